Context: an optimization exercise on an open-source flow, tuned for small area, a short achievable clock period and few clock cycles. The choices shown serve that exercise and are no tape-out recipe. Where RTL was checked, it was by simulation tests only, not by an equivalence proof against the original. Runs are listed by start time; runs that overlapped did not see each other's results, and the first one shown may already differ from the original design. Some runs may be left out. An edit can pass the tests and still lose a function that they never use. The RTL of runs 1 to 8 and 20 to 22 was laid out without a check of its function. No activity file was given, so power comes from the tool's default toggle rates.

==> design.v <==
module crc16_step (
    input  wire [15:0] crc_in,
    input  wire [7:0]  data,
    output wire [15:0] crc_out
);
    wire [7:0] idx = crc_in[15:8] ^ data;
    reg  [15:0] crc_table;
    always @(*) begin
        case (idx)
        8'h00: crc_table = 16'h0000;
        8'h01: crc_table = 16'h1021;
        8'h02: crc_table = 16'h2042;
        8'h03: crc_table = 16'h3063;
        8'h04: crc_table = 16'h4084;
        8'h05: crc_table = 16'h50A5;
        8'h06: crc_table = 16'h60C6;
        8'h07: crc_table = 16'h70E7;
        8'h08: crc_table = 16'h8108;
        8'h09: crc_table = 16'h9129;
        8'h0A: crc_table = 16'hA14A;
        8'h0B: crc_table = 16'hB16B;
        8'h0C: crc_table = 16'hC18C;
        8'h0D: crc_table = 16'hD1AD;
        8'h0E: crc_table = 16'hE1CE;
        8'h0F: crc_table = 16'hF1EF;
        8'h10: crc_table = 16'h1231;
        8'h11: crc_table = 16'h0210;
        8'h12: crc_table = 16'h3273;
        8'h13: crc_table = 16'h2252;
        8'h14: crc_table = 16'h52B5;
        8'h15: crc_table = 16'h4294;
        8'h16: crc_table = 16'h72F7;
        8'h17: crc_table = 16'h62D6;
        8'h18: crc_table = 16'h9339;
        8'h19: crc_table = 16'h8318;
        8'h1A: crc_table = 16'hB37B;
        8'h1B: crc_table = 16'hA35A;
        8'h1C: crc_table = 16'hD3BD;
        8'h1D: crc_table = 16'hC39C;
        8'h1E: crc_table = 16'hF3FF;
        8'h1F: crc_table = 16'hE3DE;
        8'h20: crc_table = 16'h2462;
        8'h21: crc_table = 16'h3443;
        8'h22: crc_table = 16'h0420;
        8'h23: crc_table = 16'h1401;
        8'h24: crc_table = 16'h64E6;
        8'h25: crc_table = 16'h74C7;
        8'h26: crc_table = 16'h44A4;
        8'h27: crc_table = 16'h5485;
        8'h28: crc_table = 16'hA56A;
        8'h29: crc_table = 16'hB54B;
        8'h2A: crc_table = 16'h8528;
        8'h2B: crc_table = 16'h9509;
        8'h2C: crc_table = 16'hE5EE;
        8'h2D: crc_table = 16'hF5CF;
        8'h2E: crc_table = 16'hC5AC;
        8'h2F: crc_table = 16'hD58D;
        8'h30: crc_table = 16'h3653;
        8'h31: crc_table = 16'h2672;
        8'h32: crc_table = 16'h1611;
        8'h33: crc_table = 16'h0630;
        8'h34: crc_table = 16'h76D7;
        8'h35: crc_table = 16'h66F6;
        8'h36: crc_table = 16'h5695;
        8'h37: crc_table = 16'h46B4;
        8'h38: crc_table = 16'hB75B;
        8'h39: crc_table = 16'hA77A;
        8'h3A: crc_table = 16'h9719;
        8'h3B: crc_table = 16'h8738;
        8'h3C: crc_table = 16'hF7DF;
        8'h3D: crc_table = 16'hE7FE;
        8'h3E: crc_table = 16'hD79D;
        8'h3F: crc_table = 16'hC7BC;
        8'h40: crc_table = 16'h48C4;
        8'h41: crc_table = 16'h58E5;
        8'h42: crc_table = 16'h6886;
        8'h43: crc_table = 16'h78A7;
        8'h44: crc_table = 16'h0840;
        8'h45: crc_table = 16'h1861;
        8'h46: crc_table = 16'h2802;
        8'h47: crc_table = 16'h3823;
        8'h48: crc_table = 16'hC9CC;
        8'h49: crc_table = 16'hD9ED;
        8'h4A: crc_table = 16'hE98E;
        8'h4B: crc_table = 16'hF9AF;
        8'h4C: crc_table = 16'h8948;
        8'h4D: crc_table = 16'h9969;
        8'h4E: crc_table = 16'hA90A;
        8'h4F: crc_table = 16'hB92B;
        8'h50: crc_table = 16'h5AF5;
        8'h51: crc_table = 16'h4AD4;
        8'h52: crc_table = 16'h7AB7;
        8'h53: crc_table = 16'h6A96;
        8'h54: crc_table = 16'h1A71;
        8'h55: crc_table = 16'h0A50;
        8'h56: crc_table = 16'h3A33;
        8'h57: crc_table = 16'h2A12;
        8'h58: crc_table = 16'hDBFD;
        8'h59: crc_table = 16'hCBDC;
        8'h5A: crc_table = 16'hFBBF;
        8'h5B: crc_table = 16'hEB9E;
        8'h5C: crc_table = 16'h9B79;
        8'h5D: crc_table = 16'h8B58;
        8'h5E: crc_table = 16'hBB3B;
        8'h5F: crc_table = 16'hAB1A;
        8'h60: crc_table = 16'h6CA6;
        8'h61: crc_table = 16'h7C87;
        8'h62: crc_table = 16'h4CE4;
        8'h63: crc_table = 16'h5CC5;
        8'h64: crc_table = 16'h2C22;
        8'h65: crc_table = 16'h3C03;
        8'h66: crc_table = 16'h0C60;
        8'h67: crc_table = 16'h1C41;
        8'h68: crc_table = 16'hEDAE;
        8'h69: crc_table = 16'hFD8F;
        8'h6A: crc_table = 16'hCDEC;
        8'h6B: crc_table = 16'hDDCD;
        8'h6C: crc_table = 16'hAD2A;
        8'h6D: crc_table = 16'hBD0B;
        8'h6E: crc_table = 16'h8D68;
        8'h6F: crc_table = 16'h9D49;
        8'h70: crc_table = 16'h7E97;
        8'h71: crc_table = 16'h6EB6;
        8'h72: crc_table = 16'h5ED5;
        8'h73: crc_table = 16'h4EF4;
        8'h74: crc_table = 16'h3E13;
        8'h75: crc_table = 16'h2E32;
        8'h76: crc_table = 16'h1E51;
        8'h77: crc_table = 16'h0E70;
        8'h78: crc_table = 16'hFF9F;
        8'h79: crc_table = 16'hEFBE;
        8'h7A: crc_table = 16'hDFDD;
        8'h7B: crc_table = 16'hCFFC;
        8'h7C: crc_table = 16'hBF1B;
        8'h7D: crc_table = 16'hAF3A;
        8'h7E: crc_table = 16'h9F59;
        8'h7F: crc_table = 16'h8F78;
        8'h80: crc_table = 16'h9188;
        8'h81: crc_table = 16'h81A9;
        8'h82: crc_table = 16'hB1CA;
        8'h83: crc_table = 16'hA1EB;
        8'h84: crc_table = 16'hD10C;
        8'h85: crc_table = 16'hC12D;
        8'h86: crc_table = 16'hF14E;
        8'h87: crc_table = 16'hE16F;
        8'h88: crc_table = 16'h1080;
        8'h89: crc_table = 16'h00A1;
        8'h8A: crc_table = 16'h30C2;
        8'h8B: crc_table = 16'h20E3;
        8'h8C: crc_table = 16'h5004;
        8'h8D: crc_table = 16'h4025;
        8'h8E: crc_table = 16'h7046;
        8'h8F: crc_table = 16'h6067;
        8'h90: crc_table = 16'h83B9;
        8'h91: crc_table = 16'h9398;
        8'h92: crc_table = 16'hA3FB;
        8'h93: crc_table = 16'hB3DA;
        8'h94: crc_table = 16'hC33D;
        8'h95: crc_table = 16'hD31C;
        8'h96: crc_table = 16'hE37F;
        8'h97: crc_table = 16'hF35E;
        8'h98: crc_table = 16'h02B1;
        8'h99: crc_table = 16'h1290;
        8'h9A: crc_table = 16'h22F3;
        8'h9B: crc_table = 16'h32D2;
        8'h9C: crc_table = 16'h4235;
        8'h9D: crc_table = 16'h5214;
        8'h9E: crc_table = 16'h6277;
        8'h9F: crc_table = 16'h7256;
        8'hA0: crc_table = 16'hB5EA;
        8'hA1: crc_table = 16'hA5CB;
        8'hA2: crc_table = 16'h95A8;
        8'hA3: crc_table = 16'h8589;
        8'hA4: crc_table = 16'hF56E;
        8'hA5: crc_table = 16'hE54F;
        8'hA6: crc_table = 16'hD52C;
        8'hA7: crc_table = 16'hC50D;
        8'hA8: crc_table = 16'h34E2;
        8'hA9: crc_table = 16'h24C3;
        8'hAA: crc_table = 16'h14A0;
        8'hAB: crc_table = 16'h0481;
        8'hAC: crc_table = 16'h7466;
        8'hAD: crc_table = 16'h6447;
        8'hAE: crc_table = 16'h5424;
        8'hAF: crc_table = 16'h4405;
        8'hB0: crc_table = 16'hA7DB;
        8'hB1: crc_table = 16'hB7FA;
        8'hB2: crc_table = 16'h8799;
        8'hB3: crc_table = 16'h97B8;
        8'hB4: crc_table = 16'hE75F;
        8'hB5: crc_table = 16'hF77E;
        8'hB6: crc_table = 16'hC71D;
        8'hB7: crc_table = 16'hD73C;
        8'hB8: crc_table = 16'h26D3;
        8'hB9: crc_table = 16'h36F2;
        8'hBA: crc_table = 16'h0691;
        8'hBB: crc_table = 16'h16B0;
        8'hBC: crc_table = 16'h6657;
        8'hBD: crc_table = 16'h7676;
        8'hBE: crc_table = 16'h4615;
        8'hBF: crc_table = 16'h5634;
        8'hC0: crc_table = 16'hD94C;
        8'hC1: crc_table = 16'hC96D;
        8'hC2: crc_table = 16'hF90E;
        8'hC3: crc_table = 16'hE92F;
        8'hC4: crc_table = 16'h99C8;
        8'hC5: crc_table = 16'h89E9;
        8'hC6: crc_table = 16'hB98A;
        8'hC7: crc_table = 16'hA9AB;
        8'hC8: crc_table = 16'h5844;
        8'hC9: crc_table = 16'h4865;
        8'hCA: crc_table = 16'h7806;
        8'hCB: crc_table = 16'h6827;
        8'hCC: crc_table = 16'h18C0;
        8'hCD: crc_table = 16'h08E1;
        8'hCE: crc_table = 16'h3882;
        8'hCF: crc_table = 16'h28A3;
        8'hD0: crc_table = 16'hCB7D;
        8'hD1: crc_table = 16'hDB5C;
        8'hD2: crc_table = 16'hEB3F;
        8'hD3: crc_table = 16'hFB1E;
        8'hD4: crc_table = 16'h8BF9;
        8'hD5: crc_table = 16'h9BD8;
        8'hD6: crc_table = 16'hABBB;
        8'hD7: crc_table = 16'hBB9A;
        8'hD8: crc_table = 16'h4A75;
        8'hD9: crc_table = 16'h5A54;
        8'hDA: crc_table = 16'h6A37;
        8'hDB: crc_table = 16'h7A16;
        8'hDC: crc_table = 16'h0AF1;
        8'hDD: crc_table = 16'h1AD0;
        8'hDE: crc_table = 16'h2AB3;
        8'hDF: crc_table = 16'h3A92;
        8'hE0: crc_table = 16'hFD2E;
        8'hE1: crc_table = 16'hED0F;
        8'hE2: crc_table = 16'hDD6C;
        8'hE3: crc_table = 16'hCD4D;
        8'hE4: crc_table = 16'hBDAA;
        8'hE5: crc_table = 16'hAD8B;
        8'hE6: crc_table = 16'h9DE8;
        8'hE7: crc_table = 16'h8DC9;
        8'hE8: crc_table = 16'h7C26;
        8'hE9: crc_table = 16'h6C07;
        8'hEA: crc_table = 16'h5C64;
        8'hEB: crc_table = 16'h4C45;
        8'hEC: crc_table = 16'h3CA2;
        8'hED: crc_table = 16'h2C83;
        8'hEE: crc_table = 16'h1CE0;
        8'hEF: crc_table = 16'h0CC1;
        8'hF0: crc_table = 16'hEF1F;
        8'hF1: crc_table = 16'hFF3E;
        8'hF2: crc_table = 16'hCF5D;
        8'hF3: crc_table = 16'hDF7C;
        8'hF4: crc_table = 16'hAF9B;
        8'hF5: crc_table = 16'hBFBA;
        8'hF6: crc_table = 16'h8FD9;
        8'hF7: crc_table = 16'h9FF8;
        8'hF8: crc_table = 16'h6E17;
        8'hF9: crc_table = 16'h7E36;
        8'hFA: crc_table = 16'h4E55;
        8'hFB: crc_table = 16'h5E74;
        8'hFC: crc_table = 16'h2E93;
        8'hFD: crc_table = 16'h3EB2;
        8'hFE: crc_table = 16'h0ED1;
        8'hFF: crc_table = 16'h1EF0;
        default: crc_table = 16'h0000;
        endcase
    end
    assign crc_out = {crc_in[7:0], 8'h00} ^ crc_table;
endmodule
module nabu_engine (
    input  wire        clk,
    input  wire        rst,
    input  wire        rx_valid,
    output wire        rx_ready,
    input  wire [7:0]  rx_data,
    output wire        tx_valid,
    input  wire        tx_ready,
    output wire [7:0]  tx_data,
    output wire        st_req_valid,
    input  wire        st_req_ready,
    output wire [23:0] st_seg,
    output wire [7:0]  st_pkt,
    input  wire        st_rsp_valid,
    output wire        st_rsp_ready,
    input  wire [1:0]  st_rsp_kind,      
    input  wire [15:0] st_rsp_len,       
    input  wire [15:0] st_rsp_offset,    
    input  wire        st_rsp_last,      
    input  wire        st_dat_valid,
    output wire        st_dat_ready,
    input  wire [7:0]  st_dat,
    input  wire [7:0]  tod_wd,
    input  wire [7:0]  tod_mo,
    input  wire [7:0]  tod_dd,
    input  wire [7:0]  tod_hh,
    input  wire [7:0]  tod_mi,
    input  wire [7:0]  tod_ss
);
    localparam [3:0] S_RX    = 4'd0,     
                     S_ACK   = 4'd1,     
                     S_LKREQ = 4'd2,     
                     S_LKRSP = 4'd3,     
                     S_HDR   = 4'd4,     
                     S_PAY   = 4'd5,     
                     S_CRCH  = 4'd6,
                     S_CRCL  = 4'd7,
                     S_END1  = 4'd8,     
                     S_END2  = 4'd9;     
    localparam [1:0] K_NOTFOUND = 2'd0,
                     K_FRAMED   = 2'd1,
                     K_RAW      = 2'd2,
                     K_ABORT    = 2'd3;
    localparam [1:0] L_TIME   = 2'd0,
                     L_FRAMED = 2'd1,
                     L_RAW    = 2'd2;
    reg  [3:0]  state;
    reg  [7:0]  active;
    reg         active_v;
    reg  [7:0]  last;
    reg  [3:0]  stage;
    reg  [7:0]  pkt;
    reg  [23:0] seg;
    reg  [23:0] ack_buf;
    reg  [1:0]  ack_n;
    reg  [3:0]  ack_next;
    reg  [1:0]  ld_kind;
    reg  [15:0] ld_len;
    reg  [15:0] ld_off;
    reg         ld_last;
    reg  [7:0]  r_wd, r_mo, r_dd, r_hh, r_mi, r_ss;
    reg  [4:0]  idx;
    reg  [15:0] cnt;
    reg  [15:0] crc;
    reg         dup;
    reg         o_valid;
    reg  [7:0]  o_data;
    wire        rx_fire = (state == S_RX) && rx_valid;
    wire [7:0]  b = rx_data;
    reg  [7:0]  n_active;
    reg         n_active_v;
    reg  [7:0]  n_last;
    reg  [3:0]  n_stage;
    reg  [7:0]  cmd;             
    reg  [3:0]  stg;             
    reg  [23:0] n_ack_buf;
    reg  [1:0]  n_ack_n;
    reg  [3:0]  n_after;         
    reg         pkt_we, seg_we;
    reg  [23:0] n_seg;
    reg         tod_we;
    reg         send;            
    wire known_b      = (b == 8'h85) || (b == 8'h84) || (b == 8'h83) ||
                        (b == 8'h82) || (b == 8'h81) || (b == 8'h1E) ||
                        (b == 8'h05) || (b == 8'h0F);
    wire known_active = (active == 8'h85) || (active == 8'h84) || (active == 8'h83) ||
                        (active == 8'h82) || (active == 8'h81) || (active == 8'h1E) ||
                        (active == 8'h05) || (active == 8'h0F);
    always @(*) begin
        n_active   = active;
        n_active_v = active_v;
        n_last     = last;
        n_stage    = stage;
        cmd        = active;
        stg        = stage;
        n_ack_buf  = 24'h000000;
        n_ack_n    = 2'd0;
        n_after    = S_RX;
        pkt_we     = 1'b0;
        seg_we     = 1'b0;
        n_seg      = seg;
        tod_we     = 1'b0;
        send       = 1'b0;
        if (!active_v) begin
            n_last     = active;
            n_active   = b;
            n_active_v = 1'b1;
            n_stage    = 4'd0;
            cmd        = b;
            stg        = 4'd0;
            if (!known_b) begin
                n_active_v = 1'b0;
                if (known_active) begin
                    n_last     = b;
                    n_active   = active;
                    n_active_v = 1'b1;
                    cmd        = active;
                end
            end
        end
        if (n_active_v) begin
            case (cmd)
            8'h85, 8'h81: begin
                case (stg)
                4'd0: begin n_ack_buf = 24'h1006_00; n_ack_n = 2'd2; n_stage = 4'd1; end
                4'd1: begin n_stage = 4'd2; end
                default: begin n_ack_buf = 24'hE4_0000; n_ack_n = 2'd1;
                               n_active_v = 1'b0; n_stage = 4'd0; end
                endcase
            end
            8'h82: begin
                case (stg)
                4'd0: begin n_ack_buf = 24'h1006_00; n_ack_n = 2'd2; n_stage = 4'd1; end
                default: begin n_ack_buf = 24'h1F10E1; n_ack_n = 2'd3;
                               n_active_v = 1'b0; n_stage = 4'd0; end
                endcase
            end
            8'h83: begin
                n_ack_buf = 24'h1006E4; n_ack_n = 2'd3;
                n_active_v = 1'b0; n_stage = 4'd0;
            end
            8'h1E: begin
                n_ack_buf = 24'h10E1_00; n_ack_n = 2'd2;
                n_active_v = 1'b0; n_stage = 4'd0;
            end
            8'h05: begin
                n_ack_buf = 24'hE4_0000; n_ack_n = 2'd1;
                n_active_v = 1'b0; n_stage = 4'd0;
            end
            8'h0F: begin
                n_active_v = 1'b0; n_stage = 4'd0;
            end
            8'h84: begin
                case (stg)
                4'd0: begin n_ack_buf = 24'h1006_00; n_ack_n = 2'd2; n_stage = 4'd1; end
                4'd1: begin pkt_we = 1'b1; n_stage = 4'd2; end
                4'd2: begin seg_we = 1'b1; n_seg = {16'h0000, b}; n_stage = 4'd3; end
                4'd3: begin seg_we = 1'b1; n_seg = seg | {8'h00, b, 8'h00}; n_stage = 4'd4; end
                4'd4: begin
                    seg_we    = 1'b1;
                    n_seg     = seg | {b, 16'h0000};
                    n_ack_buf = 24'hE4_0000;
                    n_ack_n   = 2'd1;
                    if ((seg | {b, 16'h0000}) == 24'h7FFFFF) begin
                        tod_we    = 1'b1;
                        n_ack_buf = 24'hE491_00;
                        n_ack_n   = 2'd2;
                        n_stage   = 4'd7;
                    end else if ((seg | {b, 16'h0000}) == 24'h000083 || pkt == 8'h83) begin
                        n_active_v = 1'b0;
                        n_stage    = 4'd0;
                    end else begin
                        n_after = S_LKREQ;
                    end
                end
                4'd5: begin
                    if (b == 8'h10) n_stage = 4'd6;
                    else begin n_active_v = 1'b0; n_stage = 4'd0; end
                end
                4'd6: begin n_active_v = 1'b0; n_stage = 4'd0; end
                4'd7: begin
                    if (b == 8'h10) n_stage = 4'd8;
                    else begin
                        n_ack_buf = 24'h1006E4; n_ack_n = 2'd3;
                        n_active_v = 1'b0; n_stage = 4'd0;
                    end
                end
                default: begin
                    if (b == 8'h06) send = 1'b1;
                    n_active_v = 1'b0; n_stage = 4'd0;
                end
                endcase
            end
            default: ;
            endcase
        end
    end
    wire [7:0] pkt_type = ld_last        ? 8'h30 :
                          (pkt == 8'h00) ? 8'hA1 : 8'h20;
    wire [7:0] hh_mod12 = r_hh % 8'd12;
    reg [7:0] raw_hdr_byte;
    always @(*) begin
        case (idx[3:0])
        4'd0:  raw_hdr_byte = seg[23:16];
        4'd1:  raw_hdr_byte = seg[15:8];
        4'd2:  raw_hdr_byte = seg[7:0];
        4'd3:  raw_hdr_byte = pkt;
        4'd4:  raw_hdr_byte = 8'h01;
        4'd5:  raw_hdr_byte = 8'h7F;
        4'd6:  raw_hdr_byte = 8'hFF;
        4'd7:  raw_hdr_byte = 8'hFF;
        4'd8:  raw_hdr_byte = 8'hFF;
        4'd9:  raw_hdr_byte = 8'h7F;
        4'd10: raw_hdr_byte = 8'h80;
        4'd11: raw_hdr_byte = pkt_type;
        4'd12: raw_hdr_byte = pkt;
        4'd13: raw_hdr_byte = 8'h00;
        4'd14: raw_hdr_byte = ld_off[15:8];
        default: raw_hdr_byte = ld_off[7:0];
        endcase
    end
    reg [7:0] time_hdr_byte;
    always @(*) begin
        case (idx)
        5'd0:  time_hdr_byte = 8'h7F;
        5'd1:  time_hdr_byte = 8'hFF;
        5'd2:  time_hdr_byte = 8'hFF;
        5'd3:  time_hdr_byte = 8'h00;
        5'd4:  time_hdr_byte = 8'h00;
        5'd5:  time_hdr_byte = 8'h7F;
        5'd6:  time_hdr_byte = 8'hFF;
        5'd7:  time_hdr_byte = 8'hFF;
        5'd8:  time_hdr_byte = 8'hFF;
        5'd9:  time_hdr_byte = 8'h7F;
        5'd10: time_hdr_byte = 8'h80;
        5'd11: time_hdr_byte = 8'h30;
        5'd12: time_hdr_byte = 8'h00;
        5'd13: time_hdr_byte = 8'h00;
        5'd14: time_hdr_byte = 8'h00;
        5'd15: time_hdr_byte = 8'h00;
        5'd16: time_hdr_byte = 8'h02;
        5'd17: time_hdr_byte = 8'h02;
        5'd18: time_hdr_byte = r_wd;
        5'd19: time_hdr_byte = 8'h54;
        5'd20: time_hdr_byte = r_mo;
        5'd21: time_hdr_byte = r_dd;
        5'd22: time_hdr_byte = hh_mod12;
        5'd23: time_hdr_byte = r_mi;
        5'd24: time_hdr_byte = r_ss;
        default: time_hdr_byte = 8'h00;
        endcase
    end
    wire       is_time  = (ld_kind == L_TIME);
    wire [7:0] hdr_byte = is_time ? time_hdr_byte : raw_hdr_byte;
    wire       hdr_done = is_time ? (idx == 5'd26) : (idx == 5'd15);
    reg [7:0] cur;
    always @(*) begin
        case (state)
        S_ACK:   cur = ack_buf[23:16];
        S_HDR:   cur = hdr_byte;
        S_PAY:   cur = st_dat;
        S_CRCH:  cur = ~crc[15:8];
        S_CRCL:  cur = ~crc[7:0];
        S_END1:  cur = 8'h10;
        default: cur = 8'hE1;
        endcase
    end
    wire sending   = (state == S_ACK) || (state == S_HDR) || (state == S_PAY) ||
                     (state == S_CRCH) || (state == S_CRCL) ||
                     (state == S_END1) || (state == S_END2);
    wire have      = (state == S_PAY) ? st_dat_valid : sending;
    wire escapable = (state == S_HDR) || (state == S_PAY) ||
                     (state == S_CRCH) || (state == S_CRCL);
    wire need_dup  = escapable && (cur == 8'h10) && !dup;
    wire can_load  = !o_valid || tx_ready;
    wire fire      = can_load && have;
    wire advance   = fire && !need_dup;
    wire [15:0] crc_next;
    crc16_step u_crc (
        .crc_in  (crc),
        .data    (cur),
        .crc_out (crc_next)
    );
    assign rx_ready     = (state == S_RX);
    assign tx_valid     = o_valid;
    assign tx_data      = o_data;
    assign st_req_valid = (state == S_LKREQ);
    assign st_seg       = seg;
    assign st_pkt       = pkt;
    assign st_rsp_ready = (state == S_LKRSP);
    assign st_dat_ready = (state == S_PAY) && can_load && !need_dup;
    always @(posedge clk) begin
        if (rx_fire && pkt_we) pkt <= b;
        if (rx_fire && seg_we) seg <= n_seg;
        if (rx_fire && tod_we) begin
            ld_kind <= L_TIME;
            r_wd    <= tod_wd;
            r_mo    <= tod_mo;
            r_dd    <= tod_dd;
            r_hh    <= tod_hh;
            r_mi    <= tod_mi;
            r_ss    <= tod_ss;
        end
        if (state == S_LKRSP && st_rsp_valid) begin
            ld_kind <= (st_rsp_kind == K_FRAMED) ? L_FRAMED : L_RAW;
            ld_len  <= st_rsp_len;
            ld_off  <= st_rsp_offset;
            ld_last <= st_rsp_last;
        end
    end
    always @(posedge clk) begin
        if (rst) begin
            state    <= S_RX;
            active   <= 8'h00;
            active_v <= 1'b0;
            last     <= 8'h00;
            stage    <= 4'd0;
            dup      <= 1'b0;
            o_valid  <= 1'b0;
        end else begin
            if (fire) begin
                o_valid <= 1'b1;
                o_data  <= cur;
                dup     <= need_dup;
            end else if (tx_ready) begin
                o_valid <= 1'b0;
            end
            case (state)
            S_RX: begin
                if (rx_valid) begin
                    active   <= n_active;
                    active_v <= n_active_v;
                    last     <= n_last;
                    stage    <= n_stage;
                    ack_buf  <= n_ack_buf;
                    ack_n    <= n_ack_n;
                    ack_next <= n_after;
                    crc      <= 16'hFFFF;
                    idx      <= 5'd0;
                    dup      <= 1'b0;
                    if (send) begin
                        if (ld_kind != L_FRAMED) begin
                            state <= S_HDR;
                        end else if (ld_len == 16'd0) begin
                            state <= S_END1;
                        end else begin
                            cnt   <= ld_len;
                            state <= S_PAY;
                        end
                    end else if (n_ack_n != 2'd0) begin
                        state <= S_ACK;
                    end else begin
                        state <= n_after;
                    end
                end
            end
            S_ACK: begin
                if (advance) begin
                    ack_buf <= {ack_buf[15:0], 8'h00};
                    ack_n   <= ack_n - 2'd1;
                    if (ack_n == 2'd1)
                        state <= ack_next;
                end
            end
            S_LKREQ: begin
                if (st_req_ready)
                    state <= S_LKRSP;
            end
            S_LKRSP: begin
                if (st_rsp_valid) begin
                    case (st_rsp_kind)
                    K_FRAMED, K_RAW: begin
                        ack_buf  <= 24'h91_0000;
                        ack_n    <= 2'd1;
                        ack_next <= S_RX;
                        stage    <= 4'd7;
                        state    <= S_ACK;
                    end
                    K_NOTFOUND: begin
                        ack_buf  <= 24'h90_0000;
                        ack_n    <= 2'd1;
                        ack_next <= S_RX;
                        stage    <= 4'd5;
                        state    <= S_ACK;
                    end
                    default: begin
                        active_v <= 1'b0;
                        stage    <= 4'd0;
                        state    <= S_RX;
                    end
                    endcase
                end
            end
            S_HDR: begin
                if (advance) begin
                    crc <= crc_next;
                    idx <= idx + 5'd1;
                    if (hdr_done) begin
                        if (is_time || ld_len == 16'd0) begin
                            state <= S_CRCH;
                        end else begin
                            cnt   <= ld_len;
                            state <= S_PAY;
                        end
                    end
                end
            end
            S_PAY: begin
                if (advance) begin
                    crc <= crc_next;
                    cnt <= cnt - 16'd1;
                    if (cnt == 16'd1)
                        state <= (ld_kind == L_FRAMED) ? S_END1 : S_CRCH;
                end
            end
            S_CRCH: if (advance) state <= S_CRCL;
            S_CRCL: if (advance) state <= S_END1;
            S_END1: if (advance) state <= S_END2;
            S_END2: if (advance) state <= S_RX;
            default: state <= S_RX;
            endcase
        end
    end
endmodule
==> run.sh <==
#!/bin/bash
# synth_recipe.tcl (not shown) runs the flow's synth.tcl, then flattens the netlist and writes it again
# the make line also repeats each setting of config.mk as NAME=value (left out here)
make -C /OpenROAD-flow-scripts/flow DESIGN_CONFIG=/design/flow/config.mk WORK_HOME=/design/flow/orfs CLKGATE_MAP_FILE= SYNTH_SCRIPT=/design/flow/synth_recipe.tcl finish
==> config.mk <==
export PLATFORM = sky130hd
export DESIGN_NAME = nabu_engine
export DESIGN_NICKNAME = nabu_engine
export VERILOG_FILES = /design/flow/design.v
export SDC_FILE = /design/flow/constraint.sdc
export NUM_CORES = 4
export LEC_CHECK = 0
export CAP_MARGIN = 20
export CORE_MARGIN = 2
export CORE_UTILIZATION = 40
export SLEW_MARGIN = 20
==> constraint.sdc <==
create_clock -name core_clock -period 5.0 [get_ports {clk}]
set_input_delay 1.0000 -clock core_clock [delete_from_list [all_inputs] [get_ports {clk}]]
set_output_delay 1.0000 -clock core_clock [all_outputs]
set_load 0.01 [all_outputs]
==> flow_summary.toml, run 1 <==
[logic_synthesis]
synth_warnings = 2
synth-compound-area-share_pct = 15.9
yosys.area_share.xor_xnor_pct = 3.37
avgSynthCellArea_um2 = 10.3
yosysMostFrequentCell = "edfxtp_1"
synth_edf_count = 178
syn_nets = 1176
syn_inst = 1059
synth_fa_ha_area_share_pct = 1.27
synthTopCellsByArea = "edfxtp_1 (49%), nor2_1 (4.6%), dfxtp_1 (3.5%)"
ys_types = 88
synth_comb_area_leader = "simple AND/OR/NAND/NOR gates"
muxShareOfSynthArea_pct = 2.18
ys_top_cells_by_count = "edfxtp_1 (178), nor2_1 (134), nand2_1 (88)"
synth_ff_type = "edfxtp_1"
synth_area_um2 = 10900
synth_top_area_share_pct = 49.2
yosysSeqAreaShare_pct = 52.7
synthArstFlopShare_pct = 0
synth-simple-area-share_pct = 20.8
yosysTopAreaCell = "edfxtp_1"
ys_ff_latch = 197

[timing]
hold_viol_final = 0
fin_skew_ps = 18.4
post-route-min-period_ps = 4630
timing.fmax_mhz = 216
slew_violations = 0
fin_setup_tns_ps = 0
setup_viol = 0
maxSlewHeadroom_pct = 37.8
worst_pin_slew_ps = 924
rsz0062_at_grt = "false"
post-route-period-util_pct = 92.7

[outcome]
status = "complete, no violations"

[floorplan]
start_util_pct = 40.5
core_um2 = 26800
fp.dieH_um = 169
ios = 151
die_area_um2 = 28500
num_rows = 60
die_w_um = 169

[clock_network]
htreeDepth = 4
cts_made_buffers = 17
cts_num_sinks = 197
hold_buffers = 0
cts_tree = "built"
ctsLongestPathBuffers = 2
clk_pin_slew_worst_paths_ps = 80
clockRootBuffer = "clkbuf_16"
insertion_delay_ps = 450

[placement]
routabilityCongestion = 0.953
hpwl_mm = 24.5
io_buffers = 150

[routing]
ant_nets = 0
first_pass_iters = 8
vias_per_cell = 5.83
wire_per_inst_um = 20.8
drt_iter0_drc = 1006
wirelength_mm = 32.6
post-route-drc-count = 0
routed-via-count = 9149

[setup_path]
arrival_ps = 3630
crit_path_start_kind = "register"
crit_fanout = 18
end_kind = "primary output"
critical_path_class = "reg -> out"
worst-endpoint-required_ps = 4000

[grt]
grt_pass1_vias = 8851
grtUsageTotal_pct = 23.0
grt_pass1_wl_mm = 50.7
grt_max_degree = 49
overflow = 0
antenna_found_initial = 0

[finish]
fin_util_pct = 50.6
fin_nets = 1333
area_delta_synth_final_pct = 24.9
multi_input_area_um2 = 4790
seqCellArea_um2 = 5730
antenna_cells = 0
fillers = 2404
drive_gt1_share_pct = 9.77

[worst_hold_path]
hp-class = "reg -> reg"

[power_and_ir_drop]
ir_drop_uv = 234
p_leak_uw = 0.00458
p_per_area_nw_per_um2 = 364

[flow_run]
drv_cap = 0
[state kept, by name (all words and copies together) (netlist names), 2 cells and up]
register  flops
r_dd          8
ack_n         2
ld_kind       2
r_ss          8
idx           5
pkt           8
ld_len       16
ld_off       16
r_wd          8
state         4
r_mo          8
active        8
stage         4
cnt          16
r_hh          8
crc          16
ack_buf      15
r_mi          8
o_data        8
seg          24
[cell families (layout without fill, tap and decap cells)]
kind of cell	after synthesis	after routing
adder cells (fa/ha/maj)	11	11
multiplexers	22	22
AO/OA/AOI/OAI	249	249
buffers and inverters	97	266
XOR/XNOR	40	40
flip-flops	197	197
AND/OR/NAND/NOR	443	443
[routing by layer]
layer / track usage (%) / up-vias / wire length, µm
met5: 0 / - / 0
met4: 4.39 / 0 / 363
met3: 3.83 / 36 / 1920
met2: 38.7 / 353 / 16000
met1: 31.7 / 4440 / 14300
li1: - / 4320 / -
[repair_timing]
action                     4_1_cts  5_1_grt
setup endpoints to repair        0        1
resized for setup                0       12
setup buffers                    0        9
hold endpoints to repair         0        0
[worst max-delay path, cell delays in order (launching register included)]
cell,delay [ps]
edfxtp_1,520
inv_1,110
ha_1,320
buf_4,240
a222oi_1,380
nor2_1,80
a211oi_1,360
a221o_1,240
and2_1,220
nand3_1,140
nor4_4,320
nor2_1,90
dlymetal6s2s_1,180
[worst paths after layout]
path                                from                      to  slack [ps]  cells past startpoint
setup reg to reg    idx[0]$_SDFFCE_PN0P_    crc[7]$_SDFFCE_PP1P_         810                     13
hold / removal    active[6]$_SDFFE_PP0P_  active[6]$_SDFFE_PP0P_         490                      2
setup / recovery    idx[0]$_SDFFCE_PN0P_            st_dat_ready         370                     12
hold reg to reg   active[6]$_SDFFE_PP0P_  active[6]$_SDFFE_PP0P_         490                      2
[where the power goes]
part	total [µW]	leakage (µW)	switching, µW	internal (µW)
registers	2050	0.00172	107	1940
clock network	1380	0.000281	673	703
logic	1500	0.00258	877	628
[cell type report]
class                      count  area share (%)
inverter                      33           0.913
timing repair buffer         202            14.2
sequential                   197            42.2
clock inverter                14            1.09
tap                          341            3.15
multi-input combinational    765            35.3
clock buffer                  17            3.14
[metrics by stage]
stage	power, µW	hold WS [ps]	worst slack (ps)	std cells	instance area (µm²)
detailed placement	3560	490	519	1529	12900
floorplan	3060	452	630	1059	10900
finish	4930	495	365	1569	13600
CTS	4930	507	34.9	1560	13400
global route	5170	528	174	1569	13600
global placement	3560	465	545	1529	12900
[placed cells by master, fill, tap and decap left out, types with 9 or more instances in the layout]
cell type / n
inv_1: 32
nand2_1: 88
nor2_1: 132
nor2b_1: 16
a211oi_1: 11
dfxtp_1: 19
edfxtp_1: 178
mux2i_1: 18
clkdlybuf4s50_1: 149
nor4_1: 22
clkbuf_16: 17
nand2b_1: 20
xor2_1: 14
and2_1: 11
o31ai_1: 9
xnor2_1: 24
buf_4: 50
a22oi_1: 14
nand4_1: 17
o21ai_0: 37
a21oi_1: 63
nor3_1: 37
a31oi_1: 12
and3_1: 15
a21o_1: 9
nand3_1: 24
==> run 2: changes to the inputs <==
==> design.v (replaced) <==
module crc16_step (
    input  wire [15:0] crc_in,
    input  wire [7:0]  data,
    output reg  [15:0] crc_out
);
    integer k;
    always @(*) begin
        crc_out = crc_in ^ {data, 8'h00};
        for (k = 0; k < 8; k = k + 1)
            crc_out = crc_out[15] ? ({crc_out[14:0], 1'b0} ^ 16'h1021)
                                  : {crc_out[14:0], 1'b0};
    end
endmodule
module nabu_engine (
    input  wire        clk,
    input  wire        rst,
    input  wire        rx_valid,
    output wire        rx_ready,
    input  wire [7:0]  rx_data,
    output wire        tx_valid,
    input  wire        tx_ready,
    output wire [7:0]  tx_data,
    output wire        st_req_valid,
    input  wire        st_req_ready,
    output wire [23:0] st_seg,
    output wire [7:0]  st_pkt,
    input  wire        st_rsp_valid,
    output wire        st_rsp_ready,
    input  wire [1:0]  st_rsp_kind,
    input  wire [15:0] st_rsp_len,
    input  wire [15:0] st_rsp_offset,
    input  wire        st_rsp_last,
    input  wire        st_dat_valid,
    output wire        st_dat_ready,
    input  wire [7:0]  st_dat,
    input  wire [7:0]  tod_wd,
    input  wire [7:0]  tod_mo,
    input  wire [7:0]  tod_dd,
    input  wire [7:0]  tod_hh,
    input  wire [7:0]  tod_mi,
    input  wire [7:0]  tod_ss
);
    localparam [2:0] C_NONE = 3'd0,      
                     C_A    = 3'd1,      
                     C_82   = 3'd2,
                     C_83   = 3'd3,
                     C_1E   = 3'd4,
                     C_05   = 3'd5,
                     C_84   = 3'd6;
    reg         m_rx, m_ack, m_lkr, m_hdr, m_pay, m_crch, m_crcl;
    reg         req_v;           
    reg         dat_rdy;         
    reg  [2:0]  cls;             
    reg  [3:0]  stage;           
    reg  [2:0]  aptr;            
    reg  [1:0]  acnt;            
    reg         alk;             
    reg  [7:0]  pkt;             
    reg  [23:0] seg;             
    reg  [15:0] off;             
    reg         ld_last;
    reg         ld_time;
    reg         ld_framed;
    reg  [15:0] cnt;             
    reg  [4:0]  idx;             
    reg  [15:0] crc;
    reg         s_valid, s_esc, s_abs;
    reg  [7:0]  s_data;
    reg         o_valid, o_stall, o_abs;
    reg  [7:0]  o_data;
    wire [7:0] b = rx_data;
    wire       rx_fire = m_rx & rx_valid;
    reg        b_known;
    reg  [2:0] b_cls;
    always @(*) begin
        b_known = 1'b1;
        case (b)
        8'h85, 8'h81: b_cls = C_A;
        8'h82:        b_cls = C_82;
        8'h83:        b_cls = C_83;
        8'h1E:        b_cls = C_1E;
        8'h05:        b_cls = C_05;
        8'h84:        b_cls = C_84;
        8'h0F:        b_cls = C_NONE;
        default: begin b_cls = C_NONE; b_known = 1'b0; end
        endcase
    end
    wire [2:0] eff = (stage != 4'd0) ? cls : (b_known ? b_cls : cls);
    wire       is_time_seg = (b == 8'h7F) && (seg[15:0] == 16'hFFFF);
    wire       is_rst_pat  = ((b == 8'h00) && (seg[15:0] == 16'h0083)) || (pkt == 8'h83);
    reg  [3:0] n_stage;
    reg        ack_go;
    reg  [2:0] n_aptr;
    reg  [1:0] n_acnt;
    reg        lk_go;
    reg        pkt_we, seg0_we, seg1_we, seg2_we, tod_we;
    reg        send;
    always @(*) begin
        n_stage = 4'd0;
        ack_go  = 1'b0;
        n_aptr  = 3'd0;
        n_acnt  = 2'd0;
        lk_go   = 1'b0;
        pkt_we  = 1'b0;
        seg0_we = 1'b0;
        seg1_we = 1'b0;
        seg2_we = 1'b0;
        tod_we  = 1'b0;
        send    = 1'b0;
        if (stage == 4'd0) begin
            case (eff)
            C_A, C_82, C_84: begin ack_go = 1'b1; n_aptr = 3'd0; n_acnt = 2'd1; n_stage = 4'd1; end
            C_83:            begin ack_go = 1'b1; n_aptr = 3'd0; n_acnt = 2'd2; end
            C_1E:            begin ack_go = 1'b1; n_aptr = 3'd5; n_acnt = 2'd1; end
            C_05:            begin ack_go = 1'b1; n_aptr = 3'd2; n_acnt = 2'd0; end
            default: ;
            endcase
        end else if (cls == C_A) begin
            if (stage == 4'd1) n_stage = 4'd2;
            else begin ack_go = 1'b1; n_aptr = 3'd2; n_acnt = 2'd0; end
        end else if (cls == C_82) begin
            ack_go = 1'b1; n_aptr = 3'd4; n_acnt = 2'd2;
        end else begin
            case (stage)
            4'd1: begin pkt_we = 1'b1; n_stage = 4'd2; end
            4'd2: begin seg0_we = 1'b1; n_stage = 4'd3; end
            4'd3: begin seg1_we = 1'b1; n_stage = 4'd4; end
            4'd4: begin
                seg2_we = 1'b1;
                ack_go  = 1'b1;
                n_aptr  = 3'd2;
                if (is_time_seg) begin
                    tod_we  = 1'b1;
                    n_acnt  = 2'd1;
                    n_stage = 4'd7;
                end else if (!is_rst_pat) begin
                    lk_go   = 1'b1;
                    n_stage = 4'd4;
                end
            end
            4'd5: begin if (b == 8'h10) n_stage = 4'd6; end
            4'd7: begin
                if (b == 8'h10) n_stage = 4'd8;
                else begin ack_go = 1'b1; n_aptr = 3'd0; n_acnt = 2'd2; end
            end
            4'd8: begin if (b == 8'h06) send = 1'b1; end
            default: ;
            endcase
        end
    end
    wire [5:0] hh_hi  = tod_hh[7:2];
    wire [1:0] hh_m3  = hh_hi % 6'd3;
    reg [7:0] ack_byte;
    always @(*) begin
        case (aptr)
        3'd0: ack_byte = 8'h10;
        3'd1: ack_byte = 8'h06;
        3'd2: ack_byte = 8'hE4;
        3'd3: ack_byte = 8'h91;
        3'd4: ack_byte = 8'h1F;
        3'd5: ack_byte = 8'h10;
        3'd6: ack_byte = 8'hE1;
        default: ack_byte = 8'h90;
        endcase
    end
    wire [7:0] ptype = ld_last ? 8'h30 : (pkt == 8'h00) ? 8'hA1 : 8'h20;
    reg [7:0] hdr_byte;
    always @(*) begin
        if (ld_time) begin
            case (idx)
            5'd0:  hdr_byte = 8'h7F;
            5'd1:  hdr_byte = 8'hFF;
            5'd2:  hdr_byte = 8'hFF;
            5'd5:  hdr_byte = 8'h7F;
            5'd6:  hdr_byte = 8'hFF;
            5'd7:  hdr_byte = 8'hFF;
            5'd8:  hdr_byte = 8'hFF;
            5'd9:  hdr_byte = 8'h7F;
            5'd10: hdr_byte = 8'h80;
            5'd11: hdr_byte = 8'h30;
            5'd16: hdr_byte = 8'h02;
            5'd17: hdr_byte = 8'h02;
            5'd18: hdr_byte = seg[23:16];
            5'd19: hdr_byte = 8'h54;
            5'd20: hdr_byte = seg[15:8];
            5'd21: hdr_byte = seg[7:0];
            5'd22: hdr_byte = pkt;
            5'd23: hdr_byte = off[15:8];
            5'd24: hdr_byte = off[7:0];
            default: hdr_byte = 8'h00;
            endcase
        end else begin
            case (idx[3:0])
            4'd0:  hdr_byte = seg[23:16];
            4'd1:  hdr_byte = seg[15:8];
            4'd2:  hdr_byte = seg[7:0];
            4'd3:  hdr_byte = pkt;
            4'd4:  hdr_byte = 8'h01;
            4'd5:  hdr_byte = 8'h7F;
            4'd6:  hdr_byte = 8'hFF;
            4'd7:  hdr_byte = 8'hFF;
            4'd8:  hdr_byte = 8'hFF;
            4'd9:  hdr_byte = 8'h7F;
            4'd10: hdr_byte = 8'h80;
            4'd11: hdr_byte = ptype;
            4'd12: hdr_byte = pkt;
            4'd13: hdr_byte = 8'h00;
            4'd14: hdr_byte = off[15:8];
            default: hdr_byte = off[7:0];
            endcase
        end
    end
    wire hdr_last = ld_time ? (idx == 5'd26) : (idx[3:0] == 4'd15);
    wire [7:0] cur = ({8{m_ack}}  & ack_byte)  |
                     ({8{m_hdr}}  & hdr_byte)  |
                     ({8{m_pay}}  & st_dat)    |
                     ({8{m_crch}} & ~crc[15:8]) |
                     ({8{m_crcl}} & ~crc[7:0]);
    wire cur_abs = m_hdr | m_pay;
    wire cur_esc = m_hdr | m_pay | m_crch | m_crcl;
    wire have = m_ack | m_hdr | (m_pay & st_dat_valid & dat_rdy) |
                (m_crch & ~o_abs) | m_crcl;
    wire push = have & ~s_valid;
    wire cnt_one  = (cnt == 16'd1);
    wire cnt_zero = (cnt == 16'd0);
    wire o_free = ~o_valid | (tx_ready & ~o_stall);
    wire s_valid_n = o_free ? 1'b0 : (s_valid | push);
    wire [15:0] crc_nx;
    crc16_step u_crc (
        .crc_in  (crc),
        .data    (o_data),
        .crc_out (crc_nx)
    );
    wire rsp_fire = m_lkr & st_rsp_valid;
    wire ack_done = m_ack & push & (acnt == 2'd0);
    wire hdr_done = m_hdr & push & hdr_last;
    wire pay_done = m_pay & push & cnt_one;
    wire st_hdr   = send & ~ld_framed;
    wire st_pay   = send & ld_framed & ~cnt_zero;
    wire st_close = send & ld_framed & cnt_zero;
    wire rx_to_ack = rx_fire & (ack_go | st_close);
    wire rx_stay   = rx_fire ? ~(ack_go | send) : 1'b1;
    wire n_m_rx   = (m_rx & rx_stay) | (ack_done & ~alk) |
                    (rsp_fire & (st_rsp_kind == 2'd3));
    wire n_m_ack  = (m_ack & ~ack_done) | rx_to_ack |
                    (rsp_fire & (st_rsp_kind != 2'd3)) |
                    (pay_done & ld_framed) | (m_crcl & push);
    wire n_m_lkr  = (m_lkr & ~st_rsp_valid) | (ack_done & alk);
    wire n_m_hdr  = (m_hdr & ~hdr_done) | (rx_fire & st_hdr);
    wire n_m_pay  = (m_pay & ~pay_done) | (rx_fire & st_pay) |
                    (hdr_done & ~ld_time & ~cnt_zero);
    wire n_m_crch = (m_crch & ~push) | (pay_done & ~ld_framed) |
                    (hdr_done & (ld_time | cnt_zero));
    wire n_m_crcl = (m_crcl & ~push) | (m_crch & push);
    always @(posedge clk) begin
        if (rst) begin
            m_rx    <= 1'b1;
            m_ack   <= 1'b0;
            m_lkr   <= 1'b0;
            m_hdr   <= 1'b0;
            m_pay   <= 1'b0;
            m_crch  <= 1'b0;
            m_crcl  <= 1'b0;
            req_v   <= 1'b0;
            dat_rdy <= 1'b0;
            cls     <= C_NONE;
            stage   <= 4'd0;
            s_valid <= 1'b0;
            o_valid <= 1'b0;
            o_stall <= 1'b0;
            o_abs   <= 1'b0;
        end else begin
            m_rx    <= n_m_rx;
            m_ack   <= n_m_ack;
            m_lkr   <= n_m_lkr;
            m_hdr   <= n_m_hdr;
            m_pay   <= n_m_pay;
            m_crch  <= n_m_crch;
            m_crcl  <= n_m_crcl;
            dat_rdy <= n_m_pay & ~s_valid_n;
            if (rx_fire & lk_go)
                req_v <= 1'b1;
            else if (st_req_ready)
                req_v <= 1'b0;
            if (rx_fire) begin
                cls   <= eff;
                stage <= n_stage;
            end else if (rsp_fire) begin
                case (st_rsp_kind)
                2'd0:    stage <= 4'd5;
                2'd3:    stage <= 4'd0;
                default: stage <= 4'd7;
                endcase
            end
            if (o_free) begin
                if (s_valid) begin
                    o_valid <= 1'b1;
                    o_data  <= s_data;
                    o_stall <= s_esc & (s_data == 8'h10);
                    o_abs   <= s_abs;
                end else if (push) begin
                    o_valid <= 1'b1;
                    o_data  <= cur;
                    o_stall <= cur_esc & (cur == 8'h10);
                    o_abs   <= cur_abs;
                end else begin
                    o_valid <= 1'b0;
                    o_abs   <= 1'b0;
                end
            end else begin
                o_abs <= 1'b0;
                if (tx_ready)
                    o_stall <= 1'b0;
            end
            s_valid <= s_valid_n;
        end
    end
    always @(posedge clk) begin
        if (!o_free && push) begin
            s_data <= cur;
            s_esc  <= cur_esc;
            s_abs  <= cur_abs;
        end
        if (rx_fire) begin
            if (st_close) begin
                aptr <= 3'd5;
                acnt <= 2'd1;
            end else begin
                aptr <= n_aptr;
                acnt <= n_acnt;
            end
            alk <= lk_go;
        end else if (rsp_fire) begin
            aptr <= (st_rsp_kind == 2'd0) ? 3'd7 : 3'd3;
            acnt <= 2'd0;
            alk  <= 1'b0;
        end else if ((pay_done & ld_framed) | (m_crcl & push)) begin
            aptr <= 3'd5;
            acnt <= 2'd1;
        end else if (m_ack & push) begin
            aptr <= aptr + 3'd1;
            acnt <= acnt - 2'd1;
        end
        if (rx_fire & pkt_we) pkt <= b;
        if (rx_fire & seg0_we) seg[7:0] <= b;
        if (rx_fire & seg1_we) seg[15:8] <= b;
        if (rx_fire & tod_we) begin
            seg <= {tod_wd, tod_mo, tod_dd};
            pkt <= {4'h0, hh_m3, tod_hh[1:0]};
            off <= {tod_mi, tod_ss};
            ld_time   <= 1'b1;
            ld_framed <= 1'b0;
        end else if (rx_fire & seg2_we) begin
            seg[23:16] <= b;
        end
        if (rsp_fire) begin
            off       <= st_rsp_offset;
            ld_last   <= st_rsp_last;
            ld_time   <= 1'b0;
            ld_framed <= (st_rsp_kind == 2'd1);
        end
        if (rsp_fire)
            cnt <= st_rsp_len;
        else if (m_pay & push)
            cnt <= cnt - 16'd1;
        if (rx_fire)
            idx <= 5'd0;
        else if (m_hdr & push)
            idx <= idx + 5'd1;
        if (rx_fire)
            crc <= 16'hFFFF;
        else if (o_abs)
            crc <= crc_nx;
    end
    assign rx_ready     = m_rx;
    assign tx_valid     = o_valid;
    assign tx_data      = o_data;
    assign st_req_valid = req_v;
    assign st_seg       = seg;
    assign st_pkt       = pkt;
    assign st_rsp_ready = m_lkr;
    assign st_dat_ready = dat_rdy;
endmodule
==> run 2 against run 1 <==
  * Cell area shrank 22%
  * Worst setup slack improved by 1200 ps
  * Largest power group unchanged
  * Total power down 36%
  * First-iteration DRC count down 20%
==> flow_summary.toml, run 2 <==
[outcome]
status = "complete, no violations"

[clock_network]
clk_pin_slew_worst_paths_ps = 60
cts_tree = "built"
cts.repair.resized = 0
cts_num_sinks = 132
ctsLongestPathBuffers = 2
clockRootBuffer = "clkbuf_16"
hold_buffers = 0
htreeDepth = 4
cts_made_buffers = 17
insertion_delay_ps = 420
cts_setup_buffers = 0

[timing]
setup_viol = 0
timing.fmax_mhz = 291
fin_skew_ps = 10.9
maxSlewHeadroom_pct = 33.4
slew_violations = 0
fin_setup_tns_ps = 0
timing.final.ws_setup_ps = 1570
post-route-period-util_pct = 68.6
worst_pin_slew_ps = 998
post-route-min-period_ps = 3430
rsz0062_at_grt = "false"
hold_viol_final = 0

[routing]
drt_iter0_drc = 809
wire_per_inst_um = 20.3
wirelength_mm = 27.3
post-route-drc-count = 0
routed-via-count = 7783
first_pass_iters = 6
ant_nets = 0
vias_per_cell = 5.78

[flow_run]
drv_cap = 0

[placement]
dpl_worst_slack_ps = 1300
routabilityCongestion = 0.923
hpwl_mm = 20.0
io_buffers = 150
dp_cells = 1314

[logic_synthesis]
synth_edf_count = 86
yosysSeqAreaShare_pct = 42.5
synth-compound-area-share_pct = 19.3
synthTopCellsByArea = "edfxtp_1 (31%), dfxtp_1 (11%), nand2_1 (8.9%)"
avgSynthCellArea_um2 = 8.74
yosysTopAreaCell = "edfxtp_1"
yosys.area_share.xor_xnor_pct = 4.68
synth_warnings = 2
yosysMostFrequentCell = "nand2_1"
synth_area_um2 = 8230
muxShareOfSynthArea_pct = 2.75
syn_inst = 942
synth_top_area_share_pct = 31.4
ys_types = 83
syn_nets = 1065
ys_top_cells_by_count = "nand2_1 (196), edfxtp_1 (86), nor2_1 (57)"
synth_ff_type = "edfxtp_1"
synth_comb_area_leader = "simple AND/OR/NAND/NOR gates"
synthArstFlopShare_pct = 0
synth-simple-area-share_pct = 23.7
ys_ff_latch = 132
synth_fa_ha_area_share_pct = 2.58

[setup_path]
end_kind = "register"
crit_path_start_kind = "register"
critical_path_class = "reg -> reg"
crit_fanout = 20
arrival_ps = 3740
worst-endpoint-required_ps = 5310

[power_and_ir_drop]
p_leak_uw = 0.00378
ir_drop_uv = 197
comb_power_share_pct = 17.6
pwr-share-seq_pct = 42.5
p_per_area_nw_per_um2 = 299
p_sw_uw = 871
clockPowerShare_pct = 39.9
swShare_pct = 27.7
power.internal_uw = 2270

[floorplan]
die_area_um2 = 21700
die_w_um = 147
num_rows = 52
fp.dieH_um = 147
ios = 151
core_um2 = 20200
start_util_pct = 40.7

[finish]
drive_gt1_share_pct = 6.41
largest_reg_flops = 24
fin_cells = 1346
fin_nets = 1186
fillers = 1918
layout_common_cells = "nand2_1 (196), clkdlybuf4s50_1 (150), edfxtp_1 (86), nor2_1 (57)"
antenna_cells = 0
layout_commonest_cell = "nand2_1"
fin_util_pct = 51.9
area_delta_synth_final_pct = 27.7
top_register = "seg"

[grt]
grtUsageTotal_pct = 25.0
grt_max_degree = 47
busiest_layer = "met2"
use_met3_pct = 4.63
antenna_found_initial = 0
met1_usage_pct = 36.2
grt_pass1_vias = 7330
grt_pass1_wl_mm = 42.1
gr-usage-met2_pct = 38.6
overflow = 0

[worst_hold_path]
hp-class = "reg -> reg"
==> run 2: cell types whose count changed in the layout (fill, tap and decap cells not counted), moves of 8 or more <==
cell / before / now
nand2_1: 88 / 196
edfxtp_1: 178 / 86
nor2_1: 132 / 57
buf_4: 50 / 11
dfxtp_1: 19 / 45
a21oi_1: 63 / 38
nor3_1: 37 / 19
nor4_1: 22 / 11
mux2i_1: 18 / 8
ha_1: 8 / 17
nand4_1: 17 / 8
and3_1: 15 / 7
mux2_2: 3 / 11
o21ai_0: 37 / 45
==> run 2: layout make-up <==
type / instances / area, µm² / area share, %
Clock inverter: 9 / 103 / 0.976
Multi-Input combinational cell: 716 / 4370 / 41.6
Timing Repair Buffer: 161 / 1580 / 15.1
Tap cell: 270 / 338 / 3.21
Clock buffer: 23 / 478 / 4.55
Sequential cell: 132 / 3500 / 33.3
Inverter: 35 / 131 / 1.25
==> run 2: worst max-delay path: stages (launching register included) <==
cell and delay, ps:
dfxtp_1 410, ha_1 690, nor2b_1 210, o21ai_1 180, nor4b_1 690, o311a_1 330, a211o_1 230, and4bb_1 240
a41oi_1 270, nor3_2 70
==> run 2: power by group through the flow <==
| stage | clock network, µW | logic, µW | registers [µW] |
|---|---|---|---|
| floorplan | 0 | 310 | 1310 |
| global placement | 0 | 544 | 1350 |
| detailed placement | 0 | 546 | 1350 |
| CTS | 1260 | 550 | 1330 |
| global route | 1310 | 608 | 1340 |
| finish | 1250 | 554 | 1330 |
==> run 2: per-layer routing <==
metal	vias up	share of wire [%]
met5	-	0
met4	0	1.8
met3	44	7.6
met2	343	45
met1	3713	46
li1	3683	-
==> run 2: path summary, 6_finish.rpt <==
| check | start | slack, ps | cells after the start | to |
|---|---|---|---|---|
| min | req_v$_SDFFE_PP0P_ | 510 | 2 | req_v$_SDFFE_PP0P_ |
| max | idx[0]$_SDFFE_PP0P_ | 1570 | 9 | o_stall$_SDFFE_PP0P_ |
| min reg2reg | req_v$_SDFFE_PP0P_ | 510 | 2 | req_v$_SDFFE_PP0P_ |
| max reg2reg | idx[0]$_SDFFE_PP0P_ | 1570 | 9 | o_stall$_SDFFE_PP0P_ |
==> run 2: kinds of logic after synthesis <==
logic type,Yosys count
and+or+nand+nor,407
adders and majority gates,17
muxes,21
buffers and inverters,94
AOI/OAI and AO/OA,227
xor gates and xnor gates,44
DFF,132
==> run 2: stage by stage <==
stage,area [µm²],total power (µW),hold slack [ps]
5_1_grt,10500,3260,542
3_5_place_dp,9920,1900,492
6_report,10500,3140,506
3_3_place_gp,9920,1900,483
4_1_cts,10500,3140,509
2_1_floorplan,8230,1620,476
==> run 3: changes to the inputs <==
--- a/design.v
+++ b/design.v
@@ -57,5 +57,3 @@
     reg         alk;             
-    reg  [7:0]  pkt;             
-    reg  [23:0] seg;             
-    reg  [15:0] off;             
+    reg  [7:0]  r0, r1, r2, r3, r4, r5;
     reg         ld_last;
@@ -68,3 +66,3 @@
     reg  [7:0]  s_data;
-    reg         o_valid, o_stall, o_abs;
+    reg         o_valid, o_esc, o_dup, o_abs;
     reg  [7:0]  o_data;
@@ -88,4 +86,4 @@
     wire [2:0] eff = (stage != 4'd0) ? cls : (b_known ? b_cls : cls);
-    wire       is_time_seg = (b == 8'h7F) && (seg[15:0] == 16'hFFFF);
-    wire       is_rst_pat  = ((b == 8'h00) && (seg[15:0] == 16'h0083)) || (pkt == 8'h83);
+    wire       is_time_seg = (b == 8'h7F) && ({r1, r2} == 16'hFFFF);
+    wire       is_rst_pat  = ((b == 8'h00) && ({r1, r2} == 16'h0083)) || (r3 == 8'h83);
     reg  [3:0] n_stage;
@@ -165,27 +163,20 @@
     end
-    wire [7:0] ptype = ld_last ? 8'h30 : (pkt == 8'h00) ? 8'hA1 : 8'h20;
-    reg [7:0] hdr_byte;
+    wire [7:0] ptype = ld_last ? 8'h30 : (r0 == 8'h00) ? 8'hA1 : 8'h20;
+    reg  [7:0] hdr_const;
+    reg        v_r0, v_rot, v_pt;
     always @(*) begin
+        hdr_const = 8'h00;
+        v_r0  = 1'b0;
+        v_rot = 1'b0;
+        v_pt  = 1'b0;
         if (ld_time) begin
             case (idx)
-            5'd0:  hdr_byte = 8'h7F;
-            5'd1:  hdr_byte = 8'hFF;
-            5'd2:  hdr_byte = 8'hFF;
-            5'd5:  hdr_byte = 8'h7F;
-            5'd6:  hdr_byte = 8'hFF;
-            5'd7:  hdr_byte = 8'hFF;
-            5'd8:  hdr_byte = 8'hFF;
-            5'd9:  hdr_byte = 8'h7F;
-            5'd10: hdr_byte = 8'h80;
-            5'd11: hdr_byte = 8'h30;
-            5'd16: hdr_byte = 8'h02;
-            5'd17: hdr_byte = 8'h02;
-            5'd18: hdr_byte = seg[23:16];
-            5'd19: hdr_byte = 8'h54;
-            5'd20: hdr_byte = seg[15:8];
-            5'd21: hdr_byte = seg[7:0];
-            5'd22: hdr_byte = pkt;
-            5'd23: hdr_byte = off[15:8];
-            5'd24: hdr_byte = off[7:0];
-            default: hdr_byte = 8'h00;
+            5'd0, 5'd5, 5'd9:             hdr_const = 8'h7F;
+            5'd1, 5'd2, 5'd6, 5'd7, 5'd8: hdr_const = 8'hFF;
+            5'd10:                        hdr_const = 8'h80;
+            5'd11:                        hdr_const = 8'h30;
+            5'd16, 5'd17:                 hdr_const = 8'h02;
+            5'd19:                        hdr_const = 8'h54;
+            5'd18, 5'd20, 5'd21, 5'd22, 5'd23, 5'd24: begin v_r0 = 1'b1; v_rot = 1'b1; end
+            default: ;
             endcase
@@ -193,18 +184,10 @@
             case (idx[3:0])
-            4'd0:  hdr_byte = seg[23:16];
-            4'd1:  hdr_byte = seg[15:8];
-            4'd2:  hdr_byte = seg[7:0];
-            4'd3:  hdr_byte = pkt;
-            4'd4:  hdr_byte = 8'h01;
-            4'd5:  hdr_byte = 8'h7F;
-            4'd6:  hdr_byte = 8'hFF;
-            4'd7:  hdr_byte = 8'hFF;
-            4'd8:  hdr_byte = 8'hFF;
-            4'd9:  hdr_byte = 8'h7F;
-            4'd10: hdr_byte = 8'h80;
-            4'd11: hdr_byte = ptype;
-            4'd12: hdr_byte = pkt;
-            4'd13: hdr_byte = 8'h00;
-            4'd14: hdr_byte = off[15:8];
-            default: hdr_byte = off[7:0];
+            4'd0, 4'd1, 4'd2, 4'd12, 4'd14, 4'd15: begin v_r0 = 1'b1; v_rot = 1'b1; end
+            4'd3:            v_r0 = 1'b1;
+            4'd4:            hdr_const = 8'h01;
+            4'd5, 4'd9:      hdr_const = 8'h7F;
+            4'd6, 4'd7, 4'd8: hdr_const = 8'hFF;
+            4'd10:           hdr_const = 8'h80;
+            4'd11:           v_pt = 1'b1;
+            default: ;
             endcase
@@ -212,2 +195,3 @@
     end
+    wire [7:0] hdr_byte = hdr_const | ({8{v_r0}} & r0) | ({8{v_pt}} & ptype);
     wire hdr_last = ld_time ? (idx == 5'd26) : (idx[3:0] == 4'd15);
@@ -225,3 +209,4 @@
     wire cnt_zero = (cnt == 16'd0);
-    wire o_free = ~o_valid | (tx_ready & ~o_stall);
+    wire o_stall = o_esc & ~o_dup & (o_data == 8'h10);
+    wire o_free  = ~o_valid | (tx_ready & ~o_stall);
     wire s_valid_n = o_free ? 1'b0 : (s_valid | push);
@@ -269,3 +254,4 @@
             o_valid <= 1'b0;
-            o_stall <= 1'b0;
+            o_esc   <= 1'b0;
+            o_dup   <= 1'b0;
             o_abs   <= 1'b0;
@@ -295,2 +281,3 @@
             if (o_free) begin
+                o_dup <= 1'b0;
                 if (s_valid) begin
@@ -298,3 +285,3 @@
                     o_data  <= s_data;
-                    o_stall <= s_esc & (s_data == 8'h10);
+                    o_esc   <= s_esc;
                     o_abs   <= s_abs;
@@ -303,3 +290,3 @@
                     o_data  <= cur;
-                    o_stall <= cur_esc & (cur == 8'h10);
+                    o_esc   <= cur_esc;
                     o_abs   <= cur_abs;
@@ -312,3 +299,3 @@
                 if (tx_ready)
-                    o_stall <= 1'b0;
+                    o_dup <= 1'b1;
             end
@@ -343,16 +330,29 @@
         end
-        if (rx_fire & pkt_we) pkt <= b;
-        if (rx_fire & seg0_we) seg[7:0] <= b;
-        if (rx_fire & seg1_we) seg[15:8] <= b;
         if (rx_fire & tod_we) begin
-            seg <= {tod_wd, tod_mo, tod_dd};
-            pkt <= {4'h0, hh_m3, tod_hh[1:0]};
-            off <= {tod_mi, tod_ss};
+            r0 <= tod_wd;
+            r1 <= tod_mo;
+            r2 <= tod_dd;
+            r3 <= {4'h0, hh_m3, tod_hh[1:0]};
+            r4 <= tod_mi;
+            r5 <= tod_ss;
+        end else if (rsp_fire) begin
+            r4 <= st_rsp_offset[15:8];
+            r5 <= st_rsp_offset[7:0];
+        end else if (m_hdr & push & v_rot) begin
+            r0 <= r1;
+            r1 <= r2;
+            r2 <= r3;
+            r3 <= r4;
+            r4 <= r5;
+            r5 <= r0;
+        end else begin
+            if (rx_fire & pkt_we)  r3 <= b;
+            if (rx_fire & seg0_we) r2 <= b;
+            if (rx_fire & seg1_we) r1 <= b;
+            if (rx_fire & seg2_we) r0 <= b;
+        end
+        if (rx_fire & tod_we) begin
             ld_time   <= 1'b1;
             ld_framed <= 1'b0;
-        end else if (rx_fire & seg2_we) begin
-            seg[23:16] <= b;
-        end
-        if (rsp_fire) begin
-            off       <= st_rsp_offset;
+        end else if (rsp_fire) begin
             ld_last   <= st_rsp_last;
@@ -378,4 +378,4 @@
     assign st_req_valid = req_v;
-    assign st_seg       = seg;
-    assign st_pkt       = pkt;
+    assign st_seg       = {r0, r1, r2};
+    assign st_pkt       = r3;
     assign st_rsp_ready = m_lkr;
==> run 3 against run 2 <==
  * Still clean
  * Fmax is 15% lower
  * Clock power is 13% higher
  * Sequential power is 7% higher
  * Wire length is 10% lower
  * Register-to-register slack better by 150 ps
  * Critical path type is now in -> reg
  * Critical endpoint is now r4[6]$_DFFE_PP_
  * Largest power group unchanged
==> flow_summary.toml, run 3 <==
[routing]
wirelength_mm = 24.5
ant_nets = 0
drt_iter0_drc = 561
wire_per_inst_um = 18.4
vias_per_cell = 5.54
first_pass_iters = 8
routed-via-count = 7360
post-route-drc-count = 0

[logic_synthesis]
yosysTopAreaCell = "edfxtp_1"
syn_nets = 1037
ys_ff_latch = 146
synthTopCellsByArea = "edfxtp_1 (31%), dfxtp_1 (15%), a21oi_1 (5.3%)"
syn_inst = 911
synth_ff_type = "edfxtp_1"
ys_types = 73
synth_area_um2 = 8260
yosysMostFrequentCell = "nor2_1"
synthArstFlopShare_pct = 0
synth_top_area_share_pct = 30.9
ys_top_cells_by_count = "nor2_1 (117), nand2_1 (93), a21oi_1 (88)"
yosysSeqAreaShare_pct = 45.7
synth_warnings = 2
synth_edf_count = 85
avgSynthCellArea_um2 = 9.07

[timing]
timing.fmax_mhz = 249
maxSlewHeadroom_pct = 38.4
fin_skew_ps = 8.02
post-route-period-util_pct = 80.5
slew_violations = 0
fin_setup_tns_ps = 0
holdWs_ps = 498
post-route-min-period_ps = 4020
hold_viol_final = 0
rsz0062_at_grt = "false"
setup_viol = 0
worst_pin_slew_ps = 922

[grt]
grt_pass1_vias = 6968
overflow = 0
grtUsageTotal_pct = 22.3
grt_max_degree = 52
antenna_found_initial = 1
grt_pass1_wl_mm = 38.0

[finish]
fin_nets = 1171
multi_input_area_um2 = 4180
fillers = 1840
final_area_um2 = 10700
drive_gt1_share_pct = 6.33
area_delta_synth_final_pct = 29.3
layout_commonest_cell = "clkdlybuf4s50_1"
layout_common_cells = "clkdlybuf4s50_1 (150), nor2_1 (117), nand2_1 (93), a21oi_1 (87), edfxtp_1 (85)"
seqCellArea_um2 = 3770
fin_cells = 1329
reg_top3 = "cnt: 16 flops, crc: 16 flops"

[clock_network]
cts_made_buffers = 17
htreeDepth = 4
clockRootBuffer = "clkbuf_16"
clk_pin_slew_worst_paths_ps = 60
ctsLongestPathBuffers = 2
cts_num_sinks = 146
cts_tree = "built"
cts.repair.resized = 0
hold_buffers = 0
insertion_delay_ps = 430
cts_setup_buffers = 0

[power_and_ir_drop]
power_uw = 3350
p_per_area_nw_per_um2 = 313
ir_drop_uv = 230
p_leak_uw = 0.00376

[placement]
dpl_cell_area_um2 = 10000
dp_cells = 1296
io_buffers = 150
routabilityCongestion = 0.875
hpwl_mm = 17.9

[setup_path]
critical_path_class = "in -> reg"
crit_path_start_kind = "input port"
worst-endpoint-required_ps = 5150
arrival_ps = 4180
end_kind = "register"
crit_fanout = 51

[floorplan]
core_um2 = 20200
num_rows = 52
start_util_pct = 40.8
fp.dieH_um = 148
ios = 151
die_w_um = 148
die_area_um2 = 21800

[flow_run]
drv_cap = 0

[outcome]
status = "complete, no violations"

[worst_hold_path]
hp-class = "reg -> reg"
-- run 3: changes by cell type after synthesis, sizes merged, moves of 8 or more --
| cell | delta |
|---|---|
| a21oi | +50 |
| a222oi | -8 |
| a22oi | -18 |
| buf | -9 |
| dfxtp | +15 |
| mux2i | +19 |
| nand2 | -103 |
| nand2b | -9 |
| nor2 | +60 |
-- run 3: final timing paths --
| path | from | end | slack, ps | cells after the start |
|---|---|---|---|---|
| worst min-delay path | m_crch$_SDFF_PP0_ | register | 500 | 2 |
| worst max-delay path | rx_data[7] | r4[6]$_DFFE_PP_ | 980 | 8 |
| worst max register to register | r1[4]$_DFFE_PP_ | r4[6]$_DFFE_PP_ | 1720 | 7 |
| worst min register to register | m_crch$_SDFF_PP0_ | register | 500 | 2 |
-- run 3: cells by family after synthesis --
kind of cell | count (synthesis) | share of synthesized area (%)
AO/OA/AOI/OAI | 231 | 17.8
XOR/XNOR | 42 | 4.45
adder cells (fa/ha/maj) | 20 | 3.03
buffers and inverters | 86 | 3.91
flip-flops | 146 | 45.7
multiplexers | 38 | 4.86
AND/OR/NAND/NOR | 348 | 20.2
-- run 3: final cells by class --
type / count / share of cell area (%)
Multi-Input combinational cell: 679 / 39.1
Sequential cell: 146 / 35.3
Timing Repair Buffer: 164 / 15.0
Tap cell: 270 / 3.16
Inverter: 37 / 1.30
Antenna cell: 1 / 0.0234
Clock buffer: 19 / 4.05
Clock inverter: 13 / 1.97
-- run 3: metal layers --
metal	GRT usage (%)	routed length, µm	up-vias
li1	-	-	3587
met1	31.0	11400	3442
met2	34.3	10900	294
met3	5.25	1740	37
met4	7.79	518	0
met5	0	0	-
-- run 3: critical path: stages --
cell             delay [ps]
clkdlybuf4s50_1         600
nand4b_1                270
or4_1                   430
nor4_2                  540
nand3_2                 590
buf_4                   500
nor2_1                  180
a21oi_1                  60
-- run 3: where the power goes --
part	switching (µW)	internal [µW]	total, µW
Combinational	255	263	518
Sequential	84.7	1340	1420
Clock	520	886	1410
Total	860	2490	3350
-- run 3: metrics by stage --
| step | worst slack [ps] | util (%) |
|---|---|---|
| finish | 977 | 52.8 |
| global route | 787 | 52.8 |
| detailed placement | 556 | 49.6 |
| floorplan | 1420 | - |
| CTS | 1010 | 52.8 |
| global placement | 715 | 49.6 |
==> run 4: changes to the inputs <==
==> design.v (replaced) <==
module crc16_step (
    input  wire [15:0] crc_in,
    input  wire [7:0]  data,
    output reg  [15:0] crc_out
);
    integer k;
    always @(*) begin
        crc_out = crc_in ^ {data, 8'h00};
        for (k = 0; k < 8; k = k + 1)
            crc_out = crc_out[15] ? ({crc_out[14:0], 1'b0} ^ 16'h1021)
                                  : {crc_out[14:0], 1'b0};
    end
endmodule
module nabu_engine (
    input  wire        clk,
    input  wire        rst,
    input  wire        rx_valid,
    output wire        rx_ready,
    input  wire [7:0]  rx_data,
    output wire        tx_valid,
    input  wire        tx_ready,
    output wire [7:0]  tx_data,
    output wire        st_req_valid,
    input  wire        st_req_ready,
    output wire [23:0] st_seg,
    output wire [7:0]  st_pkt,
    input  wire        st_rsp_valid,
    output wire        st_rsp_ready,
    input  wire [1:0]  st_rsp_kind,
    input  wire [15:0] st_rsp_len,
    input  wire [15:0] st_rsp_offset,
    input  wire        st_rsp_last,
    input  wire        st_dat_valid,
    output wire        st_dat_ready,
    input  wire [7:0]  st_dat,
    input  wire [7:0]  tod_wd,
    input  wire [7:0]  tod_mo,
    input  wire [7:0]  tod_dd,
    input  wire [7:0]  tod_hh,
    input  wire [7:0]  tod_mi,
    input  wire [7:0]  tod_ss
);
    localparam [2:0] C_NONE = 3'd0,      
                     C_A    = 3'd1,      
                     C_82   = 3'd2,
                     C_83   = 3'd3,
                     C_1E   = 3'd4,
                     C_05   = 3'd5,
                     C_84   = 3'd6;
    localparam [3:0] ST_LOOK = 4'd9;
    reg         m_rx, m_ack, m_lkr, m_hdr, m_pay, m_crch, m_crcl;
    reg         rx_rdy;          
    reg         req_v;           
    reg         dat_rdy;         
    reg         q_v;             
    reg  [7:0]  q;
    reg  [2:0]  cls;             
    reg  [3:0]  stage;           
    reg         ffff;            
    reg  [2:0]  aptr;            
    reg  [1:0]  acnt;            
    reg         alk;             
    reg  [7:0]  r0, r1, r2, r3, r4, r5;
    reg         ld_last;
    reg         ld_time;
    reg         ld_framed;
    reg  [15:0] cnt;             
    reg  [4:0]  idx;             
    reg  [15:0] crc;
    reg         s_valid, s_esc, s_abs;
    reg  [7:0]  s_data;
    reg         o_valid, o_esc, o_dup, o_abs;
    reg  [7:0]  o_data;
    reg [7:0] ack_byte;
    always @(*) begin
        case (aptr)
        3'd0: ack_byte = 8'h10;
        3'd1: ack_byte = 8'h06;
        3'd2: ack_byte = 8'hE4;
        3'd3: ack_byte = 8'h91;
        3'd4: ack_byte = 8'h1F;
        3'd5: ack_byte = 8'h10;
        3'd6: ack_byte = 8'hE1;
        default: ack_byte = 8'h90;
        endcase
    end
    wire [7:0] ptype = ld_last ? 8'h30 : (r0 == 8'h00) ? 8'hA1 : 8'h20;
    reg  [7:0] hdr_const;
    reg        v_r0, v_rot, v_pt;
    always @(*) begin
        hdr_const = 8'h00;
        v_r0  = 1'b0;
        v_rot = 1'b0;
        v_pt  = 1'b0;
        if (ld_time) begin
            case (idx)
            5'd0, 5'd5, 5'd9:             hdr_const = 8'h7F;
            5'd1, 5'd2, 5'd6, 5'd7, 5'd8: hdr_const = 8'hFF;
            5'd10:                        hdr_const = 8'h80;
            5'd11:                        hdr_const = 8'h30;
            5'd16, 5'd17:                 hdr_const = 8'h02;
            5'd19:                        hdr_const = 8'h54;
            5'd18, 5'd20, 5'd21, 5'd22, 5'd23, 5'd24: begin v_r0 = 1'b1; v_rot = 1'b1; end
            default: ;
            endcase
        end else begin
            case (idx[3:0])
            4'd0, 4'd1, 4'd2, 4'd12, 4'd14, 4'd15: begin v_r0 = 1'b1; v_rot = 1'b1; end
            4'd3:             v_r0 = 1'b1;
            4'd4:             hdr_const = 8'h01;
            4'd5, 4'd9:       hdr_const = 8'h7F;
            4'd6, 4'd7, 4'd8: hdr_const = 8'hFF;
            4'd10:            hdr_const = 8'h80;
            4'd11:            v_pt = 1'b1;
            default: ;
            endcase
        end
    end
    wire [7:0] hdr_byte = hdr_const | ({8{v_r0}} & r0) | ({8{v_pt}} & ptype);
    wire       hdr_last = ld_time ? (idx == 5'd26) : (idx[3:0] == 4'd15);
    wire [7:0] cur = ({8{m_ack}}  & ack_byte)   |
                     ({8{m_hdr}}  & hdr_byte)   |
                     ({8{m_pay}}  & st_dat)     |
                     ({8{m_crch}} & ~crc[15:8]) |
                     ({8{m_crcl}} & ~crc[7:0]);
    wire cur_abs = m_hdr | m_pay;
    wire cur_esc = m_hdr | m_pay | m_crch | m_crcl;
    wire take = st_dat_valid & dat_rdy;
    wire have = m_ack | m_hdr | (m_pay & take) | (m_crch & ~o_abs) | m_crcl;
    wire push = have & ~s_valid;
    wire cnt_one  = (cnt == 16'd1);
    wire cnt_zero = (cnt == 16'd0);
    wire ack_last = m_ack & push & (acnt == 2'd0);
    wire proc     = q_v & (m_rx | (ack_last & ~alk));
    reg        q_known;
    reg  [2:0] q_cls;
    always @(*) begin
        q_known = 1'b1;
        case (q)
        8'h85, 8'h81: q_cls = C_A;
        8'h82:        q_cls = C_82;
        8'h83:        q_cls = C_83;
        8'h1E:        q_cls = C_1E;
        8'h05:        q_cls = C_05;
        8'h84:        q_cls = C_84;
        8'h0F:        q_cls = C_NONE;
        default: begin q_cls = C_NONE; q_known = 1'b0; end
        endcase
    end
    wire [2:0] eff = (stage != 4'd0) ? cls : (q_known ? q_cls : cls);
    wire is_time_seg = (q == 8'h7F) & ffff;
    wire is_rst_pat  = ((q == 8'h00) & ({r1, r2} == 16'h0083)) | (r3 == 8'h83);
    reg  [3:0] n_stage;
    reg        ack_go;
    reg  [2:0] n_aptr;
    reg  [1:0] n_acnt;
    reg        lk_go;
    reg        r3_we, r2_we, r1_we, r0_we, time_go;
    reg        send;
    always @(*) begin
        n_stage = 4'd0;
        ack_go  = 1'b0;
        n_aptr  = 3'd0;
        n_acnt  = 2'd0;
        lk_go   = 1'b0;
        r3_we   = 1'b0;
        r2_we   = 1'b0;
        r1_we   = 1'b0;
        r0_we   = 1'b0;
        time_go = 1'b0;
        send    = 1'b0;
        if (stage == 4'd0) begin
            case (eff)
            C_A, C_82, C_84: begin ack_go = 1'b1; n_aptr = 3'd0; n_acnt = 2'd1; n_stage = 4'd1; end
            C_83:            begin ack_go = 1'b1; n_aptr = 3'd0; n_acnt = 2'd2; end
            C_1E:            begin ack_go = 1'b1; n_aptr = 3'd5; n_acnt = 2'd1; end
            C_05:            begin ack_go = 1'b1; n_aptr = 3'd2; n_acnt = 2'd0; end
            default: ;
            endcase
        end else if (cls == C_A) begin
            if (stage == 4'd1) n_stage = 4'd2;
            else begin ack_go = 1'b1; n_aptr = 3'd2; n_acnt = 2'd0; end
        end else if (cls == C_82) begin
            ack_go = 1'b1; n_aptr = 3'd4; n_acnt = 2'd2;
        end else begin
            case (stage)
            4'd1: begin r3_we = 1'b1; n_stage = 4'd2; end
            4'd2: begin r2_we = 1'b1; n_stage = 4'd3; end
            4'd3: begin r1_we = 1'b1; n_stage = 4'd4; end
            4'd4: begin
                ack_go = 1'b1;
                n_aptr = 3'd2;
                if (is_time_seg) begin
                    time_go = 1'b1;
                    n_acnt  = 2'd1;
                    n_stage = 4'd7;
                end else begin
                    r0_we = 1'b1;
                    if (!is_rst_pat) begin
                        lk_go   = 1'b1;
                        n_stage = ST_LOOK;
                    end
                end
            end
            4'd5: begin if (q == 8'h10) n_stage = 4'd6; end
            4'd7: begin
                if (q == 8'h10) n_stage = 4'd8;
                else begin ack_go = 1'b1; n_aptr = 3'd0; n_acnt = 2'd2; end
            end
            4'd8: begin if (q == 8'h06) send = 1'b1; end
            default: ;
            endcase
        end
    end
    wire st_hdr   = send & ~ld_framed;
    wire st_pay   = send & ld_framed & ~cnt_zero;
    wire st_close = send & ld_framed & cnt_zero;
    wire rx_fire = rx_valid & rx_rdy;
    wire p4      = (stage == 4'd4) & (cls == C_84) & ffff & ~q_v;
    wire tod_cap = rx_fire & p4 & (rx_data == 8'h7F);
    wire [5:0] hh_hi = tod_hh[7:2];
    wire [1:0] hh_m3 = hh_hi % 6'd3;
    wire o_stall   = o_esc & ~o_dup & (o_data == 8'h10);
    wire o_free    = ~o_valid | (tx_ready & ~o_stall);
    wire s_valid_n = o_free ? 1'b0 : (s_valid | push);
    wire [15:0] crc_nx;
    crc16_step u_crc (
        .crc_in  (crc),
        .data    (o_data),
        .crc_out (crc_nx)
    );
    wire rsp_fire = m_lkr & st_rsp_valid;
    wire hdr_done = m_hdr & push & hdr_last;
    wire pay_done = m_pay & push & cnt_one;
    wire close_go = (pay_done & ld_framed) | (m_crcl & push);
    wire p_ack = proc & (ack_go | st_close);
    wire p_hdr = proc & st_hdr;
    wire p_pay = proc & st_pay;
    wire p_rx  = proc & ~(ack_go | send);
    wire n_m_rx   = p_rx | (m_rx & ~proc) | (ack_last & ~alk & ~proc) |
                    (rsp_fire & (st_rsp_kind == 2'd3));
    wire n_m_ack  = p_ack | (m_ack & ~ack_last) |
                    (rsp_fire & (st_rsp_kind != 2'd3)) | close_go;
    wire n_m_lkr  = (m_lkr & ~st_rsp_valid) | (ack_last & alk);
    wire n_m_hdr  = p_hdr | (m_hdr & ~hdr_done);
    wire n_m_pay  = p_pay | (m_pay & ~pay_done) |
                    (hdr_done & ~ld_time & ~cnt_zero);
    wire n_m_crch = (m_crch & ~push) | (pay_done & ~ld_framed) |
                    (hdr_done & (ld_time | cnt_zero));
    wire n_m_crcl = (m_crcl & ~push) | (m_crch & push);
    wire [3:0] stage_n = proc ? n_stage :
                         rsp_fire ? ((st_rsp_kind == 2'd0) ? 4'd5 :
                                     (st_rsp_kind == 2'd3) ? 4'd0 : 4'd7) :
                         stage;
    wire [2:0] cls_n   = proc ? eff : cls;
    wire       q_v_n   = rx_fire | (q_v & ~proc);
    wire [2:0] aptr_n = proc ? (st_close ? 3'd5 : n_aptr) :
                        rsp_fire ? ((st_rsp_kind == 2'd0) ? 3'd7 : 3'd3) :
                        close_go ? 3'd5 :
                        (m_ack & push) ? aptr + 3'd1 : aptr;
    wire [1:0] acnt_n = proc ? (st_close ? 2'd1 : n_acnt) :
                        rsp_fire ? 2'd0 :
                        close_go ? 2'd1 :
                        (m_ack & push) ? acnt - 2'd1 : acnt;
    wire       alk_n  = proc ? lk_go : rsp_fire ? 1'b0 : alk;
    wire consume_n = n_m_rx | (n_m_ack & (acnt_n == 2'd0) & ~alk_n & ~s_valid_n);
    wire rx_rdy_n  = ~q_v_n | (consume_n & ~((stage_n == 4'd3) & (cls_n == C_84)));
    always @(posedge clk) begin
        if (rst) begin
            m_rx    <= 1'b1;
            m_ack   <= 1'b0;
            m_lkr   <= 1'b0;
            m_hdr   <= 1'b0;
            m_pay   <= 1'b0;
            m_crch  <= 1'b0;
            m_crcl  <= 1'b0;
            rx_rdy  <= 1'b0;
            req_v   <= 1'b0;
            dat_rdy <= 1'b0;
            q_v     <= 1'b0;
            cls     <= C_NONE;
            stage   <= 4'd0;
            s_valid <= 1'b0;
            o_valid <= 1'b0;
            o_esc   <= 1'b0;
            o_dup   <= 1'b0;
            o_abs   <= 1'b0;
        end else begin
            m_rx    <= n_m_rx;
            m_ack   <= n_m_ack;
            m_lkr   <= n_m_lkr;
            m_hdr   <= n_m_hdr;
            m_pay   <= n_m_pay;
            m_crch  <= n_m_crch;
            m_crcl  <= n_m_crcl;
            rx_rdy  <= rx_rdy_n;
            dat_rdy <= n_m_pay & ~s_valid_n;
            q_v     <= q_v_n;
            stage   <= stage_n;
            cls     <= cls_n;
            if (proc & lk_go)
                req_v <= 1'b1;
            else if (st_req_ready)
                req_v <= 1'b0;
            if (o_free) begin
                o_dup <= 1'b0;
                if (s_valid) begin
                    o_valid <= 1'b1;
                    o_data  <= s_data;
                    o_esc   <= s_esc;
                    o_abs   <= s_abs;
                end else if (push) begin
                    o_valid <= 1'b1;
                    o_data  <= cur;
                    o_esc   <= cur_esc;
                    o_abs   <= cur_abs;
                end else begin
                    o_valid <= 1'b0;
                    o_abs   <= 1'b0;
                end
            end else begin
                o_abs <= 1'b0;
                if (tx_ready)
                    o_dup <= 1'b1;
            end
            s_valid <= s_valid_n;
        end
    end
    always @(posedge clk) begin
        if (rx_fire)
            q <= rx_data;
        if (!o_free && push) begin
            s_data <= cur;
            s_esc  <= cur_esc;
            s_abs  <= cur_abs;
        end
        aptr <= aptr_n;
        acnt <= acnt_n;
        alk  <= alk_n;
        if (tod_cap) begin
            r0 <= tod_wd;
            r1 <= tod_mo;
            r2 <= tod_dd;
            r3 <= {4'h0, hh_m3, tod_hh[1:0]};
            r4 <= tod_mi;
            r5 <= tod_ss;
        end else if (rsp_fire) begin
            r4 <= st_rsp_offset[15:8];
            r5 <= st_rsp_offset[7:0];
        end else if (m_hdr & push & v_rot) begin
            r0 <= r1;
            r1 <= r2;
            r2 <= r3;
            r3 <= r4;
            r4 <= r5;
            r5 <= r0;
        end else if (proc) begin
            if (r3_we) r3 <= q;
            if (r2_we) r2 <= q;
            if (r1_we) r1 <= q;
            if (r0_we) r0 <= q;
        end
        if (proc & r1_we)
            ffff <= (q == 8'hFF) & (r2 == 8'hFF);
        if (proc & time_go) begin
            ld_time   <= 1'b1;
            ld_framed <= 1'b0;
        end else if (rsp_fire) begin
            ld_last   <= st_rsp_last;
            ld_time   <= 1'b0;
            ld_framed <= (st_rsp_kind == 2'd1);
        end
        if (rsp_fire)
            cnt <= st_rsp_len;
        else if (m_pay & push)
            cnt <= cnt - 16'd1;
        if (proc)
            idx <= 5'd0;
        else if (m_hdr & push)
            idx <= idx + 5'd1;
        if (proc)
            crc <= 16'hFFFF;
        else if (o_abs)
            crc <= crc_nx;
    end
    assign rx_ready     = rx_rdy;
    assign tx_valid     = o_valid;
    assign tx_data      = o_data;
    assign st_req_valid = req_v;
    assign st_seg       = {r0, r1, r2};
    assign st_pkt       = r3;
    assign st_rsp_ready = m_lkr;
    assign st_dat_ready = dat_rdy;
endmodule
==> run 4 against run 3 <==
  * Global-route usage fell by 0.19 points
  * Combinational power fell by 47%
  * Wire length rose by 6.2%
  * Flip-flop and latch count rose by 11
  * Sequential share of layout area rose by 1.2 points
  * Critical path depth did not move
  * Hold slack improved by 3.5 ps
  * Count of clock-buffer cells in the layout fell by 2
  * First-iteration DRC count fell by 8.9%
  * Non-clock buffer count fell by 5
  * Cell count rose by 5.1%
  * Critical endpoint is now rx_rdy$_SDFF_PP0_
  * Highest routed layer unchanged
==> flow_summary.toml, run 4 <==
[power_and_ir_drop]
ir_drop_uv = 194
swShare_pct = 25.1
p_sw_uw = 751
p_per_area_nw_per_um2 = 269
comb_power_share_pct = 9.3
clockPowerShare_pct = 43.1
power.internal_uw = 2240
p_leak_uw = 0.00397
pwr-share-seq_pct = 47.6

[logic_synthesis]
yosysTopAreaCell = "edfxtp_1"
synthArstFlopShare_pct = 0
ys_ff_latch = 157
yosysSeqAreaShare_pct = 46.2
synth_area_um2 = 8780
synth_ff_type = "edfxtp_1"
synth_warnings = 2
synth_top_area_share_pct = 31.1
synthTopCellsByArea = "edfxtp_1 (31%), dfxtp_1 (15%), nand2_1 (5.7%)"
synth_edf_count = 91
yosysMostFrequentCell = "nand2_1"
ys_types = 77
avgSynthCellArea_um2 = 8.97
syn_inst = 978
syn_nets = 1104
ys_top_cells_by_count = "nand2_1 (133), nor2_1 (105), edfxtp_1 (91)"

[timing]
post-route-period-util_pct = 62.6
timing.fmax_mhz = 320
post-route-min-period_ps = 3130
maxSlewHeadroom_pct = 38.3
timing.final.ws_setup_ps = 1870
rsz0062_at_grt = "false"
setup_viol = 0
worst_pin_slew_ps = 922
fin_setup_tns_ps = 0
hold_viol_final = 0
fin_skew_ps = 10.6
slew_violations = 0

[finish]
final_area_um2 = 11100
layout_commonest_cell = "clkdlybuf4s50_1"
fin_nets = 1230
area_delta_synth_final_pct = 26.5
reg_top3 = "cnt: 16 flops, crc: 16 flops"
antenna_cells = 0
fillers = 2041
drive_gt1_share_pct = 6.27
layout_common_cells = "clkdlybuf4s50_1 (150), nand2_1 (133), nor2_1 (105), edfxtp_1 (91), a21oi_1 (89)"

[floorplan]
start_util_pct = 40.5
ios = 151
core_um2 = 21700
die_w_um = 152
die_area_um2 = 23100
fp.dieH_um = 152
num_rows = 54

[grt]
grt_pass1_wl_mm = 40.9
grtUsageTotal_pct = 22.2
overflow = 0
met1_usage_pct = 28.9
use_met3_pct = 5.16
busiest_layer = "met2"
grt_max_degree = 89
grt_pass1_vias = 7548
antenna_found_initial = 0
gr-usage-met2_pct = 36.7

[clock_network]
ctsLongestPathBuffers = 2
cts_num_sinks = 157
clk_pin_slew_worst_paths_ps = 70
cts_made_buffers = 17
cts.repair.resized = 0
hold_buffers = 0
cts_tree = "built"
clockRootBuffer = "clkbuf_16"
htreeDepth = 4
cts_setup_buffers = 0
insertion_delay_ps = 430

[setup_path]
r2r-start = "m_ack$_SDFF_PP0_"
critical_path_class = "reg -> reg"
slowest_stage = "dfxtp_1"
reg2reg_slack_ps = 1870
worst-endpoint-required_ps = 5320
end_kind = "register"
crit_path_start = "m_ack$_SDFF_PP0_"
critical_path.cell_chain = "nor4bb_1 > o21ai_1 > or3_1 > nor3_1 > a211oi_1 > nand3_1 > nor4_1 > o311a_1"
arrival_ps = 3450
crit_path_start_kind = "register"
cpPeakStageDelay_ps = 610
crit_fanout = 13

[routing]
vias_per_cell = 5.60
wire_per_inst_um = 18.6
first_pass_iters = 5
ant_nets = 0
wirelength_mm = 26.0
post-route-drc-count = 0
drt_iter0_drc = 511
routed-via-count = 7818

[placement]
io_buffers = 150
dpl_worst_slack_ps = 1490
routabilityCongestion = 0.883
hpwl_mm = 19.3
dpl_cell_area_um2 = 10500

[outcome]
status = "complete, no violations"

[worst_hold_path]
hold_start = "o_dup$_SDFFE_PP0P_"
hp-class = "reg -> reg"

[flow_run]
drv_cap = 0
-- run 4: changes by cell type in the layout (fill, tap and decap cells not counted), moves of 7 or more --
cell and delta:
a31oi_1 +15, mux2i_1 -14, nand2_1 +40, nor2_1 -12, nor2b_1 +9, o21ai_0 +7
-- run 4: stage by stage --
step,hold slack [ps],instances,power (µW),utilization (%)
final,502,1397,2990,51.2
after global routing,529,1397,3090,51.2
after CTS,504,1396,3010,51.0
after detailed placement,486,1364,1730,48.4
after global placement,479,1364,1730,48.4
after floorplan,460,978,1570,-
-- run 4: cell families (layout without fill, tap and decap cells) --
kind of cell    after synthesis  count (layout)  synth area share (%)
xor+xnor                     42              42                  4.19
fa+ha+maj                    20              20                  2.85
buf+inv                      86             225                  3.84
simple gates                397             397                  21.9
flops                       157             157                  46.2
mux                          22              22                  2.64
compound gates              254             254                  18.3
-- run 4: cell type report --
type	count	area [µm²]	share of cell area (%)
well taps	280	350	3.16
multi-input cells	735	4400	39.6
flip-flops and latches	157	4050	36.5
clock buffers	17	425	3.83
inverters	34	128	1.15
clock inverters	15	154	1.39
repair buffers	159	1590	14.3
-- run 4: power by group through the flow --
| stage | registers (µW) | logic (µW) | clock network (µW) |
|---|---|---|---|
| 2_1_floorplan | 1430 | 133 | 0 |
| 3_3_place_gp | 1450 | 275 | 0 |
| 3_5_place_dp | 1450 | 275 | 0 |
| 4_1_cts | 1420 | 278 | 1310 |
| 5_1_grt | 1430 | 304 | 1360 |
| 6_report | 1420 | 277 | 1290 |
-- run 4: layer usage --
layer	share of wire [%]	wire length [µm]
met1	44	11300
met2	47	12200
met3	7.1	1850
met4	2.4	632
met5	0	0
-- run 4: critical path, delay by kind of cell (launching register included) --
kind / cells / cell delay [ps]
AOI/OAI and AO/OA: 3 / 750
DFF: 1 / 610
and+or+nand+nor: 5 / 1660
-- run 4: path summary, 6_finish.rpt --
| kind | end | cells after the start |
|---|---|---|
| worst max register to register | rx_rdy$_SDFF_PP0_ | 8 |
| worst min-delay path | o_dup$_SDFFE_PP0P_ | 2 |
| worst min register to register | o_dup$_SDFFE_PP0P_ | 2 |
| worst max-delay path | rx_rdy$_SDFF_PP0_ | 8 |
==> run 5: changes to the inputs <==
--- a/config.mk
+++ b/config.mk
@@ -10,2 +10,3 @@
 export CORE_UTILIZATION = 40
+export SETUP_SLACK_MARGIN = 2.6
 export SLEW_MARGIN = 20
==> run 5 against run 4 <==
  * Critical endpoint unchanged
  * Largest power group unchanged
  * Total power is 3.6% higher
  * Utilization rose by 8.5 points
  * Still clean
  * Synthesized cell count unchanged
==> flow_summary.toml, run 5 <==
[setup_path]
end_kind = "register"
cp_num_buf_inv = 0
critical_path.cell_chain = "nor4_4 > nand4_1 > o31a_1 > and3_4 > a31o_2 > or2_2 > nor4_2 > o311a_1"
cpPeakStageDelay_ps = 500
slowest_stage = "edfxtp_1"
worst-endpoint-required_ps = 5370
crit_fanout = 4
cp_top_family = "simple AND/OR/NAND/NOR gates"
crit_path_start_kind = "register"
critical_path_class = "reg -> reg"
arrival_ps = 3020

[logic_synthesis]
synth_area_um2 = 8780
synth_warnings = 2
yosysTopAreaCell = "edfxtp_1"
synth_edf_count = 91
ys_types = 77
synthArstFlopShare_pct = 0
synthTopCellsByArea = "edfxtp_1 (31%), dfxtp_1 (15%), nand2_1 (5.7%)"
avgSynthCellArea_um2 = 8.97
synth_top_area_share_pct = 31.1
yosysSeqAreaShare_pct = 46.2
syn_nets = 1104
synth_ff_type = "edfxtp_1"
ys_ff_latch = 157
syn_inst = 978
yosysMostFrequentCell = "nand2_1"
ys_top_cells_by_count = "nand2_1 (133), nor2_1 (105), edfxtp_1 (91)"

[timing]
setup_viol = 0
worst_pin_slew_ps = 615
fin_setup_tns_ps = 0
post-route-period-util_pct = 52.9
maxSlewHeadroom_pct = 58.6
post-route-min-period_ps = 2640
slew_violations = 0
timing.fmax_mhz = 378
rsz0062_at_grt = "true"
fin_skew_ps = 9.58
holdWs_ps = 487
hold_viol_final = 0

[floorplan]
ios = 151
start_util_pct = 40.5
num_rows = 54
die_w_um = 152
core_um2 = 21700
die_area_um2 = 23100
fp.dieH_um = 152

[finish]
reg_top3 = "cnt: 16 flops, crc: 16 flops"
layout_common_cells = "nand2_1 (127), clkdlybuf4s50_1 (102), edfxtp_1 (91), buf_4 (91), nor2_1 (78)"
drive_gt1_share_pct = 24.0
fillers = 1835
area_delta_synth_final_pct = 47.4
antenna_cells = 0
seqCellArea_um2 = 4080
layout_commonest_cell = "nand2_1"
multi_input_area_um2 = 5040
fin_nets = 1342

[placement]
routabilityCongestion = 0.893
io_buffers = 150
hpwl_mm = 18.7

[power_and_ir_drop]
swShare_pct = 23.8
pwr-share-seq_pct = 45.6
power.internal_uw = 2360
p_leak_uw = 0.00496
ir_drop_uv = 218
p_per_area_nw_per_um2 = 239
clockPowerShare_pct = 43.1
comb_power_share_pct = 11.2
p_sw_uw = 737

[clock_network]
cts_made_buffers = 17
clk_pin_slew_worst_paths_ps = 60
htreeDepth = 4
ctsLongestPathBuffers = 2
cts_tree = "built"
cts_num_sinks = 157
insertion_delay_ps = 430
clockRootBuffer = "clkbuf_16"

[routing]
routed-via-count = 8538
wirelength_mm = 29.3
vias_per_cell = 5.66
first_pass_iters = 5
drt_iter0_drc = 718
wire_per_inst_um = 19.4
post-route-drc-count = 0
ant_nets = 0

[flow_run]
drv_cap = 0

[worst_hold_path]
hp-class = "reg -> reg"

[outcome]
status = "complete, no violations"

[grt]
grtUsageTotal_pct = 24.0
grt_max_degree = 38
antenna_found_initial = 2
grt_pass1_vias = 7908
grt_pass1_wl_mm = 44.0
overflow = 0
[run 5: stage by stage]
stage | util (%) | worst slack [ps] | std cells | total power [µW] | instance area, µm²
after floorplan | - | 2320 | 978 | 1580 | 9060
after global placement | 49.4 | 1480 | 1364 | 1730 | 10700
after detailed placement | 49.4 | 1420 | 1364 | 1730 | 10700
after CTS | 57.1 | 2390 | 1477 | 3080 | 12400
final | 59.7 | 2360 | 1509 | 3100 | 12900
after global routing | 59.7 | 2250 | 1509 | 3180 | 12900
[run 5: final cells by class]
class                   count  area share [%]
repair buffers            268            21.1
well taps                 280            2.71
clock buffers              17            3.29
multi-input cells         738            38.9
inverters                  34            1.14
flip-flops and latches    157            31.6
clock inverters            15            1.30
[run 5: path summary, 6_finish.rpt]
check,startpoint,to,slack [ps],cells past startpoint
min,req_v$_SDFFE_PP0P_,req_v$_SDFFE_PP0P_,490,2
min reg2reg,req_v$_SDFFE_PP0P_,req_v$_SDFFE_PP0P_,490,2
max reg2reg,q[0]$_DFFE_PP_,rx_rdy$_SDFF_PP0_,2360,8
max,q[0]$_DFFE_PP_,rx_rdy$_SDFF_PP0_,2360,8
[run 5: worst register-to-register path, delay by kind of cell (launching register included)]
kind	cells	cell delay, ps
and+or+nand+nor	5	1360
AOI/OAI and AO/OA	3	740
DFF	1	500
[run 5: power by group through the flow]
stage	clock network (µW)	logic [µW]	registers, µW
floorplan	0	147	1430
global placement	0	286	1450
detailed placement	0	287	1440
CTS	1350	319	1410
global route	1390	375	1410
finish	1340	348	1410
[run 5: timing repair]
action | 4_1_cts | 5_1_grt
hold buffers | 0 | 0
endpoints found under the setup margin | 191 | 147
setup buffers | 70 | 30
gates resized for setup | 136 | 79
gates cloned | 11 | 2
pin swaps | 34 | 28
[run 5: routing by layer]
metal	wire length, µm	track usage [%]	vias to the layer above
met3	2090	3.99	69
met4	1240	11.4	0
met1	12600	32.7	4018
li1	-	-	4052
met5	0	0	-
met2	13400	37.5	399
[run 5: kinds of logic after synthesis]
| group | Yosys count | share of synthesized area, % |
|---|---|---|
| buffers and inverters | 86 | 3.84 |
| and+or+nand+nor | 397 | 21.9 |
| xor gates and xnor gates | 42 | 4.19 |
| AOI/OAI and AO/OA | 254 | 18.3 |
| adders and majority gates | 20 | 2.85 |
| muxes | 22 | 2.64 |
| DFF | 157 | 46.2 |
==> run 6: changes to the inputs <==
--- a/config.mk
+++ b/config.mk
@@ -10,3 +10,3 @@
 export CORE_UTILIZATION = 40
-export SETUP_SLACK_MARGIN = 2.6
+export CTS_BUF_LIST = sky130_fd_sc_hd__clkbuf_8
 export SLEW_MARGIN = 20
==> run 6 against run 5 <==
  * Die area stayed put
  * Sequential share of layout area grew 5.6 points
  * First-iteration DRC count decreased by 25%
  * Count of clock-buffer cells in the layout is the same
  * Sequential power about the same
  * Clock skew increased by 4.2 ps
  * Via count shrank 8.3%
  * Non-clock buffer count fell by 109
  * Fmax decreased by 16%
  * Global-route usage fell by 2.0 points
  * Clock power fell by 28%
  * Critical path type unchanged
  * Highest routed layer unchanged
==> flow_summary.toml, run 6 <==
[worst_hold_path]
hp-class = "reg -> reg"

[floorplan]
fp.dieH_um = 152
ios = 151
num_rows = 54
die_area_um2 = 23100
start_util_pct = 40.5
die_w_um = 152
core_um2 = 21700

[power_and_ir_drop]
ir_drop_uv = 116
pwr-share-seq_pct = 53.5
clockPowerShare_pct = 36.1
swShare_pct = 26.9
power.internal_uw = 1950
p_sw_uw = 716
p_per_area_nw_per_um2 = 244
comb_power_share_pct = 10.4
p_leak_uw = 0.00388

[setup_path]
cp_top_family = "simple AND/OR/NAND/NOR gates"
crit_fanout = 13
slowest_stage = "dfxtp_1"
critical_path.cell_chain = "nor4bb_1 > o21ai_1 > or3_1 > nor3_1 > a211oi_1 > nand3_1 > nor4_1 > o311a_1"
arrival_ps = 3500
worst-endpoint-required_ps = 5370
cpPeakStageDelay_ps = 610
critical_path_class = "reg -> reg"
crit_path_start_kind = "register"
cp_num_buf_inv = 0
end_kind = "register"

[logic_synthesis]
synth_area_um2 = 8780
yosysSeqAreaShare_pct = 46.2
synthArstFlopShare_pct = 0
ys_top_cells_by_count = "nand2_1 (133), nor2_1 (105), edfxtp_1 (91)"
synth_ff_type = "edfxtp_1"
synth_warnings = 2
synthTopCellsByArea = "edfxtp_1 (31%), dfxtp_1 (15%), nand2_1 (5.7%)"
avgSynthCellArea_um2 = 8.97
yosysMostFrequentCell = "nand2_1"
ys_types = 77
syn_inst = 978
synth_edf_count = 91
synth_top_area_share_pct = 31.1
ys_ff_latch = 157
syn_nets = 1104
yosysTopAreaCell = "edfxtp_1"

[routing]
drt_iter0_drc = 541
ant_nets = 0
first_pass_iters = 5
post-route-drc-count = 0
routed-via-count = 7832
wirelength_mm = 25.9
wire_per_inst_um = 18.5
vias_per_cell = 5.61

[placement]
dp_cells = 1364
hpwl_mm = 19.3
io_buffers = 150
routabilityCongestion = 0.883

[finish]
layout_commonest_cell = "clkdlybuf4s50_1"
reg_top3 = "cnt: 16 flops, crc: 16 flops"
layout_common_cells = "clkdlybuf4s50_1 (150), nand2_1 (133), nor2_1 (105), edfxtp_1 (91), a21oi_1 (89)"
area_delta_synth_final_pct = 24.3
drive_gt1_share_pct = 6.27
fin_cells = 1397
fin_nets = 1230
antenna_cells = 0

[clock_network]
clk_pin_slew_worst_paths_ps = 100
ctsLongestPathBuffers = 2
insertion_delay_ps = 470
hold_buffers = 0
cts_setup_buffers = 0
htreeDepth = 4
clockRootBuffer = "clkbuf_8"
cts_made_buffers = 17
cts_num_sinks = 157
cts_tree = "built"
cts.repair.resized = 0

[timing]
post-route-min-period_ps = 3130
post-route-period-util_pct = 62.6
maxSlewHeadroom_pct = 37.2
fin_skew_ps = 13.7
timing.fmax_mhz = 319
worst_pin_slew_ps = 934
setup_viol = 0
fin_setup_tns_ps = 0
slew_violations = 0
hold_viol_final = 0
rsz0062_at_grt = "false"

[flow_run]
drv_cap = 0

[grt]
grt_pass1_wl_mm = 40.8
grtUsageTotal_pct = 22.1
grt_pass1_vias = 7518
grt_max_degree = 89
antenna_found_initial = 0
overflow = 0

[outcome]
status = "complete, no violations"
[run 6: cell counts after synthesis]
No cell type changed its count.
[run 6: worst paths after layout]
kind,depth (start not counted),start,slack (ps),endpoint
worst max register to register,8,m_ack$_SDFF_PP0_,1870,rx_rdy$_SDFF_PP0_
worst min-delay path,2,o_dup$_SDFFE_PP0P_,500,o_dup$_SDFFE_PP0P_
worst max-delay path,8,m_ack$_SDFF_PP0_,1870,rx_rdy$_SDFF_PP0_
worst min register to register,2,o_dup$_SDFFE_PP0P_,500,o_dup$_SDFFE_PP0P_
[run 6: final cells by class]
| cell class | instances | area (µm²) |
|---|---|---|
| Sequential cell | 157 | 4050 |
| Clock inverter | 15 | 154 |
| Clock buffer | 17 | 234 |
| Fill cell | 2063 | 10800 |
| Inverter | 34 | 128 |
| Timing Repair Buffer | 159 | 1590 |
| Tap cell | 280 | 350 |
| Multi-Input combinational cell | 735 | 4400 |
[run 6: tightest hold or removal path: stages (launching register included)]
cell	delay (ps)
dfxtp_1	320
nor2_1	100
nor3_1	50
[run 6: power by group through the flow]
stage	Sequential [µW]	Combinational, µW	Clock (µW)
2_1_floorplan	1430	133	0
3_3_place_gp	1450	275	0
3_5_place_dp	1450	275	0
4_1_cts	1420	277	973
5_1_grt	1430	304	1030
6_report	1420	277	961
[run 6: kinds of logic after synthesis]
group / after synthesis / share of synthesized area (%)
simple gates: 397 / 21.9
flops: 157 / 46.2
xor+xnor: 42 / 4.19
mux: 22 / 2.64
buf+inv: 86 / 3.84
fa+ha+maj: 20 / 2.85
compound gates: 254 / 18.3
[run 6: metrics by stage]
step                      area [µm²]  total power (µW)  util [%]  hold WS [ps]  setup slack [ps]
final                          10900              2660      50.3           505              1870
after global placement         10500              1730      48.4           479              1570
after detailed placement       10500              1730      48.4           486              1490
after floorplan                 8780              1570         -           460              2060
after CTS                      10900              2670      50.2           507              1790
after global routing           10900              2760      50.3           532              1600
[run 6: metal layers]
metal	vias up	part of all wire, %	track usage (%)
met2	312	47	36.6
met5	-	0	0
met3	38	6.6	4.59
met4	0	2.3	6.50
met1	3675	44	29.2
li1	3807	-	-
==> run 7: changes to the inputs <==
==> flow/run.sh (new file) <==
#!/bin/bash
# The standard layout, with the port buffers made of buf_2 cells instead of
# the cell buffer_ports picks by default. The output of the whole run goes to
# standard.log in the folder this runs in.
export BUFFER_PORTS_ARGS="-buffer_cell sky130_fd_sc_hd__buf_2"
bash standard.sh > standard.log 2>&1
==> standard.sh (new file) <==
#!/bin/bash
# synth_recipe.tcl (not shown) runs the flow's synth.tcl, then flattens the netlist and writes it again
# the make line also repeats each setting of config.mk as NAME=value (left out here)
make -C /OpenROAD-flow-scripts/flow DESIGN_CONFIG=/design/flow/config.mk WORK_HOME=/design/flow/orfs CLKGATE_MAP_FILE= SYNTH_SCRIPT=/design/flow/synth_recipe.tcl "${@:-finish}"
--- a/config.mk
+++ b/config.mk
@@ -10,3 +10,2 @@
 export CORE_UTILIZATION = 40
-export CTS_BUF_LIST = sky130_fd_sc_hd__clkbuf_8
 export SLEW_MARGIN = 20
removed: run.sh
==> run 7 against run 6 <==
  * Count of clock-buffer cells in the layout is the same
  * Still clean
  * Via count shrank 0.26%
  * Total power grew 11%
  * Cell count is the same
  * Combinational power shrank 19%
  * Sequential power is essentially flat
  * Clock power grew 35%
  * Synthesized cell count is the same
  * Critical path type unchanged
==> flow_summary.toml, run 7 <==
[logic_synthesis]
yosysSeqAreaShare_pct = 46.2
synth-simple-area-share_pct = 21.9
avgSynthCellArea_um2 = 8.97
synthArstFlopShare_pct = 0
ys_types = 77
synthTopCellsByArea = "edfxtp_1 (31%), dfxtp_1 (15%), nand2_1 (5.7%)"
synth_ff_type = "edfxtp_1"
synth_comb_area_leader = "simple AND/OR/NAND/NOR gates"
synth-compound-area-share_pct = 18.3
yosysMostFrequentCell = "nand2_1"
ys_top_cells_by_count = "nand2_1 (133), nor2_1 (105), edfxtp_1 (91)"
syn_inst = 978
synth_area_um2 = 8780
synth_fa_ha_area_share_pct = 2.85
syn_nets = 1104
synth_warnings = 2
muxShareOfSynthArea_pct = 2.64
ys_ff_latch = 157
yosysTopAreaCell = "edfxtp_1"
synth_edf_count = 91
synth_top_area_share_pct = 31.1
yosys.area_share.xor_xnor_pct = 4.19

[grt]
grt_pass1_wl_mm = 40.8
grtUsageTotal_pct = 22.0
grt_pass1_vias = 7525
antenna_found_initial = 0
grt_max_degree = 50
overflow = 0

[timing]
post-route-period-util_pct = 65.0
rsz0062_at_grt = "false"
fin_setup_tns_ps = 0
fin_skew_ps = 17.5
timing.fmax_mhz = 308
post-route-min-period_ps = 3250
hold_viol_final = 0
maxSlewHeadroom_pct = 31.7
setup_viol = 0
slew_violations = 0
worst_pin_slew_ps = 1010

[clock_network]
cts.repair.resized = 0
insertion_delay_ps = 440
hold_buffers = 0
htreeDepth = 4
cts_num_sinks = 157
clk_pin_slew_worst_paths_ps = 70
ctsLongestPathBuffers = 2
cts_tree = "built"
cts_setup_buffers = 0
cts_made_buffers = 17
clockRootBuffer = "clkbuf_16"

[power_and_ir_drop]
ir_drop_uv = 218
p_sw_uw = 790
clockPowerShare_pct = 44.2
p_leak_uw = 0.00398
p_per_area_nw_per_um2 = 285
power.internal_uw = 2160
comb_power_share_pct = 7.6
swShare_pct = 26.8
pwr-share-seq_pct = 48.2

[routing]
first_pass_iters = 5
post-route-drc-count = 0
drt_iter0_drc = 524
ant_nets = 0
vias_per_cell = 5.59
wire_per_inst_um = 18.3
routed-via-count = 7812
wirelength_mm = 25.6

[finish]
drive_gt1_share_pct = 19.8
final_area_um2 = 10300
fin_util_pct = 47.7
antenna_cells = 0
fillers = 2112
area_delta_synth_final_pct = 17.9
reg_top3 = "cnt: 16 flops, crc: 16 flops"
layout_common_cells = "buf_2 (150), nand2_1 (133), nor2_1 (105), edfxtp_1 (91), a21oi_1 (89)"
fin_nets = 1230
layout_commonest_cell = "buf_2"

[worst_hold_path]
hold_start = "o_dup$_SDFFE_PP0P_"
hp-class = "reg -> reg"

[placement]
routabilityCongestion = 0.915
dpl_cell_area_um2 = 9750
io_buffers = 150
hpwl_mm = 19.1

[setup_path]
crit_path_start = "stage[1]$_SDFF_PP0_"
critical_path.cell_chain = "or2_2 > nor3b_1 > nand2_1 > nor4_1 > nand4_1 > buf_4 > clkinv_1 > or3_1"
end_kind = "register"
cpPeakStageDelay_ps = 590
arrival_ps = 3320
critical_path_class = "reg -> reg"
crit_fanout = 49
r2r_cells = 8
worst-endpoint-required_ps = 5070
reg2reg_slack_ps = 1750
crit_path_end = "r4[5]$_DFFE_PP_"
crit_path_start_kind = "register"
reg2reg_to = "r4[5]$_DFFE_PP_"
slowest_stage = "or3_1"
r2r-start = "stage[1]$_SDFF_PP0_"

[floorplan]
fp.dieH_um = 152
num_rows = 54
die_area_um2 = 23100
core_um2 = 21700
start_util_pct = 40.5
ios = 151
die_w_um = 152

[flow_run]
drv_cap = 0

[outcome]
status = "complete, no violations"
run 7: cell counts after synthesis:
Identical to the previous run, type by type.
run 7: how the worst min path moves through the flow:
stage | cells past startpoint | endpoint
after floorplan | 2 | o_esc$_SDFFE_PP0P_
after global placement | 2 | o_dup$_SDFFE_PP0P_
after detailed placement | 2 | o_dup$_SDFFE_PP0P_
after CTS | 2 | o_dup$_SDFFE_PP0P_
after global routing | 2 | o_dup$_SDFFE_PP0P_
final | 2 | o_dup$_SDFFE_PP0P_
run 7: worst max-delay path: cells and delay by family (launching register included):
family / cells / cell delay, ps
flip-flops: 1 / 450
AND/OR/NAND/NOR: 6 / 1910
buffers and inverters: 2 / 500
run 7: kinds of logic after synthesis:
logic type      Yosys count
flops                   157
fa+ha+maj                20
mux                      22
simple gates            397
xor+xnor                 42
buf+inv                  86
compound gates          254
run 7: layout make-up:
| cell class | instances | area (µm²) | area share, % |
|---|---|---|---|
| multi-input cells | 735 | 4400 | 42.6 |
| inverters | 34 | 128 | 1.23 |
| well taps | 280 | 350 | 3.39 |
| clock buffers | 17 | 425 | 4.11 |
| repair buffers | 159 | 818 | 7.91 |
| clock inverters | 15 | 166 | 1.61 |
| flip-flops and latches | 157 | 4050 | 39.2 |
run 7: metal layers:
layer	wire length, µm	global-route usage [%]	part of all wire (%)	vias to the layer above
met2	12100	36.7	47	301
met4	534	6.45	2.1	0
met5	0	0	0	-
li1	-	-	-	3824
met3	1630	4.36	6.4	38
met1	11300	29.1	44	3649
run 7: per-stage QoR:
stage	hold slack (ps)	power [µW]	cells	setup slack, ps
4_1_cts	504	2960	1397	1750
2_1_floorplan	460	1570	978	2060
6_report	498	2950	1397	1750
3_3_place_gp	489	1670	1365	1680
3_5_place_dp	492	1670	1365	1620
5_1_grt	528	3050	1397	1330
run 7: power by group through the flow:
stage | clock [µW] | combinational [µW] | sequential [µW]
after floorplan | 0 | 133 | 1430
after global placement | 0 | 220 | 1450
after detailed placement | 0 | 222 | 1450
after CTS | 1320 | 223 | 1420
after global routing | 1370 | 249 | 1420
final | 1300 | 223 | 1420
==> run 8: changes to the inputs <==
--- a/design.v
+++ b/design.v
@@ -49,3 +49,17 @@
                      C_84   = 3'd6;
-    localparam [3:0] ST_LOOK = 4'd9;
+    localparam [2:0] A_1006 = 3'd0,
+                     A_E4   = 3'd2,
+                     A_91   = 3'd3,
+                     A_1F   = 3'd4,
+                     A_10E1 = 3'd5,
+                     A_90   = 3'd7;
+    function [1:0] mod3;     
+        input [5:0] v;
+        reg   [3:0] s;
+        begin
+            s = v[1:0] + v[3:2] + v[5:4];
+            s = s[1:0] + s[3:2];
+            mod3 = (s == 4'd3) ? 2'd0 : (s == 4'd4) ? 2'd1 : s[1:0];
+        end
+    endfunction
     reg         m_rx, m_ack, m_lkr, m_hdr, m_pay, m_crch, m_crcl;
@@ -54,7 +68,15 @@
     reg         dat_rdy;         
-    reg         q_v;             
+    reg         q_v;
     reg  [7:0]  q;
-    reg  [2:0]  cls;             
-    reg  [3:0]  stage;           
-    reg         ffff;            
+    reg  [2:0]  q_cls;           
+    reg         q_known;         
+    reg         q_10, q_06, q_7f, q_00, q_ff;
+    reg  [2:0]  cls;
+    reg         f_idle;                  
+    reg         f_a1, f_a2;              
+    reg         f_b1;                    
+    reg         f_r1, f_r2, f_r3, f_r4;  
+    reg         f_r5, f_r6, f_r7, f_r8;  
+    reg         f_lk;                    
+    reg         ffff;                    
     reg  [2:0]  aptr;            
@@ -134,82 +156,26 @@
     wire proc     = q_v & (m_rx | (ack_last & ~alk));
-    reg        q_known;
-    reg  [2:0] q_cls;
-    always @(*) begin
-        q_known = 1'b1;
-        case (q)
-        8'h85, 8'h81: q_cls = C_A;
-        8'h82:        q_cls = C_82;
-        8'h83:        q_cls = C_83;
-        8'h1E:        q_cls = C_1E;
-        8'h05:        q_cls = C_05;
-        8'h84:        q_cls = C_84;
-        8'h0F:        q_cls = C_NONE;
-        default: begin q_cls = C_NONE; q_known = 1'b0; end
-        endcase
-    end
-    wire [2:0] eff = (stage != 4'd0) ? cls : (q_known ? q_cls : cls);
-    wire is_time_seg = (q == 8'h7F) & ffff;
-    wire is_rst_pat  = ((q == 8'h00) & ({r1, r2} == 16'h0083)) | (r3 == 8'h83);
-    reg  [3:0] n_stage;
-    reg        ack_go;
-    reg  [2:0] n_aptr;
-    reg  [1:0] n_acnt;
-    reg        lk_go;
-    reg        r3_we, r2_we, r1_we, r0_we, time_go;
-    reg        send;
-    always @(*) begin
-        n_stage = 4'd0;
-        ack_go  = 1'b0;
-        n_aptr  = 3'd0;
-        n_acnt  = 2'd0;
-        lk_go   = 1'b0;
-        r3_we   = 1'b0;
-        r2_we   = 1'b0;
-        r1_we   = 1'b0;
-        r0_we   = 1'b0;
-        time_go = 1'b0;
-        send    = 1'b0;
-        if (stage == 4'd0) begin
-            case (eff)
-            C_A, C_82, C_84: begin ack_go = 1'b1; n_aptr = 3'd0; n_acnt = 2'd1; n_stage = 4'd1; end
-            C_83:            begin ack_go = 1'b1; n_aptr = 3'd0; n_acnt = 2'd2; end
-            C_1E:            begin ack_go = 1'b1; n_aptr = 3'd5; n_acnt = 2'd1; end
-            C_05:            begin ack_go = 1'b1; n_aptr = 3'd2; n_acnt = 2'd0; end
-            default: ;
-            endcase
-        end else if (cls == C_A) begin
-            if (stage == 4'd1) n_stage = 4'd2;
-            else begin ack_go = 1'b1; n_aptr = 3'd2; n_acnt = 2'd0; end
-        end else if (cls == C_82) begin
-            ack_go = 1'b1; n_aptr = 3'd4; n_acnt = 2'd2;
-        end else begin
-            case (stage)
-            4'd1: begin r3_we = 1'b1; n_stage = 4'd2; end
-            4'd2: begin r2_we = 1'b1; n_stage = 4'd3; end
-            4'd3: begin r1_we = 1'b1; n_stage = 4'd4; end
-            4'd4: begin
-                ack_go = 1'b1;
-                n_aptr = 3'd2;
-                if (is_time_seg) begin
-                    time_go = 1'b1;
-                    n_acnt  = 2'd1;
-                    n_stage = 4'd7;
-                end else begin
-                    r0_we = 1'b1;
-                    if (!is_rst_pat) begin
-                        lk_go   = 1'b1;
-                        n_stage = ST_LOOK;
-                    end
-                end
-            end
-            4'd5: begin if (q == 8'h10) n_stage = 4'd6; end
-            4'd7: begin
-                if (q == 8'h10) n_stage = 4'd8;
-                else begin ack_go = 1'b1; n_aptr = 3'd0; n_acnt = 2'd2; end
-            end
-            4'd8: begin if (q == 8'h06) send = 1'b1; end
-            default: ;
-            endcase
-        end
-    end
+    wire [2:0] eff = q_known ? q_cls : cls;
+    wire sel_a  = f_idle & (eff == C_A);
+    wire sel_82 = f_idle & (eff == C_82);
+    wire sel_83 = f_idle & (eff == C_83);
+    wire sel_1e = f_idle & (eff == C_1E);
+    wire sel_05 = f_idle & (eff == C_05);
+    wire sel_84 = f_idle & (eff == C_84);
+    wire r4_time = f_r4 & q_7f & ffff;
+    wire r4_rst  = f_r4 & ~r4_time &
+                   ((q_00 & (r1 == 8'h00) & (r2 == 8'h83)) | (r3 == 8'h83));
+    wire r4_look = f_r4 & ~r4_time & ~r4_rst;
+    wire send    = f_r8 & q_06;
+    wire ack_1006   = sel_a | sel_82 | sel_84;                   
+    wire ack_1006e4 = sel_83 | (f_r7 & ~q_10);                   
+    wire ack_10e1   = sel_1e;                                    
+    wire ack_e4     = sel_05 | f_a2 | r4_rst | r4_look;          
+    wire ack_e491   = r4_time;                                   
+    wire ack_1f     = f_b1;                                      
+    wire ack_go     = ack_1006 | ack_1006e4 | ack_10e1 | ack_e4 | ack_e491 | ack_1f;
+    wire [2:0] n_aptr = (ack_1006 | ack_1006e4) ? A_1006 :
+                        ack_10e1 ? A_10E1 :
+                        ack_1f   ? A_1F   : A_E4;
+    wire [1:0] n_acnt = (ack_1006e4 | ack_1f) ? 2'd2 :
+                        (ack_1006 | ack_10e1 | ack_e491) ? 2'd1 : 2'd0;
     wire st_hdr   = send & ~ld_framed;
@@ -218,6 +184,5 @@
     wire rx_fire = rx_valid & rx_rdy;
-    wire p4      = (stage == 4'd4) & (cls == C_84) & ffff & ~q_v;
-    wire tod_cap = rx_fire & p4 & (rx_data == 8'h7F);
-    wire [5:0] hh_hi = tod_hh[7:2];
-    wire [1:0] hh_m3 = hh_hi % 6'd3;
+    wire p4      = f_r4 & ffff & ~q_v;
+    wire tod_cap = rx_fire & p4;
+    wire tod_all = tod_cap & (rx_data == 8'h7F);
     wire o_stall   = o_esc & ~o_dup & (o_data == 8'h10);
@@ -232,2 +197,5 @@
     wire rsp_fire = m_lkr & st_rsp_valid;
+    wire rsp_nf   = rsp_fire & (st_rsp_kind == 2'd0);
+    wire rsp_ab   = rsp_fire & (st_rsp_kind == 2'd3);
+    wire rsp_fd   = rsp_fire & (st_rsp_kind[0] ^ st_rsp_kind[1]);
     wire hdr_done = m_hdr & push & hdr_last;
@@ -239,6 +207,4 @@
     wire p_rx  = proc & ~(ack_go | send);
-    wire n_m_rx   = p_rx | (m_rx & ~proc) | (ack_last & ~alk & ~proc) |
-                    (rsp_fire & (st_rsp_kind == 2'd3));
-    wire n_m_ack  = p_ack | (m_ack & ~ack_last) |
-                    (rsp_fire & (st_rsp_kind != 2'd3)) | close_go;
+    wire n_m_rx   = p_rx | (m_rx & ~proc) | (ack_last & ~alk & ~proc) | rsp_ab;
+    wire n_m_ack  = p_ack | (m_ack & ~ack_last) | (rsp_fire & ~rsp_ab) | close_go;
     wire n_m_lkr  = (m_lkr & ~st_rsp_valid) | (ack_last & alk);
@@ -250,19 +216,4 @@
     wire n_m_crcl = (m_crcl & ~push) | (m_crch & push);
-    wire [3:0] stage_n = proc ? n_stage :
-                         rsp_fire ? ((st_rsp_kind == 2'd0) ? 4'd5 :
-                                     (st_rsp_kind == 2'd3) ? 4'd0 : 4'd7) :
-                         stage;
-    wire [2:0] cls_n   = proc ? eff : cls;
-    wire       q_v_n   = rx_fire | (q_v & ~proc);
-    wire [2:0] aptr_n = proc ? (st_close ? 3'd5 : n_aptr) :
-                        rsp_fire ? ((st_rsp_kind == 2'd0) ? 3'd7 : 3'd3) :
-                        close_go ? 3'd5 :
-                        (m_ack & push) ? aptr + 3'd1 : aptr;
-    wire [1:0] acnt_n = proc ? (st_close ? 2'd1 : n_acnt) :
-                        rsp_fire ? 2'd0 :
-                        close_go ? 2'd1 :
-                        (m_ack & push) ? acnt - 2'd1 : acnt;
-    wire       alk_n  = proc ? lk_go : rsp_fire ? 1'b0 : alk;
-    wire consume_n = n_m_rx | (n_m_ack & (acnt_n == 2'd0) & ~alk_n & ~s_valid_n);
-    wire rx_rdy_n  = ~q_v_n | (consume_n & ~((stage_n == 4'd3) & (cls_n == C_84)));
+    wire q_v_n = rx_fire | (q_v & ~proc);
+    wire rx_rdy_n = ~q_v_n | (n_m_rx & ~(f_r2 | f_r3));
     always @(posedge clk) begin
@@ -281,3 +232,15 @@
             cls     <= C_NONE;
-            stage   <= 4'd0;
+            f_idle  <= 1'b1;
+            f_a1    <= 1'b0;
+            f_a2    <= 1'b0;
+            f_b1    <= 1'b0;
+            f_r1    <= 1'b0;
+            f_r2    <= 1'b0;
+            f_r3    <= 1'b0;
+            f_r4    <= 1'b0;
+            f_r5    <= 1'b0;
+            f_r6    <= 1'b0;
+            f_r7    <= 1'b0;
+            f_r8    <= 1'b0;
+            f_lk    <= 1'b0;
             s_valid <= 1'b0;
@@ -298,5 +261,25 @@
             q_v     <= q_v_n;
-            stage   <= stage_n;
-            cls     <= cls_n;
-            if (proc & lk_go)
+            if (proc) begin
+                if (f_idle) cls <= eff;
+                f_idle <= ~(sel_a | sel_82 | sel_84 | f_a1 | f_r1 | f_r2 | f_r3 |
+                            r4_time | r4_look | (f_r5 & q_10) | (f_r7 & q_10));
+                f_a1   <= sel_a;
+                f_a2   <= f_a1;
+                f_b1   <= sel_82;
+                f_r1   <= sel_84;
+                f_r2   <= f_r1;
+                f_r3   <= f_r2;
+                f_r4   <= f_r3;
+                f_r5   <= 1'b0;
+                f_r6   <= f_r5 & q_10;
+                f_r7   <= r4_time;
+                f_r8   <= f_r7 & q_10;
+                f_lk   <= r4_look;
+            end else if (rsp_fire) begin
+                f_lk   <= 1'b0;
+                f_idle <= rsp_ab;
+                f_r5   <= rsp_nf;
+                f_r7   <= rsp_fd;
+            end
+            if (proc & r4_look)
                 req_v <= 1'b1;
@@ -329,4 +312,21 @@
     always @(posedge clk) begin
-        if (rx_fire)
-            q <= rx_data;
+        if (rx_fire) begin
+            q       <= rx_data;
+            q_known <= 1'b1;
+            case (rx_data)
+            8'h85, 8'h81: q_cls <= C_A;
+            8'h82:        q_cls <= C_82;
+            8'h83:        q_cls <= C_83;
+            8'h1E:        q_cls <= C_1E;
+            8'h05:        q_cls <= C_05;
+            8'h84:        q_cls <= C_84;
+            8'h0F:        q_cls <= C_NONE;
+            default: begin q_cls <= C_NONE; q_known <= 1'b0; end
+            endcase
+            q_10 <= (rx_data == 8'h10);
+            q_06 <= (rx_data == 8'h06);
+            q_7f <= (rx_data == 8'h7F);
+            q_00 <= (rx_data == 8'h00);
+            q_ff <= (rx_data == 8'hFF);
+        end
         if (!o_free && push) begin
@@ -336,10 +336,24 @@
         end
-        aptr <= aptr_n;
-        acnt <= acnt_n;
-        alk  <= alk_n;
+        if (proc) begin
+            aptr <= st_close ? A_10E1 : n_aptr;
+            acnt <= st_close ? 2'd1 : n_acnt;
+            alk  <= r4_look;
+        end else if (rsp_fire) begin
+            aptr <= rsp_nf ? A_90 : A_91;
+            acnt <= 2'd0;
+            alk  <= 1'b0;
+        end else if (close_go) begin
+            aptr <= A_10E1;
+            acnt <= 2'd1;
+        end else if (m_ack & push) begin
+            aptr <= aptr + 3'd1;
+            acnt <= acnt - 2'd1;
+        end
         if (tod_cap) begin
-            r0 <= tod_wd;
-            r1 <= tod_mo;
-            r2 <= tod_dd;
-            r3 <= {4'h0, hh_m3, tod_hh[1:0]};
+            if (tod_all) begin
+                r0 <= tod_wd;
+                r1 <= tod_mo;
+                r2 <= tod_dd;
+                r3 <= {4'h0, mod3(tod_hh[7:2]), tod_hh[1:0]};
+            end
             r4 <= tod_mi;
@@ -357,10 +371,10 @@
         end else if (proc) begin
-            if (r3_we) r3 <= q;
-            if (r2_we) r2 <= q;
-            if (r1_we) r1 <= q;
-            if (r0_we) r0 <= q;
+            if (f_r1) r3 <= q;
+            if (f_r2) r2 <= q;
+            if (f_r3) r1 <= q;
+            if (f_r4 & ~r4_time) r0 <= q;
         end
-        if (proc & r1_we)
-            ffff <= (q == 8'hFF) & (r2 == 8'hFF);
-        if (proc & time_go) begin
+        if (proc & f_r3)
+            ffff <= q_ff & (r2 == 8'hFF);
+        if (proc & r4_time) begin
             ld_time   <= 1'b1;
==> run.sh (new file) <==
#!/bin/bash
# synth_recipe.tcl (not shown) runs the flow's synth.tcl, then flattens the netlist and writes it again
# the make line also repeats each setting of config.mk as NAME=value (left out here)
make -C /OpenROAD-flow-scripts/flow DESIGN_CONFIG=/design/flow/config.mk WORK_HOME=/design/flow/orfs CLKGATE_MAP_FILE= SYNTH_SCRIPT=/design/flow/synth_recipe.tcl finish
--- a/config.mk
+++ b/config.mk
@@ -10,2 +10,3 @@
 export CORE_UTILIZATION = 40
+export CTS_BUF_LIST = sky130_fd_sc_hd__clkbuf_8
 export SLEW_MARGIN = 20
removed: flow/run.sh
removed: standard.sh
==> run 8 against run 7 <==
  * Worst setup slack gained 51 ps
  * Fmax is 1.6% higher
  * Synthesized area grew 4.3%
  * Cell area rose by 9.2%
  * Wire length is 1.6% lower
  * First-iteration DRC count grew 27%
  * Register-to-register slack better by 300 ps
==> flow_summary.toml, run 8 <==
[logic_synthesis]
yosysSeqAreaShare_pct = 49.5
yosysTopAreaCell = "edfxtp_1"
muxShareOfSynthArea_pct = 4.95
synth_area_um2 = 9150
synth_fa_ha_area_share_pct = 3.53
synth_edf_count = 107
yosys.area_share.xor_xnor_pct = 4.02
synth_warnings = 2
ys_types = 72
ys_top_cells_by_count = "nand2_1 (127), edfxtp_1 (107), o21ai_0 (87)"
yosysMostFrequentCell = "nand2_1"
synth-compound-area-share_pct = 16.8
synth-simple-area-share_pct = 17.2
synth_comb_area_leader = "simple AND/OR/NAND/NOR gates"
syn_nets = 1068
ys_ff_latch = 173
syn_inst = 938
synthArstFlopShare_pct = 0
synth_ff_type = "edfxtp_1"
synthTopCellsByArea = "edfxtp_1 (35%), dfxtp_1 (14%), nand2_1 (5.2%)"
avgSynthCellArea_um2 = 9.76
synth_top_area_share_pct = 35.1

[timing]
timing.final.ws_setup_ps = 1800
post-route-period-util_pct = 64.0
setup_viol = 0
slew_violations = 0
rsz0062_at_grt = "false"
post-route-min-period_ps = 3200
fin_skew_ps = 23.0
timing.fmax_mhz = 313
maxSlewHeadroom_pct = 33.0
fin_setup_tns_ps = 0
worst_pin_slew_ps = 1000
hold_viol_final = 0

[placement]
dpl_cell_area_um2 = 10900
routabilityCongestion = 0.869
hpwl_mm = 18.9
dp_cells = 1335
io_buffers = 150
dpl_worst_slack_ps = 1350

[power_and_ir_drop]
power.internal_uw = 2080
comb_power_share_pct = 10.8
clockPowerShare_pct = 34.5
swShare_pct = 27.3
p_leak_uw = 0.00393
p_sw_uw = 778
ir_drop_uv = 163
pwr-share-seq_pct = 54.7
p_per_area_nw_per_um2 = 253

[clock_network]
cts_tree = "built"
insertion_delay_ps = 470
clk_pin_slew_worst_paths_ps = 100
clockRootBuffer = "clkbuf_8"
cts_setup_buffers = 0
hold_buffers = 0
ctsLongestPathBuffers = 2
cts_num_sinks = 173
cts.repair.resized = 0
htreeDepth = 4
cts_made_buffers = 17

[floorplan]
fp.dieH_um = 155
die_area_um2 = 24100
num_rows = 55
core_um2 = 22600
ios = 151
die_w_um = 155
start_util_pct = 40.5

[outcome]
status = "complete, no violations"

[finish]
layout_commonest_cell = "clkdlybuf4s50_1"
antenna_cells = 0
fillers = 2123
area_delta_synth_final_pct = 23.4
drive_gt1_share_pct = 6.93
final_area_um2 = 11300
fin_cells = 1367
reg_top3 = "cnt: 16 flops, crc: 16 flops"
layout_common_cells = "clkdlybuf4s50_1 (150), nand2_1 (127), edfxtp_1 (107), o21ai_0 (86), a21oi_1 (78)"
fin_nets = 1199

[setup_path]
arrival_ps = 3380
slowest_stage = "clkdlybuf4s50_1"
critical_path_class = "in -> reg"
worst-endpoint-required_ps = 5180
cpPeakStageDelay_ps = 490
crit_fanout = 3
cp_top_family = "adder cells"
crit_path_frequent_cell = "ha_1"
cp_num_buf_inv = 2
crit_path_start_kind = "input port"
critical_path.cell_chain = "clkdlybuf4s50_1 > fa_1 > ha_1 > ha_1 > ha_1 > inv_1 > fa_1 > o21ai_0 > a31oi_1"
end_kind = "register"

[grt]
grt_max_degree = 95
grt_pass1_wl_mm = 38.9
grtUsageTotal_pct = 20.7
busiest_layer = "met2"
met1_usage_pct = 28.8
gr-usage-met2_pct = 33.5
grt_pass1_vias = 7076
use_met3_pct = 3.40
overflow = 0
antenna_found_initial = 0

[routing]
ant_nets = 0
vias_per_cell = 5.50
drt_iter0_drc = 664
post-route-drc-count = 0
first_pass_iters = 5
routed-via-count = 7521
wirelength_mm = 25.1
wire_per_inst_um = 18.4

[flow_run]
drv_cap = 0

[worst_hold_path]
hp-class = "reg -> reg"
-- run 8: cell types whose count changed after synthesis, moves of 5 or more --
cell / before / now
nor2b_1: 24 / 15
nor4_1: 15 / 10
buf_2: 5 / 14
a211oi_1: 12 / 3
clkbuf_1: 42 / 29
nor2_1: 105 / 50
mux2i_1: 13 / 31
nand2_1: 133 / 127
a31oi_1: 25 / 4
edfxtp_1: 91 / 107
inv_1: 33 / 38
a21oi_1: 90 / 78
o21ai_0: 53 / 87
-- run 8: cell families after synthesis --
kind of cell               after synthesis
and+or+nand+nor                        317
AOI/OAI and AO/OA                      252
DFF                                    173
buffers and inverters                   87
muxes                                   43
xor gates and xnor gates                42
adders and majority gates               24
-- run 8: power groups by stage --
stage | combinational, µW | clock (µW) | sequential [µW]
2_1_floorplan | 167 | 0 | 1580
3_3_place_gp | 303 | 0 | 1590
3_5_place_dp | 305 | 0 | 1590
4_1_cts | 307 | 1010 | 1560
5_1_grt | 338 | 1060 | 1570
6_report | 308 | 985 | 1560
-- run 8: metal layers --
layer  vias to the layer above  share of wire (%)
li1                       3678                  -
met1                      3607                 46
met2                       208                 47
met3                        28                4.9
met4                         0                2.0
met5                         -                  0
-- run 8: final timing paths --
kind                                     endpoint          startpoint  cells past startpoint  slack (ps)
worst max-delay path              r3[2]$_DFFE_PP_           tod_hh[5]                      9        1800
worst min-delay path            f_a2$_SDFFE_PP0P_   f_a2$_SDFFE_PP0P_                      2         460
worst max register to register           register  s_valid$_SDFF_PP0_                      8        2050
worst min register to register  f_a2$_SDFFE_PP0P_   f_a2$_SDFFE_PP0P_                      2         460
-- run 8: layout make-up --
class                           instances  area [µm²]  share of cell area (%)
Timing Repair Buffer                  161        1580                    14.0
Multi-Input combinational cell        678        4280                    37.9
Tap cell                              285         357                    3.16
Clock inverter                         15         163                    1.44
Inverter                               38         143                    1.26
Clock buffer                           17         234                    2.07
Sequential cell                       173        4530                    40.1
-- run 8: worst reg2reg max path: stages, from the launching register on --
cell and delay (ps):
dfxtp_1 600, and4bb_2 320, o21ai_2 520, and2_1 290, inv_1 100, ha_1 200
nor4_1 520, a21oi_1 150, o211ai_1 190
-- run 8: metrics by stage --
stage                     hold WS, ps  power, µW  utilization (%)
after global routing              476       2970             50.0
after detailed placement          450       1900             48.3
after floorplan                   432       1750                -
after CTS                         462       2870             50.0
final                             458       2860             50.0
after global placement            447       1900             48.3
==> run 9: changes to the inputs <==
--- a/design.v
+++ b/design.v
@@ -57,7 +57,70 @@
         input [5:0] v;
-        reg   [3:0] s;
         begin
-            s = v[1:0] + v[3:2] + v[5:4];
-            s = s[1:0] + s[3:2];
-            mod3 = (s == 4'd3) ? 2'd0 : (s == 4'd4) ? 2'd1 : s[1:0];
+            case (v)
+            6'd0: mod3 = 2'd0;
+            6'd1: mod3 = 2'd1;
+            6'd2: mod3 = 2'd2;
+            6'd3: mod3 = 2'd0;
+            6'd4: mod3 = 2'd1;
+            6'd5: mod3 = 2'd2;
+            6'd6: mod3 = 2'd0;
+            6'd7: mod3 = 2'd1;
+            6'd8: mod3 = 2'd2;
+            6'd9: mod3 = 2'd0;
+            6'd10: mod3 = 2'd1;
+            6'd11: mod3 = 2'd2;
+            6'd12: mod3 = 2'd0;
+            6'd13: mod3 = 2'd1;
+            6'd14: mod3 = 2'd2;
+            6'd15: mod3 = 2'd0;
+            6'd16: mod3 = 2'd1;
+            6'd17: mod3 = 2'd2;
+            6'd18: mod3 = 2'd0;
+            6'd19: mod3 = 2'd1;
+            6'd20: mod3 = 2'd2;
+            6'd21: mod3 = 2'd0;
+            6'd22: mod3 = 2'd1;
+            6'd23: mod3 = 2'd2;
+            6'd24: mod3 = 2'd0;
+            6'd25: mod3 = 2'd1;
+            6'd26: mod3 = 2'd2;
+            6'd27: mod3 = 2'd0;
+            6'd28: mod3 = 2'd1;
+            6'd29: mod3 = 2'd2;
+            6'd30: mod3 = 2'd0;
+            6'd31: mod3 = 2'd1;
+            6'd32: mod3 = 2'd2;
+            6'd33: mod3 = 2'd0;
+            6'd34: mod3 = 2'd1;
+            6'd35: mod3 = 2'd2;
+            6'd36: mod3 = 2'd0;
+            6'd37: mod3 = 2'd1;
+            6'd38: mod3 = 2'd2;
+            6'd39: mod3 = 2'd0;
+            6'd40: mod3 = 2'd1;
+            6'd41: mod3 = 2'd2;
+            6'd42: mod3 = 2'd0;
+            6'd43: mod3 = 2'd1;
+            6'd44: mod3 = 2'd2;
+            6'd45: mod3 = 2'd0;
+            6'd46: mod3 = 2'd1;
+            6'd47: mod3 = 2'd2;
+            6'd48: mod3 = 2'd0;
+            6'd49: mod3 = 2'd1;
+            6'd50: mod3 = 2'd2;
+            6'd51: mod3 = 2'd0;
+            6'd52: mod3 = 2'd1;
+            6'd53: mod3 = 2'd2;
+            6'd54: mod3 = 2'd0;
+            6'd55: mod3 = 2'd1;
+            6'd56: mod3 = 2'd2;
+            6'd57: mod3 = 2'd0;
+            6'd58: mod3 = 2'd1;
+            6'd59: mod3 = 2'd2;
+            6'd60: mod3 = 2'd0;
+            6'd61: mod3 = 2'd1;
+            6'd62: mod3 = 2'd2;
+            6'd63: mod3 = 2'd0;
+            default: mod3 = 2'd0;
+            endcase
         end
==> flow/run.sh (new file) <==
#!/bin/bash
# The standard layout, with the port buffers made of buf_2 cells instead of
# the cell buffer_ports picks by default. The output of the whole run goes to
# standard.log in the folder this runs in.
export BUFFER_PORTS_ARGS="-buffer_cell sky130_fd_sc_hd__buf_2"
bash standard.sh > standard.log 2>&1
==> standard.sh (new file) <==
#!/bin/bash
# synth_recipe.tcl (not shown) runs the flow's synth.tcl, then flattens the netlist and writes it again
# the make line also repeats each setting of config.mk as NAME=value (left out here)
make -C /OpenROAD-flow-scripts/flow DESIGN_CONFIG=/design/flow/config.mk WORK_HOME=/design/flow/orfs CLKGATE_MAP_FILE= SYNTH_SCRIPT=/design/flow/synth_recipe.tcl "${@:-finish}"
removed: run.sh
==> run 9 against run 8 <==
  * Still clean on timing, DRC and antenna
  * Die area fell by 0.71%
  * Non-clock buffer count fell by 5
  * Count of clock-buffer cells in the layout is 1 higher
  * Register-to-register slack got worse by 110 ps
  * Sequential share of layout area up 3.1 points
  * Utilization down 3.3 points
  * Combinational power decreased by 24%
  * Synthesized cell count up 2.0%
  * Flip-flop and latch count unchanged
  * Largest power group unchanged
  * Highest routed layer unchanged
==> flow_summary.toml, run 9 <==
[logic_synthesis]
synthTopCellsByArea = "edfxtp_1 (35%), dfxtp_1 (15%), nand2_1 (6.3%)"
ys_top_cells_by_count = "nand2_1 (153), edfxtp_1 (107), nor2_1 (81)"
synthArstFlopShare_pct = 0
yosysMostFrequentCell = "nand2_1"
ys_ff_latch = 173
avgSynthCellArea_um2 = 9.49
synth_warnings = 2
synth_edf_count = 107
syn_inst = 957
syn_nets = 1083
yosysTopAreaCell = "edfxtp_1"
ys_types = 77
yosysSeqAreaShare_pct = 49.9
synth_top_area_share_pct = 35.4
synth_ff_type = "edfxtp_1"
synth_area_um2 = 9080

[worst_hold_path]
holdPathStages = 2
hold_start = "f_a2$_SDFFE_PP0P_"
holdPathEnd = "f_a2$_SDFFE_PP0P_"
hp-class = "reg -> reg"

[grt]
grt_max_degree = 66
grt_pass1_wl_mm = 37.9
overflow = 0
grtUsageTotal_pct = 20.3
grt_pass1_vias = 7096
antenna_found_initial = 2

[power_and_ir_drop]
power_uw = 2910
ir_drop_uv = 150
p_per_area_nw_per_um2 = 277
p_leak_uw = 0.00394

[routing]
post-route-drc-count = 0
vias_per_cell = 5.43
routed-via-count = 7495
first_pass_iters = 5
drt_iter0_drc = 625
wirelength_mm = 24.1
wire_per_inst_um = 17.4
ant_nets = 0

[timing]
rsz0062_at_grt = "false"
timing.fmax_mhz = 326
holdWs_ps = 466
hold_viol_final = 0
post-route-min-period_ps = 3060
worst_pin_slew_ps = 1030
maxSlewHeadroom_pct = 31.5
slew_violations = 0
post-route-period-util_pct = 61.3
fin_setup_tns_ps = 0
fin_skew_ps = 15.5
setup_viol = 0
timing.final.ws_setup_ps = 1940

[setup_path]
end_kind = "register"
arrival_ps = 3430
critical_path.cell_chain = "inv_1 > ha_1 > and4bb_1 > o21a_1 > buf_4 > or2_2 > inv_2 > ha_1 > o211a_1 > a222oi_1"
r2r_cells = 10
cpPeakStageDelay_ps = 510
worst-endpoint-required_ps = 5360
slowest_stage = "o21a_1"
r2r-start = "acnt[0]$_DFFE_PP_"
crit_path_frequent_cell = "ha_1"
cp_top_family = "compound AO/OA/AOI/OAI gates"
cp_num_buf_inv = 3
critical_path_class = "reg -> reg"
crit_fanout = 22
reg2reg_slack_ps = 1940
crit_path_start_kind = "register"

[clock_network]
htreeDepth = 4
insertion_delay_ps = 470
cts.repair.resized = 0
ctsLongestPathBuffers = 2
cts_num_sinks = 173
cts_tree = "built"
clockRootBuffer = "clkbuf_8"
cts_made_buffers = 17
clk_pin_slew_worst_paths_ps = 90
cts_setup_buffers = 0
hold_buffers = 0

[floorplan]
core_um2 = 22400
die_w_um = 155
num_rows = 55
start_util_pct = 40.5
fp.dieH_um = 155
ios = 151
die_area_um2 = 23900

[placement]
routabilityCongestion = 0.898
io_buffers = 150
hpwl_mm = 18.1
dpl_cell_area_um2 = 10000
dpl_worst_slack_ps = 1450

[finish]
seqCellArea_um2 = 4530
drive_gt1_share_pct = 19.9
multi_input_area_um2 = 4230
final_area_um2 = 10500
layout_common_cells = "nand2_1 (153), buf_2 (150), edfxtp_1 (107), nor2_1 (80), a21oi_1 (71)"
fillers = 2227
fin_nets = 1206
area_delta_synth_final_pct = 15.5
layout_commonest_cell = "nand2_1"
reg_top3 = "cnt: 16 flops, crc: 16 flops"

[outcome]
status = "complete, no violations"

[flow_run]
drv_cap = 0
==> run 9: cell type report <==
type	instances	area share, %
timing repair buffer	156	7.58
antenna	2	0.0477
sequential	173	43.2
tap	285	3.40
multi-input combinational	702	40.3
clock buffer	18	2.36
clock inverter	14	1.98
inverter	30	1.07
==> run 9: logic make-up after synthesis <==
logic type | after synthesis | synth area share [%]
multiplexers | 30 | 3.48
AND/OR/NAND/NOR | 364 | 18.7
XOR/XNOR | 42 | 4.05
flip-flops | 173 | 49.9
adder cells (fa/ha/maj) | 20 | 2.75
AO/OA/AOI/OAI | 246 | 17.4
buffers and inverters | 82 | 3.69
==> run 9: worst max-delay path by stage <==
stage,from,endpoint,slack [ps],depth (start not counted)
global route,m_hdr$_SDFF_PP0_,r0[7]$_DFFE_PP_,1700,5
finish,acnt[0]$_DFFE_PP_,register,1940,10
global placement,rx_valid,r0[4]$_DFFE_PP_,1610,7
floorplan,rx_data[4],r0[0]$_DFFE_PP_,2160,6
detailed placement,rx_valid,r0[5]$_DFFE_PP_,1450,7
CTS,m_hdr$_SDFF_PP0_,r0[7]$_DFFE_PP_,1650,5
==> run 9: power breakdown <==
part	internal (µW)	leakage, µW	switching (µW)	total [µW]
Sequential	1540	0.00151	20.3	1560
Combinational	98.4	0.00220	135	233
Clock	569	0.000225	552	1120
Total	2200	0.00394	707	2910
==> run 9: tightest hold or removal path: cells and delay by family, from the launching register on <==
kind               cells  cell delay [ps]
and+or+nand+nor        1               50
AOI/OAI and AO/OA      1               50
DFF                    1              320
==> run 9: layer usage <==
| layer | track usage [%] | vias to the layer above | part of all wire (%) |
|---|---|---|---|
| met5 | 0 | - | 0 |
| met2 | 32.4 | 238 | 47 |
| met1 | 28.4 | 3501 | 45 |
| met4 | 6.61 | 0 | 2.3 |
| met3 | 3.33 | 38 | 5.6 |
| li1 | - | 3718 | - |
==> run 9: through the flow <==
stage	cells	utilization [%]
final	1380	46.8
after CTS	1378	46.7
after global placement	1346	44.7
after global routing	1380	46.8
after floorplan	957	-
after detailed placement	1346	44.7
Testbench counts for the RTL of run 9, summed over its fixed seeds: cycles 192,988.
==> run 10: changes to the inputs <==
--- a/config.mk
+++ b/config.mk
@@ -11,2 +11,3 @@
 export CTS_BUF_LIST = sky130_fd_sc_hd__clkbuf_8
+export SETUP_SLACK_MARGIN = 2.4
 export SLEW_MARGIN = 20
==> run 10 against run 9 <==
  * Hold slack lost 1.2 ps
  * Cell count is 0.29% higher
  * Clock skew grew 7.2 ps
  * Combinational power barely moved
  * Worst setup slack better by 610 ps
  * Total power fell by 2.8%
  * Highest routed layer unchanged
  * Still clean on timing, DRC and antenna
  * Sequential share of layout area fell by 0.38 points
==> flow_summary.toml, run 10 <==
[outcome]
status = "complete, no violations"

[finish]
layout_commonest_cell = "nand2_1"
area_delta_synth_final_pct = 16.7
fin_cells = 1384
reg_top3 = "cnt: 16 flops, crc: 16 flops"
fin_util_pct = 47.2
drive_gt1_share_pct = 21.3
fin_nets = 1210
layout_common_cells = "nand2_1 (153), buf_2 (150), edfxtp_1 (107), nor2_1 (80), a21oi_1 (71)"

[routing]
wire_per_inst_um = 17.4
post-route-drc-count = 0
vias_per_cell = 5.44
ant_nets = 0
first_pass_iters = 5
routed-via-count = 7532
wirelength_mm = 24.1
drt_iter0_drc = 492

[placement]
io_buffers = 150
dp_cells = 1345
routabilityCongestion = 0.891
hpwl_mm = 17.8

[clock_network]
cts_made_buffers = 17
htreeDepth = 4
ctsLongestPathBuffers = 2
clk_pin_slew_worst_paths_ps = 100
insertion_delay_ps = 470
cts_tree = "built"
clockRootBuffer = "clkbuf_8"
hold_buffers = 0
cts_num_sinks = 173

[power_and_ir_drop]
ir_drop_uv = 166
pwr-share-seq_pct = 55.0
swShare_pct = 27.0
comb_power_share_pct = 8.3
p_leak_uw = 0.00396
power.internal_uw = 2070
p_sw_uw = 763
clockPowerShare_pct = 36.7
p_per_area_nw_per_um2 = 267

[setup_path]
worst-endpoint-required_ps = 5180
crit_fanout = 31
end_kind = "register"
arrival_ps = 2640
crit_path_start_kind = "register"
critical_path_class = "reg -> reg"

[timing]
maxSlewHeadroom_pct = 39.0
timing.fmax_mhz = 407
worst_pin_slew_ps = 912
post-route-min-period_ps = 2460
rsz0062_at_grt = "false"
setup_viol = 0
slew_violations = 0
fin_skew_ps = 22.7
hold_viol_final = 0
post-route-period-util_pct = 49.2
fin_setup_tns_ps = 0

[logic_synthesis]
yosysTopAreaCell = "edfxtp_1"
ys_types = 77
synth-compound-area-share_pct = 17.4
avgSynthCellArea_um2 = 9.49
ys_top_cells_by_count = "nand2_1 (153), edfxtp_1 (107), nor2_1 (81)"
synthTopCellsByArea = "edfxtp_1 (35%), dfxtp_1 (15%), nand2_1 (6.3%)"
synth_area_um2 = 9080
synth_edf_count = 107
synth_ff_type = "edfxtp_1"
synth-simple-area-share_pct = 18.7
yosys.area_share.xor_xnor_pct = 4.05
synth_comb_area_leader = "simple AND/OR/NAND/NOR gates"
synthArstFlopShare_pct = 0
synth_warnings = 2
yosysSeqAreaShare_pct = 49.9
muxShareOfSynthArea_pct = 3.48
syn_nets = 1083
synth_top_area_share_pct = 35.4
syn_inst = 957
synth_fa_ha_area_share_pct = 2.75
yosysMostFrequentCell = "nand2_1"
ys_ff_latch = 173

[grt]
overflow = 0
grtUsageTotal_pct = 20.1
antenna_found_initial = 2
grt_pass1_vias = 7011
grt_pass1_wl_mm = 37.5
grt_max_degree = 51

[floorplan]
fp.dieH_um = 155
ios = 151
core_um2 = 22400
die_area_um2 = 23900
die_w_um = 155
start_util_pct = 40.5
num_rows = 55

[flow_run]
drv_cap = 0

[worst_hold_path]
hp-class = "reg -> reg"
-- run 10: kinds of logic (layout without fill, tap and decap cells) --
| group | Yosys count | count (layout) |
|---|---|---|
| AND/OR/NAND/NOR | 364 | 364 |
| AO/OA/AOI/OAI | 246 | 247 |
| flip-flops | 173 | 173 |
| buffers and inverters | 82 | 221 |
| XOR/XNOR | 42 | 42 |
| multiplexers | 30 | 30 |
| adder cells (fa/ha/maj) | 20 | 20 |
| other | 0 | 2 |
-- run 10: layout make-up --
| type | count | area (µm²) |
|---|---|---|
| Tap cell | 285 | 357 |
| Clock inverter | 15 | 198 |
| Clock buffer | 17 | 234 |
| Sequential cell | 173 | 4540 |
| Fill cell | 2210 | 11800 |
| Timing Repair Buffer | 159 | 856 |
| Antenna cell | 2 | 5.00 |
| Multi-Input combinational cell | 703 | 4300 |
| Inverter | 30 | 113 |
-- run 10: metrics by stage --
stage	total power (µW)	setup slack (ps)	cell area [µm²]	hold slack [ps]
6_report	2830	2540	10600	465
5_1_grt	2940	2420	10600	513
4_1_cts	2840	2420	10500	467
3_5_place_dp	1820	1770	10000	452
3_3_place_gp	1820	1790	10000	448
2_1_floorplan	1720	2540	9090	436
-- run 10: path summary, 6_finish.rpt --
check	slack [ps]	start	endpoint	cells past startpoint
max	2540	s_valid$_SDFF_PP0_	ld_last$_DFFE_PP_	5
min	470	f_a2$_SDFFE_PP0P_	f_a2$_SDFFE_PP0P_	2
max reg2reg	2540	s_valid$_SDFF_PP0_	ld_last$_DFFE_PP_	5
min reg2reg	470	f_a2$_SDFFE_PP0P_	f_a2$_SDFFE_PP0P_	2
-- run 10: what timing repair did --
action                     in CTS  in global routing
setup buffers                   1                  3
cloned                          0                  1
gates resized for setup         6                  9
setup endpoints to repair      75                 97
hold endpoints to repair        0                  0
pin swaps                       0                  1
-- run 10: power groups by stage --
stage,logic [µW],clock network [µW],registers (µW)
after global placement,229,0,1590
after global routing,262,1110,1560
final,235,1040,1560
after detailed placement,230,0,1590
after floorplan,144,0,1580
after CTS,233,1060,1560
-- run 10: worst max-delay path, cell delays in order, from the launching register on --
cell      delay (ps)
dfxtp_1          320
buf_4            280
and4bb_2         330
o21ai_4          720
nor2_1           320
nor2_1           190
-- run 10: per-layer routing --
metal | part of all wire, % | track usage (%) | up-vias
met1 | 46 | 28.2 | 3564
met3 | 5.4 | 3.31 | 22
met4 | 1.3 | 5.42 | 0
met5 | 0 | 0 | -
met2 | 47 | 32.3 | 214
li1 | - | - | 3732
==> run 11: changes to the inputs <==
--- a/config.mk
+++ b/config.mk
@@ -11,3 +11,3 @@
 export CTS_BUF_LIST = sky130_fd_sc_hd__clkbuf_8
-export SETUP_SLACK_MARGIN = 2.4
+export SETUP_SLACK_MARGIN = 2.8
 export SLEW_MARGIN = 20
==> run 11 against run 10 <==
  * Still clean on timing, DRC and antenna
  * Non-clock buffer count grew 30
  * Count of clock-buffer cells in the layout is the same
  * Sequential power is essentially flat
  * Critical path depth grew 3
  * Cell area grew 4.1%
  * Cell count grew 2.0%
  * Combinational power grew 14%
==> flow_summary.toml, run 11 <==
[finish]
drive_gt1_share_pct = 26.4
layout_common_cells = "nand2_1 (150), buf_2 (150), edfxtp_1 (107), nor2_1 (79), a21oi_1 (71)"
antenna_cells = 0
reg_top3 = "cnt: 16 flops, crc: 16 flops"
fin_cells = 1412
fillers = 2136
fin_util_pct = 49.2
fin_nets = 1240
area_delta_synth_final_pct = 21.4

[power_and_ir_drop]
clockPowerShare_pct = 35.0
p_per_area_nw_per_um2 = 255
power.internal_uw = 2070
p_leak_uw = 0.00414
swShare_pct = 26.5
ir_drop_uv = 144
pwr-share-seq_pct = 55.4
p_sw_uw = 743
comb_power_share_pct = 9.6

[logic_synthesis]
synthTopCellsByArea = "edfxtp_1 (35%), dfxtp_1 (15%), nand2_1 (6.3%)"
avgSynthCellArea_um2 = 9.49
synth_area_um2 = 9080
synth_fa_ha_area_share_pct = 2.75
synth_edf_count = 107
ys_top_cells_by_count = "nand2_1 (153), edfxtp_1 (107), nor2_1 (81)"
synth-compound-area-share_pct = 17.4
ys_types = 77
synth_ff_type = "edfxtp_1"
muxShareOfSynthArea_pct = 3.48
synthArstFlopShare_pct = 0
synth-simple-area-share_pct = 18.7
ys_ff_latch = 173
yosys.area_share.xor_xnor_pct = 4.05
yosysMostFrequentCell = "nand2_1"
yosysSeqAreaShare_pct = 49.9
syn_inst = 957
syn_nets = 1083
synth_warnings = 2
yosysTopAreaCell = "edfxtp_1"
synth_comb_area_leader = "simple AND/OR/NAND/NOR gates"
synth_top_area_share_pct = 35.4

[routing]
wirelength_mm = 25.3
post-route-drc-count = 0
drt_iter0_drc = 573
wire_per_inst_um = 17.9
first_pass_iters = 5
ant_nets = 0
vias_per_cell = 5.51
routed-via-count = 7775

[setup_path]
crit_fanout = 18
reg2reg_slack_ps = 2770
crit_path_start_kind = "register"
arrival_ps = 2570
critical_path.cell_chain = "buf_8 > nand2b_2 > a21oi_4 > nor2_4 > buf_12 > ha_4 > o211a_1 > a222oi_1"
cp_top_family = "compound AO/OA/AOI/OAI gates"
worst-endpoint-required_ps = 5340
r2r-start = "s_valid$_SDFF_PP0_"
r2r_cells = 8
cp_num_buf_inv = 2
critical_path_class = "reg -> reg"
end_kind = "register"
cpPeakStageDelay_ps = 400
slowest_stage = "dfxtp_4"

[floorplan]
core_um2 = 22400
die_w_um = 155
start_util_pct = 40.5
num_rows = 55
fp.dieH_um = 155
ios = 151
die_area_um2 = 23900

[clock_network]
cts_num_sinks = 173
insertion_delay_ps = 470
cts_tree = "built"
cts_made_buffers = 17
clk_pin_slew_worst_paths_ps = 100
clockRootBuffer = "clkbuf_8"
htreeDepth = 4
ctsLongestPathBuffers = 2

[placement]
hpwl_mm = 18.5
dpl_worst_slack_ps = 1990
io_buffers = 150
dp_cells = 1347
routabilityCongestion = 0.856

[grt]
grt_max_degree = 49
overflow = 0
grt_pass1_wl_mm = 39.1
grtUsageTotal_pct = 20.8
grt_pass1_vias = 7213
antenna_found_initial = 0

[outcome]
status = "complete, no violations"

[timing]
setup_viol = 0
hold_viol_final = 0
slew_violations = 0
post-route-period-util_pct = 44.7
fin_setup_tns_ps = 0
timing.fmax_mhz = 448
post-route-min-period_ps = 2230
fin_skew_ps = 21.1
rsz0062_at_grt = "true"
maxSlewHeadroom_pct = 50.0
timing.final.ws_setup_ps = 2770
worst_pin_slew_ps = 749

[worst_hold_path]
holdPathEnd = "f_a2$_SDFFE_PP0P_"
hold_start = "f_a2$_SDFFE_PP0P_"
holdPathStages = 2
hp-class = "reg -> reg"

[flow_run]
drv_cap = 0
run 11: changes by cell type in the layout (fill, tap and decap cells not counted), sizes merged:
cell           before  now
diode               2    0
clkdlybuf4s18       0    1
nor2               81   82
clkinvlp            2    3
clkinv              6    4
inv                36   37
buf               159  187
o21a                3    2
clkbuf             17   18
run 11: worst max path at each step:
stage	start	to	depth (start not counted)
2_1_floorplan	tod_hh[4]	r3[3]$_DFFE_PP_	6
3_3_place_gp	rx_valid	r2[0]$_DFFE_PP_	5
3_5_place_dp	rx_valid	r2[1]$_DFFE_PP_	5
4_1_cts	s_valid$_SDFF_PP0_	r0[2]$_DFFE_PP_	6
5_1_grt	idx[0]$_SDFFE_PP0N_	register	9
6_report	s_valid$_SDFF_PP0_	register	8
run 11: cells by family after synthesis:
group / after synthesis
adders and majority gates: 20
DFF: 173
muxes: 30
buffers and inverters: 82
AOI/OAI and AO/OA: 246
xor gates and xnor gates: 42
and+or+nand+nor: 364
run 11: layout make-up:
class,instances,area [µm²],share of cell area (%)
sequential,173,4550,41.2
inverter,30,115,1.04
multi-input combinational,703,4480,40.6
clock buffer,17,234,2.12
clock inverter,15,153,1.38
tap,285,357,3.23
timing repair buffer,189,1140,10.4
run 11: timing repair:
action,4_1_cts,5_1_grt
resized for setup,23,39
setup buffers,12,19
pin swaps,4,16
setup endpoints to repair,151,91
cloned,0,2
hold buffers,0,0
run 11: power groups by stage:
stage	clock network [µW]	registers [µW]	logic [µW]
3_3_place_gp	0	1590	238
5_1_grt	1060	1560	297
3_5_place_dp	0	1590	239
6_report	984	1560	269
2_1_floorplan	0	1580	152
4_1_cts	1000	1560	251
run 11: layer usage:
metal | track usage (%) | routed length [µm]
met4 | 6.17 | 502
met3 | 3.64 | 1280
met1 | 29.1 | 11500
met5 | 0 | 0
met2 | 33.2 | 12000
run 11: worst min-delay path: cells and delay by family, from the launching register on:
family / cells / cell delay, ps
flops: 1 / 320
simple gates: 1 / 50
compound gates: 1 / 50
run 11: through the flow:
stage / power, µW / cell area [µm²] / hold slack (ps)
final: 2810 / 11000 / 463
after global routing: 2920 / 11000 / 489
after CTS: 2810 / 10700 / 464
after detailed placement: 1830 / 10100 / 451
after global placement: 1830 / 10100 / 449
after floorplan: 1730 / 9230 / 436
==> run 12: changes to the inputs <==
--- a/config.mk
+++ b/config.mk
@@ -11,3 +11,3 @@
 export CTS_BUF_LIST = sky130_fd_sc_hd__clkbuf_8
-export SETUP_SLACK_MARGIN = 2.8
+export SETUP_SLACK_MARGIN = 3.1
 export SLEW_MARGIN = 20
==> run 12 against run 11 <==
  * Cell area grew 15%
  * Via count grew 8.1%
  * Critical path depth grew 2
  * Sequential power is essentially flat
  * Hold slack gained 17 ps
  * Worst setup slack gained 65 ps
  * Critical path type unchanged
==> flow_summary.toml, run 12 <==
[outcome]
status = "complete, no violations"

[timing]
setup_viol = 0
hold_viol_final = 0
post-route-period-util_pct = 43.4
worst_pin_slew_ps = 765
fin_skew_ps = 26.5
maxSlewHeadroom_pct = 49.0
timing.fmax_mhz = 461
fin_setup_tns_ps = 0
rsz0062_at_grt = "true"
slew_violations = 0
post-route-min-period_ps = 2170

[setup_path]
critical_path.cell_chain = "inv_1 > ha_2 > and4bb_4 > o21a_4 > or2_4 > buf_4 > buf_6 > ha_4 > nor2b_1 > o21ba_2"
slowest_stage = "edfxtp_1"
crit_path_start_kind = "register"
reg2reg_slack_ps = 2830
r2r_cells = 10
arrival_ps = 2560
end_kind = "register"
cp_num_buf_inv = 3
crit_path_start = "acnt[0]$_DFFE_PP_"
cp_top_family = "simple AND/OR/NAND/NOR gates"
r2r-start = "acnt[0]$_DFFE_PP_"
worst-endpoint-required_ps = 5390
critical_path_class = "reg -> reg"
cp.depth = 10
cpPeakStageDelay_ps = 360
crit_fanout = 5

[logic_synthesis]
syn_nets = 1083
ys_top_cells_by_count = "nand2_1 (153), edfxtp_1 (107), nor2_1 (81)"
avgSynthCellArea_um2 = 9.49
synth_top_area_share_pct = 35.4
syn_inst = 957
synthTopCellsByArea = "edfxtp_1 (35%), dfxtp_1 (15%), nand2_1 (6.3%)"
yosysSeqAreaShare_pct = 49.9
synth_area_um2 = 9080
synthArstFlopShare_pct = 0
synth_warnings = 2
ys_types = 77
synth_edf_count = 107
synth_ff_type = "edfxtp_1"
yosysTopAreaCell = "edfxtp_1"
yosysMostFrequentCell = "nand2_1"
ys_ff_latch = 173

[placement]
hpwl_mm = 18.2
io_buffers = 150
routabilityCongestion = 0.811
dpl_cell_area_um2 = 10400

[flow_run]
drv_cap = 0

[routing]
ant_nets = 0
highest_layer = "met4"
post-route-drc-count = 0
routed-via-count = 8405
drt_iter0_drc = 655
wirelength_mm = 28.1
vias_per_cell = 5.57
wl_met2_mm = 13.8
wire_per_inst_um = 18.6
first_pass_iters = 7
wl_met3_mm = 1.84
wl_met1_mm = 11.8

[clock_network]
cts_num_sinks = 173
htreeDepth = 4
hold_buffers = 0
clk_pin_slew_worst_paths_ps = 110
cts_made_buffers = 17
ctsLongestPathBuffers = 2
cts_tree = "built"
clockRootBuffer = "clkbuf_8"
insertion_delay_ps = 490

[floorplan]
ios = 151
num_rows = 55
fp.dieH_um = 155
core_um2 = 22400
start_util_pct = 40.5
die_area_um2 = 23900
die_w_um = 155

[power_and_ir_drop]
power_uw = 2970
clockPowerShare_pct = 35.9
p_per_area_nw_per_um2 = 234
swShare_pct = 28.0
power.internal_uw = 2140
p_sw_uw = 831
pwr-share-seq_pct = 52.5
ir_drop_uv = 132
p_leak_uw = 0.00482
comb_power_share_pct = 11.7

[grt]
grt_pass1_vias = 7804
grtUsageTotal_pct = 22.6
grt_max_degree = 66
antenna_found_initial = 0
overflow = 0
grt_pass1_wl_mm = 42.0

[finish]
fillers = 1937
final_area_um2 = 12700
area_delta_synth_final_pct = 39.5
antenna_cells = 0
layout_common_cells = "nand2_1 (145), buf_2 (141), edfxtp_1 (107), buf_4 (103), nor2_1 (72)"
reg_top3 = "cnt: 16 flops, crc: 16 flops"
drive_gt1_share_pct = 39.3
fin_nets = 1338
layout_commonest_cell = "nand2_1"

[worst_hold_path]
hp-class = "reg -> reg"
==> run 12: worst register-to-register path: stages (launching register included) <==
cell and delay (ps):
edfxtp_1 360, inv_1 50, ha_2 170, and4bb_4 200, o21a_4 240, or2_4 280
buf_4 140, buf_6 120, ha_4 200, nor2b_1 120, o21ba_2 200
==> run 12: final cells by class <==
class	instances	area [µm²]	area share, %
multi-input cells	708	5140	40.5
flip-flops and latches	173	4570	36.1
clock inverters	15	198	1.56
repair buffers	282	2050	16.2
clock buffers	17	234	1.85
well taps	285	357	2.81
inverters	30	119	0.938
==> run 12: cells by family (layout without fill, tap and decap cells) <==
logic type | count (synthesis) | after routing | share of synthesized area [%]
compound gates | 246 | 247 | 17.4
fa+ha+maj | 20 | 20 | 2.75
flops | 173 | 173 | 49.9
mux | 30 | 30 | 3.48
buf+inv | 82 | 344 | 3.69
simple gates | 364 | 369 | 18.7
xor+xnor | 42 | 42 | 4.05
==> run 12: how the worst min path moves through the flow <==
stage,start,endpoint,slack [ps],cells after the start
after floorplan,f_a2$_SDFFE_PP0P_,f_a2$_SDFFE_PP0P_,440,2
after global placement,f_a2$_SDFFE_PP0P_,f_a2$_SDFFE_PP0P_,450,2
after detailed placement,f_a2$_SDFFE_PP0P_,f_a2$_SDFFE_PP0P_,460,2
after CTS,f_a2$_SDFFE_PP0P_,f_a2$_SDFFE_PP0P_,470,2
after global routing,f_a2$_SDFFE_PP0P_,f_a2$_SDFFE_PP0P_,510,2
final,f_a2$_SDFFE_PP0P_,f_a2$_SDFFE_PP0P_,480,2
==> run 12: routing by layer <==
| metal | up-vias | global-route usage (%) |
|---|---|---|
| met3 | 55 | 3.87 |
| li1 | 4004 | - |
| met1 | 3983 | 29.5 |
| met2 | 363 | 38.2 |
| met4 | 0 | 7.50 |
| met5 | - | 0 |
==> run 12: power by group through the flow <==
stage,clock network [µW],registers (µW),logic [µW]
after global routing,1130,1560,373
after global placement,0,1590,243
after detailed placement,0,1590,244
after floorplan,0,1580,159
after CTS,1080,1560,284
final,1060,1560,346
==> run 12: timing repair <==
item | 4_1_cts | 5_1_grt
cloned | 7 | 3
pin swaps | 24 | 40
setup buffers | 76 | 47
gates resized for setup | 91 | 84
setup endpoints to repair | 252 | 178
endpoints found under the hold margin | 0 | 0
==> run 12: metrics by stage <==
| stage | util (%) | setup WS, ps | instances | hold slack (ps) |
|---|---|---|---|---|
| after floorplan | - | 2790 | 957 | 436 |
| after global placement | 46.2 | 2060 | 1345 | 450 |
| after detailed placement | 46.2 | 2030 | 1345 | 461 |
| after CTS | 52.9 | 2820 | 1460 | 474 |
| after global routing | 56.5 | 2740 | 1510 | 509 |
| final | 56.5 | 2830 | 1510 | 480 |
==> run 13: changes to the inputs <==
--- a/config.mk
+++ b/config.mk
@@ -9,5 +9,5 @@
 export CORE_MARGIN = 2
-export CORE_UTILIZATION = 40
+export CORE_UTILIZATION = 65
 export CTS_BUF_LIST = sky130_fd_sc_hd__clkbuf_8
-export SETUP_SLACK_MARGIN = 3.1
+export SETUP_SLACK_MARGIN = 2.8
 export SLEW_MARGIN = 20
==> run 13 against run 12 <==
  * Still clean
  * First-iteration DRC count grew 16%
  * Non-clock buffer count shrank 103
  * Clock skew shrank 11 ps
  * Total power shrank 3.5%
  * Flip-flop and latch count is the same
  * Clock power is essentially flat
  * Combinational power shrank 25%
  * Cell count shrank 14%
  * Count of clock-buffer cells in the layout grew 2
  * Sequential share of layout area grew 6.0 points
  * Cell area shrank 15%
  * Synthesized cell count is the same
  * Critical path type unchanged
  * Largest cell class is now registers
  * Highest routed layer unchanged
==> flow_summary.toml, run 13 <==
[grt]
grt_pass1_wl_mm = 37.7
grt_pass1_vias = 7405
grtUsageTotal_pct = 33.0
grt_max_degree = 47
antenna_found_initial = 0
overflow = 0

[setup_path]
critical_path.cell_chain = "inv_2 > ha_4 > and4bb_2 > o21a_4 > or2_4 > buf_4 > ha_1 > nor2b_1 > o21ba_2"
slowest_stage = "edfxtp_1"
arrival_ps = 2580
r2r_cells = 9
cpPeakStageDelay_ps = 380
critical_path_class = "reg -> reg"
r2r-start = "acnt[0]$_DFFE_PP_"
end_kind = "register"
worst-endpoint-required_ps = 5370
reg2reg_slack_ps = 2790
crit_fanout = 7
crit_path_start_kind = "register"

[worst_hold_path]
hold_start = "f_a2$_SDFFE_PP0P_"
holdPathStages = 2
hp-class = "reg -> reg"
holdPathEnd = "f_a2$_SDFFE_PP0P_"

[floorplan]
die_area_um2 = 14900
fp.dieH_um = 122
start_util_pct = 66.0
ios = 151
num_rows = 43
core_um2 = 13800
die_w_um = 122

[power_and_ir_drop]
comb_power_share_pct = 9.1
swShare_pct = 24.2
clockPowerShare_pct = 36.5
p_per_area_nw_per_um2 = 265
pwr-share-seq_pct = 54.4
power.internal_uw = 2170
p_sw_uw = 693
ir_drop_uv = 215
power_uw = 2860
p_leak_uw = 0.00412

[logic_synthesis]
synthArstFlopShare_pct = 0
syn_nets = 1083
synth_top_area_share_pct = 35.4
synth_area_um2 = 9080
synthTopCellsByArea = "edfxtp_1 (35%), dfxtp_1 (15%), nand2_1 (6.3%)"
ys_types = 77
syn_inst = 957
synth_warnings = 2
ys_top_cells_by_count = "nand2_1 (153), edfxtp_1 (107), nor2_1 (81)"
yosysMostFrequentCell = "nand2_1"
yosysTopAreaCell = "edfxtp_1"
ys_ff_latch = 173
avgSynthCellArea_um2 = 9.49
synth_ff_type = "edfxtp_1"
yosysSeqAreaShare_pct = 49.9
synth_edf_count = 107

[timing]
maxSlewHeadroom_pct = 47.6
hold_viol_final = 0
post-route-min-period_ps = 2210
timing.final.ws_setup_ps = 2790
post-route-period-util_pct = 44.3
worst_pin_slew_ps = 782
fin_skew_ps = 15.5
timing.fmax_mhz = 452
fin_setup_tns_ps = 0
setup_viol = 0
slew_violations = 0
rsz0062_at_grt = "true"

[clock_network]
ctsLongestPathBuffers = 2
clk_pin_slew_worst_paths_ps = 90
htreeDepth = 4
insertion_delay_ps = 470
hold_buffers = 0
cts_tree = "built"
cts_made_buffers = 17
clockRootBuffer = "clkbuf_8"
cts_num_sinks = 173

[finish]
fin_nets = 1231
area_delta_synth_final_pct = 19.2
antenna_cells = 0
layout_common_cells = "nand2_1 (150), buf_2 (150), edfxtp_1 (107), nor2_1 (79), a21oi_1 (71)"
reg_top3 = "cnt: 16 flops, crc: 16 flops"
drive_gt1_share_pct = 25.8
final_area_um2 = 10800

[placement]
io_buffers = 150
routabilityCongestion = 0.884
dpl_worst_slack_ps = 1950
dpl_cell_area_um2 = 9970
hpwl_mm = 17.2

[routing]
routed-via-count = 8015
first_pass_iters = 6
vias_per_cell = 6.17
wire_per_inst_um = 18.9
drt_iter0_drc = 760
ant_nets = 0
post-route-drc-count = 0
wirelength_mm = 24.5

[flow_run]
drv_cap = 0

[outcome]
status = "complete, no violations"
run 13: worst max-delay path, delay by kind of cell (launching register included):
| kind | cells | cell delay (ps) |
|---|---|---|
| DFF | 1 | 380 |
| and+or+nand+nor | 3 | 660 |
| adders and majority gates | 2 | 430 |
| AOI/OAI and AO/OA | 2 | 450 |
| buffers and inverters | 2 | 190 |
run 13: cell type report:
type                            count  area (µm²)
Clock buffer                       19         262
Fill cell                         953        2950
Clock inverter                     13         164
Sequential cell                   173        4550
Timing Repair Buffer              179        1030
Tap cell                          180         225
Multi-Input combinational cell    704        4480
Inverter                           30         113
run 13: power groups by stage:
stage	clock network, µW	registers, µW	logic, µW
floorplan	0	1580	152
global placement	0	1590	231
detailed placement	0	1590	235
CTS	1040	1560	247
global route	1100	1560	284
finish	1050	1560	260
run 13: worst max-delay path by stage:
| stage | startpoint | end | slack [ps] | cells after the start |
|---|---|---|---|---|
| after floorplan | tod_hh[4] | r3[3]$_DFFE_PP_ | 2790 | 6 |
| after global placement | s_valid$_SDFF_PP0_ | r2[1]$_DFFE_PP_ | 2080 | 5 |
| after detailed placement | s_valid$_SDFF_PP0_ | r2[6]$_DFFE_PP_ | 1950 | 5 |
| after CTS | r0[7]$_DFFE_PP_ | st_seg[23] | 2810 | 1 |
| after global routing | acnt[0]$_DFFE_PP_ | register | 2700 | 9 |
| final | acnt[0]$_DFFE_PP_ | register | 2790 | 9 |
run 13: kinds of logic after synthesis:
family | Yosys count | synth area share, %
and+or+nand+nor | 364 | 18.7
xor gates and xnor gates | 42 | 4.05
AOI/OAI and AO/OA | 246 | 17.4
muxes | 30 | 3.48
DFF | 173 | 49.9
adders and majority gates | 20 | 2.75
buffers and inverters | 82 | 3.69
run 13: layer usage:
layer	vias to the layer above	track usage, %	part of all wire [%]
met2	387	55.0	50
met5	-	0	0
met3	72	5.58	6.5
met1	3783	42.7	40
met4	0	14.3	3.7
li1	3773	-	-
run 13: timing repair:
item / CTS / global route
setup endpoints to repair: 148 / 92
gates cloned: 2 / 0
resized for setup: 31 / 25
setup buffers: 12 / 11
pin swaps: 6 / 7
run 13: through the flow:
stage / std cells / hold slack [ps] / utilization (%)
finish: 1298 / 468 / 78.6
CTS: 1287 / 467 / 77.2
global route: 1298 / 487 / 78.6
global placement: 1241 / 446 / 72.4
detailed placement: 1241 / 455 / 72.4
floorplan: 957 / 436 / -
==> run 14: changes to the inputs <==
--- a/config.mk
+++ b/config.mk
@@ -7,5 +7,6 @@
 export LEC_CHECK = 0
+export ABC_AREA = 1
 export CAP_MARGIN = 20
 export CORE_MARGIN = 2
-export CORE_UTILIZATION = 65
+export CORE_UTILIZATION = 40
 export CTS_BUF_LIST = sky130_fd_sc_hd__clkbuf_8
==> run 14 against run 13 <==
  * Still clean on timing, DRC and antenna
  * Combinational power increased to 2.9 times the previous value
  * Sequential power increased by 13%
  * Global-route usage decreased by 11 points
  * Register-to-register slack improved by 140 ps
  * Total power increased by 21%
  * Worst setup slack improved by 41 ps
  * First-iteration DRC count decreased by 31%
  * Synthesized area decreased by 1.1%
  * Clock power decreased by 9%
  * Via count decreased by 0.27%
==> flow_summary.toml, run 14 <==
[outcome]
status = "complete, no violations"

[timing]
fin_setup_tns_ps = 0
timing.fmax_mhz = 460
post-route-min-period_ps = 2170
slew_violations = 0
setup_viol = 0
fin_skew_ps = 22.0
rsz0062_at_grt = "true"
post-route-period-util_pct = 43.4
holdWs_ps = 466
maxSlewHeadroom_pct = 40.7
hold_viol_final = 0
worst_pin_slew_ps = 890

[logic_synthesis]
synth_edf_count = 107
synth_warnings = 2
syn_nets = 1216
synthTopCellsByArea = "edfxtp_1 (36%), dfxtp_1 (15%), nand2_1 (12%)"
yosysTopAreaCell = "edfxtp_1"
synthArstFlopShare_pct = 0
yosysMostFrequentCell = "nand2_1"
yosysSeqAreaShare_pct = 50.5
ys_top_cells_by_count = "nand2_1 (289), nor2_1 (117), inv_1 (115)"
ys_types = 46
synth_top_area_share_pct = 35.8
synth_ff_type = "edfxtp_1"
synth_area_um2 = 8980
avgSynthCellArea_um2 = 8.24
ys_ff_latch = 173
syn_inst = 1090

[routing]
wirelength_mm = 25.6
wire_per_inst_um = 16.5
post-route-drc-count = 0
routed-via-count = 7993
first_pass_iters = 5
ant_nets = 0
vias_per_cell = 5.14
drt_iter0_drc = 523

[finish]
antenna_cells = 0
drive_gt1_share_pct = 24.2
fin_nets = 1389
area_delta_synth_final_pct = 22.5
reg_top3 = "cnt: 16 flops, crc: 16 flops"
layout_commonest_cell = "nand2_1"
layout_common_cells = "nand2_1 (277), buf_2 (147), inv_1 (110), nor2_1 (110), edfxtp_1 (107)"

[setup_path]
crit_path_frequent_cell = "a21oi_4"
worst-endpoint-required_ps = 5150
cpPeakStageDelay_ps = 270
end_kind = "register"
r2r-start = "o_abs$_SDFF_PP0_"
slowest_stage = "a21oi_4"
cp_num_buf_inv = 4
critical_path_class = "in -> reg"
cp_top_family = "compound AO/OA/AOI/OAI gates"
crit_path_start_kind = "input port"
crit_path_start = "rx_valid"
arrival_ps = 2320
critical_path.cell_chain = "buf_6 > nand2_4 > clkinvlp_4 > nand4_1 > buf_12 > nand2_8 > inv_8 > a21oi_4 > o21ai_4 > a21oi_4"
crit_fanout = 8

[grt]
grt_max_degree = 25
antenna_found_initial = 0
grt_pass1_vias = 7497
grt_pass1_wl_mm = 40.3
overflow = 0
grtUsageTotal_pct = 21.8

[floorplan]
fp.dieH_um = 154
num_rows = 54
die_w_um = 154
start_util_pct = 40.9
ios = 151
die_area_um2 = 23700
core_um2 = 22000

[placement]
hpwl_mm = 18.6
routabilityCongestion = 0.908
io_buffers = 150

[power_and_ir_drop]
p_per_area_nw_per_um2 = 315
p_leak_uw = 0.00473
ir_drop_uv = 136

[clock_network]
clockRootBuffer = "clkbuf_8"
cts_made_buffers = 17
htreeDepth = 4
cts_num_sinks = 173
hold_buffers = 0
ctsLongestPathBuffers = 2
insertion_delay_ps = 480
cts_tree = "built"
clk_pin_slew_worst_paths_ps = 90

[worst_hold_path]
hp-class = "reg -> reg"
hold_start = "crc[1]$_SDFFE_PP1P_"

[flow_run]
drv_cap = 0
run 14: timing repair:
action | CTS | global route
cloned | 4 | 0
hold endpoints to repair | 0 | 0
pin swaps | 7 | 6
resized for setup | 36 | 20
setup buffers | 15 | 12
endpoints found under the setup margin | 159 | 94
run 14: layout make-up:
cell class / count / area [µm²]
clock buffers: 17 / 234
clock inverters: 15 / 134
fillers: 2122 / 11000
inverters: 127 / 542
multi-input cells: 760 / 4100
flip-flops and latches: 173 / 4550
well taps: 280 / 350
repair buffers: 182 / 1070
repair inverters: 2 / 16.3
run 14: cells by family (layout without fill, tap and decap cells):
kind of cell,count (synthesis),after routing,synth area share (%)
AOI/OAI and AO/OA,184,184,11.9
buffers and inverters,158,343,7.06
DFF,173,173,50.5
adders and majority gates,20,20,2.79
xor gates and xnor gates,25,25,2.52
and+or+nand+nor,530,531,25.3
run 14: per-layer routing:
| layer | track usage [%] | up-vias | wire length, µm |
|---|---|---|---|
| met2 | 35.0 | 280 | 12000 |
| li1 | - | 3983 | - |
| met3 | 4.00 | 42 | 1470 |
| met5 | 0 | - | 0 |
| met1 | 29.8 | 3688 | 11500 |
| met4 | 7.39 | 0 | 628 |
run 14: path summary, 6_finish.rpt:
path                               to  slack (ps)  cells past startpoint
setup / recovery      r0[5]$_DFFE_PP_        2830                     10
hold / removal    crc[9]$_SDFFE_PP1P_         470                      1
setup reg to reg     cnt[0]$_DFFE_PP_        2930                      5
hold reg to reg   crc[9]$_SDFFE_PP1P_         470                      1
run 14: per-stage QoR:
step                worst slack [ps]  power [µW]  cells  cell area, µm²  util (%)
floorplan                       2520        2270   1090            9220         -
global placement                1570        2500   1493           10200      46.2
detailed placement              1530        2500   1493           10200      46.2
CTS                             2800        3460   1544           10900      49.4
global route                    2770        3650   1556           11000      50.1
finish                          2830        3460   1556           11000      50.1
run 14: power breakdown:
group	internal, µW	switching, µW
clock	403	558
sequential	1650	106
combinational	278	468
==> run 15: changes to the inputs <==
--- a/config.mk
+++ b/config.mk
@@ -12,3 +12,3 @@
 export CTS_BUF_LIST = sky130_fd_sc_hd__clkbuf_8
-export SETUP_SLACK_MARGIN = 2.8
+export SETUP_SLACK_MARGIN = 3.0
 export SLEW_MARGIN = 20
==> run 15 against run 14 <==
  * Still clean
  * Wire length grew 10%
  * Count of clock-buffer cells in the layout grew 1
  * Via count grew 6.9%
  * Sequential share of layout area shrank 3.7 points
  * Global-route usage grew 1.3 points
  * Register-to-register slack is essentially flat
==> flow_summary.toml, run 15 <==
[timing]
holdWs_ps = 468
fin_skew_ps = 31.9
setup_viol = 0
timing.fmax_mhz = 468
post-route-min-period_ps = 2140
fin_setup_tns_ps = 0
hold_viol_final = 0
slew_violations = 0
post-route-period-util_pct = 42.7
maxSlewHeadroom_pct = 54.2
timing.final.ws_setup_ps = 2860
rsz0062_at_grt = "true"
worst_pin_slew_ps = 681

[setup_path]
cpPeakStageDelay_ps = 480
cp_num_buf_inv = 1
crit_path_start_kind = "register"
arrival_ps = 1140
slowest_stage = "edfxtp_1"
end_kind = "primary output"
crit_fanout = 3
reg2reg_to = "r3[6]$_SDFFCE_PP0P_"
critical_path.cell_chain = "buf_2"
critical_path_class = "reg -> out"
r2r-start = "m_hdr$_SDFF_PP0_"
reg2reg_slack_ps = 2930
r2r_cells = 9
cp_top_family = "flip-flops"
worst-endpoint-required_ps = 4000

[logic_synthesis]
ys_ff_latch = 173
synth_top_area_share_pct = 35.8
yosysMostFrequentCell = "nand2_1"
synth_warnings = 2
syn_inst = 1090
yosysSeqAreaShare_pct = 50.5
synth_ff_type = "edfxtp_1"
synth_comb_area_leader = "simple AND/OR/NAND/NOR gates"
synthTopCellsByArea = "edfxtp_1 (36%), dfxtp_1 (15%), nand2_1 (12%)"
yosys.area_share.xor_xnor_pct = 2.52
synth-compound-area-share_pct = 11.9
synth_fa_ha_area_share_pct = 2.79
yosysTopAreaCell = "edfxtp_1"
muxShareOfSynthArea_pct = 0
synth_area_um2 = 8980
ys_types = 46
synth-simple-area-share_pct = 25.3
synthArstFlopShare_pct = 0
ys_top_cells_by_count = "nand2_1 (289), nor2_1 (117), inv_1 (115)"
avgSynthCellArea_um2 = 8.24
syn_nets = 1216
synth_edf_count = 107

[grt]
grt_max_degree = 27
grtUsageTotal_pct = 23.1
grt_pass1_wl_mm = 42.7
overflow = 0
antenna_found_initial = 0
grt_pass1_vias = 8105

[clock_network]
ctsLongestPathBuffers = 2
clockRootBuffer = "clkbuf_8"
insertion_delay_ps = 480
htreeDepth = 4
cts_tree = "built"
cts_num_sinks = 173
cts_made_buffers = 17
clk_pin_slew_worst_paths_ps = 110

[worst_hold_path]
hp-class = "reg -> reg"
holdPathEnd = "f_a2$_SDFFE_PP0P_"
holdPathStages = 2
hold_start = "f_a2$_SDFFE_PP0P_"

[finish]
drive_gt1_share_pct = 33.4
reg_top3 = "cnt: 16 flops, crc: 16 flops"
fin_util_pct = 55.2
layout_commonest_cell = "nand2_1"
antenna_cells = 0
area_delta_synth_final_pct = 34.9
layout_common_cells = "nand2_1 (272), buf_2 (143), edfxtp_1 (107), buf_4 (102), nor2_1 (100)"
fin_nets = 1479

[floorplan]
die_w_um = 154
start_util_pct = 40.9
die_area_um2 = 23700
fp.dieH_um = 154
num_rows = 54
ios = 151
core_um2 = 22000

[placement]
routabilityCongestion = 0.857
hpwl_mm = 18.9
dpl_worst_slack_ps = 1310
io_buffers = 150

[routing]
wire_per_inst_um = 17.1
wirelength_mm = 28.2
post-route-drc-count = 0
routed-via-count = 8542
first_pass_iters = 6
ant_nets = 0
vias_per_cell = 5.19
drt_iter0_drc = 679

[power_and_ir_drop]
p_per_area_nw_per_um2 = 292
ir_drop_uv = 148
p_leak_uw = 0.00524

[flow_run]
drv_cap = 0

[outcome]
status = "complete, no violations"
-- run 15: area by class of cell --
| cell class | instances | area (µm²) |
|---|---|---|
| Fill cell | 1967 | 9840 |
| Sequential cell | 173 | 4560 |
| Multi-Input combinational cell | 760 | 4340 |
| Timing Repair Buffer | 272 | 1930 |
| Inverter | 127 | 556 |
| Tap cell | 280 | 350 |
| Clock buffer | 18 | 248 |
| Clock inverter | 14 | 126 |
| Timing Repair inverter | 2 | 12.5 |
-- run 15: worst max-delay path by stage --
stage / cells past startpoint / slack (ps) / to / startpoint
2_1_floorplan: 8 / 2520 / r0[0]$_DFFE_PP_ / rx_valid
3_3_place_gp: 9 / 1410 / r5[2]$_DFFE_PP_ / rx_valid
3_5_place_dp: 9 / 1310 / r5[5]$_DFFE_PP_ / rx_valid
4_1_cts: 1 / 2860 / tx_data[5] / o_data[5]$_DFFE_PP_
5_1_grt: 7 / 2810 / r3[7]$_SDFFCE_PP0P_ / rx_data[1]
6_report: 1 / 2860 / tx_data[5] / o_data[5]$_DFFE_PP_
-- run 15: power by group --
group	internal (µW)	switching (µW)
combinational	326	518
sequential	1650	92.2
clock	376	577
total	2350	1190
-- run 15: layer usage --
metal	track usage, %	part of all wire, %
met3	3.27	5.4
met1	30.9	43
met4	8.28	3.5
met5	0	0
met2	38.6	48
-- run 15: stage by stage --
step | instances | total power, µW | cell area, µm²
2_1_floorplan | 1090 | 2280 | 9270
3_3_place_gp | 1493 | 2500 | 10200
3_5_place_dp | 1493 | 2510 | 10200
4_1_cts | 1606 | 3500 | 11500
5_1_grt | 1646 | 3730 | 12100
6_report | 1646 | 3540 | 12100
-- run 15: cells by family (layout without fill, tap and decap cells) --
| logic type | after synthesis | count (layout) |
|---|---|---|
| AOI/OAI and AO/OA | 184 | 184 |
| xor gates and xnor gates | 25 | 25 |
| adders and majority gates | 20 | 20 |
| buffers and inverters | 158 | 433 |
| DFF | 173 | 173 |
| and+or+nand+nor | 530 | 531 |
-- run 15: worst register-to-register path: stages (launching register included) --
cell,delay [ps]
dfxtp_4,420
inv_4,60
nor2_4,210
nand2_1,120
buf_8,200
nand2_8,110
inv_8,40
a21oi_4,160
o21ai_4,140
a21oi_4,290
-- run 15: timing repair --
item                                    4_1_cts  5_1_grt
setup buffers                                77       39
cloned                                        4        1
endpoints found under the setup margin      239      157
hold buffers                                  0        0
resized for setup                            74       92
pin swaps                                    15       33
==> run 16: changes to the inputs <==
--- a/config.mk
+++ b/config.mk
@@ -10,5 +10,5 @@
 export CORE_MARGIN = 2
-export CORE_UTILIZATION = 40
+export CORE_UTILIZATION = 65
 export CTS_BUF_LIST = sky130_fd_sc_hd__clkbuf_8
-export SETUP_SLACK_MARGIN = 3.0
+export SETUP_SLACK_MARGIN = 2.9
 export SLEW_MARGIN = 20
==> run 16 against run 15 <==
  * Critical endpoint is now r2[6]$_DFFE_PP_
  * Count of clock-buffer cells in the layout unchanged
  * Fmax decreased by 4.9%
  * Register-to-register slack got worse by 60 ps
  * Combinational power decreased by 5.7%
==> flow_summary.toml, run 16 <==
[outcome]
status = "complete, no violations"

[routing]
ant_nets = 0
wirelength_mm = 28.9
drt_iter0_drc = 1325
wire_per_inst_um = 19.1
post-route-drc-count = 0
first_pass_iters = 7
vias_per_cell = 6.03
routed-via-count = 9118

[timing]
post-route-period-util_pct = 45.0
rsz0062_at_grt = "true"
timing.final.ws_setup_ps = 2750
hold_viol_final = 0
fin_setup_tns_ps = 0
slew_violations = 0
setup_viol = 0
fin_skew_ps = 12.8
post-route-min-period_ps = 2250
worst_pin_slew_ps = 717
timing.fmax_mhz = 445
maxSlewHeadroom_pct = 51.9

[grt]
grt_pass1_vias = 8340
grt_pass1_wl_mm = 41.3
antenna_found_initial = 0
overflow = 0
grt_max_degree = 26
grtUsageTotal_pct = 37.0

[clock_network]
cts_num_sinks = 173
cts_made_buffers = 17
clk_pin_slew_worst_paths_ps = 100
insertion_delay_ps = 500
htreeDepth = 4
cts_tree = "built"
clockRootBuffer = "clkbuf_8"
ctsLongestPathBuffers = 2

[setup_path]
cpPeakStageDelay_ps = 280
cp_top_family = "buffers and inverters"
arrival_ps = 2550
critical_path.cell_chain = "buf_6 > nand2_4 > clkinvlp_4 > nand4_1 > buf_12 > inv_16 > buf_4 > buf_4 > a21oi_4 > a21oi_1"
worst-endpoint-required_ps = 5300
crit_fanout = 8
reg2reg_slack_ps = 2870
r2r_cells = 8
crit_path_start = "rx_valid"
critical_path_class = "in -> reg"
crit_path_end = "r2[6]$_DFFE_PP_"
slowest_stage = "a21oi_1"
end_kind = "register"
crit_path_frequent_cell = "buf_4"
cp_num_buf_inv = 6
reg2reg_to = "r2[6]$_DFFE_PP_"
r2r-start = "q_v$_SDFF_PP0_"
crit_path_start_kind = "input port"
cp.depth = 10

[placement]
io_buffers = 150
dpl_worst_slack_ps = 1230
hpwl_mm = 17.8
routabilityCongestion = 0.935

[floorplan]
start_util_pct = 67.3
num_rows = 42
core_um2 = 13300
fp.dieH_um = 122
die_w_um = 122
die_area_um2 = 14800
ios = 151

[logic_synthesis]
syn_inst = 1090
yosysMostFrequentCell = "nand2_1"
synthArstFlopShare_pct = 0
yosysTopAreaCell = "edfxtp_1"
syn_nets = 1216
synth_warnings = 2
ys_types = 46
synthTopCellsByArea = "edfxtp_1 (36%), dfxtp_1 (15%), nand2_1 (12%)"
synth_edf_count = 107
ys_top_cells_by_count = "nand2_1 (289), nor2_1 (117), inv_1 (115)"
yosysSeqAreaShare_pct = 50.5
ys_ff_latch = 173
synth_area_um2 = 8980
synth_top_area_share_pct = 35.8
avgSynthCellArea_um2 = 8.24
synth_ff_type = "edfxtp_1"

[power_and_ir_drop]
p_leak_uw = 0.00508
p_per_area_nw_per_um2 = 319
power_uw = 3680
ir_drop_uv = 369

[finish]
antenna_cells = 0
fin_nets = 1450
multi_input_area_um2 = 4210
layout_commonest_cell = "nand2_1"
area_delta_synth_final_pct = 28.4
reg_top3 = "cnt: 16 flops, crc: 16 flops"
fin_util_pct = 86.4
seqCellArea_um2 = 4550
layout_common_cells = "nand2_1 (275), buf_2 (143), edfxtp_1 (107), inv_1 (106), nor2_1 (104)"
fillers = 752
drive_gt1_share_pct = 29.2

[worst_hold_path]
hp-class = "reg -> reg"

[flow_run]
drv_cap = 0
## run 16: cell counts after synthesis
Identical to the previous run, type by type.
## run 16: cell families after synthesis
family / synth area share, %
simple gates: 25.3
buf+inv: 7.06
compound gates: 11.9
fa+ha+maj: 2.79
xor+xnor: 2.52
flops: 50.5
## run 16: repair_timing
action                                  4_1_cts  5_1_grt
endpoints found under the setup margin      173      149
setup buffers                                45       44
hold buffers                                  0        0
pin swaps                                     9       19
resized for setup                            49       44
gates cloned                                  4        0
## run 16: worst min path at each step
stage / startpoint / cells after the start / slack, ps / end
2_1_floorplan: f_a2$_SDFFE_PP0P_ / 2 / 430 / f_a2$_SDFFE_PP0P_
3_3_place_gp: f_a2$_SDFFE_PP0P_ / 2 / 450 / f_a2$_SDFFE_PP0P_
3_5_place_dp: req_v$_SDFFE_PP0P_ / 2 / 450 / req_v$_SDFFE_PP0P_
4_1_cts: f_a2$_SDFFE_PP0P_ / 2 / 470 / f_a2$_SDFFE_PP0P_
5_1_grt: f_r5$_SDFFE_PP0P_ / 2 / 480 / f_r5$_SDFFE_PP0P_
6_report: f_a2$_SDFFE_PP0P_ / 2 / 460 / f_a2$_SDFFE_PP0P_
## run 16: worst min-delay path, cell delays in order, from the launching register on
cell and delay [ps]:
dfxtp_1 310, inv_1 60, a21oi_1 50
## run 16: through the flow
step / hold WS [ps] / cell area [µm²] / instances
3_5_place_dp: 453 / 10000 / 1388
6_report: 462 / 11500 / 1513
2_1_floorplan: 430 / 9250 / 1090
3_3_place_gp: 452 / 10000 / 1388
5_1_grt: 482 / 11500 / 1513
4_1_cts: 467 / 11100 / 1469
## run 16: metal layers
layer / GRT usage (%) / vias to the layer above / wire length [µm]
li1: - / 4125 / -
met1: 45.2 / 4197 / 10200
met2: 61.7 / 631 / 13900
met3: 8.15 / 165 / 3170
met4: 19.0 / 0 / 1600
met5: 0 / - / 0
## run 16: cell type report
type / instances / area share, %
clock buffer: 18 / 2.15
clock inverter: 14 / 1.74
inverter: 127 / 4.67
multi-input combinational: 760 / 36.5
sequential: 173 / 39.4
tap: 176 / 1.91
timing repair buffer: 243 / 13.5
timing repair inverter: 2 / 0.141
## run 16: power breakdown
group          leakage [µW]  internal (µW)  switching (µW)
registers           0.00152           1650             102
logic               0.00333            303             493
clock network      0.000228            599             528
total               0.00508           2550            1120
==> run 17: changes to the inputs <==
--- a/design.v
+++ b/design.v
@@ -248,4 +248,4 @@
     wire p4      = f_r4 & ffff & ~q_v;
-    wire tod_cap = rx_fire & p4;
-    wire tod_all = tod_cap & (rx_data == 8'h7F);
+    wire tod_cap = p4;
+    wire tod_all = p4 & rx_valid & (rx_data == 8'h7F);
     wire o_stall   = o_esc & ~o_dup & (o_data == 8'h10);
@@ -280,3 +280,4 @@
     wire q_v_n = rx_fire | (q_v & ~proc);
-    wire rx_rdy_n = ~q_v_n | (n_m_rx & ~(f_r2 | f_r3));
+    wire blk_n    = (f_r2 & proc) | (f_r3 & ~proc);
+    wire rx_rdy_n = ~q_v_n | (n_m_rx & ~blk_n);
     always @(posedge clk) begin
==> flow/run.sh (replaced) <==
#!/bin/bash
# The standard layout, with the port buffers made of buf_1 cells instead of
# the cell buffer_ports picks by default. The output of the whole run goes to
# standard.log in the folder this runs in.
export BUFFER_PORTS_ARGS="-buffer_cell sky130_fd_sc_hd__buf_1"
bash standard.sh > standard.log 2>&1
--- a/config.mk
+++ b/config.mk
@@ -12,3 +12,3 @@
 export CTS_BUF_LIST = sky130_fd_sc_hd__clkbuf_8
-export SETUP_SLACK_MARGIN = 2.9
+export SETUP_SLACK_MARGIN = 2.8
 export SLEW_MARGIN = 20
==> run 17 against run 16 <==
  * Sequential share of layout area is 3.9 points higher
  * Register-to-register slack hardly changed
  * Cell count is 4.6% lower
  * First-iteration DRC count is 39% lower
  * Utilization is 7.4 points lower
  * Via count is 8.4% lower
  * Die area is 1.1% lower
  * Still clean
  * Synthesized area is 1.1% lower
  * Total power is 3.2% lower
  * Fmax is 3.1% higher
  * Largest cell class unchanged
  * Clock skew is 4.4 ps higher
==> flow_summary.toml, run 17 <==
[routing]
ant_nets = 0
routed-via-count = 8352
wirelength_mm = 24.5
post-route-drc-count = 0
drt_iter0_drc = 805
vias_per_cell = 5.78
wire_per_inst_um = 16.9
first_pass_iters = 5

[timing]
maxSlewHeadroom_pct = 41.5
fin_setup_tns_ps = 0
hold_viol_final = 0
fin_skew_ps = 17.2
setup_viol = 0
rsz0062_at_grt = "true"
holdWs_ps = 469
post-route-period-util_pct = 43.6
timing.fmax_mhz = 459
worst_pin_slew_ps = 878
post-route-min-period_ps = 2180
slew_violations = 0

[grt]
grt_pass1_vias = 7419
antenna_found_initial = 0
overflow = 0
grt_pass1_wl_mm = 37.0
grt_max_degree = 37
grtUsageTotal_pct = 33.2

[logic_synthesis]
synthTopCellsByArea = "edfxtp_1 (36%), dfxtp_1 (15%), nand2_1 (13%)"
ys_top_cells_by_count = "nand2_1 (308), inv_1 (112), edfxtp_1 (107)"
syn_nets = 1204
avgSynthCellArea_um2 = 8.23
yosysTopAreaCell = "edfxtp_1"
yosysSeqAreaShare_pct = 51.1
synth_ff_type = "edfxtp_1"
yosysMostFrequentCell = "nand2_1"
ys_ff_latch = 173
synth_edf_count = 107
synth_warnings = 2
synthArstFlopShare_pct = 0
synth_area_um2 = 8880
syn_inst = 1079
ys_types = 46
synth_top_area_share_pct = 36.2

[outcome]
status = "complete, no violations"

[worst_hold_path]
hold_start = "f_a2$_SDFFE_PP0P_"
holdPathEnd = "f_a2$_SDFFE_PP0P_"
hp-class = "reg -> reg"
holdPathStages = 2

[finish]
final_area_um2 = 10500
drive_gt1_share_pct = 10.7
reg_top3 = "cnt: 16 flops, crc: 16 flops"
antenna_cells = 0
layout_common_cells = "nand2_1 (302), buf_1 (145), inv_1 (108), edfxtp_1 (107), nor2_1 (93)"
layout_commonest_cell = "nand2_1"
area_delta_synth_final_pct = 18.3
fin_nets = 1380

[power_and_ir_drop]
ir_drop_uv = 225
p_per_area_nw_per_um2 = 339
p_leak_uw = 0.00423

[setup_path]
reg2reg_slack_ps = 2880
r2r-start = "q_v$_SDFF_PP0_"
worst-endpoint-required_ps = 5320
reg2reg_to = "r2[5]$_DFFE_PP_"
r2r_cells = 7
crit_path_start_kind = "input port"
end_kind = "register"
critical_path_class = "in -> reg"
crit_fanout = 5
arrival_ps = 2500

[floorplan]
ios = 151
fp.dieH_um = 121
core_um2 = 13300
die_area_um2 = 14600
num_rows = 42
start_util_pct = 66.8
die_w_um = 121

[clock_network]
cts_tree = "built"
insertion_delay_ps = 480
clockRootBuffer = "clkbuf_8"
cts_made_buffers = 17
clk_pin_slew_worst_paths_ps = 90
ctsLongestPathBuffers = 2
htreeDepth = 4
cts_num_sinks = 173

[placement]
dpl_cell_area_um2 = 9630
hpwl_mm = 17.5
routabilityCongestion = 0.976
io_buffers = 150

[flow_run]
drv_cap = 0
run 17: through the flow:
stage	util [%]	setup WS, ps	power (µW)	instances
after detailed placement	72.5	1630	2510	1378
after floorplan	-	2780	2300	1079
after global routing	79.0	2780	3730	1444
final	79.0	2820	3560	1444
after global placement	72.5	1750	2490	1378
after CTS	77.3	2670	3520	1424
run 17: worst max path at each step:
stage / start / endpoint / slack (ps) / cells past startpoint
after floorplan: rx_data[2] / r1[0]$_DFFE_PP_ / 2780 / 5
after global placement: ld_time$_SDFFE_PP1P_ / r2[0]$_DFFE_PP_ / 1750 / 8
after detailed placement: ld_time$_SDFFE_PP1P_ / r2[0]$_DFFE_PP_ / 1630 / 8
after CTS: acnt[0]$_DFFE_PP_ / register / 2670 / 16
after global routing: m_hdr$_SDFF_PP0_ / register / 2780 / 13
final: rx_data[2] / q_known$_DFFE_PP_ / 2820 / 11
run 17: per-layer routing:
metal  track usage (%)  vias to the layer above  part of all wire [%]
met2              52.5                      499                    48
met3              6.86                       66                   9.7
met1              43.8                     3807                    39
li1                  -                     3980                     -
met4              16.4                        0                   3.9
met5                 0                        -                     0
run 17: cell families after synthesis:
group           count (synthesis)  synth area share [%]
simple gates                  529                  25.3
compound gates                182                  11.8
flops                         173                  51.1
buf+inv                       151                  6.71
xor+xnor                       25                  2.47
fa+ha+maj                      19                  2.68
run 17: cell type report:
| class | instances | area, µm² |
|---|---|---|
| flip-flops and latches | 173 | 4550 |
| multi-input cells | 757 | 3970 |
| fillers | 956 | 2790 |
| repair buffers | 182 | 842 |
| inverters | 123 | 514 |
| clock buffers | 17 | 234 |
| well taps | 176 | 220 |
| clock inverters | 15 | 174 |
| repair inverters | 1 | 7.51 |
run 17: worst max-delay path, stage by stage:
cell and delay [ps]:
buf_6 80, nand4_1 190, buf_4 190, buf_4 120, buf_4 120, buf_4 120
buf_4 120, buf_4 120, buf_4 120, buf_4 120, o21ai_0 180
run 17: where the power goes:
| part | total [µW] | internal (µW) | switching, µW |
|---|---|---|---|
| clock network | 1020 | 492 | 528 |
| logic | 768 | 272 | 495 |
| registers | 1770 | 1660 | 108 |
| total | 3560 | 2430 | 1130 |
run 17: timing repair:
action,in CTS,in global routing
gates cloned,1,2
resized for setup,40,26
endpoints found under the hold margin,0,0
endpoints found under the setup margin,153,69
hold buffers,0,0
setup buffers,13,18
pin swaps,5,9
Testbench counts for the RTL of run 17, summed over its fixed seeds: cycles 192,739.
==> run 18: changes to the inputs <==
==> flow/run.sh (replaced) <==
#!/bin/bash
# The standard layout, with the port buffers made of buf_2 cells instead of
# the cell buffer_ports picks by default. The output of the whole run goes to
# standard.log in the folder this runs in.
export BUFFER_PORTS_ARGS="-buffer_cell sky130_fd_sc_hd__buf_2"
bash standard.sh > standard.log 2>&1
--- a/config.mk
+++ b/config.mk
@@ -10,5 +10,6 @@
 export CORE_MARGIN = 2
-export CORE_UTILIZATION = 65
+export CORE_UTILIZATION = 40
 export CTS_BUF_LIST = sky130_fd_sc_hd__clkbuf_8
-export SETUP_SLACK_MARGIN = 2.8
+export SETUP_SLACK_MARGIN = 2.9
 export SLEW_MARGIN = 20
+export TNS_END_PERCENT = 5
==> run 18 against run 17 <==
  * Still clean
  * Via count decreased by 5.0%
  * Wire length is 1.8% higher
  * Total power up 0.58%
  * Sequential share of layout area shrank 1.1 points
==> flow_summary.toml, run 18 <==
[power_and_ir_drop]
p_leak_uw = 0.00464
clockPowerShare_pct = 28.3
swShare_pct = 33.7
power.internal_uw = 2370
comb_power_share_pct = 22.4
p_per_area_nw_per_um2 = 332
pwr-share-seq_pct = 49.3
p_sw_uw = 1210
ir_drop_uv = 150

[timing]
slew_violations = 0
setup_viol = 0
hold_viol_final = 0
fin_skew_ps = 13.1
fin_setup_tns_ps = 0
post-route-min-period_ps = 2200
timing.fmax_mhz = 455
holdWs_ps = 470
worst_pin_slew_ps = 882
maxSlewHeadroom_pct = 41.2
rsz0062_at_grt = "true"
timing.final.ws_setup_ps = 2800
post-route-period-util_pct = 43.9

[finish]
antenna_cells = 0
drive_gt1_share_pct = 21.5
layout_common_cells = "nand2_1 (302), buf_2 (146), inv_1 (110), edfxtp_1 (107), nor2_1 (93)"
area_delta_synth_final_pct = 21.3
fin_cells = 1539
fillers = 2127
reg_top3 = "cnt: 16 flops, crc: 16 flops"
fin_nets = 1371
seqCellArea_um2 = 4540
multi_input_area_um2 = 3970
layout_commonest_cell = "nand2_1"

[logic_synthesis]
synth_top_area_share_pct = 36.2
syn_inst = 1079
yosysSeqAreaShare_pct = 51.1
synth_area_um2 = 8880
ys_ff_latch = 173
synthTopCellsByArea = "edfxtp_1 (36%), dfxtp_1 (15%), nand2_1 (13%)"
syn_nets = 1204
synth_ff_type = "edfxtp_1"
ys_top_cells_by_count = "nand2_1 (308), inv_1 (112), edfxtp_1 (107)"
synthArstFlopShare_pct = 0
synth_edf_count = 107
yosysMostFrequentCell = "nand2_1"
synth_warnings = 2
ys_types = 46
avgSynthCellArea_um2 = 8.23
yosysTopAreaCell = "edfxtp_1"

[routing]
vias_per_cell = 5.16
post-route-drc-count = 0
ant_nets = 0
drt_iter0_drc = 700
first_pass_iters = 7
wire_per_inst_um = 16.2
wirelength_mm = 24.9
routed-via-count = 7935

[setup_path]
end_kind = "register"
arrival_ps = 2350
critical_path.cell_chain = "buf_8 > nand4_1 > nor4_4 > nand3_2 > a22o_4 > a21oi_4"
critical_path_class = "in -> reg"
slowest_stage = "nor4_4"
cpPeakStageDelay_ps = 400
crit_fanout = 8
crit_path_start_kind = "input port"
worst-endpoint-required_ps = 5160

[clock_network]
hold_buffers = 0
clockRootBuffer = "clkbuf_8"
clk_pin_slew_worst_paths_ps = 90
cts_tree = "built"
htreeDepth = 4
cts_num_sinks = 173
cts_made_buffers = 17
insertion_delay_ps = 480
ctsLongestPathBuffers = 2

[grt]
grt_pass1_vias = 7471
grt_max_degree = 34
antenna_found_initial = 0
grt_pass1_wl_mm = 39.4
grtUsageTotal_pct = 21.4
overflow = 0
use_met3_pct = 4.39
met1_usage_pct = 29.1
busiest_layer = "met2"
gr-usage-met2_pct = 34.0

[worst_hold_path]
hp-class = "reg -> reg"

[floorplan]
num_rows = 54
core_um2 = 21800
ios = 151
start_util_pct = 40.7
fp.dieH_um = 153
die_area_um2 = 23400
die_w_um = 153

[flow_run]
drv_cap = 0

[outcome]
status = "complete, no violations"

[placement]
routabilityCongestion = 0.896
hpwl_mm = 18.5
dp_cells = 1483
dpl_worst_slack_ps = 1970
io_buffers = 150
run 18: cell types whose count changed in the layout (fill, tap and decap cells not counted), sizes merged:
cell	before	now
inv	121	126
bufinv	3	1
clkinv	7	10
buf	181	174
clkinvlp	8	1
clkbuf	18	17
run 18: layout make-up:
| type | count | area share (%) |
|---|---|---|
| inverter | 123 | 4.73 |
| multi-input combinational | 757 | 36.9 |
| clock inverter | 15 | 1.65 |
| clock buffer | 17 | 2.17 |
| sequential | 173 | 42.2 |
| tap | 280 | 3.25 |
| timing repair buffer | 174 | 9.16 |
run 18: power groups by stage:
stage                     clock (µW)  combinational (µW)  sequential (µW)
after floorplan                    0                 530             1770
after global placement             0                 746             1800
after detailed placement           0                 750             1800
after CTS                       1030                 774             1770
after global routing            1080                 904             1780
final                           1010                 801             1760
run 18: final timing paths:
path / depth (start not counted) / to / from / slack (ps)
max: 6 / r0[0]$_DFFE_PP_ / rx_data[2] / 2800
min: 1 / crc[13]$_SDFFE_PP1P_ / crc[5]$_SDFFE_PP1P_ / 470
max reg2reg: 17 / register / acnt[0]$_DFFE_PP_ / 2920
min reg2reg: 1 / crc[13]$_SDFFE_PP1P_ / crc[5]$_SDFFE_PP1P_ / 470
run 18: per-layer routing:
metal | vias up | wire length, µm
met4 | 0 | 596
met3 | 43 | 1410
met2 | 260 | 11600
met1 | 3669 | 11400
met5 | - | 0
li1 | 3963 | -
run 18: what timing repair did:
item	CTS	global route
hold endpoints to repair	0	0
setup endpoints to repair	217	125
setup buffers	9	13
gates cloned	2	0
pin swaps	3	8
resized for setup	36	27
run 18: metrics by stage:
stage               utilization (%)  instance area [µm²]  power [µW]
floorplan                         -                 8960        2300
global placement               45.6                 9950        2540
detailed placement             45.6                 9950        2550
CTS                            48.5                10600        3570
global route                   49.4                10800        3770
finish                         49.4                10800        3580
run 18: cell families (layout without fill, tap and decap cells):
kind of cell,after synthesis,after routing,synth area share (%)
flops,173,173,51.1
compound gates,182,182,11.8
simple gates,529,531,25.3
fa+ha+maj,19,19,2.68
buf+inv,151,329,6.71
xor+xnor,25,25,2.47
run 18: critical path: cells and delay by family:
| kind | cells | cell delay (ps) |
|---|---|---|
| buffers and inverters | 1 | 80 |
| and+or+nand+nor | 3 | 720 |
| AOI/OAI and AO/OA | 2 | 550 |
==> run 19: changes to the inputs <==
--- a/config.mk
+++ b/config.mk
@@ -10,6 +10,5 @@
 export CORE_MARGIN = 2
-export CORE_UTILIZATION = 40
+export CORE_UTILIZATION = 65
 export CTS_BUF_LIST = sky130_fd_sc_hd__clkbuf_8
-export SETUP_SLACK_MARGIN = 2.9
+export SETUP_SLACK_MARGIN = 2.8
 export SLEW_MARGIN = 20
-export TNS_END_PERCENT = 5
==> run 19 against run 18 <==
  * Combinational power is 3.1% lower
  * Hold slack worse by 3.5 ps
  * Still clean
  * Highest routed layer unchanged
  * Fmax is 1.8% higher
  * Critical path depth is 5 lower
==> flow_summary.toml, run 19 <==
[outcome]
status = "complete, no violations"

[worst_hold_path]
holdPathStages = 2
hp-class = "reg -> reg"
hold_start = "f_a2$_SDFFE_PP0P_"
holdPathEnd = "f_a2$_SDFFE_PP0P_"

[timing]
rsz0062_at_grt = "true"
maxSlewHeadroom_pct = 44.2
fin_setup_tns_ps = 0
setup_viol = 0
post-route-min-period_ps = 2160
timing.fmax_mhz = 464
slew_violations = 0
hold_viol_final = 0
post-route-period-util_pct = 43.1
fin_skew_ps = 13.7
worst_pin_slew_ps = 837

[logic_synthesis]
syn_nets = 1204
synth_area_um2 = 8880
syn_inst = 1079
synth_ff_type = "edfxtp_1"
synthTopCellsByArea = "edfxtp_1 (36%), dfxtp_1 (15%), nand2_1 (13%)"
avgSynthCellArea_um2 = 8.23
synth_warnings = 2
synth_top_area_share_pct = 36.2
ys_top_cells_by_count = "nand2_1 (308), inv_1 (112), edfxtp_1 (107)"
yosysSeqAreaShare_pct = 51.1
synth_edf_count = 107
synthArstFlopShare_pct = 0
yosysTopAreaCell = "edfxtp_1"
ys_types = 46
ys_ff_latch = 173
yosysMostFrequentCell = "nand2_1"

[setup_path]
reg2reg_slack_ps = 2850
slowest_stage = "edfxtp_1"
cp_top_family = "flip-flops"
cpPeakStageDelay_ps = 490
critical_path_class = "reg -> out"
cp_num_buf_inv = 1
end_kind = "primary output"
crit_fanout = 3
arrival_ps = 1160
r2r-start = "q_v$_SDFF_PP0_"
crit_path_start_kind = "register"
worst-endpoint-required_ps = 4000
reg2reg_to = "r2[3]$_DFFE_PP_"
r2r_cells = 7
critical_path.cell_chain = "buf_2"

[flow_run]
drv_cap = 0

[routing]
first_pass_iters = 6
wirelength_mm = 24.3
ant_nets = 0
wire_per_inst_um = 17.0
routed-via-count = 8213
post-route-drc-count = 0
drt_iter0_drc = 788
vias_per_cell = 5.75

[floorplan]
num_rows = 42
core_um2 = 13300
fp.dieH_um = 121
die_w_um = 121
ios = 151
die_area_um2 = 14600
start_util_pct = 66.8

[clock_network]
cts_tree = "built"
clockRootBuffer = "clkbuf_8"
insertion_delay_ps = 470
clk_pin_slew_worst_paths_ps = 100
cts_made_buffers = 17
cts_num_sinks = 173
ctsLongestPathBuffers = 2
htreeDepth = 4

[grt]
grt_max_degree = 37
grtUsageTotal_pct = 33.1
antenna_found_initial = 0
grt_pass1_wl_mm = 36.8
overflow = 0
grt_pass1_vias = 7483

[finish]
drive_gt1_share_pct = 21.0
final_area_um2 = 10500
fin_cells = 1428
fillers = 959
fin_nets = 1364
reg_top3 = "cnt: 16 flops, crc: 16 flops"
area_delta_synth_final_pct = 18.1
antenna_cells = 0
layout_common_cells = "nand2_1 (304), buf_2 (146), inv_1 (108), edfxtp_1 (107), nor2_1 (93)"
fin_util_pct = 78.9
layout_commonest_cell = "nand2_1"

[placement]
dpl_cell_area_um2 = 9810
dp_cells = 1377
io_buffers = 150
hpwl_mm = 17.7
routabilityCongestion = 0.943

[power_and_ir_drop]
p_leak_uw = 0.00454
ir_drop_uv = 210
p_per_area_nw_per_um2 = 331
run 19: metal layers:
| metal | wire, µm | part of all wire, % | vias up | GRT usage, % |
|---|---|---|---|---|
| li1 | - | - | 3941 | - |
| met1 | 9830 | 40 | 3771 | 42.5 |
| met2 | 11600 | 48 | 435 | 54.4 |
| met3 | 2020 | 8.3 | 66 | 6.72 |
| met4 | 918 | 3.8 | 0 | 14.6 |
| met5 | 0 | 0 | - | 0 |
run 19: logic make-up (layout without fill, tap and decap cells):
logic type | Yosys count | after routing | share of synthesized area [%]
XOR/XNOR | 25 | 25 | 2.47
AO/OA/AOI/OAI | 182 | 182 | 11.8
adder cells (fa/ha/maj) | 19 | 19 | 2.68
AND/OR/NAND/NOR | 529 | 531 | 25.3
flip-flops | 173 | 173 | 51.1
buffers and inverters | 151 | 322 | 6.71
run 19: worst max-delay path by stage:
stage                                    start              end  slack (ps)  cells past startpoint
after CTS                    acnt[0]$_DFFE_PP_         register        2690                     16
after global routing         acnt[0]$_DFFE_PP_         register        2740                     18
final                          r1[3]$_DFFE_PP_       st_seg[11]        2840                      1
after floorplan                     rx_data[2]  r1[0]$_DFFE_PP_        2780                      5
after global placement    ld_time$_SDFFE_PP1P_  r2[6]$_DFFE_PP_        1750                      8
after detailed placement  ld_time$_SDFFE_PP1P_  r2[6]$_DFFE_PP_        1610                      8
run 19: cell type report:
type	instances	area (µm²)	area share, %
Sequential cell	173	4550	43.4
Multi-Input combinational cell	757	3960	37.8
Timing Repair Buffer	166	881	8.40
Inverter	123	513	4.89
Clock buffer	17	234	2.23
Tap cell	176	220	2.10
Clock inverter	15	124	1.18
Timing Repair inverter	1	7.51	0.0716
run 19: power by group:
part           switching, µW  internal [µW]
Combinational            497            279
Sequential               110           1660
Clock                    566            358
Total                   1170           2300
run 19: metrics by stage:
step	hold WS, ps	power (µW)	setup WS, ps
3_5_place_dp	446	2530	1610
6_report	466	3470	2840
3_3_place_gp	441	2510	1750
2_1_floorplan	429	2300	2780
5_1_grt	485	3640	2740
4_1_cts	460	3430	2690
run 19: what timing repair did:
| action | CTS | global route |
|---|---|---|
| endpoints found under the setup margin | 152 | 64 |
| resized for setup | 28 | 23 |
| setup buffers | 4 | 12 |
| pin swaps | 1 | 5 |
| endpoints found under the hold margin | 0 | 0 |
| gates cloned | 1 | 2 |
| hold buffers | 0 | 0 |
run 19: tightest hold or removal path: stages, from the launching register on:
cell	delay, ps
dfxtp_1	310
inv_1	60
a21oi_1	60
==> run 20: changes to the inputs <==
--- a/design.v
+++ b/design.v
@@ -135,3 +135,7 @@
     reg         q_known;         
-    reg         q_10, q_06, q_7f, q_00, q_ff;
+    reg         q_7f;
+    wire        q_10 = (q == 8'h10);
+    wire        q_06 = (q == 8'h06);
+    wire        q_00 = (q == 8'h00);
+    wire        q_ff = (q == 8'hFF);
     reg  [2:0]  cls;
@@ -376,3 +380,3 @@
     always @(posedge clk) begin
-        if (rx_fire) begin
+        if (rx_rdy) begin
             q       <= rx_data;
@@ -389,7 +393,3 @@
             endcase
-            q_10 <= (rx_data == 8'h10);
-            q_06 <= (rx_data == 8'h06);
             q_7f <= (rx_data == 8'h7F);
-            q_00 <= (rx_data == 8'h00);
-            q_ff <= (rx_data == 8'hFF);
         end
--- a/config.mk
+++ b/config.mk
@@ -12,3 +12,4 @@
 export CTS_BUF_LIST = sky130_fd_sc_hd__clkbuf_8
-export SETUP_SLACK_MARGIN = 2.8
+export SETUP_SLACK_MARGIN = 2.9
 export SLEW_MARGIN = 20
+export TNS_END_PERCENT = 5
==> run 20 against run 19 <==
  * Wire length down 3.6%
  * Cell count is 0.84% lower
  * Flip-flop and latch count shrank 4
  * Total power down 0.68%
  * Count of clock-buffer cells in the layout increased by 4
  * Synthesized cell count down 0.37%
  * First-iteration DRC count fell by 10%
  * Worst setup slack worse by 90 ps
  * Clock skew is 2.1 ps lower
  * Clock power down 1%
  * Cell area down 0.75%
  * Non-clock buffer count down 7
  * Critical path type is now reg -> reg
  * Largest cell class unchanged
==> flow_summary.toml, run 20 <==
[placement]
io_buffers = 150
hpwl_mm = 17.1
routabilityCongestion = 0.968

[clock_network]
cts_made_buffers = 17
hold_buffers = 0
ctsLongestPathBuffers = 2
clk_pin_slew_worst_paths_ps = 80
cts_tree = "built"
clockRootBuffer = "clkbuf_8"
htreeDepth = 4
insertion_delay_ps = 470
cts_num_sinks = 169

[setup_path]
r2r_cells = 14
r2r-start = "acnt[0]$_DFFE_PP_"
crit_path_start = "acnt[0]$_DFFE_PP_"
arrival_ps = 2650
worst-endpoint-required_ps = 5410
end_kind = "register"
reg2reg_slack_ps = 2750
crit_path_start_kind = "register"
critical_path_class = "reg -> reg"
crit_fanout = 32

[logic_synthesis]
synth_ff_type = "edfxtp_1"
ys_top_cells_by_count = "nand2_1 (283), inv_1 (126), nor2_1 (107)"
synth_top_area_share_pct = 35.0
synthTopCellsByArea = "edfxtp_1 (35%), dfxtp_1 (15%), nand2_1 (12%)"
ys_ff_latch = 169
synth_edf_count = 103
synth_area_um2 = 8830
synth_warnings = 2
ys_types = 49
avgSynthCellArea_um2 = 8.22
yosysMostFrequentCell = "nand2_1"
synthArstFlopShare_pct = 0
syn_inst = 1075
yosysTopAreaCell = "edfxtp_1"
syn_nets = 1201
yosysSeqAreaShare_pct = 50.0

[grt]
grt_max_degree = 33
grt_pass1_vias = 7689
grtUsageTotal_pct = 32.7
overflow = 0
antenna_found_initial = 0
grt_pass1_wl_mm = 36.6

[floorplan]
core_um2 = 13200
ios = 151
start_util_pct = 66.7
fp.dieH_um = 121
die_area_um2 = 14500
num_rows = 42
die_w_um = 121

[timing]
maxSlewHeadroom_pct = 56.9
post-route-period-util_pct = 44.9
fin_setup_tns_ps = 0
setup_viol = 0
fin_skew_ps = 11.6
slew_violations = 0
timing.fmax_mhz = 445
rsz0062_at_grt = "true"
post-route-min-period_ps = 2250
hold_viol_final = 0
worst_pin_slew_ps = 643

[finish]
area_delta_synth_final_pct = 17.8
fin_nets = 1353
layout_commonest_cell = "nand2_1"
reg_top3 = "cnt: 16 flops, crc: 16 flops"
fillers = 956
layout_common_cells = "nand2_1 (275), buf_2 (148), inv_1 (122), edfxtp_1 (103), nor2_1 (101)"
drive_gt1_share_pct = 21.7
antenna_cells = 0

[worst_hold_path]
hp-class = "reg -> reg"

[routing]
vias_per_cell = 5.78
wire_per_inst_um = 16.6
first_pass_iters = 5
post-route-drc-count = 0
ant_nets = 0
routed-via-count = 8187
wirelength_mm = 23.5
drt_iter0_drc = 708

[power_and_ir_drop]
ir_drop_uv = 168
power_uw = 3450
p_leak_uw = 0.00462
p_per_area_nw_per_um2 = 331

[outcome]
status = "complete, no violations"

[flow_run]
drv_cap = 0
-- run 20: where the power goes --
| group | switching, µW | leakage [µW] | total (µW) | internal (µW) |
|---|---|---|---|---|
| registers | 108 | 0.00149 | 1730 | 1620 |
| clock network | 478 | 0.000205 | 915 | 437 |
| logic | 500 | 0.00293 | 803 | 303 |
| total | 1090 | 0.00462 | 3450 | 2360 |
-- run 20: final cells by class --
cell class                 count  area, µm²  share of cell area [%]
tap                          176        220                    2.12
timing repair inverter         1       6.26                  0.0601
timing repair buffer         159        835                    8.02
inverter                     135        546                    5.24
clock buffer                  21        289                    2.78
clock inverter                11       80.1                   0.769
multi-input combinational    744       4000                    38.5
sequential                   169       4430                    42.6
-- run 20: repair_timing --
action / 4_1_cts / 5_1_grt
setup buffers: 3 / 5
gates resized for setup: 34 / 21
pin swaps: 2 / 5
gates cloned: 2 / 0
setup endpoints to repair: 183 / 147
-- run 20: cell families after synthesis --
kind of cell               Yosys count  synth area share (%)
DFF                                169                  50.0
and+or+nand+nor                    521                  25.4
buffers and inverters              163                  7.24
xor gates and xnor gates            23                  2.37
muxes                                1                 0.113
AOI/OAI and AO/OA                  178                  12.1
adders and majority gates           20                  2.83
-- run 20: critical path, cell delays in order (launching register included) --
cell	delay, ps
edfxtp_1	390
inv_1	80
ha_2	220
nand3b_4	100
a21oi_4	220
inv_8	140
nand2_2	180
inv_1	100
ha_1	220
nor2_1	100
nand2_1	70
and2_4	160
nand2_1	60
nand2_2	60
nand2_1	60
-- run 20: layer usage --
layer / vias to the layer above / share of wire (%) / global-route usage [%]
li1: 3920 / - / -
met1: 3768 / 39 / 40.6
met2: 419 / 48 / 54.3
met3: 80 / 8.6 / 6.51
met4: 0 / 4.2 / 16.6
met5: - / 0 / 0
-- run 20: worst min path at each step --
stage	from	to	cells after the start
after global routing	cls[2]$_SDFFE_PP0P_	cls[2]$_SDFFE_PP0P_	2
final	crc[5]$_SDFFE_PP1P_	crc[13]$_SDFFE_PP1P_	1
after CTS	crc[5]$_SDFFE_PP1P_	crc[13]$_SDFFE_PP1P_	1
after detailed placement	crc[5]$_SDFFE_PP1P_	crc[13]$_SDFFE_PP1P_	1
after floorplan	cls[2]$_SDFFE_PP0P_	cls[2]$_SDFFE_PP0P_	2
after global placement	cls[2]$_SDFFE_PP0P_	cls[2]$_SDFFE_PP0P_	2
-- run 20: metrics by stage --
| step | setup slack (ps) | hold WS (ps) | std cells | util, % | instance area, µm² |
|---|---|---|---|---|---|
| finish | 2750 | 469 | 1416 | 78.6 | 10400 |
| global route | 2630 | 490 | 1416 | 78.6 | 10400 |
| detailed placement | 1630 | 461 | 1374 | 74.0 | 9800 |
| floorplan | 2740 | 439 | 1075 | - | 8950 |
| global placement | 1710 | 453 | 1374 | 74.0 | 9800 |
| CTS | 2640 | 473 | 1411 | 77.8 | 10300 |
==> run 21: changes to the inputs <==
--- a/config.mk
+++ b/config.mk
@@ -12,3 +12,3 @@
 export CTS_BUF_LIST = sky130_fd_sc_hd__clkbuf_8
-export SETUP_SLACK_MARGIN = 2.9
+export SETUP_SLACK_MARGIN = 3.0
 export SLEW_MARGIN = 20
==> run 21 against run 20 <==
  * Register-to-register slack improved by 80 ps
  * Total power increased by 7.9%
  * Die area unchanged
  * Cell count increased by 3.5%
  * Sequential share of layout area decreased by 2.3 points
  * Non-clock buffer count increased by 50
  * Synthesized area unchanged
  * Global-route usage increased by 1.5 points
==> flow_summary.toml, run 21 <==
[setup_path]
crit_fanout = 2
cp.depth = 1
cp_top_family = "flip-flops"
crit_path_start_kind = "register"
worst-endpoint-required_ps = 4000
crit_path_start = "r0[0]$_DFFE_PP_"
r2r-start = "m_hdr$_SDFF_PP0_"
cpPeakStageDelay_ps = 490
critical_path.cell_chain = "buf_2"
reg2reg_slack_ps = 2840
slowest_stage = "edfxtp_1"
arrival_ps = 1160
cp_num_buf_inv = 1
critical_path_class = "reg -> out"
r2r_cells = 14
end_kind = "primary output"

[logic_synthesis]
synth_area_um2 = 8830
ys_top_cells_by_count = "nand2_1 (283), inv_1 (126), nor2_1 (107)"
synth_top_area_share_pct = 35.0
synthArstFlopShare_pct = 0
synth_warnings = 2
ys_ff_latch = 169
syn_inst = 1075
yosysSeqAreaShare_pct = 50.0
syn_nets = 1201
ys_types = 49
yosysTopAreaCell = "edfxtp_1"
synth_ff_type = "edfxtp_1"
synthTopCellsByArea = "edfxtp_1 (35%), dfxtp_1 (15%), nand2_1 (12%)"
synth_edf_count = 103
yosysMostFrequentCell = "nand2_1"
avgSynthCellArea_um2 = 8.22

[finish]
fin_nets = 1403
drive_gt1_share_pct = 26.3
layout_common_cells = "nand2_1 (271), buf_2 (151), inv_1 (115), edfxtp_1 (103), nor2_1 (98)"
area_delta_synth_final_pct = 24.7
fin_util_pct = 83.2
reg_top3 = "cnt: 16 flops, crc: 16 flops"
antenna_cells = 0
fin_cells = 1466
final_area_um2 = 11000
layout_commonest_cell = "nand2_1"
fillers = 810

[clock_network]
insertion_delay_ps = 490
cts_tree = "built"
cts_made_buffers = 17
ctsLongestPathBuffers = 2
hold_buffers = 0
cts_num_sinks = 169
clockRootBuffer = "clkbuf_8"
htreeDepth = 4
clk_pin_slew_worst_paths_ps = 90

[power_and_ir_drop]
pwr-share-seq_pct = 46.5
swShare_pct = 31.5
ir_drop_uv = 229
comb_power_share_pct = 23.5
p_per_area_nw_per_um2 = 338
p_sw_uw = 1170
clockPowerShare_pct = 30.0
power.internal_uw = 2550
p_leak_uw = 0.00490

[outcome]
status = "complete, no violations"

[worst_hold_path]
hold_start = "cls[2]$_SDFFE_PP0P_"
holdPathStages = 2
holdPathEnd = "cls[2]$_SDFFE_PP0P_"
hp-class = "reg -> reg"

[routing]
ant_nets = 0
drt_iter0_drc = 1198
first_pass_iters = 8
post-route-drc-count = 0
wire_per_inst_um = 18.3
vias_per_cell = 6.00
wirelength_mm = 26.8
routed-via-count = 8801

[timing]
worst_pin_slew_ps = 636
timing.final.ws_setup_ps = 2840
rsz0062_at_grt = "true"
post-route-min-period_ps = 2160
slew_violations = 0
setup_viol = 0
fin_setup_tns_ps = 0
maxSlewHeadroom_pct = 57.4
fin_skew_ps = 11.3
timing.fmax_mhz = 462
hold_viol_final = 0
post-route-period-util_pct = 43.3

[floorplan]
fp.dieH_um = 121
core_um2 = 13200
num_rows = 42
die_area_um2 = 14500
die_w_um = 121
ios = 151
start_util_pct = 66.7

[placement]
io_buffers = 150
routabilityCongestion = 0.937
dp_cells = 1374
dpl_worst_slack_ps = 1590
hpwl_mm = 17.0
dpl_cell_area_um2 = 9800

[grt]
grt_max_degree = 38
grt_pass1_wl_mm = 38.0
grtUsageTotal_pct = 34.2
grt_pass1_vias = 7688
overflow = 0
antenna_found_initial = 0

[flow_run]
drv_cap = 0
-- run 21: worst max path at each step --
stage	endpoint	slack, ps
2_1_floorplan	r3[2]$_DFFE_PP_	2750
5_1_grt	aptr[1]$_DFFE_PP_	2750
6_report	st_seg[16]	2840
3_3_place_gp	r1[6]$_DFFE_PP_	1650
4_1_cts	st_seg[16]	2860
3_5_place_dp	r1[6]$_DFFE_PP_	1590
-- run 21: metrics by stage --
step                power [µW]  hold slack, ps
floorplan                 2270             439
global placement          2480             451
detailed placement        2500             456
CTS                       3610             469
global route              3870             484
finish                    3720             468
-- run 21: kinds of logic (layout without fill, tap and decap cells) --
group / count (synthesis) / count (layout) / synth area share (%)
AO/OA/AOI/OAI: 178 / 178 / 12.1
XOR/XNOR: 23 / 23 / 2.37
adder cells (fa/ha/maj): 20 / 20 / 2.83
buffers and inverters: 163 / 377 / 7.24
flip-flops: 169 / 169 / 50.0
multiplexers: 1 / 1 / 0.113
AND/OR/NAND/NOR: 521 / 522 / 25.4
-- run 21: layout make-up --
| cell class | instances | area (µm²) | share of cell area, % |
|---|---|---|---|
| repair inverters | 1 | 6.26 | 0.0568 |
| multi-input cells | 744 | 4120 | 37.4 |
| clock buffers | 18 | 248 | 2.25 |
| repair buffers | 209 | 1220 | 11.1 |
| flip-flops and latches | 169 | 4440 | 40.3 |
| well taps | 176 | 220 | 2.00 |
| clock inverters | 14 | 204 | 1.85 |
| inverters | 135 | 558 | 5.07 |
-- run 21: metal layers --
layer	GRT usage, %	vias to the layer above	share of wire [%]
met2	57.6	631	48
met3	7.03	140	9.8
met5	0	-	0
met4	15.6	0	5.8
met1	42.6	4011	36
li1	-	4019	-
-- run 21: power groups by stage --
stage	sequential (µW)	combinational, µW	clock (µW)
after global placement	1750	732	0
after global routing	1740	964	1170
final	1730	874	1120
after detailed placement	1750	747	0
after CTS	1720	775	1110
after floorplan	1730	545	0
-- run 21: what timing repair did --
action / in CTS / in global routing
cloned: 2 / 0
pin swaps: 6 / 13
resized for setup: 48 / 45
hold endpoints to repair: 0 / 0
setup endpoints to repair: 230 / 161
setup buffers: 18 / 40
==> run 22: changes to the inputs <==
--- a/design.v
+++ b/design.v
@@ -150,2 +150,3 @@
     reg  [1:0]  acnt;            
+    reg         alast;           
     reg         alk;             
@@ -221,3 +222,3 @@
     wire cnt_zero = (cnt == 16'd0);
-    wire ack_last = m_ack & push & (acnt == 2'd0);
+    wire ack_last = m_ack & push & alast;
     wire proc     = q_v & (m_rx | (ack_last & ~alk));
@@ -401,15 +402,19 @@
         if (proc) begin
-            aptr <= st_close ? A_10E1 : n_aptr;
-            acnt <= st_close ? 2'd1 : n_acnt;
-            alk  <= r4_look;
+            aptr  <= st_close ? A_10E1 : n_aptr;
+            acnt  <= st_close ? 2'd1 : n_acnt;
+            alast <= ~st_close & (n_acnt == 2'd0);
+            alk   <= r4_look;
         end else if (rsp_fire) begin
-            aptr <= rsp_nf ? A_90 : A_91;
-            acnt <= 2'd0;
-            alk  <= 1'b0;
+            aptr  <= rsp_nf ? A_90 : A_91;
+            acnt  <= 2'd0;
+            alast <= 1'b1;
+            alk   <= 1'b0;
         end else if (close_go) begin
-            aptr <= A_10E1;
-            acnt <= 2'd1;
+            aptr  <= A_10E1;
+            acnt  <= 2'd1;
+            alast <= 1'b0;
         end else if (m_ack & push) begin
-            aptr <= aptr + 3'd1;
-            acnt <= acnt - 2'd1;
+            aptr  <= aptr + 3'd1;
+            acnt  <= acnt - 2'd1;
+            alast <= (acnt == 2'd1);
         end
--- a/config.mk
+++ b/config.mk
@@ -12,3 +12,3 @@
 export CTS_BUF_LIST = sky130_fd_sc_hd__clkbuf_8
-export SETUP_SLACK_MARGIN = 3.0
+export SETUP_SLACK_MARGIN = 2.9
 export SLEW_MARGIN = 20
==> run 22 against run 21 <==
  * Highest routed layer unchanged
  * Still clean on timing, DRC and antenna
  * First-iteration DRC count shrank 20%
  * Register-to-register slack is essentially flat
  * Critical path depth is the same
  * Combinational power shrank 3.2%
  * Non-clock buffer count shrank 47
  * Cell count shrank 1.6%
  * Die area grew 1.3%
==> flow_summary.toml, run 22 <==
[outcome]
status = "complete, no violations"

[logic_synthesis]
synth_area_um2 = 8960
yosysSeqAreaShare_pct = 49.6
synth_warnings = 2
muxShareOfSynthArea_pct = 0.112
synth_ff_type = "edfxtp_1"
synth_fa_ha_area_share_pct = 2.79
yosysMostFrequentCell = "nand2_1"
synth_edf_count = 104
synth_top_area_share_pct = 34.9
ys_ff_latch = 170
avgSynthCellArea_um2 = 8.17
yosys.area_share.xor_xnor_pct = 2.15
synthTopCellsByArea = "edfxtp_1 (35%), dfxtp_1 (15%), nand2_1 (12%)"
syn_inst = 1097
synthArstFlopShare_pct = 0
synth-simple-area-share_pct = 25.5
yosysTopAreaCell = "edfxtp_1"
ys_types = 52
synth-compound-area-share_pct = 12.3
synth_comb_area_leader = "simple AND/OR/NAND/NOR gates"
syn_nets = 1223
ys_top_cells_by_count = "nand2_1 (289), inv_1 (130), nor2_1 (113)"

[finish]
seqCellArea_um2 = 4460
layout_commonest_cell = "nand2_1"
multi_input_area_um2 = 4040
layout_common_cells = "nand2_1 (284), buf_2 (147), inv_1 (130), nor2_1 (106), edfxtp_1 (104)"
fillers = 952
area_delta_synth_final_pct = 17.6
fin_util_pct = 78.9
reg_top3 = "cnt: 16 flops, crc: 16 flops"
drive_gt1_share_pct = 20.5
antenna_cells = 0
fin_nets = 1379

[routing]
wirelength_mm = 24.4
highest_layer = "met4"
wl_met1_mm = 9.47
first_pass_iters = 7
routed-via-count = 8338
vias_per_cell = 5.78
wire_per_inst_um = 16.9
wl_met2_mm = 11.5
wl_met3_mm = 2.31
drt_iter0_drc = 964
post-route-drc-count = 0
ant_nets = 0

[placement]
routabilityCongestion = 0.928
hpwl_mm = 17.6
io_buffers = 150

[setup_path]
cpPeakStageDelay_ps = 510
crit_path_start_kind = "register"
crit_fanout = 4
worst-endpoint-required_ps = 4000
cp_num_buf_inv = 1
critical_path_class = "reg -> out"
arrival_ps = 1150
critical_path.cell_chain = "buf_2"
cp_top_family = "flip-flops"
end_kind = "primary output"
slowest_stage = "edfxtp_1"

[floorplan]
ios = 151
num_rows = 42
die_w_um = 121
fp.dieH_um = 121
start_util_pct = 67.1
core_um2 = 13300
die_area_um2 = 14700

[grt]
grtUsageTotal_pct = 34.0
overflow = 0
grt_pass1_wl_mm = 38.3
grt_max_degree = 35
grt_pass1_vias = 7903
antenna_found_initial = 0

[timing]
setup_viol = 0
hold_viol_final = 0
slew_violations = 0
post-route-min-period_ps = 2150
maxSlewHeadroom_pct = 51.3
fin_setup_tns_ps = 0
rsz0062_at_grt = "true"
fin_skew_ps = 14.1
post-route-period-util_pct = 43.1
timing.fmax_mhz = 464
worst_pin_slew_ps = 712

[flow_run]
drv_cap = 0

[worst_hold_path]
hp-class = "reg -> reg"

[power_and_ir_drop]
ir_drop_uv = 199
p_per_area_nw_per_um2 = 333
p_leak_uw = 0.00462

[clock_network]
htreeDepth = 4
cts_made_buffers = 17
ctsLongestPathBuffers = 2
clk_pin_slew_worst_paths_ps = 90
insertion_delay_ps = 470
cts_num_sinks = 170
cts_tree = "built"
clockRootBuffer = "clkbuf_8"
run 22: cell type report:
class / count / share of cell area (%)
Inverter: 140 / 5.40
Clock buffer: 17 / 2.22
Timing Repair inverter: 1 / 0.0356
Multi-Input combinational cell: 761 / 38.4
Tap cell: 176 / 2.09
Timing Repair Buffer: 162 / 8.41
Sequential cell: 170 / 42.3
Clock inverter: 15 / 1.13
run 22: per-stage QoR:
step           instance area (µm²)  std cells  setup WS, ps  hold WS [ps]  total power (µW)
5_1_grt                      10500       1442          2710           501              3680
6_report                     10500       1442          2850           464              3510
3_5_place_dp                  9920       1396          1770           453              2600
3_3_place_gp                  9920       1396          1800           450              2560
2_1_floorplan                 9080       1097          2750           445              2350
4_1_cts                      10500       1441          2830           467              3500
run 22: final timing paths:
| kind | startpoint | to | slack [ps] | cells after the start |
|---|---|---|---|---|
| worst min register to register | req_v$_SDFFE_PP0P_ | req_v$_SDFFE_PP0P_ | 460 | 2 |
| worst min-delay path | req_v$_SDFFE_PP0P_ | req_v$_SDFFE_PP0P_ | 460 | 2 |
| worst max-delay path | r0[3]$_DFFE_PP_ | st_seg[19] | 2850 | 1 |
| worst max register to register | q_v$_SDFF_PP0_ | r2[4]$_DFFE_PP_ | 2850 | 6 |
run 22: timing repair:
item | CTS | global route
pin swaps | 8 | 0
setup buffers | 9 | 1
gates resized for setup | 37 | 6
setup endpoints to repair | 173 | 115
gates cloned | 4 | 0
hold buffers | 0 | 0
run 22: report_power, final:
group          switching, µW  internal, µW
clock                    476           425
sequential               118          1650
combinational            535           311
run 22: layer usage:
metal  vias to the layer above  global-route usage, %
li1                       3998                      -
met1                      3762                   42.6
met2                       487                   56.6
met3                        91                   6.77
met5                         -                      0
met4                         0                   16.2
run 22: cell families (layout without fill, tap and decap cells):
logic type | after synthesis | count (layout)
xor+xnor | 22 | 22
fa+ha+maj | 20 | 20
simple gates | 528 | 530
mux | 1 | 1
flops | 170 | 170
buf+inv | 168 | 335
compound gates | 188 | 188
==> run 23: changes to the inputs <==
--- a/design.v
+++ b/design.v
@@ -135,7 +135,3 @@
     reg         q_known;         
-    reg         q_7f;
-    wire        q_10 = (q == 8'h10);
-    wire        q_06 = (q == 8'h06);
-    wire        q_00 = (q == 8'h00);
-    wire        q_ff = (q == 8'hFF);
+    reg         q_10, q_06, q_7f, q_00, q_ff;
     reg  [2:0]  cls;
@@ -150,3 +146,2 @@
     reg  [1:0]  acnt;            
-    reg         alast;           
     reg         alk;             
@@ -222,3 +217,3 @@
     wire cnt_zero = (cnt == 16'd0);
-    wire ack_last = m_ack & push & alast;
+    wire ack_last = m_ack & push & (acnt == 2'd0);
     wire proc     = q_v & (m_rx | (ack_last & ~alk));
@@ -381,3 +376,3 @@
     always @(posedge clk) begin
-        if (rx_rdy) begin
+        if (rx_fire) begin
             q       <= rx_data;
@@ -394,3 +389,7 @@
             endcase
+            q_10 <= (rx_data == 8'h10);
+            q_06 <= (rx_data == 8'h06);
             q_7f <= (rx_data == 8'h7F);
+            q_00 <= (rx_data == 8'h00);
+            q_ff <= (rx_data == 8'hFF);
         end
@@ -402,19 +401,15 @@
         if (proc) begin
-            aptr  <= st_close ? A_10E1 : n_aptr;
-            acnt  <= st_close ? 2'd1 : n_acnt;
-            alast <= ~st_close & (n_acnt == 2'd0);
-            alk   <= r4_look;
+            aptr <= st_close ? A_10E1 : n_aptr;
+            acnt <= st_close ? 2'd1 : n_acnt;
+            alk  <= r4_look;
         end else if (rsp_fire) begin
-            aptr  <= rsp_nf ? A_90 : A_91;
-            acnt  <= 2'd0;
-            alast <= 1'b1;
-            alk   <= 1'b0;
+            aptr <= rsp_nf ? A_90 : A_91;
+            acnt <= 2'd0;
+            alk  <= 1'b0;
         end else if (close_go) begin
-            aptr  <= A_10E1;
-            acnt  <= 2'd1;
-            alast <= 1'b0;
+            aptr <= A_10E1;
+            acnt <= 2'd1;
         end else if (m_ack & push) begin
-            aptr  <= aptr + 3'd1;
-            acnt  <= acnt - 2'd1;
-            alast <= (acnt == 2'd1);
+            aptr <= aptr + 3'd1;
+            acnt <= acnt - 2'd1;
         end
==> run 23 against run 22 <==
  * Synthesized area shrank 0.85%
  * Clock power is essentially flat
  * Total power shrank 2.0%
  * Worst setup slack gained 14 ps
  * Sequential share of layout area grew 1.1 points
  * First-iteration DRC count shrank 5.9%
  * Sequential power is essentially flat
  * Via count shrank 1.9%
  * Global-route usage shrank 1.3 points
  * Cell count shrank 1.2%
  * Combinational power shrank 9.1%
  * Largest cell class unchanged
==> flow_summary.toml, run 23 <==
[setup_path]
critical_path_class = "reg -> out"
r2r-start = "acnt[0]$_DFFE_PP_"
cpPeakStageDelay_ps = 490
crit_path_start = "r0[4]$_DFFE_PP_"
critical_path.cell_chain = "buf_2"
crit_fanout = 4
end_kind = "primary output"
arrival_ps = 1140
worst-endpoint-required_ps = 4000
crit_path_start_kind = "register"
slowest_stage = "edfxtp_1"
cp_num_buf_inv = 1
cp_top_family = "flip-flops"

[timing]
post-route-min-period_ps = 2140
rsz0062_at_grt = "true"
holdWs_ps = 464
fin_setup_tns_ps = 0
maxSlewHeadroom_pct = 35.5
worst_pin_slew_ps = 964
hold_viol_final = 0
fin_skew_ps = 15.0
post-route-period-util_pct = 42.8
slew_violations = 0
setup_viol = 0
timing.fmax_mhz = 467

[routing]
ant_nets = 0
first_pass_iters = 6
routed-via-count = 8176
drt_iter0_drc = 907
wirelength_mm = 23.6
vias_per_cell = 5.74
wire_per_inst_um = 16.5
post-route-drc-count = 0

[logic_synthesis]
yosysTopAreaCell = "edfxtp_1"
synth_ff_type = "edfxtp_1"
synth_warnings = 2
ys_types = 46
yosysSeqAreaShare_pct = 51.1
ys_top_cells_by_count = "nand2_1 (308), inv_1 (112), edfxtp_1 (107)"
synth_area_um2 = 8880
yosysMostFrequentCell = "nand2_1"
ys_ff_latch = 173
synthTopCellsByArea = "edfxtp_1 (36%), dfxtp_1 (15%), nand2_1 (13%)"
syn_inst = 1079
avgSynthCellArea_um2 = 8.23
synth_edf_count = 107
synthArstFlopShare_pct = 0
synth_top_area_share_pct = 36.2
syn_nets = 1204

[flow_run]
drv_cap = 0

[finish]
area_delta_synth_final_pct = 17.9
antenna_cells = 0
layout_commonest_cell = "nand2_1"
fillers = 945
fin_util_pct = 78.8
reg_top3 = "cnt: 16 flops, crc: 16 flops"
fin_nets = 1361
final_area_um2 = 10500
drive_gt1_share_pct = 20.3
layout_common_cells = "nand2_1 (304), buf_2 (148), inv_1 (109), edfxtp_1 (107), nor2_1 (95)"

[clock_network]
htreeDepth = 4
cts_tree = "built"
ctsLongestPathBuffers = 2
cts_made_buffers = 17
cts_num_sinks = 173
insertion_delay_ps = 470
clk_pin_slew_worst_paths_ps = 90
clockRootBuffer = "clkbuf_8"

[floorplan]
die_area_um2 = 14600
die_w_um = 121
core_um2 = 13300
fp.dieH_um = 121
start_util_pct = 66.8
num_rows = 42
ios = 151

[power_and_ir_drop]
p_per_area_nw_per_um2 = 329
power.internal_uw = 2330
p_sw_uw = 1110
ir_drop_uv = 207
p_leak_uw = 0.00454
swShare_pct = 32.3
comb_power_share_pct = 22.3
clockPowerShare_pct = 26.2
pwr-share-seq_pct = 51.5

[grt]
antenna_found_initial = 0
overflow = 0
grt_pass1_vias = 7473
grt_max_degree = 34
grt_pass1_wl_mm = 36.8
grtUsageTotal_pct = 32.7

[worst_hold_path]
hp-class = "reg -> reg"
hold_start = "req_v$_SDFFE_PP0P_"

[placement]
routabilityCongestion = 1.01
hpwl_mm = 17.4
io_buffers = 150
dpl_cell_area_um2 = 9810

[outcome]
status = "complete, no violations"
[run 23: logic make-up after synthesis]
logic type	Yosys count	synth area share, %
buffers and inverters	151	6.71
AND/OR/NAND/NOR	529	25.3
AO/OA/AOI/OAI	182	11.8
flip-flops	173	51.1
XOR/XNOR	25	2.47
adder cells (fa/ha/maj)	19	2.68
[run 23: path summary, 6_finish.rpt]
check	depth (start not counted)	slack, ps	end
max	1	2860	st_seg[20]
min	2	460	req_v$_SDFFE_PP0P_
max reg2reg	18	2890	register
min reg2reg	2	460	req_v$_SDFFE_PP0P_
[run 23: layout make-up]
class	instances	area (µm²)	area share, %
multi-input cells	757	3960	37.8
clock inverters	15	126	1.21
inverters	123	509	4.86
repair buffers	164	873	8.34
clock buffers	17	234	2.23
flip-flops and latches	173	4550	43.4
well taps	176	220	2.10
[run 23: power groups by stage]
stage | combinational, µW | clock, µW | sequential [µW]
4_1_cts | 747 | 902 | 1770
3_5_place_dp | 724 | 0 | 1800
2_1_floorplan | 530 | 0 | 1770
3_3_place_gp | 709 | 0 | 1790
5_1_grt | 866 | 959 | 1780
6_report | 769 | 901 | 1770
[run 23: repair_timing]
| action | 4_1_cts | 5_1_grt |
|---|---|---|
| resized for setup | 35 | 14 |
| setup endpoints to repair | 190 | 131 |
| hold buffers | 0 | 0 |
| pin swaps | 3 | 3 |
| setup buffers | 8 | 5 |
| cloned | 2 | 0 |
[run 23: metrics by stage]
step	worst slack (ps)	std cells	total power, µW
global placement	2050	1378	2500
finish	2860	1425	3440
floorplan	2760	1079	2300
CTS	2780	1420	3420
detailed placement	1990	1378	2520
global route	2720	1425	3610
[run 23: metal layers]
| layer | part of all wire, % | GRT usage [%] |
|---|---|---|
| met5 | 0 | 0 |
| met4 | 4.2 | 16.1 |
| met3 | 8.8 | 5.03 |
| met2 | 47 | 53.3 |
| met1 | 40 | 42.8 |
Testbench counts for the RTL of run 23, summed over its fixed seeds: cycles 192,739.
==> run 24: changes to the inputs <==
--- a/config.mk
+++ b/config.mk
@@ -12,2 +12,3 @@
 export CTS_BUF_LIST = sky130_fd_sc_hd__clkbuf_8
+export PLACE_DENSITY = 0.8
 export SETUP_SLACK_MARGIN = 2.9
==> run 24 against run 23 <==
  * Cell area is 2.1% higher
  * Global-route usage grew 1.5 points
  * Synthesized area unchanged
  * Clock skew shrank 2.3 ps
  * Critical path type is now in -> reg
  * Critical endpoint is now r1[1]$_DFFE_PP_
  * Largest cell class unchanged
==> flow_summary.toml, run 24 <==
[outcome]
status = "complete, no violations"

[worst_hold_path]
hold_start = "crc[1]$_SDFFE_PP1P_"
holdPathEnd = "crc[9]$_SDFFE_PP1P_"
hp-class = "reg -> reg"
holdPathStages = 1

[finish]
reg_top3 = "cnt: 16 flops, crc: 16 flops"
area_delta_synth_final_pct = 20.3
layout_common_cells = "nand2_1 (300), buf_2 (146), inv_1 (109), edfxtp_1 (107), nor2_1 (94)"
fin_nets = 1374
final_area_um2 = 10700
layout_commonest_cell = "nand2_1"
drive_gt1_share_pct = 21.7
antenna_cells = 0
fillers = 946

[setup_path]
critical_path_class = "in -> reg"
crit_fanout = 8
r2r-start = "q_v$_SDFF_PP0_"
end_kind = "register"
reg2reg_slack_ps = 2780
worst-endpoint-required_ps = 5150
r2r_cells = 6
arrival_ps = 2390
reg2reg_to = "r5[4]$_DFFE_PP_"
crit_path_start_kind = "input port"

[timing]
fin_skew_ps = 12.7
hold_viol_final = 0
timing.final.ws_setup_ps = 2770
timing.fmax_mhz = 448
post-route-min-period_ps = 2230
post-route-period-util_pct = 44.7
setup_viol = 0
maxSlewHeadroom_pct = 44.5
fin_setup_tns_ps = 0
rsz0062_at_grt = "true"
slew_violations = 0
worst_pin_slew_ps = 833

[power_and_ir_drop]
p_per_area_nw_per_um2 = 340
power_uw = 3630
ir_drop_uv = 255
p_leak_uw = 0.00463

[clock_network]
cts_made_buffers = 17
htreeDepth = 4
cts_tree = "built"
clockRootBuffer = "clkbuf_8"
insertion_delay_ps = 480
clk_pin_slew_worst_paths_ps = 90
ctsLongestPathBuffers = 2
cts_num_sinks = 173

[logic_synthesis]
synth_edf_count = 107
synth_area_um2 = 8880
avgSynthCellArea_um2 = 8.23
ys_top_cells_by_count = "nand2_1 (308), inv_1 (112), edfxtp_1 (107)"
syn_inst = 1079
synth_comb_area_leader = "simple AND/OR/NAND/NOR gates"
synth-compound-area-share_pct = 11.8
synth-simple-area-share_pct = 25.3
synthTopCellsByArea = "edfxtp_1 (36%), dfxtp_1 (15%), nand2_1 (13%)"
yosysMostFrequentCell = "nand2_1"
yosys.area_share.xor_xnor_pct = 2.47
yosysTopAreaCell = "edfxtp_1"
syn_nets = 1204
synth_top_area_share_pct = 36.2
synth_fa_ha_area_share_pct = 2.68
muxShareOfSynthArea_pct = 0
synth_ff_type = "edfxtp_1"
synthArstFlopShare_pct = 0
ys_ff_latch = 173
yosysSeqAreaShare_pct = 51.1
ys_types = 46
synth_warnings = 2

[flow_run]
drv_cap = 0

[placement]
hpwl_mm = 17.7
dpl_worst_slack_ps = 1600
dpl_cell_area_um2 = 9800
io_buffers = 150
routabilityCongestion = 0.980

[grt]
grtUsageTotal_pct = 34.3
grt_pass1_wl_mm = 38.2
met1_usage_pct = 43.0
use_met3_pct = 7.47
busiest_layer = "met2"
antenna_found_initial = 0
overflow = 0
grt_max_degree = 34
gr-usage-met2_pct = 56.6
grt_pass1_vias = 7689

[routing]
first_pass_iters = 6
wirelength_mm = 24.8
ant_nets = 0
routed-via-count = 8378
post-route-drc-count = 0
wire_per_inst_um = 17.2
drt_iter0_drc = 921
vias_per_cell = 5.83

[floorplan]
fp.dieH_um = 121
start_util_pct = 66.8
die_w_um = 121
num_rows = 42
die_area_um2 = 14600
core_um2 = 13300
ios = 151
## run 24: cell counts after synthesis
No cell type changed its count.
## run 24: how the worst max path moves through the flow
stage,slack [ps],end,depth (start not counted),startpoint
after floorplan,2760,r1[0]$_DFFE_PP_,5,rx_data[6]
after global placement,1700,r0[1]$_DFFE_PP_,8,ld_time$_SDFFE_PP1P_
after detailed placement,1600,r0[2]$_DFFE_PP_,8,ld_time$_SDFFE_PP1P_
after CTS,2760,aptr[2]$_DFFE_PP_,9,cnt[9]$_DFFE_PP_
after global routing,2620,aptr[1]$_DFFE_PP_,11,cnt[0]$_DFFE_PP_
final,2770,r1[1]$_DFFE_PP_,6,rx_data[2]
## run 24: kinds of logic after synthesis
| family | Yosys count |
|---|---|
| compound gates | 182 |
| xor+xnor | 25 |
| fa+ha+maj | 19 |
| buf+inv | 151 |
| flops | 173 |
| simple gates | 529 |
## run 24: metrics by stage
stage	hold WS [ps]	utilization, %	std cells
floorplan	429	-	1079
global placement	441	73.7	1377
detailed placement	456	73.7	1377
CTS	470	79.6	1432
global route	484	80.4	1438
finish	475	80.4	1438
## run 24: area by class of cell
cell class | count | area (µm²) | area share (%)
repair inverters | 1 | 7.51 | 0.0702
multi-input cells | 757 | 3960 | 37.0
clock buffers | 17 | 234 | 2.19
clock inverters | 15 | 201 | 1.88
inverters | 123 | 513 | 4.80
repair buffers | 176 | 1010 | 9.46
well taps | 176 | 220 | 2.06
flip-flops and latches | 173 | 4550 | 42.5
## run 24: worst max-delay path: stages
cell	delay (ps)
buf_8	70
nand4_1	160
nor4_4	410
nand3_1	170
a22o_4	300
a21oi_4	280
## run 24: timing repair
action | 4_1_cts | 5_1_grt
cloned | 3 | 0
hold buffers | 0 | 0
setup endpoints to repair | 205 | 177
pin swaps | 6 | 2
setup buffers | 20 | 6
gates resized for setup | 45 | 15
## run 24: where the power goes
group / internal, µW / total, µW / switching [µW]
sequential: 1660 / 1770 / 107
combinational: 288 / 789 / 501
clock: 513 / 1070 / 562
total: 2460 / 3630 / 1170
## run 24: per-layer routing
layer,up-vias,routed length (µm)
met4,0,1110
met3,86,2140
met5,-,0
met1,3807,9740
met2,512,11800
li1,3973,-
==> run 25: changes to the inputs <==
--- a/config.mk
+++ b/config.mk
@@ -12,3 +12,4 @@
 export CTS_BUF_LIST = sky130_fd_sc_hd__clkbuf_8
-export PLACE_DENSITY = 0.8
+export CTS_CLUSTER_DIAMETER = 80
+export CTS_CLUSTER_SIZE = 20
 export SETUP_SLACK_MARGIN = 2.9
==> run 25 against run 24 <==
  * Worst setup slack improved by 94 ps
  * Clock power fell by 16%
  * Combinational power fell by 3%
  * Total power fell by 5.2%
  * Clock skew rose by 2.3 ps
  * Sequential share of layout area rose by 0.89 points
  * Utilization fell by 1.6 points
  * Non-clock buffer count fell by 12
  * Global-route usage fell by 1.5 points
  * Critical path depth fell by 5
  * First-iteration DRC count fell by 1.5%
==> flow_summary.toml, run 25 <==
[floorplan]
ios = 151
core_um2 = 13300
die_w_um = 121
fp.dieH_um = 121
num_rows = 42
die_area_um2 = 14600
start_util_pct = 66.8

[clock_network]
cts_made_buffers = 17
clockRootBuffer = "clkbuf_8"
insertion_delay_ps = 470
htreeDepth = 4
hold_buffers = 0
clk_pin_slew_worst_paths_ps = 90
cts_tree = "built"
cts_num_sinks = 173
ctsLongestPathBuffers = 2

[grt]
grtUsageTotal_pct = 32.7
overflow = 0
gr-usage-met2_pct = 53.3
grt_pass1_vias = 7473
grt_max_degree = 34
grt_pass1_wl_mm = 36.8
met1_usage_pct = 42.8
use_met3_pct = 5.03
antenna_found_initial = 0
busiest_layer = "met2"

[setup_path]
cpPeakStageDelay_ps = 490
critical_path.cell_chain = "buf_2"
worst-endpoint-required_ps = 4000
cp_top_family = "flip-flops"
critical_path_class = "reg -> out"
slowest_stage = "edfxtp_1"
cp_num_buf_inv = 1
crit_path_start_kind = "register"
crit_fanout = 4
end_kind = "primary output"
arrival_ps = 1140

[timing]
post-route-period-util_pct = 42.8
post-route-min-period_ps = 2140
maxSlewHeadroom_pct = 35.5
rsz0062_at_grt = "true"
setup_viol = 0
hold_viol_final = 0
worst_pin_slew_ps = 964
timing.fmax_mhz = 467
fin_setup_tns_ps = 0
fin_skew_ps = 15.0
slew_violations = 0
holdWs_ps = 464

[power_and_ir_drop]
comb_power_share_pct = 22.3
ir_drop_uv = 207
pwr-share-seq_pct = 51.5
p_per_area_nw_per_um2 = 329
swShare_pct = 32.3
p_sw_uw = 1110
p_leak_uw = 0.00454
clockPowerShare_pct = 26.2
power.internal_uw = 2330

[routing]
first_pass_iters = 6
vias_per_cell = 5.74
wirelength_mm = 23.6
wire_per_inst_um = 16.5
ant_nets = 0
post-route-drc-count = 0
routed-via-count = 8176
drt_iter0_drc = 907

[finish]
fillers = 945
multi_input_area_um2 = 3960
drive_gt1_share_pct = 20.3
antenna_cells = 0
layout_common_cells = "nand2_1 (304), buf_2 (148), inv_1 (109), edfxtp_1 (107), nor2_1 (95)"
layout_commonest_cell = "nand2_1"
area_delta_synth_final_pct = 17.9
reg_top3 = "cnt: 16 flops, crc: 16 flops"
seqCellArea_um2 = 4550
fin_nets = 1361

[logic_synthesis]
synthArstFlopShare_pct = 0
synth_edf_count = 107
synthTopCellsByArea = "edfxtp_1 (36%), dfxtp_1 (15%), nand2_1 (13%)"
syn_inst = 1079
ys_types = 46
avgSynthCellArea_um2 = 8.23
yosysSeqAreaShare_pct = 51.1
ys_ff_latch = 173
yosysMostFrequentCell = "nand2_1"
ys_top_cells_by_count = "nand2_1 (308), inv_1 (112), edfxtp_1 (107)"
synth_top_area_share_pct = 36.2
syn_nets = 1204
synth_area_um2 = 8880
yosysTopAreaCell = "edfxtp_1"
synth_ff_type = "edfxtp_1"
synth_warnings = 2

[worst_hold_path]
hp-class = "reg -> reg"

[outcome]
status = "complete, no violations"

[placement]
routabilityCongestion = 1.01
io_buffers = 150
hpwl_mm = 17.4

[flow_run]
drv_cap = 0
==> run 25: cells by family after synthesis <==
group                      share of synthesized area [%]
adders and majority gates                           2.68
xor gates and xnor gates                            2.47
and+or+nand+nor                                     25.3
AOI/OAI and AO/OA                                   11.8
DFF                                                 51.1
buffers and inverters                               6.71
==> run 25: area by class of cell <==
type / count / share of cell area [%]
Clock buffer: 17 / 2.23
Clock inverter: 15 / 1.21
Inverter: 123 / 4.86
Multi-Input combinational cell: 757 / 37.8
Sequential cell: 173 / 43.4
Tap cell: 176 / 2.10
Timing Repair Buffer: 164 / 8.34
==> run 25: power groups by stage <==
| stage | Combinational [µW] | Sequential [µW] | Clock (µW) |
|---|---|---|---|
| final | 769 | 1770 | 901 |
| after detailed placement | 724 | 1800 | 0 |
| after floorplan | 530 | 1770 | 0 |
| after CTS | 747 | 1770 | 902 |
| after global placement | 709 | 1790 | 0 |
| after global routing | 866 | 1780 | 959 |
==> run 25: final timing paths <==
kind | end | slack (ps) | cells after the start | start
max | st_seg[20] | 2860 | 1 | r0[4]$_DFFE_PP_
min | req_v$_SDFFE_PP0P_ | 460 | 2 | req_v$_SDFFE_PP0P_
max reg2reg | register | 2890 | 18 | acnt[0]$_DFFE_PP_
min reg2reg | req_v$_SDFFE_PP0P_ | 460 | 2 | req_v$_SDFFE_PP0P_
==> run 25: stage by stage <==
stage               instance area, µm²  total power, µW  cells  setup slack (ps)  util (%)
finish                           10500             3440   1425              2860      78.8
global route                     10500             3610   1425              2720      78.8
CTS                              10400             3420   1420              2780      78.0
detailed placement                9810             2520   1378              1990      73.8
global placement                  9810             2500   1378              2050      73.8
floorplan                         8960             2300   1079              2760         -
==> run 25: routing by layer <==
layer	routed length, µm	up-vias
li1	-	3956
met1	9400	3700
met2	11100	446
met3	2070	74
met4	987	0
met5	0	-
==> run 25: repair_timing <==
item | 4_1_cts | 5_1_grt
cloned | 2 | 0
endpoints found under the setup margin | 190 | 131
setup buffers | 8 | 5
pin swaps | 3 | 3
resized for setup | 35 | 14
==> run 26: changes to the inputs <==
--- a/design.v
+++ b/design.v
@@ -355,3 +355,2 @@
                     o_valid <= 1'b1;
-                    o_data  <= s_data;
                     o_esc   <= s_esc;
@@ -360,3 +359,2 @@
                     o_valid <= 1'b1;
-                    o_data  <= cur;
                     o_esc   <= cur_esc;
@@ -375,2 +373,45 @@
     end
+    wire o_ld_s = o_free & s_valid;
+    wire o_ld_c = o_free & ~s_valid & push;
+    wire o_hold = ~(o_ld_s | o_ld_c);
+    wire s_ld   = ~o_free & push;
+    always @(posedge clk) begin
+        o_data <= ({8{o_ld_s}} & s_data) | ({8{o_ld_c}} & cur) | ({8{o_hold}} & o_data);
+        s_data <= ({8{s_ld}} & cur) | ({8{~s_ld}} & s_data);
+    end
+    wire a_new  = proc | rsp_fire | close_go;
+    wire a_inc  = m_ack & push & ~proc;
+    wire a_hold = ~(a_new | a_inc);
+    wire [2:0] a_ptr = proc ? (st_close ? A_10E1 : n_aptr) :
+                       rsp_fire ? (rsp_nf ? A_90 : A_91) : A_10E1;
+    wire [1:0] a_cnt = proc ? (st_close ? 2'd1 : n_acnt) :
+                       rsp_fire ? 2'd0 : 2'd1;
+    always @(posedge clk) begin
+        aptr <= ({3{a_new}} & a_ptr) | ({3{a_inc}} & (aptr + 3'd1)) | ({3{a_hold}} & aptr);
+        acnt <= ({2{a_new}} & a_cnt) | ({2{a_inc}} & (acnt - 2'd1)) | ({2{a_hold}} & acnt);
+    end
+    wire rg_rot = m_hdr & push & v_rot;
+    wire rg_q0  = proc & f_r4 & ~r4_time;
+    wire rg_q1  = proc & f_r3;
+    wire rg_q2  = proc & f_r2;
+    wire rg_q3  = proc & f_r1;
+    wire [7:0] hh12 = {4'h0, mod3(tod_hh[7:2]), tod_hh[1:0]};
+    always @(posedge clk) begin
+        r0 <= ({8{tod_all}} & tod_wd) | ({8{rg_rot}} & r1) | ({8{rg_q0}} & q) |
+              ({8{~(tod_all | rg_rot | rg_q0)}} & r0);
+        r1 <= ({8{tod_all}} & tod_mo) | ({8{rg_rot}} & r2) | ({8{rg_q1}} & q) |
+              ({8{~(tod_all | rg_rot | rg_q1)}} & r1);
+        r2 <= ({8{tod_all}} & tod_dd) | ({8{rg_rot}} & r3) | ({8{rg_q2}} & q) |
+              ({8{~(tod_all | rg_rot | rg_q2)}} & r2);
+        r3 <= ({8{tod_all}} & hh12)   | ({8{rg_rot}} & r4) | ({8{rg_q3}} & q) |
+              ({8{~(tod_all | rg_rot | rg_q3)}} & r3);
+        r4 <= ({8{tod_cap}} & tod_mi) | ({8{rsp_fire}} & st_rsp_offset[15:8]) |
+              ({8{rg_rot}} & r5) | ({8{~(tod_cap | rsp_fire | rg_rot)}} & r4);
+        r5 <= ({8{tod_cap}} & tod_ss) | ({8{rsp_fire}} & st_rsp_offset[7:0]) |
+              ({8{rg_rot}} & r0) | ({8{~(tod_cap | rsp_fire | rg_rot)}} & r5);
+    end
+    wire c_dec = m_pay & push;
+    always @(posedge clk)
+        cnt <= ({16{rsp_fire}} & st_rsp_len) | ({16{c_dec}} & (cnt - 16'd1)) |
+               ({16{~(rsp_fire | c_dec)}} & cnt);
     always @(posedge clk) begin
@@ -396,3 +437,2 @@
         if (!o_free && push) begin
-            s_data <= cur;
             s_esc  <= cur_esc;
@@ -400,42 +440,6 @@
         end
-        if (proc) begin
-            aptr <= st_close ? A_10E1 : n_aptr;
-            acnt <= st_close ? 2'd1 : n_acnt;
-            alk  <= r4_look;
-        end else if (rsp_fire) begin
-            aptr <= rsp_nf ? A_90 : A_91;
-            acnt <= 2'd0;
-            alk  <= 1'b0;
-        end else if (close_go) begin
-            aptr <= A_10E1;
-            acnt <= 2'd1;
-        end else if (m_ack & push) begin
-            aptr <= aptr + 3'd1;
-            acnt <= acnt - 2'd1;
-        end
-        if (tod_cap) begin
-            if (tod_all) begin
-                r0 <= tod_wd;
-                r1 <= tod_mo;
-                r2 <= tod_dd;
-                r3 <= {4'h0, mod3(tod_hh[7:2]), tod_hh[1:0]};
-            end
-            r4 <= tod_mi;
-            r5 <= tod_ss;
-        end else if (rsp_fire) begin
-            r4 <= st_rsp_offset[15:8];
-            r5 <= st_rsp_offset[7:0];
-        end else if (m_hdr & push & v_rot) begin
-            r0 <= r1;
-            r1 <= r2;
-            r2 <= r3;
-            r3 <= r4;
-            r4 <= r5;
-            r5 <= r0;
-        end else if (proc) begin
-            if (f_r1) r3 <= q;
-            if (f_r2) r2 <= q;
-            if (f_r3) r1 <= q;
-            if (f_r4 & ~r4_time) r0 <= q;
-        end
+        if (proc)
+            alk <= r4_look;
+        else if (rsp_fire)
+            alk <= 1'b0;
         if (proc & f_r3)
@@ -450,6 +454,2 @@
         end
-        if (rsp_fire)
-            cnt <= st_rsp_len;
-        else if (m_pay & push)
-            cnt <= cnt - 16'd1;
         if (proc)
--- a/config.mk
+++ b/config.mk
@@ -12,6 +12,3 @@
 export CTS_BUF_LIST = sky130_fd_sc_hd__clkbuf_8
-export CTS_CLUSTER_DIAMETER = 80
-export CTS_CLUSTER_SIZE = 20
-export SETUP_SLACK_MARGIN = 2.9
+export SETUP_SLACK_MARGIN = 2.8
 export SLEW_MARGIN = 20
-export TNS_END_PERCENT = 5
==> run 26 against run 25 <==
  * Count of clock-buffer cells in the layout increased by 2
  * Fmax grew 1.3%
  * Critical path depth increased by 8
  * Combinational power rose by about 90%
  * Highest routed layer unchanged
  * Still clean on timing, DRC and antenna
  * Cell area shrank 2.8%
  * Global-route usage increased by 1.8 points
  * Non-clock buffer count is 4 higher
  * Synthesized cell count up 8.5%
  * Utilization shrank 1.6 points
  * Largest cell class is now multi-input combinational cells
  * Register-to-register slack about the same
  * Synthesized area fell by 1.8%
==> flow_summary.toml, run 26 <==
[outcome]
status = "complete, no violations"

[floorplan]
die_w_um = 120
die_area_um2 = 14400
core_um2 = 13200
start_util_pct = 66.1
fp.dieH_um = 120
num_rows = 42
ios = 151

[setup_path]
end_kind = "register"
worst-endpoint-required_ps = 5370
crit_path_end = "r0[1]$_DFF_P_"
crit_path_start_kind = "register"
critical_path_class = "reg -> reg"
r2r-start = "ld_time$_SDFFE_PP1P_"
reg2reg_to = "r0[1]$_DFF_P_"
reg2reg_slack_ps = 2890
crit_fanout = 34
r2r_cells = 9
crit_path_start = "ld_time$_SDFFE_PP1P_"
arrival_ps = 2480

[timing]
hold_viol_final = 0
worst_pin_slew_ps = 615
fin_setup_tns_ps = 0
holdWs_ps = 464
fin_skew_ps = 12.2
rsz0062_at_grt = "true"
timing.fmax_mhz = 474
slew_violations = 0
post-route-min-period_ps = 2110
setup_viol = 0
maxSlewHeadroom_pct = 58.9
post-route-period-util_pct = 42.2

[logic_synthesis]
synth_warnings = 2
syn_inst = 1171
synth_area_um2 = 8720
synthArstFlopShare_pct = 0
synth_top_area_share_pct = 32.8
avgSynthCellArea_um2 = 7.45
synth_edf_count = 30
yosysMostFrequentCell = "nand2_1"
yosysSeqAreaShare_pct = 43.2
ys_types = 51
ys_ff_latch = 173
synthTopCellsByArea = "dfxtp_1 (33%), nand2_1 (14%), edfxtp_1 (10%)"
synth_ff_type = "dfxtp_1"
yosysTopAreaCell = "dfxtp_1"
ys_top_cells_by_count = "nand2_1 (317), inv_1 (146), dfxtp_1 (143)"
syn_nets = 1296

[clock_network]
htreeDepth = 4
cts_tree = "built"
ctsLongestPathBuffers = 2
insertion_delay_ps = 470
hold_buffers = 0
cts_made_buffers = 17
clockRootBuffer = "clkbuf_8"
cts_num_sinks = 173
clk_pin_slew_worst_paths_ps = 90

[placement]
routabilityCongestion = 0.954
hpwl_mm = 18.0
io_buffers = 150

[routing]
routed-via-count = 8718
wire_per_inst_um = 16.2
wirelength_mm = 24.7
post-route-drc-count = 0
first_pass_iters = 5
drt_iter0_drc = 1064
vias_per_cell = 5.73
ant_nets = 0

[finish]
layout_common_cells = "nand2_1 (314), inv_1 (150), buf_2 (150), dfxtp_1 (136), o21ai_0 (85)"
antenna_cells = 0
area_delta_synth_final_pct = 16.7
drive_gt1_share_pct = 19.1
fillers = 1015
layout_commonest_cell = "nand2_1"
fin_nets = 1457

[grt]
grt_pass1_wl_mm = 39.0
antenna_found_initial = 0
overflow = 0
grtUsageTotal_pct = 34.5
grt_max_degree = 40
grt_pass1_vias = 7916

[power_and_ir_drop]
p_leak_uw = 0.00476
p_per_area_nw_per_um2 = 441
ir_drop_uv = 317

[worst_hold_path]
holdPathStages = 2
hp-class = "reg -> reg"

[flow_run]
drv_cap = 0
run 26: changes by cell type in the layout (fill, tap and decap cells not counted), sizes merged, moves of 5 or more:
cell | before | now
o211ai | 21 | 33
a31oi | 7 | 2
o2111ai | 5 | 15
edfxtp | 107 | 30
nor2 | 106 | 96
nand2 | 315 | 324
dfxtp | 66 | 143
nand3 | 59 | 64
inv | 122 | 161
nand4 | 19 | 28
o21ai | 56 | 97
a21oi | 74 | 53
run 26: timing repair:
item	in CTS	in global routing
setup buffers	6	10
setup endpoints to repair	99	56
resized for setup	17	13
cloned	1	1
pin swaps	2	4
run 26: final cells by class:
cell class / count / area, µm² / share of cell area, %
timing repair buffer: 168 / 902 / 8.87
multi-input combinational: 814 / 4300 / 42.3
clock inverter: 13 / 109 / 1.07
inverter: 158 / 606 / 5.95
sequential: 173 / 3780 / 37.1
tap: 176 / 220 / 2.16
clock buffer: 19 / 262 / 2.57
run 26: kinds of logic (layout without fill, tap and decap cells):
group,Yosys count,in the layout,synth area share [%]
DFF,173,173,43.2
and+or+nand+nor,542,544,27.4
buffers and inverters,186,358,8.44
muxes,1,1,0.129
xor gates and xnor gates,27,27,2.93
AOI/OAI and AO/OA,223,223,15.2
adders and majority gates,19,19,2.73
run 26: how the worst min path moves through the flow:
| stage | to | slack [ps] | from |
|---|---|---|---|
| global placement | o_data[1]$_DFF_P_ | 440 | register |
| floorplan | acnt[1]$_DFF_P_ | 430 | acnt[1]$_DFF_P_ |
| global route | o_data[5]$_DFF_P_ | 480 | register |
| detailed placement | o_data[3]$_DFF_P_ | 440 | register |
| finish | o_data[3]$_DFF_P_ | 460 | register |
| CTS | o_data[3]$_DFF_P_ | 460 | register |
run 26: through the flow:
step	utilization (%)	power, µW	instances	setup WS (ps)	instance area (µm²)
4_1_cts	76.1	4430	1510	2750	10000
2_1_floorplan	-	3010	1171	2820	8720
3_5_place_dp	72.5	3480	1471	1710	9570
3_3_place_gp	72.5	3430	1471	1840	9570
6_report	77.1	4490	1521	2890	10200
5_1_grt	77.1	4750	1521	2730	10200
run 26: report_power, final:
group	switching, µW	internal [µW]
Clock	492	456
Sequential	300	1770
Combinational	890	575
Total	1680	2810
run 26: critical path, stage by stage, from the launching register on:
cell and delay [ps]:
dfxtp_2 470, clkinvlp_4 190, nand2_1 80, nand2_1 40, nand2_1 70, buf_6 240, inv_2 210, nor2_4 270
o21ai_2 160, o21ai_0 250
run 26: metal layers:
layer,share of wire (%),global-route usage [%],routed length (µm)
met1,43,48.2,10700
met2,45,53.1,11100
met3,9.2,7.79,2270
met4,2.7,12.1,665
met5,0,0,0
Testbench counts for the RTL of run 26, summed over its fixed seeds: cycles 192,739.
==> run 27: changes to the inputs <==
--- a/config.mk
+++ b/config.mk
@@ -12,3 +12,4 @@
 export CTS_BUF_LIST = sky130_fd_sc_hd__clkbuf_8
-export SETUP_SLACK_MARGIN = 2.8
+export SETUP_SLACK_MARGIN = 2.9
 export SLEW_MARGIN = 20
+export TNS_END_PERCENT = 5
==> run 27 against run 26 <==
  * Fmax up 1.1%
  * Via count is 0.71% higher
  * Total power is 2.2% higher
  * First-iteration DRC count shrank 6.9%
  * Flip-flop and latch count unchanged
  * Still clean on timing, DRC and antenna
  * Clock power grew 9%
  * Global-route usage grew 0.70 points
  * Utilization increased by 1.0 points
  * Clock skew decreased by 0.92 ps
==> flow_summary.toml, run 27 <==
[outcome]
status = "complete, no violations"

[finish]
final_area_um2 = 10300
layout_common_cells = "nand2_1 (313), buf_2 (150), inv_1 (143), dfxtp_1 (136), o21ai_0 (85)"
fillers = 1032
layout_commonest_cell = "nand2_1"
fin_nets = 1464
area_delta_synth_final_pct = 18.2
drive_gt1_share_pct = 20.4
fin_cells = 1529

[clock_network]
cts_num_sinks = 173
clk_pin_slew_worst_paths_ps = 80
htreeDepth = 4
cts_made_buffers = 17
ctsLongestPathBuffers = 2
clockRootBuffer = "clkbuf_8"
hold_buffers = 0
insertion_delay_ps = 480
cts_tree = "built"

[routing]
first_pass_iters = 8
vias_per_cell = 5.74
routed-via-count = 8780
wire_per_inst_um = 16.3
post-route-drc-count = 0
ant_nets = 0
wirelength_mm = 24.9
drt_iter0_drc = 991

[floorplan]
num_rows = 42
core_um2 = 13200
fp.dieH_um = 120
start_util_pct = 66.1
die_area_um2 = 14400
die_w_um = 120
ios = 151

[timing]
timing.fmax_mhz = 479
fin_skew_ps = 11.3
maxSlewHeadroom_pct = 56.8
rsz0062_at_grt = "true"
hold_viol_final = 0
worst_pin_slew_ps = 648
timing.final.ws_setup_ps = 2910
setup_viol = 0
post-route-min-period_ps = 2090
post-route-period-util_pct = 41.8
fin_setup_tns_ps = 0
slew_violations = 0

[placement]
io_buffers = 150
dp_cells = 1472
routabilityCongestion = 0.939
hpwl_mm = 18.1
dpl_worst_slack_ps = 2250
dpl_cell_area_um2 = 9580

[grt]
grt_pass1_wl_mm = 39.6
overflow = 0
grtUsageTotal_pct = 35.2
grt_pass1_vias = 8048
grt_max_degree = 39
antenna_found_initial = 1

[logic_synthesis]
muxShareOfSynthArea_pct = 0.129
yosysMostFrequentCell = "nand2_1"
ys_top_cells_by_count = "nand2_1 (317), inv_1 (146), dfxtp_1 (143)"
synth_warnings = 2
avgSynthCellArea_um2 = 7.45
synthArstFlopShare_pct = 0
synth_area_um2 = 8720
synth_comb_area_leader = "simple AND/OR/NAND/NOR gates"
ys_types = 51
syn_inst = 1171
synth_fa_ha_area_share_pct = 2.73
synthTopCellsByArea = "dfxtp_1 (33%), nand2_1 (14%), edfxtp_1 (10%)"
syn_nets = 1296
synth_ff_type = "dfxtp_1"
synth_top_area_share_pct = 32.8
synth-compound-area-share_pct = 15.2
yosys.area_share.xor_xnor_pct = 2.93
synth_edf_count = 30
yosysTopAreaCell = "dfxtp_1"
ys_ff_latch = 173
yosysSeqAreaShare_pct = 43.2
synth-simple-area-share_pct = 27.4

[power_and_ir_drop]
ir_drop_uv = 492
p_per_area_nw_per_um2 = 445
p_leak_uw = 0.00480

[setup_path]
worst-endpoint-required_ps = 4000
critical_path.cell_chain = "buf_2"
cp_num_buf_inv = 1
cp_top_family = "flip-flops"
slowest_stage = "dfxtp_1"
crit_fanout = 4
end_kind = "primary output"
arrival_ps = 1090
crit_path_start_kind = "register"
cpPeakStageDelay_ps = 450
critical_path_class = "reg -> out"

[flow_run]
drv_cap = 0

[worst_hold_path]
hp-class = "reg -> reg"
-- run 27: changes by cell type in the layout (fill, tap and decap cells not counted), moves of 2 or more --
cell and change:
buf_4 +8, inv_1 -7, clkinv_4 +4, clkinv_2 -3, clkinvlp_4 +3, clkbuf_8 +2
ha_1 -2, ha_2 +2, nand2_4 +2, o21ai_1 -2, o21ai_2 +2
-- run 27: cell families after synthesis --
group                    after synthesis
adder cells (fa/ha/maj)               19
buffers and inverters                186
AND/OR/NAND/NOR                      542
multiplexers                           1
AO/OA/AOI/OAI                        223
XOR/XNOR                              27
flip-flops                           173
-- run 27: where the power goes --
group / internal, µW / leakage [µW] / switching, µW / total [µW]
Sequential: 1770 / 0.00146 / 303 / 2080
Clock: 502 / 0.000206 / 532 / 1030
Combinational: 579 / 0.00313 / 894 / 1470
-- run 27: worst paths after layout --
path | end | cells past startpoint | slack (ps) | from
worst min register to register | o_data[0]$_DFF_P_ | 2 | 460 | register
worst max-delay path | tx_data[5] | 1 | 2910 | o_data[5]$_DFF_P_
worst min-delay path | o_data[0]$_DFF_P_ | 2 | 460 | register
worst max register to register | register | 13 | 2940 | acnt[0]$_DFF_P_
-- run 27: timing repair --
action / CTS / global route
pin swaps: 1 / 10
setup buffers: 4 / 19
endpoints found under the setup margin: 89 / 102
gates cloned: 1 / 0
gates resized for setup: 10 / 31
-- run 27: per-layer routing --
metal / wire length, µm / up-vias / GRT usage [%] / part of all wire (%)
li1: - / 4233 / - / -
met1: 10600 / 4047 / 48.8 / 42
met2: 11300 / 438 / 53.7 / 45
met3: 2430 / 62 / 8.75 / 9.7
met4: 673 / 0 / 12.8 / 2.7
met5: 0 / - / 0 / 0
-- run 27: layout make-up --
| class | count | area (µm²) | share of cell area, % |
|---|---|---|---|
| sequential | 173 | 3770 | 36.6 |
| inverter | 158 | 616 | 5.97 |
| antenna | 1 | 2.50 | 0.0243 |
| timing repair buffer | 176 | 953 | 9.25 |
| tap | 176 | 220 | 2.14 |
| multi-input combinational | 813 | 4320 | 41.9 |
| clock inverter | 11 | 134 | 1.30 |
| clock buffer | 21 | 289 | 2.80 |
-- run 27: stage by stage --
stage	hold WS [ps]	utilization (%)	total power [µW]
after floorplan	429	-	3010
after global placement	437	72.6	3440
after detailed placement	446	72.6	3470
after CTS	466	76.3	4510
after global routing	481	78.2	4870
final	461	78.2	4590
==> run 28: changes to the inputs <==
--- a/config.mk
+++ b/config.mk
@@ -12,3 +12,3 @@
 export CTS_BUF_LIST = sky130_fd_sc_hd__clkbuf_8
-export SETUP_SLACK_MARGIN = 2.9
+export SETUP_SLACK_MARGIN = 3.0
 export SLEW_MARGIN = 20
==> run 28 against run 27 <==
  * Still clean
  * Non-clock buffer count is 5 lower
  * Combinational power hardly changed
  * Clock skew is 1.9 ps higher
  * Register-to-register slack hardly changed
  * First-iteration DRC count is 0.91% lower
  * Via count is 0.21% lower
  * Count of clock-buffer cells in the layout is 1 higher
  * Critical endpoint is now st_pkt[3]
==> flow_summary.toml, run 28 <==
[timing]
fin_setup_tns_ps = 0
hold_viol_final = 0
post-route-period-util_pct = 41.1
rsz0062_at_grt = "true"
timing.fmax_mhz = 487
worst_pin_slew_ps = 651
fin_skew_ps = 13.2
holdWs_ps = 464
maxSlewHeadroom_pct = 56.6
post-route-min-period_ps = 2050
setup_viol = 0
slew_violations = 0

[power_and_ir_drop]
p_sw_uw = 1700
power.internal_uw = 2860
swShare_pct = 37.3
p_leak_uw = 0.00479
clockPowerShare_pct = 21.7
p_per_area_nw_per_um2 = 438
pwr-share-seq_pct = 45.6
comb_power_share_pct = 32.7
ir_drop_uv = 389

[routing]
drt_iter0_drc = 982
routed-via-count = 8762
ant_nets = 0
vias_per_cell = 5.76
wirelength_mm = 25.2
first_pass_iters = 5
post-route-drc-count = 0
wire_per_inst_um = 16.6

[floorplan]
die_w_um = 120
core_um2 = 13200
die_area_um2 = 14400
ios = 151
start_util_pct = 66.1
fp.dieH_um = 120
num_rows = 42

[clock_network]
cts_tree = "built"
cts_made_buffers = 17
insertion_delay_ps = 470
hold_buffers = 0
clk_pin_slew_worst_paths_ps = 80
cts_num_sinks = 173
ctsLongestPathBuffers = 2
htreeDepth = 4
clockRootBuffer = "clkbuf_8"

[setup_path]
crit_fanout = 4
end_kind = "primary output"
crit_path_start_kind = "register"
cp_num_buf_inv = 1
critical_path_class = "reg -> out"
critical_path.cell_chain = "buf_2"
worst-endpoint-required_ps = 4000
arrival_ps = 1050
cpPeakStageDelay_ps = 420
slowest_stage = "dfxtp_1"
cp_top_family = "flip-flops"

[grt]
grtUsageTotal_pct = 35.1
antenna_found_initial = 1
grt_pass1_wl_mm = 39.5
grt_max_degree = 39
overflow = 0
grt_pass1_vias = 7958

[worst_hold_path]
hp-class = "reg -> reg"

[finish]
fin_nets = 1460
seqCellArea_um2 = 3790
fin_cells = 1522
multi_input_area_um2 = 4450
layout_commonest_cell = "nand2_1"
drive_gt1_share_pct = 21.9
fillers = 1011
area_delta_synth_final_pct = 19.6
layout_common_cells = "nand2_1 (309), buf_2 (150), inv_1 (139), dfxtp_1 (127), o21ai_0 (83)"

[logic_synthesis]
synth_ff_type = "dfxtp_1"
ys_top_cells_by_count = "nand2_1 (317), inv_1 (146), dfxtp_1 (143)"
synth_area_um2 = 8720
avgSynthCellArea_um2 = 7.45
yosysSeqAreaShare_pct = 43.2
synth_warnings = 2
synth_top_area_share_pct = 32.8
ys_ff_latch = 173
yosysTopAreaCell = "dfxtp_1"
syn_nets = 1296
synth_edf_count = 30
synthArstFlopShare_pct = 0
ys_types = 51
yosysMostFrequentCell = "nand2_1"
synthTopCellsByArea = "dfxtp_1 (33%), nand2_1 (14%), edfxtp_1 (10%)"
syn_inst = 1171

[placement]
hpwl_mm = 18.2
dp_cells = 1471
io_buffers = 150
routabilityCongestion = 0.944

[outcome]
status = "complete, no violations"

[flow_run]
drv_cap = 0
-- run 28: worst paths after layout --
kind                    to  cells after the start             from  slack, ps
max              st_pkt[3]                      1    r3[3]$_DFF_P_       2950
min          r4[2]$_DFF_P_                      2    r4[2]$_DFF_P_        460
max reg2reg       register                     15  acnt[0]$_DFF_P_       2950
min reg2reg  r4[2]$_DFF_P_                      2    r4[2]$_DFF_P_        460
-- run 28: final cells by class --
| class | count | area share, % |
|---|---|---|
| inverter | 158 | 6.11 |
| clock inverter | 7 | 0.840 |
| clock buffer | 22 | 2.90 |
| multi-input combinational | 814 | 42.7 |
| tap | 176 | 2.11 |
| antenna | 1 | 0.0240 |
| timing repair buffer | 171 | 8.97 |
| sequential | 173 | 36.3 |
-- run 28: power groups by stage --
stage	sequential [µW]	clock (µW)	combinational [µW]
floorplan	2060	0	955
global placement	2080	0	1370
finish	2080	991	1490
detailed placement	2080	0	1400
CTS	2060	990	1430
global route	2110	1050	1670
-- run 28: per-layer routing --
| metal | vias up | share of wire, % | GRT usage (%) |
|---|---|---|---|
| met3 | 70 | 9.1 | 7.84 |
| met4 | 0 | 2.7 | 10.4 |
| li1 | 4225 | - | - |
| met2 | 447 | 45 | 54.1 |
| met1 | 4020 | 43 | 49.7 |
| met5 | - | 0 | 0 |
-- run 28: kinds of logic (layout without fill, tap and decap cells) --
family          count (synthesis)  in the layout  synth area share [%]
compound gates                223            223                  15.2
xor+xnor                       27             27                  2.93
fa+ha+maj                      19             19                  2.73
buf+inv                       186            358                  8.44
flops                         173            173                  43.2
mux                             1              1                 0.129
other cells                     0              1                     0
simple gates                  542            544                  27.4
-- run 28: timing repair --
| item | CTS | global route |
|---|---|---|
| gates resized for setup | 30 | 43 |
| pin swaps | 6 | 12 |
| setup buffers | 13 | 6 |
| setup endpoints to repair | 115 | 115 |
| gates cloned | 2 | 0 |
-- run 28: metrics by stage --
stage                     total power (µW)  util (%)  setup WS [ps]  area [µm²]
after floorplan                       3010         -           2900        8780
after global placement                3450      73.0           2330        9620
after detailed placement              3480      73.0           2250        9620
after CTS                             4480      77.5           2950       10200
after global routing                  4830      79.1           2830       10400
final                                 4570      79.1           2950       10400
==> run 29: changes to the inputs <==
--- a/design.v
+++ b/design.v
@@ -412,2 +412,29 @@
     end
+    reg  [2:0] rx_cls;
+    reg        rx_known;
+    always @(*) begin
+        rx_known = 1'b1;
+        case (rx_data)
+        8'h85, 8'h81: rx_cls = C_A;
+        8'h82:        rx_cls = C_82;
+        8'h83:        rx_cls = C_83;
+        8'h1E:        rx_cls = C_1E;
+        8'h05:        rx_cls = C_05;
+        8'h84:        rx_cls = C_84;
+        8'h0F:        rx_cls = C_NONE;
+        default: begin rx_cls = C_NONE; rx_known = 1'b0; end
+        endcase
+    end
+    wire [15:0] rx_dec = {rx_data, rx_cls, rx_known,
+                          rx_data == 8'h10, rx_data == 8'h06, rx_data == 8'h7F,
+                          rx_data == 8'h00};
+    wire [15:0] q_all  = {q, q_cls, q_known, q_10, q_06, q_7f, q_00};
+    wire [15:0] q_nx   = ({16{rx_fire}} & rx_dec) | ({16{~rx_fire}} & q_all);
+    always @(posedge clk) begin
+        {q, q_cls, q_known, q_10, q_06, q_7f, q_00} <= q_nx;
+        q_ff <= (rx_fire & (rx_data == 8'hFF)) | (~rx_fire & q_ff);
+    end
+    wire i_inc = m_hdr & push;
+    always @(posedge clk)
+        idx <= ({5{i_inc & ~proc}} & (idx + 5'd1)) | ({5{~(i_inc | proc)}} & idx);
     wire c_dec = m_pay & push;
@@ -417,43 +444,10 @@
     always @(posedge clk) begin
-        if (rx_fire) begin
-            q       <= rx_data;
-            q_known <= 1'b1;
-            case (rx_data)
-            8'h85, 8'h81: q_cls <= C_A;
-            8'h82:        q_cls <= C_82;
-            8'h83:        q_cls <= C_83;
-            8'h1E:        q_cls <= C_1E;
-            8'h05:        q_cls <= C_05;
-            8'h84:        q_cls <= C_84;
-            8'h0F:        q_cls <= C_NONE;
-            default: begin q_cls <= C_NONE; q_known <= 1'b0; end
-            endcase
-            q_10 <= (rx_data == 8'h10);
-            q_06 <= (rx_data == 8'h06);
-            q_7f <= (rx_data == 8'h7F);
-            q_00 <= (rx_data == 8'h00);
-            q_ff <= (rx_data == 8'hFF);
-        end
-        if (!o_free && push) begin
-            s_esc  <= cur_esc;
-            s_abs  <= cur_abs;
-        end
-        if (proc)
-            alk <= r4_look;
-        else if (rsp_fire)
-            alk <= 1'b0;
-        if (proc & f_r3)
-            ffff <= q_ff & (r2 == 8'hFF);
-        if (proc & r4_time) begin
-            ld_time   <= 1'b1;
-            ld_framed <= 1'b0;
-        end else if (rsp_fire) begin
-            ld_last   <= st_rsp_last;
-            ld_time   <= 1'b0;
-            ld_framed <= (st_rsp_kind == 2'd1);
-        end
-        if (proc)
-            idx <= 5'd0;
-        else if (m_hdr & push)
-            idx <= idx + 5'd1;
+        s_esc <= (s_ld & cur_esc) | (~s_ld & s_esc);
+        s_abs <= (s_ld & cur_abs) | (~s_ld & s_abs);
+        alk <= (proc & r4_look) | (~proc & ~rsp_fire & alk);
+        ffff <= (proc & f_r3 & q_ff & (r2 == 8'hFF)) | (~(proc & f_r3) & ffff);
+        ld_time   <= (proc & r4_time) | (~(proc & r4_time) & ~rsp_fire & ld_time);
+        ld_framed <= (rsp_fire & (st_rsp_kind == 2'd1)) |
+                     (~(proc & r4_time) & ~rsp_fire & ld_framed);
+        ld_last   <= (rsp_fire & st_rsp_last) | (~rsp_fire & ld_last);
         if (proc)
==> run 29 against run 28 <==
  * Still clean on timing, DRC and antenna
  * Fmax about the same
  * Synthesized cell count increased by 0.17%
  * Worst setup slack improved by 0.68 ps
  * Hold slack got worse by 1.9 ps
  * Flip-flop and latch count unchanged
  * Sequential share of layout area about the same
  * Clock power decreased by 13%
  * Largest power group unchanged
==> flow_summary.toml, run 29 <==
[outcome]
status = "complete, no violations"

[setup_path]
end_kind = "primary output"
cpPeakStageDelay_ps = 420
arrival_ps = 1050
crit_path_start_kind = "register"
critical_path.cell_chain = "buf_2"
cp_top_family = "flip-flops"
worst-endpoint-required_ps = 4000
crit_fanout = 4
slowest_stage = "dfxtp_1"
cp_num_buf_inv = 1
critical_path_class = "reg -> out"

[routing]
routed-via-count = 8904
post-route-drc-count = 0
vias_per_cell = 5.79
drt_iter0_drc = 1075
wire_per_inst_um = 16.4
first_pass_iters = 9
ant_nets = 0
wirelength_mm = 25.2

[floorplan]
fp.dieH_um = 119
die_w_um = 119
num_rows = 42
start_util_pct = 66.0
core_um2 = 13100
die_area_um2 = 14300
ios = 151

[clock_network]
htreeDepth = 4
clk_pin_slew_worst_paths_ps = 80
insertion_delay_ps = 470
hold_buffers = 0
cts_tree = "built"
clockRootBuffer = "clkbuf_8"
cts_made_buffers = 17
cts_num_sinks = 173
ctsLongestPathBuffers = 2

[logic_synthesis]
synthTopCellsByArea = "dfxtp_1 (33%), nand2_1 (15%), edfxtp_1 (9.7%)"
synth_ff_type = "dfxtp_1"
ys_top_cells_by_count = "nand2_1 (339), dfxtp_1 (145), inv_1 (130)"
avgSynthCellArea_um2 = 7.39
synth_top_area_share_pct = 33.5
synth_warnings = 2
yosysSeqAreaShare_pct = 43.2
ys_ff_latch = 173
ys_types = 51
yosysMostFrequentCell = "nand2_1"
synth_area_um2 = 8670
syn_nets = 1297
syn_inst = 1173
synthArstFlopShare_pct = 0
synth_edf_count = 28
yosysTopAreaCell = "dfxtp_1"

[grt]
overflow = 0
grtUsageTotal_pct = 35.0
grt_max_degree = 43
grt_pass1_wl_mm = 39.8
grt_pass1_vias = 8284
antenna_found_initial = 1

[timing]
maxSlewHeadroom_pct = 56.8
setup_viol = 0
timing.fmax_mhz = 487
rsz0062_at_grt = "true"
fin_skew_ps = 12.9
slew_violations = 0
post-route-period-util_pct = 41.1
hold_viol_final = 0
fin_setup_tns_ps = 0
post-route-min-period_ps = 2050
worst_pin_slew_ps = 648

[flow_run]
drv_cap = 0

[finish]
drive_gt1_share_pct = 23.1
fin_nets = 1476
fin_cells = 1538
fillers = 1016
area_delta_synth_final_pct = 19.8
multi_input_area_um2 = 4420
layout_common_cells = "nand2_1 (326), buf_2 (148), inv_1 (130), dfxtp_1 (123), nor2_1 (78)"
seqCellArea_um2 = 3780
layout_commonest_cell = "nand2_1"

[power_and_ir_drop]
ir_drop_uv = 257
p_leak_uw = 0.00475
p_per_area_nw_per_um2 = 407

[placement]
dp_cells = 1470
io_buffers = 150
routabilityCongestion = 0.967
hpwl_mm = 17.8

[worst_hold_path]
hp-class = "reg -> reg"
## run 29: per-layer routing
layer | vias up | wire length [µm] | global-route usage (%)
met4 | 0 | 741 | 13.2
li1 | 4254 | - | -
met3 | 82 | 2490 | 7.08
met2 | 509 | 11600 | 56.4
met5 | - | 0 | 0
met1 | 4059 | 10300 | 46.5
## run 29: worst register-to-register path, stage by stage, from the launching register on
cell,delay (ps)
dfxtp_2,340
inv_1,40
ha_2,190
nand3_4,70
nand2_4,70
nand2_8,110
buf_4,240
inv_8,110
nor2_4,200
nand2_2,110
inv_2,110
nand2_1,110
nand2_1,90
nand2_2,70
nand2_1,70
## run 29: cell type report
type	count	share of cell area [%]
repair inverters	2	0.108
inverters	145	5.66
clock inverters	10	0.663
diodes	1	0.0241
repair buffers	188	10.1
multi-input cells	825	42.6
flip-flops and latches	173	36.4
clock buffers	18	2.39
well taps	176	2.12
## run 29: path summary, 6_finish.rpt
check | from | endpoint | slack, ps | cells past startpoint
worst max register to register | acnt[1]$_DFF_P_ | register | 2990 | 14
worst min register to register | acnt[1]$_DFF_P_ | acnt[1]$_DFF_P_ | 460 | 2
worst max-delay path | r3[6]$_DFF_P_ | st_pkt[6] | 2950 | 1
worst min-delay path | acnt[1]$_DFF_P_ | acnt[1]$_DFF_P_ | 460 | 2
## run 29: cell families (layout without fill, tap and decap cells)
group	count (synthesis)	in the layout	share of synthesized area, %
fa+ha+maj	18	18	2.60
simple gates	557	558	27.7
compound gates	221	221	15.3
flops	173	173	43.2
buf+inv	176	363	8.27
xor+xnor	26	26	2.71
other cells	0	1	0
mux	2	2	0.245
## run 29: report_power, final
part	switching (µW)	internal (µW)	leakage, µW
clock network	479	382	0.000186
registers	284	1740	0.00146
logic	805	530	0.00310
total	1570	2650	0.00475
## run 29: through the flow
step	instance area [µm²]	worst slack, ps	hold slack (ps)	utilization, %	total power, µW
after global placement	9520	1930	439	72.5	3210
final	10400	2950	462	79.0	4220
after detailed placement	9520	1820	445	72.5	3250
after global routing	10400	2910	485	79.0	4460
after floorplan	8710	2900	429	-	2810
after CTS	10200	2930	458	77.3	4130
## run 29: what timing repair did
item	4_1_cts	5_1_grt
gates cloned	3	0
setup endpoints to repair	115	133
gates resized for setup	47	36
pin swaps	12	18
endpoints found under the hold margin	0	0
setup buffers	20	16
Testbench counts for the RTL of run 29, summed over its fixed seeds: cycles 192,739.

what the ideal ports hide:
Ports are ideal in the flow. The routed layouts listed here were re-timed in OpenROAD. Step 1: set_driving_cell puts a clkbuf_16 on clk and a buf_2 on each other input, an assumption about the parent block. Step 2 times the ports against the registers' clock, not the clock port: input delays grow and output delays shrink by t, the midpoint of the rising clock arrivals with the driver on. Slacks: ideal ports / drivers / drivers and shift; pairs: ideal ports / drivers.
| run | t, ns | setup slack, ns | worst hold slack (ns) | worst data-port slew with drivers (ns) |
|---|---|---|---|---|
| run 1 | 0.487 | 0.365 / 0.315 / 0.665 | 0.495 / 0.495 / 0.495 | 0.05 |
| run 2 | 0.463 | 1.568 / 1.568 / 1.250 | 0.506 / 0.506 / 0.506 | 0.07 |
| run 3 | 0.470 | 0.977 / 1.003 / 0.533 | 0.498 / 0.498 / 0.498 | 0.09 |
| run 4 | 0.467 | 1.870 / 1.870 / 1.504 | 0.502 / 0.502 / 0.502 | 0.05 |
| run 5 | 0.470 | 2.355 / 2.355 / 1.926 | 0.487 / 0.487 / 0.487 | 0.06 |
| run 6 | 0.504 | 1.868 / 1.868 / 1.508 | 0.505 / 0.505 / 0.505 | 0.05 |
| run 7 | 0.480 | 1.751 / 1.751 / 1.631 | 0.498 / 0.498 / 0.498 | 0.05 |
| run 8 | 0.498 | 1.802 / 1.814 / 1.316 | 0.458 / 0.458 / 0.458 | 0.07 |
| run 9 | 0.504 | 1.935 / 1.935 / 1.782 | 0.466 / 0.466 / 0.466 | 0.08 |
| run 10 | 0.497 | 2.542 / 2.542 / 2.185 | 0.465 / 0.465 / 0.465 | 0.07 |
| run 11 | 0.509 | 2.766 / 2.766 / 2.386 | 0.463 / 0.463 / 0.463 | 0.05 |
| run 12 | 0.516 | 2.831 / 2.792 / 2.410 | 0.480 / 0.480 / 0.480 | 0.06 |
| run 13 | 0.504 | 2.787 / 2.783 / 2.345 | 0.468 / 0.468 / 0.468 | 0.05 |
| run 14 | 0.508 | 2.828 / 2.816 / 2.322 | 0.466 / 0.466 / 0.466 | 0.05 |
| run 15 | 0.511 | 2.863 / 2.819 / 2.353 | 0.468 / 0.468 / 0.468 | 0.07 |
| run 16 | 0.532 | 2.752 / 2.752 / 2.220 | 0.462 / 0.462 / 0.462 | 0.05 |
| run 17 | 0.514 | 2.820 / 2.815 / 2.307 | 0.469 / 0.469 / 0.469 | 0.05 |
| run 18 | 0.514 | 2.804 / 2.796 / 2.283 | 0.470 / 0.470 / 0.470 | 0.05 |
| run 19 | 0.505 | 2.843 / 2.805 / 2.352 | 0.466 / 0.466 / 0.466 | 0.04 |
| run 20 | 0.500 | 2.753 / 2.738 / 2.391 | 0.469 / 0.469 / 0.469 | 0.04 |
| run 21 | 0.530 | 2.837 / 2.789 / 2.367 | 0.468 / 0.468 / 0.468 | 0.05 |
| run 22 | 0.502 | 2.846 / 2.807 / 2.399 | 0.464 / 0.464 / 0.464 | 0.04 |
| run 23 | 0.499 | 2.860 / 2.823 / 2.401 | 0.464 / 0.464 / 0.464 | 0.04 |
| run 24 | 0.510 | 2.766 / 2.755 / 2.245 | 0.475 / 0.475 / 0.475 | 0.06 |
| run 25 | 0.499 | 2.860 / 2.823 / 2.401 | 0.464 / 0.464 / 0.464 | 0.04 |
| run 26 | 0.506 | 2.888 / 2.877 / 2.459 | 0.464 / 0.464 / 0.464 | 0.05 |
| run 27 | 0.512 | 2.911 / 2.869 / 2.480 | 0.461 / 0.461 / 0.461 | 0.07 |
| run 28 | 0.506 | 2.947 / 2.909 / 2.549 | 0.464 / 0.464 / 0.464 | 0.06 |
| run 29 | 0.506 | 2.947 / 2.909 / 2.510 | 0.462 / 0.462 / 0.462 | 0.06 |
After both steps setup and hold are still met in every run listed. The setup slack of run 16, which loses most, moves by 0.000 ns with the drivers and by -0.532 ns with both steps.
